Source: an optimization exercise on an open RTL-to-GDS flow (aim: small area, a short achievable clock period and few clock cycles). Production flows keep margins and buffers that such runs may drop.
RTL that was checked went through simulation tests only; none was proved equivalent to the original.
Runs are listed by start time; runs that overlapped did not see each other's results, and the first one shown may already differ from the original design.
The series may have gaps, and a smaller design here may also do less where the tests do not look.
Function not checked in runs 8 and 9: the RTL went through the layout flow alone.

## design/flow/design.v

```verilog
module bmp_reduce #(
    parameter MAXW = 128
) (
    input  wire       clk,
    input  wire       rst,
    input  wire       start,
    input  wire [7:0] cfg_width,      
    input  wire       cfg_bpp4,       
    input  wire [1:0] cfg_dither,     
    input  wire [6:0] cfg_bright,     
    input  wire [6:0] cfg_contrast,   
    input  wire       cfg_order,      
    input  wire       cfg_invert,     
    input  wire       in_valid,
    output wire       in_ready,
    input  wire [7:0] in_b,
    input  wire [7:0] in_g,
    input  wire [7:0] in_r,
    output reg        out_valid,
    input  wire       out_ready,
    output reg  [7:0] out_data
);
    reg [7:0] width;
    reg       bpp4;
    reg [1:0] dither;
    reg [6:0] bright;
    reg [6:0] contrast;
    reg       order;
    reg       invert;
    reg [7:0] x;
    reg [2:0] y8;           
    reg       first_row;
    reg signed [7:0] eline [0:MAXW-1];
    reg signed [7:0] e_left;         
    reg signed [7:0] e_upleft;       
    reg [7:0] acc;
    wire accept = in_valid && in_ready;
    assign in_ready = !out_valid || out_ready;
    wire last_x = (x == width - 8'd1);
    wire [17:0] luma_num = 18'd299 * in_r + 18'd587 * in_g + 18'd114 * in_b;
    wire [7:0]  luma     = luma_num / 18'd1000;
    wire signed [13:0] luma_s   = {6'b0, luma};
    wire signed [13:0] bright_s = {7'b0, bright};
    wire signed [13:0] adj_t    = 14'sd10 * luma_s + 14'sd51 * bright_s - 14'sd3825;
    wire signed [20:0] adj_n = adj_t * $signed({14'b0, contrast}) + $signed(21'd63750);
    wire [20:0]        adj_q = adj_n / 21'sd500;
    wire [7:0]         adj   = adj_n[20]       ? 8'd0 :
                               (adj_q > 21'd255) ? 8'd255 : adj_q[7:0];
    function [7:0] spread;
        input [7:0]        v;
        input signed [7:0] e;
        input [3:0]        k;
        reg signed [11:0]  s;
        begin
            s = $signed({4'b0, v}) + ($signed(e) * $signed({1'b0, k})) / 12'sd16;
            if (s < 0)
                spread = 8'd0;
            else if (s > 255)
                spread = 8'd255;
            else
                spread = s[7:0];
        end
    endfunction
    wire signed [7:0] e_ul = (first_row || x == 8'd0) ? 8'sd0 : e_upleft;
    wire signed [7:0] e_u  = first_row ? 8'sd0 : eline[x];
    wire signed [7:0] e_ur = (first_row || last_x) ? 8'sd0 : eline[x + 8'd1];
    wire signed [7:0] e_l  = (x == 8'd0) ? 8'sd0 : e_left;
    wire [7:0] fs1 = spread(adj, e_ul, 4'd1);
    wire [7:0] fs2 = spread(fs1, e_u,  4'd5);
    wire [7:0] fs3 = spread(fs2, e_ur, 4'd3);
    wire [7:0] fs4 = spread(fs3, e_l,  4'd7);
    wire       fs_bit = fs4 > 8'd127;
    wire signed [7:0] fs_err = fs_bit ? $signed(fs4 - 8'd255) : $signed(fs4);
    localparam [383:0] BAYER = {
        6'd63, 6'd31, 6'd55, 6'd23, 6'd61, 6'd29, 6'd53, 6'd21,    
        6'd15, 6'd47, 6'd7,  6'd39, 6'd13, 6'd45, 6'd5,  6'd37,    
        6'd51, 6'd19, 6'd59, 6'd27, 6'd49, 6'd17, 6'd57, 6'd25,    
        6'd3,  6'd35, 6'd11, 6'd43, 6'd1,  6'd33, 6'd9,  6'd41,    
        6'd60, 6'd28, 6'd52, 6'd20, 6'd62, 6'd30, 6'd54, 6'd22,    
        6'd12, 6'd44, 6'd4,  6'd36, 6'd14, 6'd46, 6'd6,  6'd38,    
        6'd48, 6'd16, 6'd56, 6'd24, 6'd50, 6'd18, 6'd58, 6'd26,    
        6'd0,  6'd32, 6'd8,  6'd40, 6'd2,  6'd34, 6'd10, 6'd42     
    };
    wire [5:0] bayer_entry = BAYER[{y8, 3'd7 - x[2:0]} * 6 +: 6];
    wire od_bit = adj > {2'b0, bayer_entry};
    reg bit1;
    always @(*) begin
        case (dither)
            2'd1:    bit1 = fs_bit;
            2'd2:    bit1 = od_bit;
            default: bit1 = adj > 8'd127;
        endcase
    end
    wire [3:0] nib4 = luma / 8'd16;
    reg  [7:0] packed_byte;
    wire       byte_done = bpp4 ? (x[0] || last_x) : (x[2:0] == 3'd7 || last_x);
    always @(*) begin
        if (bpp4) begin
            if (x[0] == 1'b0)
                packed_byte = order ? {4'b0, nib4} : {nib4, 4'b0};
            else
                packed_byte = order ? {nib4, acc[3:0]} : {acc[7:4], nib4};
        end else begin
            packed_byte = (x[2:0] == 3'd0) ? 8'd0 : acc;
            if (order)
                packed_byte[x[2:0]] = bit1;
            else
                packed_byte[3'd7 - x[2:0]] = bit1;
        end
    end
    always @(posedge clk) begin
        if (start) begin
            width    <= cfg_width;
            bpp4     <= cfg_bpp4;
            dither   <= cfg_dither;
            bright   <= cfg_bright;
            contrast <= cfg_contrast;
            order    <= cfg_order;
            invert   <= cfg_invert;
        end
    end
    always @(posedge clk) begin
        if (accept) begin
            eline[x] <= fs_err;
            e_upleft <= eline[x];
            e_left   <= fs_err;
            acc      <= packed_byte;
        end
    end
    always @(posedge clk) begin
        if (rst) begin
            x         <= 8'd0;
            y8        <= 3'd0;
            first_row <= 1'b1;
            out_valid <= 1'b0;
            out_data  <= 8'd0;
        end else begin
            if (out_valid && out_ready)
                out_valid <= 1'b0;
            if (start) begin
                x         <= 8'd0;
                y8        <= 3'd0;
                first_row <= 1'b1;
            end else if (accept) begin
                if (last_x) begin
                    x         <= 8'd0;
                    y8        <= y8 + 3'd1;
                    first_row <= 1'b0;
                end else begin
                    x <= x + 8'd1;
                end
                if (byte_done) begin
                    out_valid <= 1'b1;
                    out_data  <= packed_byte ^ {8{invert}};
                end
            end
        end
    end
endmodule
```

## design/flow/run.sh

```bash
#!/bin/bash
# synth_recipe.tcl (not shown) runs the flow's synth.tcl, then flattens the netlist and writes it again
# the make line also repeats each setting of config.mk as NAME=value (left out here)
make -C /OpenROAD-flow-scripts/flow DESIGN_CONFIG=/design/flow/config.mk WORK_HOME=/design/flow/orfs CLKGATE_MAP_FILE= SYNTH_SCRIPT=/design/flow/synth_recipe.tcl finish
```

## design/flow/config.mk

```make
export PLATFORM = sky130hd
export DESIGN_NAME = bmp_reduce
export DESIGN_NICKNAME = bmp_reduce
export VERILOG_FILES = /design/flow/design.v
export SDC_FILE = /design/flow/constraint.sdc
export NUM_CORES = 4
export LEC_CHECK = 0
export CAP_MARGIN = 20
export CORE_MARGIN = 2
export CORE_UTILIZATION = 40
export SLEW_MARGIN = 20
```

## design/flow/constraint.sdc

```tcl
create_clock -name core_clock -period 46.0 [get_ports {clk}]
set_input_delay 9.2000 -clock core_clock [delete_from_list [all_inputs] [get_ports {clk}]]
set_output_delay 9.2000 -clock core_clock [all_outputs]
set_load 0.01 [all_outputs]
```

==> flow_summary.yaml, run 1 <==
placement:
  place_congestion: 0.884
  hpwl_um: 134000
  dp_cells: 7136
  place_area_um2: 74600
  io_buffers: 65
routing:
  dr.max_layer_used: "met5"
  post-route-drc-count: 0
  wirelength_um: 194000
  drt_iter0_markers: 4498
  vias: 43800
  met2_wirelength_um: 94500
  detail-route-antenna-nets: 0
  first_pass_iters: 6
  m1WireLength_um: 77100
  wire_per_inst_um: 26.2
  met3WireLength_um: 15700
  via_per_inst: 5.91
floorplan:
  rows: 152
  ios: 66
  dieHeight_um: 419
  fp.dieArea_um2: 176000
  initial_utilization_pct: 40.2
  die_width_um: 419
  core_area_um2: 172000
cells_and_area:
  register_area_um2: 32900
  final_common_cell: "edfxtp_1"
  layout-drive-gt1-share_pct: 29.8
  design_area_um2: 80000
  multi_input_area_um2: 35200
  area_growth_pct: 15.9
  fin_cells: 7410
  nNetsFinal: 5538
  fillers: 14800
  final_cell_mix: "edfxtp_1, mux4_2, inv_1, buf_4, nor2_1"
logic_synthesis:
  synthCells: 4679
  async_reset_ff_share_pct: 0
  synth-edff-count: 1075
  syn_area_per_cell_um2: 14.8
  synth_top_flop_cell: "edfxtp_1"
  ys_seq_elements: 1103
  ys_warn_count: 1
  seq_area_frac_synth_pct: 47.6
  synthesis.area_um2: 69000
  synth_nets: 5217
  yosys.cell_types.count: 114
worst_setup_path:
  crit_start: "in_b[0]"
  cp-start-kind: "input pin"
  reg2reg_depth: 116
  critPathBufInv: 28
  crit_type: "input pin to flop"
  cp.required_ns: 46.56
  critPathCaptureType: "flop"
  path_common_cell: "inv_1"
  reg2reg_slack_ns: 20.60
  cpPeakStageDelay_ns: 0.56
  r2r-end: "out_data[4]$_SDFFE_PP0P_"
  crit_fanout: 8
  path_delay_family: "compound AO/OA/AOI/OAI gates"
  reg2reg_from: "bright[2]$_DFFE_PP_"
  critPathSlowestCell: "or4_4"
  path_depth: 170
  arrival_ns: 45.02
clocking:
  insertion_delay_ns: 0.76
  tritoncts: "built"
  cts.sinks: 1103
  cts_made_buffers: 116
  cts_root_buf: "clkbuf_16"
  clkTransAtPathRegs_ns: 0.06
  cts_buffer_depth: 3
  holdBufCountCts: 0
  htreeDepth: 3
timing:
  finalHoldViolations: 0
  max_freq_mhz: 22.5
  fin_worst_skew_ns: 0.0899
  setup_violations: 0
  fin_tns_setup_ns: 0
  tightest_slew_ns: 1.12
  fin_crit_sh_pct: 96.7
  max_slew_margin_pct: 25.5
  min_period_ns: 44.47
  slew_viol_final: 0
  hold-worst-slack_ns: 0.530
global_route:
  grt_start_max_net_pins: 129
  grt_overflow: 0
  grt_pass1_wl_um: 286000
  grt_pass1_vias: 43500
  grt.total_usage_pct: 21.9
  grt_antenna_before_repair: 7
hold_path:
  worstHoldPathType: "flop to flop"
  min_from: "out_data[5]$_SDFFE_PP0P_"
  hold_end: "out_data[5]$_SDFFE_PP0P_"
  hold_depth: 2
flow_run:
  max_cap_violations: 0
status:
  status: "finished clean"
==> worst max path at each step <==
| stage | end | slack, ns |
|---|---|---|
| 2_1_floorplan | e_left[1]$_DFFE_PP_ | 0.004 |
| 3_3_place_gp | out_data[4]$_SDFFE_PP0P_ | -0.17 |
| 3_5_place_dp | out_data[6]$_SDFFE_PP0P_ | -0.64 |
| 4_1_cts | out_data[4]$_SDFFE_PP0P_ | 0.006 |
| 5_1_grt | out_data[4]$_SDFFE_PP0P_ | -0.33 |
| 6_report | out_data[4]$_SDFFE_PP0P_ | 1.53 |
==> final cells by class <==
class                           count  area share, %
Clock buffer                      141           3.80
Clock inverter                     75          0.791
Sequential cell                  1103           41.1
Multi-Input combinational cell   2916           44.0
Inverter                          443           2.08
Tap cell                         2310           3.61
Timing Repair Buffer              420           4.61
Antenna cell                        2        0.00625
==> worst reg2reg max path: cells and delay by family (launching register included) <==
family,cells,cell delay [ns]
compound gates,57,10.35
xor+xnor,3,0.64
fa+ha+maj,19,7.63
buf+inv,15,1.57
flops,1,0.57
mux,3,0.64
simple gates,19,3.83
==> registers in the layout (all words and copies together) (netlist names), 2 cells and up, named ones only <==
| name | count |
|---|---|
| acc | 8 |
| bright | 7 |
| contrast | 7 |
| dither | 2 |
| e_left | 8 |
| e_upleft | 8 |
| eline | 1024 |
| out_data | 8 |
| width | 8 |
| x | 8 |
| y8 | 3 |
==> logic make-up after synthesis <==
group | synth area share (%)
AOI/OAI and AO/OA | 6.52
xor gates and xnor gates | 2.51
adders and majority gates | 10.9
buffers and inverters | 3.64
DFF | 47.6
muxes | 22.7
and+or+nand+nor | 6.11
==> synth_stat cells, types with 64 or more instances <==
cell | instances | area, µm²
a21oi_1 | 146 | 731
fa_1 | 189 | 3780
nand2_1 | 193 | 724
xor2_1 | 64 | 561
o21ai_0 | 110 | 551
mux4_2 | 672 | 15100
and2_1 | 90 | 563
ha_1 | 293 | 3670
clkbuf_1 | 154 | 578
inv_1 | 443 | 1660
xnor2_1 | 132 | 1160
nor2_1 | 296 | 1110
edfxtp_1 | 1075 | 32300
==> repair_timing <==
| item | in CTS | in global routing |
|---|---|---|
| setup buffers | 0 | 57 |
| setup endpoints to repair | 5 | 1048 |
| pin swaps | 1 | 139 |
| resized for setup | 2 | 272 |
| hold endpoints to repair | 0 | 0 |
==> layer usage <==
| metal | GRT usage, % | up-vias |
|---|---|---|
| met5 | 0 | - |
| met4 | 6.76 | 6 |
| met3 | 3.53 | 339 |
| met2 | 35.9 | 1911 |
| met1 | 29.8 | 22600 |
| li1 | - | 18900 |
==> metrics by stage <==
stage                     setup slack [ns]  utilization (%)
after floorplan                    0.00374                -
after global placement              -0.166             43.5
final                                 1.53             46.6
after detailed placement            -0.637             43.5
after global routing                -0.325             46.6
after CTS                          0.00585             45.6
Testbench counts, summed over its fixed seeds: cycles 29,920.
Power of run 1 is not shown: default switching activity piles up to over one toggle a cycle in this logic, so the estimate is an artifact.
==> run 2, diff against run 1 <==
==> design/flow/design.v (replaced) <==
module bmp_reduce #(
    parameter MAXW = 128
) (
    input  wire       clk,
    input  wire       rst,
    input  wire       start,
    input  wire [7:0] cfg_width,      
    input  wire       cfg_bpp4,       
    input  wire [1:0] cfg_dither,     
    input  wire [6:0] cfg_bright,     
    input  wire [6:0] cfg_contrast,   
    input  wire       cfg_order,      
    input  wire       cfg_invert,     
    input  wire       in_valid,
    output wire       in_ready,
    input  wire [7:0] in_b,
    input  wire [7:0] in_g,
    input  wire [7:0] in_r,
    output reg        out_valid,
    input  wire       out_ready,
    output wire [7:0] out_data
);
    reg [7:0] width;
    reg       bpp4;
    reg [1:0] dither;
    reg [6:0] bright;
    reg [6:0] contrast;
    reg       order;
    reg       invert;
    always @(posedge clk) begin
        if (start) begin
            width    <= cfg_width;
            bpp4     <= cfg_bpp4;
            dither   <= cfg_dither;
            bright   <= cfg_bright;
            contrast <= cfg_contrast;
            order    <= cfg_order;
            invert   <= cfg_invert;
        end
    end
    wire [7:0] wm1    = width - 8'd1;
    wire       fsmode = !bpp4 && dither[0];
    reg        in_ready_r;
    reg  [7:0] xi;           
    reg  [6:0] g;            
    reg  [1:0] z;            
    assign in_ready = in_ready_r;
    wire accept = in_valid && in_ready_r;
    wire pop    = out_valid && out_ready;
    wire       last_in = (xi == wm1);
    wire       done_in = bpp4 ? (xi[0] || last_in) : (&xi[2:0] || last_in);
    wire [7:0] xi_inc  = xi + 8'd1;
    wire       done_nx = last_in ? (wm1 == 8'd0)
                       : bpp4 ? (xi_inc[0] || xi_inc == wm1)
                              : (&xi_inc[2:0] || xi_inc == wm1);
    wire [2:0] s0 = {1'b0, z} + {2'b0, done_in};
    wire [2:0] s1 = s0 + {2'b0, done_nx};
    wire ok_a0 = pop ? (s0 <= 3'd4) : (s0 <= 3'd3);
    wire ok_a1 = pop ? (s1 <= 3'd4) : (s1 <= 3'd3);
    wire space_ok = accept ? ok_a1 : ok_a0;
    wire g_wrap   = ({1'b0, g} >= wm1);
    wire phase_ok = !fsmode || accept || g_wrap;
    always @(posedge clk) begin
        if (rst) begin
            in_ready_r <= 1'b0;
            z          <= 2'd0;
        end else begin
            in_ready_r <= start || (phase_ok && space_ok);
            z          <= z + {1'b0, accept && done_in} - {1'b0, pop};
        end
    end
    always @(posedge clk) begin
        if (start) begin
            xi <= 8'd0;
            g  <= 7'h7f;
        end else begin
            if (accept)
                xi <= last_in ? 8'd0 : xi_inc;
            g <= (accept || g_wrap) ? 7'd1 : g + 7'd1;
        end
    end
    reg va, vb, vc, ve;
    always @(posedge clk) begin
        if (rst) begin
            va <= 1'b0;
            vb <= 1'b0;
            vc <= 1'b0;
            ve <= 1'b0;
        end else begin
            va <= accept;
            vb <= va;
            vc <= vb && !bpp4;
            ve <= vc;
        end
    end
    reg [7:0] ra, ga, ba;
    always @(posedge clk) begin
        ra <= in_r;
        ga <= in_g;
        ba <= in_b;
    end
    wire [17:0] lsum;
    wire ls_1 = ra[5] ^ ra[4];
    wire ls_2 = ra[5] & ra[4];
    wire ls_3 = ra[6] ^ ra[5] ^ ra[3];
    wire ls_4 = (ra[6] & ra[5]) | (ra[6] & ra[3]) | (ra[5] & ra[3]);
    wire ls_5 = ra[1] ^ ga[6] ^ ga[5];
    wire ls_6 = (ra[1] & ga[6]) | (ra[1] & ga[5]) | (ga[6] & ga[5]);
    wire ls_7 = ra[7] ^ ra[6] ^ ra[4];
    wire ls_8 = (ra[7] & ra[6]) | (ra[7] & ra[4]) | (ra[6] & ra[4]);
    wire ls_9 = ra[2] ^ ga[7] ^ ga[6];
    wire ls_10 = (ra[2] & ga[7]) | (ra[2] & ga[6]) | (ga[7] & ga[6]);
    wire ls_11 = ga[4] ^ ga[1];
    wire ls_12 = ga[4] & ga[1];
    wire ls_13 = ra[7] ^ ra[5] ^ ra[3];
    wire ls_14 = (ra[7] & ra[5]) | (ra[7] & ra[3]) | (ra[5] & ra[3]);
    wire ls_15 = ra[0] ^ ga[7] ^ ga[5];
    wire ls_16 = (ra[0] & ga[7]) | (ra[0] & ga[5]) | (ga[7] & ga[5]);
    wire ls_17 = ga[2] ^ ba[7];
    wire ls_18 = ga[2] & ba[7];
    wire ls_19 = ra[6] ^ ra[4] ^ ra[1];
    wire ls_20 = (ra[6] & ra[4]) | (ra[6] & ra[1]) | (ra[4] & ra[1]);
    wire ls_21 = ga[6] ^ ga[3];
    wire ls_22 = ga[6] & ga[3];
    wire ls_23 = ra[7] ^ ra[5] ^ ra[2];
    wire ls_24 = (ra[7] & ra[5]) | (ra[7] & ra[2]) | (ra[5] & ra[2]);
    wire ls_25 = ra[3] ^ ra[2];
    wire ls_26 = ra[3] & ra[2];
    wire ls_27 = ra[4] ^ ra[3] ^ ra[1];
    wire ls_28 = (ra[4] & ra[3]) | (ra[4] & ra[1]) | (ra[3] & ra[1]);
    wire ls_29 = ga[4] ^ ga[3];
    wire ls_30 = ga[4] & ga[3];
    wire ls_31 = ra[2] ^ ra[0] ^ ga[5];
    wire ls_32 = (ra[2] & ra[0]) | (ra[2] & ga[5]) | (ra[0] & ga[5]);
    wire ls_33 = ga[4] ^ ga[2] ^ ba[4];
    wire ls_34 = (ga[4] & ga[2]) | (ga[4] & ba[4]) | (ga[2] & ba[4]);
    wire ls_35 = ba[1] ^ ba[0];
    wire ls_36 = ba[1] & ba[0];
    wire ls_37 = ls_2 ^ ga[3] ^ ga[0];
    wire ls_38 = (ls_2 & ga[3]) | (ls_2 & ga[0]) | (ga[3] & ga[0]);
    wire ls_39 = ba[5] ^ ba[2] ^ ba[1];
    wire ls_40 = (ba[5] & ba[2]) | (ba[5] & ba[1]) | (ba[2] & ba[1]);
    wire ls_41 = ba[0] ^ ls_3 ^ ls_5;
    wire ls_42 = (ba[0] & ls_3) | (ba[0] & ls_5) | (ls_3 & ls_5);
    wire ls_43 = ls_4 ^ ls_6 ^ ba[6];
    wire ls_44 = (ls_4 & ls_6) | (ls_4 & ba[6]) | (ls_6 & ba[6]);
    wire ls_45 = ba[3] ^ ba[2] ^ ba[1];
    wire ls_46 = (ba[3] & ba[2]) | (ba[3] & ba[1]) | (ba[2] & ba[1]);
    wire ls_47 = ls_7 ^ ls_9 ^ ls_11;
    wire ls_48 = (ls_7 & ls_9) | (ls_7 & ls_11) | (ls_9 & ls_11);
    wire ls_49 = ls_8 ^ ls_10 ^ ls_12;
    wire ls_50 = (ls_8 & ls_10) | (ls_8 & ls_12) | (ls_10 & ls_12);
    wire ls_51 = ba[4] ^ ba[3] ^ ba[2];
    wire ls_52 = (ba[4] & ba[3]) | (ba[4] & ba[2]) | (ba[3] & ba[2]);
    wire ls_53 = ls_13 ^ ls_15 ^ ls_17;
    wire ls_54 = (ls_13 & ls_15) | (ls_13 & ls_17) | (ls_15 & ls_17);
    wire ls_55 = ls_14 ^ ls_16 ^ ls_18;
    wire ls_56 = (ls_14 & ls_16) | (ls_14 & ls_18) | (ls_16 & ls_18);
    wire ls_57 = ga[0] ^ ba[5] ^ ba[4];
    wire ls_58 = (ga[0] & ba[5]) | (ga[0] & ba[4]) | (ba[5] & ba[4]);
    wire ls_59 = ba[3] ^ ls_19 ^ ls_21;
    wire ls_60 = (ba[3] & ls_19) | (ba[3] & ls_21) | (ls_19 & ls_21);
    wire ls_61 = ls_20 ^ ls_22 ^ ga[7];
    wire ls_62 = (ls_20 & ls_22) | (ls_20 & ga[7]) | (ls_22 & ga[7]);
    wire ls_63 = ga[4] ^ ga[1] ^ ba[6];
    wire ls_64 = (ga[4] & ga[1]) | (ga[4] & ba[6]) | (ga[1] & ba[6]);
    wire ls_65 = ba[5] ^ ba[4] ^ ls_23;
    wire ls_66 = (ba[5] & ba[4]) | (ba[5] & ls_23) | (ba[4] & ls_23);
    wire ls_67 = ls_24 ^ ra[6] ^ ra[3];
    wire ls_68 = (ls_24 & ra[6]) | (ls_24 & ra[3]) | (ra[6] & ra[3]);
    wire ls_69 = ga[5] ^ ga[2] ^ ba[7];
    wire ls_70 = (ga[5] & ga[2]) | (ga[5] & ba[7]) | (ga[2] & ba[7]);
    wire ls_71 = ba[6] ^ ba[5];
    wire ls_72 = ba[6] & ba[5];
    wire ls_73 = ra[7] ^ ra[4] ^ ga[6];
    wire ls_74 = (ra[7] & ra[4]) | (ra[7] & ga[6]) | (ra[4] & ga[6]);
    wire ls_75 = ga[3] ^ ba[7];
    wire ls_76 = ga[3] & ba[7];
    wire ls_77 = ra[1] ^ ra[0];
    wire ls_78 = ra[1] & ra[0];
    wire ls_79 = ra[2] ^ ra[1] ^ ga[2];
    wire ls_80 = (ra[2] & ra[1]) | (ra[2] & ga[2]) | (ra[1] & ga[2]);
    wire ls_81 = ra[0] ^ ga[3] ^ ga[2];
    wire ls_82 = (ra[0] & ga[3]) | (ra[0] & ga[2]) | (ga[3] & ga[2]);
    wire ls_83 = ga[0] ^ ba[2];
    wire ls_84 = ga[0] & ba[2];
    wire ls_85 = ls_26 ^ ga[1] ^ ba[3];
    wire ls_86 = (ls_26 & ga[1]) | (ls_26 & ba[3]) | (ga[1] & ba[3]);
    wire ls_87 = ba[0] ^ ls_27 ^ ls_29;
    wire ls_88 = (ba[0] & ls_27) | (ba[0] & ls_29) | (ls_27 & ls_29);
    wire ls_89 = ls_28 ^ ls_30 ^ ls_1;
    wire ls_90 = (ls_28 & ls_30) | (ls_28 & ls_1) | (ls_30 & ls_1);
    wire ls_91 = ls_31 ^ ls_33 ^ ls_35;
    wire ls_92 = (ls_31 & ls_33) | (ls_31 & ls_35) | (ls_33 & ls_35);
    wire ls_93 = ls_32 ^ ls_34 ^ ls_36;
    wire ls_94 = (ls_32 & ls_34) | (ls_32 & ls_36) | (ls_34 & ls_36);
    wire ls_95 = ls_37 ^ ls_39 ^ ls_41;
    wire ls_96 = (ls_37 & ls_39) | (ls_37 & ls_41) | (ls_39 & ls_41);
    wire ls_97 = ls_38 ^ ls_40 ^ ls_42;
    wire ls_98 = (ls_38 & ls_40) | (ls_38 & ls_42) | (ls_40 & ls_42);
    wire ls_99 = ls_43 ^ ls_45 ^ ls_47;
    wire ls_100 = (ls_43 & ls_45) | (ls_43 & ls_47) | (ls_45 & ls_47);
    wire ls_101 = ls_44 ^ ls_46 ^ ls_48;
    wire ls_102 = (ls_44 & ls_46) | (ls_44 & ls_48) | (ls_46 & ls_48);
    wire ls_103 = ls_49 ^ ls_51 ^ ls_53;
    wire ls_104 = (ls_49 & ls_51) | (ls_49 & ls_53) | (ls_51 & ls_53);
    wire ls_105 = ls_50 ^ ls_52 ^ ls_54;
    wire ls_106 = (ls_50 & ls_52) | (ls_50 & ls_54) | (ls_52 & ls_54);
    wire ls_107 = ls_55 ^ ls_57 ^ ls_59;
    wire ls_108 = (ls_55 & ls_57) | (ls_55 & ls_59) | (ls_57 & ls_59);
    wire ls_109 = ls_56 ^ ls_58 ^ ls_60;
    wire ls_110 = (ls_56 & ls_58) | (ls_56 & ls_60) | (ls_58 & ls_60);
    wire ls_111 = ls_61 ^ ls_63 ^ ls_65;
    wire ls_112 = (ls_61 & ls_63) | (ls_61 & ls_65) | (ls_63 & ls_65);
    wire ls_113 = ls_62 ^ ls_64 ^ ls_66;
    wire ls_114 = (ls_62 & ls_64) | (ls_62 & ls_66) | (ls_64 & ls_66);
    wire ls_115 = ls_67 ^ ls_69 ^ ls_71;
    wire ls_116 = (ls_67 & ls_69) | (ls_67 & ls_71) | (ls_69 & ls_71);
    wire ls_117 = ls_68 ^ ls_70 ^ ls_72;
    wire ls_118 = (ls_68 & ls_70) | (ls_68 & ls_72) | (ls_70 & ls_72);
    wire ls_119 = ba[6] ^ ls_73 ^ ls_75;
    wire ls_120 = (ba[6] & ls_73) | (ba[6] & ls_75) | (ls_73 & ls_75);
    wire ls_121 = ls_74 ^ ls_76 ^ ra[5];
    wire ls_122 = (ls_74 & ls_76) | (ls_74 & ra[5]) | (ls_76 & ra[5]);
    wire ls_123 = ga[7] ^ ga[4] ^ ba[7];
    wire ls_124 = (ga[7] & ga[4]) | (ga[7] & ba[7]) | (ga[4] & ba[7]);
    wire ls_125 = ga[1] ^ ga[0];
    wire ls_126 = ga[1] & ga[0];
    wire ls_127 = ls_78 ^ ga[1] ^ ba[1];
    wire ls_128 = (ls_78 & ga[1]) | (ls_78 & ba[1]) | (ga[1] & ba[1]);
    wire ls_129 = ls_80 ^ ls_25 ^ ls_81;
    wire ls_130 = (ls_80 & ls_25) | (ls_80 & ls_81) | (ls_25 & ls_81);
    wire ls_131 = ls_82 ^ ls_84 ^ ls_85;
    wire ls_132 = (ls_82 & ls_84) | (ls_82 & ls_85) | (ls_84 & ls_85);
    wire ls_133 = ls_86 ^ ls_88 ^ ls_89;
    wire ls_134 = (ls_86 & ls_88) | (ls_86 & ls_89) | (ls_88 & ls_89);
    wire ls_135 = ls_90 ^ ls_92 ^ ls_93;
    wire ls_136 = (ls_90 & ls_92) | (ls_90 & ls_93) | (ls_92 & ls_93);
    wire ls_137 = ls_94 ^ ls_96 ^ ls_97;
    wire ls_138 = (ls_94 & ls_96) | (ls_94 & ls_97) | (ls_96 & ls_97);
    wire ls_139 = ls_98 ^ ls_100 ^ ls_101;
    wire ls_140 = (ls_98 & ls_100) | (ls_98 & ls_101) | (ls_100 & ls_101);
    wire ls_141 = ls_102 ^ ls_104 ^ ls_105;
    wire ls_142 = (ls_102 & ls_104) | (ls_102 & ls_105) | (ls_104 & ls_105);
    wire ls_143 = ls_106 ^ ls_108 ^ ls_109;
    wire ls_144 = (ls_106 & ls_108) | (ls_106 & ls_109) | (ls_108 & ls_109);
    wire ls_145 = ls_110 ^ ls_112 ^ ls_113;
    wire ls_146 = (ls_110 & ls_112) | (ls_110 & ls_113) | (ls_112 & ls_113);
    wire ls_147 = ls_114 ^ ls_116 ^ ls_117;
    wire ls_148 = (ls_114 & ls_116) | (ls_114 & ls_117) | (ls_116 & ls_117);
    wire ls_149 = ls_118 ^ ls_120 ^ ls_121;
    wire ls_150 = (ls_118 & ls_120) | (ls_118 & ls_121) | (ls_120 & ls_121);
    wire ls_151 = ls_122 ^ ls_124 ^ ra[6];
    wire ls_152 = (ls_122 & ls_124) | (ls_122 & ra[6]) | (ls_124 & ra[6]);
    wire ls_153 = ba[0] ^ ls_77;
    wire ls_154 = ba[0] & ls_77;
    wire ls_155 = ls_126 ^ ls_79 ^ ls_127;
    wire ls_156 = (ls_126 & ls_79) | (ls_126 & ls_127) | (ls_79 & ls_127);
    wire ls_157 = ls_128 ^ ls_83 ^ ls_129;
    wire ls_158 = (ls_128 & ls_83) | (ls_128 & ls_129) | (ls_83 & ls_129);
    wire ls_159 = ls_130 ^ ls_87 ^ ls_131;
    wire ls_160 = (ls_130 & ls_87) | (ls_130 & ls_131) | (ls_87 & ls_131);
    wire ls_161 = ls_132 ^ ls_91 ^ ls_133;
    wire ls_162 = (ls_132 & ls_91) | (ls_132 & ls_133) | (ls_91 & ls_133);
    wire ls_163 = ls_134 ^ ls_95 ^ ls_135;
    wire ls_164 = (ls_134 & ls_95) | (ls_134 & ls_135) | (ls_95 & ls_135);
    wire ls_165 = ls_136 ^ ls_99 ^ ls_137;
    wire ls_166 = (ls_136 & ls_99) | (ls_136 & ls_137) | (ls_99 & ls_137);
    wire ls_167 = ls_138 ^ ls_103 ^ ls_139;
    wire ls_168 = (ls_138 & ls_103) | (ls_138 & ls_139) | (ls_103 & ls_139);
    wire ls_169 = ls_140 ^ ls_107 ^ ls_141;
    wire ls_170 = (ls_140 & ls_107) | (ls_140 & ls_141) | (ls_107 & ls_141);
    wire ls_171 = ls_142 ^ ls_111 ^ ls_143;
    wire ls_172 = (ls_142 & ls_111) | (ls_142 & ls_143) | (ls_111 & ls_143);
    wire ls_173 = ls_144 ^ ls_115 ^ ls_145;
    wire ls_174 = (ls_144 & ls_115) | (ls_144 & ls_145) | (ls_115 & ls_145);
    wire ls_175 = ls_146 ^ ls_119 ^ ls_147;
    wire ls_176 = (ls_146 & ls_119) | (ls_146 & ls_147) | (ls_119 & ls_147);
    wire ls_177 = ls_148 ^ ls_123 ^ ls_149;
    wire ls_178 = (ls_148 & ls_123) | (ls_148 & ls_149) | (ls_123 & ls_149);
    wire ls_179 = ls_150 ^ ga[5] ^ ls_151;
    wire ls_180 = (ls_150 & ga[5]) | (ls_150 & ls_151) | (ga[5] & ls_151);
    wire ls_181 = ls_152 ^ ra[7] ^ ga[6];
    wire ls_182 = (ls_152 & ra[7]) | (ls_152 & ga[6]) | (ra[7] & ga[6]);
    wire [17:0] ls_a = {1'b0, ls_182, ls_180, ls_178, ls_176, ls_174, ls_172, ls_170, ls_168, ls_166, ls_164, ls_162, ls_160, ls_158, ls_156, ls_154, ls_125, ra[0]};
    wire [17:0] ls_b = {1'b0, ga[7], ls_181, ls_179, ls_177, ls_175, ls_173, ls_171, ls_169, ls_167, ls_165, ls_163, ls_161, ls_159, ls_157, ls_155, ls_153, ga[0]};
    wire [17:0] ls_s = ls_a + ls_b;
    assign lsum = ls_s[17:0];
    wire [7:0] luma;
    wire lq_1 = lsum[3] ^ lsum[4];
    wire lq_2 = lsum[3] & lsum[4];
    wire lq_3 = lsum[4] ^ lsum[5] ^ lsum[9];
    wire lq_4 = (lsum[4] & lsum[5]) | (lsum[4] & lsum[9]) | (lsum[5] & lsum[9]);
    wire lq_5 = lsum[12] ^ lsum[14];
    wire lq_6 = lsum[12] & lsum[14];
    wire lq_7 = lsum[5] ^ lsum[6] ^ lsum[10];
    wire lq_8 = (lsum[5] & lsum[6]) | (lsum[5] & lsum[10]) | (lsum[6] & lsum[10]);
    wire lq_9 = lsum[13] ^ lsum[15];
    wire lq_10 = lsum[13] & lsum[15];
    wire lq_11 = lsum[0] ^ lsum[6] ^ lsum[7];
    wire lq_12 = (lsum[0] & lsum[6]) | (lsum[0] & lsum[7]) | (lsum[6] & lsum[7]);
    wire lq_13 = lsum[11] ^ lsum[14] ^ lsum[16];
    wire lq_14 = (lsum[11] & lsum[14]) | (lsum[11] & lsum[16]) | (lsum[14] & lsum[16]);
    wire lq_15 = lsum[1] ^ lsum[7] ^ lsum[8];
    wire lq_16 = (lsum[1] & lsum[7]) | (lsum[1] & lsum[8]) | (lsum[7] & lsum[8]);
    wire lq_17 = lsum[12] ^ lsum[15] ^ lsum[17];
    wire lq_18 = (lsum[12] & lsum[15]) | (lsum[12] & lsum[17]) | (lsum[15] & lsum[17]);
    wire lq_19 = lsum[2] ^ lsum[8] ^ lsum[9];
    wire lq_20 = (lsum[2] & lsum[8]) | (lsum[2] & lsum[9]) | (lsum[8] & lsum[9]);
    wire lq_21 = lsum[13] ^ lsum[16];
    wire lq_22 = lsum[13] & lsum[16];
    wire lq_23 = lsum[3] ^ lsum[9] ^ lsum[10];
    wire lq_24 = (lsum[3] & lsum[9]) | (lsum[3] & lsum[10]) | (lsum[9] & lsum[10]);
    wire lq_25 = lsum[14] ^ lsum[17];
    wire lq_26 = lsum[14] & lsum[17];
    wire lq_27 = lsum[4] ^ lsum[10] ^ lsum[11];
    wire lq_28 = (lsum[4] & lsum[10]) | (lsum[4] & lsum[11]) | (lsum[10] & lsum[11]);
    wire lq_29 = lsum[5] ^ lsum[11];
    wire lq_30 = lsum[5] & lsum[11];
    wire lq_31 = lsum[6] ^ lsum[12];
    wire lq_32 = lsum[6] & lsum[12];
    wire lq_33 = lsum[8] ^ lsum[11];
    wire lq_34 = lsum[8] & lsum[11];
    wire lq_35 = lq_2 ^ 1'b1 ^ lq_3;
    wire lq_36 = (lq_2 & 1'b1) | (lq_2 & lq_3) | (1'b1 & lq_3);
    wire lq_37 = lq_4 ^ lq_6 ^ lq_7;
    wire lq_38 = (lq_4 & lq_6) | (lq_4 & lq_7) | (lq_6 & lq_7);
    wire lq_39 = lq_8 ^ lq_10 ^ lq_11;
    wire lq_40 = (lq_8 & lq_10) | (lq_8 & lq_11) | (lq_10 & lq_11);
    wire lq_41 = lq_12 ^ lq_14 ^ lq_15;
    wire lq_42 = (lq_12 & lq_14) | (lq_12 & lq_15) | (lq_14 & lq_15);
    wire lq_43 = lq_16 ^ lq_18 ^ lq_19;
    wire lq_44 = (lq_16 & lq_18) | (lq_16 & lq_19) | (lq_18 & lq_19);
    wire lq_45 = lq_20 ^ lq_22 ^ lq_23;
    wire lq_46 = (lq_20 & lq_22) | (lq_20 & lq_23) | (lq_22 & lq_23);
    wire lq_47 = lq_24 ^ lq_26 ^ lsum[15];
    wire lq_48 = (lq_24 & lq_26) | (lq_24 & lsum[15]) | (lq_26 & lsum[15]);
    wire lq_49 = lq_28 ^ lsum[12] ^ lsum[16];
    wire lq_50 = (lq_28 & lsum[12]) | (lq_28 & lsum[16]) | (lsum[12] & lsum[16]);
    wire lq_51 = lq_30 ^ lsum[13] ^ lsum[17];
    wire lq_52 = (lq_30 & lsum[13]) | (lq_30 & lsum[17]) | (lsum[13] & lsum[17]);
    wire lq_53 = lq_32 ^ lsum[7] ^ lsum[13];
    wire lq_54 = (lq_32 & lsum[7]) | (lq_32 & lsum[13]) | (lsum[7] & lsum[13]);
    wire lq_55 = lsum[8] ^ lsum[14];
    wire lq_56 = lsum[8] & lsum[14];
    wire lq_57 = lsum[9] ^ lsum[15];
    wire lq_58 = lsum[9] & lsum[15];
    wire lq_59 = lsum[10] ^ lsum[16];
    wire lq_60 = lsum[10] & lsum[16];
    wire lq_61 = lsum[13] ^ lq_1;
    wire lq_62 = lsum[13] & lq_1;
    wire lq_63 = lq_34 ^ lq_5 ^ lq_35;
    wire lq_64 = (lq_34 & lq_5) | (lq_34 & lq_35) | (lq_5 & lq_35);
    wire lq_65 = lq_36 ^ lq_9 ^ lq_37;
    wire lq_66 = (lq_36 & lq_9) | (lq_36 & lq_37) | (lq_9 & lq_37);
    wire lq_67 = lq_38 ^ lq_13 ^ lq_39;
    wire lq_68 = (lq_38 & lq_13) | (lq_38 & lq_39) | (lq_13 & lq_39);
    wire lq_69 = lq_40 ^ lq_17 ^ lq_41;
    wire lq_70 = (lq_40 & lq_17) | (lq_40 & lq_41) | (lq_17 & lq_41);
    wire lq_71 = lq_42 ^ lq_21 ^ lq_43;
    wire lq_72 = (lq_42 & lq_21) | (lq_42 & lq_43) | (lq_21 & lq_43);
    wire lq_73 = lq_44 ^ lq_25 ^ lq_45;
    wire lq_74 = (lq_44 & lq_25) | (lq_44 & lq_45) | (lq_25 & lq_45);
    wire lq_75 = lq_46 ^ lq_27 ^ lq_47;
    wire lq_76 = (lq_46 & lq_27) | (lq_46 & lq_47) | (lq_27 & lq_47);
    wire lq_77 = lq_48 ^ lq_29 ^ lq_49;
    wire lq_78 = (lq_48 & lq_29) | (lq_48 & lq_49) | (lq_29 & lq_49);
    wire lq_79 = lq_50 ^ lq_31 ^ lq_51;
    wire lq_80 = (lq_50 & lq_31) | (lq_50 & lq_51) | (lq_31 & lq_51);
    wire lq_81 = lq_52 ^ lsum[14] ^ lq_53;
    wire lq_82 = (lq_52 & lsum[14]) | (lq_52 & lq_53) | (lsum[14] & lq_53);
    wire lq_83 = lq_54 ^ lsum[15] ^ lq_55;
    wire lq_84 = (lq_54 & lsum[15]) | (lq_54 & lq_55) | (lsum[15] & lq_55);
    wire lq_85 = lq_56 ^ lsum[16] ^ lq_57;
    wire lq_86 = (lq_56 & lsum[16]) | (lq_56 & lq_57) | (lsum[16] & lq_57);
    wire lq_87 = lq_58 ^ lsum[17] ^ lq_59;
    wire lq_88 = (lq_58 & lsum[17]) | (lq_58 & lq_59) | (lsum[17] & lq_59);
    wire lq_89 = lq_60 ^ lsum[11] ^ lsum[17];
    wire lq_90 = (lq_60 & lsum[11]) | (lq_60 & lsum[17]) | (lsum[11] & lsum[17]);
    wire [20:0] lq_a = {lsum[17], lsum[16], lsum[15], lsum[14], lsum[13], lq_90, lq_88, lq_86, lq_84, lq_82, lq_80, lq_78, lq_76, lq_74, lq_72, lq_70, lq_68, lq_66, lq_64, lq_62, lq_33};
    wire [20:0] lq_b = {1'b0, 1'b0, 1'b0, 1'b0, 1'b0, lsum[12], lq_89, lq_87, lq_85, lq_83, lq_81, lq_79, lq_77, lq_75, lq_73, lq_71, lq_69, lq_67, lq_65, lq_63, lq_61};
    wire [20:0] lq_s = lq_a + lq_b;
    assign luma = lq_s[20:13];
    reg [7:0] lq;
    always @(posedge clk)
        lq <= luma;
    wire [12:0] adj_t;
    wire ta_1 = lq[0] ^ lq[2];
    wire ta_2 = lq[0] & lq[2];
    wire ta_3 = lq[1] ^ lq[3] ^ bright[0];
    wire ta_4 = (lq[1] & lq[3]) | (lq[1] & bright[0]) | (lq[3] & bright[0]);
    wire ta_5 = lq[2] ^ lq[4] ^ bright[0];
    wire ta_6 = (lq[2] & lq[4]) | (lq[2] & bright[0]) | (lq[4] & bright[0]);
    wire ta_7 = bright[1] ^ bright[4];
    wire ta_8 = bright[1] & bright[4];
    wire ta_9 = lq[3] ^ lq[5] ^ bright[1];
    wire ta_10 = (lq[3] & lq[5]) | (lq[3] & bright[1]) | (lq[5] & bright[1]);
    wire ta_11 = bright[2] ^ bright[5] ^ bright[6];
    wire ta_12 = (bright[2] & bright[5]) | (bright[2] & bright[6]) | (bright[5] & bright[6]);
    wire ta_13 = lq[4] ^ lq[6] ^ bright[2];
    wire ta_14 = (lq[4] & lq[6]) | (lq[4] & bright[2]) | (lq[6] & bright[2]);
    wire ta_15 = bright[3] ^ bright[6];
    wire ta_16 = bright[3] & bright[6];
    wire ta_17 = lq[5] ^ lq[7] ^ bright[3];
    wire ta_18 = (lq[5] & lq[7]) | (lq[5] & bright[3]) | (lq[7] & bright[3]);
    wire ta_19 = bright[4] ^ 1'b1;
    wire ta_20 = bright[4] & 1'b1;
    wire ta_21 = lq[6] ^ bright[4];
    wire ta_22 = lq[6] & bright[4];
    wire ta_23 = lq[0] ^ bright[0];
    wire ta_24 = lq[0] & bright[0];
    wire ta_25 = lq[1] ^ bright[1] ^ bright[2];
    wire ta_26 = (lq[1] & bright[1]) | (lq[1] & bright[2]) | (bright[1] & bright[2]);
    wire ta_27 = bright[2] ^ bright[3] ^ 1'b1;
    wire ta_28 = (bright[2] & bright[3]) | (bright[2] & 1'b1) | (bright[3] & 1'b1);
    wire ta_29 = ta_2 ^ bright[3] ^ bright[4];
    wire ta_30 = (ta_2 & bright[3]) | (ta_2 & bright[4]) | (bright[3] & bright[4]);
    wire ta_31 = ta_4 ^ bright[5] ^ ta_5;
    wire ta_32 = (ta_4 & bright[5]) | (ta_4 & ta_5) | (bright[5] & ta_5);
    wire ta_33 = ta_6 ^ ta_8 ^ ta_9;
    wire ta_34 = (ta_6 & ta_8) | (ta_6 & ta_9) | (ta_8 & ta_9);
    wire ta_35 = ta_10 ^ ta_12 ^ ta_13;
    wire ta_36 = (ta_10 & ta_12) | (ta_10 & ta_13) | (ta_12 & ta_13);
    wire ta_37 = ta_14 ^ ta_16 ^ ta_17;
    wire ta_38 = (ta_14 & ta_16) | (ta_14 & ta_17) | (ta_16 & ta_17);
    wire ta_39 = ta_18 ^ ta_20 ^ bright[5];
    wire ta_40 = (ta_18 & ta_20) | (ta_18 & bright[5]) | (ta_20 & bright[5]);
    wire ta_41 = ta_22 ^ lq[7] ^ bright[5];
    wire ta_42 = (ta_22 & lq[7]) | (ta_22 & bright[5]) | (lq[7] & bright[5]);
    wire ta_43 = bright[1] ^ 1'b1;
    wire ta_44 = bright[1] & 1'b1;
    wire ta_45 = ta_24 ^ 1'b1 ^ ta_25;
    wire ta_46 = (ta_24 & 1'b1) | (ta_24 & ta_25) | (1'b1 & ta_25);
    wire ta_47 = ta_26 ^ ta_1 ^ ta_27;
    wire ta_48 = (ta_26 & ta_1) | (ta_26 & ta_27) | (ta_1 & ta_27);
    wire ta_49 = ta_28 ^ ta_3 ^ ta_29;
    wire ta_50 = (ta_28 & ta_3) | (ta_28 & ta_29) | (ta_3 & ta_29);
    wire ta_51 = ta_30 ^ ta_7 ^ ta_31;
    wire ta_52 = (ta_30 & ta_7) | (ta_30 & ta_31) | (ta_7 & ta_31);
    wire ta_53 = ta_32 ^ ta_11 ^ ta_33;
    wire ta_54 = (ta_32 & ta_11) | (ta_32 & ta_33) | (ta_11 & ta_33);
    wire ta_55 = ta_34 ^ ta_15 ^ ta_35;
    wire ta_56 = (ta_34 & ta_15) | (ta_34 & ta_35) | (ta_15 & ta_35);
    wire ta_57 = ta_36 ^ ta_19 ^ ta_37;
    wire ta_58 = (ta_36 & ta_19) | (ta_36 & ta_37) | (ta_19 & ta_37);
    wire ta_59 = ta_38 ^ ta_21 ^ ta_39;
    wire ta_60 = (ta_38 & ta_21) | (ta_38 & ta_39) | (ta_21 & ta_39);
    wire ta_61 = ta_40 ^ bright[6] ^ ta_41;
    wire ta_62 = (ta_40 & bright[6]) | (ta_40 & ta_41) | (bright[6] & ta_41);
    wire ta_63 = ta_42 ^ bright[6];
    wire ta_64 = ta_42 & bright[6];
    wire [12:0] ta_a = {ta_64, ta_62, ta_60, ta_58, ta_56, ta_54, ta_52, ta_50, ta_48, ta_46, ta_44, ta_23, bright[0]};
    wire [12:0] ta_b = {1'b1, ta_63, ta_61, ta_59, ta_57, ta_55, ta_53, ta_51, ta_49, ta_47, ta_45, ta_43, 1'b1};
    wire [12:0] ta_s = ta_a + ta_b;
    assign adj_t = ta_s[12:0];
    reg [12:0] tq;
    always @(posedge clk)
        tq <= adj_t;
    wire [19:0] adj_n;
    wire nm_1 = (contrast[0] & tq[6]) ^ (contrast[1] & tq[5]);
    wire nm_2 = (contrast[0] & tq[6]) & (contrast[1] & tq[5]);
    wire nm_3 = (contrast[0] & tq[7]) ^ (contrast[1] & tq[6]) ^ (contrast[2] & tq[5]);
    wire nm_4 = ((contrast[0] & tq[7]) & (contrast[1] & tq[6])) | ((contrast[0] & tq[7]) & (contrast[2] & tq[5])) | ((contrast[1] & tq[6]) & (contrast[2] & tq[5]));
    wire nm_5 = (contrast[0] & tq[8]) ^ (contrast[1] & tq[7]) ^ (contrast[2] & tq[6]);
    wire nm_6 = ((contrast[0] & tq[8]) & (contrast[1] & tq[7])) | ((contrast[0] & tq[8]) & (contrast[2] & tq[6])) | ((contrast[1] & tq[7]) & (contrast[2] & tq[6]));
    wire nm_7 = (contrast[3] & tq[5]) ^ (contrast[4] & tq[4]);
    wire nm_8 = (contrast[3] & tq[5]) & (contrast[4] & tq[4]);
    wire nm_9 = (contrast[0] & tq[9]) ^ (contrast[1] & tq[8]) ^ (contrast[2] & tq[7]);
    wire nm_10 = ((contrast[0] & tq[9]) & (contrast[1] & tq[8])) | ((contrast[0] & tq[9]) & (contrast[2] & tq[7])) | ((contrast[1] & tq[8]) & (contrast[2] & tq[7]));
    wire nm_11 = (contrast[3] & tq[6]) ^ (contrast[4] & tq[5]);
    wire nm_12 = (contrast[3] & tq[6]) & (contrast[4] & tq[5]);
    wire nm_13 = (contrast[0] & tq[10]) ^ (contrast[1] & tq[9]) ^ (contrast[2] & tq[8]);
    wire nm_14 = ((contrast[0] & tq[10]) & (contrast[1] & tq[9])) | ((contrast[0] & tq[10]) & (contrast[2] & tq[8])) | ((contrast[1] & tq[9]) & (contrast[2] & tq[8]));
    wire nm_15 = (contrast[3] & tq[7]) ^ (contrast[4] & tq[6]);
    wire nm_16 = (contrast[3] & tq[7]) & (contrast[4] & tq[6]);
    wire nm_17 = (contrast[0] & tq[11]) ^ (contrast[1] & tq[10]) ^ (contrast[2] & tq[9]);
    wire nm_18 = ((contrast[0] & tq[11]) & (contrast[1] & tq[10])) | ((contrast[0] & tq[11]) & (contrast[2] & tq[9])) | ((contrast[1] & tq[10]) & (contrast[2] & tq[9]));
    wire nm_19 = (contrast[3] & tq[8]) ^ (contrast[4] & tq[7]) ^ (contrast[5] & tq[6]);
    wire nm_20 = ((contrast[3] & tq[8]) & (contrast[4] & tq[7])) | ((contrast[3] & tq[8]) & (contrast[5] & tq[6])) | ((contrast[4] & tq[7]) & (contrast[5] & tq[6]));
    wire nm_21 = ~(contrast[0] & tq[12]) ^ (contrast[1] & tq[11]) ^ (contrast[2] & tq[10]);
    wire nm_22 = (~(contrast[0] & tq[12]) & (contrast[1] & tq[11])) | (~(contrast[0] & tq[12]) & (contrast[2] & tq[10])) | ((contrast[1] & tq[11]) & (contrast[2] & tq[10]));
    wire nm_23 = (contrast[3] & tq[9]) ^ (contrast[4] & tq[8]);
    wire nm_24 = (contrast[3] & tq[9]) & (contrast[4] & tq[8]);
    wire nm_25 = ~(contrast[1] & tq[12]) ^ (contrast[2] & tq[11]) ^ (contrast[3] & tq[10]);
    wire nm_26 = (~(contrast[1] & tq[12]) & (contrast[2] & tq[11])) | (~(contrast[1] & tq[12]) & (contrast[3] & tq[10])) | ((contrast[2] & tq[11]) & (contrast[3] & tq[10]));
    wire nm_27 = (contrast[0] & tq[4]) ^ (contrast[1] & tq[3]);
    wire nm_28 = (contrast[0] & tq[4]) & (contrast[1] & tq[3]);
    wire nm_29 = (contrast[0] & tq[5]) ^ (contrast[1] & tq[4]) ^ (contrast[2] & tq[3]);
    wire nm_30 = ((contrast[0] & tq[5]) & (contrast[1] & tq[4])) | ((contrast[0] & tq[5]) & (contrast[2] & tq[3])) | ((contrast[1] & tq[4]) & (contrast[2] & tq[3]));
    wire nm_31 = (contrast[3] & tq[2]) ^ (contrast[4] & tq[1]);
    wire nm_32 = (contrast[3] & tq[2]) & (contrast[4] & tq[1]);
    wire nm_33 = (contrast[2] & tq[4]) ^ (contrast[3] & tq[3]) ^ (contrast[4] & tq[2]);
    wire nm_34 = ((contrast[2] & tq[4]) & (contrast[3] & tq[3])) | ((contrast[2] & tq[4]) & (contrast[4] & tq[2])) | ((contrast[3] & tq[3]) & (contrast[4] & tq[2]));
    wire nm_35 = (contrast[5] & tq[1]) ^ (contrast[6] & tq[0]) ^ nm_1;
    wire nm_36 = ((contrast[5] & tq[1]) & (contrast[6] & tq[0])) | ((contrast[5] & tq[1]) & nm_1) | ((contrast[6] & tq[0]) & nm_1);
    wire nm_37 = nm_2 ^ (contrast[3] & tq[4]) ^ (contrast[4] & tq[3]);
    wire nm_38 = (nm_2 & (contrast[3] & tq[4])) | (nm_2 & (contrast[4] & tq[3])) | ((contrast[3] & tq[4]) & (contrast[4] & tq[3]));
    wire nm_39 = (contrast[5] & tq[2]) ^ (contrast[6] & tq[1]) ^ nm_3;
    wire nm_40 = ((contrast[5] & tq[2]) & (contrast[6] & tq[1])) | ((contrast[5] & tq[2]) & nm_3) | ((contrast[6] & tq[1]) & nm_3);
    wire nm_41 = nm_4 ^ (contrast[5] & tq[3]) ^ (contrast[6] & tq[2]);
    wire nm_42 = (nm_4 & (contrast[5] & tq[3])) | (nm_4 & (contrast[6] & tq[2])) | ((contrast[5] & tq[3]) & (contrast[6] & tq[2]));
    wire nm_43 = 1'b1 ^ nm_5 ^ nm_7;
    wire nm_44 = (1'b1 & nm_5) | (1'b1 & nm_7) | (nm_5 & nm_7);
    wire nm_45 = nm_6 ^ nm_8 ^ (contrast[5] & tq[4]);
    wire nm_46 = (nm_6 & nm_8) | (nm_6 & (contrast[5] & tq[4])) | (nm_8 & (contrast[5] & tq[4]));
    wire nm_47 = (contrast[6] & tq[3]) ^ nm_9 ^ nm_11;
    wire nm_48 = ((contrast[6] & tq[3]) & nm_9) | ((contrast[6] & tq[3]) & nm_11) | (nm_9 & nm_11);
    wire nm_49 = nm_10 ^ nm_12 ^ (contrast[5] & tq[5]);
    wire nm_50 = (nm_10 & nm_12) | (nm_10 & (contrast[5] & tq[5])) | (nm_12 & (contrast[5] & tq[5]));
    wire nm_51 = (contrast[6] & tq[4]) ^ nm_13 ^ nm_15;
    wire nm_52 = ((contrast[6] & tq[4]) & nm_13) | ((contrast[6] & tq[4]) & nm_15) | (nm_13 & nm_15);
    wire nm_53 = nm_14 ^ nm_16 ^ (contrast[6] & tq[5]);
    wire nm_54 = (nm_14 & nm_16) | (nm_14 & (contrast[6] & tq[5])) | (nm_16 & (contrast[6] & tq[5]));
    wire nm_55 = 1'b1 ^ nm_17 ^ nm_19;
    wire nm_56 = (1'b1 & nm_17) | (1'b1 & nm_19) | (nm_17 & nm_19);
    wire nm_57 = nm_18 ^ nm_20 ^ (contrast[5] & tq[7]);
    wire nm_58 = (nm_18 & nm_20) | (nm_18 & (contrast[5] & tq[7])) | (nm_20 & (contrast[5] & tq[7]));
    wire nm_59 = (contrast[6] & tq[6]) ^ nm_21 ^ nm_23;
    wire nm_60 = ((contrast[6] & tq[6]) & nm_21) | ((contrast[6] & tq[6]) & nm_23) | (nm_21 & nm_23);
    wire nm_61 = nm_22 ^ nm_24 ^ (contrast[4] & tq[9]);
    wire nm_62 = (nm_22 & nm_24) | (nm_22 & (contrast[4] & tq[9])) | (nm_24 & (contrast[4] & tq[9]));
    wire nm_63 = (contrast[5] & tq[8]) ^ (contrast[6] & tq[7]) ^ nm_25;
    wire nm_64 = ((contrast[5] & tq[8]) & (contrast[6] & tq[7])) | ((contrast[5] & tq[8]) & nm_25) | ((contrast[6] & tq[7]) & nm_25);
    wire nm_65 = nm_26 ^ ~(contrast[2] & tq[12]) ^ (contrast[3] & tq[11]);
    wire nm_66 = (nm_26 & ~(contrast[2] & tq[12])) | (nm_26 & (contrast[3] & tq[11])) | (~(contrast[2] & tq[12]) & (contrast[3] & tq[11]));
    wire nm_67 = (contrast[4] & tq[10]) ^ (contrast[5] & tq[9]) ^ (contrast[6] & tq[8]);
    wire nm_68 = ((contrast[4] & tq[10]) & (contrast[5] & tq[9])) | ((contrast[4] & tq[10]) & (contrast[6] & tq[8])) | ((contrast[5] & tq[9]) & (contrast[6] & tq[8]));
    wire nm_69 = ~(contrast[3] & tq[12]) ^ (contrast[4] & tq[11]) ^ (contrast[5] & tq[10]);
    wire nm_70 = (~(contrast[3] & tq[12]) & (contrast[4] & tq[11])) | (~(contrast[3] & tq[12]) & (contrast[5] & tq[10])) | ((contrast[4] & tq[11]) & (contrast[5] & tq[10]));
    wire nm_71 = ~(contrast[4] & tq[12]) ^ (contrast[5] & tq[11]);
    wire nm_72 = ~(contrast[4] & tq[12]) & (contrast[5] & tq[11]);
    wire nm_73 = (contrast[0] & tq[2]) ^ (contrast[1] & tq[1]);
    wire nm_74 = (contrast[0] & tq[2]) & (contrast[1] & tq[1]);
    wire nm_75 = (contrast[0] & tq[3]) ^ (contrast[1] & tq[2]) ^ (contrast[2] & tq[1]);
    wire nm_76 = ((contrast[0] & tq[3]) & (contrast[1] & tq[2])) | ((contrast[0] & tq[3]) & (contrast[2] & tq[1])) | ((contrast[1] & tq[2]) & (contrast[2] & tq[1]));
    wire nm_77 = (contrast[2] & tq[2]) ^ (contrast[3] & tq[1]) ^ (contrast[4] & tq[0]);
    wire nm_78 = ((contrast[2] & tq[2]) & (contrast[3] & tq[1])) | ((contrast[2] & tq[2]) & (contrast[4] & tq[0])) | ((contrast[3] & tq[1]) & (contrast[4] & tq[0]));
    wire nm_79 = nm_28 ^ (contrast[5] & tq[0]) ^ nm_29;
    wire nm_80 = (nm_28 & (contrast[5] & tq[0])) | (nm_28 & nm_29) | ((contrast[5] & tq[0]) & nm_29);
    wire nm_81 = nm_30 ^ nm_32 ^ nm_33;
    wire nm_82 = (nm_30 & nm_32) | (nm_30 & nm_33) | (nm_32 & nm_33);
    wire nm_83 = nm_34 ^ nm_36 ^ nm_37;
    wire nm_84 = (nm_34 & nm_36) | (nm_34 & nm_37) | (nm_36 & nm_37);
    wire nm_85 = nm_38 ^ nm_40 ^ nm_41;
    wire nm_86 = (nm_38 & nm_40) | (nm_38 & nm_41) | (nm_40 & nm_41);
    wire nm_87 = nm_42 ^ nm_44 ^ nm_45;
    wire nm_88 = (nm_42 & nm_44) | (nm_42 & nm_45) | (nm_44 & nm_45);
    wire nm_89 = nm_46 ^ nm_48 ^ nm_49;
    wire nm_90 = (nm_46 & nm_48) | (nm_46 & nm_49) | (nm_48 & nm_49);
    wire nm_91 = nm_50 ^ nm_52 ^ nm_53;
    wire nm_92 = (nm_50 & nm_52) | (nm_50 & nm_53) | (nm_52 & nm_53);
    wire nm_93 = nm_54 ^ nm_56 ^ nm_57;
    wire nm_94 = (nm_54 & nm_56) | (nm_54 & nm_57) | (nm_56 & nm_57);
    wire nm_95 = nm_58 ^ nm_60 ^ nm_61;
    wire nm_96 = (nm_58 & nm_60) | (nm_58 & nm_61) | (nm_60 & nm_61);
    wire nm_97 = nm_62 ^ nm_64 ^ nm_65;
    wire nm_98 = (nm_62 & nm_64) | (nm_62 & nm_65) | (nm_64 & nm_65);
    wire nm_99 = nm_66 ^ nm_68 ^ (contrast[6] & tq[9]);
    wire nm_100 = (nm_66 & nm_68) | (nm_66 & (contrast[6] & tq[9])) | (nm_68 & (contrast[6] & tq[9]));
    wire nm_101 = nm_70 ^ (contrast[6] & tq[10]) ^ 1'b1;
    wire nm_102 = (nm_70 & (contrast[6] & tq[10])) | (nm_70 & 1'b1) | ((contrast[6] & tq[10]) & 1'b1);
    wire nm_103 = nm_72 ^ ~(contrast[5] & tq[12]);
    wire nm_104 = nm_72 & ~(contrast[5] & tq[12]);
    wire nm_105 = (contrast[0] & tq[1]) ^ (contrast[1] & tq[0]);
    wire nm_106 = (contrast[0] & tq[1]) & (contrast[1] & tq[0]);
    wire nm_107 = (contrast[2] & tq[0]) ^ 1'b1 ^ nm_73;
    wire nm_108 = ((contrast[2] & tq[0]) & 1'b1) | ((contrast[2] & tq[0]) & nm_73) | (1'b1 & nm_73);
    wire nm_109 = nm_74 ^ (contrast[3] & tq[0]) ^ nm_75;
    wire nm_110 = (nm_74 & (contrast[3] & tq[0])) | (nm_74 & nm_75) | ((contrast[3] & tq[0]) & nm_75);
    wire nm_111 = nm_76 ^ nm_27 ^ nm_77;
    wire nm_112 = (nm_76 & nm_27) | (nm_76 & nm_77) | (nm_27 & nm_77);
    wire nm_113 = nm_78 ^ nm_31 ^ nm_79;
    wire nm_114 = (nm_78 & nm_31) | (nm_78 & nm_79) | (nm_31 & nm_79);
    wire nm_115 = nm_80 ^ nm_35 ^ nm_81;
    wire nm_116 = (nm_80 & nm_35) | (nm_80 & nm_81) | (nm_35 & nm_81);
    wire nm_117 = nm_82 ^ nm_39 ^ nm_83;
    wire nm_118 = (nm_82 & nm_39) | (nm_82 & nm_83) | (nm_39 & nm_83);
    wire nm_119 = nm_84 ^ nm_43 ^ nm_85;
    wire nm_120 = (nm_84 & nm_43) | (nm_84 & nm_85) | (nm_43 & nm_85);
    wire nm_121 = nm_86 ^ nm_47 ^ nm_87;
    wire nm_122 = (nm_86 & nm_47) | (nm_86 & nm_87) | (nm_47 & nm_87);
    wire nm_123 = nm_88 ^ nm_51 ^ nm_89;
    wire nm_124 = (nm_88 & nm_51) | (nm_88 & nm_89) | (nm_51 & nm_89);
    wire nm_125 = nm_90 ^ nm_55 ^ nm_91;
    wire nm_126 = (nm_90 & nm_55) | (nm_90 & nm_91) | (nm_55 & nm_91);
    wire nm_127 = nm_92 ^ nm_59 ^ nm_93;
    wire nm_128 = (nm_92 & nm_59) | (nm_92 & nm_93) | (nm_59 & nm_93);
    wire nm_129 = nm_94 ^ nm_63 ^ nm_95;
    wire nm_130 = (nm_94 & nm_63) | (nm_94 & nm_95) | (nm_63 & nm_95);
    wire nm_131 = nm_96 ^ nm_67 ^ nm_97;
    wire nm_132 = (nm_96 & nm_67) | (nm_96 & nm_97) | (nm_67 & nm_97);
    wire nm_133 = nm_98 ^ nm_69 ^ nm_99;
    wire nm_134 = (nm_98 & nm_69) | (nm_98 & nm_99) | (nm_69 & nm_99);
    wire nm_135 = nm_100 ^ nm_71 ^ nm_101;
    wire nm_136 = (nm_100 & nm_71) | (nm_100 & nm_101) | (nm_71 & nm_101);
    wire nm_137 = nm_102 ^ (contrast[6] & tq[11]) ^ nm_103;
    wire nm_138 = (nm_102 & (contrast[6] & tq[11])) | (nm_102 & nm_103) | ((contrast[6] & tq[11]) & nm_103);
    wire nm_139 = nm_104 ^ ~(contrast[6] & tq[12]);
    wire nm_140 = nm_104 & ~(contrast[6] & tq[12]);
    wire [19:0] nm_a = {nm_140, nm_138, nm_136, nm_134, nm_132, nm_130, nm_128, nm_126, nm_124, nm_122, nm_120, nm_118, nm_116, nm_114, nm_112, nm_110, nm_108, nm_106, 1'b1, (contrast[0] & tq[0])};
    wire [19:0] nm_b = {1'b1, nm_139, nm_137, nm_135, nm_133, nm_131, nm_129, nm_127, nm_125, nm_123, nm_121, nm_119, nm_117, nm_115, nm_113, nm_111, nm_109, nm_107, nm_105, 1'b0};
    wire [19:0] nm_s = nm_a + nm_b;
    assign adj_n = nm_s[19:0];
    wire [8:0] adj_q;
    wire qd_1 = adj_n[3] ^ adj_n[4] ^ adj_n[8];
    wire qd_2 = (adj_n[3] & adj_n[4]) | (adj_n[3] & adj_n[8]) | (adj_n[4] & adj_n[8]);
    wire qd_3 = adj_n[4] ^ adj_n[5] ^ adj_n[9];
    wire qd_4 = (adj_n[4] & adj_n[5]) | (adj_n[4] & adj_n[9]) | (adj_n[5] & adj_n[9]);
    wire qd_5 = adj_n[12] ^ adj_n[14];
    wire qd_6 = adj_n[12] & adj_n[14];
    wire qd_7 = adj_n[5] ^ adj_n[6] ^ adj_n[10];
    wire qd_8 = (adj_n[5] & adj_n[6]) | (adj_n[5] & adj_n[10]) | (adj_n[6] & adj_n[10]);
    wire qd_9 = adj_n[13] ^ adj_n[15];
    wire qd_10 = adj_n[13] & adj_n[15];
    wire qd_11 = adj_n[0] ^ adj_n[6] ^ adj_n[7];
    wire qd_12 = (adj_n[0] & adj_n[6]) | (adj_n[0] & adj_n[7]) | (adj_n[6] & adj_n[7]);
    wire qd_13 = adj_n[11] ^ adj_n[14] ^ adj_n[16];
    wire qd_14 = (adj_n[11] & adj_n[14]) | (adj_n[11] & adj_n[16]) | (adj_n[14] & adj_n[16]);
    wire qd_15 = adj_n[1] ^ adj_n[7] ^ adj_n[8];
    wire qd_16 = (adj_n[1] & adj_n[7]) | (adj_n[1] & adj_n[8]) | (adj_n[7] & adj_n[8]);
    wire qd_17 = adj_n[12] ^ adj_n[15];
    wire qd_18 = adj_n[12] & adj_n[15];
    wire qd_19 = adj_n[2] ^ adj_n[8] ^ adj_n[9];
    wire qd_20 = (adj_n[2] & adj_n[8]) | (adj_n[2] & adj_n[9]) | (adj_n[8] & adj_n[9]);
    wire qd_21 = adj_n[13] ^ adj_n[16];
    wire qd_22 = adj_n[13] & adj_n[16];
    wire qd_23 = adj_n[3] ^ adj_n[9] ^ adj_n[10];
    wire qd_24 = (adj_n[3] & adj_n[9]) | (adj_n[3] & adj_n[10]) | (adj_n[9] & adj_n[10]);
    wire qd_25 = adj_n[4] ^ adj_n[10];
    wire qd_26 = adj_n[4] & adj_n[10];
    wire qd_27 = adj_n[5] ^ adj_n[11];
    wire qd_28 = adj_n[5] & adj_n[11];
    wire qd_29 = adj_n[11] ^ adj_n[13];
    wire qd_30 = adj_n[11] & adj_n[13];
    wire qd_31 = qd_2 ^ 1'b1 ^ qd_3;
    wire qd_32 = (qd_2 & 1'b1) | (qd_2 & qd_3) | (1'b1 & qd_3);
    wire qd_33 = qd_4 ^ qd_6 ^ qd_7;
    wire qd_34 = (qd_4 & qd_6) | (qd_4 & qd_7) | (qd_6 & qd_7);
    wire qd_35 = qd_8 ^ qd_10 ^ qd_11;
    wire qd_36 = (qd_8 & qd_10) | (qd_8 & qd_11) | (qd_10 & qd_11);
    wire qd_37 = qd_12 ^ qd_14 ^ qd_15;
    wire qd_38 = (qd_12 & qd_14) | (qd_12 & qd_15) | (qd_14 & qd_15);
    wire qd_39 = qd_16 ^ qd_18 ^ qd_19;
    wire qd_40 = (qd_16 & qd_18) | (qd_16 & qd_19) | (qd_18 & qd_19);
    wire qd_41 = qd_20 ^ qd_22 ^ adj_n[14];
    wire qd_42 = (qd_20 & qd_22) | (qd_20 & adj_n[14]) | (qd_22 & adj_n[14]);
    wire qd_43 = qd_24 ^ adj_n[11] ^ adj_n[15];
    wire qd_44 = (qd_24 & adj_n[11]) | (qd_24 & adj_n[15]) | (adj_n[11] & adj_n[15]);
    wire qd_45 = qd_26 ^ adj_n[12] ^ adj_n[16];
    wire qd_46 = (qd_26 & adj_n[12]) | (qd_26 & adj_n[16]) | (adj_n[12] & adj_n[16]);
    wire qd_47 = qd_28 ^ adj_n[6] ^ adj_n[12];
    wire qd_48 = (qd_28 & adj_n[6]) | (qd_28 & adj_n[12]) | (adj_n[6] & adj_n[12]);
    wire qd_49 = adj_n[7] ^ adj_n[13];
    wire qd_50 = adj_n[7] & adj_n[13];
    wire qd_51 = adj_n[8] ^ adj_n[14];
    wire qd_52 = adj_n[8] & adj_n[14];
    wire qd_53 = adj_n[9] ^ adj_n[15];
    wire qd_54 = adj_n[9] & adj_n[15];
    wire qd_55 = 1'b1 ^ qd_1;
    wire qd_56 = 1'b1 & qd_1;
    wire qd_57 = qd_30 ^ qd_5 ^ qd_31;
    wire qd_58 = (qd_30 & qd_5) | (qd_30 & qd_31) | (qd_5 & qd_31);
    wire qd_59 = qd_32 ^ qd_9 ^ qd_33;
    wire qd_60 = (qd_32 & qd_9) | (qd_32 & qd_33) | (qd_9 & qd_33);
    wire qd_61 = qd_34 ^ qd_13 ^ qd_35;
    wire qd_62 = (qd_34 & qd_13) | (qd_34 & qd_35) | (qd_13 & qd_35);
    wire qd_63 = qd_36 ^ qd_17 ^ qd_37;
    wire qd_64 = (qd_36 & qd_17) | (qd_36 & qd_37) | (qd_17 & qd_37);
    wire qd_65 = qd_38 ^ qd_21 ^ qd_39;
    wire qd_66 = (qd_38 & qd_21) | (qd_38 & qd_39) | (qd_21 & qd_39);
    wire qd_67 = qd_40 ^ qd_23 ^ qd_41;
    wire qd_68 = (qd_40 & qd_23) | (qd_40 & qd_41) | (qd_23 & qd_41);
    wire qd_69 = qd_42 ^ qd_25 ^ qd_43;
    wire qd_70 = (qd_42 & qd_25) | (qd_42 & qd_43) | (qd_25 & qd_43);
    wire qd_71 = qd_44 ^ qd_27 ^ qd_45;
    wire qd_72 = (qd_44 & qd_27) | (qd_44 & qd_45) | (qd_27 & qd_45);
    wire qd_73 = qd_46 ^ adj_n[13] ^ qd_47;
    wire qd_74 = (qd_46 & adj_n[13]) | (qd_46 & qd_47) | (adj_n[13] & qd_47);
    wire qd_75 = qd_48 ^ adj_n[14] ^ qd_49;
    wire qd_76 = (qd_48 & adj_n[14]) | (qd_48 & qd_49) | (adj_n[14] & qd_49);
    wire qd_77 = qd_50 ^ adj_n[15] ^ qd_51;
    wire qd_78 = (qd_50 & adj_n[15]) | (qd_50 & qd_51) | (adj_n[15] & qd_51);
    wire qd_79 = qd_52 ^ adj_n[16] ^ qd_53;
    wire qd_80 = (qd_52 & adj_n[16]) | (qd_52 & qd_53) | (adj_n[16] & qd_53);
    wire qd_81 = qd_54 ^ adj_n[10] ^ adj_n[16];
    wire qd_82 = (qd_54 & adj_n[10]) | (qd_54 & adj_n[16]) | (adj_n[10] & adj_n[16]);
    wire [20:0] qd_a = {1'b0, adj_n[16], adj_n[15], adj_n[14], adj_n[13], adj_n[12], qd_82, qd_80, qd_78, qd_76, qd_74, qd_72, qd_70, qd_68, qd_66, qd_64, qd_62, qd_60, qd_58, qd_56, qd_29};
    wire [20:0] qd_b = {1'b0, 1'b0, 1'b0, 1'b0, 1'b0, 1'b0, adj_n[11], qd_81, qd_79, qd_77, qd_75, qd_73, qd_71, qd_69, qd_67, qd_65, qd_63, qd_61, qd_59, qd_57, qd_55};
    wire [20:0] qd_s = qd_a + qd_b;
    assign adj_q = qd_s[20:12];
    wire       n_neg = adj_n[19];
    wire       n_big = adj_n[18] || adj_n[17] || adj_q[8];
    wire [7:0] adj   = n_neg ? 8'd0 : n_big ? 8'd255 : adj_q[7:0];
    reg  [7:0] aq;
    always @(posedge clk)
        aq <= adj;
    wire       proc = bpp4 ? vb : ve;
    reg  [7:0] xd;            
    reg        fd;            
    reg  [2:0] y8;            
    reg        first_row;
    wire       ld = (xd == wm1);
    always @(posedge clk) begin
        if (start) begin
            xd        <= 8'd0;
            fd        <= 1'b1;
            y8        <= 3'd0;
            first_row <= 1'b1;
        end else if (proc) begin
            xd <= ld ? 8'd0 : xd + 8'd1;
            fd <= ld;
            if (ld) begin
                y8        <= y8 + 3'd1;
                first_row <= 1'b0;
            end
        end
    end
    function [7:0] cadd;
        input [7:0] v;
        input       neg;
        input [5:0] mag;
        reg   [8:0] s;
        begin
            if (neg) begin
                s = {1'b0, v} - {3'b0, mag};
                cadd = s[8] ? 8'd0 : s[7:0];
            end else begin
                s = {1'b0, v} + {3'b0, mag};
                cadd = s[8] ? 8'd255 : s[7:0];
            end
        end
    endfunction
    function [5:0] enc_mag;
        input [6:0] m;
        begin
            case (m)
                7'd0: enc_mag = 6'd0;
                7'd1: enc_mag = 6'd0;
                7'd2: enc_mag = 6'd0;
                7'd3: enc_mag = 6'd0;
                7'd4: enc_mag = 6'd1;
                7'd5: enc_mag = 6'd1;
                7'd6: enc_mag = 6'd2;
                7'd7: enc_mag = 6'd3;
                7'd8: enc_mag = 6'd3;
                7'd9: enc_mag = 6'd3;
                7'd10: enc_mag = 6'd4;
                7'd11: enc_mag = 6'd5;
                7'd12: enc_mag = 6'd5;
                7'd13: enc_mag = 6'd6;
                7'd14: enc_mag = 6'd6;
                7'd15: enc_mag = 6'd6;
                7'd16: enc_mag = 6'd7;
                7'd17: enc_mag = 6'd7;
                7'd18: enc_mag = 6'd7;
                7'd19: enc_mag = 6'd7;
                7'd20: enc_mag = 6'd8;
                7'd21: enc_mag = 6'd8;
                7'd22: enc_mag = 6'd9;
                7'd23: enc_mag = 6'd10;
                7'd24: enc_mag = 6'd10;
                7'd25: enc_mag = 6'd10;
                7'd26: enc_mag = 6'd11;
                7'd27: enc_mag = 6'd12;
                7'd28: enc_mag = 6'd12;
                7'd29: enc_mag = 6'd13;
                7'd30: enc_mag = 6'd13;
                7'd31: enc_mag = 6'd13;
                7'd32: enc_mag = 6'd14;
                7'd33: enc_mag = 6'd14;
                7'd34: enc_mag = 6'd14;
                7'd35: enc_mag = 6'd14;
                7'd36: enc_mag = 6'd15;
                7'd37: enc_mag = 6'd15;
                7'd38: enc_mag = 6'd16;
                7'd39: enc_mag = 6'd17;
                7'd40: enc_mag = 6'd17;
                7'd41: enc_mag = 6'd17;
                7'd42: enc_mag = 6'd18;
                7'd43: enc_mag = 6'd19;
                7'd44: enc_mag = 6'd19;
                7'd45: enc_mag = 6'd20;
                7'd46: enc_mag = 6'd20;
                7'd47: enc_mag = 6'd20;
                7'd48: enc_mag = 6'd21;
                7'd49: enc_mag = 6'd21;
                7'd50: enc_mag = 6'd21;
                7'd51: enc_mag = 6'd21;
                7'd52: enc_mag = 6'd22;
                7'd53: enc_mag = 6'd22;
                7'd54: enc_mag = 6'd23;
                7'd55: enc_mag = 6'd24;
                7'd56: enc_mag = 6'd24;
                7'd57: enc_mag = 6'd24;
                7'd58: enc_mag = 6'd25;
                7'd59: enc_mag = 6'd26;
                7'd60: enc_mag = 6'd26;
                7'd61: enc_mag = 6'd27;
                7'd62: enc_mag = 6'd27;
                7'd63: enc_mag = 6'd27;
                7'd64: enc_mag = 6'd28;
                7'd65: enc_mag = 6'd28;
                7'd66: enc_mag = 6'd28;
                7'd67: enc_mag = 6'd28;
                7'd68: enc_mag = 6'd29;
                7'd69: enc_mag = 6'd29;
                7'd70: enc_mag = 6'd30;
                7'd71: enc_mag = 6'd31;
                7'd72: enc_mag = 6'd31;
                7'd73: enc_mag = 6'd31;
                7'd74: enc_mag = 6'd32;
                7'd75: enc_mag = 6'd33;
                7'd76: enc_mag = 6'd33;
                7'd77: enc_mag = 6'd34;
                7'd78: enc_mag = 6'd34;
                7'd79: enc_mag = 6'd34;
                7'd80: enc_mag = 6'd35;
                7'd81: enc_mag = 6'd35;
                7'd82: enc_mag = 6'd35;
                7'd83: enc_mag = 6'd35;
                7'd84: enc_mag = 6'd36;
                7'd85: enc_mag = 6'd36;
                7'd86: enc_mag = 6'd37;
                7'd87: enc_mag = 6'd38;
                7'd88: enc_mag = 6'd38;
                7'd89: enc_mag = 6'd38;
                7'd90: enc_mag = 6'd39;
                7'd91: enc_mag = 6'd40;
                7'd92: enc_mag = 6'd40;
                7'd93: enc_mag = 6'd41;
                7'd94: enc_mag = 6'd41;
                7'd95: enc_mag = 6'd41;
                7'd96: enc_mag = 6'd42;
                7'd97: enc_mag = 6'd42;
                7'd98: enc_mag = 6'd42;
                7'd99: enc_mag = 6'd42;
                7'd100: enc_mag = 6'd43;
                7'd101: enc_mag = 6'd43;
                7'd102: enc_mag = 6'd44;
                7'd103: enc_mag = 6'd45;
                7'd104: enc_mag = 6'd45;
                7'd105: enc_mag = 6'd45;
                7'd106: enc_mag = 6'd46;
                7'd107: enc_mag = 6'd47;
                7'd108: enc_mag = 6'd47;
                7'd109: enc_mag = 6'd48;
                7'd110: enc_mag = 6'd48;
                7'd111: enc_mag = 6'd48;
                7'd112: enc_mag = 6'd49;
                7'd113: enc_mag = 6'd49;
                7'd114: enc_mag = 6'd49;
                7'd115: enc_mag = 6'd49;
                7'd116: enc_mag = 6'd50;
                7'd117: enc_mag = 6'd50;
                7'd118: enc_mag = 6'd51;
                7'd119: enc_mag = 6'd52;
                7'd120: enc_mag = 6'd52;
                7'd121: enc_mag = 6'd52;
                7'd122: enc_mag = 6'd53;
                7'd123: enc_mag = 6'd54;
                7'd124: enc_mag = 6'd54;
                7'd125: enc_mag = 6'd55;
                7'd126: enc_mag = 6'd55;
                7'd127: enc_mag = 6'd55;
                default: enc_mag = 6'd0;
            endcase
        end
    endfunction
    function [2:0] dec1;
        input [5:0] c;
        begin
            case (c)
                6'd0: dec1 = 3'd0;
                6'd1: dec1 = 3'd0;
                6'd2: dec1 = 3'd0;
                6'd3: dec1 = 3'd0;
                6'd4: dec1 = 3'd0;
                6'd5: dec1 = 3'd0;
                6'd6: dec1 = 3'd0;
                6'd7: dec1 = 3'd1;
                6'd8: dec1 = 3'd1;
                6'd9: dec1 = 3'd1;
                6'd10: dec1 = 3'd1;
                6'd11: dec1 = 3'd1;
                6'd12: dec1 = 3'd1;
                6'd13: dec1 = 3'd1;
                6'd14: dec1 = 3'd2;
                6'd15: dec1 = 3'd2;
                6'd16: dec1 = 3'd2;
                6'd17: dec1 = 3'd2;
                6'd18: dec1 = 3'd2;
                6'd19: dec1 = 3'd2;
                6'd20: dec1 = 3'd2;
                6'd21: dec1 = 3'd3;
                6'd22: dec1 = 3'd3;
                6'd23: dec1 = 3'd3;
                6'd24: dec1 = 3'd3;
                6'd25: dec1 = 3'd3;
                6'd26: dec1 = 3'd3;
                6'd27: dec1 = 3'd3;
                6'd28: dec1 = 3'd4;
                6'd29: dec1 = 3'd4;
                6'd30: dec1 = 3'd4;
                6'd31: dec1 = 3'd4;
                6'd32: dec1 = 3'd4;
                6'd33: dec1 = 3'd4;
                6'd34: dec1 = 3'd4;
                6'd35: dec1 = 3'd5;
                6'd36: dec1 = 3'd5;
                6'd37: dec1 = 3'd5;
                6'd38: dec1 = 3'd5;
                6'd39: dec1 = 3'd5;
                6'd40: dec1 = 3'd5;
                6'd41: dec1 = 3'd5;
                6'd42: dec1 = 3'd6;
                6'd43: dec1 = 3'd6;
                6'd44: dec1 = 3'd6;
                6'd45: dec1 = 3'd6;
                6'd46: dec1 = 3'd6;
                6'd47: dec1 = 3'd6;
                6'd48: dec1 = 3'd6;
                6'd49: dec1 = 3'd7;
                6'd50: dec1 = 3'd7;
                6'd51: dec1 = 3'd7;
                6'd52: dec1 = 3'd7;
                6'd53: dec1 = 3'd7;
                6'd54: dec1 = 3'd7;
                6'd55: dec1 = 3'd7;
                default: dec1 = 3'd0;
            endcase
        end
    endfunction
    function [4:0] dec3;
        input [5:0] c;
        begin
            case (c)
                6'd0: dec3 = 5'd0;
                6'd1: dec3 = 5'd0;
                6'd2: dec3 = 5'd1;
                6'd3: dec3 = 5'd1;
                6'd4: dec3 = 5'd1;
                6'd5: dec3 = 5'd2;
                6'd6: dec3 = 5'd2;
                6'd7: dec3 = 5'd3;
                6'd8: dec3 = 5'd3;
                6'd9: dec3 = 5'd4;
                6'd10: dec3 = 5'd4;
                6'd11: dec3 = 5'd4;
                6'd12: dec3 = 5'd5;
                6'd13: dec3 = 5'd5;
                6'd14: dec3 = 5'd6;
                6'd15: dec3 = 5'd6;
                6'd16: dec3 = 5'd7;
                6'd17: dec3 = 5'd7;
                6'd18: dec3 = 5'd7;
                6'd19: dec3 = 5'd8;
                6'd20: dec3 = 5'd8;
                6'd21: dec3 = 5'd9;
                6'd22: dec3 = 5'd9;
                6'd23: dec3 = 5'd10;
                6'd24: dec3 = 5'd10;
                6'd25: dec3 = 5'd10;
                6'd26: dec3 = 5'd11;
                6'd27: dec3 = 5'd11;
                6'd28: dec3 = 5'd12;
                6'd29: dec3 = 5'd12;
                6'd30: dec3 = 5'd13;
                6'd31: dec3 = 5'd13;
                6'd32: dec3 = 5'd13;
                6'd33: dec3 = 5'd14;
                6'd34: dec3 = 5'd14;
                6'd35: dec3 = 5'd15;
                6'd36: dec3 = 5'd15;
                6'd37: dec3 = 5'd16;
                6'd38: dec3 = 5'd16;
                6'd39: dec3 = 5'd16;
                6'd40: dec3 = 5'd17;
                6'd41: dec3 = 5'd17;
                6'd42: dec3 = 5'd18;
                6'd43: dec3 = 5'd18;
                6'd44: dec3 = 5'd19;
                6'd45: dec3 = 5'd19;
                6'd46: dec3 = 5'd19;
                6'd47: dec3 = 5'd20;
                6'd48: dec3 = 5'd20;
                6'd49: dec3 = 5'd21;
                6'd50: dec3 = 5'd21;
                6'd51: dec3 = 5'd22;
                6'd52: dec3 = 5'd22;
                6'd53: dec3 = 5'd22;
                6'd54: dec3 = 5'd23;
                6'd55: dec3 = 5'd23;
                default: dec3 = 5'd0;
            endcase
        end
    endfunction
    function [5:0] dec5;
        input [5:0] c;
        begin
            case (c)
                6'd0: dec5 = 6'd0;
                6'd1: dec5 = 6'd1;
                6'd2: dec5 = 6'd1;
                6'd3: dec5 = 6'd2;
                6'd4: dec5 = 6'd3;
                6'd5: dec5 = 6'd3;
                6'd6: dec5 = 6'd4;
                6'd7: dec5 = 6'd5;
                6'd8: dec5 = 6'd6;
                6'd9: dec5 = 6'd6;
                6'd10: dec5 = 6'd7;
                6'd11: dec5 = 6'd8;
                6'd12: dec5 = 6'd8;
                6'd13: dec5 = 6'd9;
                6'd14: dec5 = 6'd10;
                6'd15: dec5 = 6'd11;
                6'd16: dec5 = 6'd11;
                6'd17: dec5 = 6'd12;
                6'd18: dec5 = 6'd13;
                6'd19: dec5 = 6'd13;
                6'd20: dec5 = 6'd14;
                6'd21: dec5 = 6'd15;
                6'd22: dec5 = 6'd16;
                6'd23: dec5 = 6'd16;
                6'd24: dec5 = 6'd17;
                6'd25: dec5 = 6'd18;
                6'd26: dec5 = 6'd18;
                6'd27: dec5 = 6'd19;
                6'd28: dec5 = 6'd20;
                6'd29: dec5 = 6'd21;
                6'd30: dec5 = 6'd21;
                6'd31: dec5 = 6'd22;
                6'd32: dec5 = 6'd23;
                6'd33: dec5 = 6'd23;
                6'd34: dec5 = 6'd24;
                6'd35: dec5 = 6'd25;
                6'd36: dec5 = 6'd26;
                6'd37: dec5 = 6'd26;
                6'd38: dec5 = 6'd27;
                6'd39: dec5 = 6'd28;
                6'd40: dec5 = 6'd28;
                6'd41: dec5 = 6'd29;
                6'd42: dec5 = 6'd30;
                6'd43: dec5 = 6'd31;
                6'd44: dec5 = 6'd31;
                6'd45: dec5 = 6'd32;
                6'd46: dec5 = 6'd33;
                6'd47: dec5 = 6'd33;
                6'd48: dec5 = 6'd34;
                6'd49: dec5 = 6'd35;
                6'd50: dec5 = 6'd36;
                6'd51: dec5 = 6'd36;
                6'd52: dec5 = 6'd37;
                6'd53: dec5 = 6'd38;
                6'd54: dec5 = 6'd38;
                6'd55: dec5 = 6'd39;
                default: dec5 = 6'd0;
            endcase
        end
    endfunction
    reg [6:0] d1;             
    reg [3:0] d2;             
    reg [6:0] t7;             
    reg [6:0] ring [0:MAXW-2];
    wire [6:0] hofs  = ~wm1[6:0];           
    wire [3:0] ha    = hofs[6:3];
    wire [2:0] hb    = hofs[2:0];
    wire [6:0] r_out = ring[7'd126 - {4'd0, hb}];
    wire       w1    = (wm1 == 8'd0);
    wire [6:0] e_ur = (first_row || ld) ? 7'd0 : r_out;
    wire [6:0] e_u  = first_row ? 7'd0 : d1;
    wire [3:0] e_ul = (first_row || fd) ? 4'd0 : d2;
    wire [6:0] e_l  = fd ? 7'd0 : t7;
    wire [7:0] fs1 = cadd(aq,  e_ul[3], {3'd0, e_ul[2:0]});
    wire [7:0] fs2 = cadd(fs1, e_u[6],  dec5(e_u[5:0]));
    wire [7:0] fs3 = cadd(fs2, e_ur[6], {1'b0, dec3(e_ur[5:0])});
    wire [7:0] fs4 = cadd(fs3, e_l[6],  e_l[5:0]);
    wire       fs_bit  = fs4[7];
    wire [6:0] e_mag   = fs4[6:0] ^ {7{fs_bit}};
    wire [9:0] e_mag7  = {e_mag, 3'b0} - {3'b0, e_mag};
    wire [6:0] code    = {fs_bit, enc_mag(e_mag)};
    wire [6:0] head_in = ve ? code : r_out;
    always @(posedge clk)
        ring[0] <= head_in;
    genvar gi;
    generate
        for (gi = 1; gi < MAXW - 1; gi = gi + 1) begin : g_ring
            if (gi % 8 == 0) begin : g_head
                always @(posedge clk)
                    ring[gi] <= (ha == gi / 8) ? head_in : ring[gi - 1];
            end else begin : g_mid
                always @(posedge clk)
                    ring[gi] <= ring[gi - 1];
            end
        end
    endgenerate
    always @(posedge clk) begin
        if (ve) begin
            d1 <= w1 ? code : r_out;
            d2 <= {d1[6], dec1(d1[5:0])};
            t7 <= {fs_bit, e_mag7[9:4]};
        end
    end
    wire [5:0] bayer  = {xd[0] ^ y8[0], y8[0], xd[1] ^ y8[1], y8[1], xd[2] ^ y8[2], y8[2]};
    wire       od_bit = aq > {2'b0, bayer};
    wire       bit1   = dither[0] ? fs_bit : dither[1] ? od_bit : aq[7];
    wire [3:0] nib4   = lq[7:4];
    reg  [7:0] acc;
    reg  [7:0] packed_byte;
    wire [2:0] xp = xd[2:0];
    wire       byte_done = bpp4 ? (xp[0] || ld) : (&xp || ld);
    always @(*) begin
        if (bpp4) begin
            if (xp[0] == 1'b0)
                packed_byte = order ? {4'b0, nib4} : {nib4, 4'b0};
            else
                packed_byte = order ? {nib4, acc[3:0]} : {acc[7:4], nib4};
        end else begin
            packed_byte = (xp == 3'd0) ? 8'd0 : acc;
            if (order)
                packed_byte[xp] = bit1;
            else
                packed_byte[3'd7 - xp] = bit1;
        end
    end
    always @(posedge clk) begin
        if (proc)
            acc <= packed_byte;
    end
    wire       push = proc && byte_done;
    wire [7:0] pd   = packed_byte ^ {8{invert}};
    reg  [1:0] n;
    reg  [7:0] q0, q1, q2;
    assign out_data = q0;
    always @(posedge clk) begin
        if (pop ? (n >= 2'd2) : 1'b0)
            q0 <= q1;
        else if (pop || n == 2'd0)
            q0 <= pd;
        if (pop ? (n == 2'd3) : 1'b0)
            q1 <= q2;
        else if (pop ? (n == 2'd2) : (n == 2'd1))
            q1 <= pd;
        if (pop ? (n == 2'd3) : (n == 2'd2))
            q2 <= pd;
    end
    wire [1:0] n_next = n + {1'b0, push} - {1'b0, pop};
    always @(posedge clk) begin
        if (rst) begin
            n         <= 2'd0;
            out_valid <= 1'b0;
        end else begin
            n         <= n_next;
            out_valid <= (n_next != 2'd0);
        end
    end
endmodule
==> run 2 against run 1 <==
  * Sequential share of layout area up 6.0 points
  * Synthesized cell count fell by 21%
  * Synthesized area decreased by 40%
  * Register-to-register slack gained 14 ns
  * Worst setup slack better by 33 ns
  * Wire length is 59% lower
  * Clock skew shrank 0.039 ns
  * Final cell count down 30%
  * Largest cell class is now sequential cells
  * Highest routed layer is now met4
==> flow_summary.yaml, run 2 <==
status:
  status: "finished clean"
global_route:
  grt.total_usage_pct: 15.1
  met3_usage_pct: 2.38
  grt_pass1_wl_um: 130000
  grt_antenna_before_repair: 1
  grt_use_met2_pct: 24.2
  grt_overflow: 0
  grt_util_met1_pct: 21.2
  top_usage_layer: "met2"
  grt_start_max_net_pins: 52
  grt_pass1_vias: 24900
cells_and_area:
  largest_registers: "ring: 889 flops, tq: 13 flops"
  largest-register: "ring"
  nNetsFinal: 4264
  area_growth_pct: 13.0
  diodes: 0
  final_cell_mix: "dfxtp_1, inv_1, nand2_1, ha_1, fa_1"
  largest_register_ff_count: 889
  final_common_cell: "dfxtp_1"
  layout-drive-gt1-share_pct: 7.12
logic_synthesis:
  muxShareOfSynthArea_pct: 1.72
  synth_common_cells: "dfxtp_1, inv_1, nand2_1"
  synth-compound-area-share_pct: 10.5
  synthCells: 3676
  synth_top_area_cell: "dfxtp_1"
  ys_warn_count: 2
  synth_comb_area_leader: "adder cells"
  synth_most_common_cell: "dfxtp_1"
  synthTopCellsByArea: "dfxtp_1, fa_1, ha_1"
  ys_seq_elements: 1057
  async_reset_ff_share_pct: 0
  synth_top_area_share_pct: 47.6
  synthesis.area_um2: 41200
  synth_nets: 4186
  yosys.area_share.simple_pct: 8.73
  seq_area_frac_synth_pct: 53.2
  yosys.cell_types.count: 97
  synth-xor-area-share_pct: 2.67
  synth-edff-count: 77
  synthAdderAreaFrac_pct: 17.9
  syn_area_per_cell_um2: 11.2
  synth_top_flop_cell: "dfxtp_1"
worst_setup_path:
  cp-start-kind: "flop"
  arrival_ns: 12.20
  critPathCaptureType: "flop"
  crit_fanout: 21
  crit_type: "flop to flop"
  cp.required_ns: 46.49
  critPathSlowestCell: "a21oi_2"
  cpPeakStageDelay_ns: 0.75
  reg2reg_slack_ns: 34.30
timing:
  min_period_ns: 11.70
  slew_viol_final: 0
  fin_worst_skew_ns: 0.0513
  fin_tns_setup_ns: 0
  fin_crit_sh_pct: 25.4
  setup_violations: 0
  grt_setup_unrepaired: "false"
  max_freq_mhz: 85.4
  max_slew_margin_pct: 26.8
  finalHoldViolations: 0
  tightest_slew_ns: 1.10
clocking:
  holdBufCountCts: 0
  cts_root_buf: "clkbuf_16"
  cts.sinks: 1057
  cts_setup_buffers: 0
  cts_buffer_depth: 3
  insertion_delay_ns: 0.67
  cts_made_buffers: 96
  htreeDepth: 3
  clkTransAtPathRegs_ns: 0.06
  tritoncts: "built"
  cts_resized: 0
floorplan:
  rows: 117
  die_width_um: 325
  dieHeight_um: 325
  fp.dieArea_um2: 106000
  initial_utilization_pct: 40.4
  core_area_um2: 102000
  ios: 66
routing:
  drt_iter0_markers: 1576
  wire_per_inst_um: 15.2
  detail-route-antenna-nets: 0
  first_pass_iters: 6
  vias: 24700
  wirelength_um: 79200
  via_per_inst: 4.75
  post-route-drc-count: 0
placement:
  hpwl_um: 56600
  io_buffers: 65
  place_congestion: 0.841
hold_path:
  worstHoldPathType: "flop to flop"
flow_run:
  max_cap_violations: 0
==> run 2: cell types whose count changed after synthesis, moves of 21 or more <==
cell / delta
a22oi_1: +25
buf_1: -46
clkbuf_1: -73
dfxtp_1: +952
edfxtp_1: -998
fa_1: +37
ha_1: -65
inv_1: +21
mux2_2: +33
mux4_2: -672
nand2_1: +80
nor2_1: -133
o21ai_1: +23
xnor2_1: -55
==> run 2: stage by stage <==
| step | utilization [%] | instance area [µm²] | setup slack [ns] | cells | hold slack (ns) |
|---|---|---|---|---|---|
| global placement | 42.5 | 43300 | 34.32 | 5024 | 0.310 |
| global route | 45.7 | 46600 | 33.13 | 5201 | 0.281 |
| floorplan | - | 41200 | 35.41 | 3676 | 0.310 |
| CTS | 45.7 | 46600 | 34.02 | 5201 | 0.274 |
| finish | 45.7 | 46600 | 34.30 | 5201 | 0.286 |
| detailed placement | 42.5 | 43300 | 34.13 | 5024 | 0.312 |
==> run 2: cell families (layout without fill, tap and decap cells) <==
logic type                 count (synthesis)  after routing
AOI/OAI and AO/OA                        650            650
xor gates and xnor gates                 125            125
buffers and inverters                    570            727
and+or+nand+nor                          754            754
DFF                                     1057           1057
adders and majority gates                455            455
muxes                                     65             65
==> run 2: layer usage <==
layer | routed length, µm | share of wire, % | vias up
met5 | 0 | 0 | -
met3 | 3060 | 3.9 | 115
li1 | - | - | 12300
met2 | 35500 | 45 | 410
met4 | 1480 | 1.9 | 0
met1 | 39200 | 49 | 11900
==> run 2: critical path, delay by kind of cell, from the launching register on <==
| kind | cells | cell delay, ns |
|---|---|---|
| AOI/OAI and AO/OA | 17 | 4.26 |
| and+or+nand+nor | 15 | 3.39 |
| adders and majority gates | 6 | 1.58 |
| buffers and inverters | 4 | 0.88 |
| DFF | 1 | 0.56 |
| xor gates and xnor gates | 2 | 0.56 |
| muxes | 1 | 0.28 |
==> run 2: worst paths after layout <==
check	cells past startpoint	to	startpoint
setup / recovery	45	ring[32][0]$_DFF_P_	width[0]$_DFFE_PP_
hold / removal	0	ring[10][1]$_DFF_P_	ring[9][1]$_DFF_P_
setup reg to reg	45	ring[32][0]$_DFF_P_	width[0]$_DFFE_PP_
hold reg to reg	0	ring[10][1]$_DFF_P_	ring[9][1]$_DFF_P_
==> run 2: final cells by class <==
class | instances | area, µm²
clock inverters | 36 | 443
clock buffers | 141 | 2820
fillers | 9452 | 55400
well taps | 1368 | 1710
flip-flops and latches | 1057 | 21900
repair buffers | 83 | 781
multi-input cells | 2049 | 17200
inverters | 467 | 1750
Testbench counts for the RTL of run 2, summed over its fixed seeds: cycles 30,096.
Power of run 2 is left out for the same reason.
==> run 3, diff against run 2 <==
--- a/design/flow/design.v
+++ b/design/flow/design.v
@@ -60,5 +60,6 @@
     wire space_ok = accept ? ok_a1 : ok_a0;
     wire g_wrap   = ({1'b0, g} >= wm1);
-    wire phase_ok = !fsmode || accept || g_wrap;
+    wire w_small  = (wm1[7:1] == 7'd0);
+    wire phase_ok = !fsmode || (w_small ? !accept : (accept || g_wrap));
     always @(posedge clk) begin
         if (rst) begin
@@ -80,5 +81,5 @@
         end
     end
-    reg va, vb, vc, ve;
+    reg va, vb, vc, ve, v2;
     always @(posedge clk) begin
         if (rst) begin
@@ -87,4 +88,5 @@
             vc <= 1'b0;
             ve <= 1'b0;
+            v2 <= 1'b0;
         end else begin
             va <= accept;
@@ -92,4 +94,5 @@
             vc <= vb && !bpp4;
             ve <= vc;
+            v2 <= ve;
         end
     end
@@ -695,5 +698,5 @@
     always @(posedge clk)
         aq <= adj;
-    wire       proc = bpp4 ? vb : ve;
+    wire       cnt_en = bpp4 ? vb : ve;
     reg  [7:0] xd;            
     reg        fd;            
@@ -707,5 +710,5 @@
             y8        <= 3'd0;
             first_row <= 1'b1;
-        end else if (proc) begin
+        end else if (cnt_en) begin
             xd <= ld ? 8'd0 : xd + 8'd1;
             fd <= ld;
@@ -716,374 +719,60 @@
         end
     end
-    function [7:0] cadd;
-        input [7:0] v;
-        input       neg;
-        input [5:0] mag;
-        reg   [8:0] s;
-        begin
-            if (neg) begin
-                s = {1'b0, v} - {3'b0, mag};
-                cadd = s[8] ? 8'd0 : s[7:0];
-            end else begin
-                s = {1'b0, v} + {3'b0, mag};
-                cadd = s[8] ? 8'd255 : s[7:0];
-            end
-        end
-    endfunction
-    function [5:0] enc_mag;
-        input [6:0] m;
-        begin
-            case (m)
-                7'd0: enc_mag = 6'd0;
-                7'd1: enc_mag = 6'd0;
-                7'd2: enc_mag = 6'd0;
-                7'd3: enc_mag = 6'd0;
-                7'd4: enc_mag = 6'd1;
-                7'd5: enc_mag = 6'd1;
-                7'd6: enc_mag = 6'd2;
-                7'd7: enc_mag = 6'd3;
-                7'd8: enc_mag = 6'd3;
-                7'd9: enc_mag = 6'd3;
-                7'd10: enc_mag = 6'd4;
-                7'd11: enc_mag = 6'd5;
-                7'd12: enc_mag = 6'd5;
-                7'd13: enc_mag = 6'd6;
-                7'd14: enc_mag = 6'd6;
-                7'd15: enc_mag = 6'd6;
-                7'd16: enc_mag = 6'd7;
-                7'd17: enc_mag = 6'd7;
-                7'd18: enc_mag = 6'd7;
-                7'd19: enc_mag = 6'd7;
-                7'd20: enc_mag = 6'd8;
-                7'd21: enc_mag = 6'd8;
-                7'd22: enc_mag = 6'd9;
-                7'd23: enc_mag = 6'd10;
-                7'd24: enc_mag = 6'd10;
-                7'd25: enc_mag = 6'd10;
-                7'd26: enc_mag = 6'd11;
-                7'd27: enc_mag = 6'd12;
-                7'd28: enc_mag = 6'd12;
-                7'd29: enc_mag = 6'd13;
-                7'd30: enc_mag = 6'd13;
-                7'd31: enc_mag = 6'd13;
-                7'd32: enc_mag = 6'd14;
-                7'd33: enc_mag = 6'd14;
-                7'd34: enc_mag = 6'd14;
-                7'd35: enc_mag = 6'd14;
-                7'd36: enc_mag = 6'd15;
-                7'd37: enc_mag = 6'd15;
-                7'd38: enc_mag = 6'd16;
-                7'd39: enc_mag = 6'd17;
-                7'd40: enc_mag = 6'd17;
-                7'd41: enc_mag = 6'd17;
-                7'd42: enc_mag = 6'd18;
-                7'd43: enc_mag = 6'd19;
-                7'd44: enc_mag = 6'd19;
-                7'd45: enc_mag = 6'd20;
-                7'd46: enc_mag = 6'd20;
-                7'd47: enc_mag = 6'd20;
-                7'd48: enc_mag = 6'd21;
-                7'd49: enc_mag = 6'd21;
-                7'd50: enc_mag = 6'd21;
-                7'd51: enc_mag = 6'd21;
-                7'd52: enc_mag = 6'd22;
-                7'd53: enc_mag = 6'd22;
-                7'd54: enc_mag = 6'd23;
-                7'd55: enc_mag = 6'd24;
-                7'd56: enc_mag = 6'd24;
-                7'd57: enc_mag = 6'd24;
-                7'd58: enc_mag = 6'd25;
-                7'd59: enc_mag = 6'd26;
-                7'd60: enc_mag = 6'd26;
-                7'd61: enc_mag = 6'd27;
-                7'd62: enc_mag = 6'd27;
-                7'd63: enc_mag = 6'd27;
-                7'd64: enc_mag = 6'd28;
-                7'd65: enc_mag = 6'd28;
-                7'd66: enc_mag = 6'd28;
-                7'd67: enc_mag = 6'd28;
-                7'd68: enc_mag = 6'd29;
-                7'd69: enc_mag = 6'd29;
-                7'd70: enc_mag = 6'd30;
-                7'd71: enc_mag = 6'd31;
-                7'd72: enc_mag = 6'd31;
-                7'd73: enc_mag = 6'd31;
-                7'd74: enc_mag = 6'd32;
-                7'd75: enc_mag = 6'd33;
-                7'd76: enc_mag = 6'd33;
-                7'd77: enc_mag = 6'd34;
-                7'd78: enc_mag = 6'd34;
-                7'd79: enc_mag = 6'd34;
-                7'd80: enc_mag = 6'd35;
-                7'd81: enc_mag = 6'd35;
-                7'd82: enc_mag = 6'd35;
-                7'd83: enc_mag = 6'd35;
-                7'd84: enc_mag = 6'd36;
-                7'd85: enc_mag = 6'd36;
-                7'd86: enc_mag = 6'd37;
-                7'd87: enc_mag = 6'd38;
-                7'd88: enc_mag = 6'd38;
-                7'd89: enc_mag = 6'd38;
-                7'd90: enc_mag = 6'd39;
-                7'd91: enc_mag = 6'd40;
-                7'd92: enc_mag = 6'd40;
-                7'd93: enc_mag = 6'd41;
-                7'd94: enc_mag = 6'd41;
-                7'd95: enc_mag = 6'd41;
-                7'd96: enc_mag = 6'd42;
-                7'd97: enc_mag = 6'd42;
-                7'd98: enc_mag = 6'd42;
-                7'd99: enc_mag = 6'd42;
-                7'd100: enc_mag = 6'd43;
-                7'd101: enc_mag = 6'd43;
-                7'd102: enc_mag = 6'd44;
-                7'd103: enc_mag = 6'd45;
-                7'd104: enc_mag = 6'd45;
-                7'd105: enc_mag = 6'd45;
-                7'd106: enc_mag = 6'd46;
-                7'd107: enc_mag = 6'd47;
-                7'd108: enc_mag = 6'd47;
-                7'd109: enc_mag = 6'd48;
-                7'd110: enc_mag = 6'd48;
-                7'd111: enc_mag = 6'd48;
-                7'd112: enc_mag = 6'd49;
-                7'd113: enc_mag = 6'd49;
-                7'd114: enc_mag = 6'd49;
-                7'd115: enc_mag = 6'd49;
-                7'd116: enc_mag = 6'd50;
-                7'd117: enc_mag = 6'd50;
-                7'd118: enc_mag = 6'd51;
-                7'd119: enc_mag = 6'd52;
-                7'd120: enc_mag = 6'd52;
-                7'd121: enc_mag = 6'd52;
-                7'd122: enc_mag = 6'd53;
-                7'd123: enc_mag = 6'd54;
-                7'd124: enc_mag = 6'd54;
-                7'd125: enc_mag = 6'd55;
-                7'd126: enc_mag = 6'd55;
-                7'd127: enc_mag = 6'd55;
-                default: enc_mag = 6'd0;
-            endcase
-        end
-    endfunction
-    function [2:0] dec1;
-        input [5:0] c;
-        begin
-            case (c)
-                6'd0: dec1 = 3'd0;
-                6'd1: dec1 = 3'd0;
-                6'd2: dec1 = 3'd0;
-                6'd3: dec1 = 3'd0;
-                6'd4: dec1 = 3'd0;
-                6'd5: dec1 = 3'd0;
-                6'd6: dec1 = 3'd0;
-                6'd7: dec1 = 3'd1;
-                6'd8: dec1 = 3'd1;
-                6'd9: dec1 = 3'd1;
-                6'd10: dec1 = 3'd1;
-                6'd11: dec1 = 3'd1;
-                6'd12: dec1 = 3'd1;
-                6'd13: dec1 = 3'd1;
-                6'd14: dec1 = 3'd2;
-                6'd15: dec1 = 3'd2;
-                6'd16: dec1 = 3'd2;
-                6'd17: dec1 = 3'd2;
-                6'd18: dec1 = 3'd2;
-                6'd19: dec1 = 3'd2;
-                6'd20: dec1 = 3'd2;
-                6'd21: dec1 = 3'd3;
-                6'd22: dec1 = 3'd3;
-                6'd23: dec1 = 3'd3;
-                6'd24: dec1 = 3'd3;
-                6'd25: dec1 = 3'd3;
-                6'd26: dec1 = 3'd3;
-                6'd27: dec1 = 3'd3;
-                6'd28: dec1 = 3'd4;
-                6'd29: dec1 = 3'd4;
-                6'd30: dec1 = 3'd4;
-                6'd31: dec1 = 3'd4;
-                6'd32: dec1 = 3'd4;
-                6'd33: dec1 = 3'd4;
-                6'd34: dec1 = 3'd4;
-                6'd35: dec1 = 3'd5;
-                6'd36: dec1 = 3'd5;
-                6'd37: dec1 = 3'd5;
-                6'd38: dec1 = 3'd5;
-                6'd39: dec1 = 3'd5;
-                6'd40: dec1 = 3'd5;
-                6'd41: dec1 = 3'd5;
-                6'd42: dec1 = 3'd6;
-                6'd43: dec1 = 3'd6;
-                6'd44: dec1 = 3'd6;
-                6'd45: dec1 = 3'd6;
-                6'd46: dec1 = 3'd6;
-                6'd47: dec1 = 3'd6;
-                6'd48: dec1 = 3'd6;
-                6'd49: dec1 = 3'd7;
-                6'd50: dec1 = 3'd7;
-                6'd51: dec1 = 3'd7;
-                6'd52: dec1 = 3'd7;
-                6'd53: dec1 = 3'd7;
-                6'd54: dec1 = 3'd7;
-                6'd55: dec1 = 3'd7;
-                default: dec1 = 3'd0;
-            endcase
-        end
-    endfunction
-    function [4:0] dec3;
-        input [5:0] c;
-        begin
-            case (c)
-                6'd0: dec3 = 5'd0;
-                6'd1: dec3 = 5'd0;
-                6'd2: dec3 = 5'd1;
-                6'd3: dec3 = 5'd1;
-                6'd4: dec3 = 5'd1;
-                6'd5: dec3 = 5'd2;
-                6'd6: dec3 = 5'd2;
-                6'd7: dec3 = 5'd3;
-                6'd8: dec3 = 5'd3;
-                6'd9: dec3 = 5'd4;
-                6'd10: dec3 = 5'd4;
-                6'd11: dec3 = 5'd4;
-                6'd12: dec3 = 5'd5;
-                6'd13: dec3 = 5'd5;
-                6'd14: dec3 = 5'd6;
-                6'd15: dec3 = 5'd6;
-                6'd16: dec3 = 5'd7;
-                6'd17: dec3 = 5'd7;
-                6'd18: dec3 = 5'd7;
-                6'd19: dec3 = 5'd8;
-                6'd20: dec3 = 5'd8;
-                6'd21: dec3 = 5'd9;
-                6'd22: dec3 = 5'd9;
-                6'd23: dec3 = 5'd10;
-                6'd24: dec3 = 5'd10;
-                6'd25: dec3 = 5'd10;
-                6'd26: dec3 = 5'd11;
-                6'd27: dec3 = 5'd11;
-                6'd28: dec3 = 5'd12;
-                6'd29: dec3 = 5'd12;
-                6'd30: dec3 = 5'd13;
-                6'd31: dec3 = 5'd13;
-                6'd32: dec3 = 5'd13;
-                6'd33: dec3 = 5'd14;
-                6'd34: dec3 = 5'd14;
-                6'd35: dec3 = 5'd15;
-                6'd36: dec3 = 5'd15;
-                6'd37: dec3 = 5'd16;
-                6'd38: dec3 = 5'd16;
-                6'd39: dec3 = 5'd16;
-                6'd40: dec3 = 5'd17;
-                6'd41: dec3 = 5'd17;
-                6'd42: dec3 = 5'd18;
-                6'd43: dec3 = 5'd18;
-                6'd44: dec3 = 5'd19;
-                6'd45: dec3 = 5'd19;
-                6'd46: dec3 = 5'd19;
-                6'd47: dec3 = 5'd20;
-                6'd48: dec3 = 5'd20;
-                6'd49: dec3 = 5'd21;
-                6'd50: dec3 = 5'd21;
-                6'd51: dec3 = 5'd22;
-                6'd52: dec3 = 5'd22;
-                6'd53: dec3 = 5'd22;
-                6'd54: dec3 = 5'd23;
-                6'd55: dec3 = 5'd23;
-                default: dec3 = 5'd0;
-            endcase
-        end
-    endfunction
-    function [5:0] dec5;
-        input [5:0] c;
-        begin
-            case (c)
-                6'd0: dec5 = 6'd0;
-                6'd1: dec5 = 6'd1;
-                6'd2: dec5 = 6'd1;
-                6'd3: dec5 = 6'd2;
-                6'd4: dec5 = 6'd3;
-                6'd5: dec5 = 6'd3;
-                6'd6: dec5 = 6'd4;
-                6'd7: dec5 = 6'd5;
-                6'd8: dec5 = 6'd6;
-                6'd9: dec5 = 6'd6;
-                6'd10: dec5 = 6'd7;
-                6'd11: dec5 = 6'd8;
-                6'd12: dec5 = 6'd8;
-                6'd13: dec5 = 6'd9;
-                6'd14: dec5 = 6'd10;
-                6'd15: dec5 = 6'd11;
-                6'd16: dec5 = 6'd11;
-                6'd17: dec5 = 6'd12;
-                6'd18: dec5 = 6'd13;
-                6'd19: dec5 = 6'd13;
-                6'd20: dec5 = 6'd14;
-                6'd21: dec5 = 6'd15;
-                6'd22: dec5 = 6'd16;
-                6'd23: dec5 = 6'd16;
-                6'd24: dec5 = 6'd17;
-                6'd25: dec5 = 6'd18;
-                6'd26: dec5 = 6'd18;
-                6'd27: dec5 = 6'd19;
-                6'd28: dec5 = 6'd20;
-                6'd29: dec5 = 6'd21;
-                6'd30: dec5 = 6'd21;
-                6'd31: dec5 = 6'd22;
-                6'd32: dec5 = 6'd23;
-                6'd33: dec5 = 6'd23;
-                6'd34: dec5 = 6'd24;
-                6'd35: dec5 = 6'd25;
-                6'd36: dec5 = 6'd26;
-                6'd37: dec5 = 6'd26;
-                6'd38: dec5 = 6'd27;
-                6'd39: dec5 = 6'd28;
-                6'd40: dec5 = 6'd28;
-                6'd41: dec5 = 6'd29;
-                6'd42: dec5 = 6'd30;
-                6'd43: dec5 = 6'd31;
-                6'd44: dec5 = 6'd31;
-                6'd45: dec5 = 6'd32;
-                6'd46: dec5 = 6'd33;
-                6'd47: dec5 = 6'd33;
-                6'd48: dec5 = 6'd34;
-                6'd49: dec5 = 6'd35;
-                6'd50: dec5 = 6'd36;
-                6'd51: dec5 = 6'd36;
-                6'd52: dec5 = 6'd37;
-                6'd53: dec5 = 6'd38;
-                6'd54: dec5 = 6'd38;
-                6'd55: dec5 = 6'd39;
-                default: dec5 = 6'd0;
-            endcase
-        end
-    endfunction
     reg [6:0] d1;             
     reg [3:0] d2;             
     reg [6:0] t7;             
-    reg [6:0] ring [0:MAXW-2];
+    reg [6:0] ring [0:MAXW-3];
+    reg [6:0] r_out;          
     wire [6:0] hofs  = ~wm1[6:0];           
     wire [3:0] ha    = hofs[6:3];
     wire [2:0] hb    = hofs[2:0];
-    wire [6:0] r_out = ring[7'd126 - {4'd0, hb}];
+    wire [6:0] r_end = ring[7'd125 - {4'd0, hb}];
+    wire [6:0] r_pre = w_small ? r_out : r_end;
     wire       w1    = (wm1 == 8'd0);
-    wire [6:0] e_ur = (first_row || ld) ? 7'd0 : r_out;
-    wire [6:0] e_u  = first_row ? 7'd0 : d1;
-    wire [3:0] e_ul = (first_row || fd) ? 4'd0 : d2;
-    wire [6:0] e_l  = fd ? 7'd0 : t7;
-    wire [7:0] fs1 = cadd(aq,  e_ul[3], {3'd0, e_ul[2:0]});
-    wire [7:0] fs2 = cadd(fs1, e_u[6],  dec5(e_u[5:0]));
-    wire [7:0] fs3 = cadd(fs2, e_ur[6], {1'b0, dec3(e_ur[5:0])});
-    wire [7:0] fs4 = cadd(fs3, e_l[6],  e_l[5:0]);
+    wire [6:0] d1_n = v2 ? r_out : d1;
+    wire [2:0] d1_div16;
+    bmp_reduce_dec1 u_dec1 (.c(d1[5:0]), .v(d1_div16));
+    wire [3:0] d2_u = {d1[6], d1_div16};
+    wire [3:0] d2_n = v2 ? d2_u : d2;
+    wire [6:0] e_ur = (first_row || ld) ? 7'd0 : r_pre;
+    wire [6:0] e_u  = first_row ? 7'd0 : d1_n;
+    wire [3:0] e_ul = (first_row || fd) ? 4'd0 : d2_n;
+    wire [5:0] u_mul5;
+    wire [4:0] ur_mul3;
+    wire [7:0] fs1, fs2, fs3;
+    bmp_reduce_dec5 u_dec5 (.c(e_u[5:0]), .v(u_mul5));
+    bmp_reduce_dec3 u_dec3 (.c(e_ur[5:0]), .v(ur_mul3));
+    bmp_reduce_cadd u_fs1 (.v(aq),  .neg(e_ul[3]), .mag({3'd0, e_ul[2:0]}), .r(fs1));
+    bmp_reduce_cadd u_fs2 (.v(fs1), .neg(e_u[6]),  .mag(u_mul5),             .r(fs2));
+    bmp_reduce_cadd u_fs3 (.v(fs2), .neg(e_ur[6]), .mag({1'b0, ur_mul3}),    .r(fs3));
+    wire [5:0] bayer  = {xd[0] ^ y8[0], y8[0], xd[1] ^ y8[1], y8[1], xd[2] ^ y8[2], y8[2]};
+    wire       od_bit = aq > {2'b0, bayer};
+    reg  [7:0] f3q;
+    reg  [2:0] xp2;
+    reg        ld2, fd2, nb2;
+    always @(posedge clk) begin
+        f3q <= fs3;
+        xp2 <= xd[2:0];
+        ld2 <= ld;
+        fd2 <= fd;
+        nb2 <= dither[1] ? od_bit : aq[7];
+    end
+    wire [6:0] e_l     = fd2 ? 7'd0 : t7;
+    wire [7:0] fs4;
+    bmp_reduce_cadd u_fs4 (.v(f3q), .neg(e_l[6]), .mag(e_l[5:0]), .r(fs4));
     wire       fs_bit  = fs4[7];
     wire [6:0] e_mag   = fs4[6:0] ^ {7{fs_bit}};
     wire [9:0] e_mag7  = {e_mag, 3'b0} - {3'b0, e_mag};
-    wire [6:0] code    = {fs_bit, enc_mag(e_mag)};
-    wire [6:0] head_in = ve ? code : r_out;
-    always @(posedge clk)
+    wire [5:0] e_cls;
+    bmp_reduce_enc u_enc (.m(e_mag), .c(e_cls));
+    wire [6:0] code    = {fs_bit, e_cls};
+    wire [6:0] head_in = v2 ? code : r_out;
+    always @(posedge clk) begin
         ring[0] <= head_in;
+        r_out   <= w_small ? head_in : r_end;
+    end
     genvar gi;
     generate
-        for (gi = 1; gi < MAXW - 1; gi = gi + 1) begin : g_ring
+        for (gi = 1; gi < MAXW - 2; gi = gi + 1) begin : g_ring
             if (gi % 8 == 0) begin : g_head
                 always @(posedge clk)
@@ -1096,18 +785,18 @@
     endgenerate
     always @(posedge clk) begin
-        if (ve) begin
+        if (v2) begin
             d1 <= w1 ? code : r_out;
-            d2 <= {d1[6], dec1(d1[5:0])};
+            d2 <= d2_u;
             t7 <= {fs_bit, e_mag7[9:4]};
         end
     end
-    wire [5:0] bayer  = {xd[0] ^ y8[0], y8[0], xd[1] ^ y8[1], y8[1], xd[2] ^ y8[2], y8[2]};
-    wire       od_bit = aq > {2'b0, bayer};
-    wire       bit1   = dither[0] ? fs_bit : dither[1] ? od_bit : aq[7];
-    wire [3:0] nib4   = lq[7:4];
+    wire bit1 = dither[0] ? fs_bit : nb2;
+    wire [3:0] nib4 = lq[7:4];
+    wire       proc = bpp4 ? vb : v2;
     reg  [7:0] acc;
     reg  [7:0] packed_byte;
-    wire [2:0] xp = xd[2:0];
-    wire       byte_done = bpp4 ? (xp[0] || ld) : (&xp || ld);
+    wire [2:0] xp = bpp4 ? xd[2:0] : xp2;
+    wire       lp = bpp4 ? ld : ld2;
+    wire       byte_done = bpp4 ? (xp[0] || lp) : (&xp || lp);
     always @(*) begin
         if (bpp4) begin
@@ -1156,2 +845,336 @@
     end
 endmodule
+module bmp_reduce_enc (input wire [6:0] m, output reg [5:0] c);
+    always @(*) begin
+        case (m)
+            7'd0: c = 6'd0;
+            7'd1: c = 6'd0;
+            7'd2: c = 6'd0;
+            7'd3: c = 6'd0;
+            7'd4: c = 6'd1;
+            7'd5: c = 6'd1;
+            7'd6: c = 6'd2;
+            7'd7: c = 6'd3;
+            7'd8: c = 6'd3;
+            7'd9: c = 6'd3;
+            7'd10: c = 6'd4;
+            7'd11: c = 6'd5;
+            7'd12: c = 6'd5;
+            7'd13: c = 6'd6;
+            7'd14: c = 6'd6;
+            7'd15: c = 6'd6;
+            7'd16: c = 6'd7;
+            7'd17: c = 6'd7;
+            7'd18: c = 6'd7;
+            7'd19: c = 6'd7;
+            7'd20: c = 6'd8;
+            7'd21: c = 6'd8;
+            7'd22: c = 6'd9;
+            7'd23: c = 6'd10;
+            7'd24: c = 6'd10;
+            7'd25: c = 6'd10;
+            7'd26: c = 6'd11;
+            7'd27: c = 6'd12;
+            7'd28: c = 6'd12;
+            7'd29: c = 6'd13;
+            7'd30: c = 6'd13;
+            7'd31: c = 6'd13;
+            7'd32: c = 6'd14;
+            7'd33: c = 6'd14;
+            7'd34: c = 6'd14;
+            7'd35: c = 6'd14;
+            7'd36: c = 6'd15;
+            7'd37: c = 6'd15;
+            7'd38: c = 6'd16;
+            7'd39: c = 6'd17;
+            7'd40: c = 6'd17;
+            7'd41: c = 6'd17;
+            7'd42: c = 6'd18;
+            7'd43: c = 6'd19;
+            7'd44: c = 6'd19;
+            7'd45: c = 6'd20;
+            7'd46: c = 6'd20;
+            7'd47: c = 6'd20;
+            7'd48: c = 6'd21;
+            7'd49: c = 6'd21;
+            7'd50: c = 6'd21;
+            7'd51: c = 6'd21;
+            7'd52: c = 6'd22;
+            7'd53: c = 6'd22;
+            7'd54: c = 6'd23;
+            7'd55: c = 6'd24;
+            7'd56: c = 6'd24;
+            7'd57: c = 6'd24;
+            7'd58: c = 6'd25;
+            7'd59: c = 6'd26;
+            7'd60: c = 6'd26;
+            7'd61: c = 6'd27;
+            7'd62: c = 6'd27;
+            7'd63: c = 6'd27;
+            7'd64: c = 6'd28;
+            7'd65: c = 6'd28;
+            7'd66: c = 6'd28;
+            7'd67: c = 6'd28;
+            7'd68: c = 6'd29;
+            7'd69: c = 6'd29;
+            7'd70: c = 6'd30;
+            7'd71: c = 6'd31;
+            7'd72: c = 6'd31;
+            7'd73: c = 6'd31;
+            7'd74: c = 6'd32;
+            7'd75: c = 6'd33;
+            7'd76: c = 6'd33;
+            7'd77: c = 6'd34;
+            7'd78: c = 6'd34;
+            7'd79: c = 6'd34;
+            7'd80: c = 6'd35;
+            7'd81: c = 6'd35;
+            7'd82: c = 6'd35;
+            7'd83: c = 6'd35;
+            7'd84: c = 6'd36;
+            7'd85: c = 6'd36;
+            7'd86: c = 6'd37;
+            7'd87: c = 6'd38;
+            7'd88: c = 6'd38;
+            7'd89: c = 6'd38;
+            7'd90: c = 6'd39;
+            7'd91: c = 6'd40;
+            7'd92: c = 6'd40;
+            7'd93: c = 6'd41;
+            7'd94: c = 6'd41;
+            7'd95: c = 6'd41;
+            7'd96: c = 6'd42;
+            7'd97: c = 6'd42;
+            7'd98: c = 6'd42;
+            7'd99: c = 6'd42;
+            7'd100: c = 6'd43;
+            7'd101: c = 6'd43;
+            7'd102: c = 6'd44;
+            7'd103: c = 6'd45;
+            7'd104: c = 6'd45;
+            7'd105: c = 6'd45;
+            7'd106: c = 6'd46;
+            7'd107: c = 6'd47;
+            7'd108: c = 6'd47;
+            7'd109: c = 6'd48;
+            7'd110: c = 6'd48;
+            7'd111: c = 6'd48;
+            7'd112: c = 6'd49;
+            7'd113: c = 6'd49;
+            7'd114: c = 6'd49;
+            7'd115: c = 6'd49;
+            7'd116: c = 6'd50;
+            7'd117: c = 6'd50;
+            7'd118: c = 6'd51;
+            7'd119: c = 6'd52;
+            7'd120: c = 6'd52;
+            7'd121: c = 6'd52;
+            7'd122: c = 6'd53;
+            7'd123: c = 6'd54;
+            7'd124: c = 6'd54;
+            7'd125: c = 6'd55;
+            7'd126: c = 6'd55;
+            7'd127: c = 6'd55;
+            default: c = 6'd0;
+        endcase
+    end
+endmodule
+module bmp_reduce_dec1 (input wire [5:0] c, output reg [2:0] v);
+    always @(*) begin
+        case (c)
+            6'd0: v = 3'd0;
+            6'd1: v = 3'd0;
+            6'd2: v = 3'd0;
+            6'd3: v = 3'd0;
+            6'd4: v = 3'd0;
+            6'd5: v = 3'd0;
+            6'd6: v = 3'd0;
+            6'd7: v = 3'd1;
+            6'd8: v = 3'd1;
+            6'd9: v = 3'd1;
+            6'd10: v = 3'd1;
+            6'd11: v = 3'd1;
+            6'd12: v = 3'd1;
+            6'd13: v = 3'd1;
+            6'd14: v = 3'd2;
+            6'd15: v = 3'd2;
+            6'd16: v = 3'd2;
+            6'd17: v = 3'd2;
+            6'd18: v = 3'd2;
+            6'd19: v = 3'd2;
+            6'd20: v = 3'd2;
+            6'd21: v = 3'd3;
+            6'd22: v = 3'd3;
+            6'd23: v = 3'd3;
+            6'd24: v = 3'd3;
+            6'd25: v = 3'd3;
+            6'd26: v = 3'd3;
+            6'd27: v = 3'd3;
+            6'd28: v = 3'd4;
+            6'd29: v = 3'd4;
+            6'd30: v = 3'd4;
+            6'd31: v = 3'd4;
+            6'd32: v = 3'd4;
+            6'd33: v = 3'd4;
+            6'd34: v = 3'd4;
+            6'd35: v = 3'd5;
+            6'd36: v = 3'd5;
+            6'd37: v = 3'd5;
+            6'd38: v = 3'd5;
+            6'd39: v = 3'd5;
+            6'd40: v = 3'd5;
+            6'd41: v = 3'd5;
+            6'd42: v = 3'd6;
+            6'd43: v = 3'd6;
+            6'd44: v = 3'd6;
+            6'd45: v = 3'd6;
+            6'd46: v = 3'd6;
+            6'd47: v = 3'd6;
+            6'd48: v = 3'd6;
+            6'd49: v = 3'd7;
+            6'd50: v = 3'd7;
+            6'd51: v = 3'd7;
+            6'd52: v = 3'd7;
+            6'd53: v = 3'd7;
+            6'd54: v = 3'd7;
+            6'd55: v = 3'd7;
+            default: v = 3'd0;
+        endcase
+    end
+endmodule
+module bmp_reduce_dec3 (input wire [5:0] c, output reg [4:0] v);
+    always @(*) begin
+        case (c)
+            6'd0: v = 5'd0;
+            6'd1: v = 5'd0;
+            6'd2: v = 5'd1;
+            6'd3: v = 5'd1;
+            6'd4: v = 5'd1;
+            6'd5: v = 5'd2;
+            6'd6: v = 5'd2;
+            6'd7: v = 5'd3;
+            6'd8: v = 5'd3;
+            6'd9: v = 5'd4;
+            6'd10: v = 5'd4;
+            6'd11: v = 5'd4;
+            6'd12: v = 5'd5;
+            6'd13: v = 5'd5;
+            6'd14: v = 5'd6;
+            6'd15: v = 5'd6;
+            6'd16: v = 5'd7;
+            6'd17: v = 5'd7;
+            6'd18: v = 5'd7;
+            6'd19: v = 5'd8;
+            6'd20: v = 5'd8;
+            6'd21: v = 5'd9;
+            6'd22: v = 5'd9;
+            6'd23: v = 5'd10;
+            6'd24: v = 5'd10;
+            6'd25: v = 5'd10;
+            6'd26: v = 5'd11;
+            6'd27: v = 5'd11;
+            6'd28: v = 5'd12;
+            6'd29: v = 5'd12;
+            6'd30: v = 5'd13;
+            6'd31: v = 5'd13;
+            6'd32: v = 5'd13;
+            6'd33: v = 5'd14;
+            6'd34: v = 5'd14;
+            6'd35: v = 5'd15;
+            6'd36: v = 5'd15;
+            6'd37: v = 5'd16;
+            6'd38: v = 5'd16;
+            6'd39: v = 5'd16;
+            6'd40: v = 5'd17;
+            6'd41: v = 5'd17;
+            6'd42: v = 5'd18;
+            6'd43: v = 5'd18;
+            6'd44: v = 5'd19;
+            6'd45: v = 5'd19;
+            6'd46: v = 5'd19;
+            6'd47: v = 5'd20;
+            6'd48: v = 5'd20;
+            6'd49: v = 5'd21;
+            6'd50: v = 5'd21;
+            6'd51: v = 5'd22;
+            6'd52: v = 5'd22;
+            6'd53: v = 5'd22;
+            6'd54: v = 5'd23;
+            6'd55: v = 5'd23;
+            default: v = 5'd0;
+        endcase
+    end
+endmodule
+module bmp_reduce_dec5 (input wire [5:0] c, output reg [5:0] v);
+    always @(*) begin
+        case (c)
+            6'd0: v = 6'd0;
+            6'd1: v = 6'd1;
+            6'd2: v = 6'd1;
+            6'd3: v = 6'd2;
+            6'd4: v = 6'd3;
+            6'd5: v = 6'd3;
+            6'd6: v = 6'd4;
+            6'd7: v = 6'd5;
+            6'd8: v = 6'd6;
+            6'd9: v = 6'd6;
+            6'd10: v = 6'd7;
+            6'd11: v = 6'd8;
+            6'd12: v = 6'd8;
+            6'd13: v = 6'd9;
+            6'd14: v = 6'd10;
+            6'd15: v = 6'd11;
+            6'd16: v = 6'd11;
+            6'd17: v = 6'd12;
+            6'd18: v = 6'd13;
+            6'd19: v = 6'd13;
+            6'd20: v = 6'd14;
+            6'd21: v = 6'd15;
+            6'd22: v = 6'd16;
+            6'd23: v = 6'd16;
+            6'd24: v = 6'd17;
+            6'd25: v = 6'd18;
+            6'd26: v = 6'd18;
+            6'd27: v = 6'd19;
+            6'd28: v = 6'd20;
+            6'd29: v = 6'd21;
+            6'd30: v = 6'd21;
+            6'd31: v = 6'd22;
+            6'd32: v = 6'd23;
+            6'd33: v = 6'd23;
+            6'd34: v = 6'd24;
+            6'd35: v = 6'd25;
+            6'd36: v = 6'd26;
+            6'd37: v = 6'd26;
+            6'd38: v = 6'd27;
+            6'd39: v = 6'd28;
+            6'd40: v = 6'd28;
+            6'd41: v = 6'd29;
+            6'd42: v = 6'd30;
+            6'd43: v = 6'd31;
+            6'd44: v = 6'd31;
+            6'd45: v = 6'd32;
+            6'd46: v = 6'd33;
+            6'd47: v = 6'd33;
+            6'd48: v = 6'd34;
+            6'd49: v = 6'd35;
+            6'd50: v = 6'd36;
+            6'd51: v = 6'd36;
+            6'd52: v = 6'd37;
+            6'd53: v = 6'd38;
+            6'd54: v = 6'd38;
+            6'd55: v = 6'd39;
+            default: v = 6'd0;
+        endcase
+    end
+endmodule
+module bmp_reduce_cadd (
+    input  wire [7:0] v,
+    input  wire       neg,
+    input  wire [5:0] mag,
+    output wire [7:0] r
+);
+    wire [8:0] dif = {1'b0, v} - {3'b0, mag};
+    wire [8:0] sum = {1'b0, v} + {3'b0, mag};
+    assign r = neg ? (dif[8] ? 8'd0 : dif[7:0]) : (sum[8] ? 8'd255 : sum[7:0]);
+endmodule
==> run 3 against run 2 <==
  * Still clean on timing, DRC and antenna
  * First-iteration DRC count grew 4.5%
  * Wire length down 0.15%
  * Core utilization is 0.11 points higher
  * Flip-flop and latch count rose by 18
  * Final cell count is 1.1% higher
  * Die area increased by 0.85%
  * Via count up 0.91%
  * Final area is 1.5% higher
  * Maximum frequency rose by 8.6%
  * Critical endpoint is now in_ready
==> flow_summary.yaml, run 3 <==
cells_and_area:
  fillers: 9551
  final_common_cell: "dfxtp_1"
  nNetsFinal: 4306
  largest-register: "ring"
  register_area_um2: 22300
  area_growth_pct: 13.7
  final_cell_mix: "dfxtp_1, inv_1, ha_1, fa_1"
  fin_util_pct: 45.8
  diodes: 0
  largest_register_ff_count: 882
  multi_input_area_um2: 17300
  largest_registers: "ring: 882 flops, tq: 13 flops"
  layout-drive-gt1-share_pct: 7.76
floorplan:
  die_width_um: 327
  core_area_um2: 103000
  initial_utilization_pct: 40.3
  rows: 118
  dieHeight_um: 327
  ios: 66
  fp.dieArea_um2: 107000
routing:
  wirelength_um: 79100
  first_pass_iters: 6
  detail-route-antenna-nets: 0
  wire_per_inst_um: 15.0
  via_per_inst: 4.74
  drt_iter0_markers: 1647
  vias: 24900
  post-route-drc-count: 0
worst_setup_path:
  crit_type: "flop to output pin"
  cpPeakStageDelay_ns: 0.59
  critPathSlowestCell: "clkdlybuf4s50_1"
  critPathBufInv: 1
  cp-start-kind: "flop"
  critPathCaptureType: "output pin"
  arrival_ns: 1.58
  cp.required_ns: 36.80
  crit_fanout: 3
  cp_cell_sequence: "clkdlybuf4s50_1"
  path_delay_family: "buffers and inverters"
logic_synthesis:
  synth-edff-count: 73
  synth_common_cells: "dfxtp_1, inv_1, ha_1"
  syn_area_per_cell_um2: 11.3
  synthTopCellsByArea: "dfxtp_1, fa_1, ha_1"
  synth_top_flop_cell: "dfxtp_1"
  yosys.cell_types.count: 93
  synth_nets: 4205
  ys_warn_count: 6
  async_reset_ff_share_pct: 0
  synth_top_area_share_pct: 48.2
  synth_most_common_cell: "dfxtp_1"
  synthCells: 3694
  ys_seq_elements: 1075
  seq_area_frac_synth_pct: 53.5
  synth_top_area_cell: "dfxtp_1"
  synthesis.area_um2: 41600
timing:
  tightest_slew_ns: 1.06
  fin_tns_setup_ns: 0
  max_slew_margin_pct: 27.6
  fin_crit_sh_pct: 23.4
  slew_viol_final: 0
  grt_setup_unrepaired: "false"
  setup_violations: 0
  max_freq_mhz: 92.8
  min_period_ns: 10.78
  fin_worst_skew_ns: 0.0326
  finalHoldViolations: 0
global_route:
  grt.total_usage_pct: 15.1
  grt_pass1_wl_um: 132000
  grt_pass1_vias: 25300
  grt_overflow: 0
  grt_start_max_net_pins: 50
  grt_antenna_before_repair: 0
clocking:
  tritoncts: "built"
  cts_setup_buffers: 0
  htreeDepth: 3
  clkTransAtPathRegs_ns: 0.06
  cts.sinks: 1075
  holdBufCountCts: 0
  insertion_delay_ns: 0.67
  cts_root_buf: "clkbuf_16"
  cts_resized: 0
  cts_made_buffers: 99
  cts_buffer_depth: 3
hold_path:
  worstHoldPathType: "flop to flop"
placement:
  io_buffers: 65
  place_congestion: 0.840
  hpwl_um: 55300
status:
  status: "finished clean"
flow_run:
  max_cap_violations: 0
-- run 3: cell types whose count changed in the layout (fill, tap and decap cells not counted), moves of 13 or more --
cell	change
a21oi_1	+63
a22oi_1	-13
buf_4	+15
dfxtp_1	+21
inv_1	-30
nand2_1	-81
nand2b_1	+13
nor2_1	+59
nor2b_1	-15
o21ai_0	+18
o21ai_1	-28
xnor2_1	+13
xor2_1	-13
-- run 3: final timing paths --
path,startpoint,endpoint,slack [ns],cells after the start
setup / recovery,in_ready_r$_SDFF_PP0_,in_ready,35.22,1
hold / removal,ring[106][1]$_DFF_P_,ring[107][1]$_DFF_P_,0.31,0
setup reg to reg,contrast[2]$_DFFE_PP_,aq[0]$_SDFF_PP0_,36.69,31
hold reg to reg,ring[106][1]$_DFF_P_,ring[107][1]$_DFF_P_,0.31,0
-- run 3: cell type report --
type	instances	area share, %
clock buffers	136	6.11
clock inverters	48	1.18
inverters	441	3.50
multi-input cells	2080	36.6
flip-flops and latches	1075	47.0
well taps	1380	3.65
repair buffers	98	1.89
-- run 3: per-stage QoR --
stage / cell area (µm²) / setup WS [ns] / instances / hold slack (ns)
CTS: 47300 / 35.18 / 5258 / 0.308
finish: 47300 / 35.22 / 5258 / 0.311
global route: 47300 / 35.18 / 5258 / 0.313
detailed placement: 43900 / 34.81 / 5074 / 0.312
floorplan: 41600 / 35.42 / 3694 / 0.310
global placement: 43900 / 34.79 / 5074 / 0.310
-- run 3: metal layers --
metal	track usage (%)	vias to the layer above	wire, µm
li1	-	12400	-
met1	21.4	12000	39300
met2	24.3	411	35400
met3	1.88	98	2850
met4	4.37	0	1470
met5	0	-	0
-- run 3: cells by family after synthesis --
kind of cell    count (synthesis)  synth area share [%]
compound gates                690                  10.7
xor+xnor                      124                  2.63
fa+ha+maj                     460                  17.8
buf+inv                       539                  4.93
flops                        1075                  53.5
mux                            71                  1.87
simple gates                  735                  8.50
Testbench counts for the RTL of run 3, summed over its fixed seeds: cycles 30,136.
Power of run 3 is left out for the same reason.
==> run 4, diff against run 3 <==
--- a/design/flow/config.mk
+++ b/design/flow/config.mk
@@ -8,4 +8,7 @@
 export CAP_MARGIN = 20
 export CORE_MARGIN = 2
-export CORE_UTILIZATION = 40
+export CORE_UTILIZATION = 60
+export CTS_BUF_LIST = sky130_fd_sc_hd__clkbuf_8
+export CTS_CLUSTER_DIAMETER = 60
+export CTS_CLUSTER_SIZE = 20
 export SLEW_MARGIN = 20
==> run 4 against run 3 <==
  * Register-to-register slack worse by 0.14 ns
  * Via count up 0.74%
  * Still clean on timing, DRC and antenna
  * Hold slack got worse by 0.018 ns
  * Core utilization up 19 points
  * Synthesized cell count did not move
==> flow_summary.yaml, run 4 <==
global_route:
  grt_util_met1_pct: 31.7
  grt_overflow: 0
  grt_pass1_wl_um: 132000
  grt_antenna_before_repair: 2
  met3_usage_pct: 3.25
  grt_start_max_net_pins: 50
  grt.total_usage_pct: 23.0
  grt_use_met2_pct: 38.0
  grt_pass1_vias: 25900
  top_usage_layer: "met2"
routing:
  wirelength_um: 79800
  wire_per_inst_um: 16.9
  first_pass_iters: 8
  via_per_inst: 5.32
  drt_iter0_markers: 1719
  detail-route-antenna-nets: 0
  post-route-drc-count: 0
  vias: 25100
worst_setup_path:
  reg2reg_depth: 32
  cp_cell_sequence: "clkdlybuf4s50_1"
  arrival_ns: 1.72
  crit_type: "flop to output pin"
  reg2reg_slack_ns: 36.55
  r2r-end: "aq[4]$_SDFF_PP0_"
  critPathCaptureType: "output pin"
  cpPeakStageDelay_ns: 0.67
  cp-start-kind: "flop"
  critPathSlowestCell: "clkdlybuf4s50_1"
  critPathBufInv: 1
  cp.required_ns: 36.80
  path_delay_family: "buffers and inverters"
  reg2reg_from: "contrast[2]$_DFFE_PP_"
  crit_fanout: 3
clocking:
  cts_resized: 0
  cts_root_buf: "clkbuf_8"
  cts_made_buffers: 74
  holdBufCountCts: 0
  tritoncts: "built"
  insertion_delay_ns: 0.73
  htreeDepth: 3
  cts_setup_buffers: 0
  cts_buffer_depth: 3
  cts.sinks: 1075
  clkTransAtPathRegs_ns: 0.11
logic_synthesis:
  synth_top_area_share_pct: 48.2
  yosys.cell_types.count: 93
  ys_seq_elements: 1075
  synth_common_cells: "dfxtp_1, inv_1, ha_1"
  synth-edff-count: 73
  seq_area_frac_synth_pct: 53.5
  synth_comb_area_leader: "adder cells"
  muxShareOfSynthArea_pct: 1.87
  syn_area_per_cell_um2: 11.3
  synth-xor-area-share_pct: 2.63
  synthAdderAreaFrac_pct: 17.8
  synthesis.area_um2: 41600
  ys_warn_count: 6
  async_reset_ff_share_pct: 0
  yosys.area_share.simple_pct: 8.50
  synthCells: 3694
  synth_top_area_cell: "dfxtp_1"
  synth-compound-area-share_pct: 10.7
  synth_most_common_cell: "dfxtp_1"
  synth_top_flop_cell: "dfxtp_1"
  synth_nets: 4205
  synthTopCellsByArea: "dfxtp_1, fa_1, ha_1"
cells_and_area:
  largest_registers: "ring: 882 flops, tq: 13 flops"
  layout-drive-gt1-share_pct: 5.94
  design_area_um2: 44700
  fillers: 5195
  largest_register_ff_count: 882
  multi_input_area_um2: 17400
  nNetsFinal: 4268
  area_growth_pct: 7.43
  final_common_cell: "dfxtp_1"
  register_area_um2: 22300
  final_cell_mix: "dfxtp_1, inv_1, ha_1, fa_1, a21oi_1"
  largest-register: "ring"
timing:
  finalHoldViolations: 0
  grt_setup_unrepaired: "false"
  fin_tns_setup_ns: 0
  max_slew_margin_pct: 22.8
  max_freq_mhz: 91.6
  min_period_ns: 10.92
  setup_violations: 0
  tightest_slew_ns: 1.15
  fin_worst_skew_ns: 0.0723
  slew_viol_final: 0
  fin_crit_sh_pct: 23.7
placement:
  hpwl_um: 57700
  place_area_um2: 43200
  io_buffers: 65
  place_congestion: 0.887
floorplan:
  ios: 66
  core_area_um2: 68600
  fp.dieArea_um2: 71500
  rows: 96
  dieHeight_um: 267
  initial_utilization_pct: 60.7
  die_width_um: 267
hold_path:
  hold_depth: 0
  worstHoldPathType: "flop to flop"
  hold_end: "ring[82][1]$_DFF_P_"
  min_from: "ring[81][1]$_DFF_P_"
flow_run:
  max_cap_violations: 0
status:
  status: "finished clean"
[run 4: per-layer routing]
layer	part of all wire, %	vias to the layer above
met3	3.8	145
li1	-	12300
met1	47	12200
met2	46	475
met4	2.7	0
met5	0	-
[run 4: how the worst max path moves through the flow]
stage / startpoint / to / cells after the start
floorplan: out_ready / out_valid$_SDFF_PP0_ / 9
CTS: in_ready_r$_SDFF_PP0_ / in_ready / 1
finish: in_ready_r$_SDFF_PP0_ / in_ready / 1
global placement: out_ready / out_valid$_SDFF_PP0_ / 10
global route: in_ready_r$_SDFF_PP0_ / in_ready / 1
detailed placement: out_ready / out_valid$_SDFF_PP0_ / 10
[run 4: cell families (layout without fill, tap and decap cells)]
logic type | count (synthesis) | in the layout
DFF | 1075 | 1075
and+or+nand+nor | 735 | 735
AOI/OAI and AO/OA | 690 | 690
buffers and inverters | 539 | 632
adders and majority gates | 460 | 460
xor gates and xnor gates | 124 | 124
muxes | 71 | 71
other | 0 | 2
[run 4: metrics by stage]
step | cells | worst slack [ns] | hold slack (ns) | util (%)
after global placement | 4612 | 34.74 | 0.309 | 63.0
after floorplan | 3694 | 35.42 | 0.310 | -
after detailed placement | 4612 | 34.73 | 0.312 | 63.0
after global routing | 4720 | 35.01 | 0.296 | 65.2
after CTS | 4718 | 35.04 | 0.286 | 65.2
final | 4720 | 35.08 | 0.293 | 65.2
[run 4: layout make-up]
class / instances / share of cell area [%]
Sequential cell: 1075 / 49.8
Timing Repair Buffer: 85 / 1.78
Tap cell: 931 / 2.61
Clock inverter: 28 / 0.848
Inverter: 441 / 3.70
Antenna cell: 2 / 0.0112
Clock buffer: 78 / 2.40
Multi-Input combinational cell: 2080 / 38.9
Power of run 4 is left out for the same reason.
==> run 5, diff against run 4 <==
==> design/flow/flow/run.sh (new file) <==
#!/bin/bash
# Standard layout, but the port buffers are buf_2 cells instead of the
# buffer_ports default (clkdlybuf4s50_1), which is slower and larger.
set -euo pipefail
export BUFFER_PORTS_ARGS="-buffer_cell sky130_fd_sc_hd__buf_2"
bash standard.sh > flow_standard.log 2>&1
==> design/flow/standard.sh (new file) <==
#!/bin/bash
# synth_recipe.tcl (not shown) runs the flow's synth.tcl, then flattens the netlist and writes it again
# the make line also repeats each setting of config.mk as NAME=value (left out here)
make -C /OpenROAD-flow-scripts/flow DESIGN_CONFIG=/design/flow/config.mk WORK_HOME=/design/flow/orfs CLKGATE_MAP_FILE= SYNTH_SCRIPT=/design/flow/synth_recipe.tcl "${@:-finish}"
--- a/design/flow/config.mk
+++ b/design/flow/config.mk
@@ -9,6 +9,5 @@
 export CORE_MARGIN = 2
 export CORE_UTILIZATION = 60
-export CTS_BUF_LIST = sky130_fd_sc_hd__clkbuf_8
-export CTS_CLUSTER_DIAMETER = 60
-export CTS_CLUSTER_SIZE = 20
+export CTS_CLUSTER_DIAMETER = 80
+export CTS_CLUSTER_SIZE = 30
 export SLEW_MARGIN = 20
removed: design/flow/run.sh
==> run 5 against run 4 <==
  * Clock-buffer cell count fell by 26
  * Critical endpoint is now out_valid
  * Critical path type unchanged
  * Still clean
  * Largest cell class unchanged
  * Wire length rose by 0.66%
  * Worst setup slack improved by 0.52 ns
==> flow_summary.yaml, run 5 <==
timing:
  fin_worst_skew_ns: 0.0568
  tightest_slew_ns: 1.07
  max_freq_mhz: 96.1
  setup_violations: 0
  max_slew_margin_pct: 27.9
  slew_viol_final: 0
  fin_crit_sh_pct: 22.6
  fin_tns_setup_ns: 0
  min_period_ns: 10.40
  finalHoldViolations: 0
  grt_setup_unrepaired: "false"
logic_synthesis:
  seq_area_frac_synth_pct: 53.5
  yosys.cell_types.count: 93
  synth_top_flop_cell: "dfxtp_1"
  async_reset_ff_share_pct: 0
  synthCells: 3694
  synthTopCellsByArea: "dfxtp_1, fa_1, ha_1"
  synth_common_cells: "dfxtp_1, inv_1, ha_1"
  synthesis.area_um2: 41600
  synth-edff-count: 73
  ys_warn_count: 6
  synth_top_area_cell: "dfxtp_1"
  syn_area_per_cell_um2: 11.3
  synth_top_area_share_pct: 48.2
  synth_nets: 4205
  synth_most_common_cell: "dfxtp_1"
  ys_seq_elements: 1075
floorplan:
  fp.dieArea_um2: 71500
  rows: 96
  dieHeight_um: 267
  initial_utilization_pct: 60.7
  die_width_um: 267
  ios: 66
  core_area_um2: 68600
routing:
  wire_per_inst_um: 17.1
  wirelength_um: 80300
  post-route-drc-count: 0
  first_pass_iters: 5
  drt_iter0_markers: 1608
  detail-route-antenna-nets: 0
  via_per_inst: 5.36
  vias: 25100
placement:
  hpwl_um: 58000
  place_congestion: 0.896
  io_buffers: 65
cells_and_area:
  final_cell_mix: "dfxtp_1, inv_1, ha_1, fa_1"
  final_common_cell: "dfxtp_1"
  nNetsFinal: 4246
  largest_register_ff_count: 882
  area_growth_pct: 7.02
  largest_registers: "ring: 882 flops, tq: 13 flops"
  largest-register: "ring"
  layout-drive-gt1-share_pct: 6.79
worst_setup_path:
  critPathSlowestCell: "dfxtp_1"
  critPathCaptureType: "output pin"
  critPathBufInv: 1
  path_delay_family: "flip-flops"
  cp-start-kind: "flop"
  cpPeakStageDelay_ns: 0.42
  cp_cell_sequence: "buf_2"
  crit_fanout: 3
  cp.required_ns: 36.80
  arrival_ns: 1.20
  crit_type: "flop to output pin"
clocking:
  cts_setup_buffers: 0
  htreeDepth: 2
  cts_made_buffers: 48
  holdBufCountCts: 0
  insertion_delay_ns: 0.65
  clkTransAtPathRegs_ns: 0.11
  cts.sinks: 1075
  tritoncts: "built"
  cts_resized: 0
  cts_buffer_depth: 3
  cts_root_buf: "clkbuf_16"
global_route:
  grt_overflow: 0
  top_usage_layer: "met2"
  grt_antenna_before_repair: 1
  grt_pass1_vias: 25900
  grt_util_met1_pct: 31.8
  grt_start_max_net_pins: 50
  grt_pass1_wl_um: 132000
  grt_use_met2_pct: 38.4
  met3_usage_pct: 2.88
  grt.total_usage_pct: 23.0
status:
  status: "finished clean"
flow_run:
  max_cap_violations: 0
hold_path:
  worstHoldPathType: "flop to flop"
==> run 5: changes by cell type in the layout (fill, tap and decap cells not counted), sizes merged <==
cell | previous run | this run
buf | 21 | 89
clkdlybuf4s50 | 64 | 0
clkbuf | 78 | 52
inv | 459 | 444
clkinv | 9 | 12
bufinv | 0 | 1
diode | 2 | 1
==> run 5: cells by family (layout without fill, tap and decap cells) <==
| group | count (synthesis) | count (layout) | synth area share (%) |
|---|---|---|---|
| AO/OA/AOI/OAI | 690 | 690 | 10.7 |
| XOR/XNOR | 124 | 124 | 2.63 |
| adder cells (fa/ha/maj) | 460 | 460 | 17.8 |
| buffers and inverters | 539 | 599 | 4.93 |
| flip-flops | 1075 | 1075 | 53.5 |
| multiplexers | 71 | 71 | 1.87 |
| other | 0 | 1 | 0 |
| AND/OR/NAND/NOR | 735 | 735 | 8.50 |
==> run 5: final timing paths <==
path / from / endpoint / slack [ns] / cells after the start
worst max register to register: ra[4]$_DFF_P_ / lq[7]$_DFF_P_ / 36.56 / 30
worst min-delay path: ring[102][1]$_DFF_P_ / ring[103][1]$_DFF_P_ / 0.32 / 0
worst max-delay path: out_valid$_SDFF_PP0_ / out_valid / 35.60 / 1
worst min register to register: ring[102][1]$_DFF_P_ / ring[103][1]$_DFF_P_ / 0.32 / 0
==> run 5: through the flow <==
step / std cells / instance area, µm² / hold slack, ns / worst slack (ns) / utilization, %
CTS: 4685 / 44500 / 0.312 / 35.55 / 64.9
finish: 4686 / 44500 / 0.323 / 35.60 / 64.9
global route: 4685 / 44500 / 0.319 / 35.54 / 64.9
floorplan: 3694 / 41600 / 0.310 / 35.42 / -
global placement: 4616 / 42900 / 0.310 / 35.08 / 62.6
detailed placement: 4616 / 42900 / 0.312 / 35.09 / 62.6
==> run 5: layout make-up <==
class	instances	area (µm²)
Inverter	441	1660
Multi-Input combinational cell	2080	17400
Antenna cell	1	2.50
Clock buffer	52	1220
Timing Repair Buffer	89	505
Fill cell	5290	24100
Clock inverter	17	359
Tap cell	931	1160
Sequential cell	1075	22300
==> run 5: worst register-to-register path: cells and delay by family (launching register included) <==
kind                     cells  cell delay [ns]
AO/OA/AOI/OAI                7             2.05
XOR/XNOR                     1             0.13
flip-flops                   1             0.51
adder cells (fa/ha/maj)     10             4.46
buffers and inverters        6             0.55
AND/OR/NAND/NOR              6             1.70
==> run 5: routing by layer <==
metal / part of all wire (%) / vias to the layer above
li1: - / 12300
met1: 47 / 12100
met2: 46 / 543
met3: 4.2 / 134
met4: 2.4 / 0
met5: 0 / -
Power of run 5 is left out for the same reason.
==> run 6, diff against run 5 <==
--- a/design/flow/design.v
+++ b/design/flow/design.v
@@ -42,31 +42,45 @@
     wire       fsmode = !bpp4 && dither[0];
     reg        in_ready_r;
+    reg        va;           
+    reg        da;           
+    reg        pr;           
     reg  [7:0] xi;           
     reg  [6:0] g;            
-    reg  [1:0] z;            
+    reg  [1:0] zl;           
     assign in_ready = in_ready_r;
     wire accept = in_valid && in_ready_r;
     wire pop    = out_valid && out_ready;
-    wire       last_in = (xi == wm1);
-    wire       done_in = bpp4 ? (xi[0] || last_in) : (&xi[2:0] || last_in);
-    wire [7:0] xi_inc  = xi + 8'd1;
-    wire       done_nx = last_in ? (wm1 == 8'd0)
-                       : bpp4 ? (xi_inc[0] || xi_inc == wm1)
-                              : (&xi_inc[2:0] || xi_inc == wm1);
-    wire [2:0] s0 = {1'b0, z} + {2'b0, done_in};
-    wire [2:0] s1 = s0 + {2'b0, done_nx};
-    wire ok_a0 = pop ? (s0 <= 3'd4) : (s0 <= 3'd3);
-    wire ok_a1 = pop ? (s1 <= 3'd4) : (s1 <= 3'd3);
-    wire space_ok = accept ? ok_a1 : ok_a0;
-    wire g_wrap   = ({1'b0, g} >= wm1);
+    wire [7:0] xi_nx  = (xi == wm1) ? 8'd0 : xi + 8'd1;
+    wire [7:0] xc     = va ? xi_nx : xi;                  
+    wire [7:0] xc_nx  = (xc == wm1) ? 8'd0 : xc + 8'd1;
+    wire       dn0    = (xc == wm1) || (bpp4 ? xc[0] : &xc[2:0]);
+    wire       dn1    = (xc_nx == wm1) || (bpp4 ? xc_nx[0] : &xc_nx[2:0]);
+    wire [2:0] zc     = {1'b0, zl} + {2'b0, da} - {2'b0, pr};    
+    wire [2:0] c0  = zc + {2'b0, dn0};
+    wire [2:0] c1  = c0 + {2'b0, dn1};
+    wire ok00 = (c0 <= 3'd3);
+    wire ok01 = (c0 <= 3'd4);
+    wire ok10 = (c1 <= 3'd3);
+    wire ok11 = (c1 <= 3'd4);
+    wire [6:0] gn = va ? 7'd1 : ({1'b0, g} >= wm1) ? 7'd1 : g + 7'd1;
+    wire g_wrap   = ({1'b0, gn} >= wm1);
     wire w_small  = (wm1[7:1] == 7'd0);
-    wire phase_ok = !fsmode || (w_small ? !accept : (accept || g_wrap));
+    wire ph0 = !fsmode || (!w_small && g_wrap) || w_small;    
+    wire ph1 = !fsmode || !w_small;                           
+    wire rdy_a0 = ph0 && (out_ready && out_valid ? ok01 : ok00);
+    wire rdy_a1 = ph1 && (out_ready && out_valid ? ok11 : ok10);
     always @(posedge clk) begin
         if (rst) begin
             in_ready_r <= 1'b0;
-            z          <= 2'd0;
+            va         <= 1'b0;
+            da         <= 1'b0;
+            pr         <= 1'b0;
+            zl         <= 2'd0;
         end else begin
-            in_ready_r <= start || (phase_ok && space_ok);
-            z          <= z + {1'b0, accept && done_in} - {1'b0, pop};
+            in_ready_r <= start || (accept ? rdy_a1 : rdy_a0);
+            va         <= accept;
+            da         <= accept && dn0;
+            pr         <= pop;
+            zl         <= zc[1:0];
         end
     end
@@ -76,13 +90,12 @@
             g  <= 7'h7f;
         end else begin
-            if (accept)
-                xi <= last_in ? 8'd0 : xi_inc;
-            g <= (accept || g_wrap) ? 7'd1 : g + 7'd1;
+            if (va)
+                xi <= xi_nx;
+            g <= gn;
         end
     end
-    reg va, vb, vc, ve, v2;
+    reg vb, vc, ve, v2;
     always @(posedge clk) begin
         if (rst) begin
-            va <= 1'b0;
             vb <= 1'b0;
             vc <= 1'b0;
@@ -90,5 +103,4 @@
             v2 <= 1'b0;
         end else begin
-            va <= accept;
             vb <= va;
             vc <= vb && !bpp4;
@@ -819,27 +831,39 @@
     wire       push = proc && byte_done;
     wire [7:0] pd   = packed_byte ^ {8{invert}};
-    reg  [1:0] n;
-    reg  [7:0] q0, q1, q2;
+    reg  [7:0] q0, s0, s1;
+    reg        k1, k2;
+    reg        rp, wp;
     assign out_data = q0;
+    wire       take    = out_ready || !out_valid;      
+    wire [7:0] s_rd    = rp ? s1 : s0;
     always @(posedge clk) begin
-        if (pop ? (n >= 2'd2) : 1'b0)
-            q0 <= q1;
-        else if (pop || n == 2'd0)
-            q0 <= pd;
-        if (pop ? (n == 2'd3) : 1'b0)
-            q1 <= q2;
-        else if (pop ? (n == 2'd2) : (n == 2'd1))
-            q1 <= pd;
-        if (pop ? (n == 2'd3) : (n == 2'd2))
-            q2 <= pd;
+        if (take)
+            q0 <= k1 ? s_rd : pd;
+        if (push && !wp)
+            s0 <= pd;
+        if (push && wp)
+            s1 <= pd;
     end
-    wire [1:0] n_next = n + {1'b0, push} - {1'b0, pop};
+    wire k_in_t  = push && k1;         
+    wire k_in_h  = push;               
     always @(posedge clk) begin
         if (rst) begin
-            n         <= 2'd0;
             out_valid <= 1'b0;
+            k1        <= 1'b0;
+            k2        <= 1'b0;
+            rp        <= 1'b0;
+            wp        <= 1'b0;
         end else begin
-            n         <= n_next;
-            out_valid <= (n_next != 2'd0);
+            if (take) begin
+                out_valid <= k1 || push;
+                k1 <= k2 || k_in_t;
+                k2 <= k2 && k_in_t;
+                rp <= rp ^ k1;
+                wp <= wp ^ k_in_t;
+            end else begin
+                k1 <= k1 || k_in_h;
+                k2 <= k2 || (k1 && k_in_h);
+                wp <= wp ^ k_in_h;
+            end
         end
     end
==> run 6 against run 5 <==
  * Die area rose by 2.5%
  * Sequential share of layout area is 0.92 points lower
  * Synthesized area increased by 2.5%
  * Clock skew increased by 0.0033 ns
  * Clock-buffer cell count grew 1
  * Highest routed layer unchanged
==> flow_summary.yaml, run 6 <==
timing:
  tightest_slew_ns: 1.09
  max_slew_margin_pct: 27.5
  worst_slack_ns: 35.58
  fin_crit_sh_pct: 22.6
  finalHoldViolations: 0
  max_freq_mhz: 96.0
  fin_worst_skew_ns: 0.0602
  min_period_ns: 10.42
  setup_violations: 0
  fin_tns_setup_ns: 0
  grt_setup_unrepaired: "false"
  slew_viol_final: 0
logic_synthesis:
  synth_most_common_cell: "dfxtp_1"
  synthesis.area_um2: 42700
  synthTopCellsByArea: "dfxtp_1, fa_1, ha_1"
  yosys.cell_types.count: 114
  synthCells: 3780
  syn_area_per_cell_um2: 11.3
  async_reset_ff_share_pct: 0
  ys_seq_elements: 1079
  synth_top_flop_cell: "dfxtp_1"
  synth-edff-count: 73
  synth_common_cells: "dfxtp_1, inv_1, ha_1"
  ys_warn_count: 6
  synth_nets: 4302
  synth_top_area_cell: "dfxtp_1"
  synth_top_area_share_pct: 47.2
  seq_area_frac_synth_pct: 52.4
clocking:
  cts_resized: 0
  htreeDepth: 2
  tritoncts: "built"
  cts_buffer_depth: 3
  insertion_delay_ns: 0.65
  cts_root_buf: "clkbuf_16"
  cts.sinks: 1079
  cts_setup_buffers: 0
  cts_made_buffers: 49
  clkTransAtPathRegs_ns: 0.11
  holdBufCountCts: 0
worst_setup_path:
  path_delay_family: "flip-flops"
  cp.required_ns: 36.80
  cpPeakStageDelay_ns: 0.42
  critPathSlowestCell: "dfxtp_1"
  critPathBufInv: 1
  arrival_ns: 1.22
  cp-start-kind: "flop"
  cp_cell_sequence: "buf_2"
  crit_fanout: 2
  critPathCaptureType: "output pin"
  crit_type: "flop to output pin"
cells_and_area:
  nNetsFinal: 4331
  largest-register: "ring"
  fin_cells: 4768
  largest_registers: "ring: 882 flops, tq: 13 flops"
  fillers: 5523
  largest_register_ff_count: 882
  final_cell_mix: "dfxtp_1, inv_1, ha_1, nor2_1, fa_1"
  area_growth_pct: 6.72
  layout-drive-gt1-share_pct: 7.66
  final_common_cell: "dfxtp_1"
placement:
  dp_cells: 4698
  pre_cts_ws_ns: 35.43
  hpwl_um: 58600
  io_buffers: 65
  place_congestion: 0.867
routing:
  wirelength_um: 80700
  drt_iter0_markers: 1733
  post-route-drc-count: 0
  wire_per_inst_um: 16.9
  first_pass_iters: 8
  via_per_inst: 5.37
  detail-route-antenna-nets: 0
  vias: 25600
global_route:
  grt.total_usage_pct: 22.3
  grt_pass1_vias: 26100
  grt_antenna_before_repair: 0
  grt_overflow: 0
  grt_start_max_net_pins: 46
  grt_pass1_wl_um: 134000
floorplan:
  die_width_um: 271
  ios: 66
  initial_utilization_pct: 60.8
  rows: 97
  dieHeight_um: 271
  core_area_um2: 70100
  fp.dieArea_um2: 73200
status:
  status: "finished clean"
hold_path:
  worstHoldPathType: "flop to flop"
flow_run:
  max_cap_violations: 0
## run 6: changes by cell type in the layout (fill, tap and decap cells not counted), sizes merged, moves of 12 or more
cell	delta
a21oi	-39
inv	+14
or2	+12
mux2	+12
nor2	+15
nand2	+21
mux2i	+14
## run 6: cells by family (layout without fill, tap and decap cells)
group	count (synthesis)	in the layout	share of synthesized area (%)
DFF	1079	1079	52.4
and+or+nand+nor	796	796	9.07
AOI/OAI and AO/OA	638	638	10.1
buffers and inverters	564	611	5.16
adders and majority gates	468	468	17.7
xor gates and xnor gates	138	138	3.19
muxes	97	97	2.47
other	0	1	0
## run 6: worst paths after layout
| path | to | startpoint | cells after the start | slack (ns) |
|---|---|---|---|---|
| max | in_ready | in_ready_r$_SDFF_PP0_ | 1 | 35.58 |
| min | ring[3][0]$_DFF_P_ | ring[2][0]$_DFF_P_ | 0 | 0.29 |
| max reg2reg | lq[7]$_DFF_P_ | ra[4]$_DFF_P_ | 32 | 36.46 |
| min reg2reg | ring[3][0]$_DFF_P_ | ring[2][0]$_DFF_P_ | 0 | 0.29 |
## run 6: per-layer routing
metal | up-vias | track usage, % | part of all wire, %
met5 | - | 0 | 0
met4 | 0 | 5.58 | 2.1
met3 | 124 | 2.25 | 3.5
met2 | 529 | 37.1 | 47
met1 | 12400 | 31.4 | 48
li1 | 12500 | - | -
## run 6: layout make-up
class	instances	area [µm²]	share of cell area (%)
repair buffers	86	483	1.06
well taps	940	1180	2.58
inverters	456	1710	3.77
clock buffers	53	1270	2.80
multi-input cells	2137	18200	39.9
flip-flops and latches	1079	22300	49.1
diodes	1	2.50	0.00550
clock inverters	16	373	0.819
## run 6: through the flow
stage | area [µm²] | util [%] | hold WS [ns]
6_report | 45500 | 64.9 | 0.295
5_1_grt | 45500 | 64.9 | 0.315
4_1_cts | 45500 | 64.9 | 0.293
3_5_place_dp | 43900 | 62.5 | 0.312
3_3_place_gp | 43900 | 62.5 | 0.310
2_1_floorplan | 42700 | - | 0.310
Testbench counts for the RTL of run 6, summed over its fixed seeds: cycles 30,136.
Power of run 6 is left out for the same reason.
==> run 7, diff against run 6 <==
--- a/design/flow/config.mk
+++ b/design/flow/config.mk
@@ -8,5 +8,5 @@
 export CAP_MARGIN = 20
 export CORE_MARGIN = 2
-export CORE_UTILIZATION = 60
+export CORE_UTILIZATION = 72
 export CTS_CLUSTER_DIAMETER = 80
 export CTS_CLUSTER_SIZE = 30
==> run 7 against run 6 <==
  * Non-clock buffer count is 1 lower
  * Worst setup slack got worse by 0.029 ns
  * Final cell count fell by 3.5%
  * Sequential share of layout area rose by 0.28 points
  * Core utilization increased by 12 points
  * Still clean
==> flow_summary.yaml, run 7 <==
global_route:
  grt_pass1_vias: 28300
  grt_pass1_wl_um: 152000
  grt_start_max_net_pins: 46
  grt.total_usage_pct: 31.5
  grt_antenna_before_repair: 2
  grt_overflow: 0
timing:
  fin_worst_skew_ns: 0.0791
  min_period_ns: 10.44
  max_freq_mhz: 95.7
  tightest_slew_ns: 1.10
  setup_violations: 0
  slew_viol_final: 0
  grt_setup_unrepaired: "false"
  hold-worst-slack_ns: 0.313
  max_slew_margin_pct: 26.4
  fin_tns_setup_ns: 0
  fin_crit_sh_pct: 22.7
  finalHoldViolations: 0
clocking:
  cts_buffer_depth: 3
  cts.sinks: 1079
  cts_made_buffers: 49
  tritoncts: "built"
  holdBufCountCts: 0
  cts_setup_buffers: 0
  cts_resized: 0
  insertion_delay_ns: 0.68
  htreeDepth: 2
  cts_root_buf: "clkbuf_16"
  clkTransAtPathRegs_ns: 0.11
logic_synthesis:
  syn_area_per_cell_um2: 11.3
  synth_nets: 4302
  synth_top_area_cell: "dfxtp_1"
  ys_warn_count: 6
  synth_top_area_share_pct: 47.2
  synth_top_flop_cell: "dfxtp_1"
  synth_most_common_cell: "dfxtp_1"
  seq_area_frac_synth_pct: 52.4
  synth_common_cells: "dfxtp_1, inv_1, ha_1"
  synthCells: 3780
  synthesis.area_um2: 42700
  async_reset_ff_share_pct: 0
  yosys.cell_types.count: 114
  ys_seq_elements: 1079
  synth-edff-count: 73
  synthTopCellsByArea: "dfxtp_1, fa_1, ha_1"
cells_and_area:
  fin_util_pct: 77.0
  final_cell_mix: "dfxtp_1, inv_1, ha_1, nor2_1, fa_1"
  area_growth_pct: 6.12
  nNetsFinal: 4330
  largest-register: "ring"
  fillers: 3521
  largest_registers: "ring: 882 flops, tq: 13 flops"
  largest_register_ff_count: 882
  layout-drive-gt1-share_pct: 7.60
  final_common_cell: "dfxtp_1"
worst_setup_path:
  critPathCaptureType: "output pin"
  cp-start-kind: "flop"
  cp.required_ns: 36.80
  critPathBufInv: 1
  cp_cell_sequence: "buf_2"
  crit_type: "flop to output pin"
  path_delay_family: "flip-flops"
  crit_fanout: 1
  arrival_ns: 1.24
  cpPeakStageDelay_ns: 0.41
  critPathSlowestCell: "edfxtp_1"
floorplan:
  die_width_um: 247
  fp.dieArea_um2: 61200
  core_area_um2: 58800
  initial_utilization_pct: 72.5
  dieHeight_um: 247
  ios: 66
  rows: 89
routing:
  via_per_inst: 5.87
  post-route-drc-count: 0
  first_pass_iters: 6
  vias: 27000
  wirelength_um: 94400
  wire_per_inst_um: 20.5
  detail-route-antenna-nets: 0
  drt_iter0_markers: 2000
placement:
  place_congestion: 0.899
  hpwl_um: 62200
  io_buffers: 65
flow_run:
  max_cap_violations: 0
status:
  status: "finished clean"
hold_path:
  worstHoldPathType: "flop to flop"
run 7: path summary, 6_finish.rpt:
path                  startpoint                  end  slack, ns  cells past startpoint
max              q0[5]$_DFFE_PN_          out_data[5]      35.56                      1
min          ring[14][3]$_DFF_P_  ring[15][3]$_DFF_P_       0.31                      0
max reg2reg        ra[7]$_DFF_P_        lq[7]$_DFF_P_      35.90                     32
min reg2reg  ring[14][3]$_DFF_P_  ring[15][3]$_DFF_P_       0.31                      0
run 7: cell type report:
type | instances | area [µm²] | share of cell area, %
clock inverters | 17 | 379 | 0.838
multi-input cells | 2137 | 18200 | 40.1
repair buffers | 85 | 475 | 1.05
clock buffers | 53 | 1240 | 2.74
well taps | 773 | 967 | 2.14
diodes | 2 | 5.00 | 0.0111
flip-flops and latches | 1079 | 22300 | 49.3
inverters | 456 | 1710 | 3.79
run 7: logic make-up (layout without fill, tap and decap cells):
family / after synthesis / after routing / share of synthesized area [%]
flops: 1079 / 1079 / 52.4
simple gates: 796 / 796 / 9.07
compound gates: 638 / 638 / 10.1
buf+inv: 564 / 611 / 5.16
fa+ha+maj: 468 / 468 / 17.7
xor+xnor: 138 / 138 / 3.19
mux: 97 / 97 / 2.47
other cells: 0 / 2 / 0
run 7: metal layers:
layer	GRT usage (%)	up-vias	part of all wire, %
met2	55.0	1001	50
met3	4.48	296	5.7
li1	-	12500	-
met4	13.1	0	4.3
met5	0	-	0
met1	39.4	13200	40
run 7: through the flow:
| step | std cells | worst slack (ns) | instance area [µm²] |
|---|---|---|---|
| 5_1_grt | 4601 | 35.49 | 45300 |
| 3_5_place_dp | 4530 | 35.45 | 43600 |
| 3_3_place_gp | 4530 | 35.55 | 43600 |
| 4_1_cts | 4600 | 35.54 | 45300 |
| 2_1_floorplan | 3780 | 35.97 | 42700 |
| 6_report | 4602 | 35.56 | 45300 |
Power of run 7 is left out for the same reason.
==> run 8, diff against run 7 <==
--- a/design/flow/design.v
+++ b/design/flow/design.v
@@ -95,15 +95,13 @@
         end
     end
-    reg vb, vc, ve, v2;
+    reg vb, ve, v2;
     always @(posedge clk) begin
         if (rst) begin
             vb <= 1'b0;
-            vc <= 1'b0;
             ve <= 1'b0;
             v2 <= 1'b0;
         end else begin
             vb <= va;
-            vc <= vb && !bpp4;
-            ve <= vc;
+            ve <= vb && !bpp4;
             v2 <= ve;
         end
@@ -115,316 +113,330 @@
         ba <= in_b;
     end
-    wire [17:0] lsum;
-    wire ls_1 = ra[5] ^ ra[4];
-    wire ls_2 = ra[5] & ra[4];
-    wire ls_3 = ra[6] ^ ra[5] ^ ra[3];
-    wire ls_4 = (ra[6] & ra[5]) | (ra[6] & ra[3]) | (ra[5] & ra[3]);
-    wire ls_5 = ra[1] ^ ga[6] ^ ga[5];
-    wire ls_6 = (ra[1] & ga[6]) | (ra[1] & ga[5]) | (ga[6] & ga[5]);
-    wire ls_7 = ra[7] ^ ra[6] ^ ra[4];
-    wire ls_8 = (ra[7] & ra[6]) | (ra[7] & ra[4]) | (ra[6] & ra[4]);
-    wire ls_9 = ra[2] ^ ga[7] ^ ga[6];
-    wire ls_10 = (ra[2] & ga[7]) | (ra[2] & ga[6]) | (ga[7] & ga[6]);
-    wire ls_11 = ga[4] ^ ga[1];
-    wire ls_12 = ga[4] & ga[1];
-    wire ls_13 = ra[7] ^ ra[5] ^ ra[3];
-    wire ls_14 = (ra[7] & ra[5]) | (ra[7] & ra[3]) | (ra[5] & ra[3]);
-    wire ls_15 = ra[0] ^ ga[7] ^ ga[5];
-    wire ls_16 = (ra[0] & ga[7]) | (ra[0] & ga[5]) | (ga[7] & ga[5]);
-    wire ls_17 = ga[2] ^ ba[7];
-    wire ls_18 = ga[2] & ba[7];
-    wire ls_19 = ra[6] ^ ra[4] ^ ra[1];
-    wire ls_20 = (ra[6] & ra[4]) | (ra[6] & ra[1]) | (ra[4] & ra[1]);
-    wire ls_21 = ga[6] ^ ga[3];
-    wire ls_22 = ga[6] & ga[3];
-    wire ls_23 = ra[7] ^ ra[5] ^ ra[2];
-    wire ls_24 = (ra[7] & ra[5]) | (ra[7] & ra[2]) | (ra[5] & ra[2]);
-    wire ls_25 = ra[3] ^ ra[2];
-    wire ls_26 = ra[3] & ra[2];
-    wire ls_27 = ra[4] ^ ra[3] ^ ra[1];
-    wire ls_28 = (ra[4] & ra[3]) | (ra[4] & ra[1]) | (ra[3] & ra[1]);
-    wire ls_29 = ga[4] ^ ga[3];
-    wire ls_30 = ga[4] & ga[3];
-    wire ls_31 = ra[2] ^ ra[0] ^ ga[5];
-    wire ls_32 = (ra[2] & ra[0]) | (ra[2] & ga[5]) | (ra[0] & ga[5]);
-    wire ls_33 = ga[4] ^ ga[2] ^ ba[4];
-    wire ls_34 = (ga[4] & ga[2]) | (ga[4] & ba[4]) | (ga[2] & ba[4]);
-    wire ls_35 = ba[1] ^ ba[0];
-    wire ls_36 = ba[1] & ba[0];
-    wire ls_37 = ls_2 ^ ga[3] ^ ga[0];
-    wire ls_38 = (ls_2 & ga[3]) | (ls_2 & ga[0]) | (ga[3] & ga[0]);
-    wire ls_39 = ba[5] ^ ba[2] ^ ba[1];
-    wire ls_40 = (ba[5] & ba[2]) | (ba[5] & ba[1]) | (ba[2] & ba[1]);
-    wire ls_41 = ba[0] ^ ls_3 ^ ls_5;
-    wire ls_42 = (ba[0] & ls_3) | (ba[0] & ls_5) | (ls_3 & ls_5);
-    wire ls_43 = ls_4 ^ ls_6 ^ ba[6];
-    wire ls_44 = (ls_4 & ls_6) | (ls_4 & ba[6]) | (ls_6 & ba[6]);
-    wire ls_45 = ba[3] ^ ba[2] ^ ba[1];
-    wire ls_46 = (ba[3] & ba[2]) | (ba[3] & ba[1]) | (ba[2] & ba[1]);
-    wire ls_47 = ls_7 ^ ls_9 ^ ls_11;
-    wire ls_48 = (ls_7 & ls_9) | (ls_7 & ls_11) | (ls_9 & ls_11);
-    wire ls_49 = ls_8 ^ ls_10 ^ ls_12;
-    wire ls_50 = (ls_8 & ls_10) | (ls_8 & ls_12) | (ls_10 & ls_12);
-    wire ls_51 = ba[4] ^ ba[3] ^ ba[2];
-    wire ls_52 = (ba[4] & ba[3]) | (ba[4] & ba[2]) | (ba[3] & ba[2]);
-    wire ls_53 = ls_13 ^ ls_15 ^ ls_17;
-    wire ls_54 = (ls_13 & ls_15) | (ls_13 & ls_17) | (ls_15 & ls_17);
-    wire ls_55 = ls_14 ^ ls_16 ^ ls_18;
-    wire ls_56 = (ls_14 & ls_16) | (ls_14 & ls_18) | (ls_16 & ls_18);
-    wire ls_57 = ga[0] ^ ba[5] ^ ba[4];
-    wire ls_58 = (ga[0] & ba[5]) | (ga[0] & ba[4]) | (ba[5] & ba[4]);
-    wire ls_59 = ba[3] ^ ls_19 ^ ls_21;
-    wire ls_60 = (ba[3] & ls_19) | (ba[3] & ls_21) | (ls_19 & ls_21);
-    wire ls_61 = ls_20 ^ ls_22 ^ ga[7];
-    wire ls_62 = (ls_20 & ls_22) | (ls_20 & ga[7]) | (ls_22 & ga[7]);
-    wire ls_63 = ga[4] ^ ga[1] ^ ba[6];
-    wire ls_64 = (ga[4] & ga[1]) | (ga[4] & ba[6]) | (ga[1] & ba[6]);
-    wire ls_65 = ba[5] ^ ba[4] ^ ls_23;
-    wire ls_66 = (ba[5] & ba[4]) | (ba[5] & ls_23) | (ba[4] & ls_23);
-    wire ls_67 = ls_24 ^ ra[6] ^ ra[3];
-    wire ls_68 = (ls_24 & ra[6]) | (ls_24 & ra[3]) | (ra[6] & ra[3]);
-    wire ls_69 = ga[5] ^ ga[2] ^ ba[7];
-    wire ls_70 = (ga[5] & ga[2]) | (ga[5] & ba[7]) | (ga[2] & ba[7]);
-    wire ls_71 = ba[6] ^ ba[5];
-    wire ls_72 = ba[6] & ba[5];
-    wire ls_73 = ra[7] ^ ra[4] ^ ga[6];
-    wire ls_74 = (ra[7] & ra[4]) | (ra[7] & ga[6]) | (ra[4] & ga[6]);
-    wire ls_75 = ga[3] ^ ba[7];
-    wire ls_76 = ga[3] & ba[7];
-    wire ls_77 = ra[1] ^ ra[0];
-    wire ls_78 = ra[1] & ra[0];
-    wire ls_79 = ra[2] ^ ra[1] ^ ga[2];
-    wire ls_80 = (ra[2] & ra[1]) | (ra[2] & ga[2]) | (ra[1] & ga[2]);
-    wire ls_81 = ra[0] ^ ga[3] ^ ga[2];
-    wire ls_82 = (ra[0] & ga[3]) | (ra[0] & ga[2]) | (ga[3] & ga[2]);
-    wire ls_83 = ga[0] ^ ba[2];
-    wire ls_84 = ga[0] & ba[2];
-    wire ls_85 = ls_26 ^ ga[1] ^ ba[3];
-    wire ls_86 = (ls_26 & ga[1]) | (ls_26 & ba[3]) | (ga[1] & ba[3]);
-    wire ls_87 = ba[0] ^ ls_27 ^ ls_29;
-    wire ls_88 = (ba[0] & ls_27) | (ba[0] & ls_29) | (ls_27 & ls_29);
-    wire ls_89 = ls_28 ^ ls_30 ^ ls_1;
-    wire ls_90 = (ls_28 & ls_30) | (ls_28 & ls_1) | (ls_30 & ls_1);
-    wire ls_91 = ls_31 ^ ls_33 ^ ls_35;
-    wire ls_92 = (ls_31 & ls_33) | (ls_31 & ls_35) | (ls_33 & ls_35);
-    wire ls_93 = ls_32 ^ ls_34 ^ ls_36;
-    wire ls_94 = (ls_32 & ls_34) | (ls_32 & ls_36) | (ls_34 & ls_36);
-    wire ls_95 = ls_37 ^ ls_39 ^ ls_41;
-    wire ls_96 = (ls_37 & ls_39) | (ls_37 & ls_41) | (ls_39 & ls_41);
-    wire ls_97 = ls_38 ^ ls_40 ^ ls_42;
-    wire ls_98 = (ls_38 & ls_40) | (ls_38 & ls_42) | (ls_40 & ls_42);
-    wire ls_99 = ls_43 ^ ls_45 ^ ls_47;
-    wire ls_100 = (ls_43 & ls_45) | (ls_43 & ls_47) | (ls_45 & ls_47);
-    wire ls_101 = ls_44 ^ ls_46 ^ ls_48;
-    wire ls_102 = (ls_44 & ls_46) | (ls_44 & ls_48) | (ls_46 & ls_48);
-    wire ls_103 = ls_49 ^ ls_51 ^ ls_53;
-    wire ls_104 = (ls_49 & ls_51) | (ls_49 & ls_53) | (ls_51 & ls_53);
-    wire ls_105 = ls_50 ^ ls_52 ^ ls_54;
-    wire ls_106 = (ls_50 & ls_52) | (ls_50 & ls_54) | (ls_52 & ls_54);
-    wire ls_107 = ls_55 ^ ls_57 ^ ls_59;
-    wire ls_108 = (ls_55 & ls_57) | (ls_55 & ls_59) | (ls_57 & ls_59);
-    wire ls_109 = ls_56 ^ ls_58 ^ ls_60;
-    wire ls_110 = (ls_56 & ls_58) | (ls_56 & ls_60) | (ls_58 & ls_60);
-    wire ls_111 = ls_61 ^ ls_63 ^ ls_65;
-    wire ls_112 = (ls_61 & ls_63) | (ls_61 & ls_65) | (ls_63 & ls_65);
-    wire ls_113 = ls_62 ^ ls_64 ^ ls_66;
-    wire ls_114 = (ls_62 & ls_64) | (ls_62 & ls_66) | (ls_64 & ls_66);
-    wire ls_115 = ls_67 ^ ls_69 ^ ls_71;
-    wire ls_116 = (ls_67 & ls_69) | (ls_67 & ls_71) | (ls_69 & ls_71);
-    wire ls_117 = ls_68 ^ ls_70 ^ ls_72;
-    wire ls_118 = (ls_68 & ls_70) | (ls_68 & ls_72) | (ls_70 & ls_72);
-    wire ls_119 = ba[6] ^ ls_73 ^ ls_75;
-    wire ls_120 = (ba[6] & ls_73) | (ba[6] & ls_75) | (ls_73 & ls_75);
-    wire ls_121 = ls_74 ^ ls_76 ^ ra[5];
-    wire ls_122 = (ls_74 & ls_76) | (ls_74 & ra[5]) | (ls_76 & ra[5]);
-    wire ls_123 = ga[7] ^ ga[4] ^ ba[7];
-    wire ls_124 = (ga[7] & ga[4]) | (ga[7] & ba[7]) | (ga[4] & ba[7]);
-    wire ls_125 = ga[1] ^ ga[0];
-    wire ls_126 = ga[1] & ga[0];
-    wire ls_127 = ls_78 ^ ga[1] ^ ba[1];
-    wire ls_128 = (ls_78 & ga[1]) | (ls_78 & ba[1]) | (ga[1] & ba[1]);
-    wire ls_129 = ls_80 ^ ls_25 ^ ls_81;
-    wire ls_130 = (ls_80 & ls_25) | (ls_80 & ls_81) | (ls_25 & ls_81);
-    wire ls_131 = ls_82 ^ ls_84 ^ ls_85;
-    wire ls_132 = (ls_82 & ls_84) | (ls_82 & ls_85) | (ls_84 & ls_85);
-    wire ls_133 = ls_86 ^ ls_88 ^ ls_89;
-    wire ls_134 = (ls_86 & ls_88) | (ls_86 & ls_89) | (ls_88 & ls_89);
-    wire ls_135 = ls_90 ^ ls_92 ^ ls_93;
-    wire ls_136 = (ls_90 & ls_92) | (ls_90 & ls_93) | (ls_92 & ls_93);
-    wire ls_137 = ls_94 ^ ls_96 ^ ls_97;
-    wire ls_138 = (ls_94 & ls_96) | (ls_94 & ls_97) | (ls_96 & ls_97);
-    wire ls_139 = ls_98 ^ ls_100 ^ ls_101;
-    wire ls_140 = (ls_98 & ls_100) | (ls_98 & ls_101) | (ls_100 & ls_101);
-    wire ls_141 = ls_102 ^ ls_104 ^ ls_105;
-    wire ls_142 = (ls_102 & ls_104) | (ls_102 & ls_105) | (ls_104 & ls_105);
-    wire ls_143 = ls_106 ^ ls_108 ^ ls_109;
-    wire ls_144 = (ls_106 & ls_108) | (ls_106 & ls_109) | (ls_108 & ls_109);
-    wire ls_145 = ls_110 ^ ls_112 ^ ls_113;
-    wire ls_146 = (ls_110 & ls_112) | (ls_110 & ls_113) | (ls_112 & ls_113);
-    wire ls_147 = ls_114 ^ ls_116 ^ ls_117;
-    wire ls_148 = (ls_114 & ls_116) | (ls_114 & ls_117) | (ls_116 & ls_117);
-    wire ls_149 = ls_118 ^ ls_120 ^ ls_121;
-    wire ls_150 = (ls_118 & ls_120) | (ls_118 & ls_121) | (ls_120 & ls_121);
-    wire ls_151 = ls_122 ^ ls_124 ^ ra[6];
-    wire ls_152 = (ls_122 & ls_124) | (ls_122 & ra[6]) | (ls_124 & ra[6]);
-    wire ls_153 = ba[0] ^ ls_77;
-    wire ls_154 = ba[0] & ls_77;
-    wire ls_155 = ls_126 ^ ls_79 ^ ls_127;
-    wire ls_156 = (ls_126 & ls_79) | (ls_126 & ls_127) | (ls_79 & ls_127);
-    wire ls_157 = ls_128 ^ ls_83 ^ ls_129;
-    wire ls_158 = (ls_128 & ls_83) | (ls_128 & ls_129) | (ls_83 & ls_129);
-    wire ls_159 = ls_130 ^ ls_87 ^ ls_131;
-    wire ls_160 = (ls_130 & ls_87) | (ls_130 & ls_131) | (ls_87 & ls_131);
-    wire ls_161 = ls_132 ^ ls_91 ^ ls_133;
-    wire ls_162 = (ls_132 & ls_91) | (ls_132 & ls_133) | (ls_91 & ls_133);
-    wire ls_163 = ls_134 ^ ls_95 ^ ls_135;
-    wire ls_164 = (ls_134 & ls_95) | (ls_134 & ls_135) | (ls_95 & ls_135);
-    wire ls_165 = ls_136 ^ ls_99 ^ ls_137;
-    wire ls_166 = (ls_136 & ls_99) | (ls_136 & ls_137) | (ls_99 & ls_137);
-    wire ls_167 = ls_138 ^ ls_103 ^ ls_139;
-    wire ls_168 = (ls_138 & ls_103) | (ls_138 & ls_139) | (ls_103 & ls_139);
-    wire ls_169 = ls_140 ^ ls_107 ^ ls_141;
-    wire ls_170 = (ls_140 & ls_107) | (ls_140 & ls_141) | (ls_107 & ls_141);
-    wire ls_171 = ls_142 ^ ls_111 ^ ls_143;
-    wire ls_172 = (ls_142 & ls_111) | (ls_142 & ls_143) | (ls_111 & ls_143);
-    wire ls_173 = ls_144 ^ ls_115 ^ ls_145;
-    wire ls_174 = (ls_144 & ls_115) | (ls_144 & ls_145) | (ls_115 & ls_145);
-    wire ls_175 = ls_146 ^ ls_119 ^ ls_147;
-    wire ls_176 = (ls_146 & ls_119) | (ls_146 & ls_147) | (ls_119 & ls_147);
-    wire ls_177 = ls_148 ^ ls_123 ^ ls_149;
-    wire ls_178 = (ls_148 & ls_123) | (ls_148 & ls_149) | (ls_123 & ls_149);
-    wire ls_179 = ls_150 ^ ga[5] ^ ls_151;
-    wire ls_180 = (ls_150 & ga[5]) | (ls_150 & ls_151) | (ga[5] & ls_151);
-    wire ls_181 = ls_152 ^ ra[7] ^ ga[6];
-    wire ls_182 = (ls_152 & ra[7]) | (ls_152 & ga[6]) | (ra[7] & ga[6]);
-    wire [17:0] ls_a = {1'b0, ls_182, ls_180, ls_178, ls_176, ls_174, ls_172, ls_170, ls_168, ls_166, ls_164, ls_162, ls_160, ls_158, ls_156, ls_154, ls_125, ra[0]};
-    wire [17:0] ls_b = {1'b0, ga[7], ls_181, ls_179, ls_177, ls_175, ls_173, ls_171, ls_169, ls_167, ls_165, ls_163, ls_161, ls_159, ls_157, ls_155, ls_153, ga[0]};
-    wire [17:0] ls_s = ls_a + ls_b;
-    assign lsum = ls_s[17:0];
     wire [7:0] luma;
-    wire lq_1 = lsum[3] ^ lsum[4];
-    wire lq_2 = lsum[3] & lsum[4];
-    wire lq_3 = lsum[4] ^ lsum[5] ^ lsum[9];
-    wire lq_4 = (lsum[4] & lsum[5]) | (lsum[4] & lsum[9]) | (lsum[5] & lsum[9]);
-    wire lq_5 = lsum[12] ^ lsum[14];
-    wire lq_6 = lsum[12] & lsum[14];
-    wire lq_7 = lsum[5] ^ lsum[6] ^ lsum[10];
-    wire lq_8 = (lsum[5] & lsum[6]) | (lsum[5] & lsum[10]) | (lsum[6] & lsum[10]);
-    wire lq_9 = lsum[13] ^ lsum[15];
-    wire lq_10 = lsum[13] & lsum[15];
-    wire lq_11 = lsum[0] ^ lsum[6] ^ lsum[7];
-    wire lq_12 = (lsum[0] & lsum[6]) | (lsum[0] & lsum[7]) | (lsum[6] & lsum[7]);
-    wire lq_13 = lsum[11] ^ lsum[14] ^ lsum[16];
-    wire lq_14 = (lsum[11] & lsum[14]) | (lsum[11] & lsum[16]) | (lsum[14] & lsum[16]);
-    wire lq_15 = lsum[1] ^ lsum[7] ^ lsum[8];
-    wire lq_16 = (lsum[1] & lsum[7]) | (lsum[1] & lsum[8]) | (lsum[7] & lsum[8]);
-    wire lq_17 = lsum[12] ^ lsum[15] ^ lsum[17];
-    wire lq_18 = (lsum[12] & lsum[15]) | (lsum[12] & lsum[17]) | (lsum[15] & lsum[17]);
-    wire lq_19 = lsum[2] ^ lsum[8] ^ lsum[9];
-    wire lq_20 = (lsum[2] & lsum[8]) | (lsum[2] & lsum[9]) | (lsum[8] & lsum[9]);
-    wire lq_21 = lsum[13] ^ lsum[16];
-    wire lq_22 = lsum[13] & lsum[16];
-    wire lq_23 = lsum[3] ^ lsum[9] ^ lsum[10];
-    wire lq_24 = (lsum[3] & lsum[9]) | (lsum[3] & lsum[10]) | (lsum[9] & lsum[10]);
-    wire lq_25 = lsum[14] ^ lsum[17];
-    wire lq_26 = lsum[14] & lsum[17];
-    wire lq_27 = lsum[4] ^ lsum[10] ^ lsum[11];
-    wire lq_28 = (lsum[4] & lsum[10]) | (lsum[4] & lsum[11]) | (lsum[10] & lsum[11]);
-    wire lq_29 = lsum[5] ^ lsum[11];
-    wire lq_30 = lsum[5] & lsum[11];
-    wire lq_31 = lsum[6] ^ lsum[12];
-    wire lq_32 = lsum[6] & lsum[12];
-    wire lq_33 = lsum[8] ^ lsum[11];
-    wire lq_34 = lsum[8] & lsum[11];
-    wire lq_35 = lq_2 ^ 1'b1 ^ lq_3;
-    wire lq_36 = (lq_2 & 1'b1) | (lq_2 & lq_3) | (1'b1 & lq_3);
-    wire lq_37 = lq_4 ^ lq_6 ^ lq_7;
-    wire lq_38 = (lq_4 & lq_6) | (lq_4 & lq_7) | (lq_6 & lq_7);
-    wire lq_39 = lq_8 ^ lq_10 ^ lq_11;
-    wire lq_40 = (lq_8 & lq_10) | (lq_8 & lq_11) | (lq_10 & lq_11);
-    wire lq_41 = lq_12 ^ lq_14 ^ lq_15;
-    wire lq_42 = (lq_12 & lq_14) | (lq_12 & lq_15) | (lq_14 & lq_15);
-    wire lq_43 = lq_16 ^ lq_18 ^ lq_19;
-    wire lq_44 = (lq_16 & lq_18) | (lq_16 & lq_19) | (lq_18 & lq_19);
-    wire lq_45 = lq_20 ^ lq_22 ^ lq_23;
-    wire lq_46 = (lq_20 & lq_22) | (lq_20 & lq_23) | (lq_22 & lq_23);
-    wire lq_47 = lq_24 ^ lq_26 ^ lsum[15];
-    wire lq_48 = (lq_24 & lq_26) | (lq_24 & lsum[15]) | (lq_26 & lsum[15]);
-    wire lq_49 = lq_28 ^ lsum[12] ^ lsum[16];
-    wire lq_50 = (lq_28 & lsum[12]) | (lq_28 & lsum[16]) | (lsum[12] & lsum[16]);
-    wire lq_51 = lq_30 ^ lsum[13] ^ lsum[17];
-    wire lq_52 = (lq_30 & lsum[13]) | (lq_30 & lsum[17]) | (lsum[13] & lsum[17]);
-    wire lq_53 = lq_32 ^ lsum[7] ^ lsum[13];
-    wire lq_54 = (lq_32 & lsum[7]) | (lq_32 & lsum[13]) | (lsum[7] & lsum[13]);
-    wire lq_55 = lsum[8] ^ lsum[14];
-    wire lq_56 = lsum[8] & lsum[14];
-    wire lq_57 = lsum[9] ^ lsum[15];
-    wire lq_58 = lsum[9] & lsum[15];
-    wire lq_59 = lsum[10] ^ lsum[16];
-    wire lq_60 = lsum[10] & lsum[16];
-    wire lq_61 = lsum[13] ^ lq_1;
-    wire lq_62 = lsum[13] & lq_1;
-    wire lq_63 = lq_34 ^ lq_5 ^ lq_35;
-    wire lq_64 = (lq_34 & lq_5) | (lq_34 & lq_35) | (lq_5 & lq_35);
-    wire lq_65 = lq_36 ^ lq_9 ^ lq_37;
-    wire lq_66 = (lq_36 & lq_9) | (lq_36 & lq_37) | (lq_9 & lq_37);
-    wire lq_67 = lq_38 ^ lq_13 ^ lq_39;
-    wire lq_68 = (lq_38 & lq_13) | (lq_38 & lq_39) | (lq_13 & lq_39);
-    wire lq_69 = lq_40 ^ lq_17 ^ lq_41;
-    wire lq_70 = (lq_40 & lq_17) | (lq_40 & lq_41) | (lq_17 & lq_41);
-    wire lq_71 = lq_42 ^ lq_21 ^ lq_43;
-    wire lq_72 = (lq_42 & lq_21) | (lq_42 & lq_43) | (lq_21 & lq_43);
-    wire lq_73 = lq_44 ^ lq_25 ^ lq_45;
-    wire lq_74 = (lq_44 & lq_25) | (lq_44 & lq_45) | (lq_25 & lq_45);
-    wire lq_75 = lq_46 ^ lq_27 ^ lq_47;
-    wire lq_76 = (lq_46 & lq_27) | (lq_46 & lq_47) | (lq_27 & lq_47);
-    wire lq_77 = lq_48 ^ lq_29 ^ lq_49;
-    wire lq_78 = (lq_48 & lq_29) | (lq_48 & lq_49) | (lq_29 & lq_49);
-    wire lq_79 = lq_50 ^ lq_31 ^ lq_51;
-    wire lq_80 = (lq_50 & lq_31) | (lq_50 & lq_51) | (lq_31 & lq_51);
-    wire lq_81 = lq_52 ^ lsum[14] ^ lq_53;
-    wire lq_82 = (lq_52 & lsum[14]) | (lq_52 & lq_53) | (lsum[14] & lq_53);
-    wire lq_83 = lq_54 ^ lsum[15] ^ lq_55;
-    wire lq_84 = (lq_54 & lsum[15]) | (lq_54 & lq_55) | (lsum[15] & lq_55);
-    wire lq_85 = lq_56 ^ lsum[16] ^ lq_57;
-    wire lq_86 = (lq_56 & lsum[16]) | (lq_56 & lq_57) | (lsum[16] & lq_57);
-    wire lq_87 = lq_58 ^ lsum[17] ^ lq_59;
-    wire lq_88 = (lq_58 & lsum[17]) | (lq_58 & lq_59) | (lsum[17] & lq_59);
-    wire lq_89 = lq_60 ^ lsum[11] ^ lsum[17];
-    wire lq_90 = (lq_60 & lsum[11]) | (lq_60 & lsum[17]) | (lsum[11] & lsum[17]);
-    wire [20:0] lq_a = {lsum[17], lsum[16], lsum[15], lsum[14], lsum[13], lq_90, lq_88, lq_86, lq_84, lq_82, lq_80, lq_78, lq_76, lq_74, lq_72, lq_70, lq_68, lq_66, lq_64, lq_62, lq_33};
-    wire [20:0] lq_b = {1'b0, 1'b0, 1'b0, 1'b0, 1'b0, lsum[12], lq_89, lq_87, lq_85, lq_83, lq_81, lq_79, lq_77, lq_75, lq_73, lq_71, lq_69, lq_67, lq_65, lq_63, lq_61};
-    wire [20:0] lq_s = lq_a + lq_b;
-    assign luma = lq_s[20:13];
-    reg [7:0] lq;
-    always @(posedge clk)
-        lq <= luma;
+    wire ld_1 = ra[6] ^ ~ra[4];
+    wire ld_2 = ra[6] & ~ra[4];
+    wire ld_3 = ra[7] ^ ~ra[5];
+    wire ld_4 = ra[7] & ~ra[5];
+    wire ld_5 = ~ra[6] ^ ~ra[4];
+    wire ld_6 = ~ra[6] & ~ra[4];
+    wire ld_7 = ~ra[7] ^ ~ra[5] ^ ra[3];
+    wire ld_8 = (~ra[7] & ~ra[5]) | (~ra[7] & ra[3]) | (~ra[5] & ra[3]);
+    wire ld_9 = ~ra[6] ^ ra[4];
+    wire ld_10 = ~ra[6] & ra[4];
+    wire ld_11 = ~ra[7] ^ ra[5] ^ ra[2];
+    wire ld_12 = (~ra[7] & ra[5]) | (~ra[7] & ra[2]) | (ra[5] & ra[2]);
+    wire ld_13 = ra[6] ^ ra[3] ^ ~ra[0];
+    wire ld_14 = (ra[6] & ra[3]) | (ra[6] & ~ra[0]) | (ra[3] & ~ra[0]);
+    wire ld_15 = ra[7] ^ ra[4] ^ ~ra[1];
+    wire ld_16 = (ra[7] & ra[4]) | (ra[7] & ~ra[1]) | (ra[4] & ~ra[1]);
+    wire ld_17 = ga[5] ^ ~ga[2];
+    wire ld_18 = ga[5] & ~ga[2];
+    wire ld_19 = ra[5] ^ ~ra[2] ^ ra[0];
+    wire ld_20 = (ra[5] & ~ra[2]) | (ra[5] & ra[0]) | (~ra[2] & ra[0]);
+    wire ld_21 = ga[6] ^ ~ga[3];
+    wire ld_22 = ga[6] & ~ga[3];
+    wire ld_23 = ra[6] ^ ~ra[3] ^ ra[1];
+    wire ld_24 = (ra[6] & ~ra[3]) | (ra[6] & ra[1]) | (~ra[3] & ra[1]);
+    wire ld_25 = ga[7] ^ ~ga[4] ^ ~ga[2];
+    wire ld_26 = (ga[7] & ~ga[4]) | (ga[7] & ~ga[2]) | (~ga[4] & ~ga[2]);
+    wire ld_27 = ga[0] ^ ba[7];
+    wire ld_28 = ga[0] & ba[7];
+    wire ld_29 = ra[7] ^ ~ra[4] ^ ra[2];
+    wire ld_30 = (ra[7] & ~ra[4]) | (ra[7] & ra[2]) | (~ra[4] & ra[2]);
+    wire ld_31 = ra[0] ^ ~ga[5] ^ ~ga[3];
+    wire ld_32 = (ra[0] & ~ga[5]) | (ra[0] & ~ga[3]) | (~ga[5] & ~ga[3]);
+    wire ld_33 = ga[1] ^ ba[6];
+    wire ld_34 = ga[1] & ba[6];
+    wire ld_35 = ~ra[5] ^ ra[3] ^ ra[1];
+    wire ld_36 = (~ra[5] & ra[3]) | (~ra[5] & ra[1]) | (ra[3] & ra[1]);
+    wire ld_37 = ~ga[6] ^ ~ga[4] ^ ga[2];
+    wire ld_38 = (~ga[6] & ~ga[4]) | (~ga[6] & ga[2]) | (~ga[4] & ga[2]);
+    wire ld_39 = ga[0] ^ ba[7];
+    wire ld_40 = ga[0] & ba[7];
+    wire ld_41 = ~ra[6] ^ ra[4] ^ ra[2];
+    wire ld_42 = (~ra[6] & ra[4]) | (~ra[6] & ra[2]) | (ra[4] & ra[2]);
+    wire ld_43 = ~ga[7] ^ ~ga[5] ^ ga[3];
+    wire ld_44 = (~ga[7] & ~ga[5]) | (~ga[7] & ga[3]) | (~ga[5] & ga[3]);
+    wire ld_45 = ~ra[7] ^ ra[5];
+    wire ld_46 = ~ra[7] & ra[5];
+    wire ld_47 = ra[5] ^ ~ra[3] ^ ~ra[1];
+    wire ld_48 = (ra[5] & ~ra[3]) | (ra[5] & ~ra[1]) | (~ra[3] & ~ra[1]);
+    wire ld_49 = ~ra[2] ^ ra[0] ^ ~ga[6];
+    wire ld_50 = (~ra[2] & ra[0]) | (~ra[2] & ~ga[6]) | (ra[0] & ~ga[6]);
+    wire ld_51 = ~ga[3] ^ ga[1] ^ ba[7];
+    wire ld_52 = (~ga[3] & ga[1]) | (~ga[3] & ba[7]) | (ga[1] & ba[7]);
+    wire ld_53 = ld_2 ^ ~ra[3] ^ ra[1];
+    wire ld_54 = (ld_2 & ~ra[3]) | (ld_2 & ra[1]) | (~ra[3] & ra[1]);
+    wire ld_55 = ~ga[7] ^ ~ga[4] ^ ga[2];
+    wire ld_56 = (~ga[7] & ~ga[4]) | (~ga[7] & ga[2]) | (~ga[4] & ga[2]);
+    wire ld_57 = ~ba[5] ^ ~ba[1];
+    wire ld_58 = ~ba[5] & ~ba[1];
+    wire ld_59 = ld_4 ^ ra[2] ^ ~ga[5];
+    wire ld_60 = (ld_4 & ra[2]) | (ld_4 & ~ga[5]) | (ra[2] & ~ga[5]);
+    wire ld_61 = ga[3] ^ ga[0] ^ ~ba[6];
+    wire ld_62 = (ga[3] & ga[0]) | (ga[3] & ~ba[6]) | (ga[0] & ~ba[6]);
+    wire ld_63 = ~ba[2] ^ ba[0] ^ ld_5;
+    wire ld_64 = (~ba[2] & ba[0]) | (~ba[2] & ld_5) | (ba[0] & ld_5);
+    wire ld_65 = ld_6 ^ ra[0] ^ ~ga[6];
+    wire ld_66 = (ld_6 & ra[0]) | (ld_6 & ~ga[6]) | (ra[0] & ~ga[6]);
+    wire ld_67 = ga[4] ^ ga[1] ^ ~ba[7];
+    wire ld_68 = (ga[4] & ga[1]) | (ga[4] & ~ba[7]) | (ga[1] & ~ba[7]);
+    wire ld_69 = ~ba[3] ^ ba[1] ^ ld_7;
+    wire ld_70 = (~ba[3] & ba[1]) | (~ba[3] & ld_7) | (ba[1] & ld_7);
+    wire ld_71 = ld_8 ^ ra[1] ^ ~ga[7];
+    wire ld_72 = (ld_8 & ra[1]) | (ld_8 & ~ga[7]) | (ra[1] & ~ga[7]);
+    wire ld_73 = ga[5] ^ ga[2] ^ ~ba[4];
+    wire ld_74 = (ga[5] & ga[2]) | (ga[5] & ~ba[4]) | (ga[2] & ~ba[4]);
+    wire ld_75 = ba[2] ^ ba[0] ^ ld_9;
+    wire ld_76 = (ba[2] & ba[0]) | (ba[2] & ld_9) | (ba[0] & ld_9);
+    wire ld_77 = ld_10 ^ ga[6] ^ ga[3];
+    wire ld_78 = (ld_10 & ga[6]) | (ld_10 & ga[3]) | (ga[6] & ga[3]);
+    wire ld_79 = ~ga[0] ^ ~ba[5] ^ ba[3];
+    wire ld_80 = (~ga[0] & ~ba[5]) | (~ga[0] & ba[3]) | (~ba[5] & ba[3]);
+    wire ld_81 = ba[1] ^ 1'b1 ^ ld_11;
+    wire ld_82 = (ba[1] & 1'b1) | (ba[1] & ld_11) | (1'b1 & ld_11);
+    wire ld_83 = ld_12 ^ ga[7] ^ ga[4];
+    wire ld_84 = (ld_12 & ga[7]) | (ld_12 & ga[4]) | (ga[7] & ga[4]);
+    wire ld_85 = ~ga[1] ^ ~ba[6] ^ ba[4];
+    wire ld_86 = (~ga[1] & ~ba[6]) | (~ga[1] & ba[4]) | (~ba[6] & ba[4]);
+    wire ld_87 = ba[2] ^ ~ba[0] ^ ld_13;
+    wire ld_88 = (ba[2] & ~ba[0]) | (ba[2] & ld_13) | (~ba[0] & ld_13);
+    wire ld_89 = ld_14 ^ ~ga[0] ^ ~ba[7];
+    wire ld_90 = (ld_14 & ~ga[0]) | (ld_14 & ~ba[7]) | (~ga[0] & ~ba[7]);
+    wire ld_91 = ba[5] ^ ba[3] ^ ~ba[1];
+    wire ld_92 = (ba[5] & ba[3]) | (ba[5] & ~ba[1]) | (ba[3] & ~ba[1]);
+    wire ld_93 = 1'b1 ^ ld_15 ^ ld_17;
+    wire ld_94 = (1'b1 & ld_15) | (1'b1 & ld_17) | (ld_15 & ld_17);
+    wire ld_95 = ld_16 ^ ld_18 ^ ~ga[1];
+    wire ld_96 = (ld_16 & ld_18) | (ld_16 & ~ga[1]) | (ld_18 & ~ga[1]);
+    wire ld_97 = ba[6] ^ ba[4] ^ ~ba[2];
+    wire ld_98 = (ba[6] & ba[4]) | (ba[6] & ~ba[2]) | (ba[4] & ~ba[2]);
+    wire ld_99 = 1'b1 ^ ld_19 ^ ld_21;
+    wire ld_100 = (1'b1 & ld_19) | (1'b1 & ld_21) | (ld_19 & ld_21);
+    wire ld_101 = ld_20 ^ ld_22 ^ ba[5];
+    wire ld_102 = (ld_20 & ld_22) | (ld_20 & ba[5]) | (ld_22 & ba[5]);
+    wire ld_103 = ~ba[3] ^ ba[0] ^ 1'b1;
+    wire ld_104 = (~ba[3] & ba[0]) | (~ba[3] & 1'b1) | (ba[0] & 1'b1);
+    wire ld_105 = ld_23 ^ ld_25 ^ ld_27;
+    wire ld_106 = (ld_23 & ld_25) | (ld_23 & ld_27) | (ld_25 & ld_27);
+    wire ld_107 = ld_24 ^ ld_26 ^ ld_28;
+    wire ld_108 = (ld_24 & ld_26) | (ld_24 & ld_28) | (ld_26 & ld_28);
+    wire ld_109 = ~ba[4] ^ ba[1] ^ 1'b1;
+    wire ld_110 = (~ba[4] & ba[1]) | (~ba[4] & 1'b1) | (ba[1] & 1'b1);
+    wire ld_111 = ld_29 ^ ld_31 ^ ld_33;
+    wire ld_112 = (ld_29 & ld_31) | (ld_29 & ld_33) | (ld_31 & ld_33);
+    wire ld_113 = ld_30 ^ ld_32 ^ ld_34;
+    wire ld_114 = (ld_30 & ld_32) | (ld_30 & ld_34) | (ld_32 & ld_34);
+    wire ld_115 = ~ba[5] ^ ba[2] ^ 1'b1;
+    wire ld_116 = (~ba[5] & ba[2]) | (~ba[5] & 1'b1) | (ba[2] & 1'b1);
+    wire ld_117 = ld_35 ^ ld_37 ^ ld_39;
+    wire ld_118 = (ld_35 & ld_37) | (ld_35 & ld_39) | (ld_37 & ld_39);
+    wire ld_119 = ld_36 ^ ld_38 ^ ld_40;
+    wire ld_120 = (ld_36 & ld_38) | (ld_36 & ld_40) | (ld_38 & ld_40);
+    wire ld_121 = ga[1] ^ ~ba[6] ^ ba[3];
+    wire ld_122 = (ga[1] & ~ba[6]) | (ga[1] & ba[3]) | (~ba[6] & ba[3]);
+    wire ld_123 = 1'b1 ^ ld_41 ^ ld_43;
+    wire ld_124 = (1'b1 & ld_41) | (1'b1 & ld_43) | (ld_41 & ld_43);
+    wire ld_125 = ld_42 ^ ld_44 ^ ra[3];
+    wire ld_126 = (ld_42 & ld_44) | (ld_42 & ra[3]) | (ld_44 & ra[3]);
+    wire ld_127 = ~ga[6] ^ ga[4] ^ ga[2];
+    wire ld_128 = (~ga[6] & ga[4]) | (~ga[6] & ga[2]) | (ga[4] & ga[2]);
+    wire ld_129 = ~ba[7] ^ ba[4] ^ ld_45;
+    wire ld_130 = (~ba[7] & ba[4]) | (~ba[7] & ld_45) | (ba[4] & ld_45);
+    wire ld_131 = ld_46 ^ ra[6] ^ ra[4];
+    wire ld_132 = (ld_46 & ra[6]) | (ld_46 & ra[4]) | (ra[6] & ra[4]);
+    wire ld_133 = ~ga[7] ^ ga[5] ^ ga[3];
+    wire ld_134 = (~ga[7] & ga[5]) | (~ga[7] & ga[3]) | (ga[5] & ga[3]);
+    wire ld_135 = ba[5] ^ 1'b1;
+    wire ld_136 = ba[5] & 1'b1;
+    wire ld_137 = ra[7] ^ ra[5] ^ ga[6];
+    wire ld_138 = (ra[7] & ra[5]) | (ra[7] & ga[6]) | (ra[5] & ga[6]);
+    wire ld_139 = ga[4] ^ ba[6];
+    wire ld_140 = ga[4] & ba[6];
+    wire ld_141 = ~ga[5] ^ ~ga[2] ^ ga[0];
+    wire ld_142 = (~ga[5] & ~ga[2]) | (~ga[5] & ga[0]) | (~ga[2] & ga[0]);
+    wire ld_143 = ld_48 ^ ~ba[4] ^ ~ba[0];
+    wire ld_144 = (ld_48 & ~ba[4]) | (ld_48 & ~ba[0]) | (~ba[4] & ~ba[0]);
+    wire ld_145 = ld_1 ^ ld_49;
+    wire ld_146 = ld_1 & ld_49;
+    wire ld_147 = ld_50 ^ ld_52 ^ ld_3;
+    wire ld_148 = (ld_50 & ld_52) | (ld_50 & ld_3) | (ld_52 & ld_3);
+    wire ld_149 = ld_53 ^ ld_55 ^ ld_57;
+    wire ld_150 = (ld_53 & ld_55) | (ld_53 & ld_57) | (ld_55 & ld_57);
+    wire ld_151 = ld_54 ^ ld_56 ^ ld_58;
+    wire ld_152 = (ld_54 & ld_56) | (ld_54 & ld_58) | (ld_56 & ld_58);
+    wire ld_153 = ld_59 ^ ld_61 ^ ld_63;
+    wire ld_154 = (ld_59 & ld_61) | (ld_59 & ld_63) | (ld_61 & ld_63);
+    wire ld_155 = ld_60 ^ ld_62 ^ ld_64;
+    wire ld_156 = (ld_60 & ld_62) | (ld_60 & ld_64) | (ld_62 & ld_64);
+    wire ld_157 = ld_65 ^ ld_67 ^ ld_69;
+    wire ld_158 = (ld_65 & ld_67) | (ld_65 & ld_69) | (ld_67 & ld_69);
+    wire ld_159 = ld_66 ^ ld_68 ^ ld_70;
+    wire ld_160 = (ld_66 & ld_68) | (ld_66 & ld_70) | (ld_68 & ld_70);
+    wire ld_161 = ld_71 ^ ld_73 ^ ld_75;
+    wire ld_162 = (ld_71 & ld_73) | (ld_71 & ld_75) | (ld_73 & ld_75);
+    wire ld_163 = ld_72 ^ ld_74 ^ ld_76;
+    wire ld_164 = (ld_72 & ld_74) | (ld_72 & ld_76) | (ld_74 & ld_76);
+    wire ld_165 = ld_77 ^ ld_79 ^ ld_81;
+    wire ld_166 = (ld_77 & ld_79) | (ld_77 & ld_81) | (ld_79 & ld_81);
+    wire ld_167 = ld_78 ^ ld_80 ^ ld_82;
+    wire ld_168 = (ld_78 & ld_80) | (ld_78 & ld_82) | (ld_80 & ld_82);
+    wire ld_169 = ld_83 ^ ld_85 ^ ld_87;
+    wire ld_170 = (ld_83 & ld_85) | (ld_83 & ld_87) | (ld_85 & ld_87);
+    wire ld_171 = ld_84 ^ ld_86 ^ ld_88;
+    wire ld_172 = (ld_84 & ld_86) | (ld_84 & ld_88) | (ld_86 & ld_88);
+    wire ld_173 = ld_89 ^ ld_91 ^ ld_93;
+    wire ld_174 = (ld_89 & ld_91) | (ld_89 & ld_93) | (ld_91 & ld_93);
+    wire ld_175 = ld_90 ^ ld_92 ^ ld_94;
+    wire ld_176 = (ld_90 & ld_92) | (ld_90 & ld_94) | (ld_92 & ld_94);
+    wire ld_177 = ld_95 ^ ld_97 ^ ld_99;
+    wire ld_178 = (ld_95 & ld_97) | (ld_95 & ld_99) | (ld_97 & ld_99);
+    wire ld_179 = ld_96 ^ ld_98 ^ ld_100;
+    wire ld_180 = (ld_96 & ld_98) | (ld_96 & ld_100) | (ld_98 & ld_100);
+    wire ld_181 = ld_101 ^ ld_103 ^ ld_105;
+    wire ld_182 = (ld_101 & ld_103) | (ld_101 & ld_105) | (ld_103 & ld_105);
+    wire ld_183 = ld_102 ^ ld_104 ^ ld_106;
+    wire ld_184 = (ld_102 & ld_104) | (ld_102 & ld_106) | (ld_104 & ld_106);
+    wire ld_185 = ld_107 ^ ld_109 ^ ld_111;
+    wire ld_186 = (ld_107 & ld_109) | (ld_107 & ld_111) | (ld_109 & ld_111);
+    wire ld_187 = ld_108 ^ ld_110 ^ ld_112;
+    wire ld_188 = (ld_108 & ld_110) | (ld_108 & ld_112) | (ld_110 & ld_112);
+    wire ld_189 = ld_113 ^ ld_115 ^ ld_117;
+    wire ld_190 = (ld_113 & ld_115) | (ld_113 & ld_117) | (ld_115 & ld_117);
+    wire ld_191 = ld_114 ^ ld_116 ^ ld_118;
+    wire ld_192 = (ld_114 & ld_116) | (ld_114 & ld_118) | (ld_116 & ld_118);
+    wire ld_193 = ld_119 ^ ld_121 ^ ld_123;
+    wire ld_194 = (ld_119 & ld_121) | (ld_119 & ld_123) | (ld_121 & ld_123);
+    wire ld_195 = ld_120 ^ ld_122 ^ ld_124;
+    wire ld_196 = (ld_120 & ld_122) | (ld_120 & ld_124) | (ld_122 & ld_124);
+    wire ld_197 = ld_125 ^ ld_127 ^ ld_129;
+    wire ld_198 = (ld_125 & ld_127) | (ld_125 & ld_129) | (ld_127 & ld_129);
+    wire ld_199 = ld_126 ^ ld_128 ^ ld_130;
+    wire ld_200 = (ld_126 & ld_128) | (ld_126 & ld_130) | (ld_128 & ld_130);
+    wire ld_201 = ld_131 ^ ld_133 ^ ld_135;
+    wire ld_202 = (ld_131 & ld_133) | (ld_131 & ld_135) | (ld_133 & ld_135);
+    wire ld_203 = ld_132 ^ ld_134 ^ ld_136;
+    wire ld_204 = (ld_132 & ld_134) | (ld_132 & ld_136) | (ld_134 & ld_136);
+    wire ld_205 = 1'b1 ^ ld_137 ^ ld_139;
+    wire ld_206 = (1'b1 & ld_137) | (1'b1 & ld_139) | (ld_137 & ld_139);
+    wire ld_207 = ld_138 ^ ld_140 ^ ra[6];
+    wire ld_208 = (ld_138 & ld_140) | (ld_138 & ra[6]) | (ld_140 & ra[6]);
+    wire ld_209 = ga[7] ^ ga[5] ^ ba[7];
+    wire ld_210 = (ga[7] & ga[5]) | (ga[7] & ba[7]) | (ga[5] & ba[7]);
+    wire ld_211 = ra[7] ^ ga[6];
+    wire ld_212 = ra[7] & ga[6];
+    wire ld_213 = ba[6] ^ ~ba[3];
+    wire ld_214 = ba[6] & ~ba[3];
+    wire ld_215 = ld_142 ^ ld_51 ^ ld_143;
+    wire ld_216 = (ld_142 & ld_51) | (ld_142 & ld_143) | (ld_51 & ld_143);
+    wire ld_217 = ld_144 ^ ld_146 ^ ld_147;
+    wire ld_218 = (ld_144 & ld_146) | (ld_144 & ld_147) | (ld_146 & ld_147);
+    wire ld_219 = ld_148 ^ ld_150 ^ ld_151;
+    wire ld_220 = (ld_148 & ld_150) | (ld_148 & ld_151) | (ld_150 & ld_151);
+    wire ld_221 = ld_152 ^ ld_154 ^ ld_155;
+    wire ld_222 = (ld_152 & ld_154) | (ld_152 & ld_155) | (ld_154 & ld_155);
+    wire ld_223 = ld_156 ^ ld_158 ^ ld_159;
+    wire ld_224 = (ld_156 & ld_158) | (ld_156 & ld_159) | (ld_158 & ld_159);
+    wire ld_225 = ld_160 ^ ld_162 ^ ld_163;
+    wire ld_226 = (ld_160 & ld_162) | (ld_160 & ld_163) | (ld_162 & ld_163);
+    wire ld_227 = ld_164 ^ ld_166 ^ ld_167;
+    wire ld_228 = (ld_164 & ld_166) | (ld_164 & ld_167) | (ld_166 & ld_167);
+    wire ld_229 = ld_168 ^ ld_170 ^ ld_171;
+    wire ld_230 = (ld_168 & ld_170) | (ld_168 & ld_171) | (ld_170 & ld_171);
+    wire ld_231 = ld_172 ^ ld_174 ^ ld_175;
+    wire ld_232 = (ld_172 & ld_174) | (ld_172 & ld_175) | (ld_174 & ld_175);
+    wire ld_233 = ld_176 ^ ld_178 ^ ld_179;
+    wire ld_234 = (ld_176 & ld_178) | (ld_176 & ld_179) | (ld_178 & ld_179);
+    wire ld_235 = ld_180 ^ ld_182 ^ ld_183;
+    wire ld_236 = (ld_180 & ld_182) | (ld_180 & ld_183) | (ld_182 & ld_183);
+    wire ld_237 = ld_184 ^ ld_186 ^ ld_187;
+    wire ld_238 = (ld_184 & ld_186) | (ld_184 & ld_187) | (ld_186 & ld_187);
+    wire ld_239 = ld_188 ^ ld_190 ^ ld_191;
+    wire ld_240 = (ld_188 & ld_190) | (ld_188 & ld_191) | (ld_190 & ld_191);
+    wire ld_241 = ld_192 ^ ld_194 ^ ld_195;
+    wire ld_242 = (ld_192 & ld_194) | (ld_192 & ld_195) | (ld_194 & ld_195);
+    wire ld_243 = ld_196 ^ ld_198 ^ ld_199;
+    wire ld_244 = (ld_196 & ld_198) | (ld_196 & ld_199) | (ld_198 & ld_199);
+    wire ld_245 = ld_200 ^ ld_202 ^ ld_203;
+    wire ld_246 = (ld_200 & ld_202) | (ld_200 & ld_203) | (ld_202 & ld_203);
+    wire ld_247 = ld_204 ^ ld_206 ^ ld_207;
+    wire ld_248 = (ld_204 & ld_206) | (ld_204 & ld_207) | (ld_206 & ld_207);
+    wire ld_249 = ld_208 ^ ld_210 ^ 1'b1;
+    wire ld_250 = (ld_208 & ld_210) | (ld_208 & 1'b1) | (ld_210 & 1'b1);
+    wire ld_251 = ld_212 ^ ga[7];
+    wire ld_252 = ld_212 & ga[7];
+    wire ld_253 = ld_47 ^ ld_141;
+    wire ld_254 = ld_47 & ld_141;
+    wire ld_255 = ld_214 ^ ld_145 ^ ld_215;
+    wire ld_256 = (ld_214 & ld_145) | (ld_214 & ld_215) | (ld_145 & ld_215);
+    wire ld_257 = ld_216 ^ ld_149 ^ ld_217;
+    wire ld_258 = (ld_216 & ld_149) | (ld_216 & ld_217) | (ld_149 & ld_217);
+    wire ld_259 = ld_218 ^ ld_153 ^ ld_219;
+    wire ld_260 = (ld_218 & ld_153) | (ld_218 & ld_219) | (ld_153 & ld_219);
+    wire ld_261 = ld_220 ^ ld_157 ^ ld_221;
+    wire ld_262 = (ld_220 & ld_157) | (ld_220 & ld_221) | (ld_157 & ld_221);
+    wire ld_263 = ld_222 ^ ld_161 ^ ld_223;
+    wire ld_264 = (ld_222 & ld_161) | (ld_222 & ld_223) | (ld_161 & ld_223);
+    wire ld_265 = ld_224 ^ ld_165 ^ ld_225;
+    wire ld_266 = (ld_224 & ld_165) | (ld_224 & ld_225) | (ld_165 & ld_225);
+    wire ld_267 = ld_226 ^ ld_169 ^ ld_227;
+    wire ld_268 = (ld_226 & ld_169) | (ld_226 & ld_227) | (ld_169 & ld_227);
+    wire ld_269 = ld_228 ^ ld_173 ^ ld_229;
+    wire ld_270 = (ld_228 & ld_173) | (ld_228 & ld_229) | (ld_173 & ld_229);
+    wire ld_271 = ld_230 ^ ld_177 ^ ld_231;
+    wire ld_272 = (ld_230 & ld_177) | (ld_230 & ld_231) | (ld_177 & ld_231);
+    wire ld_273 = ld_232 ^ ld_181 ^ ld_233;
+    wire ld_274 = (ld_232 & ld_181) | (ld_232 & ld_233) | (ld_181 & ld_233);
+    wire ld_275 = ld_234 ^ ld_185 ^ ld_235;
+    wire ld_276 = (ld_234 & ld_185) | (ld_234 & ld_235) | (ld_185 & ld_235);
+    wire ld_277 = ld_236 ^ ld_189 ^ ld_237;
+    wire ld_278 = (ld_236 & ld_189) | (ld_236 & ld_237) | (ld_189 & ld_237);
+    wire ld_279 = ld_238 ^ ld_193 ^ ld_239;
+    wire ld_280 = (ld_238 & ld_193) | (ld_238 & ld_239) | (ld_193 & ld_239);
+    wire ld_281 = ld_240 ^ ld_197 ^ ld_241;
+    wire ld_282 = (ld_240 & ld_197) | (ld_240 & ld_241) | (ld_197 & ld_241);
+    wire ld_283 = ld_242 ^ ld_201 ^ ld_243;
+    wire ld_284 = (ld_242 & ld_201) | (ld_242 & ld_243) | (ld_201 & ld_243);
+    wire ld_285 = ld_244 ^ ld_205 ^ ld_245;
+    wire ld_286 = (ld_244 & ld_205) | (ld_244 & ld_245) | (ld_205 & ld_245);
+    wire ld_287 = ld_246 ^ ld_209 ^ ld_247;
+    wire ld_288 = (ld_246 & ld_209) | (ld_246 & ld_247) | (ld_209 & ld_247);
+    wire ld_289 = ld_248 ^ ld_211 ^ ld_249;
+    wire ld_290 = (ld_248 & ld_211) | (ld_248 & ld_249) | (ld_211 & ld_249);
+    wire ld_291 = ld_250 ^ 1'b1 ^ ld_251;
+    wire ld_292 = (ld_250 & 1'b1) | (ld_250 & ld_251) | (1'b1 & ld_251);
+    wire ld_293 = ld_252 ^ 1'b1;
+    wire ld_294 = ld_252 & 1'b1;
+    wire [20:0] ld_a = {ld_292, ld_290, ld_288, ld_286, ld_284, ld_282, ld_280, ld_278, ld_276, ld_274, ld_272, ld_270, ld_268, ld_266, ld_264, ld_262, ld_260, ld_258, ld_256, ld_254, ld_213};
+    wire [20:0] ld_b = {ld_293, ld_291, ld_289, ld_287, ld_285, ld_283, ld_281, ld_279, ld_277, ld_275, ld_273, ld_271, ld_269, ld_267, ld_265, ld_263, ld_261, ld_259, ld_257, ld_255, ld_253};
+    wire [20:0] ld_s = ld_a + ld_b;
+    assign luma = ld_s[20:13];
     wire [12:0] adj_t;
-    wire ta_1 = lq[0] ^ lq[2];
-    wire ta_2 = lq[0] & lq[2];
-    wire ta_3 = lq[1] ^ lq[3] ^ bright[0];
-    wire ta_4 = (lq[1] & lq[3]) | (lq[1] & bright[0]) | (lq[3] & bright[0]);
-    wire ta_5 = lq[2] ^ lq[4] ^ bright[0];
-    wire ta_6 = (lq[2] & lq[4]) | (lq[2] & bright[0]) | (lq[4] & bright[0]);
+    wire ta_1 = luma[0] ^ luma[2];
+    wire ta_2 = luma[0] & luma[2];
+    wire ta_3 = luma[1] ^ luma[3] ^ bright[0];
+    wire ta_4 = (luma[1] & luma[3]) | (luma[1] & bright[0]) | (luma[3] & bright[0]);
+    wire ta_5 = luma[2] ^ luma[4] ^ bright[0];
+    wire ta_6 = (luma[2] & luma[4]) | (luma[2] & bright[0]) | (luma[4] & bright[0]);
     wire ta_7 = bright[1] ^ bright[4];
     wire ta_8 = bright[1] & bright[4];
-    wire ta_9 = lq[3] ^ lq[5] ^ bright[1];
-    wire ta_10 = (lq[3] & lq[5]) | (lq[3] & bright[1]) | (lq[5] & bright[1]);
+    wire ta_9 = luma[3] ^ luma[5] ^ bright[1];
+    wire ta_10 = (luma[3] & luma[5]) | (luma[3] & bright[1]) | (luma[5] & bright[1]);
     wire ta_11 = bright[2] ^ bright[5] ^ bright[6];
     wire ta_12 = (bright[2] & bright[5]) | (bright[2] & bright[6]) | (bright[5] & bright[6]);
-    wire ta_13 = lq[4] ^ lq[6] ^ bright[2];
-    wire ta_14 = (lq[4] & lq[6]) | (lq[4] & bright[2]) | (lq[6] & bright[2]);
+    wire ta_13 = luma[4] ^ luma[6] ^ bright[2];
+    wire ta_14 = (luma[4] & luma[6]) | (luma[4] & bright[2]) | (luma[6] & bright[2]);
     wire ta_15 = bright[3] ^ bright[6];
     wire ta_16 = bright[3] & bright[6];
-    wire ta_17 = lq[5] ^ lq[7] ^ bright[3];
-    wire ta_18 = (lq[5] & lq[7]) | (lq[5] & bright[3]) | (lq[7] & bright[3]);
+    wire ta_17 = luma[5] ^ luma[7] ^ bright[3];
+    wire ta_18 = (luma[5] & luma[7]) | (luma[5] & bright[3]) | (luma[7] & bright[3]);
     wire ta_19 = bright[4] ^ 1'b1;
     wire ta_20 = bright[4] & 1'b1;
-    wire ta_21 = lq[6] ^ bright[4];
-    wire ta_22 = lq[6] & bright[4];
-    wire ta_23 = lq[0] ^ bright[0];
-    wire ta_24 = lq[0] & bright[0];
-    wire ta_25 = lq[1] ^ bright[1] ^ bright[2];
-    wire ta_26 = (lq[1] & bright[1]) | (lq[1] & bright[2]) | (bright[1] & bright[2]);
+    wire ta_21 = luma[6] ^ bright[4];
+    wire ta_22 = luma[6] & bright[4];
+    wire ta_23 = luma[0] ^ bright[0];
+    wire ta_24 = luma[0] & bright[0];
+    wire ta_25 = luma[1] ^ bright[1] ^ bright[2];
+    wire ta_26 = (luma[1] & bright[1]) | (luma[1] & bright[2]) | (bright[1] & bright[2]);
     wire ta_27 = bright[2] ^ bright[3] ^ 1'b1;
     wire ta_28 = (bright[2] & bright[3]) | (bright[2] & 1'b1) | (bright[3] & 1'b1);
@@ -441,6 +453,6 @@
     wire ta_39 = ta_18 ^ ta_20 ^ bright[5];
     wire ta_40 = (ta_18 & ta_20) | (ta_18 & bright[5]) | (ta_20 & bright[5]);
-    wire ta_41 = ta_22 ^ lq[7] ^ bright[5];
-    wire ta_42 = (ta_22 & lq[7]) | (ta_22 & bright[5]) | (lq[7] & bright[5]);
+    wire ta_41 = ta_22 ^ luma[7] ^ bright[5];
+    wire ta_42 = (ta_22 & luma[7]) | (ta_22 & bright[5]) | (luma[7] & bright[5]);
     wire ta_43 = bright[1] ^ 1'b1;
     wire ta_44 = bright[1] & 1'b1;
@@ -469,7 +481,7 @@
     wire [12:0] ta_s = ta_a + ta_b;
     assign adj_t = ta_s[12:0];
-    reg [12:0] tq;
+    reg [12:0] tq;            
     always @(posedge clk)
-        tq <= adj_t;
+        tq <= bpp4 ? {5'd0, luma} : adj_t;
     wire [19:0] adj_n;
     wire nm_1 = (contrast[0] & tq[6]) ^ (contrast[1] & tq[5]);
@@ -804,5 +816,5 @@
     end
     wire bit1 = dither[0] ? fs_bit : nb2;
-    wire [3:0] nib4 = lq[7:4];
+    wire [3:0] nib4 = tq[7:4];
     wire       proc = bpp4 ? vb : v2;
     reg  [7:0] acc;
--- a/design/flow/config.mk
+++ b/design/flow/config.mk
@@ -8,5 +8,5 @@
 export CAP_MARGIN = 20
 export CORE_MARGIN = 2
-export CORE_UTILIZATION = 72
+export CORE_UTILIZATION = 60
 export CTS_CLUSTER_DIAMETER = 80
 export CTS_CLUSTER_SIZE = 30
==> run 8 against run 7 <==
  * Critical path depth unchanged
  * Die area increased by 17%
  * Largest cell class unchanged
  * Still clean
  * Highest routed layer unchanged
  * First-iteration DRC count decreased by 12%
==> flow_summary.yaml, run 8 <==
status:
  status: "finished clean"
timing:
  fin_worst_skew_ns: 0.0394
  max_freq_mhz: 96.5
  min_period_ns: 10.37
  max_slew_margin_pct: 30.5
  fin_tns_setup_ns: 0
  fin_crit_sh_pct: 22.5
  slew_viol_final: 0
  grt_setup_unrepaired: "false"
  tightest_slew_ns: 1.01
  finalHoldViolations: 0
  setup_violations: 0
logic_synthesis:
  synth-edff-count: 73
  syn_area_per_cell_um2: 11.3
  seq_area_frac_synth_pct: 53.1
  yosys.cell_types.count: 98
  synth_most_common_cell: "dfxtp_1"
  synth_top_flop_cell: "dfxtp_1"
  synthCells: 3702
  async_reset_ff_share_pct: 0
  synth_nets: 4218
  ys_seq_elements: 1070
  synth_top_area_share_pct: 47.9
  ys_warn_count: 6
  synth_top_area_cell: "dfxtp_1"
  synthesis.area_um2: 41700
  synth_common_cells: "dfxtp_1, inv_1, ha_1"
  synthTopCellsByArea: "dfxtp_1, fa_1, ha_1"
cells_and_area:
  largest_registers: "ring: 882 flops, tq: 13 flops"
  final_common_cell: "dfxtp_1"
  area_growth_pct: 6.86
  multi_input_area_um2: 17600
  largest-register: "ring"
  nNetsFinal: 4242
  layout-drive-gt1-share_pct: 6.73
  fillers: 5379
  final_cell_mix: "dfxtp_1, inv_1, ha_1, fa_1, nor2_1"
  register_area_um2: 22200
  largest_register_ff_count: 882
floorplan:
  dieHeight_um: 268
  die_width_um: 268
  ios: 66
  initial_utilization_pct: 60.7
  core_area_um2: 68700
  rows: 96
  fp.dieArea_um2: 71600
global_route:
  grt_overflow: 0
  grt.total_usage_pct: 23.6
  grt_antenna_before_repair: 1
  grt_pass1_vias: 26000
  grt_start_max_net_pins: 50
  grt_pass1_wl_um: 136000
clocking:
  cts_made_buffers: 48
  cts_root_buf: "clkbuf_16"
  clkTransAtPathRegs_ns: 0.11
  htreeDepth: 2
  tritoncts: "built"
  holdBufCountCts: 0
  cts_resized: 0
  cts.sinks: 1070
  insertion_delay_ns: 0.65
  cts_buffer_depth: 3
  cts_setup_buffers: 0
worst_setup_path:
  arrival_ns: 1.17
  reg2reg_depth: 32
  cpPeakStageDelay_ns: 0.38
  cp.required_ns: 36.80
  cp-start-kind: "flop"
  crit_type: "flop to output pin"
  path_delay_family: "flip-flops"
  crit_start: "q0[4]$_DFFE_PN_"
  reg2reg_slack_ns: 37.07
  critPathCaptureType: "output pin"
  crit_end: "out_data[4]"
  critPathBufInv: 1
  r2r-end: "aq[4]$_SDFF_PP0_"
  crit_fanout: 1
  cp_cell_sequence: "buf_2"
  reg2reg_from: "contrast[0]$_DFFE_PP_"
  critPathSlowestCell: "edfxtp_1"
  path_depth: 1
placement:
  hpwl_um: 59400
  place_congestion: 0.885
  io_buffers: 65
hold_path:
  min_from: "ring[92][4]$_DFF_P_"
  worstHoldPathType: "flop to flop"
routing:
  wirelength_um: 82400
  drt_iter0_markers: 1757
  first_pass_iters: 6
  wire_per_inst_um: 17.6
  vias: 25300
  detail-route-antenna-nets: 0
  post-route-drc-count: 0
  via_per_inst: 5.40
flow_run:
  max_cap_violations: 0
-- run 8: cell types whose count changed after synthesis, moves of 11 or more --
cell      change
nor3_1       +12
clkbuf_1     +27
xnor2_1      -11
nor2_1       -13
a22o_1       +11
inv_1        -39
a21oi_1      +20
mux2_2       -19
-- run 8: through the flow --
step,instances,hold slack [ns],area (µm²),utilization [%],setup slack (ns)
6_report,4678,0.327,44500,64.8,35.63
5_1_grt,4677,0.325,44500,64.8,35.58
4_1_cts,4677,0.318,44500,64.8,35.59
3_5_place_dp,4607,0.312,42900,62.5,35.55
3_3_place_gp,4607,0.310,42900,62.5,35.66
2_1_floorplan,3702,0.310,41700,-,35.97
-- run 8: kinds of logic (layout without fill, tap and decap cells) --
| family | Yosys count | in the layout | synth area share [%] |
|---|---|---|---|
| AOI/OAI and AO/OA | 665 | 665 | 10.4 |
| xor gates and xnor gates | 127 | 127 | 2.77 |
| adders and majority gates | 464 | 464 | 18.0 |
| buffers and inverters | 526 | 570 | 4.78 |
| DFF | 1070 | 1070 | 53.1 |
| muxes | 72 | 72 | 1.84 |
| other | 0 | 1 | 0 |
| and+or+nand+nor | 778 | 778 | 9.04 |
-- run 8: final cells by class --
cell class	instances	area share [%]
clock inverters	16	0.787
diodes	1	0.00562
multi-input cells	2106	39.4
flip-flops and latches	1070	49.7
repair buffers	89	1.13
clock buffers	54	2.82
inverters	411	3.47
well taps	931	2.62
-- run 8: worst min-delay path by stage --
| stage | endpoint | slack, ns | cells past startpoint |
|---|---|---|---|
| after floorplan | ring[100][0]$_DFF_P_ | 0.31 | 0 |
| after global placement | ring[66][0]$_DFF_P_ | 0.31 | 0 |
| after detailed placement | ring[49][1]$_DFF_P_ | 0.31 | 0 |
| after CTS | ring[108][4]$_DFF_P_ | 0.32 | 0 |
| after global routing | ring[108][4]$_DFF_P_ | 0.33 | 0 |
| final | ring[93][4]$_DFF_P_ | 0.33 | 0 |
-- run 8: per-layer routing --
layer	up-vias	global-route usage (%)	share of wire (%)
met3	101	2.29	3.3
met1	12400	33.2	48
met2	499	39.4	47
li1	12300	-	-
met5	-	0	0
met4	0	5.83	2.1
Power of run 8 is left out for the same reason.
==> run 9, diff against run 8 <==
--- a/design/flow/design.v
+++ b/design/flow/design.v
@@ -42,45 +42,31 @@
     wire       fsmode = !bpp4 && dither[0];
     reg        in_ready_r;
-    reg        va;           
-    reg        da;           
-    reg        pr;           
     reg  [7:0] xi;           
     reg  [6:0] g;            
-    reg  [1:0] zl;           
+    reg  [1:0] z;            
     assign in_ready = in_ready_r;
     wire accept = in_valid && in_ready_r;
     wire pop    = out_valid && out_ready;
-    wire [7:0] xi_nx  = (xi == wm1) ? 8'd0 : xi + 8'd1;
-    wire [7:0] xc     = va ? xi_nx : xi;                  
-    wire [7:0] xc_nx  = (xc == wm1) ? 8'd0 : xc + 8'd1;
-    wire       dn0    = (xc == wm1) || (bpp4 ? xc[0] : &xc[2:0]);
-    wire       dn1    = (xc_nx == wm1) || (bpp4 ? xc_nx[0] : &xc_nx[2:0]);
-    wire [2:0] zc     = {1'b0, zl} + {2'b0, da} - {2'b0, pr};    
-    wire [2:0] c0  = zc + {2'b0, dn0};
-    wire [2:0] c1  = c0 + {2'b0, dn1};
-    wire ok00 = (c0 <= 3'd3);
-    wire ok01 = (c0 <= 3'd4);
-    wire ok10 = (c1 <= 3'd3);
-    wire ok11 = (c1 <= 3'd4);
-    wire [6:0] gn = va ? 7'd1 : ({1'b0, g} >= wm1) ? 7'd1 : g + 7'd1;
-    wire g_wrap   = ({1'b0, gn} >= wm1);
+    wire       last_in = (xi == wm1);
+    wire       done_in = bpp4 ? (xi[0] || last_in) : (&xi[2:0] || last_in);
+    wire [7:0] xi_inc  = xi + 8'd1;
+    wire       done_nx = last_in ? (wm1 == 8'd0)
+                       : bpp4 ? (xi_inc[0] || xi_inc == wm1)
+                              : (&xi_inc[2:0] || xi_inc == wm1);
+    wire [2:0] s0 = {1'b0, z} + {2'b0, done_in};
+    wire [2:0] s1 = s0 + {2'b0, done_nx};
+    wire ok_a0 = pop ? (s0 <= 3'd4) : (s0 <= 3'd3);
+    wire ok_a1 = pop ? (s1 <= 3'd4) : (s1 <= 3'd3);
+    wire space_ok = accept ? ok_a1 : ok_a0;
+    wire g_wrap   = ({1'b0, g} >= wm1);
     wire w_small  = (wm1[7:1] == 7'd0);
-    wire ph0 = !fsmode || (!w_small && g_wrap) || w_small;    
-    wire ph1 = !fsmode || !w_small;                           
-    wire rdy_a0 = ph0 && (out_ready && out_valid ? ok01 : ok00);
-    wire rdy_a1 = ph1 && (out_ready && out_valid ? ok11 : ok10);
+    wire phase_ok = !fsmode || (w_small ? !accept : (accept || g_wrap));
     always @(posedge clk) begin
         if (rst) begin
             in_ready_r <= 1'b0;
-            va         <= 1'b0;
-            da         <= 1'b0;
-            pr         <= 1'b0;
-            zl         <= 2'd0;
+            z          <= 2'd0;
         end else begin
-            in_ready_r <= start || (accept ? rdy_a1 : rdy_a0);
-            va         <= accept;
-            da         <= accept && dn0;
-            pr         <= pop;
-            zl         <= zc[1:0];
+            in_ready_r <= start || (phase_ok && space_ok);
+            z          <= z + {1'b0, accept && done_in} - {1'b0, pop};
         end
     end
@@ -90,16 +76,18 @@
             g  <= 7'h7f;
         end else begin
-            if (va)
-                xi <= xi_nx;
-            g <= gn;
+            if (accept)
+                xi <= last_in ? 8'd0 : xi_inc;
+            g <= (accept || g_wrap) ? 7'd1 : g + 7'd1;
         end
     end
-    reg vb, ve, v2;
+    reg va, vb, ve, v2;
     always @(posedge clk) begin
         if (rst) begin
+            va <= 1'b0;
             vb <= 1'b0;
             ve <= 1'b0;
             v2 <= 1'b0;
         end else begin
+            va <= accept;
             vb <= va;
             ve <= vb && !bpp4;
@@ -843,39 +831,27 @@
     wire       push = proc && byte_done;
     wire [7:0] pd   = packed_byte ^ {8{invert}};
-    reg  [7:0] q0, s0, s1;
-    reg        k1, k2;
-    reg        rp, wp;
+    reg  [1:0] n;
+    reg  [7:0] q0, q1, q2;
     assign out_data = q0;
-    wire       take    = out_ready || !out_valid;      
-    wire [7:0] s_rd    = rp ? s1 : s0;
     always @(posedge clk) begin
-        if (take)
-            q0 <= k1 ? s_rd : pd;
-        if (push && !wp)
-            s0 <= pd;
-        if (push && wp)
-            s1 <= pd;
+        if (pop ? (n >= 2'd2) : 1'b0)
+            q0 <= q1;
+        else if (pop || n == 2'd0)
+            q0 <= pd;
+        if (pop ? (n == 2'd3) : 1'b0)
+            q1 <= q2;
+        else if (pop ? (n == 2'd2) : (n == 2'd1))
+            q1 <= pd;
+        if (pop ? (n == 2'd3) : (n == 2'd2))
+            q2 <= pd;
     end
-    wire k_in_t  = push && k1;         
-    wire k_in_h  = push;               
+    wire [1:0] n_next = n + {1'b0, push} - {1'b0, pop};
     always @(posedge clk) begin
         if (rst) begin
+            n         <= 2'd0;
             out_valid <= 1'b0;
-            k1        <= 1'b0;
-            k2        <= 1'b0;
-            rp        <= 1'b0;
-            wp        <= 1'b0;
         end else begin
-            if (take) begin
-                out_valid <= k1 || push;
-                k1 <= k2 || k_in_t;
-                k2 <= k2 && k_in_t;
-                rp <= rp ^ k1;
-                wp <= wp ^ k_in_t;
-            end else begin
-                k1 <= k1 || k_in_h;
-                k2 <= k2 || (k1 && k_in_h);
-                wp <= wp ^ k_in_h;
-            end
+            n         <= n_next;
+            out_valid <= (n_next != 2'd0);
         end
     end
==> run 9 against run 8 <==
  * Still clean on timing, DRC and antenna
  * Synthesized cell count shrank 2.1%
  * Via count decreased by 1.7%
  * Highest routed layer unchanged
  * Final cell count fell by 2.7%
==> flow_summary.yaml, run 9 <==
logic_synthesis:
  synthCells: 3626
  synth-xor-area-share_pct: 2.54
  ys_warn_count: 6
  synth_common_cells: "dfxtp_1, inv_1, fa_1"
  synth-compound-area-share_pct: 10.4
  syn_area_per_cell_um2: 11.4
  synth_top_area_cell: "dfxtp_1"
  synthAdderAreaFrac_pct: 18.0
  synthesis.area_um2: 41300
  async_reset_ff_share_pct: 0
  yosys.cell_types.count: 104
  synth_top_area_share_pct: 48.1
  synthTopCellsByArea: "dfxtp_1, fa_1, ha_1"
  synth-edff-count: 73
  muxShareOfSynthArea_pct: 2.34
  synth_nets: 4136
  seq_area_frac_synth_pct: 53.4
  synth_most_common_cell: "dfxtp_1"
  ys_seq_elements: 1066
  yosys.area_share.simple_pct: 8.26
  synth_top_flop_cell: "dfxtp_1"
  synth_comb_area_leader: "adder cells"
routing:
  vias: 24800
  wirelength_um: 81900
  detail-route-antenna-nets: 0
  first_pass_iters: 5
  via_per_inst: 5.46
  wire_per_inst_um: 18.0
  drt_iter0_markers: 1617
  post-route-drc-count: 0
timing:
  fin_crit_sh_pct: 22.8
  max_freq_mhz: 95.2
  setup_violations: 0
  max_slew_margin_pct: 29.8
  slew_viol_final: 0
  tightest_slew_ns: 1.04
  finalHoldViolations: 0
  min_period_ns: 10.50
  grt_setup_unrepaired: "false"
  fin_tns_setup_ns: 0
  fin_worst_skew_ns: 0.0488
clocking:
  htreeDepth: 2
  tritoncts: "built"
  insertion_delay_ns: 0.65
  cts_resized: 0
  cts_buffer_depth: 3
  cts.sinks: 1066
  clkTransAtPathRegs_ns: 0.11
  holdBufCountCts: 0
  cts_setup_buffers: 0
  cts_made_buffers: 47
  cts_root_buf: "clkbuf_16"
floorplan:
  core_area_um2: 68300
  die_width_um: 266
  fp.dieArea_um2: 70900
  ios: 66
  dieHeight_um: 266
  rows: 96
  initial_utilization_pct: 60.4
cells_and_area:
  final_cell_mix: "dfxtp_1, inv_1, fa_1, ha_1, nand2_1"
  fin_cells: 4553
  largest_registers: "ring: 882 flops, tq: 13 flops"
  final_common_cell: "dfxtp_1"
  fillers: 5307
  area_growth_pct: 6.44
  design_area_um2: 44000
  layout-drive-gt1-share_pct: 7.39
  largest-register: "ring"
  nNetsFinal: 4160
  largest_register_ff_count: 882
status:
  status: "finished clean"
global_route:
  grt_pass1_wl_um: 135000
  grt_start_max_net_pins: 50
  grt_antenna_before_repair: 1
  grt.total_usage_pct: 23.6
  grt_pass1_vias: 25900
  grt_overflow: 0
placement:
  dp_cells: 4483
  place_area_um2: 42400
  place_congestion: 0.890
  io_buffers: 65
  hpwl_um: 58900
worst_setup_path:
  r2r-end: "aq[5]$_SDFF_PP0_"
  reg2reg_slack_ns: 36.87
  path_common_cell: "nand2_1"
  cp.required_ns: 46.40
  arrival_ns: 10.90
  crit_fanout: 10
  reg2reg_from: "contrast[0]$_DFFE_PP_"
  cp-start-kind: "input pin"
  reg2reg_depth: 32
  critPathSlowestCell: "nor2_1"
  critPathCaptureType: "flop"
  cp_cell_sequence: "buf_2 -> nand2_1 -> inv_1 -> nand2_1 -> nor2_1 -> mux2_2"
  cpPeakStageDelay_ns: 0.62
  crit_type: "input pin to flop"
hold_path:
  hold_depth: 0
  hold_end: "ring[66][2]$_DFF_P_"
  min_from: "ring[65][2]$_DFF_P_"
  worstHoldPathType: "flop to flop"
flow_run:
  max_cap_violations: 0
run 9: changes by cell type in the layout (fill, tap and decap cells not counted), sizes merged, moves of 9 or more:
cell,delta
nand3,+11
and3,+10
o21bai,+17
mux2,+24
nand2b,-16
xor2,-14
inv,+15
mux2i,-9
nor2,-30
o21ai,-11
xnor2,+10
or2,-10
run 9: through the flow:
| stage | utilization (%) | hold slack (ns) | setup slack [ns] |
|---|---|---|---|
| after floorplan | - | 0.310 | 35.36 |
| after global placement | 62.1 | 0.310 | 34.94 |
| after detailed placement | 62.1 | 0.312 | 34.83 |
| after CTS | 64.3 | 0.321 | 35.52 |
| after global routing | 64.3 | 0.329 | 35.35 |
| final | 64.3 | 0.323 | 35.50 |
run 9: worst max-delay path by stage:
stage | from | end | depth (start not counted)
floorplan | out_ready | q1[1]$_DFFE_PP_ | 5
global placement | out_ready | q1[4]$_DFFE_PP_ | 6
detailed placement | out_ready | q1[6]$_DFFE_PP_ | 6
CTS | out_ready | q1[6]$_DFFE_PP_ | 6
global route | out_ready | q1[7]$_DFFE_PP_ | 6
finish | out_ready | q1[6]$_DFFE_PP_ | 6
run 9: area by class of cell:
type	count	area [µm²]	area share, %
Antenna cell	2	5.00	0.0114
Clock buffer	52	1190	2.72
Clock inverter	16	323	0.734
Inverter	424	1590	3.62
Multi-Input combinational cell	2028	17200	39.1
Sequential cell	1066	22100	50.2
Tap cell	882	1100	2.51
Timing Repair Buffer	83	460	1.05
run 9: logic make-up after synthesis:
logic type / after synthesis
simple gates: 713
flops: 1066
fa+ha+maj: 458
buf+inv: 532
compound gates: 650
mux: 87
xor+xnor: 120
run 9: critical path: cells and delay by family:
| family | cells | cell delay, ns |
|---|---|---|
| AND/OR/NAND/NOR | 3 | 0.99 |
| multiplexers | 1 | 0.41 |
| buffers and inverters | 2 | 0.31 |
run 9: layer usage:
metal  GRT usage [%]  wire (µm)  vias to the layer above
met2            40.1      38900                      505
met4            5.45       1420                        0
met3            2.28       2960                      102
met5               0          0                        -
met1            32.9      38600                    12200
li1                -          -                    12000
Power of run 9 is left out for the same reason.
==> run 10, diff against run 9 <==
--- a/design/flow/design.v
+++ b/design/flow/design.v
@@ -42,31 +42,45 @@
     wire       fsmode = !bpp4 && dither[0];
     reg        in_ready_r;
+    reg        va;           
+    reg        da;           
+    reg        pr;           
     reg  [7:0] xi;           
     reg  [6:0] g;            
-    reg  [1:0] z;            
+    reg  [1:0] zl;           
     assign in_ready = in_ready_r;
     wire accept = in_valid && in_ready_r;
     wire pop    = out_valid && out_ready;
-    wire       last_in = (xi == wm1);
-    wire       done_in = bpp4 ? (xi[0] || last_in) : (&xi[2:0] || last_in);
-    wire [7:0] xi_inc  = xi + 8'd1;
-    wire       done_nx = last_in ? (wm1 == 8'd0)
-                       : bpp4 ? (xi_inc[0] || xi_inc == wm1)
-                              : (&xi_inc[2:0] || xi_inc == wm1);
-    wire [2:0] s0 = {1'b0, z} + {2'b0, done_in};
-    wire [2:0] s1 = s0 + {2'b0, done_nx};
-    wire ok_a0 = pop ? (s0 <= 3'd4) : (s0 <= 3'd3);
-    wire ok_a1 = pop ? (s1 <= 3'd4) : (s1 <= 3'd3);
-    wire space_ok = accept ? ok_a1 : ok_a0;
-    wire g_wrap   = ({1'b0, g} >= wm1);
+    wire [7:0] xi_nx  = (xi == wm1) ? 8'd0 : xi + 8'd1;
+    wire [7:0] xc     = va ? xi_nx : xi;                  
+    wire [7:0] xc_nx  = (xc == wm1) ? 8'd0 : xc + 8'd1;
+    wire       dn0    = (xc == wm1) || (bpp4 ? xc[0] : &xc[2:0]);
+    wire       dn1    = (xc_nx == wm1) || (bpp4 ? xc_nx[0] : &xc_nx[2:0]);
+    wire [2:0] zc     = {1'b0, zl} + {2'b0, da} - {2'b0, pr};    
+    wire [2:0] c0  = zc + {2'b0, dn0};
+    wire [2:0] c1  = c0 + {2'b0, dn1};
+    wire ok00 = (c0 <= 3'd3);
+    wire ok01 = (c0 <= 3'd4);
+    wire ok10 = (c1 <= 3'd3);
+    wire ok11 = (c1 <= 3'd4);
+    wire [6:0] gn = va ? 7'd1 : ({1'b0, g} >= wm1) ? 7'd1 : g + 7'd1;
+    wire g_wrap   = ({1'b0, gn} >= wm1);
     wire w_small  = (wm1[7:1] == 7'd0);
-    wire phase_ok = !fsmode || (w_small ? !accept : (accept || g_wrap));
+    wire ph0 = !fsmode || (!w_small && g_wrap) || w_small;    
+    wire ph1 = !fsmode || !w_small;                           
+    wire rdy_a0 = ph0 && (out_ready && out_valid ? ok01 : ok00);
+    wire rdy_a1 = ph1 && (out_ready && out_valid ? ok11 : ok10);
     always @(posedge clk) begin
         if (rst) begin
             in_ready_r <= 1'b0;
-            z          <= 2'd0;
+            va         <= 1'b0;
+            da         <= 1'b0;
+            pr         <= 1'b0;
+            zl         <= 2'd0;
         end else begin
-            in_ready_r <= start || (phase_ok && space_ok);
-            z          <= z + {1'b0, accept && done_in} - {1'b0, pop};
+            in_ready_r <= start || (accept ? rdy_a1 : rdy_a0);
+            va         <= accept;
+            da         <= accept && dn0;
+            pr         <= pop;
+            zl         <= zc[1:0];
         end
     end
@@ -76,18 +90,16 @@
             g  <= 7'h7f;
         end else begin
-            if (accept)
-                xi <= last_in ? 8'd0 : xi_inc;
-            g <= (accept || g_wrap) ? 7'd1 : g + 7'd1;
+            if (va)
+                xi <= xi_nx;
+            g <= gn;
         end
     end
-    reg va, vb, ve, v2;
+    reg vb, ve, v2;
     always @(posedge clk) begin
         if (rst) begin
-            va <= 1'b0;
             vb <= 1'b0;
             ve <= 1'b0;
             v2 <= 1'b0;
         end else begin
-            va <= accept;
             vb <= va;
             ve <= vb && !bpp4;
@@ -831,27 +843,39 @@
     wire       push = proc && byte_done;
     wire [7:0] pd   = packed_byte ^ {8{invert}};
-    reg  [1:0] n;
-    reg  [7:0] q0, q1, q2;
+    reg  [7:0] q0, s0, s1;
+    reg        k1, k2;
+    reg        rp, wp;
     assign out_data = q0;
+    wire       take    = out_ready || !out_valid;      
+    wire [7:0] s_rd    = rp ? s1 : s0;
     always @(posedge clk) begin
-        if (pop ? (n >= 2'd2) : 1'b0)
-            q0 <= q1;
-        else if (pop || n == 2'd0)
-            q0 <= pd;
-        if (pop ? (n == 2'd3) : 1'b0)
-            q1 <= q2;
-        else if (pop ? (n == 2'd2) : (n == 2'd1))
-            q1 <= pd;
-        if (pop ? (n == 2'd3) : (n == 2'd2))
-            q2 <= pd;
+        if (take)
+            q0 <= k1 ? s_rd : pd;
+        if (push && !wp)
+            s0 <= pd;
+        if (push && wp)
+            s1 <= pd;
     end
-    wire [1:0] n_next = n + {1'b0, push} - {1'b0, pop};
+    wire k_in_t  = push && k1;         
+    wire k_in_h  = push;               
     always @(posedge clk) begin
         if (rst) begin
-            n         <= 2'd0;
             out_valid <= 1'b0;
+            k1        <= 1'b0;
+            k2        <= 1'b0;
+            rp        <= 1'b0;
+            wp        <= 1'b0;
         end else begin
-            n         <= n_next;
-            out_valid <= (n_next != 2'd0);
+            if (take) begin
+                out_valid <= k1 || push;
+                k1 <= k2 || k_in_t;
+                k2 <= k2 && k_in_t;
+                rp <= rp ^ k1;
+                wp <= wp ^ k_in_t;
+            end else begin
+                k1 <= k1 || k_in_h;
+                k2 <= k2 || (k1 && k_in_h);
+                wp <= wp ^ k_in_h;
+            end
         end
     end
@@ -1187,6 +1211,5 @@
     output wire [7:0] r
 );
-    wire [8:0] dif = {1'b0, v} - {3'b0, mag};
-    wire [8:0] sum = {1'b0, v} + {3'b0, mag};
-    assign r = neg ? (dif[8] ? 8'd0 : dif[7:0]) : (sum[8] ? 8'd255 : sum[7:0]);
+    wire [8:0] s = {1'b0, v} + ({3'b0, mag} ^ {9{neg}}) + {8'd0, neg};
+    assign r = s[8] ? {8{!neg}} : s[7:0];
 endmodule
==> run 10 against run 9 <==
  * Die area is 0.10% higher
  * Clock-buffer cell count shrank 1
  * Wire length fell by 2.9%
  * Hold slack lost 0.00081 ns
  * Worst setup slack improved by 0.14 ns
  * Critical endpoint is now in_ready
==> flow_summary.yaml, run 10 <==
floorplan:
  dieHeight_um: 266
  core_area_um2: 68300
  fp.dieArea_um2: 71000
  die_width_um: 266
  ios: 66
  rows: 96
  initial_utilization_pct: 60.5
worst_setup_path:
  cp-start-kind: "flop"
  crit_fanout: 2
  path_delay_family: "flip-flops"
  critPathBufInv: 1
  critPathSlowestCell: "dfxtp_1"
  cpPeakStageDelay_ns: 0.39
  cp.required_ns: 36.80
  arrival_ns: 1.16
  cp_cell_sequence: "buf_2"
  crit_type: "flop to output pin"
  critPathCaptureType: "output pin"
timing:
  hold-worst-slack_ns: 0.323
  max_freq_mhz: 96.5
  slew_viol_final: 0
  grt_setup_unrepaired: "false"
  min_period_ns: 10.36
  max_slew_margin_pct: 29.0
  finalHoldViolations: 0
  setup_violations: 0
  fin_worst_skew_ns: 0.0613
  tightest_slew_ns: 1.06
  fin_crit_sh_pct: 22.5
  fin_tns_setup_ns: 0
global_route:
  grt.total_usage_pct: 22.9
  grt_antenna_before_repair: 1
  grt_overflow: 0
  grt_pass1_vias: 24900
  grt_pass1_wl_um: 131000
  grt_start_max_net_pins: 52
logic_synthesis:
  synth_top_flop_cell: "dfxtp_1"
  synth_common_cells: "dfxtp_1, inv_1, fa_1"
  async_reset_ff_share_pct: 0
  synth-edff-count: 73
  ys_seq_elements: 1070
  syn_area_per_cell_um2: 11.7
  synth_top_area_share_pct: 48.3
  synthCells: 3541
  synth_most_common_cell: "dfxtp_1"
  ys_warn_count: 6
  synth_top_area_cell: "dfxtp_1"
  seq_area_frac_synth_pct: 53.6
  yosys.cell_types.count: 122
  synthTopCellsByArea: "dfxtp_1, fa_1, ha_1"
  synth_nets: 4042
  synthesis.area_um2: 41300
routing:
  drt_iter0_markers: 1571
  detail-route-antenna-nets: 0
  via_per_inst: 5.32
  post-route-drc-count: 0
  wire_per_inst_um: 17.8
  first_pass_iters: 10
  wirelength_um: 79500
  vias: 23800
clocking:
  cts.sinks: 1070
  cts_root_buf: "clkbuf_16"
  cts_made_buffers: 48
  insertion_delay_ns: 0.66
  cts_resized: 0
  cts_setup_buffers: 0
  clkTransAtPathRegs_ns: 0.10
  htreeDepth: 2
  cts_buffer_depth: 3
  tritoncts: "built"
  holdBufCountCts: 0
cells_and_area:
  nNetsFinal: 4077
  area_growth_pct: 6.60
  layout-drive-gt1-share_pct: 8.57
  final_common_cell: "dfxtp_1"
  fillers: 5303
  largest_register_ff_count: 882
  largest_registers: "ring: 882 flops, tq: 13 flops"
  largest-register: "ring"
  fin_util_pct: 64.5
  final_cell_mix: "dfxtp_1, inv_1, fa_1, ha_1, nand2_1"
placement:
  place_congestion: 0.885
  io_buffers: 65
  hpwl_um: 58000
hold_path:
  worstHoldPathType: "flop to flop"
status:
  status: "finished clean"
flow_run:
  max_cap_violations: 0
## run 10: kinds of logic (layout without fill, tap and decap cells)
| group | after synthesis | after routing | share of synthesized area [%] |
|---|---|---|---|
| flops | 1070 | 1070 | 53.6 |
| simple gates | 691 | 691 | 8.25 |
| compound gates | 562 | 562 | 9.13 |
| buf+inv | 489 | 543 | 4.72 |
| fa+ha+maj | 451 | 451 | 17.7 |
| xor+xnor | 168 | 168 | 3.73 |
| mux | 110 | 110 | 2.91 |
| other cells | 0 | 3 | 0 |
## run 10: cell type report
class / instances / area [µm²] / share of cell area, %
clock inverter: 18 / 384 / 0.872
timing repair buffer: 86 / 483 / 1.10
clock buffer: 51 / 1210 / 2.75
multi-input combinational: 1982 / 17300 / 39.2
sequential: 1070 / 22200 / 50.3
antenna: 3 / 7.51 / 0.0170
tap: 882 / 1100 / 2.50
inverter: 388 / 1460 / 3.31
## run 10: through the flow
step           std cells  instance area, µm²  setup WS [ns]
2_1_floorplan       3541               41300          35.71
3_3_place_gp        4408               42500          35.30
3_5_place_dp        4408               42500          35.31
4_1_cts             4477               44100          35.59
5_1_grt             4478               44100          35.60
6_report            4480               44100          35.64
## run 10: per-layer routing
layer  track usage, %  wire length [µm]  up-vias
met1             32.4             38000    11600
met3             2.53              2960       98
li1                 -                 -    11700
met5                0                 0        -
met4             5.21              1520        0
met2             38.2             37100      421
## run 10: path summary, 6_finish.rpt
path	slack, ns	endpoint	from	cells after the start
setup / recovery	35.64	in_ready	in_ready_r$_SDFF_PP0_	1
hold / removal	0.32	ring[63][3]$_DFF_P_	ring[62][3]$_DFF_P_	0
setup reg to reg	36.57	aq[3]$_SDFF_PP0_	contrast[2]$_DFFE_PP_	30
hold reg to reg	0.32	ring[63][3]$_DFF_P_	ring[62][3]$_DFF_P_	0
## run 10: worst register-to-register path: cells and delay by family (launching register included)
| family | cells | cell delay (ns) |
|---|---|---|
| compound gates | 11 | 3.00 |
| flops | 1 | 0.67 |
| xor+xnor | 1 | 0.40 |
| fa+ha+maj | 9 | 3.90 |
| simple gates | 5 | 0.88 |
| buf+inv | 4 | 0.45 |
Testbench counts for the RTL of run 10, summed over its fixed seeds: cycles 30,096.
Power of run 10 is left out for the same reason.
==> run 11, diff against run 10 <==
--- a/design/flow/config.mk
+++ b/design/flow/config.mk
@@ -9,5 +9,5 @@
 export CORE_MARGIN = 2
 export CORE_UTILIZATION = 60
-export CTS_CLUSTER_DIAMETER = 80
-export CTS_CLUSTER_SIZE = 30
+export CTS_CLUSTER_DIAMETER = 50
+export CTS_CLUSTER_SIZE = 36
 export SLEW_MARGIN = 20
==> run 11 against run 10 <==
  * Sequential share of layout area is 1.7 points lower
  * Worst setup slack lost 0.0060 ns
  * Still clean
  * Synthesized cell count is the same
  * First-iteration DRC count up 7.8%
  * Clock skew is 0.019 ns higher
  * Hold slack worse by 0.023 ns
  * Synthesized area stayed put
  * Flip-flop and latch count is the same
  * Register-to-register slack barely moved
==> flow_summary.yaml, run 11 <==
cells_and_area:
  layout-drive-gt1-share_pct: 10.7
  final_common_cell: "dfxtp_1"
  largest_registers: "ring: 882 flops, tq: 13 flops"
  design_area_um2: 45600
  nNetsFinal: 4111
  largest_register_ff_count: 882
  area_growth_pct: 10.4
  largest-register: "ring"
  register_area_um2: 22200
  multi_input_area_um2: 17300
  fillers: 5099
  final_cell_mix: "dfxtp_1, inv_1, fa_1, ha_1, nand2_1"
clocking:
  insertion_delay_ns: 0.68
  tritoncts: "built"
  clkTransAtPathRegs_ns: 0.10
  cts_buffer_depth: 3
  holdBufCountCts: 0
  cts_resized: 0
  cts_setup_buffers: 0
  htreeDepth: 3
  cts_made_buffers: 82
  cts_root_buf: "clkbuf_16"
  cts.sinks: 1070
logic_synthesis:
  synth_top_area_share_pct: 48.3
  synth_top_area_cell: "dfxtp_1"
  muxShareOfSynthArea_pct: 2.91
  ys_warn_count: 6
  async_reset_ff_share_pct: 0
  synth-compound-area-share_pct: 9.13
  synthTopCellsByArea: "dfxtp_1, fa_1, ha_1"
  seq_area_frac_synth_pct: 53.6
  synth_most_common_cell: "dfxtp_1"
  synth_common_cells: "dfxtp_1, inv_1, fa_1"
  synth_comb_area_leader: "adder cells"
  synthesis.area_um2: 41300
  synth_nets: 4042
  yosys.area_share.simple_pct: 8.25
  synth-xor-area-share_pct: 3.73
  yosys.cell_types.count: 122
  synthCells: 3541
  ys_seq_elements: 1070
  synth_top_flop_cell: "dfxtp_1"
  synthAdderAreaFrac_pct: 17.7
  syn_area_per_cell_um2: 11.7
  synth-edff-count: 73
floorplan:
  rows: 96
  initial_utilization_pct: 60.5
  dieHeight_um: 266
  fp.dieArea_um2: 71000
  die_width_um: 266
  core_area_um2: 68300
  ios: 66
hold_path:
  worstHoldPathType: "flop to flop"
worst_setup_path:
  arrival_ns: 1.17
  critPathSlowestCell: "dfxtp_1"
  reg2reg_from: "contrast[1]$_DFFE_PP_"
  reg2reg_depth: 30
  crit_type: "flop to output pin"
  crit_end: "in_ready"
  reg2reg_slack_ns: 36.58
  critPathBufInv: 1
  crit_start: "in_ready_r$_SDFF_PP0_"
  r2r-end: "aq[3]$_SDFF_PP0_"
  critPathCaptureType: "output pin"
  path_delay_family: "flip-flops"
  cpPeakStageDelay_ns: 0.37
  cp.required_ns: 36.80
  cp-start-kind: "flop"
  cp_cell_sequence: "buf_2"
  crit_fanout: 2
  path_depth: 1
timing:
  worst_slack_ns: 35.63
  max_freq_mhz: 96.5
  grt_setup_unrepaired: "false"
  finalHoldViolations: 0
  min_period_ns: 10.37
  hold-worst-slack_ns: 0.300
  fin_worst_skew_ns: 0.0801
  setup_violations: 0
  tightest_slew_ns: 1.03
  fin_crit_sh_pct: 22.5
  fin_tns_setup_ns: 0
  slew_viol_final: 0
  max_slew_margin_pct: 31.3
global_route:
  grt.total_usage_pct: 23.5
  grt_pass1_vias: 25400
  grt_start_max_net_pins: 52
  grt_overflow: 0
  grt_antenna_before_repair: 1
  grt_pass1_wl_um: 133000
routing:
  wire_per_inst_um: 17.8
  first_pass_iters: 8
  detail-route-antenna-nets: 0
  vias: 24200
  post-route-drc-count: 0
  via_per_inst: 5.30
  drt_iter0_markers: 1694
  wirelength_um: 81200
flow_run:
  max_cap_violations: 0
placement:
  place_area_um2: 42500
  pre_cts_ws_ns: 35.31
  hpwl_um: 58000
  place_congestion: 0.885
  io_buffers: 65
status:
  status: "finished clean"
[run 11: cell counts after synthesis]
No cell type changed its count.
[run 11: layout make-up]
class	instances	area share [%]
Sequential cell	1070	48.5
Clock buffer	89	4.69
Tap cell	882	2.42
Multi-Input combinational cell	1982	37.8
Clock inverter	65	2.27
Inverter	388	3.19
Antenna cell	2	0.0110
Timing Repair Buffer	86	1.06
[run 11: cells by family after synthesis]
family | Yosys count
compound gates | 562
xor+xnor | 168
fa+ha+maj | 451
buf+inv | 489
flops | 1070
mux | 110
simple gates | 691
[run 11: stage by stage]
stage,cells,utilization [%]
finish,4564,66.8
global route,4563,66.8
CTS,4562,66.8
detailed placement,4408,62.1
global placement,4408,62.1
floorplan,3541,-
[run 11: worst min path at each step]
stage	from	endpoint	slack, ns	cells after the start
after floorplan	ring[99][0]$_DFF_P_	ring[100][0]$_DFF_P_	0.31	0
after global placement	ring[105][1]$_DFF_P_	ring[106][1]$_DFF_P_	0.31	0
after detailed placement	ring[57][6]$_DFF_P_	ring[58][6]$_DFF_P_	0.31	0
after CTS	ring[62][6]$_DFF_P_	ring[63][6]$_DFF_P_	0.30	0
after global routing	ring[44][5]$_DFF_P_	ring[45][5]$_DFF_P_	0.30	0
final	ring[44][5]$_DFF_P_	ring[45][5]$_DFF_P_	0.30	0
[run 11: routing by layer]
| layer | up-vias | GRT usage (%) | part of all wire, % |
|---|---|---|---|
| met2 | 436 | 39.0 | 47 |
| met1 | 11800 | 32.5 | 47 |
| met3 | 129 | 3.43 | 3.5 |
| met5 | - | 0 | 0 |
| li1 | 11800 | - | - |
| met4 | 0 | 6.29 | 2.2 |
Power of run 11 is left out for the same reason.
==> run 12, diff against run 11 <==
--- a/design/flow/config.mk
+++ b/design/flow/config.mk
@@ -9,5 +9,5 @@
 export CORE_MARGIN = 2
 export CORE_UTILIZATION = 60
-export CTS_CLUSTER_DIAMETER = 50
-export CTS_CLUSTER_SIZE = 36
+export CTS_CLUSTER_DIAMETER = 140
+export CTS_CLUSTER_SIZE = 28
 export SLEW_MARGIN = 20
==> run 12 against run 11 <==
  * Final cell count decreased by 2.1%
  * Synthesized area unchanged
  * Worst setup slack improved by 0.0046 ns
  * Clock-buffer cell count shrank 37
  * Sequential share of layout area grew 2.1 points
  * Largest cell class unchanged
  * Hold slack improved by 0.025 ns
  * Highest routed layer unchanged
  * Register-to-register slack worse by 0.04 ns
  * Synthesized cell count did not move
  * Wire length fell by 2.4%
  * Flip-flop and latch count is the same
  * Clock skew fell by 0.038 ns
  * Maximum frequency is essentially flat
==> flow_summary.yaml, run 12 <==
global_route:
  grt_use_met2_pct: 38.4
  grt_overflow: 0
  grt_start_max_net_pins: 52
  grt_antenna_before_repair: 1
  top_usage_layer: "met2"
  grt_util_met1_pct: 32.4
  grt.total_usage_pct: 22.9
  grt_pass1_wl_um: 131000
  grt_pass1_vias: 24800
  met3_usage_pct: 2.40
logic_synthesis:
  ys_warn_count: 6
  seq_area_frac_synth_pct: 53.6
  synth_nets: 4042
  synthCells: 3541
  synth_most_common_cell: "dfxtp_1"
  synth_top_area_share_pct: 48.3
  synth_top_flop_cell: "dfxtp_1"
  synth_top_area_cell: "dfxtp_1"
  synthTopCellsByArea: "dfxtp_1, fa_1, ha_1"
  synth_common_cells: "dfxtp_1, inv_1, fa_1"
  ys_seq_elements: 1070
  synth-edff-count: 73
  syn_area_per_cell_um2: 11.7
  yosys.cell_types.count: 122
  synthesis.area_um2: 41300
  async_reset_ff_share_pct: 0
worst_setup_path:
  cp.required_ns: 36.80
  arrival_ns: 1.16
  cpPeakStageDelay_ns: 0.39
  cp-start-kind: "flop"
  crit_type: "flop to output pin"
  path_delay_family: "flip-flops"
  cp_cell_sequence: "buf_2"
  critPathBufInv: 1
  critPathSlowestCell: "dfxtp_1"
  critPathCaptureType: "output pin"
  crit_fanout: 2
routing:
  detail-route-antenna-nets: 0
  via_per_inst: 5.32
  vias: 23800
  first_pass_iters: 6
  wire_per_inst_um: 17.7
  post-route-drc-count: 0
  wirelength_um: 79300
  drt_iter0_markers: 1568
floorplan:
  die_width_um: 266
  dieHeight_um: 266
  initial_utilization_pct: 60.5
  rows: 96
  fp.dieArea_um2: 71000
  ios: 66
  core_area_um2: 68300
clocking:
  tritoncts: "built"
  cts_made_buffers: 44
  cts.sinks: 1070
  cts_setup_buffers: 0
  clkTransAtPathRegs_ns: 0.11
  insertion_delay_ns: 0.64
  holdBufCountCts: 0
  cts_resized: 0
  htreeDepth: 2
  cts_buffer_depth: 3
  cts_root_buf: "clkbuf_16"
hold_path:
  worstHoldPathType: "flop to flop"
cells_and_area:
  final_common_cell: "dfxtp_1"
  area_growth_pct: 5.75
  largest_registers: "ring: 882 flops, tq: 13 flops"
  nNetsFinal: 4073
  fin_util_pct: 64.0
  largest_register_ff_count: 882
  layout-drive-gt1-share_pct: 8.15
  final_cell_mix: "dfxtp_1, inv_1, fa_1, ha_1, nand2_1"
  largest-register: "ring"
timing:
  fin_worst_skew_ns: 0.0425
  worst_slack_ns: 35.64
  fin_tns_setup_ns: 0
  slew_viol_final: 0
  grt_setup_unrepaired: "false"
  tightest_slew_ns: 1.00
  hold-worst-slack_ns: 0.325
  max_slew_margin_pct: 32.8
  setup_violations: 0
  max_freq_mhz: 96.5
  finalHoldViolations: 0
  fin_crit_sh_pct: 22.5
  min_period_ns: 10.36
placement:
  place_congestion: 0.885
  hpwl_um: 58000
  io_buffers: 65
  pre_cts_ws_ns: 35.31
status:
  status: "finished clean"
flow_run:
  max_cap_violations: 0
==> run 12: final cells by class <==
cell class,count,area [µm²]
inverters,388,1460
multi-input cells,1982,17300
diodes,3,7.51
clock inverters,6,116
clock buffers,52,1130
well taps,882,1100
repair buffers,86,483
flip-flops and latches,1070,22200
fillers,5342,24600
==> run 12: through the flow <==
step	instances	cell area [µm²]
after floorplan	3541	41300
after global placement	4408	42500
after detailed placement	4408	42500
after CTS	4466	43700
after global routing	4467	43700
final	4469	43700
==> run 12: worst paths after layout <==
kind                            slack, ns  depth (start not counted)                  start                  end
worst max-delay path                35.64                          1  in_ready_r$_SDFF_PP0_             in_ready
worst min-delay path                 0.32                          0    ring[33][5]$_DFF_P_  ring[34][5]$_DFF_P_
worst max register to register      36.54                         30  contrast[2]$_DFFE_PP_     aq[3]$_SDFF_PP0_
worst min register to register       0.32                          0    ring[33][5]$_DFF_P_  ring[34][5]$_DFF_P_
==> run 12: routing by layer <==
metal  vias to the layer above  part of all wire, %
met5                         -                    0
met2                       459                   47
met1                     11600                   48
li1                      11700                    -
met4                         0                  1.7
met3                        82                  3.6
==> run 12: logic make-up (layout without fill, tap and decap cells) <==
| logic type | count (synthesis) | in the layout | synth area share [%] |
|---|---|---|---|
| DFF | 1070 | 1070 | 53.6 |
| and+or+nand+nor | 691 | 691 | 8.25 |
| AOI/OAI and AO/OA | 562 | 562 | 9.13 |
| buffers and inverters | 489 | 532 | 4.72 |
| adders and majority gates | 451 | 451 | 17.7 |
| xor gates and xnor gates | 168 | 168 | 3.73 |
| muxes | 110 | 110 | 2.91 |
| other | 0 | 3 | 0 |
==> run 12: worst register-to-register path, delay by kind of cell, from the launching register on <==
family | cells | cell delay, ns
and+or+nand+nor | 5 | 0.88
adders and majority gates | 9 | 3.91
buffers and inverters | 4 | 0.45
AOI/OAI and AO/OA | 11 | 3.00
xor gates and xnor gates | 1 | 0.40
DFF | 1 | 0.68
Power of run 12 is left out for the same reason.
==> run 13, diff against run 12 <==
--- a/design/flow/config.mk
+++ b/design/flow/config.mk
@@ -9,5 +9,5 @@
 export CORE_MARGIN = 2
 export CORE_UTILIZATION = 60
-export CTS_CLUSTER_DIAMETER = 140
-export CTS_CLUSTER_SIZE = 28
+export CTS_CLUSTER_DIAMETER = 200
+export CTS_CLUSTER_SIZE = 30
 export SLEW_MARGIN = 20
==> run 13 against run 12 <==
  * Still clean
  * Sequential share of layout area up 0.14 points
  * Worst setup slack lost 0.016 ns
  * Clock-buffer cell count down 2
  * Wire length up 0.12%
  * Register-to-register slack about the same
  * Synthesized area is the same
  * Die area unchanged
  * Highest routed layer unchanged
==> flow_summary.yaml, run 13 <==
routing:
  detail-route-antenna-nets: 0
  vias: 23800
  drt_iter0_markers: 1460
  via_per_inst: 5.34
  post-route-drc-count: 0
  first_pass_iters: 6
  wire_per_inst_um: 17.8
  wirelength_um: 79400
floorplan:
  core_area_um2: 68300
  dieHeight_um: 266
  die_width_um: 266
  rows: 96
  ios: 66
  initial_utilization_pct: 60.5
  fp.dieArea_um2: 71000
logic_synthesis:
  muxShareOfSynthArea_pct: 2.91
  synth_common_cells: "dfxtp_1, inv_1, fa_1"
  ys_warn_count: 6
  synth_comb_area_leader: "adder cells"
  syn_area_per_cell_um2: 11.7
  synth_most_common_cell: "dfxtp_1"
  synthesis.area_um2: 41300
  synthTopCellsByArea: "dfxtp_1, fa_1, ha_1"
  yosys.area_share.simple_pct: 8.25
  synth_nets: 4042
  synthCells: 3541
  yosys.cell_types.count: 122
  synth-compound-area-share_pct: 9.13
  synth-xor-area-share_pct: 3.73
  ys_seq_elements: 1070
  synth-edff-count: 73
  synthAdderAreaFrac_pct: 17.7
  synth_top_flop_cell: "dfxtp_1"
  seq_area_frac_synth_pct: 53.6
  synth_top_area_share_pct: 48.3
  synth_top_area_cell: "dfxtp_1"
  async_reset_ff_share_pct: 0
placement:
  io_buffers: 65
  hpwl_um: 58000
  place_congestion: 0.885
  dp_cells: 4408
global_route:
  grt_pass1_vias: 24800
  grt.total_usage_pct: 22.9
  grt_antenna_before_repair: 1
  grt_pass1_wl_um: 130000
  grt_overflow: 0
  grt_start_max_net_pins: 52
cells_and_area:
  final_common_cell: "dfxtp_1"
  fillers: 5339
  largest_register_ff_count: 882
  nNetsFinal: 4070
  final_cell_mix: "dfxtp_1, inv_1, fa_1, ha_1, nand2_1"
  largest-register: "ring"
  area_growth_pct: 5.47
  fin_cells: 4464
  layout-drive-gt1-share_pct: 8.02
  largest_registers: "ring: 882 flops, tq: 13 flops"
timing:
  tightest_slew_ns: 1.00
  min_period_ns: 10.38
  fin_tns_setup_ns: 0
  grt_setup_unrepaired: "false"
  setup_violations: 0
  slew_viol_final: 0
  finalHoldViolations: 0
  max_slew_margin_pct: 33.2
  max_freq_mhz: 96.4
  fin_crit_sh_pct: 22.6
  fin_worst_skew_ns: 0.0241
worst_setup_path:
  critPathSlowestCell: "dfxtp_1"
  crit_fanout: 2
  reg2reg_slack_ns: 36.55
  critPathBufInv: 1
  crit_type: "flop to output pin"
  path_delay_family: "flip-flops"
  cp-start-kind: "flop"
  critPathCaptureType: "output pin"
  cp_cell_sequence: "buf_2"
  cpPeakStageDelay_ns: 0.40
  cp.required_ns: 36.80
  arrival_ns: 1.18
flow_run:
  max_cap_violations: 0
hold_path:
  worstHoldPathType: "flop to flop"
clocking:
  insertion_delay_ns: 0.63
  cts.sinks: 1070
  cts_made_buffers: 41
  cts_resized: 0
  clkTransAtPathRegs_ns: 0.12
  holdBufCountCts: 0
  tritoncts: "built"
  cts_setup_buffers: 0
  cts_buffer_depth: 3
  htreeDepth: 2
  cts_root_buf: "clkbuf_16"
status:
  status: "finished clean"
## run 13: cell counts after synthesis
Identical to the previous run, type by type.
## run 13: area by class of cell
class	instances	area [µm²]	share of cell area (%)
sequential	1070	22200	50.8
multi-input combinational	1982	17300	39.6
inverter	388	1460	3.34
tap	882	1100	2.53
clock buffer	50	1060	2.43
timing repair buffer	86	483	1.11
clock inverter	4	73.8	0.169
antenna	2	5.00	0.0115
## run 13: layer usage
| layer | track usage (%) | up-vias | part of all wire (%) |
|---|---|---|---|
| li1 | - | 11700 | - |
| met1 | 32.4 | 11700 | 48 |
| met2 | 38.2 | 408 | 47 |
| met3 | 2.30 | 74 | 3.1 |
| met4 | 5.13 | 0 | 1.6 |
| met5 | 0 | - | 0 |
## run 13: path summary, 6_finish.rpt
path	from	endpoint	depth (start not counted)
setup / recovery	in_ready_r$_SDFF_PP0_	in_ready	1
hold / removal	ring[105][3]$_DFF_P_	ring[106][3]$_DFF_P_	0
setup reg to reg	contrast[2]$_DFFE_PP_	aq[3]$_SDFF_PP0_	30
hold reg to reg	ring[105][3]$_DFF_P_	ring[106][3]$_DFF_P_	0
## run 13: metrics by stage
step                      area [µm²]  setup slack [ns]  hold slack, ns  util [%]
final                          43600             35.62           0.320      63.8
after global routing           43600             35.58           0.328      63.8
after CTS                      43600             35.58           0.327      63.8
after floorplan                41300             35.71           0.310         -
after global placement         42500             35.30           0.310      62.1
after detailed placement       42500             35.31           0.312      62.1
## run 13: kinds of logic after synthesis
kind of cell | after synthesis
DFF | 1070
and+or+nand+nor | 691
AOI/OAI and AO/OA | 562
buffers and inverters | 489
adders and majority gates | 451
xor gates and xnor gates | 168
muxes | 110
Power of run 13 is left out for the same reason.
==> run 14, diff against run 13 <==
--- a/design/flow/config.mk
+++ b/design/flow/config.mk
@@ -9,5 +9,5 @@
 export CORE_MARGIN = 2
 export CORE_UTILIZATION = 60
-export CTS_CLUSTER_DIAMETER = 200
-export CTS_CLUSTER_SIZE = 30
+export CTS_CLUSTER_DIAMETER = 110
+export CTS_CLUSTER_SIZE = 32
 export SLEW_MARGIN = 20
==> run 14 against run 13 <==
  * Still clean
  * First-iteration DRC count increased by 6.6%
  * Synthesized area unchanged
  * Hold slack got worse by 0.0049 ns
  * Critical endpoint unchanged
==> flow_summary.yaml, run 14 <==
floorplan:
  initial_utilization_pct: 60.5
  core_area_um2: 68300
  fp.dieArea_um2: 71000
  die_width_um: 266
  ios: 66
  rows: 96
  dieHeight_um: 266
global_route:
  grt_pass1_vias: 24800
  grt_pass1_wl_um: 130000
  grt_antenna_before_repair: 1
  grt_overflow: 0
  grt.total_usage_pct: 22.8
  grt_start_max_net_pins: 52
logic_synthesis:
  synth_common_cells: "dfxtp_1, inv_1, fa_1"
  seq_area_frac_synth_pct: 53.6
  synth_nets: 4042
  ys_seq_elements: 1070
  synth_top_area_cell: "dfxtp_1"
  ys_warn_count: 6
  syn_area_per_cell_um2: 11.7
  yosys.cell_types.count: 122
  synth_most_common_cell: "dfxtp_1"
  synth_top_area_share_pct: 48.3
  async_reset_ff_share_pct: 0
  synthTopCellsByArea: "dfxtp_1, fa_1, ha_1"
  synth_top_flop_cell: "dfxtp_1"
  synthCells: 3541
  synthesis.area_um2: 41300
  synth-edff-count: 73
cells_and_area:
  multi_input_area_um2: 17300
  largest_register_ff_count: 882
  register_area_um2: 22200
  largest_registers: "ring: 882 flops, tq: 13 flops"
  final_cell_mix: "dfxtp_1, inv_1, fa_1, ha_1, nand2_1"
  largest-register: "ring"
  design_area_um2: 43700
  nNetsFinal: 4071
  layout-drive-gt1-share_pct: 8.29
  fin_util_pct: 64.0
  fillers: 5335
  final_common_cell: "dfxtp_1"
  area_growth_pct: 5.83
clocking:
  cts.sinks: 1070
  cts_setup_buffers: 0
  tritoncts: "built"
  holdBufCountCts: 0
  cts_resized: 0
  htreeDepth: 2
  insertion_delay_ns: 0.64
  cts_made_buffers: 42
  cts_root_buf: "clkbuf_16"
  clkTransAtPathRegs_ns: 0.11
  cts_buffer_depth: 3
hold_path:
  worstHoldPathType: "flop to flop"
  min_from: "ring[28][0]$_DFF_P_"
  hold_end: "ring[29][0]$_DFF_P_"
  hold_depth: 0
timing:
  tightest_slew_ns: 1.04
  max_freq_mhz: 96.7
  fin_tns_setup_ns: 0
  hold-worst-slack_ns: 0.315
  slew_viol_final: 0
  finalHoldViolations: 0
  fin_crit_sh_pct: 22.5
  min_period_ns: 10.34
  setup_violations: 0
  fin_worst_skew_ns: 0.0576
  grt_setup_unrepaired: "false"
  max_slew_margin_pct: 30.5
worst_setup_path:
  arrival_ns: 1.14
  critPathSlowestCell: "dfxtp_1"
  cp.required_ns: 36.80
  reg2reg_depth: 30
  reg2reg_from: "contrast[2]$_DFFE_PP_"
  crit_type: "flop to output pin"
  critPathBufInv: 1
  r2r-end: "aq[3]$_SDFF_PP0_"
  cp-start-kind: "flop"
  path_delay_family: "flip-flops"
  critPathCaptureType: "output pin"
  cp_cell_sequence: "buf_2"
  crit_fanout: 2
  cpPeakStageDelay_ns: 0.39
  reg2reg_slack_ns: 36.57
placement:
  io_buffers: 65
  hpwl_um: 58000
  place_congestion: 0.885
  place_area_um2: 42500
routing:
  drt_iter0_markers: 1557
  wire_per_inst_um: 17.7
  vias: 23800
  detail-route-antenna-nets: 0
  post-route-drc-count: 0
  via_per_inst: 5.33
  first_pass_iters: 5
  wirelength_um: 79300
flow_run:
  max_cap_violations: 0
status:
  status: "finished clean"
==> run 14: cell counts after synthesis <==
Identical to the previous run, type by type.
==> run 14: cell type report <==
cell class                 instances  area share [%]
timing repair buffer              86            1.10
sequential                      1070            50.6
clock inverter                    12           0.466
inverter                         388            3.33
tap                              882            2.52
antenna                            2          0.0114
clock buffer                      46            2.46
multi-input combinational       1982            39.5
==> run 14: stage by stage <==
step | setup WS (ns) | instances
after floorplan | 35.71 | 3541
after global placement | 35.30 | 4408
after detailed placement | 35.31 | 4408
after CTS | 35.62 | 4466
after global routing | 35.62 | 4467
final | 35.66 | 4468
==> run 14: worst max-delay path by stage <==
stage	to	from	depth (start not counted)
global route	in_ready	in_ready_r$_SDFF_PP0_	1
detailed placement	in_ready_r$_SDFF_PP0_	out_ready	8
finish	in_ready	in_ready_r$_SDFF_PP0_	1
CTS	in_ready	in_ready_r$_SDFF_PP0_	1
floorplan	in_ready_r$_SDFF_PP0_	out_ready	7
global placement	in_ready_r$_SDFF_PP0_	out_ready	8
==> run 14: cell families (layout without fill, tap and decap cells) <==
family,count (synthesis),count (layout),synth area share (%)
adder cells (fa/ha/maj),451,451,17.7
AND/OR/NAND/NOR,691,691,8.25
AO/OA/AOI/OAI,562,562,9.13
multiplexers,110,110,2.91
buffers and inverters,489,532,4.72
XOR/XNOR,168,168,3.73
flip-flops,1070,1070,53.6
other,0,2,0
==> run 14: routing by layer <==
| metal | up-vias | wire length, µm | GRT usage [%] |
|---|---|---|---|
| li1 | 11700 | - | - |
| met2 | 391 | 37100 | 38.2 |
| met4 | 0 | 1390 | 4.90 |
| met1 | 11700 | 38300 | 32.3 |
| met3 | 81 | 2470 | 2.34 |
| met5 | - | 0 | 0 |
Power of run 14 is left out for the same reason.
==> run 15, diff against run 14 <==
==> design/flow/flow/run.sh (replaced) <==
#!/bin/bash
# Standard layout, but the port buffers are buf_1 cells instead of the
# buffer_ports default (clkdlybuf4s50_1), which is slower and larger.
set -euo pipefail
export BUFFER_PORTS_ARGS="-buffer_cell sky130_fd_sc_hd__buf_1"
bash standard.sh > flow_standard.log 2>&1
==> run 15 against run 14 <==
  * Still clean on timing, DRC and antenna
  * Die area did not move
  * Worst setup slack got worse by 0.041 ns
  * Final area fell by 0.27%
  * Via count rose by 0.53%
  * Sequential share of layout area rose by 0.14 points
  * Synthesized cell count did not move
  * Synthesized area did not move
  * Maximum frequency fell by 0.39%
  * Hold slack got worse by 0.010 ns
  * Critical path depth did not move
  * Critical endpoint unchanged
  * Largest cell class unchanged
==> flow_summary.yaml, run 15 <==
status:
  status: "finished clean"
timing:
  slew_viol_final: 0
  grt_setup_unrepaired: "false"
  fin_worst_skew_ns: 0.0722
  setup_violations: 0
  tightest_slew_ns: 1.09
  fin_crit_sh_pct: 22.6
  finalHoldViolations: 0
  max_slew_margin_pct: 27.3
  max_freq_mhz: 96.3
  fin_tns_setup_ns: 0
  min_period_ns: 10.38
cells_and_area:
  final_cell_mix: "dfxtp_1, inv_1, fa_1, ha_1, nand2_1"
  area_growth_pct: 5.54
  fillers: 5273
  largest_registers: "ring: 882 flops, tq: 13 flops"
  nNetsFinal: 4067
  register_area_um2: 22200
  final_common_cell: "dfxtp_1"
  largest-register: "ring"
  multi_input_area_um2: 17300
  largest_register_ff_count: 882
  layout-drive-gt1-share_pct: 6.37
routing:
  first_pass_iters: 8
  detail-route-antenna-nets: 0
  post-route-drc-count: 0
  via_per_inst: 5.37
  vias: 24000
  wire_per_inst_um: 17.6
  wirelength_um: 78600
  drt_iter0_markers: 1542
clocking:
  htreeDepth: 2
  cts.sinks: 1070
  holdBufCountCts: 0
  cts_resized: 0
  insertion_delay_ns: 0.64
  clkTransAtPathRegs_ns: 0.11
  cts_buffer_depth: 3
  cts_made_buffers: 42
  cts_setup_buffers: 0
  cts_root_buf: "clkbuf_16"
  tritoncts: "built"
logic_synthesis:
  synth-edff-count: 73
  synth_common_cells: "dfxtp_1, inv_1, fa_1"
  synth-xor-area-share_pct: 3.73
  synth_nets: 4042
  ys_warn_count: 6
  synthTopCellsByArea: "dfxtp_1, fa_1, ha_1"
  yosys.cell_types.count: 122
  synth_top_area_cell: "dfxtp_1"
  syn_area_per_cell_um2: 11.7
  synth_comb_area_leader: "adder cells"
  synth_most_common_cell: "dfxtp_1"
  synthesis.area_um2: 41300
  yosys.area_share.simple_pct: 8.25
  synthCells: 3541
  synth-compound-area-share_pct: 9.13
  synth_top_flop_cell: "dfxtp_1"
  muxShareOfSynthArea_pct: 2.91
  synth_top_area_share_pct: 48.3
  synthAdderAreaFrac_pct: 17.7
  ys_seq_elements: 1070
  seq_area_frac_synth_pct: 53.6
  async_reset_ff_share_pct: 0
worst_setup_path:
  cpPeakStageDelay_ns: 0.42
  critPathBufInv: 1
  arrival_ns: 1.18
  cp.required_ns: 36.80
  critPathSlowestCell: "dfxtp_1"
  path_delay_family: "flip-flops"
  crit_fanout: 2
  cp_cell_sequence: "buf_1"
  cp-start-kind: "flop"
  critPathCaptureType: "output pin"
  crit_type: "flop to output pin"
floorplan:
  dieHeight_um: 266
  fp.dieArea_um2: 71000
  initial_utilization_pct: 60.5
  rows: 96
  core_area_um2: 68300
  die_width_um: 266
  ios: 66
flow_run:
  max_cap_violations: 0
hold_path:
  worstHoldPathType: "flop to flop"
global_route:
  grt_pass1_wl_um: 128000
  grt_start_max_net_pins: 52
  grt_pass1_vias: 24700
  grt_overflow: 0
  grt.total_usage_pct: 22.7
  grt_antenna_before_repair: 1
placement:
  hpwl_um: 57400
  io_buffers: 65
  place_congestion: 0.887
[run 15: cell counts after synthesis]
No cell type changed its count.
[run 15: area by class of cell]
cell class,count,area share (%)
flip-flops and latches,1070,50.8
multi-input cells,1982,39.6
inverters,388,3.34
well taps,882,2.53
clock buffers,45,2.43
repair buffers,82,0.855
clock inverters,12,0.467
diodes,2,0.0115
[run 15: cells by family (layout without fill, tap and decap cells)]
| group | after synthesis | count (layout) |
|---|---|---|
| AND/OR/NAND/NOR | 691 | 691 |
| XOR/XNOR | 168 | 168 |
| multiplexers | 110 | 110 |
| buffers and inverters | 489 | 527 |
| other | 0 | 2 |
| flip-flops | 1070 | 1070 |
| AO/OA/AOI/OAI | 562 | 562 |
| adder cells (fa/ha/maj) | 451 | 451 |
[run 15: routing by layer]
metal	share of wire, %	routed length [µm]	global-route usage [%]	vias to the layer above
li1	-	-	-	11700
met1	48	37500	31.7	11800
met2	46	36500	37.8	423
met3	3.8	3000	2.79	99
met4	2.0	1570	5.19	0
met5	0	0	0	-
[run 15: path summary, 6_finish.rpt]
check	startpoint	to	slack, ns	cells past startpoint
setup / recovery	in_ready_r$_SDFF_PP0_	in_ready	35.62	1
hold / removal	ring[37][6]$_DFF_P_	ring[38][6]$_DFF_P_	0.30	0
setup reg to reg	contrast[2]$_DFFE_PP_	aq[1]$_SDFF_PP0_	36.71	30
hold reg to reg	ring[37][6]$_DFF_P_	ring[38][6]$_DFF_P_	0.30	0
[run 15: through the flow]
step / hold slack, ns / setup WS [ns] / utilization, % / instances / instance area, µm²
floorplan: 0.310 / 35.71 / - / 3541 / 41300
global placement: 0.310 / 35.27 / 62.0 / 4404 / 42400
detailed placement: 0.312 / 35.32 / 62.0 / 4404 / 42400
CTS: 0.304 / 35.58 / 63.8 / 4461 / 43600
global route: 0.313 / 35.57 / 63.8 / 4461 / 43600
finish: 0.305 / 35.62 / 63.8 / 4463 / 43600
Power of run 15 is left out for the same reason.
==> run 16, diff against run 15 <==
--- a/design/flow/design.v
+++ b/design/flow/design.v
@@ -484,147 +484,153 @@
     always @(posedge clk)
         tq <= bpp4 ? {5'd0, luma} : adj_t;
+    wire bneg0 = contrast[1] & ~(contrast[0] & 1'b0);
+    wire bone0 = contrast[0] ^ 1'b0;
+    wire btwo0 = (contrast[1] & ~contrast[0] & ~1'b0) | (~contrast[1] & contrast[0] & 1'b0);
+    wire bpp0_0 = ((bone0 & tq[0]) | (btwo0 & 1'b0)) ^ bneg0;
+    wire bpp0_1 = ((bone0 & tq[1]) | (btwo0 & tq[0])) ^ bneg0;
+    wire bpp0_2 = ((bone0 & tq[2]) | (btwo0 & tq[1])) ^ bneg0;
+    wire bpp0_3 = ((bone0 & tq[3]) | (btwo0 & tq[2])) ^ bneg0;
+    wire bpp0_4 = ((bone0 & tq[4]) | (btwo0 & tq[3])) ^ bneg0;
+    wire bpp0_5 = ((bone0 & tq[5]) | (btwo0 & tq[4])) ^ bneg0;
+    wire bpp0_6 = ((bone0 & tq[6]) | (btwo0 & tq[5])) ^ bneg0;
+    wire bpp0_7 = ((bone0 & tq[7]) | (btwo0 & tq[6])) ^ bneg0;
+    wire bpp0_8 = ((bone0 & tq[8]) | (btwo0 & tq[7])) ^ bneg0;
+    wire bpp0_9 = ((bone0 & tq[9]) | (btwo0 & tq[8])) ^ bneg0;
+    wire bpp0_10 = ((bone0 & tq[10]) | (btwo0 & tq[9])) ^ bneg0;
+    wire bpp0_11 = ((bone0 & tq[11]) | (btwo0 & tq[10])) ^ bneg0;
+    wire bpp0_12 = ((bone0 & tq[12]) | (btwo0 & tq[11])) ^ bneg0;
+    wire bpp0_13 = ((bone0 & tq[12]) | (btwo0 & tq[12])) ^ bneg0;
+    wire bneg1 = contrast[3] & ~(contrast[2] & contrast[1]);
+    wire bone1 = contrast[2] ^ contrast[1];
+    wire btwo1 = (contrast[3] & ~contrast[2] & ~contrast[1]) | (~contrast[3] & contrast[2] & contrast[1]);
+    wire bpp1_0 = ((bone1 & tq[0]) | (btwo1 & 1'b0)) ^ bneg1;
+    wire bpp1_1 = ((bone1 & tq[1]) | (btwo1 & tq[0])) ^ bneg1;
+    wire bpp1_2 = ((bone1 & tq[2]) | (btwo1 & tq[1])) ^ bneg1;
+    wire bpp1_3 = ((bone1 & tq[3]) | (btwo1 & tq[2])) ^ bneg1;
+    wire bpp1_4 = ((bone1 & tq[4]) | (btwo1 & tq[3])) ^ bneg1;
+    wire bpp1_5 = ((bone1 & tq[5]) | (btwo1 & tq[4])) ^ bneg1;
+    wire bpp1_6 = ((bone1 & tq[6]) | (btwo1 & tq[5])) ^ bneg1;
+    wire bpp1_7 = ((bone1 & tq[7]) | (btwo1 & tq[6])) ^ bneg1;
+    wire bpp1_8 = ((bone1 & tq[8]) | (btwo1 & tq[7])) ^ bneg1;
+    wire bpp1_9 = ((bone1 & tq[9]) | (btwo1 & tq[8])) ^ bneg1;
+    wire bpp1_10 = ((bone1 & tq[10]) | (btwo1 & tq[9])) ^ bneg1;
+    wire bpp1_11 = ((bone1 & tq[11]) | (btwo1 & tq[10])) ^ bneg1;
+    wire bpp1_12 = ((bone1 & tq[12]) | (btwo1 & tq[11])) ^ bneg1;
+    wire bpp1_13 = ((bone1 & tq[12]) | (btwo1 & tq[12])) ^ bneg1;
+    wire bneg2 = contrast[5] & ~(contrast[4] & contrast[3]);
+    wire bone2 = contrast[4] ^ contrast[3];
+    wire btwo2 = (contrast[5] & ~contrast[4] & ~contrast[3]) | (~contrast[5] & contrast[4] & contrast[3]);
+    wire bpp2_0 = ((bone2 & tq[0]) | (btwo2 & 1'b0)) ^ bneg2;
+    wire bpp2_1 = ((bone2 & tq[1]) | (btwo2 & tq[0])) ^ bneg2;
+    wire bpp2_2 = ((bone2 & tq[2]) | (btwo2 & tq[1])) ^ bneg2;
+    wire bpp2_3 = ((bone2 & tq[3]) | (btwo2 & tq[2])) ^ bneg2;
+    wire bpp2_4 = ((bone2 & tq[4]) | (btwo2 & tq[3])) ^ bneg2;
+    wire bpp2_5 = ((bone2 & tq[5]) | (btwo2 & tq[4])) ^ bneg2;
+    wire bpp2_6 = ((bone2 & tq[6]) | (btwo2 & tq[5])) ^ bneg2;
+    wire bpp2_7 = ((bone2 & tq[7]) | (btwo2 & tq[6])) ^ bneg2;
+    wire bpp2_8 = ((bone2 & tq[8]) | (btwo2 & tq[7])) ^ bneg2;
+    wire bpp2_9 = ((bone2 & tq[9]) | (btwo2 & tq[8])) ^ bneg2;
+    wire bpp2_10 = ((bone2 & tq[10]) | (btwo2 & tq[9])) ^ bneg2;
+    wire bpp2_11 = ((bone2 & tq[11]) | (btwo2 & tq[10])) ^ bneg2;
+    wire bpp2_12 = ((bone2 & tq[12]) | (btwo2 & tq[11])) ^ bneg2;
+    wire bpp2_13 = ((bone2 & tq[12]) | (btwo2 & tq[12])) ^ bneg2;
+    wire bneg3 = 1'b0 & ~(contrast[6] & contrast[5]);
+    wire bone3 = contrast[6] ^ contrast[5];
+    wire btwo3 = (1'b0 & ~contrast[6] & ~contrast[5]) | (~1'b0 & contrast[6] & contrast[5]);
+    wire bpp3_0 = ((bone3 & tq[0]) | (btwo3 & 1'b0)) ^ bneg3;
+    wire bpp3_1 = ((bone3 & tq[1]) | (btwo3 & tq[0])) ^ bneg3;
+    wire bpp3_2 = ((bone3 & tq[2]) | (btwo3 & tq[1])) ^ bneg3;
+    wire bpp3_3 = ((bone3 & tq[3]) | (btwo3 & tq[2])) ^ bneg3;
+    wire bpp3_4 = ((bone3 & tq[4]) | (btwo3 & tq[3])) ^ bneg3;
+    wire bpp3_5 = ((bone3 & tq[5]) | (btwo3 & tq[4])) ^ bneg3;
+    wire bpp3_6 = ((bone3 & tq[6]) | (btwo3 & tq[5])) ^ bneg3;
+    wire bpp3_7 = ((bone3 & tq[7]) | (btwo3 & tq[6])) ^ bneg3;
+    wire bpp3_8 = ((bone3 & tq[8]) | (btwo3 & tq[7])) ^ bneg3;
+    wire bpp3_9 = ((bone3 & tq[9]) | (btwo3 & tq[8])) ^ bneg3;
+    wire bpp3_10 = ((bone3 & tq[10]) | (btwo3 & tq[9])) ^ bneg3;
+    wire bpp3_11 = ((bone3 & tq[11]) | (btwo3 & tq[10])) ^ bneg3;
+    wire bpp3_12 = ((bone3 & tq[12]) | (btwo3 & tq[11])) ^ bneg3;
+    wire bpp3_13 = ((bone3 & tq[12]) | (btwo3 & tq[12])) ^ bneg3;
     wire [19:0] adj_n;
-    wire nm_1 = (contrast[0] & tq[6]) ^ (contrast[1] & tq[5]);
-    wire nm_2 = (contrast[0] & tq[6]) & (contrast[1] & tq[5]);
-    wire nm_3 = (contrast[0] & tq[7]) ^ (contrast[1] & tq[6]) ^ (contrast[2] & tq[5]);
-    wire nm_4 = ((contrast[0] & tq[7]) & (contrast[1] & tq[6])) | ((contrast[0] & tq[7]) & (contrast[2] & tq[5])) | ((contrast[1] & tq[6]) & (contrast[2] & tq[5]));
-    wire nm_5 = (contrast[0] & tq[8]) ^ (contrast[1] & tq[7]) ^ (contrast[2] & tq[6]);
-    wire nm_6 = ((contrast[0] & tq[8]) & (contrast[1] & tq[7])) | ((contrast[0] & tq[8]) & (contrast[2] & tq[6])) | ((contrast[1] & tq[7]) & (contrast[2] & tq[6]));
-    wire nm_7 = (contrast[3] & tq[5]) ^ (contrast[4] & tq[4]);
-    wire nm_8 = (contrast[3] & tq[5]) & (contrast[4] & tq[4]);
-    wire nm_9 = (contrast[0] & tq[9]) ^ (contrast[1] & tq[8]) ^ (contrast[2] & tq[7]);
-    wire nm_10 = ((contrast[0] & tq[9]) & (contrast[1] & tq[8])) | ((contrast[0] & tq[9]) & (contrast[2] & tq[7])) | ((contrast[1] & tq[8]) & (contrast[2] & tq[7]));
-    wire nm_11 = (contrast[3] & tq[6]) ^ (contrast[4] & tq[5]);
-    wire nm_12 = (contrast[3] & tq[6]) & (contrast[4] & tq[5]);
-    wire nm_13 = (contrast[0] & tq[10]) ^ (contrast[1] & tq[9]) ^ (contrast[2] & tq[8]);
-    wire nm_14 = ((contrast[0] & tq[10]) & (contrast[1] & tq[9])) | ((contrast[0] & tq[10]) & (contrast[2] & tq[8])) | ((contrast[1] & tq[9]) & (contrast[2] & tq[8]));
-    wire nm_15 = (contrast[3] & tq[7]) ^ (contrast[4] & tq[6]);
-    wire nm_16 = (contrast[3] & tq[7]) & (contrast[4] & tq[6]);
-    wire nm_17 = (contrast[0] & tq[11]) ^ (contrast[1] & tq[10]) ^ (contrast[2] & tq[9]);
-    wire nm_18 = ((contrast[0] & tq[11]) & (contrast[1] & tq[10])) | ((contrast[0] & tq[11]) & (contrast[2] & tq[9])) | ((contrast[1] & tq[10]) & (contrast[2] & tq[9]));
-    wire nm_19 = (contrast[3] & tq[8]) ^ (contrast[4] & tq[7]) ^ (contrast[5] & tq[6]);
-    wire nm_20 = ((contrast[3] & tq[8]) & (contrast[4] & tq[7])) | ((contrast[3] & tq[8]) & (contrast[5] & tq[6])) | ((contrast[4] & tq[7]) & (contrast[5] & tq[6]));
-    wire nm_21 = ~(contrast[0] & tq[12]) ^ (contrast[1] & tq[11]) ^ (contrast[2] & tq[10]);
-    wire nm_22 = (~(contrast[0] & tq[12]) & (contrast[1] & tq[11])) | (~(contrast[0] & tq[12]) & (contrast[2] & tq[10])) | ((contrast[1] & tq[11]) & (contrast[2] & tq[10]));
-    wire nm_23 = (contrast[3] & tq[9]) ^ (contrast[4] & tq[8]);
-    wire nm_24 = (contrast[3] & tq[9]) & (contrast[4] & tq[8]);
-    wire nm_25 = ~(contrast[1] & tq[12]) ^ (contrast[2] & tq[11]) ^ (contrast[3] & tq[10]);
-    wire nm_26 = (~(contrast[1] & tq[12]) & (contrast[2] & tq[11])) | (~(contrast[1] & tq[12]) & (contrast[3] & tq[10])) | ((contrast[2] & tq[11]) & (contrast[3] & tq[10]));
-    wire nm_27 = (contrast[0] & tq[4]) ^ (contrast[1] & tq[3]);
-    wire nm_28 = (contrast[0] & tq[4]) & (contrast[1] & tq[3]);
-    wire nm_29 = (contrast[0] & tq[5]) ^ (contrast[1] & tq[4]) ^ (contrast[2] & tq[3]);
-    wire nm_30 = ((contrast[0] & tq[5]) & (contrast[1] & tq[4])) | ((contrast[0] & tq[5]) & (contrast[2] & tq[3])) | ((contrast[1] & tq[4]) & (contrast[2] & tq[3]));
-    wire nm_31 = (contrast[3] & tq[2]) ^ (contrast[4] & tq[1]);
-    wire nm_32 = (contrast[3] & tq[2]) & (contrast[4] & tq[1]);
-    wire nm_33 = (contrast[2] & tq[4]) ^ (contrast[3] & tq[3]) ^ (contrast[4] & tq[2]);
-    wire nm_34 = ((contrast[2] & tq[4]) & (contrast[3] & tq[3])) | ((contrast[2] & tq[4]) & (contrast[4] & tq[2])) | ((contrast[3] & tq[3]) & (contrast[4] & tq[2]));
-    wire nm_35 = (contrast[5] & tq[1]) ^ (contrast[6] & tq[0]) ^ nm_1;
-    wire nm_36 = ((contrast[5] & tq[1]) & (contrast[6] & tq[0])) | ((contrast[5] & tq[1]) & nm_1) | ((contrast[6] & tq[0]) & nm_1);
-    wire nm_37 = nm_2 ^ (contrast[3] & tq[4]) ^ (contrast[4] & tq[3]);
-    wire nm_38 = (nm_2 & (contrast[3] & tq[4])) | (nm_2 & (contrast[4] & tq[3])) | ((contrast[3] & tq[4]) & (contrast[4] & tq[3]));
-    wire nm_39 = (contrast[5] & tq[2]) ^ (contrast[6] & tq[1]) ^ nm_3;
-    wire nm_40 = ((contrast[5] & tq[2]) & (contrast[6] & tq[1])) | ((contrast[5] & tq[2]) & nm_3) | ((contrast[6] & tq[1]) & nm_3);
-    wire nm_41 = nm_4 ^ (contrast[5] & tq[3]) ^ (contrast[6] & tq[2]);
-    wire nm_42 = (nm_4 & (contrast[5] & tq[3])) | (nm_4 & (contrast[6] & tq[2])) | ((contrast[5] & tq[3]) & (contrast[6] & tq[2]));
-    wire nm_43 = 1'b1 ^ nm_5 ^ nm_7;
-    wire nm_44 = (1'b1 & nm_5) | (1'b1 & nm_7) | (nm_5 & nm_7);
-    wire nm_45 = nm_6 ^ nm_8 ^ (contrast[5] & tq[4]);
-    wire nm_46 = (nm_6 & nm_8) | (nm_6 & (contrast[5] & tq[4])) | (nm_8 & (contrast[5] & tq[4]));
-    wire nm_47 = (contrast[6] & tq[3]) ^ nm_9 ^ nm_11;
-    wire nm_48 = ((contrast[6] & tq[3]) & nm_9) | ((contrast[6] & tq[3]) & nm_11) | (nm_9 & nm_11);
-    wire nm_49 = nm_10 ^ nm_12 ^ (contrast[5] & tq[5]);
-    wire nm_50 = (nm_10 & nm_12) | (nm_10 & (contrast[5] & tq[5])) | (nm_12 & (contrast[5] & tq[5]));
-    wire nm_51 = (contrast[6] & tq[4]) ^ nm_13 ^ nm_15;
-    wire nm_52 = ((contrast[6] & tq[4]) & nm_13) | ((contrast[6] & tq[4]) & nm_15) | (nm_13 & nm_15);
-    wire nm_53 = nm_14 ^ nm_16 ^ (contrast[6] & tq[5]);
-    wire nm_54 = (nm_14 & nm_16) | (nm_14 & (contrast[6] & tq[5])) | (nm_16 & (contrast[6] & tq[5]));
-    wire nm_55 = 1'b1 ^ nm_17 ^ nm_19;
-    wire nm_56 = (1'b1 & nm_17) | (1'b1 & nm_19) | (nm_17 & nm_19);
-    wire nm_57 = nm_18 ^ nm_20 ^ (contrast[5] & tq[7]);
-    wire nm_58 = (nm_18 & nm_20) | (nm_18 & (contrast[5] & tq[7])) | (nm_20 & (contrast[5] & tq[7]));
-    wire nm_59 = (contrast[6] & tq[6]) ^ nm_21 ^ nm_23;
-    wire nm_60 = ((contrast[6] & tq[6]) & nm_21) | ((contrast[6] & tq[6]) & nm_23) | (nm_21 & nm_23);
-    wire nm_61 = nm_22 ^ nm_24 ^ (contrast[4] & tq[9]);
-    wire nm_62 = (nm_22 & nm_24) | (nm_22 & (contrast[4] & tq[9])) | (nm_24 & (contrast[4] & tq[9]));
-    wire nm_63 = (contrast[5] & tq[8]) ^ (contrast[6] & tq[7]) ^ nm_25;
-    wire nm_64 = ((contrast[5] & tq[8]) & (contrast[6] & tq[7])) | ((contrast[5] & tq[8]) & nm_25) | ((contrast[6] & tq[7]) & nm_25);
-    wire nm_65 = nm_26 ^ ~(contrast[2] & tq[12]) ^ (contrast[3] & tq[11]);
-    wire nm_66 = (nm_26 & ~(contrast[2] & tq[12])) | (nm_26 & (contrast[3] & tq[11])) | (~(contrast[2] & tq[12]) & (contrast[3] & tq[11]));
-    wire nm_67 = (contrast[4] & tq[10]) ^ (contrast[5] & tq[9]) ^ (contrast[6] & tq[8]);
-    wire nm_68 = ((contrast[4] & tq[10]) & (contrast[5] & tq[9])) | ((contrast[4] & tq[10]) & (contrast[6] & tq[8])) | ((contrast[5] & tq[9]) & (contrast[6] & tq[8]));
-    wire nm_69 = ~(contrast[3] & tq[12]) ^ (contrast[4] & tq[11]) ^ (contrast[5] & tq[10]);
-    wire nm_70 = (~(contrast[3] & tq[12]) & (contrast[4] & tq[11])) | (~(contrast[3] & tq[12]) & (contrast[5] & tq[10])) | ((contrast[4] & tq[11]) & (contrast[5] & tq[10]));
-    wire nm_71 = ~(contrast[4] & tq[12]) ^ (contrast[5] & tq[11]);
-    wire nm_72 = ~(contrast[4] & tq[12]) & (contrast[5] & tq[11]);
-    wire nm_73 = (contrast[0] & tq[2]) ^ (contrast[1] & tq[1]);
-    wire nm_74 = (contrast[0] & tq[2]) & (contrast[1] & tq[1]);
-    wire nm_75 = (contrast[0] & tq[3]) ^ (contrast[1] & tq[2]) ^ (contrast[2] & tq[1]);
-    wire nm_76 = ((contrast[0] & tq[3]) & (contrast[1] & tq[2])) | ((contrast[0] & tq[3]) & (contrast[2] & tq[1])) | ((contrast[1] & tq[2]) & (contrast[2] & tq[1]));
-    wire nm_77 = (contrast[2] & tq[2]) ^ (contrast[3] & tq[1]) ^ (contrast[4] & tq[0]);
-    wire nm_78 = ((contrast[2] & tq[2]) & (contrast[3] & tq[1])) | ((contrast[2] & tq[2]) & (contrast[4] & tq[0])) | ((contrast[3] & tq[1]) & (contrast[4] & tq[0]));
-    wire nm_79 = nm_28 ^ (contrast[5] & tq[0]) ^ nm_29;
-    wire nm_80 = (nm_28 & (contrast[5] & tq[0])) | (nm_28 & nm_29) | ((contrast[5] & tq[0]) & nm_29);
-    wire nm_81 = nm_30 ^ nm_32 ^ nm_33;
-    wire nm_82 = (nm_30 & nm_32) | (nm_30 & nm_33) | (nm_32 & nm_33);
-    wire nm_83 = nm_34 ^ nm_36 ^ nm_37;
-    wire nm_84 = (nm_34 & nm_36) | (nm_34 & nm_37) | (nm_36 & nm_37);
-    wire nm_85 = nm_38 ^ nm_40 ^ nm_41;
-    wire nm_86 = (nm_38 & nm_40) | (nm_38 & nm_41) | (nm_40 & nm_41);
-    wire nm_87 = nm_42 ^ nm_44 ^ nm_45;
-    wire nm_88 = (nm_42 & nm_44) | (nm_42 & nm_45) | (nm_44 & nm_45);
-    wire nm_89 = nm_46 ^ nm_48 ^ nm_49;
-    wire nm_90 = (nm_46 & nm_48) | (nm_46 & nm_49) | (nm_48 & nm_49);
-    wire nm_91 = nm_50 ^ nm_52 ^ nm_53;
-    wire nm_92 = (nm_50 & nm_52) | (nm_50 & nm_53) | (nm_52 & nm_53);
-    wire nm_93 = nm_54 ^ nm_56 ^ nm_57;
-    wire nm_94 = (nm_54 & nm_56) | (nm_54 & nm_57) | (nm_56 & nm_57);
-    wire nm_95 = nm_58 ^ nm_60 ^ nm_61;
-    wire nm_96 = (nm_58 & nm_60) | (nm_58 & nm_61) | (nm_60 & nm_61);
-    wire nm_97 = nm_62 ^ nm_64 ^ nm_65;
-    wire nm_98 = (nm_62 & nm_64) | (nm_62 & nm_65) | (nm_64 & nm_65);
-    wire nm_99 = nm_66 ^ nm_68 ^ (contrast[6] & tq[9]);
-    wire nm_100 = (nm_66 & nm_68) | (nm_66 & (contrast[6] & tq[9])) | (nm_68 & (contrast[6] & tq[9]));
-    wire nm_101 = nm_70 ^ (contrast[6] & tq[10]) ^ 1'b1;
-    wire nm_102 = (nm_70 & (contrast[6] & tq[10])) | (nm_70 & 1'b1) | ((contrast[6] & tq[10]) & 1'b1);
-    wire nm_103 = nm_72 ^ ~(contrast[5] & tq[12]);
-    wire nm_104 = nm_72 & ~(contrast[5] & tq[12]);
-    wire nm_105 = (contrast[0] & tq[1]) ^ (contrast[1] & tq[0]);
-    wire nm_106 = (contrast[0] & tq[1]) & (contrast[1] & tq[0]);
-    wire nm_107 = (contrast[2] & tq[0]) ^ 1'b1 ^ nm_73;
-    wire nm_108 = ((contrast[2] & tq[0]) & 1'b1) | ((contrast[2] & tq[0]) & nm_73) | (1'b1 & nm_73);
-    wire nm_109 = nm_74 ^ (contrast[3] & tq[0]) ^ nm_75;
-    wire nm_110 = (nm_74 & (contrast[3] & tq[0])) | (nm_74 & nm_75) | ((contrast[3] & tq[0]) & nm_75);
-    wire nm_111 = nm_76 ^ nm_27 ^ nm_77;
-    wire nm_112 = (nm_76 & nm_27) | (nm_76 & nm_77) | (nm_27 & nm_77);
-    wire nm_113 = nm_78 ^ nm_31 ^ nm_79;
-    wire nm_114 = (nm_78 & nm_31) | (nm_78 & nm_79) | (nm_31 & nm_79);
-    wire nm_115 = nm_80 ^ nm_35 ^ nm_81;
-    wire nm_116 = (nm_80 & nm_35) | (nm_80 & nm_81) | (nm_35 & nm_81);
-    wire nm_117 = nm_82 ^ nm_39 ^ nm_83;
-    wire nm_118 = (nm_82 & nm_39) | (nm_82 & nm_83) | (nm_39 & nm_83);
-    wire nm_119 = nm_84 ^ nm_43 ^ nm_85;
-    wire nm_120 = (nm_84 & nm_43) | (nm_84 & nm_85) | (nm_43 & nm_85);
-    wire nm_121 = nm_86 ^ nm_47 ^ nm_87;
-    wire nm_122 = (nm_86 & nm_47) | (nm_86 & nm_87) | (nm_47 & nm_87);
-    wire nm_123 = nm_88 ^ nm_51 ^ nm_89;
-    wire nm_124 = (nm_88 & nm_51) | (nm_88 & nm_89) | (nm_51 & nm_89);
-    wire nm_125 = nm_90 ^ nm_55 ^ nm_91;
-    wire nm_126 = (nm_90 & nm_55) | (nm_90 & nm_91) | (nm_55 & nm_91);
-    wire nm_127 = nm_92 ^ nm_59 ^ nm_93;
-    wire nm_128 = (nm_92 & nm_59) | (nm_92 & nm_93) | (nm_59 & nm_93);
-    wire nm_129 = nm_94 ^ nm_63 ^ nm_95;
-    wire nm_130 = (nm_94 & nm_63) | (nm_94 & nm_95) | (nm_63 & nm_95);
-    wire nm_131 = nm_96 ^ nm_67 ^ nm_97;
-    wire nm_132 = (nm_96 & nm_67) | (nm_96 & nm_97) | (nm_67 & nm_97);
-    wire nm_133 = nm_98 ^ nm_69 ^ nm_99;
-    wire nm_134 = (nm_98 & nm_69) | (nm_98 & nm_99) | (nm_69 & nm_99);
-    wire nm_135 = nm_100 ^ nm_71 ^ nm_101;
-    wire nm_136 = (nm_100 & nm_71) | (nm_100 & nm_101) | (nm_71 & nm_101);
-    wire nm_137 = nm_102 ^ (contrast[6] & tq[11]) ^ nm_103;
-    wire nm_138 = (nm_102 & (contrast[6] & tq[11])) | (nm_102 & nm_103) | ((contrast[6] & tq[11]) & nm_103);
-    wire nm_139 = nm_104 ^ ~(contrast[6] & tq[12]);
-    wire nm_140 = nm_104 & ~(contrast[6] & tq[12]);
-    wire [19:0] nm_a = {nm_140, nm_138, nm_136, nm_134, nm_132, nm_130, nm_128, nm_126, nm_124, nm_122, nm_120, nm_118, nm_116, nm_114, nm_112, nm_110, nm_108, nm_106, 1'b1, (contrast[0] & tq[0])};
-    wire [19:0] nm_b = {1'b1, nm_139, nm_137, nm_135, nm_133, nm_131, nm_129, nm_127, nm_125, nm_123, nm_121, nm_119, nm_117, nm_115, nm_113, nm_111, nm_109, nm_107, nm_105, 1'b0};
+    wire nm_1 = bpp0_6 ^ bpp1_4;
+    wire nm_2 = bpp0_6 & bpp1_4;
+    wire nm_3 = bpp0_7 ^ bpp1_5;
+    wire nm_4 = bpp0_7 & bpp1_5;
+    wire nm_5 = bpp0_8 ^ bpp1_6 ^ bpp2_4;
+    wire nm_6 = (bpp0_8 & bpp1_6) | (bpp0_8 & bpp2_4) | (bpp1_6 & bpp2_4);
+    wire nm_7 = bpp0_9 ^ bpp1_7;
+    wire nm_8 = bpp0_9 & bpp1_7;
+    wire nm_9 = bpp0_10 ^ bpp1_8;
+    wire nm_10 = bpp0_10 & bpp1_8;
+    wire nm_11 = bpp0_11 ^ bpp1_9 ^ bpp2_7;
+    wire nm_12 = (bpp0_11 & bpp1_9) | (bpp0_11 & bpp2_7) | (bpp1_9 & bpp2_7);
+    wire nm_13 = bpp0_12 ^ bpp1_10 ^ bpp2_8;
+    wire nm_14 = (bpp0_12 & bpp1_10) | (bpp0_12 & bpp2_8) | (bpp1_10 & bpp2_8);
+    wire nm_15 = ~bpp0_13 ^ bpp1_11;
+    wire nm_16 = ~bpp0_13 & bpp1_11;
+    wire nm_17 = bpp1_12 ^ bpp2_10;
+    wire nm_18 = bpp1_12 & bpp2_10;
+    wire nm_19 = bpp0_2 ^ bpp1_0;
+    wire nm_20 = bpp0_2 & bpp1_0;
+    wire nm_21 = bpp0_4 ^ bpp1_2;
+    wire nm_22 = bpp0_4 & bpp1_2;
+    wire nm_23 = bpp0_5 ^ bpp1_3;
+    wire nm_24 = bpp0_5 & bpp1_3;
+    wire nm_25 = bpp2_2 ^ bpp3_0 ^ bneg3;
+    wire nm_26 = (bpp2_2 & bpp3_0) | (bpp2_2 & bneg3) | (bpp3_0 & bneg3);
+    wire nm_27 = nm_2 ^ bpp2_3 ^ bpp3_1;
+    wire nm_28 = (nm_2 & bpp2_3) | (nm_2 & bpp3_1) | (bpp2_3 & bpp3_1);
+    wire nm_29 = nm_4 ^ bpp3_2 ^ 1'b1;
+    wire nm_30 = (nm_4 & bpp3_2) | (nm_4 & 1'b1) | (bpp3_2 & 1'b1);
+    wire nm_31 = nm_6 ^ bpp2_5 ^ bpp3_3;
+    wire nm_32 = (nm_6 & bpp2_5) | (nm_6 & bpp3_3) | (bpp2_5 & bpp3_3);
+    wire nm_33 = nm_8 ^ bpp2_6 ^ bpp3_4;
+    wire nm_34 = (nm_8 & bpp2_6) | (nm_8 & bpp3_4) | (bpp2_6 & bpp3_4);
+    wire nm_35 = nm_10 ^ bpp3_5 ^ 1'b1;
+    wire nm_36 = (nm_10 & bpp3_5) | (nm_10 & 1'b1) | (bpp3_5 & 1'b1);
+    wire nm_37 = nm_12 ^ bpp3_6 ^ 1'b1;
+    wire nm_38 = (nm_12 & bpp3_6) | (nm_12 & 1'b1) | (bpp3_6 & 1'b1);
+    wire nm_39 = nm_14 ^ bpp2_9 ^ bpp3_7;
+    wire nm_40 = (nm_14 & bpp2_9) | (nm_14 & bpp3_7) | (bpp2_9 & bpp3_7);
+    wire nm_41 = nm_16 ^ bpp3_8 ^ 1'b1;
+    wire nm_42 = (nm_16 & bpp3_8) | (nm_16 & 1'b1) | (bpp3_8 & 1'b1);
+    wire nm_43 = nm_18 ^ ~bpp1_13 ^ bpp2_11;
+    wire nm_44 = (nm_18 & ~bpp1_13) | (nm_18 & bpp2_11) | (~bpp1_13 & bpp2_11);
+    wire nm_45 = bneg1 ^ 1'b1;
+    wire nm_46 = bneg1 & 1'b1;
+    wire nm_47 = nm_20 ^ bpp0_3 ^ bpp1_1;
+    wire nm_48 = (nm_20 & bpp0_3) | (nm_20 & bpp1_1) | (bpp0_3 & bpp1_1);
+    wire nm_49 = bpp2_0 ^ bneg2 ^ nm_21;
+    wire nm_50 = (bpp2_0 & bneg2) | (bpp2_0 & nm_21) | (bneg2 & nm_21);
+    wire nm_51 = nm_22 ^ bpp2_1 ^ nm_23;
+    wire nm_52 = (nm_22 & bpp2_1) | (nm_22 & nm_23) | (bpp2_1 & nm_23);
+    wire nm_53 = nm_24 ^ nm_1 ^ nm_25;
+    wire nm_54 = (nm_24 & nm_1) | (nm_24 & nm_25) | (nm_1 & nm_25);
+    wire nm_55 = nm_26 ^ nm_3 ^ nm_27;
+    wire nm_56 = (nm_26 & nm_3) | (nm_26 & nm_27) | (nm_3 & nm_27);
+    wire nm_57 = nm_28 ^ nm_5 ^ nm_29;
+    wire nm_58 = (nm_28 & nm_5) | (nm_28 & nm_29) | (nm_5 & nm_29);
+    wire nm_59 = nm_30 ^ nm_7 ^ nm_31;
+    wire nm_60 = (nm_30 & nm_7) | (nm_30 & nm_31) | (nm_7 & nm_31);
+    wire nm_61 = nm_32 ^ nm_9 ^ nm_33;
+    wire nm_62 = (nm_32 & nm_9) | (nm_32 & nm_33) | (nm_9 & nm_33);
+    wire nm_63 = nm_34 ^ nm_11 ^ nm_35;
+    wire nm_64 = (nm_34 & nm_11) | (nm_34 & nm_35) | (nm_11 & nm_35);
+    wire nm_65 = nm_36 ^ nm_13 ^ nm_37;
+    wire nm_66 = (nm_36 & nm_13) | (nm_36 & nm_37) | (nm_13 & nm_37);
+    wire nm_67 = nm_38 ^ nm_15 ^ nm_39;
+    wire nm_68 = (nm_38 & nm_15) | (nm_38 & nm_39) | (nm_15 & nm_39);
+    wire nm_69 = nm_40 ^ nm_17 ^ nm_41;
+    wire nm_70 = (nm_40 & nm_17) | (nm_40 & nm_41) | (nm_17 & nm_41);
+    wire nm_71 = nm_42 ^ bpp3_9 ^ nm_43;
+    wire nm_72 = (nm_42 & bpp3_9) | (nm_42 & nm_43) | (bpp3_9 & nm_43);
+    wire nm_73 = nm_44 ^ bpp2_12 ^ bpp3_10;
+    wire nm_74 = (nm_44 & bpp2_12) | (nm_44 & bpp3_10) | (bpp2_12 & bpp3_10);
+    wire nm_75 = ~bpp2_13 ^ bpp3_11 ^ 1'b1;
+    wire nm_76 = (~bpp2_13 & bpp3_11) | (~bpp2_13 & 1'b1) | (bpp3_11 & 1'b1);
+    wire nm_77 = bpp3_12 ^ 1'b1;
+    wire nm_78 = bpp3_12 & 1'b1;
+    wire [19:0] nm_a = {nm_78, nm_76, nm_74, nm_72, nm_70, nm_68, nm_66, nm_64, nm_62, nm_60, nm_58, nm_56, nm_54, nm_52, nm_50, nm_48, nm_46, nm_19, bpp0_1, bpp0_0};
+    wire [19:0] nm_b = {~bpp3_13, nm_77, nm_75, nm_73, nm_71, nm_69, nm_67, nm_65, nm_63, nm_61, nm_59, nm_57, nm_55, nm_53, nm_51, nm_49, nm_47, nm_45, 1'b1, bneg0};
     wire [19:0] nm_s = nm_a + nm_b;
     assign adj_n = nm_s[19:0];
==> design/flow/flow/run.sh (replaced) <==
#!/bin/bash
# Standard layout, but the port buffers are buf_2 cells instead of the
# buffer_ports default (clkdlybuf4s50_1), which is slower and larger.
set -euo pipefail
export BUFFER_PORTS_ARGS="-buffer_cell sky130_fd_sc_hd__buf_2"
bash standard.sh > flow_standard.log 2>&1
==> run 16 against run 15 <==
  * Still clean
  * First-iteration DRC count increased by 7.5%
  * Flip-flop and latch count unchanged
  * Worst setup slack got worse by 0.0017 ns
  * Critical endpoint is now out_data[0]
  * Largest cell class unchanged
==> flow_summary.yaml, run 16 <==
status:
  status: "finished clean"
timing:
  grt_setup_unrepaired: "false"
  min_period_ns: 10.38
  fin_crit_sh_pct: 22.6
  max_freq_mhz: 96.3
  finalHoldViolations: 0
  fin_tns_setup_ns: 0
  max_slew_margin_pct: 29.4
  tightest_slew_ns: 1.05
  setup_violations: 0
  slew_viol_final: 0
  fin_worst_skew_ns: 0.0448
logic_synthesis:
  synth_top_flop_cell: "dfxtp_1"
  syn_area_per_cell_um2: 11.4
  yosys.cell_types.count: 101
  synthCells: 3585
  synth_nets: 4053
  synth_top_area_share_pct: 48.8
  synthTopCellsByArea: "dfxtp_1, fa_1, ha_1"
  seq_area_frac_synth_pct: 54.1
  synth-compound-area-share_pct: 10.6
  synth_most_common_cell: "dfxtp_1"
  synth-xor-area-share_pct: 4.51
  synth_comb_area_leader: "adder cells"
  async_reset_ff_share_pct: 0
  synthesis.area_um2: 40900
  synth_top_area_cell: "dfxtp_1"
  synthAdderAreaFrac_pct: 16.1
  ys_seq_elements: 1070
  yosys.area_share.simple_pct: 8.09
  muxShareOfSynthArea_pct: 2.27
  synth_common_cells: "dfxtp_1, inv_1, ha_1"
  synth-edff-count: 73
  ys_warn_count: 6
hold_path:
  worstHoldPathType: "flop to flop"
  min_from: "ring[9][4]$_DFF_P_"
placement:
  hpwl_um: 59900
  place_congestion: 0.903
  io_buffers: 65
cells_and_area:
  largest_registers: "ring: 882 flops, tq: 13 flops"
  multi_input_area_um2: 17000
  fin_util_pct: 64.5
  nNetsFinal: 4076
  fillers: 5228
  largest-register: "ring"
  largest_register_ff_count: 882
  layout-drive-gt1-share_pct: 6.74
  final_cell_mix: "dfxtp_1, inv_1, ha_1, nor2_1, a21oi_1"
  diodes: 0
  register_area_um2: 22200
  area_growth_pct: 6.19
  final_common_cell: "dfxtp_1"
floorplan:
  dieHeight_um: 265
  ios: 66
  core_area_um2: 67400
  die_width_um: 265
  initial_utilization_pct: 60.7
  rows: 95
  fp.dieArea_um2: 70300
clocking:
  htreeDepth: 2
  cts.sinks: 1070
  cts_root_buf: "clkbuf_16"
  cts_resized: 0
  cts_made_buffers: 43
  cts_setup_buffers: 0
  clkTransAtPathRegs_ns: 0.12
  cts_buffer_depth: 3
  insertion_delay_ns: 0.65
  holdBufCountCts: 0
  tritoncts: "built"
routing:
  drt_iter0_markers: 1658
  detail-route-antenna-nets: 0
  vias: 24500
  met2_wirelength_um: 38200
  via_per_inst: 5.45
  met3WireLength_um: 2890
  dr.max_layer_used: "met4"
  m1WireLength_um: 39700
  post-route-drc-count: 0
  wire_per_inst_um: 18.4
  first_pass_iters: 5
  wirelength_um: 82700
worst_setup_path:
  cp.required_ns: 36.80
  reg2reg_from: "contrast[1]$_DFFE_PP_"
  arrival_ns: 1.18
  path_delay_family: "flip-flops"
  critPathSlowestCell: "edfxtp_1"
  critPathBufInv: 1
  cp_cell_sequence: "buf_2"
  critPathCaptureType: "output pin"
  crit_fanout: 1
  cp-start-kind: "flop"
  cpPeakStageDelay_ns: 0.39
  crit_start: "q0[0]$_DFFE_PN_"
  crit_type: "flop to output pin"
global_route:
  grt_pass1_vias: 25200
  grt.total_usage_pct: 23.9
  grt_overflow: 0
  grt_start_max_net_pins: 51
  grt_pass1_wl_um: 134000
  grt_antenna_before_repair: 3
flow_run:
  max_cap_violations: 0
[run 16: through the flow]
step / std cells / area (µm²) / hold slack (ns) / setup WS, ns
2_1_floorplan: 3585 / 40900 / 0.310 / 35.97
3_3_place_gp: 4436 / 42100 / 0.310 / 35.61
3_5_place_dp: 4436 / 42100 / 0.312 / 35.54
4_1_cts: 4495 / 43500 / 0.328 / 35.58
5_1_grt: 4495 / 43500 / 0.333 / 35.56
6_report: 4495 / 43500 / 0.323 / 35.62
[run 16: final cells by class]
class	count	share of cell area, %
well taps	873	2.51
flip-flops and latches	1070	51.0
clock inverters	12	0.581
clock buffers	47	2.51
multi-input cells	2054	39.2
repair buffers	99	1.34
inverters	340	2.94
[run 16: worst paths after layout]
| path | endpoint | slack [ns] | depth (start not counted) |
|---|---|---|---|
| max | out_data[0] | 35.62 | 1 |
| min | ring[10][4]$_DFF_P_ | 0.32 | 0 |
| max reg2reg | aq[5]$_SDFF_PP0_ | 36.49 | 31 |
| min reg2reg | ring[10][4]$_DFF_P_ | 0.32 | 0 |
[run 16: cells by family after synthesis]
kind of cell,count (synthesis)
AOI/OAI and AO/OA,663
xor gates and xnor gates,202
muxes,87
DFF,1070
buffers and inverters,461
and+or+nand+nor,686
adders and majority gates,416
[run 16: metal layers]
metal | track usage, % | vias up
met5 | 0 | -
met4 | 6.23 | 0
met3 | 2.51 | 106
met2 | 39.5 | 438
met1 | 33.8 | 12000
li1 | - | 12000
Testbench counts for the RTL of run 16, summed over its fixed seeds: cycles 30,096.
Power of run 16 is left out for the same reason.

[afterwards: timing with drivers on the ports]
In the flow no input, the clock included, has a driving cell. The finished layouts below were timed again as built, in two steps.
Step 1: set_driving_cell puts a clkbuf_16 on clk and a buf_2 on each other input, an assumption about the parent block.
Step 2 moves the port delays by t, midway between the first and last clock arrival at a register: inputs arrive t later, outputs are due t later. That takes back most of the time a late clock gives input paths.
Three values: no drivers, after step 1, after step 2; two values: the first two.
run | t (ns) | slack for setup (ns) | latest minus earliest clock arrival (ns) | worst data-port slew with drivers (ns) | pins driven straight from the clock port
run 1 | 0.802 | 1.532 / 1.591 / 0.789 | 0.090 / 0.090 | 0.12 | 1
run 2 | 0.703 | 34.295 / 34.295 / 34.295 | 0.052 / 0.053 | 0.08 | 1
run 3 | 0.712 | 35.222 / 35.160 / 34.761 | 0.033 / 0.033 | 0.05 | 1
run 4 | 0.757 | 35.080 / 35.018 / 34.659 | 0.076 / 0.076 | 0.11 | 1
run 5 | 0.683 | 35.597 / 35.534 / 35.053 | 0.061 / 0.060 | 0.13 | 1
run 6 | 0.699 | 35.584 / 35.519 / 35.440 | 0.077 / 0.078 | 0.09 | 1
run 7 | 0.707 | 35.556 / 35.489 / 35.390 | 0.079 / 0.080 | 0.11 | 1
run 8 | 0.694 | 35.634 / 35.569 / 35.543 | 0.040 / 0.040 | 0.04 | 1
run 9 | 0.692 | 35.496 / 35.528 / 34.847 | 0.049 / 0.049 | 0.11 | 1
run 10 | 0.691 | 35.639 / 35.577 / 35.307 | 0.068 / 0.068 | 0.08 | 1
run 11 | 0.703 | 35.633 / 35.570 / 35.299 | 0.087 / 0.087 | 0.08 | 1
run 12 | 0.681 | 35.638 / 35.575 / 35.302 | 0.043 / 0.043 | 0.08 | 1
run 13 | 0.677 | 35.622 / 35.559 / 35.316 | 0.027 / 0.028 | 0.08 | 1
run 14 | 0.669 | 35.661 / 35.597 / 35.291 | 0.063 / 0.063 | 0.08 | 1
run 15 | 0.677 | 35.620 / 35.553 / 35.274 | 0.080 / 0.080 | 0.07 | 1
run 16 | 0.692 | 35.619 / 35.554 / 35.562 | 0.047 / 0.047 | 0.05 | 1
After both steps every run listed still meets setup and hold. The setup slack of run 1, which loses most, moves by +0.059 ns with the drivers and by -0.743 ns with both steps.
